This design comes from an exercise in tuning for small area on the open sky130 flow, not from production work.
RTL that was checked went through simulation tests only; none was proved equivalent to the original.
Order is by start time. A run may have started before the one above it ended, and the first run may already hold edits.
Not every run is shown, and edits may drop behaviour that the tests do not exercise.
For runs 15, 17 and 21, only the layout was checked, not whether the RTL still works.

## design/flow/design.v

```verilog
module tr1_demod (
    input  wire               clk,
    input  wire               rst,         
    input  wire               start,       
    input  wire [1:0]         car,         
    input  wire [1:0]         lc,          
    input  wire               in_valid,
    input  wire signed [11:0] in_sample,
    input  wire               finish,      
    output reg                lv_valid,
    output reg  [1:0]         lv_count,    
    output reg  [5:0]         lv_data,     
    output reg                done,
    output reg  [7:0]         status       
);
    localparam [1:0] CAR_ASK = 2'd0, CAR_FSK = 2'd1, CAR_QAM = 2'd2;
    localparam [1:0] LC_NRZ = 2'd0, LC_MAN = 2'd1, LC_AMI = 2'd2;
    localparam [1:0] LV_ZERO = 2'b00, LV_POS = 2'b01, LV_NEG = 2'b11;
    localparam [3:0] ERR_CONFIG = 4'd5, ERR_SIGNAL = 4'd6;
    localparam [3:0] STAGE_COMMAND = 4'd1, STAGE_CARRIER = 4'd7;
    localparam [17:0] ASK_HI = 18'd12800;
    localparam [17:0] ASK_LO = 18'd6400;
    localparam [53:0] QAM_R2_LO  = 54'd2684354560000;    
    localparam [53:0] QAM_R2_MID = 54'd24159191040000;   
    reg       active;
    reg [1:0] cur_car;
    reg [1:0] cur_lc;
    reg       cfg_err;
    reg       sig_err;
    reg       partial;
    reg       fin_pending;
    reg       pol_neg;           
    wire take = active && in_valid && !cfg_err && !sig_err;
    reg [6:0] k;                 
    reg [6:0] m_s2, m_c2, m_s4, m_c4;
    reg        [17:0] acc_abs;
    reg signed [26:0] acc_s2, acc_c2, acc_s4, acc_c4;
    wire signed [9:0] t_s2, t_c2, t_s4, t_c4;
    tr1_sintab u_tab_s2 (.m(m_s2), .v(t_s2));
    tr1_sintab u_tab_c2 (.m(m_c2), .v(t_c2));
    tr1_sintab u_tab_s4 (.m(m_s4), .v(t_s4));
    tr1_sintab u_tab_c4 (.m(m_c4), .v(t_c4));
    wire [7:0] m_s2_inc = {1'b0, m_s2} + 8'd2;
    wire [7:0] m_c2_inc = {1'b0, m_c2} + 8'd2;
    wire [7:0] m_s4_inc = {1'b0, m_s4} + 8'd4;
    wire [7:0] m_c4_inc = {1'b0, m_c4} + 8'd4;
    wire [7:0] m_s2_nxt = (m_s2_inc >= 8'd100) ? m_s2_inc - 8'd100 : m_s2_inc;
    wire [7:0] m_c2_nxt = (m_c2_inc >= 8'd100) ? m_c2_inc - 8'd100 : m_c2_inc;
    wire [7:0] m_s4_nxt = (m_s4_inc >= 8'd100) ? m_s4_inc - 8'd100 : m_s4_inc;
    wire [7:0] m_c4_nxt = (m_c4_inc >= 8'd100) ? m_c4_inc - 8'd100 : m_c4_inc;
    wire signed [20:0] p_s2 = in_sample * t_s2;
    wire signed [20:0] p_c2 = in_sample * t_c2;
    wire signed [20:0] p_s4 = in_sample * t_s4;
    wire signed [20:0] p_c4 = in_sample * t_c4;
    wire        [11:0] a_in = in_sample[11] ? -in_sample : in_sample;
    wire        [17:0] sum_abs = acc_abs + {6'd0, a_in};
    wire signed [26:0] sum_s2  = acc_s2 + p_s2;
    wire signed [26:0] sum_c2  = acc_c2 + p_c2;
    wire signed [26:0] sum_s4  = acc_s4 + p_s4;
    wire signed [26:0] sum_c4  = acc_c4 + p_c4;
    reg               snap_valid;
    reg        [17:0] snap_abs;
    reg signed [26:0] snap_s2, snap_c2, snap_s4, snap_c4;
    wire [53:0] sq_s2 = snap_s2 * snap_s2;
    wire [53:0] sq_c2 = snap_c2 * snap_c2;
    wire [53:0] sq_s4 = snap_s4 * snap_s4;
    wire [53:0] sq_c4 = snap_c4 * snap_c4;
    wire [53:0] e2 = sq_s2 + sq_c2;      
    wire [53:0] e4 = sq_s4 + sq_c4;      
    wire [26:0] abs_i = snap_s2[26] ? -snap_s2 : snap_s2;
    wire [26:0] abs_q = snap_c2[26] ? -snap_c2 : snap_c2;
    reg       dec_err;
    reg [1:0] dec_n;             
    reg [2:0] dec_p;             
    reg [1:0] ph;
    always @(*) begin
        dec_err = 1'b0;
        dec_n   = 2'd1;
        dec_p   = 3'b000;
        ph      = 2'd0;
        case (cur_car)
            CAR_ASK: begin
                if (snap_abs > ASK_HI)      dec_p[0] = 1'b1;
                else if (snap_abs < ASK_LO) dec_p[0] = 1'b0;
                else                        dec_err  = 1'b1;
            end
            CAR_FSK: begin
                if (e4 > e2)      dec_p[0] = 1'b1;
                else if (e2 > e4) dec_p[0] = 1'b0;
                else              dec_err  = 1'b1;
            end
            default: begin
                dec_n = 2'd3;
                if (e2 < QAM_R2_LO || e2 == QAM_R2_MID) dec_err = 1'b1;
                if (abs_i > abs_q)      ph = snap_s2[26] ? 2'd2 : 2'd0;
                else if (abs_q > abs_i) ph = snap_c2[26] ? 2'd3 : 2'd1;
                else                    dec_err = 1'b1;
                dec_p[0] = ph[1];
                dec_p[1] = ph[0];
                dec_p[2] = (e2 > QAM_R2_MID);
            end
        endcase
    end
    reg [5:0] rec_data;
    reg       rec_pol;
    integer   i;
    always @(*) begin
        rec_data = 6'd0;
        rec_pol  = pol_neg;
        for (i = 0; i < 3; i = i + 1) begin
            if (i < dec_n) begin
                case (cur_lc)
                    LC_NRZ: rec_data[2*i +: 2] = dec_p[i] ? LV_POS : LV_NEG;
                    LC_MAN: rec_data[2*i +: 2] = dec_p[i] ? LV_POS : LV_ZERO;
                    default: begin
                        if (dec_p[i]) begin
                            rec_data[2*i +: 2] = rec_pol ? LV_NEG : LV_POS;
                            rec_pol = ~rec_pol;
                        end else begin
                            rec_data[2*i +: 2] = LV_ZERO;
                        end
                    end
                endcase
            end
        end
    end
    always @(posedge clk) begin
        if (rst) begin
            active      <= 1'b0;
            cur_car     <= 2'd0;
            cur_lc      <= 2'd0;
            cfg_err     <= 1'b0;
            sig_err     <= 1'b0;
            partial     <= 1'b0;
            fin_pending <= 1'b0;
            pol_neg     <= 1'b0;
            k           <= 7'd0;
            m_s2        <= 7'd0;
            m_c2        <= 7'd25;
            m_s4        <= 7'd0;
            m_c4        <= 7'd25;
            acc_abs     <= 18'd0;
            acc_s2      <= 27'sd0;
            acc_c2      <= 27'sd0;
            acc_s4      <= 27'sd0;
            acc_c4      <= 27'sd0;
            snap_valid  <= 1'b0;
            snap_abs    <= 18'd0;
            snap_s2     <= 27'sd0;
            snap_c2     <= 27'sd0;
            snap_s4     <= 27'sd0;
            snap_c4     <= 27'sd0;
            lv_valid    <= 1'b0;
            lv_count    <= 2'd0;
            lv_data     <= 6'd0;
            done        <= 1'b0;
            status      <= 8'd0;
        end else begin
            lv_valid <= 1'b0;
            done     <= 1'b0;
            if (start) begin
                active      <= 1'b1;
                cur_car     <= car;
                cur_lc      <= lc;
                cfg_err     <= (car == 2'd3) || (lc == 2'd3);
                sig_err     <= 1'b0;
                partial     <= 1'b0;
                fin_pending <= 1'b0;
                pol_neg     <= 1'b0;
                k           <= 7'd0;
                m_s2        <= 7'd0;
                m_c2        <= 7'd25;
                m_s4        <= 7'd0;
                m_c4        <= 7'd25;
                acc_abs     <= 18'd0;
                acc_s2      <= 27'sd0;
                acc_c2      <= 27'sd0;
                acc_s4      <= 27'sd0;
                acc_c4      <= 27'sd0;
                snap_valid  <= 1'b0;
            end else begin
                snap_valid <= 1'b0;
                if (take) begin
                    m_s2 <= m_s2_nxt[6:0];
                    m_c2 <= m_c2_nxt[6:0];
                    m_s4 <= m_s4_nxt[6:0];
                    m_c4 <= m_c4_nxt[6:0];
                    if (k == 7'd99) begin
                        k          <= 7'd0;
                        acc_abs    <= 18'd0;
                        acc_s2     <= 27'sd0;
                        acc_c2     <= 27'sd0;
                        acc_s4     <= 27'sd0;
                        acc_c4     <= 27'sd0;
                        snap_valid <= 1'b1;
                        snap_abs   <= sum_abs;
                        snap_s2    <= sum_s2;
                        snap_c2    <= sum_c2;
                        snap_s4    <= sum_s4;
                        snap_c4    <= sum_c4;
                    end else begin
                        k       <= k + 7'd1;
                        acc_abs <= sum_abs;
                        acc_s2  <= sum_s2;
                        acc_c2  <= sum_c2;
                        acc_s4  <= sum_s4;
                        acc_c4  <= sum_c4;
                    end
                end
                if (snap_valid) begin
                    if (dec_err) begin
                        sig_err <= 1'b1;
                    end else begin
                        lv_valid <= 1'b1;
                        lv_count <= dec_n;
                        lv_data  <= rec_data;
                        pol_neg  <= rec_pol;
                    end
                end
                if (active && finish && !fin_pending) begin
                    fin_pending <= 1'b1;
                    partial     <= (k != 7'd0);
                end
                if (fin_pending) begin
                    fin_pending <= 1'b0;
                    active      <= 1'b0;
                    done        <= 1'b1;
                    if (cfg_err)
                        status <= {STAGE_COMMAND, ERR_CONFIG};
                    else if (partial || sig_err)
                        status <= {STAGE_CARRIER, ERR_SIGNAL};
                    else
                        status <= 8'd0;
                end
            end
        end
    end
endmodule
module tr1_sintab (
    input  wire [6:0]        m,
    output reg  signed [9:0] v
);
    always @(*) begin
        case (m)
            7'd0: v = 10'sd0;
            7'd1: v = 10'sd16;
            7'd2: v = 10'sd32;
            7'd3: v = 10'sd48;
            7'd4: v = 10'sd64;
            7'd5: v = 10'sd79;
            7'd6: v = 10'sd94;
            7'd7: v = 10'sd109;
            7'd8: v = 10'sd123;
            7'd9: v = 10'sd137;
            7'd10: v = 10'sd150;
            7'd11: v = 10'sd163;
            7'd12: v = 10'sd175;
            7'd13: v = 10'sd187;
            7'd14: v = 10'sd197;
            7'd15: v = 10'sd207;
            7'd16: v = 10'sd216;
            7'd17: v = 10'sd224;
            7'd18: v = 10'sd232;
            7'd19: v = 10'sd238;
            7'd20: v = 10'sd243;
            7'd21: v = 10'sd248;
            7'd22: v = 10'sd251;
            7'd23: v = 10'sd254;
            7'd24: v = 10'sd255;
            7'd25: v = 10'sd256;
            7'd26: v = 10'sd255;
            7'd27: v = 10'sd254;
            7'd28: v = 10'sd251;
            7'd29: v = 10'sd248;
            7'd30: v = 10'sd243;
            7'd31: v = 10'sd238;
            7'd32: v = 10'sd232;
            7'd33: v = 10'sd224;
            7'd34: v = 10'sd216;
            7'd35: v = 10'sd207;
            7'd36: v = 10'sd197;
            7'd37: v = 10'sd187;
            7'd38: v = 10'sd175;
            7'd39: v = 10'sd163;
            7'd40: v = 10'sd150;
            7'd41: v = 10'sd137;
            7'd42: v = 10'sd123;
            7'd43: v = 10'sd109;
            7'd44: v = 10'sd94;
            7'd45: v = 10'sd79;
            7'd46: v = 10'sd64;
            7'd47: v = 10'sd48;
            7'd48: v = 10'sd32;
            7'd49: v = 10'sd16;
            7'd50: v = 10'sd0;
            7'd51: v = -10'sd16;
            7'd52: v = -10'sd32;
            7'd53: v = -10'sd48;
            7'd54: v = -10'sd64;
            7'd55: v = -10'sd79;
            7'd56: v = -10'sd94;
            7'd57: v = -10'sd109;
            7'd58: v = -10'sd123;
            7'd59: v = -10'sd137;
            7'd60: v = -10'sd150;
            7'd61: v = -10'sd163;
            7'd62: v = -10'sd175;
            7'd63: v = -10'sd187;
            7'd64: v = -10'sd197;
            7'd65: v = -10'sd207;
            7'd66: v = -10'sd216;
            7'd67: v = -10'sd224;
            7'd68: v = -10'sd232;
            7'd69: v = -10'sd238;
            7'd70: v = -10'sd243;
            7'd71: v = -10'sd248;
            7'd72: v = -10'sd251;
            7'd73: v = -10'sd254;
            7'd74: v = -10'sd255;
            7'd75: v = -10'sd256;
            7'd76: v = -10'sd255;
            7'd77: v = -10'sd254;
            7'd78: v = -10'sd251;
            7'd79: v = -10'sd248;
            7'd80: v = -10'sd243;
            7'd81: v = -10'sd238;
            7'd82: v = -10'sd232;
            7'd83: v = -10'sd224;
            7'd84: v = -10'sd216;
            7'd85: v = -10'sd207;
            7'd86: v = -10'sd197;
            7'd87: v = -10'sd187;
            7'd88: v = -10'sd175;
            7'd89: v = -10'sd163;
            7'd90: v = -10'sd150;
            7'd91: v = -10'sd137;
            7'd92: v = -10'sd123;
            7'd93: v = -10'sd109;
            7'd94: v = -10'sd94;
            7'd95: v = -10'sd79;
            7'd96: v = -10'sd64;
            7'd97: v = -10'sd48;
            7'd98: v = -10'sd32;
            7'd99: v = -10'sd16;
            default: v = 10'sd0;
        endcase
    end
endmodule
```

## design/flow/run.sh

```bash
#!/bin/bash
# synth_recipe.tcl (not shown) runs the flow's synth.tcl, then flattens the netlist and writes it again
# the make line also repeats each setting of config.mk as NAME=value (left out here)
make -C /OpenROAD-flow-scripts/flow DESIGN_CONFIG=/design/flow/config.mk WORK_HOME=/design/flow/orfs CLKGATE_MAP_FILE= SYNTH_SCRIPT=/design/flow/synth_recipe.tcl finish
```

## design/flow/config.mk

```make
export PLATFORM = sky130hd
export DESIGN_NAME = tr1_demod
export DESIGN_NICKNAME = tr1_demod
export VERILOG_FILES = /design/flow/design.v
export SDC_FILE = /design/flow/constraint.sdc
export NUM_CORES = 4
export LEC_CHECK = 0
export CAP_MARGIN = 20
export CORE_MARGIN = 2
export CORE_UTILIZATION = 40
export SLEW_MARGIN = 20
```

## design/flow/constraint.sdc

```tcl
create_clock -name core_clock -period 16.0 [get_ports {clk}]
set_input_delay 3.2000 -clock core_clock [delete_from_list [all_inputs] [get_ports {clk}]]
set_output_delay 3.2000 -clock core_clock [all_outputs]
set_load 0.01 [all_outputs]
```

==> results of run 1 <==
[per-stage QoR]
| stage | instances | hold WS [ps] | utilization, % | cell area [µm²] |
|---|---|---|---|---|
| floorplan | 14540 | 435.6 | - | 133400 |
| global placement | 18570 | 442.9 | 41.58 | 138300 |
| detailed placement | 18570 | 446.9 | 41.58 | 138300 |
| CTS | 18660 | 454.4 | 42.11 | 140100 |
| global route | 18660 | 470.2 | 42.12 | 140100 |
| finish | 18660 | 454.4 | 42.12 | 140100 |
[layer usage]
metal  routed length (µm)  vias up
li1                     -    42000
met1               149300    48120
met2               175300     2303
met3                18540      599
met4                19620       10
met5                   58        -
[Yosys cell counts, types with 7 or more instances]
cell / n
a211oi_1: 42
a21boi_0: 19
a21o_1: 121
a21oi_1: 422
a221oi_1: 9
a22o_1: 19
a22oi_1: 91
a31o_2: 8
a31oi_1: 45
and2_1: 641
and3_1: 38
and4_1: 7
buf_1: 21
clkbuf_1: 535
clkinv_1: 17
dfxtp_1: 343
fa_1: 3391
ha_1: 1028
inv_1: 4056
mux2i_1: 27
nand2_1: 1599
nand2b_1: 93
nand3_1: 107
nand4_1: 40
nor2_1: 522
nor2b_1: 69
nor3_1: 96
nor3b_1: 9
nor4_1: 26
o2111ai_1: 14
o211ai_1: 33
o21a_1: 42
o21ai_0: 202
o21ai_1: 7
o21bai_1: 37
o22ai_1: 14
o31a_1: 10
o31ai_1: 38
o41ai_1: 16
or2_2: 32
or3_1: 38
or4_1: 20
xnor2_1: 362
xor2_1: 112
[worst max-delay path: cells and delay by family, from the launching register on]
| kind | cells | cell delay, ps |
|---|---|---|
| adder cells (fa/ha/maj) | 15 | 6200 |
| AO/OA/AOI/OAI | 14 | 4260 |
| buffers and inverters | 9 | 1260 |
| AND/OR/NAND/NOR | 6 | 870 |
| multiplexers | 3 | 560 |
| flip-flops | 1 | 310 |
| XOR/XNOR | 1 | 160 |
[cells by family after synthesis]
logic type	synth area share, %
multiplexers	0.2533
buffers and inverters	13.09
adder cells (fa/ha/maj)	60.56
AND/OR/NAND/NOR	11.67
flip-flops	5.149
XOR/XNOR	3.125
AO/OA/AOI/OAI	6.153
other	0.002812
[sequential cells by signal (all words and copies together), names as in the netlist, 3 cells and up]
register  flops
t_s2          9
status        3
acc_abs      18
acc_c4       27
m_s4          5
snap_abs     18
acc_s2       27
k             7
snap_c2      27
t_s4          9
m_s2          6
snap_s4      27
snap_s2      27
t_c2         10
t_c4         10
lv_data       6
m_c4          5
m_c2          6
snap_c4      27
acc_c2       27
acc_s4       27
[final cells by class]
| type | count | area [µm²] | area share, % |
|---|---|---|---|
| well taps | 4387 | 5489 | 3.918 |
| repair buffers | 200 | 1541 | 1.100 |
| multi-input cells | 9559 | 109100 | 77.88 |
| flip-flops and latches | 343 | 6873 | 4.906 |
| diodes | 2 | 5.005 | 0.003572 |
| clock inverters | 32 | 490.5 | 0.3501 |
| clock buffers | 58 | 1290 | 0.9208 |
| inverters | 4076 | 15300 | 10.92 |
[worst paths after layout]
path          startpoint    endpoint  slack, ps  cells past startpoint
max          snap_s4[10]     pol_neg       2250                     48
min           snap_c2[4]  snap_c2[4]        450                      2
max reg2reg  snap_s4[10]     pol_neg       2250                     48
min reg2reg   snap_c2[4]  snap_c2[4]        450                      2
==> flow_summary.yaml, run 1 <==
worst_setup_path:
  crit_arrival_ps: 14320
  crit_path_end_kind: "flip-flop"
  crit_path_frequent_cell: "fa_1"
  crit_path_start_kind: "flip-flop"
  cp_max_fo: 23
  cpMaxStageDelayCell: "o41ai_1"
  worstSetupPathType: "flip-flop to flip-flop"
  slowest_delay_ps: 950
  crit_required_ps: 16570
sta:
  setup_ws_ps: 2254
  period_needed_ps: 13750
  finalSetupViolCount: 0
  relSlewSlack_pct: 19.52
  setup-tns-final_ps: 0
  clock_skew_ps: 32.27
  worstMarginPinSlew_ps: 1206
  rsz0062_at_grt: "no"
  maxSlewViolCount: 0
  hold_viol: 0
  fin_crit_sh_pct: 85.91
  max_freq_mhz: 72.75
clock_network:
  root_buffer: "clkbuf_16"
  clkSinkCount: 343
  cts_buffer_depth: 3
  cts_resized: 0
  post_cts_buffers: 0
  path_clk_slew_ps: 70
  cts_made_buffers: 49
  ctsHoldBuffers: 0
  insertion_delay_ps: 680
  cts_max_level: 2
  cts_tree: "done"
yosys:
  synth_seq_area_share_pct: 5.149
  yosys.area.top_type: "fa_1"
  syn_avg_cell_area_um2: 9.171
  synthTopCellsByArea: "fa_1 (51%), inv_1 (11%), ha_1 (9.6%)"
  syn_area_um2: 133400
  synth_seq_cells: 343
  netlist_instances: 14540
  synth_top_cell_area_share_pct: 50.90
  yosys.cell_types.count: 94
  async_flop_share_pct: 0
  ys.flop_type: "dfxtp_1"
  yosys_warnings: 2
  synth_edf_count: 0
placed_design:
  numPortBuffers: 36
  dpl.hpwl_um: 301900
  gp_congestion: 0.9503
  pre_cts_ws_ps: 2399
cells_and_area:
  fillCellCount: 33150
  drive_above_1_share_pct: 2.418
  layout.nets: 18670
  layout_commonest_cell: "inv_1"
  area_growth_pct: 5.051
  mostFrequentLayoutCells: "inv_1 (4056), fa_1 (3390), nand2_1 (1599), ha_1 (1028), and2_1 (641)"
floorplanning:
  ioPinCount: 39
  dieWidth_um: 581.4
  initial_core_util_pct: 40.09
  core_um2: 332600
  die_area_um2: 338000
  fp.dieH_um: 581.4
  rows: 212
drt:
  num_vias: 93030
  first_iter_violations: 5595
  vias_per_cell: 4.986
  drc: 0
  dr.pass1.iters: 6
  finalWirelength_um: 362800
  wire_per_inst_um: 19.44
  ant_nets: 0
global_route:
  met2_usage_pct: 37.49
  grt_pass1_wl_um: 581200
  grt_usage_pct: 22.26
  met3_usage_pct: 2.349
  grt_pass1_vias: 102300
  grt_use_met1_pct: 29.02
  grt_max_degree: 84
  grt-ovfl-total: 0
  top_usage_layer: "met2"
  antenna_found_initial: 18
worst_hold_path:
  hp-class: "flip-flop to flip-flop"
run_status:
  status: "timing/DRC/antenna clean"
flow_run:
  cap_viol_max_count: 0
Power of run 1 is not shown: the default activity estimate is doubtful for this run.
==> run 2, diff against run 1 <==
==> design/flow/design.v (replaced) <==
module tr1_demod (
    input  wire               clk,
    input  wire               rst,         
    input  wire               start,       
    input  wire [1:0]         car,         
    input  wire [1:0]         lc,          
    input  wire               in_valid,
    input  wire signed [11:0] in_sample,
    input  wire               finish,      
    output wire               lv_valid,
    output wire [1:0]         lv_count,    
    output reg  [5:0]         lv_data,     
    output wire               done,
    output wire [7:0]         status       
);
    localparam [1:0] CAR_ASK = 2'd0, CAR_FSK = 2'd1, CAR_QAM = 2'd2;
    localparam [1:0] LC_NRZ = 2'd0, LC_MAN = 2'd1, LC_AMI = 2'd2;
    localparam [1:0] LV_ZERO = 2'b00, LV_POS = 2'b01, LV_NEG = 2'b11;
    reg       active;
    reg [1:0] cur_car;
    reg [1:0] cur_lc;
    reg       cfg_err;
    reg       sig_err;
    reg       fin_pending;
    reg       pol_neg;           
    reg [5:0] kk;                
    reg       kh;                
    wire take  = active & in_valid & ~cfg_err & ~sig_err;
    wire first = (kk == 6'd0) & ~kh;
    wire last  = (kk == 6'd49) & kh;
    reg signed [9:0] f1, f2, f3, f4, q1, q3;
    always @(*) begin
        case (kk)
            6'd0: begin f1 = -10'sd256; f2 = 10'sd256; f3 = 10'sd256; f4 = 10'sd256; q1 = 10'sd256; q3 = -10'sd256; end
            6'd1: begin f1 = -10'sd190; f2 = 10'sd318; f3 = 10'sd216; f4 = 10'sd280; q1 = 10'sd286; q3 = -10'sd222; end
            6'd2: begin f1 = -10'sd125; f2 = 10'sd371; f3 = 10'sd160; f4 = 10'sd288; q1 = 10'sd312; q3 = -10'sd184; end
            6'd3: begin f1 = -10'sd63; f2 = 10'sd413; f3 = 10'sd93; f4 = 10'sd281; q1 = 10'sd332; q3 = -10'sd144; end
            6'd4: begin f1 = -10'sd8; f2 = 10'sd440; f3 = 10'sd14; f4 = 10'sd260; q1 = 10'sd347; q3 = -10'sd101; end
            6'd5: begin f1 = 10'sd36; f2 = 10'sd450; f3 = -10'sd71; f4 = 10'sd229; q1 = 10'sd357; q3 = -10'sd57; end
            6'd6: begin f1 = 10'sd68; f2 = 10'sd442; f3 = -10'sd159; f4 = 10'sd191; q1 = 10'sd362; q3 = -10'sd12; end
            6'd7: begin f1 = 10'sd88; f2 = 10'sd414; f3 = -10'sd245; f4 = 10'sd149; q1 = 10'sd360; q3 = 10'sd34; end
            6'd8: begin f1 = 10'sd95; f2 = 10'sd369; f3 = -10'sd325; f4 = 10'sd107; q1 = 10'sd353; q3 = 10'sd79; end
            6'd9: begin f1 = 10'sd88; f2 = 10'sd306; f3 = -10'sd395; f4 = 10'sd69; q1 = 10'sd341; q3 = 10'sd123; end
            6'd10: begin f1 = 10'sd71; f2 = 10'sd229; f3 = -10'sd450; f4 = 10'sd36; q1 = 10'sd322; q3 = 10'sd164; end
            6'd11: begin f1 = 10'sd46; f2 = 10'sd142; f3 = -10'sd489; f4 = 10'sd13; q1 = 10'sd299; q3 = 10'sd203; end
            6'd12: begin f1 = 10'sd16; f2 = 10'sd48; f3 = -10'sd509; f4 = 10'sd1; q1 = 10'sd271; q3 = 10'sd239; end
            6'd13: begin f1 = -10'sd16; f2 = -10'sd48; f3 = -10'sd509; f4 = 10'sd1; q1 = 10'sd239; q3 = 10'sd271; end
            6'd14: begin f1 = -10'sd46; f2 = -10'sd142; f3 = -10'sd489; f4 = 10'sd13; q1 = 10'sd203; q3 = 10'sd299; end
            6'd15: begin f1 = -10'sd71; f2 = -10'sd229; f3 = -10'sd450; f4 = 10'sd36; q1 = 10'sd164; q3 = 10'sd322; end
            6'd16: begin f1 = -10'sd88; f2 = -10'sd306; f3 = -10'sd395; f4 = 10'sd69; q1 = 10'sd123; q3 = 10'sd341; end
            6'd17: begin f1 = -10'sd95; f2 = -10'sd369; f3 = -10'sd325; f4 = 10'sd107; q1 = 10'sd79; q3 = 10'sd353; end
            6'd18: begin f1 = -10'sd88; f2 = -10'sd414; f3 = -10'sd245; f4 = 10'sd149; q1 = 10'sd34; q3 = 10'sd360; end
            6'd19: begin f1 = -10'sd68; f2 = -10'sd442; f3 = -10'sd159; f4 = 10'sd191; q1 = -10'sd12; q3 = 10'sd362; end
            6'd20: begin f1 = -10'sd36; f2 = -10'sd450; f3 = -10'sd71; f4 = 10'sd229; q1 = -10'sd57; q3 = 10'sd357; end
            6'd21: begin f1 = 10'sd8; f2 = -10'sd440; f3 = 10'sd14; f4 = 10'sd260; q1 = -10'sd101; q3 = 10'sd347; end
            6'd22: begin f1 = 10'sd63; f2 = -10'sd413; f3 = 10'sd93; f4 = 10'sd281; q1 = -10'sd144; q3 = 10'sd332; end
            6'd23: begin f1 = 10'sd125; f2 = -10'sd371; f3 = 10'sd160; f4 = 10'sd288; q1 = -10'sd184; q3 = 10'sd312; end
            6'd24: begin f1 = 10'sd190; f2 = -10'sd318; f3 = 10'sd216; f4 = 10'sd280; q1 = -10'sd222; q3 = 10'sd286; end
            6'd25: begin f1 = 10'sd256; f2 = -10'sd256; f3 = 10'sd256; f4 = 10'sd256; q1 = -10'sd256; q3 = 10'sd256; end
            6'd26: begin f1 = 10'sd318; f2 = -10'sd190; f3 = 10'sd280; f4 = 10'sd216; q1 = -10'sd286; q3 = 10'sd222; end
            6'd27: begin f1 = 10'sd371; f2 = -10'sd125; f3 = 10'sd288; f4 = 10'sd160; q1 = -10'sd312; q3 = 10'sd184; end
            6'd28: begin f1 = 10'sd413; f2 = -10'sd63; f3 = 10'sd281; f4 = 10'sd93; q1 = -10'sd332; q3 = 10'sd144; end
            6'd29: begin f1 = 10'sd440; f2 = -10'sd8; f3 = 10'sd260; f4 = 10'sd14; q1 = -10'sd347; q3 = 10'sd101; end
            6'd30: begin f1 = 10'sd450; f2 = 10'sd36; f3 = 10'sd229; f4 = -10'sd71; q1 = -10'sd357; q3 = 10'sd57; end
            6'd31: begin f1 = 10'sd442; f2 = 10'sd68; f3 = 10'sd191; f4 = -10'sd159; q1 = -10'sd362; q3 = 10'sd12; end
            6'd32: begin f1 = 10'sd414; f2 = 10'sd88; f3 = 10'sd149; f4 = -10'sd245; q1 = -10'sd360; q3 = -10'sd34; end
            6'd33: begin f1 = 10'sd369; f2 = 10'sd95; f3 = 10'sd107; f4 = -10'sd325; q1 = -10'sd353; q3 = -10'sd79; end
            6'd34: begin f1 = 10'sd306; f2 = 10'sd88; f3 = 10'sd69; f4 = -10'sd395; q1 = -10'sd341; q3 = -10'sd123; end
            6'd35: begin f1 = 10'sd229; f2 = 10'sd71; f3 = 10'sd36; f4 = -10'sd450; q1 = -10'sd322; q3 = -10'sd164; end
            6'd36: begin f1 = 10'sd142; f2 = 10'sd46; f3 = 10'sd13; f4 = -10'sd489; q1 = -10'sd299; q3 = -10'sd203; end
            6'd37: begin f1 = 10'sd48; f2 = 10'sd16; f3 = 10'sd1; f4 = -10'sd509; q1 = -10'sd271; q3 = -10'sd239; end
            6'd38: begin f1 = -10'sd48; f2 = -10'sd16; f3 = 10'sd1; f4 = -10'sd509; q1 = -10'sd239; q3 = -10'sd271; end
            6'd39: begin f1 = -10'sd142; f2 = -10'sd46; f3 = 10'sd13; f4 = -10'sd489; q1 = -10'sd203; q3 = -10'sd299; end
            6'd40: begin f1 = -10'sd229; f2 = -10'sd71; f3 = 10'sd36; f4 = -10'sd450; q1 = -10'sd164; q3 = -10'sd322; end
            6'd41: begin f1 = -10'sd306; f2 = -10'sd88; f3 = 10'sd69; f4 = -10'sd395; q1 = -10'sd123; q3 = -10'sd341; end
            6'd42: begin f1 = -10'sd369; f2 = -10'sd95; f3 = 10'sd107; f4 = -10'sd325; q1 = -10'sd79; q3 = -10'sd353; end
            6'd43: begin f1 = -10'sd414; f2 = -10'sd88; f3 = 10'sd149; f4 = -10'sd245; q1 = -10'sd34; q3 = -10'sd360; end
            6'd44: begin f1 = -10'sd442; f2 = -10'sd68; f3 = 10'sd191; f4 = -10'sd159; q1 = 10'sd12; q3 = -10'sd362; end
            6'd45: begin f1 = -10'sd450; f2 = -10'sd36; f3 = 10'sd229; f4 = -10'sd71; q1 = 10'sd57; q3 = -10'sd357; end
            6'd46: begin f1 = -10'sd440; f2 = 10'sd8; f3 = 10'sd260; f4 = 10'sd14; q1 = 10'sd101; q3 = -10'sd347; end
            6'd47: begin f1 = -10'sd413; f2 = 10'sd63; f3 = 10'sd281; f4 = 10'sd93; q1 = 10'sd144; q3 = -10'sd332; end
            6'd48: begin f1 = -10'sd371; f2 = 10'sd125; f3 = 10'sd288; f4 = 10'sd160; q1 = 10'sd184; q3 = -10'sd312; end
            6'd49: begin f1 = -10'sd318; f2 = 10'sd190; f3 = 10'sd280; f4 = 10'sd216; q1 = 10'sd222; q3 = -10'sd286; end
            default: begin f1 = 10'sd0; f2 = 10'sd0; f3 = 10'sd0; f4 = 10'sd0; q1 = 10'sd0; q3 = 10'sd0; end
        endcase
    end
    reg signed [9:0] c1, c2, c3, c4;
    always @(*) begin
        case (cur_car)
            CAR_ASK: begin
                c1 = in_sample[11] ? -10'sd1 : 10'sd1;
                c2 = c1;
                c3 = 10'sd0;
                c4 = 10'sd0;
            end
            CAR_FSK: begin
                c1 = f1; c2 = f2; c3 = f3; c4 = f4;
            end
            default: begin
                c1 = q1; c2 = q1; c3 = q3; c4 = q3;
            end
        endcase
    end
    reg signed [26:0] acc1, acc2, acc3, acc4;
    wire signed [26:0] sum1 = (first ? 27'sd0 : acc1) + in_sample * c1;
    wire signed [26:0] sum2 = (first ? 27'sd0 : acc2) + in_sample * c2;
    wire signed [26:0] sum3 = (first ? 27'sd0 : acc3) + in_sample * c3;
    wire signed [26:0] sum4 = (first ? 27'sd0 : acc4) + in_sample * c4;
    reg        [53:0] xr;        
    reg signed [26:0] y1, y2;
    reg signed [28:0] hacc;      
    reg               sticky;    
    reg               hbusy;
    reg        [5:0]  hstep;
    reg               dvalid;    
    wire signed [26:0] hterm = xr[0] ? (hstep[0] ? y2 : y1) : 27'sd0;
    wire               hneg  = (hstep[5:1] == 5'd26);
    wire signed [28:0] hbase = (hstep == 6'd0) ? 29'sd0 : hacc;
    wire signed [28:0] hsum  = hneg ? hbase - hterm : hbase + hterm;
    wire p_zero = (hacc == 29'sd0) & ~sticky;
    wire y1_zero = (y1 == 27'sd0);
    wire y2_zero = (y2 == 27'sd0);
    reg       dec_err;
    reg [1:0] dec_n;             
    reg [2:0] dec_p;             
    always @(*) begin
        dec_err = 1'b0;
        dec_n   = 2'd1;
        dec_p   = 3'b000;
        case (cur_car)
            CAR_ASK: begin
                if (y1 > 27'sd12800)     dec_p[0] = 1'b1;
                else if (y1 < 27'sd6400) dec_p[0] = 1'b0;
                else                     dec_err  = 1'b1;
            end
            CAR_FSK: begin
                dec_err  = p_zero;
                dec_p[0] = ~hacc[28];
            end
            default: begin
                dec_n = 2'd3;
                dec_err = (hacc < 29'sd40000) | ((hacc == 29'sd360000) & ~sticky) |
                          y1_zero | y2_zero;
                dec_p[0] = y1[26];
                dec_p[1] = y1[26] ^ y2[26];
                dec_p[2] = (hacc > 29'sd360000) | ((hacc == 29'sd360000) & sticky);
            end
        endcase
    end
    reg rec_pol;
    integer i;
    always @(*) begin
        lv_data = 6'd0;
        rec_pol = pol_neg;
        for (i = 0; i < 3; i = i + 1) begin
            if (i < dec_n) begin
                case (cur_lc)
                    LC_NRZ: lv_data[2*i +: 2] = dec_p[i] ? LV_POS : LV_NEG;
                    LC_MAN: lv_data[2*i +: 2] = dec_p[i] ? LV_POS : LV_ZERO;
                    default: begin
                        if (dec_p[i]) begin
                            lv_data[2*i +: 2] = rec_pol ? LV_NEG : LV_POS;
                            rec_pol = ~rec_pol;
                        end else begin
                            lv_data[2*i +: 2] = LV_ZERO;
                        end
                    end
                endcase
            end
        end
    end
    assign lv_valid = dvalid & ~dec_err & ~sig_err;
    assign lv_count = (cur_car == CAR_QAM) ? 2'd3 : 2'd1;
    assign done   = fin_pending & ~hbusy & ~dvalid;
    assign status = cfg_err ? 8'h15 : (sig_err | kh | (kk != 6'd0)) ? 8'h76 : 8'h00;
    always @(posedge clk) begin
        if (take) begin
            acc1 <= sum1;
            acc2 <= sum2;
            acc3 <= sum3;
            acc4 <= sum4;
        end
        if (take & last) begin
            xr <= {sum3[26], sum1[26], sum3[25], sum1[25], sum3[24], sum1[24],
                   sum3[23], sum1[23], sum3[22], sum1[22], sum3[21], sum1[21],
                   sum3[20], sum1[20], sum3[19], sum1[19], sum3[18], sum1[18],
                   sum3[17], sum1[17], sum3[16], sum1[16], sum3[15], sum1[15],
                   sum3[14], sum1[14], sum3[13], sum1[13], sum3[12], sum1[12],
                   sum3[11], sum1[11], sum3[10], sum1[10], sum3[9],  sum1[9],
                   sum3[8],  sum1[8],  sum3[7],  sum1[7],  sum3[6],  sum1[6],
                   sum3[5],  sum1[5],  sum3[4],  sum1[4],  sum3[3],  sum1[3],
                   sum3[2],  sum1[2],  sum3[1],  sum1[1],  sum3[0],  sum1[0]};
            y1 <= sum2;
            y2 <= sum4;
        end else begin
            xr <= xr >> 1;
        end
        if (hbusy) begin
            if (hstep[0]) begin
                hacc   <= hsum >>> 1;
                sticky <= ((hstep == 6'd1) ? 1'b0 : sticky) | hsum[0];
            end else begin
                hacc   <= hsum;
            end
        end
        if (rst) begin
            active      <= 1'b0;
            fin_pending <= 1'b0;
            hbusy       <= 1'b0;
            dvalid      <= 1'b0;
        end else begin
            if (start) begin
                active      <= 1'b1;
                cur_car     <= car;
                cur_lc      <= lc;
                cfg_err     <= (car == 2'd3) || (lc == 2'd3);
                sig_err     <= 1'b0;
                fin_pending <= 1'b0;
                pol_neg     <= 1'b0;
                kk          <= 6'd0;
                kh          <= 1'b0;
            end else begin
                if (take) begin
                    if (kk == 6'd49) begin
                        kk <= 6'd0;
                        kh <= ~kh;
                    end else begin
                        kk <= kk + 6'd1;
                    end
                end
                if (take & last) begin
                    hbusy <= 1'b1;
                    hstep <= 6'd0;
                end else if (hbusy) begin
                    hstep <= hstep + 6'd1;
                    if (hstep == 6'd53) hbusy <= 1'b0;
                end
                dvalid <= hbusy & (hstep == 6'd53);
                if (dvalid & ~sig_err) begin
                    if (dec_err) sig_err <= 1'b1;
                    else         pol_neg <= rec_pol;
                end
                if (active & finish) fin_pending <= 1'b1;
                if (done) begin
                    fin_pending <= 1'b0;
                    active      <= 1'b0;
                end
            end
        end
    end
endmodule
==> run 2 against run 1 <==
Against the previous run: still clean; clock skew is 6.7 ps lower; core utilization is 1.0 points higher; global-route usage is 1.1 points lower; hold slack worse by 45 ps; first-iteration DRC count is 58% lower; cell area is 68% lower; via count is 67% lower; critical path depth is 24 lower; maximum frequency is 39% higher; register-to-register slack better by 5500 ps; routed wire length is 70% lower; critical endpoint is now xr[52]; largest cell class unchanged.
==> flow_summary.yaml, run 2 <==
yosys:
  synth_common_cells: "inv_1 (816), fa_1 (581), nand2_1 (565)"
  synth_comb_area_leader: "adder cells"
  synth_seq_cells: 327
  muxShareOfSynthArea_pct: 1.620
  synth_edf_count: 212
  async_flop_share_pct: 0
  yosys.area.top_type: "fa_1"
  yosys.area_share.xor_xnor_pct: 3.333
  synth_top_cell_area_share_pct: 28.04
  synth-adder-area-share_pct: 37.99
  synth_compound_area_share_pct: 11.25
  synth.most_common_cell: "inv_1"
  yosys_warnings: 1
  ys.flop_type: "edfxtp_1"
  netlist_instances: 4567
  synthTopCellsByArea: "fa_1 (28%), edfxtp_1 (15%), ha_1 (10%)"
  synth_seq_area_share_pct: 20.90
  syn_area_um2: 41480
  yosys.cell_types.count: 96
  syn_avg_cell_area_um2: 9.083
  yosys.area_share.simple_pct: 15.20
global_route:
  grt_max_degree: 71
  antenna_found_initial: 2
  grt-ovfl-total: 0
  grt_usage_pct: 21.16
  grt_pass1_vias: 32570
  grt_pass1_wl_um: 179300
cells_and_area:
  largest_reg_flops: 54
  largest_register: "xr"
  layout_commonest_cell: "inv_1"
  layout.nets: 5404
  mostFrequentLayoutCells: "inv_1 (815), fa_1 (581), nand2_1 (564), ha_1 (330), and2_1 (251)"
  area_growth_pct: 7.278
  antenna_cells: 0
  fillCellCount: 10140
  largestRegisters: "xr x54, hacc x29"
  drive_above_1_share_pct: 4.683
clock_network:
  root_buffer: "clkbuf_16"
  cts_buffer_depth: 3
  path_clk_slew_ps: 60
  cts_made_buffers: 43
  cts_tree: "done"
  clkSinkCount: 327
  cts_resized: 0
  cts_max_level: 2
  ctsHoldBuffers: 0
  insertion_delay_ps: 580
  post_cts_buffers: 0
worst_setup_path:
  cp_max_fo: 39
  cp_cell_sequence: "buf_2 -> buf_4 -> a21oi_1 -> buf_4 -> a21oi_1 -> nand2_1 -> fa_1 -> fa_1 -> fa_1 -> inv_1 -> fa_1 -> inv_1 -> fa_1 -> inv_1 -> ha_1 -> or3_1 -> a311o_1 -> a31oi_2 -> o211ai_2 -> a41oi_2 -> a31o_2 -> o21ai_1 -> xnor2_1 -> mux2_2"
  critPathBufInv: 6
  worstSetupPathType: "input port to flip-flop"
  cpLargestDelayFamily: "adder cells"
  crit_path_end_kind: "flip-flop"
  crit_required_ps: 16470
  crit_path_frequent_cell: "fa_1"
  slowest_delay_ps: 810
  reg2reg_slack_ps: 7720
  crit_arrival_ps: 10330
  cpMaxStageDelayCell: "a21oi_1"
  crit_path_start_kind: "input port"
floorplanning:
  dieWidth_um: 326.0
  initial_core_util_pct: 40.20
  rows: 118
  fp.dieH_um: 326.0
  ioPinCount: 39
  die_area_um2: 106300
  core_um2: 103200
sta:
  clock_skew_ps: 25.55
  worstMarginPinSlew_ps: 1097
  period_needed_ps: 9860
  setup_ws_ps: 6140
  finalSetupViolCount: 0
  max_freq_mhz: 101.4
  hold_viol: 0
  fin_crit_sh_pct: 61.62
  rsz0062_at_grt: "no"
  maxSlewViolCount: 0
  setup-tns-final_ps: 0
  relSlewSlack_pct: 26.84
drt:
  dr.pass1.iters: 6
  drc: 0
  num_vias: 30990
  vias_per_cell: 5.265
  ant_nets: 0
  first_iter_violations: 2373
  wire_per_inst_um: 18.66
  finalWirelength_um: 109800
placed_design:
  dpl.hpwl_um: 83560
  gp_congestion: 0.9457
  pre_cts_ws_ps: 5634
  numPortBuffers: 35
run_status:
  status: "timing/DRC/antenna clean"
worst_hold_path:
  hp-class: "flip-flop to flip-flop"
flow_run:
  cap_viol_max_count: 0
## run 2: cell type report
class | instances | area, µm² | share of cell area [%]
clock inverter | 34 | 354.1 | 0.7957
sequential | 327 | 8668 | 19.48
tap | 1380 | 1727 | 3.880
timing repair buffer | 86 | 733.2 | 1.648
inverter | 818 | 3073 | 6.905
clock buffer | 45 | 1084 | 2.435
multi-input combinational | 3196 | 28860 | 64.86
## run 2: worst paths after layout
path / start / end / cells after the start
max: in_sample[11] / xr[52] / 24
min: xr[29] / xr[28] / 2
max reg2reg: cur_car[1] / acc4[26] / 24
min reg2reg: xr[29] / xr[28] / 2
## run 2: layer usage
metal	GRT usage (%)	wire, µm	vias up
met2	35.44	52220	973
met5	0	15	-
met1	28.13	47360	15350
li1	-	-	14440
met3	2.777	6134	223
met4	7.423	4080	2
## run 2: worst register-to-register path, delay by kind of cell, from the launching register on
family                     cells  cell delay, ps
AOI/OAI and AO/OA             10            2990
and+or+nand+nor                3             870
buffers and inverters          5             850
adders and majority gates      6            2820
DFF                            1             590
## run 2: per-stage QoR
step	hold slack [ps]	area (µm²)	instances	util (%)
floorplan	398.9	41490	4568	-
global placement	402.2	43020	5804	41.69
detailed placement	406.6	43020	5804	41.69
CTS	414.2	44460	5883	43.08
global route	433.0	44500	5886	43.12
finish	409.5	44500	5886	43.12
## run 2: cells by family after synthesis
kind of cell    Yosys count
other cells               2
fa+ha+maj               911
mux                      62
buf+inv                1045
compound gates          726
flops                   327
xor+xnor                157
simple gates           1337
Power of run 2 is left out: the tool's default activity adds up to more than one toggle a clock period on the data nets, which glitch-free logic cannot reach.
==> run 3, diff against run 2 <==
==> design/flow/design.v (replaced) <==
module tr1_demod (
    input  wire               clk,
    input  wire               rst,         
    input  wire               start,       
    input  wire [1:0]         car,         
    input  wire [1:0]         lc,          
    input  wire               in_valid,
    input  wire signed [11:0] in_sample,
    input  wire               finish,      
    output wire               lv_valid,
    output wire [1:0]         lv_count,    
    output reg  [5:0]         lv_data,     
    output wire               done,
    output wire [7:0]         status       
);
    localparam [1:0] CAR_ASK = 2'd0, CAR_FSK = 2'd1, CAR_QAM = 2'd2;
    localparam [1:0] LC_NRZ = 2'd0, LC_MAN = 2'd1, LC_AMI = 2'd2;
    localparam [1:0] LV_ZERO = 2'b00, LV_POS = 2'b01, LV_NEG = 2'b11;
    reg       active;
    reg [1:0] cur_car;
    reg [1:0] cur_lc;
    reg       cfg_err;
    reg       sig_err;
    reg       fin_pending;
    reg       pol_neg;           
    reg [3:0] lo;
    reg       down;
    reg       half;
    reg       wh;
    wire take  = active & in_valid & ~cfg_err & ~sig_err;
    wire first = ~down & (lo == 4'd0) & ~half & ~wh;
    wire last  = down & (lo == 4'd1) & half & wh;
    wire [4:0] fidx = {half, lo};
    wire [59:0] from;
    assign from[0] = (fidx == 5'd20) | (fidx == 5'd26);
    assign from[1] = (fidx == 5'd1) | (fidx == 5'd3) | (fidx == 5'd17) | (fidx == 5'd21) | (fidx == 5'd27);
    assign from[2] = (fidx == 5'd1) | (fidx == 5'd2) | (fidx == 5'd3) | (fidx == 5'd5) | (fidx == 5'd10) | (fidx == 5'd17) | (fidx == 5'd18) | (fidx == 5'd19) | (fidx == 5'd22);
    assign from[3] = (fidx == 5'd7) | (fidx == 5'd8) | (fidx == 5'd22) | (fidx == 5'd25);
    assign from[4] = (fidx == 5'd25) | (fidx == 5'd26) | (fidx == 5'd27) | (fidx == 5'd28);
    assign from[5] = (fidx == 5'd3) | (fidx == 5'd5) | (fidx == 5'd6) | (fidx == 5'd7) | (fidx == 5'd8) | (fidx == 5'd9) | (fidx == 5'd11) | (fidx == 5'd12) | (fidx == 5'd19) | (fidx == 5'd21) | (fidx == 5'd22) | (fidx == 5'd23) | (fidx == 5'd24) | (fidx == 5'd25) | (fidx == 5'd27) | (fidx == 5'd28);
    assign from[6] = (fidx == 5'd4) | (fidx == 5'd5) | (fidx == 5'd7) | (fidx == 5'd8) | (fidx == 5'd9) | (fidx == 5'd10) | (fidx == 5'd11) | (fidx == 5'd19) | (fidx == 5'd23) | (fidx == 5'd24) | (fidx == 5'd25) | (fidx == 5'd28);
    assign from[7] = (fidx == 5'd7) | (fidx == 5'd8) | (fidx == 5'd11) | (fidx == 5'd20) | (fidx == 5'd23) | (fidx == 5'd25) | (fidx == 5'd27);
    assign from[8] = (fidx == 5'd2) | (fidx == 5'd6) | (fidx == 5'd9) | (fidx == 5'd10) | (fidx == 5'd17) | (fidx == 5'd18) | (fidx == 5'd19) | (fidx == 5'd21) | (fidx == 5'd24) | (fidx == 5'd26);
    assign from[9] = (fidx == 5'd0) | (fidx == 5'd1) | (fidx == 5'd2) | (fidx == 5'd3) | (fidx == 5'd4) | (fidx == 5'd5) | (fidx == 5'd6) | (fidx == 5'd7) | (fidx == 5'd16) | (fidx == 5'd17) | (fidx == 5'd18) | (fidx == 5'd22) | (fidx == 5'd23) | (fidx == 5'd24);
    assign from[10] = (fidx == 5'd6) | (fidx == 5'd8) | (fidx == 5'd20) | (fidx == 5'd23) | (fidx == 5'd24) | (fidx == 5'd26) | (fidx == 5'd27) | (fidx == 5'd28);
    assign from[11] = (fidx == 5'd1) | (fidx == 5'd3) | (fidx == 5'd8) | (fidx == 5'd11) | (fidx == 5'd17) | (fidx == 5'd19) | (fidx == 5'd21) | (fidx == 5'd23) | (fidx == 5'd24);
    assign from[12] = (fidx == 5'd2) | (fidx == 5'd5) | (fidx == 5'd8) | (fidx == 5'd10) | (fidx == 5'd18) | (fidx == 5'd22) | (fidx == 5'd25);
    assign from[13] = (fidx == 5'd6) | (fidx == 5'd7) | (fidx == 5'd17) | (fidx == 5'd18) | (fidx == 5'd21) | (fidx == 5'd24);
    assign from[14] = (fidx == 5'd22) | (fidx == 5'd23) | (fidx == 5'd24) | (fidx == 5'd25) | (fidx == 5'd26) | (fidx == 5'd27) | (fidx == 5'd28);
    assign from[15] = (fidx == 5'd4) | (fidx == 5'd10);
    assign from[16] = (fidx == 5'd1) | (fidx == 5'd5) | (fidx == 5'd11) | (fidx == 5'd17) | (fidx == 5'd19);
    assign from[17] = (fidx == 5'd1) | (fidx == 5'd2) | (fidx == 5'd3) | (fidx == 5'd6) | (fidx == 5'd17) | (fidx == 5'd18) | (fidx == 5'd19) | (fidx == 5'd21) | (fidx == 5'd26);
    assign from[18] = (fidx == 5'd6) | (fidx == 5'd9) | (fidx == 5'd23) | (fidx == 5'd24);
    assign from[19] = (fidx == 5'd9) | (fidx == 5'd10) | (fidx == 5'd11) | (fidx == 5'd12);
    assign from[20] = (fidx == 5'd3) | (fidx == 5'd5) | (fidx == 5'd6) | (fidx == 5'd7) | (fidx == 5'd8) | (fidx == 5'd9) | (fidx == 5'd11) | (fidx == 5'd12) | (fidx == 5'd19) | (fidx == 5'd21) | (fidx == 5'd22) | (fidx == 5'd23) | (fidx == 5'd24) | (fidx == 5'd25) | (fidx == 5'd27) | (fidx == 5'd28);
    assign from[21] = (fidx == 5'd3) | (fidx == 5'd7) | (fidx == 5'd8) | (fidx == 5'd9) | (fidx == 5'd12) | (fidx == 5'd20) | (fidx == 5'd21) | (fidx == 5'd23) | (fidx == 5'd24) | (fidx == 5'd25) | (fidx == 5'd26) | (fidx == 5'd27);
    assign from[22] = (fidx == 5'd4) | (fidx == 5'd7) | (fidx == 5'd9) | (fidx == 5'd11) | (fidx == 5'd23) | (fidx == 5'd24) | (fidx == 5'd27);
    assign from[23] = (fidx == 5'd1) | (fidx == 5'd2) | (fidx == 5'd3) | (fidx == 5'd5) | (fidx == 5'd8) | (fidx == 5'd10) | (fidx == 5'd18) | (fidx == 5'd22) | (fidx == 5'd25) | (fidx == 5'd26);
    assign from[24] = (fidx == 5'd0) | (fidx == 5'd1) | (fidx == 5'd2) | (fidx == 5'd6) | (fidx == 5'd7) | (fidx == 5'd8) | (fidx == 5'd16) | (fidx == 5'd17) | (fidx == 5'd18) | (fidx == 5'd19) | (fidx == 5'd20) | (fidx == 5'd21) | (fidx == 5'd22) | (fidx == 5'd23);
    assign from[25] = (fidx == 5'd4) | (fidx == 5'd7) | (fidx == 5'd8) | (fidx == 5'd10) | (fidx == 5'd11) | (fidx == 5'd12) | (fidx == 5'd22) | (fidx == 5'd24);
    assign from[26] = (fidx == 5'd1) | (fidx == 5'd3) | (fidx == 5'd5) | (fidx == 5'd7) | (fidx == 5'd8) | (fidx == 5'd17) | (fidx == 5'd19) | (fidx == 5'd24) | (fidx == 5'd27);
    assign from[27] = (fidx == 5'd2) | (fidx == 5'd6) | (fidx == 5'd9) | (fidx == 5'd18) | (fidx == 5'd21) | (fidx == 5'd24) | (fidx == 5'd26);
    assign from[28] = (fidx == 5'd1) | (fidx == 5'd2) | (fidx == 5'd5) | (fidx == 5'd8) | (fidx == 5'd22) | (fidx == 5'd23);
    assign from[29] = (fidx == 5'd6) | (fidx == 5'd7) | (fidx == 5'd8) | (fidx == 5'd9) | (fidx == 5'd10) | (fidx == 5'd11) | (fidx == 5'd12);
    assign from[30] = (fidx == 5'd1) | (fidx == 5'd5) | (fidx == 5'd6) | (fidx == 5'd7) | (fidx == 5'd9) | (fidx == 5'd11) | (fidx == 5'd17) | (fidx == 5'd27);
    assign from[31] = (fidx == 5'd4) | (fidx == 5'd20) | (fidx == 5'd23) | (fidx == 5'd25) | (fidx == 5'd26);
    assign from[32] = (fidx == 5'd3) | (fidx == 5'd7) | (fidx == 5'd10) | (fidx == 5'd21) | (fidx == 5'd23) | (fidx == 5'd24) | (fidx == 5'd25);
    assign from[33] = (fidx == 5'd2) | (fidx == 5'd3) | (fidx == 5'd7) | (fidx == 5'd8) | (fidx == 5'd11) | (fidx == 5'd18);
    assign from[34] = (fidx == 5'd3) | (fidx == 5'd4) | (fidx == 5'd5) | (fidx == 5'd6) | (fidx == 5'd7);
    assign from[35] = (fidx == 5'd2) | (fidx == 5'd3) | (fidx == 5'd8) | (fidx == 5'd10) | (fidx == 5'd18) | (fidx == 5'd19) | (fidx == 5'd24) | (fidx == 5'd26);
    assign from[36] = (fidx == 5'd2) | (fidx == 5'd3) | (fidx == 5'd5) | (fidx == 5'd6) | (fidx == 5'd9) | (fidx == 5'd10) | (fidx == 5'd17) | (fidx == 5'd18) | (fidx == 5'd21) | (fidx == 5'd22);
    assign from[37] = (fidx == 5'd2) | (fidx == 5'd8) | (fidx == 5'd9) | (fidx == 5'd11) | (fidx == 5'd12) | (fidx == 5'd27) | (fidx == 5'd28);
    assign from[38] = (fidx == 5'd1) | (fidx == 5'd4) | (fidx == 5'd5) | (fidx == 5'd6) | (fidx == 5'd9) | (fidx == 5'd12) | (fidx == 5'd17) | (fidx == 5'd19) | (fidx == 5'd21) | (fidx == 5'd22) | (fidx == 5'd23) | (fidx == 5'd24) | (fidx == 5'd25) | (fidx == 5'd26) | (fidx == 5'd27);
    assign from[39] = (fidx == 5'd0) | (fidx == 5'd1) | (fidx == 5'd2) | (fidx == 5'd8) | (fidx == 5'd9) | (fidx == 5'd10) | (fidx == 5'd11) | (fidx == 5'd16) | (fidx == 5'd17);
    assign from[40] = (fidx == 5'd1) | (fidx == 5'd2) | (fidx == 5'd5) | (fidx == 5'd6) | (fidx == 5'd7) | (fidx == 5'd9) | (fidx == 5'd11) | (fidx == 5'd17) | (fidx == 5'd18) | (fidx == 5'd24) | (fidx == 5'd26) | (fidx == 5'd27);
    assign from[41] = (fidx == 5'd3) | (fidx == 5'd4) | (fidx == 5'd6) | (fidx == 5'd20) | (fidx == 5'd23) | (fidx == 5'd25);
    assign from[42] = (fidx == 5'd2) | (fidx == 5'd8) | (fidx == 5'd9) | (fidx == 5'd10) | (fidx == 5'd12) | (fidx == 5'd21) | (fidx == 5'd27);
    assign from[43] = (fidx == 5'd3) | (fidx == 5'd4) | (fidx == 5'd5) | (fidx == 5'd6) | (fidx == 5'd7) | (fidx == 5'd11) | (fidx == 5'd18) | (fidx == 5'd19);
    assign from[44] = (fidx == 5'd16) | (fidx == 5'd17);
    assign from[45] = (fidx == 5'd1) | (fidx == 5'd11) | (fidx == 5'd17) | (fidx == 5'd21) | (fidx == 5'd22) | (fidx == 5'd23) | (fidx == 5'd25) | (fidx == 5'd27);
    assign from[46] = (fidx == 5'd4) | (fidx == 5'd7) | (fidx == 5'd9) | (fidx == 5'd10) | (fidx == 5'd20);
    assign from[47] = (fidx == 5'd5) | (fidx == 5'd7) | (fidx == 5'd8) | (fidx == 5'd9) | (fidx == 5'd19) | (fidx == 5'd23) | (fidx == 5'd26);
    assign from[48] = (fidx == 5'd2) | (fidx == 5'd18) | (fidx == 5'd19) | (fidx == 5'd23) | (fidx == 5'd24) | (fidx == 5'd27);
    assign from[49] = (fidx == 5'd19) | (fidx == 5'd20) | (fidx == 5'd21) | (fidx == 5'd22) | (fidx == 5'd23);
    assign from[50] = (fidx == 5'd2) | (fidx == 5'd3) | (fidx == 5'd8) | (fidx == 5'd10) | (fidx == 5'd18) | (fidx == 5'd19) | (fidx == 5'd24) | (fidx == 5'd26);
    assign from[51] = (fidx == 5'd1) | (fidx == 5'd2) | (fidx == 5'd5) | (fidx == 5'd6) | (fidx == 5'd18) | (fidx == 5'd19) | (fidx == 5'd21) | (fidx == 5'd22) | (fidx == 5'd25) | (fidx == 5'd26);
    assign from[52] = (fidx == 5'd11) | (fidx == 5'd12) | (fidx == 5'd18) | (fidx == 5'd24) | (fidx == 5'd25) | (fidx == 5'd27) | (fidx == 5'd28);
    assign from[53] = (fidx == 5'd1) | (fidx == 5'd3) | (fidx == 5'd5) | (fidx == 5'd6) | (fidx == 5'd7) | (fidx == 5'd8) | (fidx == 5'd9) | (fidx == 5'd10) | (fidx == 5'd11) | (fidx == 5'd17) | (fidx == 5'd20) | (fidx == 5'd21) | (fidx == 5'd22) | (fidx == 5'd25) | (fidx == 5'd28);
    assign from[54] = (fidx == 5'd0) | (fidx == 5'd1) | (fidx == 5'd16) | (fidx == 5'd17) | (fidx == 5'd18) | (fidx == 5'd24) | (fidx == 5'd25) | (fidx == 5'd26) | (fidx == 5'd27);
    assign from[55] = (fidx == 5'd1) | (fidx == 5'd2) | (fidx == 5'd8) | (fidx == 5'd10) | (fidx == 5'd11) | (fidx == 5'd17) | (fidx == 5'd18) | (fidx == 5'd21) | (fidx == 5'd22) | (fidx == 5'd23) | (fidx == 5'd25) | (fidx == 5'd27);
    assign from[56] = (fidx == 5'd4) | (fidx == 5'd7) | (fidx == 5'd9) | (fidx == 5'd19) | (fidx == 5'd20) | (fidx == 5'd22);
    assign from[57] = (fidx == 5'd5) | (fidx == 5'd11) | (fidx == 5'd18) | (fidx == 5'd24) | (fidx == 5'd25) | (fidx == 5'd26) | (fidx == 5'd28);
    assign from[58] = (fidx == 5'd2) | (fidx == 5'd3) | (fidx == 5'd19) | (fidx == 5'd20) | (fidx == 5'd21) | (fidx == 5'd22) | (fidx == 5'd23) | (fidx == 5'd27);
    assign from[59] = (fidx == 5'd0) | (fidx == 5'd1);
    wire [29:0] qrom;
    assign qrom[0] = (lo == 4'd1) | (lo == 4'd3);
    assign qrom[1] = (lo == 4'd2) | (lo == 4'd8);
    assign qrom[2] = (lo == 4'd4) | (lo == 4'd7);
    assign qrom[3] = (lo == 4'd8) | (lo == 4'd9);
    assign qrom[4] = 1'b0;
    assign qrom[5] = (lo == 4'd5) | (lo == 4'd6) | (lo == 4'd7) | (lo == 4'd8) | (lo == 4'd9) | (lo == 4'd10);
    assign qrom[6] = (lo == 4'd6) | (lo == 4'd7) | (lo == 4'd9);
    assign qrom[7] = (lo == 4'd3) | (lo == 4'd5) | (lo == 4'd8) | (lo == 4'd9) | (lo == 4'd10) | (lo == 4'd11) | (lo == 4'd12);
    assign qrom[8] = (lo == 4'd5) | (lo == 4'd6) | (lo == 4'd7) | (lo == 4'd10) | (lo == 4'd11);
    assign qrom[9] = (lo == 4'd0) | (lo == 4'd1) | (lo == 4'd2) | (lo == 4'd3) | (lo == 4'd4) | (lo == 4'd5) | (lo == 4'd6) | (lo == 4'd7) | (lo == 4'd8);
    assign qrom[10] = (lo == 4'd1) | (lo == 4'd3) | (lo == 4'd5) | (lo == 4'd6) | (lo == 4'd7) | (lo == 4'd10);
    assign qrom[11] = (lo == 4'd2) | (lo == 4'd6) | (lo == 4'd8) | (lo == 4'd9);
    assign qrom[12] = (lo == 4'd3) | (lo == 4'd4) | (lo == 4'd7) | (lo == 4'd9) | (lo == 4'd11);
    assign qrom[13] = (lo == 4'd5) | (lo == 4'd6) | (lo == 4'd7) | (lo == 4'd8);
    assign qrom[14] = 1'b0;
    assign qrom[15] = (lo == 4'd3) | (lo == 4'd5);
    assign qrom[16] = (lo == 4'd5) | (lo == 4'd8) | (lo == 4'd9);
    assign qrom[17] = (lo == 4'd1) | (lo == 4'd3) | (lo == 4'd8);
    assign qrom[18] = (lo == 4'd4) | (lo == 4'd5);
    assign qrom[19] = 1'b0;
    assign qrom[20] = (lo == 4'd4) | (lo == 4'd6) | (lo == 4'd7) | (lo == 4'd10) | (lo == 4'd11) | (lo == 4'd12);
    assign qrom[21] = (lo == 4'd4) | (lo == 4'd7) | (lo == 4'd10) | (lo == 4'd11);
    assign qrom[22] = (lo == 4'd5) | (lo == 4'd6) | (lo == 4'd9) | (lo == 4'd10);
    assign qrom[23] = (lo == 4'd1) | (lo == 4'd2) | (lo == 4'd3) | (lo == 4'd6) | (lo == 4'd7) | (lo == 4'd8);
    assign qrom[24] = (lo == 4'd5) | (lo == 4'd6) | (lo == 4'd7) | (lo == 4'd8) | (lo == 4'd9) | (lo == 4'd10) | (lo == 4'd11) | (lo == 4'd12);
    assign qrom[25] = (lo == 4'd3) | (lo == 4'd4) | (lo == 4'd5) | (lo == 4'd6) | (lo == 4'd10) | (lo == 4'd11) | (lo == 4'd12);
    assign qrom[26] = (lo == 4'd4) | (lo == 4'd8) | (lo == 4'd9) | (lo == 4'd11);
    assign qrom[27] = (lo == 4'd1) | (lo == 4'd6) | (lo == 4'd9) | (lo == 4'd10);
    assign qrom[28] = (lo == 4'd5) | (lo == 4'd6) | (lo == 4'd7) | (lo == 4'd8);
    assign qrom[29] = 1'b0;
    wire [14:0] bf1 = from[59:45], bf2 = from[44:30], bf3 = from[29:15], bf4 = from[14:0];
    wire [14:0] bqs = qrom[29:15], bqc = qrom[14:0];
    wire [11:0] xg = take ? in_sample : 12'd0;
    wire [4:0] fneg = {5{down}};
    wire [4:0] sneg = {5{half}};
    wire [4:0] cneg = {5{half ^ down}};
    reg [14:0] d1, d2, d3, d4;
    always @(*) begin
        case (cur_car)
            CAR_ASK: begin
                d1 = {4'd0, xg[11], 5'd1, 5'd0};
                d2 = d1;
                d3 = 15'd0;
                d4 = 15'd0;
            end
            CAR_FSK: begin
                d1 = {bf1[14:10] ^ fneg, bf1[9:0]};
                d2 = {bf2[14:10] ^ fneg, bf2[9:0]};
                d3 = bf3;
                d4 = bf4;
            end
            default: begin
                d1 = {bqs[14:10] ^ sneg, bqs[9:0]};
                d2 = d1;
                d3 = {bqc[14:10] ^ cneg, bqc[9:0]};
                d4 = d3;
            end
        endcase
    end
    reg signed [26:0] acc1, acc2, acc3, acc4;
    wire [26:0] sum1, sum2, sum3, sum4;
    tr1_mac u_mac1 (.base(first ? 27'd0 : acc1), .x(xg), .neg(d1[14:10]), .one(d1[9:5]), .two(d1[4:0]), .sum(sum1));
    tr1_mac u_mac2 (.base(first ? 27'd0 : acc2), .x(xg), .neg(d2[14:10]), .one(d2[9:5]), .two(d2[4:0]), .sum(sum2));
    tr1_mac u_mac3 (.base(first ? 27'd0 : acc3), .x(xg), .neg(d3[14:10]), .one(d3[9:5]), .two(d3[4:0]), .sum(sum3));
    tr1_mac u_mac4 (.base(first ? 27'd0 : acc4), .x(xg), .neg(d4[14:10]), .one(d4[9:5]), .two(d4[4:0]), .sum(sum4));
    reg        [53:0] xr;        
    reg signed [26:0] y1, y2;
    reg        [28:0] hacc;      
    reg               sticky;    
    reg               hbusy;
    reg        [5:0]  hstep;
    reg               dvalid;    
    wire        [26:0] hterm = xr[0] ? (hstep[0] ? y2 : y1) : 27'd0;
    wire               hneg  = (hstep[5:1] == 5'd26);
    wire        [26:0] ht    = hterm ^ {27{hneg}};
    wire        [28:0] hsum;
    wire h_0 = hacc[0] ^ ht[0];
    wire h_1 = hacc[0] & ht[0];
    wire h_2 = hacc[1] ^ ht[1];
    wire h_3 = hacc[1] & ht[1];
    wire h_4 = hacc[2] ^ ht[2];
    wire h_5 = hacc[2] & ht[2];
    wire h_6 = hacc[3] ^ ht[3];
    wire h_7 = hacc[3] & ht[3];
    wire h_8 = hacc[4] ^ ht[4];
    wire h_9 = hacc[4] & ht[4];
    wire h_10 = hacc[5] ^ ht[5];
    wire h_11 = hacc[5] & ht[5];
    wire h_12 = hacc[6] ^ ht[6];
    wire h_13 = hacc[6] & ht[6];
    wire h_14 = hacc[7] ^ ht[7];
    wire h_15 = hacc[7] & ht[7];
    wire h_16 = hacc[8] ^ ht[8];
    wire h_17 = hacc[8] & ht[8];
    wire h_18 = hacc[9] ^ ht[9];
    wire h_19 = hacc[9] & ht[9];
    wire h_20 = hacc[10] ^ ht[10];
    wire h_21 = hacc[10] & ht[10];
    wire h_22 = hacc[11] ^ ht[11];
    wire h_23 = hacc[11] & ht[11];
    wire h_24 = hacc[12] ^ ht[12];
    wire h_25 = hacc[12] & ht[12];
    wire h_26 = hacc[13] ^ ht[13];
    wire h_27 = hacc[13] & ht[13];
    wire h_28 = hacc[14] ^ ht[14];
    wire h_29 = hacc[14] & ht[14];
    wire h_30 = hacc[15] ^ ht[15];
    wire h_31 = hacc[15] & ht[15];
    wire h_32 = hacc[16] ^ ht[16];
    wire h_33 = hacc[16] & ht[16];
    wire h_34 = hacc[17] ^ ht[17];
    wire h_35 = hacc[17] & ht[17];
    wire h_36 = hacc[18] ^ ht[18];
    wire h_37 = hacc[18] & ht[18];
    wire h_38 = hacc[19] ^ ht[19];
    wire h_39 = hacc[19] & ht[19];
    wire h_40 = hacc[20] ^ ht[20];
    wire h_41 = hacc[20] & ht[20];
    wire h_42 = hacc[21] ^ ht[21];
    wire h_43 = hacc[21] & ht[21];
    wire h_44 = hacc[22] ^ ht[22];
    wire h_45 = hacc[22] & ht[22];
    wire h_46 = hacc[23] ^ ht[23];
    wire h_47 = hacc[23] & ht[23];
    wire h_48 = hacc[24] ^ ht[24];
    wire h_49 = hacc[24] & ht[24];
    wire h_50 = hacc[25] ^ ht[25];
    wire h_51 = hacc[25] & ht[25];
    wire h_52 = hacc[26] ^ ht[26];
    wire h_53 = hacc[26] & ht[26];
    wire h_54 = hacc[27] ^ ht[26];
    wire h_55 = hacc[27] & ht[26];
    wire h_56 = hacc[28] ^ ht[26];
    wire h_57 = hacc[28] & ht[26];
    wire h_58 = hneg ^ h_0;
    wire h_59 = hneg & h_0;
    wire h_60 = h_2 ^ h_1 ^ h_59;
    wire h_61 = (h_2 & h_1) | (h_2 & h_59) | (h_1 & h_59);
    wire h_62 = h_4 ^ h_3 ^ h_61;
    wire h_63 = (h_4 & h_3) | (h_4 & h_61) | (h_3 & h_61);
    wire h_64 = h_6 ^ h_5 ^ h_63;
    wire h_65 = (h_6 & h_5) | (h_6 & h_63) | (h_5 & h_63);
    wire h_66 = h_8 ^ h_7 ^ h_65;
    wire h_67 = (h_8 & h_7) | (h_8 & h_65) | (h_7 & h_65);
    wire h_68 = h_10 ^ h_9 ^ h_67;
    wire h_69 = (h_10 & h_9) | (h_10 & h_67) | (h_9 & h_67);
    wire h_70 = h_12 ^ h_11 ^ h_69;
    wire h_71 = (h_12 & h_11) | (h_12 & h_69) | (h_11 & h_69);
    wire h_72 = h_14 ^ h_13 ^ h_71;
    wire h_73 = (h_14 & h_13) | (h_14 & h_71) | (h_13 & h_71);
    wire h_74 = h_16 ^ h_15 ^ h_73;
    wire h_75 = (h_16 & h_15) | (h_16 & h_73) | (h_15 & h_73);
    wire h_76 = h_18 ^ h_17 ^ h_75;
    wire h_77 = (h_18 & h_17) | (h_18 & h_75) | (h_17 & h_75);
    wire h_78 = h_20 ^ h_19 ^ h_77;
    wire h_79 = (h_20 & h_19) | (h_20 & h_77) | (h_19 & h_77);
    wire h_80 = h_22 ^ h_21 ^ h_79;
    wire h_81 = (h_22 & h_21) | (h_22 & h_79) | (h_21 & h_79);
    wire h_82 = h_24 ^ h_23 ^ h_81;
    wire h_83 = (h_24 & h_23) | (h_24 & h_81) | (h_23 & h_81);
    wire h_84 = h_26 ^ h_25 ^ h_83;
    wire h_85 = (h_26 & h_25) | (h_26 & h_83) | (h_25 & h_83);
    wire h_86 = h_28 ^ h_27 ^ h_85;
    wire h_87 = (h_28 & h_27) | (h_28 & h_85) | (h_27 & h_85);
    wire h_88 = h_30 ^ h_29 ^ h_87;
    wire h_89 = (h_30 & h_29) | (h_30 & h_87) | (h_29 & h_87);
    wire h_90 = h_32 ^ h_31 ^ h_89;
    wire h_91 = (h_32 & h_31) | (h_32 & h_89) | (h_31 & h_89);
    wire h_92 = h_34 ^ h_33 ^ h_91;
    wire h_93 = (h_34 & h_33) | (h_34 & h_91) | (h_33 & h_91);
    wire h_94 = h_36 ^ h_35 ^ h_93;
    wire h_95 = (h_36 & h_35) | (h_36 & h_93) | (h_35 & h_93);
    wire h_96 = h_38 ^ h_37 ^ h_95;
    wire h_97 = (h_38 & h_37) | (h_38 & h_95) | (h_37 & h_95);
    wire h_98 = h_40 ^ h_39 ^ h_97;
    wire h_99 = (h_40 & h_39) | (h_40 & h_97) | (h_39 & h_97);
    wire h_100 = h_42 ^ h_41 ^ h_99;
    wire h_101 = (h_42 & h_41) | (h_42 & h_99) | (h_41 & h_99);
    wire h_102 = h_44 ^ h_43 ^ h_101;
    wire h_103 = (h_44 & h_43) | (h_44 & h_101) | (h_43 & h_101);
    wire h_104 = h_46 ^ h_45 ^ h_103;
    wire h_105 = (h_46 & h_45) | (h_46 & h_103) | (h_45 & h_103);
    wire h_106 = h_48 ^ h_47 ^ h_105;
    wire h_107 = (h_48 & h_47) | (h_48 & h_105) | (h_47 & h_105);
    wire h_108 = h_50 ^ h_49 ^ h_107;
    wire h_109 = (h_50 & h_49) | (h_50 & h_107) | (h_49 & h_107);
    wire h_110 = h_52 ^ h_51 ^ h_109;
    wire h_111 = (h_52 & h_51) | (h_52 & h_109) | (h_51 & h_109);
    wire h_112 = h_54 ^ h_53 ^ h_111;
    wire h_113 = (h_54 & h_53) | (h_54 & h_111) | (h_53 & h_111);
    wire h_114 = h_56 ^ h_55 ^ h_113;
    assign hsum = {h_114, h_112, h_110, h_108, h_106, h_104, h_102, h_100, h_98, h_96, h_94, h_92, h_90, h_88, h_86, h_84, h_82, h_80, h_78, h_76, h_74, h_72, h_70, h_68, h_66, h_64, h_62, h_60, h_58};
    wire p_zero = (hacc == 29'd0) & ~sticky;
    reg  a_bit;                  
    reg  c_s, c_d;               
    reg  nz_s, nz_d;             
    reg  sg_s, sg_d;             
    wire s_bit = a_bit ^ xr[0] ^ c_s;
    wire d_bit = a_bit ^ ~xr[0] ^ c_d;
    reg       dec_err;
    reg [1:0] dec_n;             
    reg [2:0] dec_p;             
    always @(*) begin
        dec_err = 1'b0;
        dec_n   = 2'd1;
        dec_p   = 3'b000;
        case (cur_car)
            CAR_ASK: begin
                if (y1 > 27'sd12800)     dec_p[0] = 1'b1;
                else if (y1 < 27'sd6400) dec_p[0] = 1'b0;
                else                     dec_err  = 1'b1;
            end
            CAR_FSK: begin
                dec_err  = p_zero;
                dec_p[0] = ~hacc[28];
            end
            default: begin
                dec_n = 2'd3;
                dec_err = (hacc < 29'd20000) | ((hacc == 29'd180000) & ~sticky) |
                          ~nz_s | ~nz_d;
                dec_p[0] = sg_s;
                dec_p[1] = sg_s ^ sg_d;
                dec_p[2] = (hacc > 29'd180000) | ((hacc == 29'd180000) & sticky);
            end
        endcase
    end
    reg rec_pol;
    integer i;
    always @(*) begin
        lv_data = 6'd0;
        rec_pol = pol_neg;
        for (i = 0; i < 3; i = i + 1) begin
            if (i < dec_n) begin
                case (cur_lc)
                    LC_NRZ: lv_data[2*i +: 2] = dec_p[i] ? LV_POS : LV_NEG;
                    LC_MAN: lv_data[2*i +: 2] = dec_p[i] ? LV_POS : LV_ZERO;
                    default: begin
                        if (dec_p[i]) begin
                            lv_data[2*i +: 2] = rec_pol ? LV_NEG : LV_POS;
                            rec_pol = ~rec_pol;
                        end else begin
                            lv_data[2*i +: 2] = LV_ZERO;
                        end
                    end
                endcase
            end
        end
    end
    assign lv_valid = dvalid & ~dec_err & ~sig_err;
    assign lv_count = (cur_car == CAR_QAM) ? 2'd3 : 2'd1;
    assign done   = fin_pending & ~hbusy & ~dvalid;
    assign status = cfg_err ? 8'h15 : (sig_err | ~first) ? 8'h76 : 8'h00;
    always @(posedge clk) begin
        acc1 <= sum1;
        acc2 <= sum2;
        acc3 <= sum3;
        acc4 <= sum4;
        if (take & last) begin
            xr <= {sum3[26], sum1[26], sum3[25], sum1[25], sum3[24], sum1[24],
                   sum3[23], sum1[23], sum3[22], sum1[22], sum3[21], sum1[21],
                   sum3[20], sum1[20], sum3[19], sum1[19], sum3[18], sum1[18],
                   sum3[17], sum1[17], sum3[16], sum1[16], sum3[15], sum1[15],
                   sum3[14], sum1[14], sum3[13], sum1[13], sum3[12], sum1[12],
                   sum3[11], sum1[11], sum3[10], sum1[10], sum3[9],  sum1[9],
                   sum3[8],  sum1[8],  sum3[7],  sum1[7],  sum3[6],  sum1[6],
                   sum3[5],  sum1[5],  sum3[4],  sum1[4],  sum3[3],  sum1[3],
                   sum3[2],  sum1[2],  sum3[1],  sum1[1],  sum3[0],  sum1[0]};
            y1 <= sum2;
            y2 <= sum4;
        end else begin
            xr <= xr >> 1;
        end
        a_bit <= xr[0];
        if (take & last) begin
            c_s  <= 1'b0;
            c_d  <= 1'b1;
            nz_s <= 1'b0;
            nz_d <= 1'b0;
        end else if (hstep[0]) begin
            c_s  <= (a_bit & xr[0]) | (a_bit & c_s) | (xr[0] & c_s);
            c_d  <= (a_bit & ~xr[0]) | (a_bit & c_d) | (~xr[0] & c_d);
            nz_s <= nz_s | s_bit;
            nz_d <= nz_d | d_bit;
            sg_s <= s_bit;
            sg_d <= d_bit;
        end
        if (take & last) begin
            hacc   <= 29'd0;
            sticky <= 1'b0;
        end else begin
            hacc   <= hstep[0] ? {hsum[28], hsum[28:1]} : hsum;
            sticky <= sticky | (hstep[0] & hsum[0]);
        end
        if (rst) begin
            active      <= 1'b0;
            fin_pending <= 1'b0;
            hbusy       <= 1'b0;
            dvalid      <= 1'b0;
        end else begin
            if (start) begin
                active      <= 1'b1;
                cur_car     <= car;
                cur_lc      <= lc;
                cfg_err     <= (car == 2'd3) || (lc == 2'd3);
                sig_err     <= 1'b0;
                fin_pending <= 1'b0;
                pol_neg     <= 1'b0;
                lo          <= 4'd0;
                down        <= 1'b0;
                half        <= 1'b0;
                wh          <= 1'b0;
            end else begin
                if (take) begin
                    if (~down) begin
                        if (lo == 4'd12) down <= 1'b1;
                        else             lo   <= lo + 4'd1;
                    end else if (lo == 4'd1) begin
                        down <= 1'b0;
                        lo   <= 4'd0;
                        half <= ~half;
                        if (half) wh <= ~wh;
                    end else begin
                        lo <= lo - 4'd1;
                    end
                end
                if (take & last) begin
                    hbusy <= 1'b1;
                    hstep <= 6'd0;
                end else if (hbusy) begin
                    hstep <= hstep + 6'd1;
                    if (hstep == 6'd53) hbusy <= 1'b0;
                end
                dvalid <= hbusy & (hstep == 6'd53);
                if (dvalid & ~sig_err) begin
                    if (dec_err) sig_err <= 1'b1;
                    else         pol_neg <= rec_pol;
                end
                if (active & finish) fin_pending <= 1'b1;
                if (done) begin
                    fin_pending <= 1'b0;
                    active      <= 1'b0;
                end
            end
        end
    end
endmodule
module tr1_mac (
    input  wire [26:0] base,
    input  wire [11:0] x,
    input  wire [4:0]  neg,
    input  wire [4:0]  one,
    input  wire [4:0]  two,
    output wire [26:0] sum
);
    wire t_0 = ((one[0] & x[0])) ^ neg[0];
    wire t_1 = ((one[0] & x[1]) | (two[0] & x[0])) ^ neg[0];
    wire t_2 = ((one[0] & x[2]) | (two[0] & x[1])) ^ neg[0];
    wire t_3 = ((one[0] & x[3]) | (two[0] & x[2])) ^ neg[0];
    wire t_4 = ((one[0] & x[4]) | (two[0] & x[3])) ^ neg[0];
    wire t_5 = ((one[0] & x[5]) | (two[0] & x[4])) ^ neg[0];
    wire t_6 = ((one[0] & x[6]) | (two[0] & x[5])) ^ neg[0];
    wire t_7 = ((one[0] & x[7]) | (two[0] & x[6])) ^ neg[0];
    wire t_8 = ((one[0] & x[8]) | (two[0] & x[7])) ^ neg[0];
    wire t_9 = ((one[0] & x[9]) | (two[0] & x[8])) ^ neg[0];
    wire t_10 = ((one[0] & x[10]) | (two[0] & x[9])) ^ neg[0];
    wire t_11 = ((one[0] & x[11]) | (two[0] & x[10])) ^ neg[0];
    wire t_12 = ((one[0] & x[11]) | (two[0] & x[11])) ^ neg[0];
    wire t_13 = ~t_12;
    wire t_14 = ((one[1] & x[0])) ^ neg[1];
    wire t_15 = ((one[1] & x[1]) | (two[1] & x[0])) ^ neg[1];
    wire t_16 = ((one[1] & x[2]) | (two[1] & x[1])) ^ neg[1];
    wire t_17 = ((one[1] & x[3]) | (two[1] & x[2])) ^ neg[1];
    wire t_18 = ((one[1] & x[4]) | (two[1] & x[3])) ^ neg[1];
    wire t_19 = ((one[1] & x[5]) | (two[1] & x[4])) ^ neg[1];
    wire t_20 = ((one[1] & x[6]) | (two[1] & x[5])) ^ neg[1];
    wire t_21 = ((one[1] & x[7]) | (two[1] & x[6])) ^ neg[1];
    wire t_22 = ((one[1] & x[8]) | (two[1] & x[7])) ^ neg[1];
    wire t_23 = ((one[1] & x[9]) | (two[1] & x[8])) ^ neg[1];
    wire t_24 = ((one[1] & x[10]) | (two[1] & x[9])) ^ neg[1];
    wire t_25 = ((one[1] & x[11]) | (two[1] & x[10])) ^ neg[1];
    wire t_26 = ((one[1] & x[11]) | (two[1] & x[11])) ^ neg[1];
    wire t_27 = ~t_26;
    wire t_28 = ((one[2] & x[0])) ^ neg[2];
    wire t_29 = ((one[2] & x[1]) | (two[2] & x[0])) ^ neg[2];
    wire t_30 = ((one[2] & x[2]) | (two[2] & x[1])) ^ neg[2];
    wire t_31 = ((one[2] & x[3]) | (two[2] & x[2])) ^ neg[2];
    wire t_32 = ((one[2] & x[4]) | (two[2] & x[3])) ^ neg[2];
    wire t_33 = ((one[2] & x[5]) | (two[2] & x[4])) ^ neg[2];
    wire t_34 = ((one[2] & x[6]) | (two[2] & x[5])) ^ neg[2];
    wire t_35 = ((one[2] & x[7]) | (two[2] & x[6])) ^ neg[2];
    wire t_36 = ((one[2] & x[8]) | (two[2] & x[7])) ^ neg[2];
    wire t_37 = ((one[2] & x[9]) | (two[2] & x[8])) ^ neg[2];
    wire t_38 = ((one[2] & x[10]) | (two[2] & x[9])) ^ neg[2];
    wire t_39 = ((one[2] & x[11]) | (two[2] & x[10])) ^ neg[2];
    wire t_40 = ((one[2] & x[11]) | (two[2] & x[11])) ^ neg[2];
    wire t_41 = ~t_40;
    wire t_42 = ((one[3] & x[0])) ^ neg[3];
    wire t_43 = ((one[3] & x[1]) | (two[3] & x[0])) ^ neg[3];
    wire t_44 = ((one[3] & x[2]) | (two[3] & x[1])) ^ neg[3];
    wire t_45 = ((one[3] & x[3]) | (two[3] & x[2])) ^ neg[3];
    wire t_46 = ((one[3] & x[4]) | (two[3] & x[3])) ^ neg[3];
    wire t_47 = ((one[3] & x[5]) | (two[3] & x[4])) ^ neg[3];
    wire t_48 = ((one[3] & x[6]) | (two[3] & x[5])) ^ neg[3];
    wire t_49 = ((one[3] & x[7]) | (two[3] & x[6])) ^ neg[3];
    wire t_50 = ((one[3] & x[8]) | (two[3] & x[7])) ^ neg[3];
    wire t_51 = ((one[3] & x[9]) | (two[3] & x[8])) ^ neg[3];
    wire t_52 = ((one[3] & x[10]) | (two[3] & x[9])) ^ neg[3];
    wire t_53 = ((one[3] & x[11]) | (two[3] & x[10])) ^ neg[3];
    wire t_54 = ((one[3] & x[11]) | (two[3] & x[11])) ^ neg[3];
    wire t_55 = ~t_54;
    wire t_56 = ((one[4] & x[0])) ^ neg[4];
    wire t_57 = ((one[4] & x[1]) | (two[4] & x[0])) ^ neg[4];
    wire t_58 = ((one[4] & x[2]) | (two[4] & x[1])) ^ neg[4];
    wire t_59 = ((one[4] & x[3]) | (two[4] & x[2])) ^ neg[4];
    wire t_60 = ((one[4] & x[4]) | (two[4] & x[3])) ^ neg[4];
    wire t_61 = ((one[4] & x[5]) | (two[4] & x[4])) ^ neg[4];
    wire t_62 = ((one[4] & x[6]) | (two[4] & x[5])) ^ neg[4];
    wire t_63 = ((one[4] & x[7]) | (two[4] & x[6])) ^ neg[4];
    wire t_64 = ((one[4] & x[8]) | (two[4] & x[7])) ^ neg[4];
    wire t_65 = ((one[4] & x[9]) | (two[4] & x[8])) ^ neg[4];
    wire t_66 = ((one[4] & x[10]) | (two[4] & x[9])) ^ neg[4];
    wire t_67 = ((one[4] & x[11]) | (two[4] & x[10])) ^ neg[4];
    wire t_68 = ((one[4] & x[11]) | (two[4] & x[11])) ^ neg[4];
    wire t_69 = ~t_68;
    wire t_70 = base[8] ^ t_8;
    wire t_71 = base[8] & t_8;
    wire t_72 = base[9] ^ t_9;
    wire t_73 = base[9] & t_9;
    wire t_74 = base[10] ^ t_10;
    wire t_75 = base[10] & t_10;
    wire t_76 = base[11] ^ t_11;
    wire t_77 = base[11] & t_11;
    wire t_78 = base[12] ^ t_13 ^ t_24;
    wire t_79 = (base[12] & t_13) | (base[12] & t_24) | (t_13 & t_24);
    wire t_80 = base[13] ^ t_25;
    wire t_81 = base[13] & t_25;
    wire t_82 = base[4] ^ t_4;
    wire t_83 = base[4] & t_4;
    wire t_84 = base[5] ^ t_5;
    wire t_85 = base[5] & t_5;
    wire t_86 = base[6] ^ t_6 ^ t_18;
    wire t_87 = (base[6] & t_6) | (base[6] & t_18) | (t_6 & t_18);
    wire t_88 = t_30 ^ t_42;
    wire t_89 = t_30 & t_42;
    wire t_90 = base[7] ^ t_7 ^ t_19;
    wire t_91 = (base[7] & t_7) | (base[7] & t_19) | (t_7 & t_19);
    wire t_92 = t_31 ^ t_43;
    wire t_93 = t_31 & t_43;
    wire t_94 = t_20 ^ t_32 ^ t_44;
    wire t_95 = (t_20 & t_32) | (t_20 & t_44) | (t_32 & t_44);
    wire t_96 = t_56 ^ neg[4] ^ t_70;
    wire t_97 = (t_56 & neg[4]) | (t_56 & t_70) | (neg[4] & t_70);
    wire t_98 = t_21 ^ t_33 ^ t_45;
    wire t_99 = (t_21 & t_33) | (t_21 & t_45) | (t_33 & t_45);
    wire t_100 = t_57 ^ t_72 ^ t_71;
    wire t_101 = (t_57 & t_72) | (t_57 & t_71) | (t_72 & t_71);
    wire t_102 = t_22 ^ t_34 ^ t_46;
    wire t_103 = (t_22 & t_34) | (t_22 & t_46) | (t_34 & t_46);
    wire t_104 = t_58 ^ t_74 ^ t_73;
    wire t_105 = (t_58 & t_74) | (t_58 & t_73) | (t_74 & t_73);
    wire t_106 = t_23 ^ t_35 ^ t_47;
    wire t_107 = (t_23 & t_35) | (t_23 & t_47) | (t_35 & t_47);
    wire t_108 = t_59 ^ t_76 ^ t_75;
    wire t_109 = (t_59 & t_76) | (t_59 & t_75) | (t_76 & t_75);
    wire t_110 = t_36 ^ t_48 ^ t_60;
    wire t_111 = (t_36 & t_48) | (t_36 & t_60) | (t_48 & t_60);
    wire t_112 = 1'b1 ^ t_78 ^ t_77;
    wire t_113 = (1'b1 & t_78) | (1'b1 & t_77) | (t_78 & t_77);
    wire t_114 = t_37 ^ t_49 ^ t_61;
    wire t_115 = (t_37 & t_49) | (t_37 & t_61) | (t_49 & t_61);
    wire t_116 = 1'b1 ^ t_80 ^ t_79;
    wire t_117 = (1'b1 & t_80) | (1'b1 & t_79) | (t_80 & t_79);
    wire t_118 = base[14] ^ t_27 ^ t_38;
    wire t_119 = (base[14] & t_27) | (base[14] & t_38) | (t_27 & t_38);
    wire t_120 = t_50 ^ t_62 ^ t_81;
    wire t_121 = (t_50 & t_62) | (t_50 & t_81) | (t_62 & t_81);
    wire t_122 = base[15] ^ t_39 ^ t_51;
    wire t_123 = (base[15] & t_39) | (base[15] & t_51) | (t_39 & t_51);
    wire t_124 = t_63 ^ 1'b1;
    wire t_125 = t_63 & 1'b1;
    wire t_126 = base[16] ^ t_41 ^ t_52;
    wire t_127 = (base[16] & t_41) | (base[16] & t_52) | (t_41 & t_52);
    wire t_128 = base[17] ^ t_53;
    wire t_129 = base[17] & t_53;
    wire t_130 = base[2] ^ t_2;
    wire t_131 = base[2] & t_2;
    wire t_132 = base[3] ^ t_3;
    wire t_133 = base[3] & t_3;
    wire t_134 = t_16 ^ t_28 ^ neg[2];
    wire t_135 = (t_16 & t_28) | (t_16 & neg[2]) | (t_28 & neg[2]);
    wire t_136 = t_17 ^ t_29 ^ t_84;
    wire t_137 = (t_17 & t_29) | (t_17 & t_84) | (t_29 & t_84);
    wire t_138 = neg[3] ^ t_86 ^ t_88;
    wire t_139 = (neg[3] & t_86) | (neg[3] & t_88) | (t_86 & t_88);
    wire t_140 = t_90 ^ t_92 ^ t_87;
    wire t_141 = (t_90 & t_92) | (t_90 & t_87) | (t_92 & t_87);
    wire t_142 = t_94 ^ t_96 ^ t_91;
    wire t_143 = (t_94 & t_96) | (t_94 & t_91) | (t_96 & t_91);
    wire t_144 = t_98 ^ t_100 ^ t_95;
    wire t_145 = (t_98 & t_100) | (t_98 & t_95) | (t_100 & t_95);
    wire t_146 = t_102 ^ t_104 ^ t_99;
    wire t_147 = (t_102 & t_104) | (t_102 & t_99) | (t_104 & t_99);
    wire t_148 = t_106 ^ t_108 ^ t_103;
    wire t_149 = (t_106 & t_108) | (t_106 & t_103) | (t_108 & t_103);
    wire t_150 = t_110 ^ t_112 ^ t_107;
    wire t_151 = (t_110 & t_112) | (t_110 & t_107) | (t_112 & t_107);
    wire t_152 = t_114 ^ t_116 ^ t_111;
    wire t_153 = (t_114 & t_116) | (t_114 & t_111) | (t_116 & t_111);
    wire t_154 = t_118 ^ t_120 ^ t_115;
    wire t_155 = (t_118 & t_120) | (t_118 & t_115) | (t_120 & t_115);
    wire t_156 = t_122 ^ t_124 ^ t_119;
    wire t_157 = (t_122 & t_124) | (t_122 & t_119) | (t_124 & t_119);
    wire t_158 = t_64 ^ t_126 ^ t_123;
    wire t_159 = (t_64 & t_126) | (t_64 & t_123) | (t_126 & t_123);
    wire t_160 = t_65 ^ 1'b1 ^ t_128;
    wire t_161 = (t_65 & 1'b1) | (t_65 & t_128) | (1'b1 & t_128);
    wire t_162 = base[18] ^ t_55 ^ t_66;
    wire t_163 = (base[18] & t_55) | (base[18] & t_66) | (t_55 & t_66);
    wire t_164 = base[19] ^ t_67;
    wire t_165 = base[19] & t_67;
    wire t_166 = base[0] ^ t_0;
    wire t_167 = base[0] & t_0;
    wire t_168 = base[1] ^ t_1;
    wire t_169 = base[1] & t_1;
    wire t_170 = t_14 ^ neg[1] ^ t_130;
    wire t_171 = (t_14 & neg[1]) | (t_14 & t_130) | (neg[1] & t_130);
    wire t_172 = t_15 ^ t_132 ^ t_131;
    wire t_173 = (t_15 & t_132) | (t_15 & t_131) | (t_132 & t_131);
    wire t_174 = t_82 ^ t_134 ^ t_133;
    wire t_175 = (t_82 & t_134) | (t_82 & t_133) | (t_134 & t_133);
    wire t_176 = t_83 ^ t_136 ^ t_135;
    wire t_177 = (t_83 & t_136) | (t_83 & t_135) | (t_136 & t_135);
    wire t_178 = t_85 ^ t_138 ^ t_137;
    wire t_179 = (t_85 & t_138) | (t_85 & t_137) | (t_138 & t_137);
    wire t_180 = t_89 ^ t_140 ^ t_139;
    wire t_181 = (t_89 & t_140) | (t_89 & t_139) | (t_140 & t_139);
    wire t_182 = t_93 ^ t_142 ^ t_141;
    wire t_183 = (t_93 & t_142) | (t_93 & t_141) | (t_142 & t_141);
    wire t_184 = t_97 ^ t_144 ^ t_143;
    wire t_185 = (t_97 & t_144) | (t_97 & t_143) | (t_144 & t_143);
    wire t_186 = t_101 ^ t_146 ^ t_145;
    wire t_187 = (t_101 & t_146) | (t_101 & t_145) | (t_146 & t_145);
    wire t_188 = t_105 ^ t_148 ^ t_147;
    wire t_189 = (t_105 & t_148) | (t_105 & t_147) | (t_148 & t_147);
    wire t_190 = t_109 ^ t_150 ^ t_149;
    wire t_191 = (t_109 & t_150) | (t_109 & t_149) | (t_150 & t_149);
    wire t_192 = t_113 ^ t_152 ^ t_151;
    wire t_193 = (t_113 & t_152) | (t_113 & t_151) | (t_152 & t_151);
    wire t_194 = t_117 ^ t_154 ^ t_153;
    wire t_195 = (t_117 & t_154) | (t_117 & t_153) | (t_154 & t_153);
    wire t_196 = t_121 ^ t_156 ^ t_155;
    wire t_197 = (t_121 & t_156) | (t_121 & t_155) | (t_156 & t_155);
    wire t_198 = t_125 ^ t_158 ^ t_157;
    wire t_199 = (t_125 & t_158) | (t_125 & t_157) | (t_158 & t_157);
    wire t_200 = t_127 ^ t_160 ^ t_159;
    wire t_201 = (t_127 & t_160) | (t_127 & t_159) | (t_160 & t_159);
    wire t_202 = t_129 ^ t_162 ^ t_161;
    wire t_203 = (t_129 & t_162) | (t_129 & t_161) | (t_162 & t_161);
    wire t_204 = 1'b1 ^ t_164 ^ t_163;
    wire t_205 = (1'b1 & t_164) | (1'b1 & t_163) | (t_164 & t_163);
    wire t_206 = base[20] ^ t_69 ^ t_165;
    wire t_207 = (base[20] & t_69) | (base[20] & t_165) | (t_69 & t_165);
    wire t_208 = base[21] ^ 1'b1;
    wire t_209 = base[21] & 1'b1;
    wire t_210 = base[22] ^ 1'b1;
    wire t_211 = base[22] & 1'b1;
    wire t_212 = base[23] ^ 1'b1;
    wire t_213 = base[23] & 1'b1;
    wire t_214 = base[24] ^ 1'b1;
    wire t_215 = base[24] & 1'b1;
    wire t_216 = base[25] ^ 1'b1;
    wire t_217 = base[25] & 1'b1;
    wire t_218 = base[26] ^ 1'b1;
    wire t_219 = base[26] & 1'b1;
    wire t_220 = neg[0] ^ t_166;
    wire t_221 = neg[0] & t_166;
    wire t_222 = t_168 ^ t_167 ^ t_221;
    wire t_223 = (t_168 & t_167) | (t_168 & t_221) | (t_167 & t_221);
    wire t_224 = t_170 ^ t_169 ^ t_223;
    wire t_225 = (t_170 & t_169) | (t_170 & t_223) | (t_169 & t_223);
    wire t_226 = t_172 ^ t_171 ^ t_225;
    wire t_227 = (t_172 & t_171) | (t_172 & t_225) | (t_171 & t_225);
    wire t_228 = t_174 ^ t_173 ^ t_227;
    wire t_229 = (t_174 & t_173) | (t_174 & t_227) | (t_173 & t_227);
    wire t_230 = t_176 ^ t_175 ^ t_229;
    wire t_231 = (t_176 & t_175) | (t_176 & t_229) | (t_175 & t_229);
    wire t_232 = t_178 ^ t_177 ^ t_231;
    wire t_233 = (t_178 & t_177) | (t_178 & t_231) | (t_177 & t_231);
    wire t_234 = t_180 ^ t_179 ^ t_233;
    wire t_235 = (t_180 & t_179) | (t_180 & t_233) | (t_179 & t_233);
    wire t_236 = t_182 ^ t_181 ^ t_235;
    wire t_237 = (t_182 & t_181) | (t_182 & t_235) | (t_181 & t_235);
    wire t_238 = t_184 ^ t_183 ^ t_237;
    wire t_239 = (t_184 & t_183) | (t_184 & t_237) | (t_183 & t_237);
    wire t_240 = t_186 ^ t_185 ^ t_239;
    wire t_241 = (t_186 & t_185) | (t_186 & t_239) | (t_185 & t_239);
    wire t_242 = t_188 ^ t_187 ^ t_241;
    wire t_243 = (t_188 & t_187) | (t_188 & t_241) | (t_187 & t_241);
    wire t_244 = t_190 ^ t_189 ^ t_243;
    wire t_245 = (t_190 & t_189) | (t_190 & t_243) | (t_189 & t_243);
    wire t_246 = t_192 ^ t_191 ^ t_245;
    wire t_247 = (t_192 & t_191) | (t_192 & t_245) | (t_191 & t_245);
    wire t_248 = t_194 ^ t_193 ^ t_247;
    wire t_249 = (t_194 & t_193) | (t_194 & t_247) | (t_193 & t_247);
    wire t_250 = t_196 ^ t_195 ^ t_249;
    wire t_251 = (t_196 & t_195) | (t_196 & t_249) | (t_195 & t_249);
    wire t_252 = t_198 ^ t_197 ^ t_251;
    wire t_253 = (t_198 & t_197) | (t_198 & t_251) | (t_197 & t_251);
    wire t_254 = t_200 ^ t_199 ^ t_253;
    wire t_255 = (t_200 & t_199) | (t_200 & t_253) | (t_199 & t_253);
    wire t_256 = t_202 ^ t_201 ^ t_255;
    wire t_257 = (t_202 & t_201) | (t_202 & t_255) | (t_201 & t_255);
    wire t_258 = t_204 ^ t_203 ^ t_257;
    wire t_259 = (t_204 & t_203) | (t_204 & t_257) | (t_203 & t_257);
    wire t_260 = t_206 ^ t_205 ^ t_259;
    wire t_261 = (t_206 & t_205) | (t_206 & t_259) | (t_205 & t_259);
    wire t_262 = t_208 ^ t_207 ^ t_261;
    wire t_263 = (t_208 & t_207) | (t_208 & t_261) | (t_207 & t_261);
    wire t_264 = t_210 ^ t_209 ^ t_263;
    wire t_265 = (t_210 & t_209) | (t_210 & t_263) | (t_209 & t_263);
    wire t_266 = t_212 ^ t_211 ^ t_265;
    wire t_267 = (t_212 & t_211) | (t_212 & t_265) | (t_211 & t_265);
    wire t_268 = t_214 ^ t_213 ^ t_267;
    wire t_269 = (t_214 & t_213) | (t_214 & t_267) | (t_213 & t_267);
    wire t_270 = t_216 ^ t_215 ^ t_269;
    wire t_271 = (t_216 & t_215) | (t_216 & t_269) | (t_215 & t_269);
    wire t_272 = t_218 ^ t_217 ^ t_271;
    assign sum = {t_272, t_270, t_268, t_266, t_264, t_262, t_260, t_258, t_256, t_254, t_252, t_250, t_248, t_246, t_244, t_242, t_240, t_238, t_236, t_234, t_232, t_230, t_228, t_226, t_224, t_222, t_220};
endmodule
==> run 3 against run 2 <==
Against the previous run: critical path depth is 17 higher; maximum frequency is 32% lower; sequential cell count is 50 lower; sequential share of layout area is 2.7 points higher; global-route usage is 0.98 points higher; area after synthesis is 37% lower; synthesized cell count is 40% lower; die area is 36% lower; via count is 38% lower; clock-buffer cell count is 5 lower; setup slack worse by 4600 ps; largest cell class unchanged.
==> flow_summary.yaml, run 3 <==
cells_and_area:
  largestRegisters: "xr x54, hacc x29"
  largest_reg_flops: 54
  layout_commonest_cell: "inv_1"
  antenna_cells: 0
  layout.nets: 3159
  largest_register: "xr"
  drive_above_1_share_pct: 8.825
  area_growth_pct: 8.728
  mostFrequentLayoutCells: "inv_1 (370), fa_1 (313), nand2_1 (206), xnor2_1 (200), dfxtp_1 (200)"
floorplanning:
  dieWidth_um: 259.9
  ioPinCount: 39
  initial_core_util_pct: 40.56
  fp.dieH_um: 259.9
  die_area_um2: 67550
  rows: 93
  core_um2: 64580
drt:
  finalWirelength_um: 73070
  wire_per_inst_um: 20.38
  drc: 0
  num_vias: 19330
  ant_nets: 0
  dr.pass1.iters: 8
  vias_per_cell: 5.389
  first_iter_violations: 1512
yosys:
  ys.flop_type: "dfxtp_1"
  syn_avg_cell_area_um2: 9.490
  syn_area_um2: 26190
  synth_top_cell_area_share_pct: 23.92
  synth_edf_count: 76
  yosys.cell_types.count: 90
  synthTopCellsByArea: "fa_1 (24%), dfxtp_1 (15%), edfxtp_1 (8.7%)"
  synth.most_common_cell: "inv_1"
  synth_common_cells: "inv_1 (370), fa_1 (313), nand2_1 (206)"
  yosys_warnings: 1
  async_flop_share_pct: 0
  yosys.area.top_type: "fa_1"
  netlist_instances: 2760
  synth_seq_cells: 277
  synth_seq_area_share_pct: 24.08
sta:
  max_freq_mhz: 69.13
  setup-tns-final_ps: 0
  worstMarginPinSlew_ps: 978.2
  finalSetupViolCount: 0
  fin_crit_sh_pct: 90.40
  period_needed_ps: 14460
  setup_ws_ps: 1535
  rsz0062_at_grt: "no"
  hold_viol: 0
  clock_skew_ps: 33.55
  relSlewSlack_pct: 34.65
  maxSlewViolCount: 0
global_route:
  antenna_found_initial: 0
  grt_pass1_wl_um: 116600
  grt_usage_pct: 22.15
  grt-ovfl-total: 0
  grt_pass1_vias: 20790
  grt_max_degree: 93
worst_setup_path:
  cp_max_fo: 12
  crit_path_start_kind: "input port"
  crit_path_end_kind: "flip-flop"
  critPathBufInv: 8
  cpLargestDelayFamily: "adder cells"
  crit_required_ps: 16440
  crit_arrival_ps: 14910
  cpMaxStageDelayCell: "nor4_1"
  crit_path_frequent_cell: "fa_1"
  worstSetupPathType: "input port to flip-flop"
  slowest_delay_ps: 580
clock_network:
  cts_resized: 0
  cts_buffer_depth: 3
  cts_max_level: 2
  ctsHoldBuffers: 0
  cts_tree: "done"
  insertion_delay_ps: 570
  post_cts_buffers: 0
  cts_made_buffers: 34
  clkSinkCount: 277
  root_buffer: "clkbuf_16"
  path_clk_slew_ps: 60
placed_design:
  numPortBuffers: 35
  dpl.hpwl_um: 54960
  gp_congestion: 0.9279
  pre_cts_ws_ps: 684.2
worst_hold_path:
  hp-class: "flip-flop to flip-flop"
flow_run:
  cap_viol_max_count: 0
run_status:
  status: "timing/DRC/antenna clean"
run 3: cell types whose count changed after synthesis, sizes merged, moves of 86 or more:
cell,delta
inv,-448
nand2,-359
fa,-268
ha,-211
and2,-152
edfxtp,-136
nor2,-133
o22ai,+124
a21oi,-120
o21ai,-103
xnor2,+94
dfxtp,+86
run 3: kinds of logic after synthesis:
| logic type | share of synthesized area [%] |
|---|---|
| mux | 1.720 |
| xor+xnor | 10.92 |
| fa+ha+maj | 29.61 |
| simple gates | 10.24 |
| compound gates | 13.85 |
| other cells | 0.02867 |
| flops | 24.08 |
| buf+inv | 9.549 |
run 3: through the flow:
stage                     hold WS [ps]  area (µm²)  instances  utilization, %
after CTS                        415.5       28480       3586           44.10
after global placement           398.4       27300       3525           42.28
after global routing             427.8       28480       3586           44.10
after detailed placement         400.4       27300       3525           42.28
final                            412.8       28480       3586           44.10
after floorplan                  391.8       26200       2761               -
run 3: layer usage:
| layer | share of wire [%] | vias up | GRT usage, % |
|---|---|---|---|
| li1 | - | 8907 | - |
| met4 | 4.2 | 0 | 9.387 |
| met1 | 42 | 9581 | 28.47 |
| met5 | 0 | - | 0 |
| met2 | 48 | 656 | 36.95 |
| met3 | 5.8 | 182 | 3.519 |
run 3: tightest hold or removal path: cells and delay by family (launching register included):
family        cells  cell delay [ps]
simple gates      2               80
flops             1              300
run 3: layout make-up:
type                            instances  area, µm²
Inverter                              372       1396
Tap cell                              855       1070
Multi-Input combinational cell       1889      17450
Timing Repair Buffer                  132       1079
Fill cell                            6178      36100
Clock buffer                           40      893.4
Sequential cell                       277       6307
Clock inverter                         21      279.0
run 3: final timing paths:
check | depth (start not counted) | slack, ps | to | start
max reg2reg | 39 | 2650 | hacc[27] | hstep[3]
max | 41 | 1540 | xr[53] | in_valid
min reg2reg | 2 | 410 | xr[10] | xr[11]
min | 2 | 410 | xr[10] | xr[11]
Power of run 3 is not shown: the default activity estimate is doubtful for this run.
==> run 4, diff against run 3 <==
--- a/design/flow/config.mk
+++ b/design/flow/config.mk
@@ -10,2 +10,3 @@
 export CORE_UTILIZATION = 40
+export CTS_BUF_LIST = sky130_fd_sc_hd__clkbuf_4
 export SLEW_MARGIN = 20
==> run 4 against run 3 <==
Against the previous run: register-to-register slack about the same; setup slack better by 250 ps; first-iteration DRC count grew 3.6%; global-route usage up 0.20 points; maximum frequency rose by 1.8%; core utilization is 0.27 points lower; critical endpoint unchanged; die area stayed put; critical path type unchanged; via count grew 1.7%; final cell count is 2.2% higher; still clean on timing, DRC and antenna.
==> flow_summary.yaml, run 4 <==
run_status:
  status: "timing/DRC/antenna clean"
cells_and_area:
  layout.nets: 3204
  drive_above_1_share_pct: 11.07
  mostFrequentLayoutCells: "inv_1 (370), fa_1 (313), nand2_1 (206), xnor2_1 (200), dfxtp_1 (200)"
  area_growth_pct: 8.063
  fin_area_um2: 28300
  largest_reg_flops: 54
  layout_commonest_cell: "inv_1"
  fillCellCount: 6253
  largestRegisters: "xr x54, hacc x29"
  largest_register: "xr"
yosys:
  synth_seq_area_share_pct: 24.08
  netlist_instances: 2760
  yosys.area.top_type: "fa_1"
  yosys.cell_types.count: 90
  synthTopCellsByArea: "fa_1 (24%), dfxtp_1 (15%), edfxtp_1 (8.7%)"
  syn_area_um2: 26190
  yosys_warnings: 1
  synth.most_common_cell: "inv_1"
  synth_top_cell_area_share_pct: 23.92
  ys.flop_type: "dfxtp_1"
  async_flop_share_pct: 0
  synth_common_cells: "inv_1 (370), fa_1 (313), nand2_1 (206)"
  syn_avg_cell_area_um2: 9.490
  synth_seq_cells: 277
  synth_edf_count: 76
drt:
  dr.pass1.iters: 5
  wire_per_inst_um: 20.05
  vias_per_cell: 5.361
  first_iter_violations: 1566
  finalWirelength_um: 73490
  num_vias: 19660
  ant_nets: 0
  drc: 0
sta:
  setup-tns-final_ps: 0
  rsz0062_at_grt: "no"
  fin_crit_sh_pct: 88.83
  relSlewSlack_pct: 31.88
  hold_viol: 0
  period_needed_ps: 14210
  maxSlewViolCount: 0
  finalSetupViolCount: 0
  max_freq_mhz: 70.36
  clock_skew_ps: 52.60
  worstMarginPinSlew_ps: 1020
worst_setup_path:
  startpoint: "in_valid"
  cpMaxStageDelayCell: "nor4_1"
  r2r_start: "hstep[0]"
  crit_path_start_kind: "input port"
  reg2reg_depth: 37
  crit_arrival_ps: 14920
  crit_path_end_kind: "flip-flop"
  crit_path_frequent_cell: "fa_1"
  slowest_delay_ps: 600
  reg2reg_slack_ps: 2640
  r2r_end: "hacc[27]"
  cp_max_fo: 12
  crit_required_ps: 16700
  worstSetupPathType: "input port to flip-flop"
floorplanning:
  rows: 93
  core_um2: 64580
  fp.dieH_um: 259.9
  initial_core_util_pct: 40.56
  die_area_um2: 67550
  dieWidth_um: 259.9
  ioPinCount: 39
global_route:
  grt-ovfl-total: 0
  grt_max_degree: 93
  antenna_found_initial: 2
  grt_use_met1_pct: 28.33
  grt_usage_pct: 22.35
  met2_usage_pct: 36.87
  met3_usage_pct: 3.957
  grt_pass1_wl_um: 117300
  grt_pass1_vias: 21150
  top_usage_layer: "met2"
placed_design:
  placed_area_um2: 27300
  gp_congestion: 0.9279
  dpl.hpwl_um: 54960
  numPortBuffers: 35
clock_network:
  cts_made_buffers: 79
  cts_resized: 0
  post_cts_buffers: 0
  cts_max_level: 3
  cts_tree: "done"
  path_clk_slew_ps: 60
  root_buffer: "clkbuf_4"
  cts_buffer_depth: 3
  clkSinkCount: 277
  ctsHoldBuffers: 0
  insertion_delay_ps: 830
flow_run:
  cap_viol_max_count: 0
worst_hold_path:
  hp-class: "flip-flop to flip-flop"
  hold_depth: 2
  hold_start: "xr[17]"
  hold_end: "xr[16]"
-- run 4: cell counts after synthesis --
Identical to the previous run, type by type.
-- run 4: layer usage --
metal  wire, µm  vias up
met2      34930      703
li1           -     9044
met3       4613      209
met4       3284        0
met5          0        -
met1      30670     9699
-- run 4: area by class of cell --
type                       count  area, µm²  area share [%]
multi-input combinational   1889      17450           61.67
sequential                   277       6307           22.28
inverter                     372       1396           4.933
timing repair buffer         132       1079           3.810
tap                          855       1070           3.780
clock buffer                 111      833.3           2.944
clock inverter                29      162.7          0.5747
antenna                        1      2.502        0.008841
-- run 4: stage by stage --
step                      hold slack [ps]  instances  utilization, %  worst slack [ps]
final                               405.9       3666           43.83              1787
after global routing                409.2       3666           43.83              1177
after CTS                           409.9       3665           43.82              1694
after detailed placement            400.4       3525           42.28             684.2
after global placement              398.4       3525           42.28             890.9
after floorplan                     391.8       2761               -              2234
-- run 4: worst max-delay path, delay by kind of cell --
kind / cells / cell delay (ps)
xor+xnor: 2 / 320
fa+ha+maj: 27 / 9020
buf+inv: 8 / 980
simple gates: 4 / 1410
-- run 4: worst max-delay path by stage --
stage	slack (ps)	endpoint	cells after the start
after floorplan	2230	xr[53]	41
final	1790	xr[53]	41
after detailed placement	680	xr[53]	41
after global placement	890	xr[53]	41
after global routing	1180	xr[53]	41
after CTS	1690	xr[53]	41
-- run 4: kinds of logic (layout without fill, tap and decap cells) --
group	count (synthesis)	after routing	share of synthesized area, %
buffers and inverters	595	644	9.549
AND/OR/NAND/NOR	553	553	10.24
AO/OA/AOI/OAI	535	535	13.85
adder cells (fa/ha/maj)	432	432	29.61
XOR/XNOR	325	325	10.92
flip-flops	277	277	24.08
multiplexers	41	41	1.720
other	2	4	0.02867
Power of run 4 is not shown: the default activity estimate is doubtful for this run.
==> run 5, diff against run 4 <==
--- a/design/flow/config.mk
+++ b/design/flow/config.mk
@@ -10,3 +10,3 @@
 export CORE_UTILIZATION = 40
-export CTS_BUF_LIST = sky130_fd_sc_hd__clkbuf_4
+export CTS_BUF_LIST = sky130_fd_sc_hd__clkbuf_8
 export SLEW_MARGIN = 20
==> run 5 against run 4 <==
Against the previous run: core utilization barely moved; clock skew fell by 21 ps; non-clock buffer count did not move; sequential share of layout area barely moved; sequential cell count did not move.
==> flow_summary.yaml, run 5 <==
global_route:
  met3_usage_pct: 3.606
  grt_use_met1_pct: 28.37
  grt_pass1_wl_um: 116500
  grt_usage_pct: 22.13
  grt-ovfl-total: 0
  antenna_found_initial: 2
  met2_usage_pct: 36.84
  grt_pass1_vias: 20830
  grt_max_degree: 93
  top_usage_layer: "met2"
yosys:
  async_flop_share_pct: 0
  yosys.area.top_type: "fa_1"
  ys.flop_type: "dfxtp_1"
  netlist_instances: 2760
  synth_common_cells: "inv_1 (370), fa_1 (313), nand2_1 (206)"
  yosys.cell_types.count: 90
  synthTopCellsByArea: "fa_1 (24%), dfxtp_1 (15%), edfxtp_1 (8.7%)"
  synth_top_cell_area_share_pct: 23.92
  synth.most_common_cell: "inv_1"
  yosys_warnings: 1
  synth_seq_cells: 277
  syn_area_um2: 26190
  synth_seq_area_share_pct: 24.08
  synth_edf_count: 76
  syn_avg_cell_area_um2: 9.490
drt:
  finalWirelength_um: 72900
  first_iter_violations: 1637
  drc: 0
  num_vias: 19390
  vias_per_cell: 5.368
  dr.pass1.iters: 5
  wire_per_inst_um: 20.18
  ant_nets: 0
clock_network:
  post_cts_buffers: 0
  ctsHoldBuffers: 0
  insertion_delay_ps: 650
  path_clk_slew_ps: 60
  root_buffer: "clkbuf_8"
  cts_buffer_depth: 3
  cts_made_buffers: 50
  clkSinkCount: 277
  cts_max_level: 2
  cts_tree: "done"
  cts_resized: 0
floorplanning:
  ioPinCount: 39
  dieWidth_um: 259.9
  die_area_um2: 67550
  initial_core_util_pct: 40.56
  core_um2: 64580
  rows: 93
  fp.dieH_um: 259.9
sta:
  rsz0062_at_grt: "no"
  maxSlewViolCount: 0
  hold_viol: 0
  setup_ws_ps: 1610
  max_freq_mhz: 69.49
  relSlewSlack_pct: 35.16
  hold_ws_ps: 402.3
  fin_crit_sh_pct: 89.94
  finalSetupViolCount: 0
  clock_skew_ps: 31.28
  period_needed_ps: 14390
  setup-tns-final_ps: 0
  worstMarginPinSlew_ps: 970.5
worst_setup_path:
  cp_max_fo: 12
  critPathBufInv: 8
  worstSetupPathType: "input port to flip-flop"
  r2r_start: "hstep[3]"
  crit_path_end_kind: "flip-flop"
  startpoint: "in_valid"
  crit_path_start_kind: "input port"
  crit_arrival_ps: 14910
  cpLargestDelayFamily: "adder cells"
  cpMaxStageDelayCell: "nor4_1"
  slowest_delay_ps: 600
  crit_path_frequent_cell: "fa_1"
  crit_required_ps: 16520
flow_run:
  cap_viol_max_count: 0
cells_and_area:
  largest_reg_flops: 54
  largest_register: "xr"
  largestRegisters: "xr x54, hacc x29"
  layout_commonest_cell: "inv_1"
  drive_above_1_share_pct: 9.398
  layout.nets: 3175
  area_growth_pct: 8.102
  mostFrequentLayoutCells: "inv_1 (381), fa_1 (313), nand2_1 (206), xnor2_1 (200), dfxtp_1 (200)"
worst_hold_path:
  hold_start: "xr[17]"
  hp-class: "flip-flop to flip-flop"
placed_design:
  dpl.hpwl_um: 54960
  pre_cts_ws_ps: 684.2
  numPortBuffers: 35
  gp_congestion: 0.9279
run_status:
  status: "timing/DRC/antenna clean"
-- run 5: worst paths after layout --
kind | slack [ps] | depth (start not counted) | to
min | 400 | 2 | xr[16]
max reg2reg | 2650 | 39 | hacc[27]
max | 1610 | 41 | xr[53]
min reg2reg | 400 | 2 | xr[16]
-- run 5: cells by family (layout without fill, tap and decap cells) --
family	Yosys count	count (layout)	synth area share (%)
adders and majority gates	432	432	29.61
xor gates and xnor gates	325	325	10.92
AOI/OAI and AO/OA	535	535	13.85
DFF	277	277	24.08
other	2	4	0.02867
muxes	41	41	1.720
buffers and inverters	595	590	9.549
and+or+nand+nor	553	553	10.24
-- run 5: layer usage --
layer	share of wire, %	vias to the layer above	wire length (µm)
met5	0	-	0
met4	4.1	0	3005
met3	6.4	193	4659
met2	47	726	34610
met1	42	9521	30620
li1	-	8951	-
-- run 5: worst min-delay path, stage by stage, from the launching register on --
cell and delay, ps:
dfxtp_1 300, nand2_1 40, nand2_1 50
-- run 5: per-stage QoR --
step                      instance area [µm²]  util, %  std cells
final                                   28310    43.84       3612
after global routing                    28310    43.84       3612
after CTS                               28310    43.84       3611
after detailed placement                27300    42.28       3525
after global placement                  27300    42.28       3525
after floorplan                         26200        -       2761
-- run 5: area by class of cell --
| class | count | area [µm²] |
|---|---|---|
| fill | 6216 | 36270 |
| multi-input combinational | 1889 | 17450 |
| sequential | 277 | 6307 |
| inverter | 372 | 1396 |
| timing repair buffer | 132 | 1079 |
| tap | 855 | 1070 |
| clock buffer | 60 | 825.8 |
| clock inverter | 26 | 180.2 |
| antenna | 1 | 2.502 |
Power of run 5 is not shown: the default activity estimate is doubtful for this run.
==> run 6, diff against run 5 <==
--- a/design/flow/config.mk
+++ b/design/flow/config.mk
@@ -11,2 +11,4 @@
 export CTS_BUF_LIST = sky130_fd_sc_hd__clkbuf_8
+export CTS_CLUSTER_DIAMETER = 60
+export CTS_CLUSTER_SIZE = 18
 export SLEW_MARGIN = 20
==> run 6 against run 5 <==
Against the previous run: synthesized cell count stayed put; critical path depth unchanged; first-iteration DRC count decreased by 8.8%; global-route usage down 0.19 points; sequential cell count unchanged; sequential share of layout area is 0.20 points higher; clock-buffer cell count shrank 29; register-to-register slack about the same; clock skew decreased by 7.8 ps; critical endpoint unchanged; highest routed layer unchanged.
==> flow_summary.yaml, run 6 <==
run_status:
  status: "timing/DRC/antenna clean"
sta:
  finalSetupViolCount: 0
  hold_ws_ps: 413.5
  maxSlewViolCount: 0
  relSlewSlack_pct: 31.06
  fin_crit_sh_pct: 89.42
  max_freq_mhz: 69.90
  setup-tns-final_ps: 0
  hold_viol: 0
  clock_skew_ps: 23.52
  period_needed_ps: 14310
  worstMarginPinSlew_ps: 1032
  rsz0062_at_grt: "no"
global_route:
  antenna_found_initial: 2
  grt_max_degree: 93
  grt-ovfl-total: 0
  grt_usage_pct: 21.94
  grt_pass1_vias: 20680
  grt_pass1_wl_um: 116200
placed_design:
  gp_congestion: 0.9279
  placed_cells: 3525
  numPortBuffers: 35
  dpl.hpwl_um: 54960
  placed_area_um2: 27300
clock_network:
  insertion_delay_ps: 700
  ctsHoldBuffers: 0
  cts_tree: "done"
  clkSinkCount: 277
  root_buffer: "clkbuf_8"
  cts_max_level: 1
  cts_made_buffers: 30
  post_cts_buffers: 0
  cts_buffer_depth: 3
  cts_resized: 0
  path_clk_slew_ps: 110
yosys:
  synth_top_cell_area_share_pct: 23.92
  syn_avg_cell_area_um2: 9.490
  yosys.cell_types.count: 90
  synthTopCellsByArea: "fa_1 (24%), dfxtp_1 (15%), edfxtp_1 (8.7%)"
  ys.flop_type: "dfxtp_1"
  synth.most_common_cell: "inv_1"
  netlist_instances: 2760
  synth_common_cells: "inv_1 (370), fa_1 (313), nand2_1 (206)"
  yosys.area.top_type: "fa_1"
  syn_area_um2: 26190
  async_flop_share_pct: 0
  synth_seq_cells: 277
  synth_edf_count: 76
  yosys_warnings: 1
  synth_seq_area_share_pct: 24.08
cells_and_area:
  drive_above_1_share_pct: 8.951
  fin_area_um2: 28060
  largest_register: "xr"
  finalNonFillerCells: 3582
  largestRegisters: "xr x54, hacc x29"
  area_growth_pct: 7.142
  mostFrequentLayoutCells: "inv_1 (370), fa_1 (313), nand2_1 (206), xnor2_1 (200), dfxtp_1 (200)"
  largest_reg_flops: 54
  layout_commonest_cell: "inv_1"
  layout.nets: 3155
worst_setup_path:
  slowest_delay_ps: 580
  cp_max_fo: 12
  crit_path_end_kind: "flip-flop"
  crit_path_start_kind: "input port"
  crit_path_frequent_cell: "fa_1"
  worstSetupPathType: "input port to flip-flop"
  crit_required_ps: 16590
  crit_arrival_ps: 14900
  cpMaxStageDelayCell: "nor4_1"
floorplanning:
  rows: 93
  fp.dieH_um: 259.9
  ioPinCount: 39
  core_um2: 64580
  dieWidth_um: 259.9
  initial_core_util_pct: 40.56
  die_area_um2: 67550
drt:
  num_vias: 19350
  ant_nets: 0
  drc: 0
  dr.pass1.iters: 7
  vias_per_cell: 5.401
  finalWirelength_um: 72820
  first_iter_violations: 1493
  wire_per_inst_um: 20.33
worst_hold_path:
  hp-class: "flip-flop to flip-flop"
flow_run:
  cap_viol_max_count: 0
[run 6: cell counts after synthesis]
No cell type changed its count.
[run 6: final cells by class]
| type | instances | area [µm²] |
|---|---|---|
| Antenna cell | 1 | 2.502 |
| Clock inverter | 25 | 327.8 |
| Inverter | 372 | 1396 |
| Tap cell | 855 | 1070 |
| Timing Repair Buffer | 132 | 1079 |
| Sequential cell | 277 | 6307 |
| Multi-Input combinational cell | 1889 | 17450 |
| Clock buffer | 31 | 426.7 |
| Fill cell | 6238 | 36520 |
[run 6: routing by layer]
layer	share of wire (%)	track usage, %
met4	4.3	9.084
met3	5.9	3.138
met5	0	0
met2	48	36.84
met1	42	28.32
[run 6: cell families (layout without fill, tap and decap cells)]
logic type / count (synthesis) / in the layout / share of synthesized area (%)
flip-flops: 277 / 277 / 24.08
AND/OR/NAND/NOR: 553 / 553 / 10.24
multiplexers: 41 / 41 / 1.720
XOR/XNOR: 325 / 325 / 10.92
other: 2 / 4 / 0.02867
buffers and inverters: 595 / 560 / 9.549
AO/OA/AOI/OAI: 535 / 535 / 13.85
adder cells (fa/ha/maj): 432 / 432 / 29.61
[run 6: final timing paths]
path            start       end  slack (ps)  depth (start not counted)
max          in_valid    xr[53]        1690                         41
min            xr[17]    xr[16]         410                          2
max reg2reg  hstep[3]  hacc[27]        2640                         39
min reg2reg    xr[17]    xr[16]         410                          2
[run 6: through the flow]
step	worst slack (ps)	utilization, %
5_1_grt	1020	43.45
3_5_place_dp	684.2	42.28
6_report	1693	43.45
3_3_place_gp	890.9	42.28
4_1_cts	1530	43.45
2_1_floorplan	2234	-
[run 6: critical path: cells and delay by family]
family,cells,cell delay (ps)
simple gates,4,1380
fa+ha+maj,27,9030
buf+inv,8,970
xor+xnor,2,330
Power of run 6 is not shown: the default activity estimate is doubtful for this run.
==> run 7, diff against run 6 <==
--- a/design/flow/config.mk
+++ b/design/flow/config.mk
@@ -10,5 +10,5 @@
 export CORE_UTILIZATION = 40
-export CTS_BUF_LIST = sky130_fd_sc_hd__clkbuf_8
-export CTS_CLUSTER_DIAMETER = 60
-export CTS_CLUSTER_SIZE = 18
+export CTS_BUF_LIST = sky130_fd_sc_hd__clkbuf_16
+export CTS_CLUSTER_DIAMETER = 80
+export CTS_CLUSTER_SIZE = 25
 export SLEW_MARGIN = 20
==> run 7 against run 6 <==
Against the previous run: final cell count is 0.47% lower; cell area is 0.48% higher; critical endpoint unchanged; clock-buffer cell count is 8 lower; global-route usage hardly changed; first-iteration DRC count is 3.5% higher; synthesized cell count stayed put; core utilization is 0.21 points higher; register-to-register slack better by 30 ps; maximum frequency is 1.1% lower; critical path type unchanged; routed wire length hardly changed; sequential share of layout area is 0.11 points lower.
==> flow_summary.yaml, run 7 <==
clock_network:
  cts_resized: 0
  cts_made_buffers: 22
  cts_tree: "done"
  insertion_delay_ps: 570
  cts_buffer_depth: 3
  ctsHoldBuffers: 0
  cts_max_level: 1
  path_clk_slew_ps: 90
  clkSinkCount: 277
  post_cts_buffers: 0
  root_buffer: "clkbuf_16"
yosys:
  synth_common_cells: "inv_1 (370), fa_1 (313), nand2_1 (206)"
  async_flop_share_pct: 0
  synth_seq_area_share_pct: 24.08
  syn_area_um2: 26190
  yosys.cell_types.count: 90
  synth_top_cell_area_share_pct: 23.92
  synth_seq_cells: 277
  ys.flop_type: "dfxtp_1"
  synth_edf_count: 76
  netlist_instances: 2760
  synthTopCellsByArea: "fa_1 (24%), dfxtp_1 (15%), edfxtp_1 (8.7%)"
  syn_avg_cell_area_um2: 9.490
  yosys_warnings: 1
  synth.most_common_cell: "inv_1"
  yosys.area.top_type: "fa_1"
cells_and_area:
  layout_commonest_cell: "inv_1"
  antenna_cells: 0
  largest_reg_flops: 54
  finalNonFillerCells: 3565
  layout.nets: 3147
  drive_above_1_share_pct: 8.450
  largest_register: "xr"
  largestRegisters: "xr x54, hacc x29"
  mostFrequentLayoutCells: "inv_1 (370), fa_1 (313), nand2_1 (206), xnor2_1 (200), dfxtp_1 (200)"
  area_growth_pct: 7.652
worst_setup_path:
  critPathBufInv: 8
  crit_path_frequent_cell: "fa_1"
  r2r_start: "hstep[3]"
  crit_arrival_ps: 14940
  crit_required_ps: 16480
  startpoint: "in_valid"
  worstSetupPathType: "input port to flip-flop"
  cp_max_fo: 12
  cpMaxStageDelayCell: "nor4_1"
  cpLargestDelayFamily: "adder cells"
  slowest_delay_ps: 600
  crit_path_end_kind: "flip-flop"
  crit_path_start_kind: "input port"
drt:
  wl_met2_um: 34770
  highest_layer: "met4"
  drc: 0
  dr.pass1.iters: 6
  finalWirelength_um: 72780
  dr_wl_met3_um: 4249
  met1_length_um: 30650
  num_vias: 19240
  vias_per_cell: 5.397
  ant_nets: 0
  first_iter_violations: 1545
  wire_per_inst_um: 20.42
placed_design:
  numPortBuffers: 35
  dpl.hpwl_um: 54960
  gp_congestion: 0.9279
  placed_cells: 3525
sta:
  relSlewSlack_pct: 34.19
  hold_viol: 0
  period_needed_ps: 14460
  worstMarginPinSlew_ps: 985.1
  maxSlewViolCount: 0
  setup-tns-final_ps: 0
  clock_skew_ps: 24.01
  fin_crit_sh_pct: 90.38
  max_freq_mhz: 69.15
  finalSetupViolCount: 0
  rsz0062_at_grt: "no"
floorplanning:
  rows: 93
  fp.dieH_um: 259.9
  initial_core_util_pct: 40.56
  die_area_um2: 67550
  dieWidth_um: 259.9
  core_um2: 64580
  ioPinCount: 39
global_route:
  grt_usage_pct: 21.97
  grt_pass1_vias: 20600
  grt_pass1_wl_um: 116100
  grt-ovfl-total: 0
  antenna_found_initial: 1
  grt_max_degree: 93
flow_run:
  cap_viol_max_count: 0
worst_hold_path:
  hp-class: "flip-flop to flip-flop"
  hold_start: "xr[17]"
run_status:
  status: "timing/DRC/antenna clean"
[run 7: cell counts after synthesis]
Identical to the previous run, type by type.
[run 7: logic make-up after synthesis]
kind of cell	after synthesis	share of synthesized area (%)
DFF	277	24.08
adders and majority gates	432	29.61
other	2	0.02867
xor gates and xnor gates	325	10.92
buffers and inverters	595	9.549
muxes	41	1.720
AOI/OAI and AO/OA	535	13.85
and+or+nand+nor	553	10.24
[run 7: worst min-delay path, delay by kind of cell (launching register included)]
family        cells  cell delay (ps)
flops             1              310
simple gates      2               90
[run 7: worst paths after layout]
check	depth (start not counted)	endpoint	slack, ps
setup reg to reg	39	hacc[27]	2670
setup / recovery	41	xr[53]	1540
hold reg to reg	2	xr[16]	420
hold / removal	2	xr[16]	420
[run 7: metal layers]
metal  track usage (%)  up-vias
li1                  -     8874
met2             36.70      665
met3             3.304      178
met1             28.36     9522
met4             9.211        0
met5                 0        -
[run 7: final cells by class]
cell class	instances	area [µm²]
fill	6208	36380
multi-input combinational	1889	17450
sequential	277	6307
inverter	372	1396
timing repair buffer	132	1079
tap	855	1070
clock buffer	23	575.6
clock inverter	17	315.3
[run 7: stage by stage]
stage,utilization [%],worst slack (ps),area [µm²],hold WS (ps)
6_report,43.66,1539,28200,415.6
2_1_floorplan,-,2234,26200,391.8
3_3_place_gp,42.28,890.9,27300,398.4
4_1_cts,43.66,1403,28200,415.5
5_1_grt,43.66,908.1,28200,439.7
3_5_place_dp,42.28,684.2,27300,400.4
Power of run 7 is not shown: the default activity estimate is doubtful for this run.
==> run 8, diff against run 7 <==
--- a/design/flow/design.v
+++ b/design/flow/design.v
@@ -156,6 +156,11 @@
     wire [26:0] sum1, sum2, sum3, sum4;
-    tr1_mac u_mac1 (.base(first ? 27'd0 : acc1), .x(xg), .neg(d1[14:10]), .one(d1[9:5]), .two(d1[4:0]), .sum(sum1));
-    tr1_mac u_mac2 (.base(first ? 27'd0 : acc2), .x(xg), .neg(d2[14:10]), .one(d2[9:5]), .two(d2[4:0]), .sum(sum2));
-    tr1_mac u_mac3 (.base(first ? 27'd0 : acc3), .x(xg), .neg(d3[14:10]), .one(d3[9:5]), .two(d3[4:0]), .sum(sum3));
-    tr1_mac u_mac4 (.base(first ? 27'd0 : acc4), .x(xg), .neg(d4[14:10]), .one(d4[9:5]), .two(d4[4:0]), .sum(sum4));
+    localparam [26:0] INIT = 27'd128761856;
+    wire [26:0] base1 = first ? INIT : acc1;
+    wire [26:0] base2 = first ? INIT : acc2;
+    wire [26:0] base3 = first ? INIT : acc3;
+    wire [26:0] base4 = first ? INIT : acc4;
+    tr1_mac u_mac1 (.base(base1), .x(xg), .tk(take), .neg(d1[14:10]), .one(d1[9:5]), .two(d1[4:0]), .sum(sum1));
+    tr1_mac u_mac2 (.base(base2), .x(xg), .tk(take), .neg(d2[14:10]), .one(d2[9:5]), .two(d2[4:0]), .sum(sum2));
+    tr1_mac u_mac3 (.base(base3), .x(xg), .tk(take), .neg(d3[14:10]), .one(d3[9:5]), .two(d3[4:0]), .sum(sum3));
+    tr1_mac u_mac4 (.base(base4), .x(xg), .tk(take), .neg(d4[14:10]), .one(d4[9:5]), .two(d4[4:0]), .sum(sum4));
     reg        [53:0] xr;        
@@ -231,58 +236,85 @@
     wire h_59 = hneg & h_0;
-    wire h_60 = h_2 ^ h_1 ^ h_59;
-    wire h_61 = (h_2 & h_1) | (h_2 & h_59) | (h_1 & h_59);
-    wire h_62 = h_4 ^ h_3 ^ h_61;
-    wire h_63 = (h_4 & h_3) | (h_4 & h_61) | (h_3 & h_61);
-    wire h_64 = h_6 ^ h_5 ^ h_63;
-    wire h_65 = (h_6 & h_5) | (h_6 & h_63) | (h_5 & h_63);
-    wire h_66 = h_8 ^ h_7 ^ h_65;
-    wire h_67 = (h_8 & h_7) | (h_8 & h_65) | (h_7 & h_65);
-    wire h_68 = h_10 ^ h_9 ^ h_67;
-    wire h_69 = (h_10 & h_9) | (h_10 & h_67) | (h_9 & h_67);
-    wire h_70 = h_12 ^ h_11 ^ h_69;
-    wire h_71 = (h_12 & h_11) | (h_12 & h_69) | (h_11 & h_69);
-    wire h_72 = h_14 ^ h_13 ^ h_71;
-    wire h_73 = (h_14 & h_13) | (h_14 & h_71) | (h_13 & h_71);
-    wire h_74 = h_16 ^ h_15 ^ h_73;
-    wire h_75 = (h_16 & h_15) | (h_16 & h_73) | (h_15 & h_73);
-    wire h_76 = h_18 ^ h_17 ^ h_75;
-    wire h_77 = (h_18 & h_17) | (h_18 & h_75) | (h_17 & h_75);
-    wire h_78 = h_20 ^ h_19 ^ h_77;
-    wire h_79 = (h_20 & h_19) | (h_20 & h_77) | (h_19 & h_77);
-    wire h_80 = h_22 ^ h_21 ^ h_79;
-    wire h_81 = (h_22 & h_21) | (h_22 & h_79) | (h_21 & h_79);
-    wire h_82 = h_24 ^ h_23 ^ h_81;
-    wire h_83 = (h_24 & h_23) | (h_24 & h_81) | (h_23 & h_81);
-    wire h_84 = h_26 ^ h_25 ^ h_83;
-    wire h_85 = (h_26 & h_25) | (h_26 & h_83) | (h_25 & h_83);
-    wire h_86 = h_28 ^ h_27 ^ h_85;
-    wire h_87 = (h_28 & h_27) | (h_28 & h_85) | (h_27 & h_85);
-    wire h_88 = h_30 ^ h_29 ^ h_87;
-    wire h_89 = (h_30 & h_29) | (h_30 & h_87) | (h_29 & h_87);
-    wire h_90 = h_32 ^ h_31 ^ h_89;
-    wire h_91 = (h_32 & h_31) | (h_32 & h_89) | (h_31 & h_89);
-    wire h_92 = h_34 ^ h_33 ^ h_91;
-    wire h_93 = (h_34 & h_33) | (h_34 & h_91) | (h_33 & h_91);
-    wire h_94 = h_36 ^ h_35 ^ h_93;
-    wire h_95 = (h_36 & h_35) | (h_36 & h_93) | (h_35 & h_93);
-    wire h_96 = h_38 ^ h_37 ^ h_95;
-    wire h_97 = (h_38 & h_37) | (h_38 & h_95) | (h_37 & h_95);
-    wire h_98 = h_40 ^ h_39 ^ h_97;
-    wire h_99 = (h_40 & h_39) | (h_40 & h_97) | (h_39 & h_97);
-    wire h_100 = h_42 ^ h_41 ^ h_99;
-    wire h_101 = (h_42 & h_41) | (h_42 & h_99) | (h_41 & h_99);
-    wire h_102 = h_44 ^ h_43 ^ h_101;
-    wire h_103 = (h_44 & h_43) | (h_44 & h_101) | (h_43 & h_101);
-    wire h_104 = h_46 ^ h_45 ^ h_103;
-    wire h_105 = (h_46 & h_45) | (h_46 & h_103) | (h_45 & h_103);
-    wire h_106 = h_48 ^ h_47 ^ h_105;
-    wire h_107 = (h_48 & h_47) | (h_48 & h_105) | (h_47 & h_105);
-    wire h_108 = h_50 ^ h_49 ^ h_107;
-    wire h_109 = (h_50 & h_49) | (h_50 & h_107) | (h_49 & h_107);
-    wire h_110 = h_52 ^ h_51 ^ h_109;
-    wire h_111 = (h_52 & h_51) | (h_52 & h_109) | (h_51 & h_109);
-    wire h_112 = h_54 ^ h_53 ^ h_111;
-    wire h_113 = (h_54 & h_53) | (h_54 & h_111) | (h_53 & h_111);
-    wire h_114 = h_56 ^ h_55 ^ h_113;
-    assign hsum = {h_114, h_112, h_110, h_108, h_106, h_104, h_102, h_100, h_98, h_96, h_94, h_92, h_90, h_88, h_86, h_84, h_82, h_80, h_78, h_76, h_74, h_72, h_70, h_68, h_66, h_64, h_62, h_60, h_58};
+    wire h_60 = h_2 ^ h_1;
+    wire h_61 = h_60 ^ h_59;
+    wire h_62 = (h_2 & h_1) | (h_60 & h_59);
+    wire h_63 = h_4 ^ h_3;
+    wire h_64 = h_63 ^ h_62;
+    wire h_65 = (h_4 & h_3) | (h_63 & h_62);
+    wire h_66 = h_6 ^ h_5;
+    wire h_67 = h_66 ^ h_65;
+    wire h_68 = (h_6 & h_5) | (h_66 & h_65);
+    wire h_69 = h_8 ^ h_7;
+    wire h_70 = h_69 ^ h_68;
+    wire h_71 = (h_8 & h_7) | (h_69 & h_68);
+    wire h_72 = h_10 ^ h_9;
+    wire h_73 = h_72 ^ h_71;
+    wire h_74 = (h_10 & h_9) | (h_72 & h_71);
+    wire h_75 = h_12 ^ h_11;
+    wire h_76 = h_75 ^ h_74;
+    wire h_77 = (h_12 & h_11) | (h_75 & h_74);
+    wire h_78 = h_14 ^ h_13;
+    wire h_79 = h_78 ^ h_77;
+    wire h_80 = (h_14 & h_13) | (h_78 & h_77);
+    wire h_81 = h_16 ^ h_15;
+    wire h_82 = h_81 ^ h_80;
+    wire h_83 = (h_16 & h_15) | (h_81 & h_80);
+    wire h_84 = h_18 ^ h_17;
+    wire h_85 = h_84 ^ h_83;
+    wire h_86 = (h_18 & h_17) | (h_84 & h_83);
+    wire h_87 = h_20 ^ h_19;
+    wire h_88 = h_87 ^ h_86;
+    wire h_89 = (h_20 & h_19) | (h_87 & h_86);
+    wire h_90 = h_22 ^ h_21;
+    wire h_91 = h_90 ^ h_89;
+    wire h_92 = (h_22 & h_21) | (h_90 & h_89);
+    wire h_93 = h_24 ^ h_23;
+    wire h_94 = h_93 ^ h_92;
+    wire h_95 = (h_24 & h_23) | (h_93 & h_92);
+    wire h_96 = h_26 ^ h_25;
+    wire h_97 = h_96 ^ h_95;
+    wire h_98 = (h_26 & h_25) | (h_96 & h_95);
+    wire h_99 = h_28 ^ h_27;
+    wire h_100 = h_99 ^ h_98;
+    wire h_101 = (h_28 & h_27) | (h_99 & h_98);
+    wire h_102 = h_30 ^ h_29;
+    wire h_103 = h_102 ^ h_101;
+    wire h_104 = (h_30 & h_29) | (h_102 & h_101);
+    wire h_105 = h_32 ^ h_31;
+    wire h_106 = h_105 ^ h_104;
+    wire h_107 = (h_32 & h_31) | (h_105 & h_104);
+    wire h_108 = h_34 ^ h_33;
+    wire h_109 = h_108 ^ h_107;
+    wire h_110 = (h_34 & h_33) | (h_108 & h_107);
+    wire h_111 = h_36 ^ h_35;
+    wire h_112 = h_111 ^ h_110;
+    wire h_113 = (h_36 & h_35) | (h_111 & h_110);
+    wire h_114 = h_38 ^ h_37;
+    wire h_115 = h_114 ^ h_113;
+    wire h_116 = (h_38 & h_37) | (h_114 & h_113);
+    wire h_117 = h_40 ^ h_39;
+    wire h_118 = h_117 ^ h_116;
+    wire h_119 = (h_40 & h_39) | (h_117 & h_116);
+    wire h_120 = h_42 ^ h_41;
+    wire h_121 = h_120 ^ h_119;
+    wire h_122 = (h_42 & h_41) | (h_120 & h_119);
+    wire h_123 = h_44 ^ h_43;
+    wire h_124 = h_123 ^ h_122;
+    wire h_125 = (h_44 & h_43) | (h_123 & h_122);
+    wire h_126 = h_46 ^ h_45;
+    wire h_127 = h_126 ^ h_125;
+    wire h_128 = (h_46 & h_45) | (h_126 & h_125);
+    wire h_129 = h_48 ^ h_47;
+    wire h_130 = h_129 ^ h_128;
+    wire h_131 = (h_48 & h_47) | (h_129 & h_128);
+    wire h_132 = h_50 ^ h_49;
+    wire h_133 = h_132 ^ h_131;
+    wire h_134 = (h_50 & h_49) | (h_132 & h_131);
+    wire h_135 = h_52 ^ h_51;
+    wire h_136 = h_135 ^ h_134;
+    wire h_137 = (h_52 & h_51) | (h_135 & h_134);
+    wire h_138 = h_54 ^ h_53;
+    wire h_139 = h_138 ^ h_137;
+    wire h_140 = (h_54 & h_53) | (h_138 & h_137);
+    wire h_141 = h_56 ^ h_55 ^ h_140;
+    assign hsum = {h_141, h_139, h_136, h_133, h_130, h_127, h_124, h_121, h_118, h_115, h_112, h_109, h_106, h_103, h_100, h_97, h_94, h_91, h_88, h_85, h_82, h_79, h_76, h_73, h_70, h_67, h_64, h_61, h_58};
     wire p_zero = (hacc == 29'd0) & ~sticky;
@@ -444,2 +476,3 @@
     input  wire [11:0] x,
+    input  wire        tk,
     input  wire [4:0]  neg,
@@ -449,276 +482,325 @@
 );
-    wire t_0 = ((one[0] & x[0])) ^ neg[0];
-    wire t_1 = ((one[0] & x[1]) | (two[0] & x[0])) ^ neg[0];
-    wire t_2 = ((one[0] & x[2]) | (two[0] & x[1])) ^ neg[0];
-    wire t_3 = ((one[0] & x[3]) | (two[0] & x[2])) ^ neg[0];
-    wire t_4 = ((one[0] & x[4]) | (two[0] & x[3])) ^ neg[0];
-    wire t_5 = ((one[0] & x[5]) | (two[0] & x[4])) ^ neg[0];
-    wire t_6 = ((one[0] & x[6]) | (two[0] & x[5])) ^ neg[0];
-    wire t_7 = ((one[0] & x[7]) | (two[0] & x[6])) ^ neg[0];
-    wire t_8 = ((one[0] & x[8]) | (two[0] & x[7])) ^ neg[0];
-    wire t_9 = ((one[0] & x[9]) | (two[0] & x[8])) ^ neg[0];
-    wire t_10 = ((one[0] & x[10]) | (two[0] & x[9])) ^ neg[0];
-    wire t_11 = ((one[0] & x[11]) | (two[0] & x[10])) ^ neg[0];
-    wire t_12 = ((one[0] & x[11]) | (two[0] & x[11])) ^ neg[0];
-    wire t_13 = ~t_12;
-    wire t_14 = ((one[1] & x[0])) ^ neg[1];
-    wire t_15 = ((one[1] & x[1]) | (two[1] & x[0])) ^ neg[1];
-    wire t_16 = ((one[1] & x[2]) | (two[1] & x[1])) ^ neg[1];
-    wire t_17 = ((one[1] & x[3]) | (two[1] & x[2])) ^ neg[1];
-    wire t_18 = ((one[1] & x[4]) | (two[1] & x[3])) ^ neg[1];
-    wire t_19 = ((one[1] & x[5]) | (two[1] & x[4])) ^ neg[1];
-    wire t_20 = ((one[1] & x[6]) | (two[1] & x[5])) ^ neg[1];
-    wire t_21 = ((one[1] & x[7]) | (two[1] & x[6])) ^ neg[1];
-    wire t_22 = ((one[1] & x[8]) | (two[1] & x[7])) ^ neg[1];
-    wire t_23 = ((one[1] & x[9]) | (two[1] & x[8])) ^ neg[1];
-    wire t_24 = ((one[1] & x[10]) | (two[1] & x[9])) ^ neg[1];
-    wire t_25 = ((one[1] & x[11]) | (two[1] & x[10])) ^ neg[1];
-    wire t_26 = ((one[1] & x[11]) | (two[1] & x[11])) ^ neg[1];
-    wire t_27 = ~t_26;
-    wire t_28 = ((one[2] & x[0])) ^ neg[2];
-    wire t_29 = ((one[2] & x[1]) | (two[2] & x[0])) ^ neg[2];
-    wire t_30 = ((one[2] & x[2]) | (two[2] & x[1])) ^ neg[2];
-    wire t_31 = ((one[2] & x[3]) | (two[2] & x[2])) ^ neg[2];
-    wire t_32 = ((one[2] & x[4]) | (two[2] & x[3])) ^ neg[2];
-    wire t_33 = ((one[2] & x[5]) | (two[2] & x[4])) ^ neg[2];
-    wire t_34 = ((one[2] & x[6]) | (two[2] & x[5])) ^ neg[2];
-    wire t_35 = ((one[2] & x[7]) | (two[2] & x[6])) ^ neg[2];
-    wire t_36 = ((one[2] & x[8]) | (two[2] & x[7])) ^ neg[2];
-    wire t_37 = ((one[2] & x[9]) | (two[2] & x[8])) ^ neg[2];
-    wire t_38 = ((one[2] & x[10]) | (two[2] & x[9])) ^ neg[2];
-    wire t_39 = ((one[2] & x[11]) | (two[2] & x[10])) ^ neg[2];
-    wire t_40 = ((one[2] & x[11]) | (two[2] & x[11])) ^ neg[2];
-    wire t_41 = ~t_40;
-    wire t_42 = ((one[3] & x[0])) ^ neg[3];
-    wire t_43 = ((one[3] & x[1]) | (two[3] & x[0])) ^ neg[3];
-    wire t_44 = ((one[3] & x[2]) | (two[3] & x[1])) ^ neg[3];
-    wire t_45 = ((one[3] & x[3]) | (two[3] & x[2])) ^ neg[3];
-    wire t_46 = ((one[3] & x[4]) | (two[3] & x[3])) ^ neg[3];
-    wire t_47 = ((one[3] & x[5]) | (two[3] & x[4])) ^ neg[3];
-    wire t_48 = ((one[3] & x[6]) | (two[3] & x[5])) ^ neg[3];
-    wire t_49 = ((one[3] & x[7]) | (two[3] & x[6])) ^ neg[3];
-    wire t_50 = ((one[3] & x[8]) | (two[3] & x[7])) ^ neg[3];
-    wire t_51 = ((one[3] & x[9]) | (two[3] & x[8])) ^ neg[3];
-    wire t_52 = ((one[3] & x[10]) | (two[3] & x[9])) ^ neg[3];
-    wire t_53 = ((one[3] & x[11]) | (two[3] & x[10])) ^ neg[3];
-    wire t_54 = ((one[3] & x[11]) | (two[3] & x[11])) ^ neg[3];
-    wire t_55 = ~t_54;
-    wire t_56 = ((one[4] & x[0])) ^ neg[4];
-    wire t_57 = ((one[4] & x[1]) | (two[4] & x[0])) ^ neg[4];
-    wire t_58 = ((one[4] & x[2]) | (two[4] & x[1])) ^ neg[4];
-    wire t_59 = ((one[4] & x[3]) | (two[4] & x[2])) ^ neg[4];
-    wire t_60 = ((one[4] & x[4]) | (two[4] & x[3])) ^ neg[4];
-    wire t_61 = ((one[4] & x[5]) | (two[4] & x[4])) ^ neg[4];
-    wire t_62 = ((one[4] & x[6]) | (two[4] & x[5])) ^ neg[4];
-    wire t_63 = ((one[4] & x[7]) | (two[4] & x[6])) ^ neg[4];
-    wire t_64 = ((one[4] & x[8]) | (two[4] & x[7])) ^ neg[4];
-    wire t_65 = ((one[4] & x[9]) | (two[4] & x[8])) ^ neg[4];
-    wire t_66 = ((one[4] & x[10]) | (two[4] & x[9])) ^ neg[4];
-    wire t_67 = ((one[4] & x[11]) | (two[4] & x[10])) ^ neg[4];
-    wire t_68 = ((one[4] & x[11]) | (two[4] & x[11])) ^ neg[4];
-    wire t_69 = ~t_68;
-    wire t_70 = base[8] ^ t_8;
-    wire t_71 = base[8] & t_8;
-    wire t_72 = base[9] ^ t_9;
-    wire t_73 = base[9] & t_9;
-    wire t_74 = base[10] ^ t_10;
-    wire t_75 = base[10] & t_10;
-    wire t_76 = base[11] ^ t_11;
-    wire t_77 = base[11] & t_11;
-    wire t_78 = base[12] ^ t_13 ^ t_24;
-    wire t_79 = (base[12] & t_13) | (base[12] & t_24) | (t_13 & t_24);
-    wire t_80 = base[13] ^ t_25;
-    wire t_81 = base[13] & t_25;
-    wire t_82 = base[4] ^ t_4;
-    wire t_83 = base[4] & t_4;
-    wire t_84 = base[5] ^ t_5;
-    wire t_85 = base[5] & t_5;
-    wire t_86 = base[6] ^ t_6 ^ t_18;
-    wire t_87 = (base[6] & t_6) | (base[6] & t_18) | (t_6 & t_18);
-    wire t_88 = t_30 ^ t_42;
-    wire t_89 = t_30 & t_42;
-    wire t_90 = base[7] ^ t_7 ^ t_19;
-    wire t_91 = (base[7] & t_7) | (base[7] & t_19) | (t_7 & t_19);
-    wire t_92 = t_31 ^ t_43;
-    wire t_93 = t_31 & t_43;
-    wire t_94 = t_20 ^ t_32 ^ t_44;
-    wire t_95 = (t_20 & t_32) | (t_20 & t_44) | (t_32 & t_44);
-    wire t_96 = t_56 ^ neg[4] ^ t_70;
-    wire t_97 = (t_56 & neg[4]) | (t_56 & t_70) | (neg[4] & t_70);
-    wire t_98 = t_21 ^ t_33 ^ t_45;
-    wire t_99 = (t_21 & t_33) | (t_21 & t_45) | (t_33 & t_45);
-    wire t_100 = t_57 ^ t_72 ^ t_71;
-    wire t_101 = (t_57 & t_72) | (t_57 & t_71) | (t_72 & t_71);
-    wire t_102 = t_22 ^ t_34 ^ t_46;
-    wire t_103 = (t_22 & t_34) | (t_22 & t_46) | (t_34 & t_46);
-    wire t_104 = t_58 ^ t_74 ^ t_73;
-    wire t_105 = (t_58 & t_74) | (t_58 & t_73) | (t_74 & t_73);
-    wire t_106 = t_23 ^ t_35 ^ t_47;
-    wire t_107 = (t_23 & t_35) | (t_23 & t_47) | (t_35 & t_47);
-    wire t_108 = t_59 ^ t_76 ^ t_75;
-    wire t_109 = (t_59 & t_76) | (t_59 & t_75) | (t_76 & t_75);
-    wire t_110 = t_36 ^ t_48 ^ t_60;
-    wire t_111 = (t_36 & t_48) | (t_36 & t_60) | (t_48 & t_60);
-    wire t_112 = 1'b1 ^ t_78 ^ t_77;
-    wire t_113 = (1'b1 & t_78) | (1'b1 & t_77) | (t_78 & t_77);
-    wire t_114 = t_37 ^ t_49 ^ t_61;
-    wire t_115 = (t_37 & t_49) | (t_37 & t_61) | (t_49 & t_61);
-    wire t_116 = 1'b1 ^ t_80 ^ t_79;
-    wire t_117 = (1'b1 & t_80) | (1'b1 & t_79) | (t_80 & t_79);
-    wire t_118 = base[14] ^ t_27 ^ t_38;
-    wire t_119 = (base[14] & t_27) | (base[14] & t_38) | (t_27 & t_38);
-    wire t_120 = t_50 ^ t_62 ^ t_81;
-    wire t_121 = (t_50 & t_62) | (t_50 & t_81) | (t_62 & t_81);
-    wire t_122 = base[15] ^ t_39 ^ t_51;
-    wire t_123 = (base[15] & t_39) | (base[15] & t_51) | (t_39 & t_51);
-    wire t_124 = t_63 ^ 1'b1;
-    wire t_125 = t_63 & 1'b1;
-    wire t_126 = base[16] ^ t_41 ^ t_52;
-    wire t_127 = (base[16] & t_41) | (base[16] & t_52) | (t_41 & t_52);
-    wire t_128 = base[17] ^ t_53;
-    wire t_129 = base[17] & t_53;
-    wire t_130 = base[2] ^ t_2;
-    wire t_131 = base[2] & t_2;
-    wire t_132 = base[3] ^ t_3;
-    wire t_133 = base[3] & t_3;
-    wire t_134 = t_16 ^ t_28 ^ neg[2];
-    wire t_135 = (t_16 & t_28) | (t_16 & neg[2]) | (t_28 & neg[2]);
-    wire t_136 = t_17 ^ t_29 ^ t_84;
-    wire t_137 = (t_17 & t_29) | (t_17 & t_84) | (t_29 & t_84);
-    wire t_138 = neg[3] ^ t_86 ^ t_88;
-    wire t_139 = (neg[3] & t_86) | (neg[3] & t_88) | (t_86 & t_88);
-    wire t_140 = t_90 ^ t_92 ^ t_87;
-    wire t_141 = (t_90 & t_92) | (t_90 & t_87) | (t_92 & t_87);
-    wire t_142 = t_94 ^ t_96 ^ t_91;
-    wire t_143 = (t_94 & t_96) | (t_94 & t_91) | (t_96 & t_91);
-    wire t_144 = t_98 ^ t_100 ^ t_95;
-    wire t_145 = (t_98 & t_100) | (t_98 & t_95) | (t_100 & t_95);
-    wire t_146 = t_102 ^ t_104 ^ t_99;
-    wire t_147 = (t_102 & t_104) | (t_102 & t_99) | (t_104 & t_99);
-    wire t_148 = t_106 ^ t_108 ^ t_103;
-    wire t_149 = (t_106 & t_108) | (t_106 & t_103) | (t_108 & t_103);
-    wire t_150 = t_110 ^ t_112 ^ t_107;
-    wire t_151 = (t_110 & t_112) | (t_110 & t_107) | (t_112 & t_107);
-    wire t_152 = t_114 ^ t_116 ^ t_111;
-    wire t_153 = (t_114 & t_116) | (t_114 & t_111) | (t_116 & t_111);
-    wire t_154 = t_118 ^ t_120 ^ t_115;
-    wire t_155 = (t_118 & t_120) | (t_118 & t_115) | (t_120 & t_115);
-    wire t_156 = t_122 ^ t_124 ^ t_119;
-    wire t_157 = (t_122 & t_124) | (t_122 & t_119) | (t_124 & t_119);
-    wire t_158 = t_64 ^ t_126 ^ t_123;
-    wire t_159 = (t_64 & t_126) | (t_64 & t_123) | (t_126 & t_123);
-    wire t_160 = t_65 ^ 1'b1 ^ t_128;
-    wire t_161 = (t_65 & 1'b1) | (t_65 & t_128) | (1'b1 & t_128);
-    wire t_162 = base[18] ^ t_55 ^ t_66;
-    wire t_163 = (base[18] & t_55) | (base[18] & t_66) | (t_55 & t_66);
-    wire t_164 = base[19] ^ t_67;
-    wire t_165 = base[19] & t_67;
-    wire t_166 = base[0] ^ t_0;
-    wire t_167 = base[0] & t_0;
-    wire t_168 = base[1] ^ t_1;
-    wire t_169 = base[1] & t_1;
-    wire t_170 = t_14 ^ neg[1] ^ t_130;
-    wire t_171 = (t_14 & neg[1]) | (t_14 & t_130) | (neg[1] & t_130);
-    wire t_172 = t_15 ^ t_132 ^ t_131;
-    wire t_173 = (t_15 & t_132) | (t_15 & t_131) | (t_132 & t_131);
-    wire t_174 = t_82 ^ t_134 ^ t_133;
-    wire t_175 = (t_82 & t_134) | (t_82 & t_133) | (t_134 & t_133);
-    wire t_176 = t_83 ^ t_136 ^ t_135;
-    wire t_177 = (t_83 & t_136) | (t_83 & t_135) | (t_136 & t_135);
-    wire t_178 = t_85 ^ t_138 ^ t_137;
-    wire t_179 = (t_85 & t_138) | (t_85 & t_137) | (t_138 & t_137);
-    wire t_180 = t_89 ^ t_140 ^ t_139;
-    wire t_181 = (t_89 & t_140) | (t_89 & t_139) | (t_140 & t_139);
-    wire t_182 = t_93 ^ t_142 ^ t_141;
-    wire t_183 = (t_93 & t_142) | (t_93 & t_141) | (t_142 & t_141);
-    wire t_184 = t_97 ^ t_144 ^ t_143;
-    wire t_185 = (t_97 & t_144) | (t_97 & t_143) | (t_144 & t_143);
-    wire t_186 = t_101 ^ t_146 ^ t_145;
-    wire t_187 = (t_101 & t_146) | (t_101 & t_145) | (t_146 & t_145);
-    wire t_188 = t_105 ^ t_148 ^ t_147;
-    wire t_189 = (t_105 & t_148) | (t_105 & t_147) | (t_148 & t_147);
-    wire t_190 = t_109 ^ t_150 ^ t_149;
-    wire t_191 = (t_109 & t_150) | (t_109 & t_149) | (t_150 & t_149);
-    wire t_192 = t_113 ^ t_152 ^ t_151;
-    wire t_193 = (t_113 & t_152) | (t_113 & t_151) | (t_152 & t_151);
-    wire t_194 = t_117 ^ t_154 ^ t_153;
-    wire t_195 = (t_117 & t_154) | (t_117 & t_153) | (t_154 & t_153);
-    wire t_196 = t_121 ^ t_156 ^ t_155;
-    wire t_197 = (t_121 & t_156) | (t_121 & t_155) | (t_156 & t_155);
-    wire t_198 = t_125 ^ t_158 ^ t_157;
-    wire t_199 = (t_125 & t_158) | (t_125 & t_157) | (t_158 & t_157);
-    wire t_200 = t_127 ^ t_160 ^ t_159;
-    wire t_201 = (t_127 & t_160) | (t_127 & t_159) | (t_160 & t_159);
-    wire t_202 = t_129 ^ t_162 ^ t_161;
-    wire t_203 = (t_129 & t_162) | (t_129 & t_161) | (t_162 & t_161);
-    wire t_204 = 1'b1 ^ t_164 ^ t_163;
-    wire t_205 = (1'b1 & t_164) | (1'b1 & t_163) | (t_164 & t_163);
-    wire t_206 = base[20] ^ t_69 ^ t_165;
-    wire t_207 = (base[20] & t_69) | (base[20] & t_165) | (t_69 & t_165);
-    wire t_208 = base[21] ^ 1'b1;
-    wire t_209 = base[21] & 1'b1;
-    wire t_210 = base[22] ^ 1'b1;
-    wire t_211 = base[22] & 1'b1;
-    wire t_212 = base[23] ^ 1'b1;
-    wire t_213 = base[23] & 1'b1;
-    wire t_214 = base[24] ^ 1'b1;
-    wire t_215 = base[24] & 1'b1;
-    wire t_216 = base[25] ^ 1'b1;
-    wire t_217 = base[25] & 1'b1;
-    wire t_218 = base[26] ^ 1'b1;
-    wire t_219 = base[26] & 1'b1;
-    wire t_220 = neg[0] ^ t_166;
-    wire t_221 = neg[0] & t_166;
-    wire t_222 = t_168 ^ t_167 ^ t_221;
-    wire t_223 = (t_168 & t_167) | (t_168 & t_221) | (t_167 & t_221);
-    wire t_224 = t_170 ^ t_169 ^ t_223;
-    wire t_225 = (t_170 & t_169) | (t_170 & t_223) | (t_169 & t_223);
-    wire t_226 = t_172 ^ t_171 ^ t_225;
-    wire t_227 = (t_172 & t_171) | (t_172 & t_225) | (t_171 & t_225);
-    wire t_228 = t_174 ^ t_173 ^ t_227;
-    wire t_229 = (t_174 & t_173) | (t_174 & t_227) | (t_173 & t_227);
-    wire t_230 = t_176 ^ t_175 ^ t_229;
-    wire t_231 = (t_176 & t_175) | (t_176 & t_229) | (t_175 & t_229);
-    wire t_232 = t_178 ^ t_177 ^ t_231;
-    wire t_233 = (t_178 & t_177) | (t_178 & t_231) | (t_177 & t_231);
-    wire t_234 = t_180 ^ t_179 ^ t_233;
-    wire t_235 = (t_180 & t_179) | (t_180 & t_233) | (t_179 & t_233);
-    wire t_236 = t_182 ^ t_181 ^ t_235;
-    wire t_237 = (t_182 & t_181) | (t_182 & t_235) | (t_181 & t_235);
-    wire t_238 = t_184 ^ t_183 ^ t_237;
-    wire t_239 = (t_184 & t_183) | (t_184 & t_237) | (t_183 & t_237);
-    wire t_240 = t_186 ^ t_185 ^ t_239;
-    wire t_241 = (t_186 & t_185) | (t_186 & t_239) | (t_185 & t_239);
-    wire t_242 = t_188 ^ t_187 ^ t_241;
-    wire t_243 = (t_188 & t_187) | (t_188 & t_241) | (t_187 & t_241);
-    wire t_244 = t_190 ^ t_189 ^ t_243;
-    wire t_245 = (t_190 & t_189) | (t_190 & t_243) | (t_189 & t_243);
-    wire t_246 = t_192 ^ t_191 ^ t_245;
-    wire t_247 = (t_192 & t_191) | (t_192 & t_245) | (t_191 & t_245);
-    wire t_248 = t_194 ^ t_193 ^ t_247;
-    wire t_249 = (t_194 & t_193) | (t_194 & t_247) | (t_193 & t_247);
-    wire t_250 = t_196 ^ t_195 ^ t_249;
-    wire t_251 = (t_196 & t_195) | (t_196 & t_249) | (t_195 & t_249);
-    wire t_252 = t_198 ^ t_197 ^ t_251;
-    wire t_253 = (t_198 & t_197) | (t_198 & t_251) | (t_197 & t_251);
-    wire t_254 = t_200 ^ t_199 ^ t_253;
-    wire t_255 = (t_200 & t_199) | (t_200 & t_253) | (t_199 & t_253);
-    wire t_256 = t_202 ^ t_201 ^ t_255;
-    wire t_257 = (t_202 & t_201) | (t_202 & t_255) | (t_201 & t_255);
-    wire t_258 = t_204 ^ t_203 ^ t_257;
-    wire t_259 = (t_204 & t_203) | (t_204 & t_257) | (t_203 & t_257);
-    wire t_260 = t_206 ^ t_205 ^ t_259;
-    wire t_261 = (t_206 & t_205) | (t_206 & t_259) | (t_205 & t_259);
-    wire t_262 = t_208 ^ t_207 ^ t_261;
-    wire t_263 = (t_208 & t_207) | (t_208 & t_261) | (t_207 & t_261);
-    wire t_264 = t_210 ^ t_209 ^ t_263;
-    wire t_265 = (t_210 & t_209) | (t_210 & t_263) | (t_209 & t_263);
-    wire t_266 = t_212 ^ t_211 ^ t_265;
-    wire t_267 = (t_212 & t_211) | (t_212 & t_265) | (t_211 & t_265);
-    wire t_268 = t_214 ^ t_213 ^ t_267;
-    wire t_269 = (t_214 & t_213) | (t_214 & t_267) | (t_213 & t_267);
-    wire t_270 = t_216 ^ t_215 ^ t_269;
-    wire t_271 = (t_216 & t_215) | (t_216 & t_269) | (t_215 & t_269);
-    wire t_272 = t_218 ^ t_217 ^ t_271;
-    assign sum = {t_272, t_270, t_268, t_266, t_264, t_262, t_260, t_258, t_256, t_254, t_252, t_250, t_248, t_246, t_244, t_242, t_240, t_238, t_236, t_234, t_232, t_230, t_228, t_226, t_224, t_222, t_220};
+    wire t_0 = neg[0] & tk;
+    wire t_1 = ((one[0] & x[0])) ^ t_0;
+    wire t_2 = ((one[0] & x[1]) | (two[0] & x[0])) ^ t_0;
+    wire t_3 = ((one[0] & x[2]) | (two[0] & x[1])) ^ t_0;
+    wire t_4 = ((one[0] & x[3]) | (two[0] & x[2])) ^ t_0;
+    wire t_5 = ((one[0] & x[4]) | (two[0] & x[3])) ^ t_0;
+    wire t_6 = ((one[0] & x[5]) | (two[0] & x[4])) ^ t_0;
+    wire t_7 = ((one[0] & x[6]) | (two[0] & x[5])) ^ t_0;
+    wire t_8 = ((one[0] & x[7]) | (two[0] & x[6])) ^ t_0;
+    wire t_9 = ((one[0] & x[8]) | (two[0] & x[7])) ^ t_0;
+    wire t_10 = ((one[0] & x[9]) | (two[0] & x[8])) ^ t_0;
+    wire t_11 = ((one[0] & x[10]) | (two[0] & x[9])) ^ t_0;
+    wire t_12 = ((one[0] & x[11]) | (two[0] & x[10])) ^ t_0;
+    wire t_13 = ~(((one[0] & x[11]) | (two[0] & x[11])) ^ t_0) & tk;
+    wire t_14 = neg[1] & tk;
+    wire t_15 = ((one[1] & x[0])) ^ t_14;
+    wire t_16 = ((one[1] & x[1]) | (two[1] & x[0])) ^ t_14;
+    wire t_17 = ((one[1] & x[2]) | (two[1] & x[1])) ^ t_14;
+    wire t_18 = ((one[1] & x[3]) | (two[1] & x[2])) ^ t_14;
+    wire t_19 = ((one[1] & x[4]) | (two[1] & x[3])) ^ t_14;
+    wire t_20 = ((one[1] & x[5]) | (two[1] & x[4])) ^ t_14;
+    wire t_21 = ((one[1] & x[6]) | (two[1] & x[5])) ^ t_14;
+    wire t_22 = ((one[1] & x[7]) | (two[1] & x[6])) ^ t_14;
+    wire t_23 = ((one[1] & x[8]) | (two[1] & x[7])) ^ t_14;
+    wire t_24 = ((one[1] & x[9]) | (two[1] & x[8])) ^ t_14;
+    wire t_25 = ((one[1] & x[10]) | (two[1] & x[9])) ^ t_14;
+    wire t_26 = ((one[1] & x[11]) | (two[1] & x[10])) ^ t_14;
+    wire t_27 = ~(((one[1] & x[11]) | (two[1] & x[11])) ^ t_14) & tk;
+    wire t_28 = neg[2] & tk;
+    wire t_29 = ((one[2] & x[0])) ^ t_28;
+    wire t_30 = ((one[2] & x[1]) | (two[2] & x[0])) ^ t_28;
+    wire t_31 = ((one[2] & x[2]) | (two[2] & x[1])) ^ t_28;
+    wire t_32 = ((one[2] & x[3]) | (two[2] & x[2])) ^ t_28;
+    wire t_33 = ((one[2] & x[4]) | (two[2] & x[3])) ^ t_28;
+    wire t_34 = ((one[2] & x[5]) | (two[2] & x[4])) ^ t_28;
+    wire t_35 = ((one[2] & x[6]) | (two[2] & x[5])) ^ t_28;
+    wire t_36 = ((one[2] & x[7]) | (two[2] & x[6])) ^ t_28;
+    wire t_37 = ((one[2] & x[8]) | (two[2] & x[7])) ^ t_28;
+    wire t_38 = ((one[2] & x[9]) | (two[2] & x[8])) ^ t_28;
+    wire t_39 = ((one[2] & x[10]) | (two[2] & x[9])) ^ t_28;
+    wire t_40 = ((one[2] & x[11]) | (two[2] & x[10])) ^ t_28;
+    wire t_41 = ~(((one[2] & x[11]) | (two[2] & x[11])) ^ t_28) & tk;
+    wire t_42 = neg[3] & tk;
+    wire t_43 = ((one[3] & x[0])) ^ t_42;
+    wire t_44 = ((one[3] & x[1]) | (two[3] & x[0])) ^ t_42;
+    wire t_45 = ((one[3] & x[2]) | (two[3] & x[1])) ^ t_42;
+    wire t_46 = ((one[3] & x[3]) | (two[3] & x[2])) ^ t_42;
+    wire t_47 = ((one[3] & x[4]) | (two[3] & x[3])) ^ t_42;
+    wire t_48 = ((one[3] & x[5]) | (two[3] & x[4])) ^ t_42;
+    wire t_49 = ((one[3] & x[6]) | (two[3] & x[5])) ^ t_42;
+    wire t_50 = ((one[3] & x[7]) | (two[3] & x[6])) ^ t_42;
+    wire t_51 = ((one[3] & x[8]) | (two[3] & x[7])) ^ t_42;
+    wire t_52 = ((one[3] & x[9]) | (two[3] & x[8])) ^ t_42;
+    wire t_53 = ((one[3] & x[10]) | (two[3] & x[9])) ^ t_42;
+    wire t_54 = ((one[3] & x[11]) | (two[3] & x[10])) ^ t_42;
+    wire t_55 = ~(((one[3] & x[11]) | (two[3] & x[11])) ^ t_42) & tk;
+    wire t_56 = neg[4] & tk;
+    wire t_57 = ((one[4] & x[0])) ^ t_56;
+    wire t_58 = ((one[4] & x[1]) | (two[4] & x[0])) ^ t_56;
+    wire t_59 = ((one[4] & x[2]) | (two[4] & x[1])) ^ t_56;
+    wire t_60 = ((one[4] & x[3]) | (two[4] & x[2])) ^ t_56;
+    wire t_61 = ((one[4] & x[4]) | (two[4] & x[3])) ^ t_56;
+    wire t_62 = ((one[4] & x[5]) | (two[4] & x[4])) ^ t_56;
+    wire t_63 = ((one[4] & x[6]) | (two[4] & x[5])) ^ t_56;
+    wire t_64 = ((one[4] & x[7]) | (two[4] & x[6])) ^ t_56;
+    wire t_65 = ((one[4] & x[8]) | (two[4] & x[7])) ^ t_56;
+    wire t_66 = ((one[4] & x[9]) | (two[4] & x[8])) ^ t_56;
+    wire t_67 = ((one[4] & x[10]) | (two[4] & x[9])) ^ t_56;
+    wire t_68 = ((one[4] & x[11]) | (two[4] & x[10])) ^ t_56;
+    wire t_69 = ~(((one[4] & x[11]) | (two[4] & x[11])) ^ t_56) & tk;
+    wire t_70 = base[8] ^ t_9;
+    wire t_71 = base[8] & t_9;
+    wire t_72 = base[9] ^ t_10;
+    wire t_73 = base[9] & t_10;
+    wire t_74 = base[10] ^ t_11;
+    wire t_75 = base[10] & t_11;
+    wire t_76 = base[11] ^ t_12;
+    wire t_77 = base[11] & t_12;
+    wire t_78 = base[12] ^ t_13;
+    wire t_79 = base[12] & t_13;
+    wire t_80 = base[4] ^ t_5;
+    wire t_81 = base[4] & t_5;
+    wire t_82 = base[5] ^ t_6;
+    wire t_83 = base[5] & t_6;
+    wire t_84 = base[6] ^ t_7;
+    wire t_85 = t_84 ^ t_19;
+    wire t_86 = (base[6] & t_7) | (t_84 & t_19);
+    wire t_87 = t_31 ^ t_43;
+    wire t_88 = t_31 & t_43;
+    wire t_89 = base[7] ^ t_8;
+    wire t_90 = t_89 ^ t_20;
+    wire t_91 = (base[7] & t_8) | (t_89 & t_20);
+    wire t_92 = t_32 ^ t_44;
+    wire t_93 = t_32 & t_44;
+    wire t_94 = t_21 ^ t_33;
+    wire t_95 = t_94 ^ t_45;
+    wire t_96 = (t_21 & t_33) | (t_94 & t_45);
+    wire t_97 = t_57 ^ t_56;
+    wire t_98 = t_97 ^ t_70;
+    wire t_99 = (t_57 & t_56) | (t_97 & t_70);
+    wire t_100 = t_22 ^ t_34;
+    wire t_101 = t_100 ^ t_46;
+    wire t_102 = (t_22 & t_34) | (t_100 & t_46);
+    wire t_103 = t_58 ^ t_72;
+    wire t_104 = t_103 ^ t_71;
+    wire t_105 = (t_58 & t_72) | (t_103 & t_71);
+    wire t_106 = t_23 ^ t_35;
+    wire t_107 = t_106 ^ t_47;
+    wire t_108 = (t_23 & t_35) | (t_106 & t_47);
+    wire t_109 = t_59 ^ t_74;
+    wire t_110 = t_109 ^ t_73;
+    wire t_111 = (t_59 & t_74) | (t_109 & t_73);
+    wire t_112 = t_24 ^ t_36;
+    wire t_113 = t_112 ^ t_48;
+    wire t_114 = (t_24 & t_36) | (t_112 & t_48);
+    wire t_115 = t_60 ^ t_76;
+    wire t_116 = t_115 ^ t_75;
+    wire t_117 = (t_60 & t_76) | (t_115 & t_75);
+    wire t_118 = t_25 ^ t_37;
+    wire t_119 = t_118 ^ t_49;
+    wire t_120 = (t_25 & t_37) | (t_118 & t_49);
+    wire t_121 = t_61 ^ t_78;
+    wire t_122 = t_121 ^ t_77;
+    wire t_123 = (t_61 & t_78) | (t_121 & t_77);
+    wire t_124 = base[13] ^ t_26;
+    wire t_125 = t_124 ^ t_38;
+    wire t_126 = (base[13] & t_26) | (t_124 & t_38);
+    wire t_127 = t_50 ^ t_62;
+    wire t_128 = t_127 ^ t_79;
+    wire t_129 = (t_50 & t_62) | (t_127 & t_79);
+    wire t_130 = base[14] ^ t_27;
+    wire t_131 = t_130 ^ t_39;
+    wire t_132 = (base[14] & t_27) | (t_130 & t_39);
+    wire t_133 = t_51 ^ t_63;
+    wire t_134 = t_51 & t_63;
+    wire t_135 = base[15] ^ t_40;
+    wire t_136 = t_135 ^ t_52;
+    wire t_137 = (base[15] & t_40) | (t_135 & t_52);
+    wire t_138 = base[16] ^ t_41;
+    wire t_139 = base[16] & t_41;
+    wire t_140 = base[2] ^ t_3;
+    wire t_141 = base[2] & t_3;
+    wire t_142 = base[3] ^ t_4;
+    wire t_143 = base[3] & t_4;
+    wire t_144 = t_17 ^ t_29;
+    wire t_145 = t_144 ^ t_28;
+    wire t_146 = (t_17 & t_29) | (t_144 & t_28);
+    wire t_147 = t_18 ^ t_30;
+    wire t_148 = t_147 ^ t_82;
+    wire t_149 = (t_18 & t_30) | (t_147 & t_82);
+    wire t_150 = t_42 ^ t_85;
+    wire t_151 = t_150 ^ t_87;
+    wire t_152 = (t_42 & t_85) | (t_150 & t_87);
+    wire t_153 = t_90 ^ t_92;
+    wire t_154 = t_153 ^ t_86;
+    wire t_155 = (t_90 & t_92) | (t_153 & t_86);
+    wire t_156 = t_95 ^ t_98;
+    wire t_157 = t_156 ^ t_91;
+    wire t_158 = (t_95 & t_98) | (t_156 & t_91);
+    wire t_159 = t_101 ^ t_104;
+    wire t_160 = t_159 ^ t_96;
+    wire t_161 = (t_101 & t_104) | (t_159 & t_96);
+    wire t_162 = t_107 ^ t_110;
+    wire t_163 = t_162 ^ t_102;
+    wire t_164 = (t_107 & t_110) | (t_162 & t_102);
+    wire t_165 = t_113 ^ t_116;
+    wire t_166 = t_165 ^ t_108;
+    wire t_167 = (t_113 & t_116) | (t_165 & t_108);
+    wire t_168 = t_119 ^ t_122;
+    wire t_169 = t_168 ^ t_114;
+    wire t_170 = (t_119 & t_122) | (t_168 & t_114);
+    wire t_171 = t_125 ^ t_128;
+    wire t_172 = t_171 ^ t_120;
+    wire t_173 = (t_125 & t_128) | (t_171 & t_120);
+    wire t_174 = t_131 ^ t_133;
+    wire t_175 = t_174 ^ t_126;
+    wire t_176 = (t_131 & t_133) | (t_174 & t_126);
+    wire t_177 = t_64 ^ t_136;
+    wire t_178 = t_177 ^ t_132;
+    wire t_179 = (t_64 & t_136) | (t_177 & t_132);
+    wire t_180 = t_53 ^ t_65;
+    wire t_181 = t_180 ^ t_138;
+    wire t_182 = (t_53 & t_65) | (t_180 & t_138);
+    wire t_183 = base[17] ^ t_54;
+    wire t_184 = t_183 ^ t_66;
+    wire t_185 = (base[17] & t_54) | (t_183 & t_66);
+    wire t_186 = base[18] ^ t_55;
+    wire t_187 = base[18] & t_55;
+    wire t_188 = base[0] ^ t_1;
+    wire t_189 = base[0] & t_1;
+    wire t_190 = base[1] ^ t_2;
+    wire t_191 = base[1] & t_2;
+    wire t_192 = t_15 ^ t_14;
+    wire t_193 = t_192 ^ t_140;
+    wire t_194 = (t_15 & t_14) | (t_192 & t_140);
+    wire t_195 = t_16 ^ t_142;
+    wire t_196 = t_195 ^ t_141;
+    wire t_197 = (t_16 & t_142) | (t_195 & t_141);
+    wire t_198 = t_80 ^ t_145;
+    wire t_199 = t_198 ^ t_143;
+    wire t_200 = (t_80 & t_145) | (t_198 & t_143);
+    wire t_201 = t_81 ^ t_148;
+    wire t_202 = t_201 ^ t_146;
+    wire t_203 = (t_81 & t_148) | (t_201 & t_146);
+    wire t_204 = t_83 ^ t_151;
+    wire t_205 = t_204 ^ t_149;
+    wire t_206 = (t_83 & t_151) | (t_204 & t_149);
+    wire t_207 = t_88 ^ t_154;
+    wire t_208 = t_207 ^ t_152;
+    wire t_209 = (t_88 & t_154) | (t_207 & t_152);
+    wire t_210 = t_93 ^ t_157;
+    wire t_211 = t_210 ^ t_155;
+    wire t_212 = (t_93 & t_157) | (t_210 & t_155);
+    wire t_213 = t_99 ^ t_160;
+    wire t_214 = t_213 ^ t_158;
+    wire t_215 = (t_99 & t_160) | (t_213 & t_158);
+    wire t_216 = t_105 ^ t_163;
+    wire t_217 = t_216 ^ t_161;
+    wire t_218 = (t_105 & t_163) | (t_216 & t_161);
+    wire t_219 = t_111 ^ t_166;
+    wire t_220 = t_219 ^ t_164;
+    wire t_221 = (t_111 & t_166) | (t_219 & t_164);
+    wire t_222 = t_117 ^ t_169;
+    wire t_223 = t_222 ^ t_167;
+    wire t_224 = (t_117 & t_169) | (t_222 & t_167);
+    wire t_225 = t_123 ^ t_172;
+    wire t_226 = t_225 ^ t_170;
+    wire t_227 = (t_123 & t_172) | (t_225 & t_170);
+    wire t_228 = t_129 ^ t_175;
+    wire t_229 = t_228 ^ t_173;
+    wire t_230 = (t_129 & t_175) | (t_228 & t_173);
+    wire t_231 = t_134 ^ t_178;
+    wire t_232 = t_231 ^ t_176;
+    wire t_233 = (t_134 & t_178) | (t_231 & t_176);
+    wire t_234 = t_137 ^ t_181;
+    wire t_235 = t_234 ^ t_179;
+    wire t_236 = (t_137 & t_181) | (t_234 & t_179);
+    wire t_237 = t_139 ^ t_184;
+    wire t_238 = t_237 ^ t_182;
+    wire t_239 = (t_139 & t_184) | (t_237 & t_182);
+    wire t_240 = t_67 ^ t_186;
+    wire t_241 = t_240 ^ t_185;
+    wire t_242 = (t_67 & t_186) | (t_240 & t_185);
+    wire t_243 = base[19] ^ t_68;
+    wire t_244 = t_243 ^ t_187;
+    wire t_245 = (base[19] & t_68) | (t_243 & t_187);
+    wire t_246 = base[20] ^ t_69;
+    wire t_247 = base[20] & t_69;
+    wire t_248 = t_0 ^ t_188;
+    wire t_249 = t_0 & t_188;
+    wire t_250 = t_190 ^ t_189;
+    wire t_251 = t_250 ^ t_249;
+    wire t_252 = (t_190 & t_189) | (t_250 & t_249);
+    wire t_253 = t_193 ^ t_191;
+    wire t_254 = t_253 ^ t_252;
+    wire t_255 = (t_193 & t_191) | (t_253 & t_252);
+    wire t_256 = t_196 ^ t_194;
+    wire t_257 = t_256 ^ t_255;
+    wire t_258 = (t_196 & t_194) | (t_256 & t_255);
+    wire t_259 = t_199 ^ t_197;
+    wire t_260 = t_259 ^ t_258;
+    wire t_261 = (t_199 & t_197) | (t_259 & t_258);
+    wire t_262 = t_202 ^ t_200;
+    wire t_263 = t_262 ^ t_261;
+    wire t_264 = (t_202 & t_200) | (t_262 & t_261);
+    wire t_265 = t_205 ^ t_203;
+    wire t_266 = t_265 ^ t_264;
+    wire t_267 = (t_205 & t_203) | (t_265 & t_264);
+    wire t_268 = t_208 ^ t_206;
+    wire t_269 = t_268 ^ t_267;
+    wire t_270 = (t_208 & t_206) | (t_268 & t_267);
+    wire t_271 = t_211 ^ t_209;
+    wire t_272 = t_271 ^ t_270;
+    wire t_273 = (t_211 & t_209) | (t_271 & t_270);
+    wire t_274 = t_214 ^ t_212;
+    wire t_275 = t_274 ^ t_273;
+    wire t_276 = (t_214 & t_212) | (t_274 & t_273);
+    wire t_277 = t_217 ^ t_215;
+    wire t_278 = t_277 ^ t_276;
+    wire t_279 = (t_217 & t_215) | (t_277 & t_276);
+    wire t_280 = t_220 ^ t_218;
+    wire t_281 = t_280 ^ t_279;
+    wire t_282 = (t_220 & t_218) | (t_280 & t_279);
+    wire t_283 = t_223 ^ t_221;
+    wire t_284 = t_283 ^ t_282;
+    wire t_285 = (t_223 & t_221) | (t_283 & t_282);
+    wire t_286 = t_226 ^ t_224;
+    wire t_287 = t_286 ^ t_285;
+    wire t_288 = (t_226 & t_224) | (t_286 & t_285);
+    wire t_289 = t_229 ^ t_227;
+    wire t_290 = t_289 ^ t_288;
+    wire t_291 = (t_229 & t_227) | (t_289 & t_288);
+    wire t_292 = t_232 ^ t_230;
+    wire t_293 = t_292 ^ t_291;
+    wire t_294 = (t_232 & t_230) | (t_292 & t_291);
+    wire t_295 = t_235 ^ t_233;
+    wire t_296 = t_295 ^ t_294;
+    wire t_297 = (t_235 & t_233) | (t_295 & t_294);
+    wire t_298 = t_238 ^ t_236;
+    wire t_299 = t_298 ^ t_297;
+    wire t_300 = (t_238 & t_236) | (t_298 & t_297);
+    wire t_301 = t_241 ^ t_239;
+    wire t_302 = t_301 ^ t_300;
+    wire t_303 = (t_241 & t_239) | (t_301 & t_300);
+    wire t_304 = t_244 ^ t_242;
+    wire t_305 = t_304 ^ t_303;
+    wire t_306 = (t_244 & t_242) | (t_304 & t_303);
+    wire t_307 = t_246 ^ t_245;
+    wire t_308 = t_307 ^ t_306;
+    wire t_309 = (t_246 & t_245) | (t_307 & t_306);
+    wire t_310 = base[21] ^ t_247;
+    wire t_311 = t_310 ^ t_309;
+    wire t_312 = (base[21] & t_247) | (t_310 & t_309);
+    wire t_313 = base[22] ^ t_312;
+    wire t_314 = base[22] & t_312;
+    wire t_315 = base[23] ^ t_314;
+    wire t_316 = base[23] & t_314;
+    wire t_317 = base[24] ^ t_316;
+    wire t_318 = base[24] & t_316;
+    wire t_319 = base[25] ^ t_318;
+    wire t_320 = base[25] & t_318;
+    wire t_321 = base[26] ^ t_320;
+    assign sum = {t_321, t_319, t_317, t_315, t_313, t_311, t_308, t_305, t_302, t_299, t_296, t_293, t_290, t_287, t_284, t_281, t_278, t_275, t_272, t_269, t_266, t_263, t_260, t_257, t_254, t_251, t_248};
 endmodule
--- a/design/flow/config.mk
+++ b/design/flow/config.mk
@@ -10,5 +10,5 @@
 export CORE_UTILIZATION = 40
-export CTS_BUF_LIST = sky130_fd_sc_hd__clkbuf_16
-export CTS_CLUSTER_DIAMETER = 80
-export CTS_CLUSTER_SIZE = 25
+export CTS_BUF_LIST = sky130_fd_sc_hd__clkbuf_8
+export CTS_CLUSTER_DIAMETER = 60
+export CTS_CLUSTER_SIZE = 18
 export SLEW_MARGIN = 20
==> run 8 against run 7 <==
Against the previous run: still clean; area after synthesis is 0.15% higher; global-route usage rose by 1.7 points; core utilization decreased by 0.40 points; sequential share of layout area rose by 0.17 points; critical endpoint is now y1[26]; highest routed layer is now met5.
==> flow_summary.yaml, run 8 <==
placed_design:
  dpl.hpwl_um: 59850
  placed_area_um2: 27300
  numPortBuffers: 35
  gp_congestion: 1.013
worst_setup_path:
  crit_path_end_kind: "flip-flop"
  crit_path_frequent_cell: "fa_1"
  slowest_delay_ps: 720
  cp_max_fo: 13
  worstSetupPathType: "input port to flip-flop"
  cpMaxStageDelayCell: "or3_1"
  reg2reg_depth: 39
  crit_path_start_kind: "input port"
  crit_required_ps: 16420
  crit_arrival_ps: 15190
worst_hold_path:
  hold_depth: 2
  hp-class: "flip-flop to flip-flop"
sta:
  fin_crit_sh_pct: 92.35
  worstMarginPinSlew_ps: 986.1
  rsz0062_at_grt: "no"
  finalSetupViolCount: 0
  maxSlewViolCount: 0
  period_needed_ps: 14780
  setup-tns-final_ps: 0
  hold_viol: 0
  max_freq_mhz: 67.68
  clock_skew_ps: 61.25
  relSlewSlack_pct: 33.82
drt:
  first_iter_violations: 1943
  finalWirelength_um: 79000
  wire_per_inst_um: 22.06
  dr.pass1.iters: 7
  vias_per_cell: 5.600
  ant_nets: 0
  drc: 0
  num_vias: 20050
clock_network:
  root_buffer: "clkbuf_8"
  cts_resized: 0
  ctsHoldBuffers: 0
  clkSinkCount: 277
  post_cts_buffers: 0
  path_clk_slew_ps: 100
  cts_made_buffers: 28
  cts_tree: "done"
  cts_buffer_depth: 3
  insertion_delay_ps: 680
  cts_max_level: 1
cells_and_area:
  drive_above_1_share_pct: 8.073
  mostFrequentLayoutCells: "fa_1 (293), inv_1 (276), nand2_1 (275), dfxtp_1 (200), xnor2_1 (195)"
  area_growth_pct: 6.701
  fillCellCount: 6326
  fin_area_um2: 27990
  largest_register: "xr"
  layout_commonest_cell: "fa_1"
  layout.nets: 3144
  largestRegisters: "xr x54, hacc x29"
  largest_reg_flops: 54
run_status:
  status: "timing/DRC/antenna clean"
yosys:
  synth_seq_area_share_pct: 24.04
  synth_common_cells: "fa_1 (293), nand2_1 (275), inv_1 (270)"
  yosys.cell_types.count: 102
  yosys.area.top_type: "fa_1"
  yosys_warnings: 1
  syn_avg_cell_area_um2: 9.456
  synth_top_cell_area_share_pct: 22.36
  syn_area_um2: 26230
  synth_seq_cells: 277
  synth.most_common_cell: "fa_1"
  ys.flop_type: "dfxtp_1"
  synth_edf_count: 76
  synthTopCellsByArea: "fa_1 (22%), dfxtp_1 (15%), edfxtp_1 (8.7%)"
  netlist_instances: 2774
  async_flop_share_pct: 0
global_route:
  grt_pass1_vias: 20320
  grt_pass1_wl_um: 123000
  grt-ovfl-total: 0
  grt_usage_pct: 23.62
  antenna_found_initial: 3
  grt_max_degree: 76
floorplanning:
  fp.dieH_um: 260.1
  dieWidth_um: 260.1
  rows: 93
  core_um2: 64700
  ioPinCount: 39
  initial_core_util_pct: 40.54
  die_area_um2: 67640
flow_run:
  cap_viol_max_count: 0
[run 8: cell types whose count changed in the layout (fill, tap and decap cells not counted), sizes merged, moves of 29 or more]
cell,delta
inv,-89
nand2,+69
nand2b,+32
o22ai,-29
xor2,-34
[run 8: layout make-up]
| class | instances | area (µm²) | share of cell area [%] |
|---|---|---|---|
| clock inverter | 23 | 277.8 | 0.9924 |
| inverter | 277 | 1045 | 3.733 |
| multi-input combinational | 1993 | 17850 | 63.79 |
| tap | 855 | 1070 | 3.822 |
| timing repair buffer | 126 | 1033 | 3.692 |
| sequential | 277 | 6307 | 22.53 |
| antenna | 1 | 2.502 | 0.008941 |
| clock buffer | 29 | 399.1 | 1.426 |
[run 8: cells by family after synthesis]
kind of cell               after synthesis  share of synthesized area (%)
xor gates and xnor gates               288                          9.778
and+or+nand+nor                        687                          13.04
other                                    2                        0.02863
DFF                                    277                          24.04
muxes                                   61                          2.504
adders and majority gates              420                          28.42
AOI/OAI and AO/OA                      534                          14.17
buffers and inverters                  505                          8.023
[run 8: final timing paths]
kind	from	end	slack (ps)
max reg2reg	lo[0]	xr[53]	2190
max	in_valid	y1[26]	1220
min	xr[21]	xr[20]	410
min reg2reg	xr[21]	xr[20]	410
[run 8: through the flow]
stage,util (%),hold slack [ps],worst slack (ps),std cells
6_report,43.26,413.3,1225,3581
3_5_place_dp,42.20,409.4,557.3,3527
5_1_grt,43.26,442.4,911.2,3581
4_1_cts,43.24,415.8,1316,3579
2_1_floorplan,-,398.9,1808,2775
3_3_place_gp,42.20,404.1,742.6,3527
[run 8: per-layer routing]
| layer | share of wire [%] | up-vias | global-route usage, % |
|---|---|---|---|
| met5 | 0.016 | - | 0 |
| met4 | 3.7 | 2 | 7.778 |
| met3 | 7.1 | 150 | 4.435 |
| met2 | 47 | 753 | 38.66 |
| met1 | 42 | 9974 | 31.45 |
| li1 | - | 9174 | - |
[run 8: critical path: cells and delay by family]
family	cells	cell delay, ps
XOR/XNOR	2	300
adder cells (fa/ha/maj)	27	9380
AND/OR/NAND/NOR	3	1430
buffers and inverters	4	850
Power of run 8 is not shown: the default activity estimate is doubtful for this run.
==> run 9, diff against run 8 <==
==> design/flow/flow/run.sh (new file) <==
#!/bin/bash
# Layout flow: the standard synthesis, an inverter clean-up of the
# synthesized netlist around the full adders (flow/polarity.py; registers
# and all other cells untouched), then the standard layout from there
# with smaller port buffers and a clock tree without dummy loads.
# Each tool's output goes to a log file of its own in this folder.
set -euo pipefail
W=$(pwd)
R=$W/orfs/results/sky130hd/tr1_demod/base
CTS="-sink_clustering_enable -repair_clock_nets -sink_clustering_size 18 -sink_clustering_max_diameter 60 -buf_list sky130_fd_sc_hd__clkbuf_8 -dont_use_dummy_load"
PORTS="-buffer_cell sky130_fd_sc_hd__buf_1"

bash standard.sh "$R/1_2_yosys.v" > synth.log 2>&1
cp "$R/1_2_yosys.v" "$R/1_2_yosys.std.v"
python3 flow/polarity.py "$R/1_2_yosys.std.v" "$R/1_2_yosys.pol.v" 20 > polarity.log 2>&1
cp "$R/1_2_yosys.pol.v" "$R/1_2_yosys.v"
touch "$R/1_2_yosys.v"
bash standard.sh "CTS_ARGS=$CTS" "BUFFER_PORTS_ARGS=$PORTS" finish > layout.log 2>&1
==> design/flow/flow/polarity.py (new file) <==
#!/usr/bin/env python3
"""Inverter clean-up for a flat gate-level netlist (Yosys write_verilog style).

A full adder is self-dual: FA(~a, ~b, ~c) = (~sum, ~cout). Synthesis often
leaves inverters between chained full adders. This script chooses, for every
full-adder cell, whether to use it as is or with all its pins complemented,
so as to need the fewest inverters, then rebuilds the inverters: at most one
per net, for the loads that need the complement. Flip-flops and every other
cell are left as they are.

usage: polarity.py in.v out.v
"""
import re, sys, random

FA = "sky130_fd_sc_hd__fa_1"
INV_RE = re.compile(r"^sky130_fd_sc_hd__(clk)?inv_\d+$")
NEW_INV = "sky130_fd_sc_hd__inv_1"
OUT_PINS = {"X", "Y", "Q", "Q_N", "COUT", "SUM", "HI", "LO"}
FA_IN = ("A", "B", "CIN")
FA_OUT = ("COUT", "SUM")

src = open(sys.argv[1]).read()
m = re.search(r"^module\s+(\w+)\s*\((.*?)\);", src, re.S | re.M)
body_start = m.end()
end = src.rindex("endmodule")
body = src[body_start:end]

decl_re = re.compile(r"^\s*(input|output|inout|wire)\b[^;]*;", re.M)
cell_re = re.compile(r"^\s*(sky130_fd_sc_hd__\w+)\s+(\S+)\s*\((.*?)\);", re.S | re.M)
decls = [d.group(0) for d in decl_re.finditer(body)]
cells = []
for c in cell_re.finditer(body):
    pins = [(p, v.strip()) for p, v in re.findall(r"\.(\w+)\(([^()]*)\)", c.group(3))]
    cells.append([c.group(1), c.group(2), pins])
rest = cell_re.sub("", decl_re.sub("", body)).strip()
assert rest == "", "unexpected netlist content: %r" % rest[:200]

ports_out = set()
for d in decls:
    mm = re.match(r"\s*output\s+(\[\d+:\d+\]\s*)?(\S+)\s*;", d)
    if mm:
        name = mm.group(2)
        if mm.group(1):
            hi, lo = map(int, re.findall(r"\d+", mm.group(1)))
            for i in range(lo, hi + 1):
                ports_out.add("%s[%d]" % (name, i))
        else:
            ports_out.add(name)

# inverters: output net -> input net
inv_of = {}
inv_cells = set()
for i, (t, n, pins) in enumerate(cells):
    if INV_RE.match(t):
        pd = dict(pins)
        inv_of[pd["Y"]] = pd["A"]
        inv_cells.add(i)

def base(net):
    par = 0
    seen = 0
    while net in inv_of:
        net = inv_of[net]
        par ^= 1
        seen += 1
        assert seen < 1000
    return net, par

# loads of each base net: (cell index or None for a port, pin, parity)
loads = {}
driver = {}
for i, (t, n, pins) in enumerate(cells):
    if i in inv_cells:
        continue
    for p, v in pins:
        if p in OUT_PINS:
            driver[v] = (i, p)
        else:
            b, par = base(v)
            loads.setdefault(b, []).append((i, p, par))

fa_cells = [i for i, c in enumerate(cells) if c[0] == FA]
flip = {i: 0 for i in fa_cells}
# a full adder that drives an output port (directly or through inverters)
# keeps its polarity
port_bases = {}
for o in ports_out:
    b, par = base(o)
    port_bases.setdefault(b, []).append((o, par))
fixed = set()
for i in fa_cells:
    for p, v in cells[i][2]:
        if p in OUT_PINS and v in port_bases:
            fixed.add(i)

def net_cost(b):
    d = driver.get(b)
    dp = flip.get(d[0], 0) if d else 0
    for (ci, p, par) in loads.get(b, []):
        need = par ^ (flip.get(ci, 0) if ci is not None else 0)
        if need != dp:
            return 1
    return 0

# nets touching each full adder
fa_nets = {}
for i in fa_cells:
    ns = set()
    for p, v in cells[i][2]:
        ns.add(base(v)[0] if p not in OUT_PINS else v)
    fa_nets[i] = ns

all_bases = set(loads)
before = sum(net_cost(b) for b in all_bases)
rng = random.Random(1)
best = None
for trial in range(int(sys.argv[3]) if len(sys.argv) > 3 else 20):
    if trial:
        for i in fa_cells:
            flip[i] = rng.randint(0, 1) if i not in fixed else 0
    improved = True
    rounds = 0
    while improved and rounds < 100:
        improved = False
        rounds += 1
        order = list(fa_cells)
        rng.shuffle(order)
        for i in order:
            if i in fixed:
                continue
            ns = fa_nets[i]
            c0 = sum(net_cost(b) for b in ns)
            flip[i] ^= 1
            c1 = sum(net_cost(b) for b in ns)
            if c1 < c0 or (c1 == c0 and rng.random() < 0.3 and rounds < 60):
                improved = improved or c1 < c0
            else:
                flip[i] ^= 1
    cost = sum(net_cost(b) for b in all_bases)
    if best is None or cost < best[0]:
        best = (cost, dict(flip))
flip = best[1]
after = best[0]

def esc(v, suffix):
    return (v + suffix) if not v.startswith("\\") else (v + suffix)

# physical name of each base net: a flipped full adder's outputs are renamed,
# since they now carry the complement
phys = {}
new_wires = []
for i in fa_cells:
    if flip[i]:
        for p, v in cells[i][2]:
            if p in OUT_PINS:
                phys[v] = esc(v, "_pn")
                new_wires.append("  wire %s ;" % phys[v] if v.startswith("\\") else "  wire %s;" % phys[v])

def pname(b):
    return phys.get(b, b)

new_cells = []
conn = {}
inv_net = {}
k = 0
for b, ls in loads.items():
    d = driver.get(b)
    dp = flip.get(d[0], 0) if d else 0
    for (ci, p, par) in ls:
        need = par ^ (flip.get(ci, 0) if ci is not None else 0)
        if need == dp:
            target = pname(b)
        else:
            if b not in inv_net:
                y = "pol_inv_%d_y" % k
                inv_net[b] = y
                new_wires.append("  wire %s;" % y)
                new_cells.append([NEW_INV, "pol_inv_%d" % k, [("A", pname(b)), ("Y", y)]])
                k += 1
            target = inv_net[b]
        conn[(ci, p)] = target

out_cells = []
for i, (t, n, pins) in enumerate(cells):
    if i in inv_cells:
        continue
    np_ = []
    for p, v in pins:
        if p in OUT_PINS:
            np_.append((p, pname(v) if (i in flip and flip[i]) else v))
        else:
            np_.append((p, conn.get((i, p), v)))
    out_cells.append([t, n, np_])

# output ports that are inverter outputs: one inverter each, as before
for b, lst in port_bases.items():
    for (o, par) in lst:
        if par == 0:
            assert b == o
            continue
        assert not (driver.get(b) and flip.get(driver[b][0], 0))
        new_cells.append([NEW_INV, "pol_port_inv_%d" % k, [("A", pname(b)), ("Y", o)]])
        k += 1

def fmt(c):
    t, n, pins = c
    def net(v):
        return v + " " if v.startswith("\\") else v
    return "  %s %s (\n%s\n  );" % (t, net(n), ",\n".join("    .%s(%s)" % (p, net(v)) for p, v in pins))

used = set()
for c in out_cells + new_cells:
    for p, v in c[2]:
        used.add(v)
out = [src[:body_start], "\n".join(decls), "\n".join(w for w in new_wires)]
out += [fmt(c) for c in out_cells + new_cells]
out.append("endmodule\n")
open(sys.argv[2], "w").write("\n".join(out))
nflip = sum(flip.values())
print("full adders %d, flipped %d; inverters before %d (nets needing one %d), after %d"
      % (len(fa_cells), nflip, len(inv_cells), before, len(new_cells)))
==> design/flow/standard.sh (new file) <==
#!/bin/bash
# synth_recipe.tcl (not shown) runs the flow's synth.tcl, then flattens the netlist and writes it again
# the make line also repeats each setting of config.mk as NAME=value (left out here)
make -C /OpenROAD-flow-scripts/flow DESIGN_CONFIG=/design/flow/config.mk WORK_HOME=/design/flow/orfs CLKGATE_MAP_FILE= SYNTH_SCRIPT=/design/flow/synth_recipe.tcl "${@:-finish}"
removed: design/flow/run.sh
==> run 9 against run 8 <==
Against the previous run: still clean on timing, DRC and antenna; via count fell by 2.3%; sequential cell count unchanged; clock-buffer cell count shrank 1; critical path type unchanged.
==> flow_summary.yaml, run 9 <==
sta:
  max_freq_mhz: 68.77
  period_needed_ps: 14540
  worstMarginPinSlew_ps: 1021
  fin_crit_sh_pct: 90.88
  clock_skew_ps: 108.6
  relSlewSlack_pct: 31.30
  maxSlewViolCount: 0
  hold_viol: 0
  setup_ws_ps: 1459
  setup-tns-final_ps: 0
  finalSetupViolCount: 0
  rsz0062_at_grt: "no"
  hold_ws_ps: 384.1
cells_and_area:
  largest_reg_flops: 54
  mostFrequentLayoutCells: "fa_1 (293), nand2_1 (275), dfxtp_1 (200), xnor2_1 (195), inv_1 (167)"
  largest_register: "xr"
  layout_commonest_cell: "fa_1"
  fillCellCount: 6281
  multi_input_area_um2: 17850
  largestRegisters: "xr x54, hacc x29"
  layout.nets: 3033
  area_growth_pct: 4.841
  drive_above_1_share_pct: 7.568
  seqCellArea_um2: 6307
worst_setup_path:
  crit_path_start_kind: "input port"
  worstSetupPathType: "input port to flip-flop"
  slowest_delay_ps: 460
  crit_path_end_kind: "flip-flop"
  critPathBufInv: 2
  crit_required_ps: 16570
  cpMaxStageDelayCell: "fa_1"
  crit_path_frequent_cell: "fa_1"
  cpLargestDelayFamily: "adder cells"
  crit_arrival_ps: 15110
  cp_max_fo: 8
  reg2reg_slack_ps: 1990
placed_design:
  pre_cts_ws_ps: 697.1
  dpl.hpwl_um: 58800
  gp_congestion: 0.9716
  numPortBuffers: 35
global_route:
  grt_usage_pct: 23.52
  grt_pass1_vias: 20360
  grt-ovfl-total: 0
  grt_pass1_wl_um: 122000
  grt_max_degree: 66
  antenna_found_initial: 2
clock_network:
  cts_tree: "done"
  ctsHoldBuffers: 0
  clkSinkCount: 277
  cts_made_buffers: 28
  cts_resized: 0
  post_cts_buffers: 0
  path_clk_slew_ps: 100
  root_buffer: "clkbuf_8"
  cts_max_level: 1
  cts_buffer_depth: 3
  insertion_delay_ps: 680
drt:
  first_iter_violations: 1524
  wire_per_inst_um: 22.65
  ant_nets: 0
  num_vias: 19590
  drc: 0
  dr.pass1.iters: 9
  finalWirelength_um: 78100
  vias_per_cell: 5.682
floorplanning:
  dieWidth_um: 258.1
  fp.dieH_um: 258.1
  die_area_um2: 66600
  ioPinCount: 39
  initial_core_util_pct: 40.27
  core_um2: 64120
  rows: 93
yosys:
  yosys_warnings: 1
  netlist_instances: 2665
  syn_avg_cell_area_um2: 9.688
  syn_area_um2: 25820
run_status:
  status: "timing/DRC/antenna clean"
worst_hold_path:
  hp-class: "flip-flop to flip-flop"
flow_run:
  cap_viol_max_count: 0
## run 9: tightest hold or removal path: stages, from the launching register on
cell and delay (ps):
dfxtp_1 300, nand2_1 40, nand2_1 40
## run 9: final cells by class
class                      count  area share (%)
multi-input combinational   1993           65.96
antenna                        3         0.02773
clock buffer                  28           1.424
sequential                   277           23.30
inverter                     168           2.339
timing repair buffer         124           3.000
tap                          855           3.952
## run 9: path summary, 6_finish.rpt
check | end | startpoint | cells after the start
setup reg to reg | xr[53] | lo[0] | 37
hold reg to reg | xr[16] | xr[17] | 2
hold / removal | xr[16] | xr[17] | 2
setup / recovery | xr[53] | in_valid | 35
## run 9: layer usage
| metal | wire [µm] | share of wire, % | up-vias | GRT usage, % |
|---|---|---|---|---|
| met5 | 0 | 0 | - | 0 |
| met4 | 3076 | 3.9 | 0 | 8.767 |
| met3 | 5836 | 7.5 | 181 | 4.937 |
| met2 | 36470 | 47 | 731 | 38.46 |
| met1 | 32710 | 42 | 9774 | 30.66 |
| li1 | - | - | 8906 | - |
## run 9: stage by stage
step	area [µm²]	utilization (%)	instances
finish	27070	42.22	3448
floorplan	25820	-	2666
CTS	27060	42.21	3445
global route	27070	42.22	3447
detailed placement	26680	41.61	3417
global placement	26680	41.61	3417
Power of run 9 is not shown: the default activity estimate is doubtful for this run.
==> run 10, diff against run 9 <==
==> design/flow/run.sh (new file) <==
#!/bin/bash
# synth_recipe.tcl (not shown) runs the flow's synth.tcl, then flattens the netlist and writes it again
# the make line also repeats each setting of config.mk as NAME=value (left out here)
make -C /OpenROAD-flow-scripts/flow DESIGN_CONFIG=/design/flow/config.mk WORK_HOME=/design/flow/orfs CLKGATE_MAP_FILE= SYNTH_SCRIPT=/design/flow/synth_recipe.tcl finish
--- a/design/flow/config.mk
+++ b/design/flow/config.mk
@@ -9,3 +9,3 @@
 export CORE_MARGIN = 2
-export CORE_UTILIZATION = 40
+export CORE_UTILIZATION = 65
 export CTS_BUF_LIST = sky130_fd_sc_hd__clkbuf_8
@@ -13,2 +13,3 @@
 export CTS_CLUSTER_SIZE = 18
+export PLACE_DENSITY = 0.75
 export SLEW_MARGIN = 20
removed: design/flow/flow/run.sh
removed: design/flow/flow/polarity.py
removed: design/flow/standard.sh
==> run 10 against run 9 <==
Against the previous run: non-clock buffer count is 4 higher; global-route usage rose by 15 points; critical path depth up 2; sequential cell count is the same; routed wire length up 0.42%; final cell count decreased by 5.7%; die area decreased by 37%; clock-buffer cell count rose by 1; clock skew down 74 ps; area after synthesis increased by 1.6%; critical path type unchanged.
==> flow_summary.yaml, run 10 <==
run_status:
  status: "timing/DRC/antenna clean"
cells_and_area:
  mostFrequentLayoutCells: "fa_1 (293), inv_1 (275), nand2_1 (275), dfxtp_1 (201), xnor2_1 (195)"
  largest_register: "xr"
  finalNonFillerCells: 3252
  antenna_cells: 0
  area_growth_pct: 5.042
  drive_above_1_share_pct: 8.177
  layout.nets: 3146
  layout_commonest_cell: "fa_1"
  largestRegisters: "xr x54, hacc x29"
  largest_reg_flops: 54
  final_core_util_pct: 69.19
clock_network:
  clkSinkCount: 277
  post_cts_buffers: 0
  insertion_delay_ps: 670
  cts_tree: "done"
  ctsHoldBuffers: 0
  cts_buffer_depth: 3
  cts_resized: 0
  cts_made_buffers: 28
  path_clk_slew_ps: 110
  root_buffer: "clkbuf_8"
  cts_max_level: 1
worst_setup_path:
  slowest_delay_ps: 480
  cpMaxStageDelayCell: "clkdlybuf4s50_1"
  reg2reg_depth: 40
  crit_path_end_kind: "flip-flop"
  reg2reg_slack_ps: 2330
  cp_max_fo: 4
  crit_path_frequent_cell: "fa_1"
  crit_required_ps: 16560
  crit_arrival_ps: 15160
  worstSetupPathType: "input port to flip-flop"
  crit_path_start_kind: "input port"
yosys:
  syn_avg_cell_area_um2: 9.456
  synth.most_common_cell: "fa_1"
  netlist_instances: 2774
  yosys.cell_types.count: 102
  yosys_warnings: 1
  syn_area_um2: 26230
  ys.flop_type: "dfxtp_1"
  yosys.area.top_type: "fa_1"
  synth_top_cell_area_share_pct: 22.36
  synth_seq_area_share_pct: 24.04
  synth_seq_cells: 277
  async_flop_share_pct: 0
  synth_edf_count: 76
  synth_common_cells: "fa_1 (293), nand2_1 (275), inv_1 (270)"
  synthTopCellsByArea: "fa_1 (22%), dfxtp_1 (15%), edfxtp_1 (8.7%)"
global_route:
  grt_usage_pct: 38.13
  grt_pass1_vias: 21160
  grt-ovfl-total: 0
  grt_max_degree: 78
  grt_pass1_wl_um: 121700
  antenna_found_initial: 0
sta:
  setup-tns-final_ps: 0
  worstMarginPinSlew_ps: 1062
  rsz0062_at_grt: "no"
  clock_skew_ps: 34.26
  max_freq_mhz: 68.50
  maxSlewViolCount: 0
  hold_viol: 0
  fin_crit_sh_pct: 91.24
  period_needed_ps: 14600
  relSlewSlack_pct: 29.10
  finalSetupViolCount: 0
flow_run:
  cap_viol_max_count: 0
floorplanning:
  die_area_um2: 41980
  core_um2: 39820
  fp.dieH_um: 204.9
  rows: 73
  dieWidth_um: 204.9
  ioPinCount: 39
  initial_core_util_pct: 65.87
drt:
  ant_nets: 0
  first_iter_violations: 2000
  wire_per_inst_um: 24.11
  dr.pass1.iters: 8
  finalWirelength_um: 78420
  vias_per_cell: 6.376
  num_vias: 20740
  drc: 0
placed_design:
  gp_congestion: 1.009
  placed_cells: 3200
  numPortBuffers: 35
  dpl.hpwl_um: 57880
worst_hold_path:
  hp-class: "flip-flop to flip-flop"
  hold_depth: 2
run 10: final cells by class:
| cell class | instances | area, µm² |
|---|---|---|
| clock buffer | 29 | 399.1 |
| clock inverter | 23 | 237.7 |
| fill | 3078 | 12270 |
| inverter | 277 | 1045 |
| multi-input combinational | 1993 | 17850 |
| sequential | 277 | 6306 |
| tap | 525 | 656.9 |
| timing repair buffer | 128 | 1061 |
run 10: final timing paths:
path / startpoint / to
worst max-delay path: in_valid / xr[53]
worst min-delay path: xr[15] / xr[14]
worst max register to register: lo[0] / xr[53]
worst min register to register: xr[15] / xr[14]
run 10: cell families after synthesis:
kind of cell             after synthesis  share of synthesized area [%]
AO/OA/AOI/OAI                        534                          14.17
XOR/XNOR                             288                          9.778
adder cells (fa/ha/maj)              420                          28.42
buffers and inverters                505                          8.023
flip-flops                           277                          24.04
multiplexers                          61                          2.504
other                                  2                        0.02863
AND/OR/NAND/NOR                      687                          13.04
run 10: per-layer routing:
layer  part of all wire [%]  routed length (µm)  global-route usage [%]  vias to the layer above
met2                     46               36300                   61.47                     1111
li1                       -                   -                       -                     9158
met1                     38               30080                   49.45                    10220
met5                      0                   0                       0                        -
met3                    9.8                7680                   7.302                      251
met4                    5.6                4358                   18.71                        0
run 10: per-stage QoR:
stage | hold slack (ps) | instance area, µm² | setup slack [ps]
after global placement | 401.4 | 26920 | 866.0
after detailed placement | 407.4 | 26920 | 704.4
after floorplan | 398.9 | 26240 | 1808
after global routing | 435.0 | 27550 | 1070
final | 423.9 | 27550 | 1402
after CTS | 427.8 | 27550 | 1420
run 10: critical path, delay by kind of cell:
| kind | cells | cell delay (ps) |
|---|---|---|
| XOR/XNOR | 2 | 370 |
| AO/OA/AOI/OAI | 1 | 340 |
| buffers and inverters | 3 | 610 |
| adder cells (fa/ha/maj) | 27 | 9770 |
| AND/OR/NAND/NOR | 4 | 850 |
Power of run 10 is not shown: the default activity estimate is doubtful for this run.
==> run 11, diff against run 10 <==
==> design/flow/flow/run.sh (new file) <==
#!/bin/bash
# Layout flow:
#  1. the standard synthesis (standard.sh), unchanged;
#  2. flow/polarity.py: each full adder of the netlist is used as is or with
#     all pins complemented (a full adder is self-dual), to need the fewest
#     inverters next to full adders, half adders and flip-flops;
#  3. Yosys/ABC re-map the plain logic gates (flow/remap.abc, area-oriented);
#     flip-flops, full and half adders and tie cells stay as they are, so
#     every register keeps its name and cell;
#  4. the standard layout from that netlist, with buf_1 port buffers and
#     a clock tree of clkbuf_8 without dummy loads.
# Each tool's output goes to a log file of its own in this folder.
set -euo pipefail
W=$(pwd)
R=$W/orfs/results/sky130hd/tr1_demod/base
LIB=$FLOW_HOME/platforms/sky130hd/lib/sky130_fd_sc_hd__tt_025C_1v80.lib
CTS="-sink_clustering_enable -repair_clock_nets -sink_clustering_size 18 -sink_clustering_max_diameter 60 -buf_list sky130_fd_sc_hd__clkbuf_8 -dont_use_dummy_load"
PORTS="-buffer_cell sky130_fd_sc_hd__buf_1"

bash standard.sh "$R/1_2_yosys.v" > synth.log 2>&1
cp "$R/1_2_yosys.v" "$R/1_2_yosys.std.v"

python3 flow/polarity.py "$R/1_2_yosys.std.v" "$R/1_2_yosys.pol.v" 20 --free-logic > polarity.log 2>&1

DU=$(sed 's/^/-dont_use /' flow/dont_use.txt | tr '\n' ' ')
printf 'set_driving_cell sky130_fd_sc_hd__buf_1\nset_load 5\n' > abc.constr
# functional models of the plain logic cells, for Yosys to flatten
cat > models.ys <<EOY
read_liberty -ignore_miss_func $LIB
delete sky130_fd_sc_hd__fa_* sky130_fd_sc_hd__ha_* sky130_fd_sc_hd__*df* sky130_fd_sc_hd__conb_1 sky130_fd_sc_hd__dl* sky130_fd_sc_hd__*lpflow* sky130_fd_sc_hd__e* sky130_fd_sc_hd__decap* sky130_fd_sc_hd__diode* sky130_fd_sc_hd__probe* sky130_fd_sc_hd__macro* sky130_fd_sc_hd__sdf* sky130_fd_sc_hd__fah* sky130_fd_sc_hd__maj3*
write_verilog -noattr $W/models.v
EOY
yosys -l models.log models.ys > /dev/null 2>&1

cat > remap.ys <<EOY
read_liberty -lib $LIB
read_verilog -overwrite $W/models.v
read_verilog $R/1_2_yosys.pol.v
hierarchy -check -top $FLOW_TOP
flatten -noscopeinfo
simplemap
opt -fast
opt_clean -purge
abc -script $W/flow/remap.abc -liberty $LIB $DU -constr $W/abc.constr -D $FLOW_PERIOD_NS
opt_clean -purge
setundef -zero
hilomap -singleton -hicell sky130_fd_sc_hd__conb_1 HI -locell sky130_fd_sc_hd__conb_1 LO
splitnets
opt_clean -purge
insbuf -buf sky130_fd_sc_hd__buf_4 A X
stat -liberty $LIB
write_verilog -noattr -nohex -nodec $R/1_2_yosys.remap.v
EOY
yosys -l remap.log remap.ys > /dev/null 2>&1

cp "$R/1_2_yosys.remap.v" "$R/1_2_yosys.v"
touch "$R/1_2_yosys.v"
bash standard.sh "CTS_ARGS=$CTS" "BUFFER_PORTS_ARGS=$PORTS" finish > layout.log 2>&1
==> design/flow/flow/dont_use.txt (new file) <==
sky130_fd_sc_hd__probe_p_8
sky130_fd_sc_hd__probec_p_8
sky130_fd_sc_hd__lpflow_bleeder_1
sky130_fd_sc_hd__lpflow_clkbufkapwr_1
sky130_fd_sc_hd__lpflow_clkbufkapwr_16
sky130_fd_sc_hd__lpflow_clkbufkapwr_2
sky130_fd_sc_hd__lpflow_clkbufkapwr_4
sky130_fd_sc_hd__lpflow_clkbufkapwr_8
sky130_fd_sc_hd__lpflow_clkinvkapwr_1
sky130_fd_sc_hd__lpflow_clkinvkapwr_16
sky130_fd_sc_hd__lpflow_clkinvkapwr_2
sky130_fd_sc_hd__lpflow_clkinvkapwr_4
sky130_fd_sc_hd__lpflow_clkinvkapwr_8
sky130_fd_sc_hd__lpflow_decapkapwr_12
sky130_fd_sc_hd__lpflow_decapkapwr_3
sky130_fd_sc_hd__lpflow_decapkapwr_4
sky130_fd_sc_hd__lpflow_decapkapwr_6
sky130_fd_sc_hd__lpflow_decapkapwr_8
sky130_fd_sc_hd__lpflow_inputiso0n_1
sky130_fd_sc_hd__lpflow_inputiso0p_1
sky130_fd_sc_hd__lpflow_inputiso1n_1
sky130_fd_sc_hd__lpflow_inputiso1p_1
sky130_fd_sc_hd__lpflow_inputisolatch_1
sky130_fd_sc_hd__lpflow_isobufsrc_1
sky130_fd_sc_hd__lpflow_isobufsrc_16
sky130_fd_sc_hd__lpflow_isobufsrc_2
sky130_fd_sc_hd__lpflow_isobufsrc_4
sky130_fd_sc_hd__lpflow_isobufsrc_8
sky130_fd_sc_hd__lpflow_isobufsrckapwr_16
sky130_fd_sc_hd__lpflow_lsbuf_lh_hl_isowell_tap_1
sky130_fd_sc_hd__lpflow_lsbuf_lh_hl_isowell_tap_2
sky130_fd_sc_hd__lpflow_lsbuf_lh_hl_isowell_tap_4
sky130_fd_sc_hd__lpflow_lsbuf_lh_isowell_4
sky130_fd_sc_hd__lpflow_lsbuf_lh_isowell_tap_1
sky130_fd_sc_hd__lpflow_lsbuf_lh_isowell_tap_2
sky130_fd_sc_hd__lpflow_lsbuf_lh_isowell_tap_4
==> design/flow/flow/polarity.py (new file) <==
#!/usr/bin/env python3
"""Inverter clean-up for a flat gate-level netlist (Yosys write_verilog style).

A full adder is self-dual: FA(~a, ~b, ~c) = (~sum, ~cout). Synthesis often
leaves inverters between chained full adders. This script chooses, for every
full-adder cell, whether to use it as is or with all its pins complemented,
so as to need the fewest inverters, then rebuilds the inverters: at most one
per net, for the loads that need the complement. Flip-flops and every other
cell are left as they are.

usage: polarity.py in.v out.v
"""
import re, sys, random

FA = "sky130_fd_sc_hd__fa_1"
INV_RE = re.compile(r"^sky130_fd_sc_hd__(clk)?inv_\d+$")
NEW_INV = "sky130_fd_sc_hd__inv_1"
OUT_PINS = {"X", "Y", "Q", "Q_N", "COUT", "SUM", "HI", "LO"}
FA_IN = ("A", "B", "CIN")
FA_OUT = ("COUT", "SUM")

src = open(sys.argv[1]).read()
m = re.search(r"^module\s+(\w+)\s*\((.*?)\);", src, re.S | re.M)
body_start = m.end()
end = src.rindex("endmodule")
body = src[body_start:end]

decl_re = re.compile(r"^\s*(input|output|inout|wire)\b[^;]*;", re.M)
cell_re = re.compile(r"^\s*(sky130_fd_sc_hd__\w+)\s+(\S+)\s*\((.*?)\);", re.S | re.M)
decls = [d.group(0) for d in decl_re.finditer(body)]
cells = []
for c in cell_re.finditer(body):
    pins = [(p, v.strip()) for p, v in re.findall(r"\.(\w+)\(([^()]*)\)", c.group(3))]
    cells.append([c.group(1), c.group(2), pins])
rest = cell_re.sub("", decl_re.sub("", body)).strip()
assert rest == "", "unexpected netlist content: %r" % rest[:200]

ports_out = set()
for d in decls:
    mm = re.match(r"\s*output\s+(\[\d+:\d+\]\s*)?(\S+)\s*;", d)
    if mm:
        name = mm.group(2)
        if mm.group(1):
            hi, lo = map(int, re.findall(r"\d+", mm.group(1)))
            for i in range(lo, hi + 1):
                ports_out.add("%s[%d]" % (name, i))
        else:
            ports_out.add(name)

# inverters: output net -> input net
inv_of = {}
inv_cells = set()
for i, (t, n, pins) in enumerate(cells):
    if INV_RE.match(t):
        pd = dict(pins)
        inv_of[pd["Y"]] = pd["A"]
        inv_cells.add(i)

def base(net):
    par = 0
    seen = 0
    while net in inv_of:
        net = inv_of[net]
        par ^= 1
        seen += 1
        assert seen < 1000
    return net, par

# loads of each base net: (cell index or None for a port, pin, parity)
loads = {}
driver = {}
for i, (t, n, pins) in enumerate(cells):
    if i in inv_cells:
        continue
    for p, v in pins:
        if p in OUT_PINS:
            driver[v] = (i, p)
        else:
            b, par = base(v)
            loads.setdefault(b, []).append((i, p, par))

fa_cells = [i for i, c in enumerate(cells) if c[0] == FA]
flip = {i: 0 for i in fa_cells}
# a full adder that drives an output port (directly or through inverters)
# keeps its polarity
port_bases = {}
for o in ports_out:
    b, par = base(o)
    port_bases.setdefault(b, []).append((o, par))
fixed = set()
for i in fa_cells:
    for p, v in cells[i][2]:
        if p in OUT_PINS and v in port_bases:
            fixed.add(i)

FREE_LOGIC = "--free-logic" in sys.argv
FIXED_TYPES = re.compile(r"^sky130_fd_sc_hd__(ha_|e?dfx|dfr|dfs|sdf|dl|conb)")

def is_free(ci):
    # a logic gate: a later re-mapping absorbs inverters at its pins
    if not FREE_LOGIC or ci is None:
        return False
    t = cells[ci][0]
    return t != FA and not FIXED_TYPES.match(t)

def net_cost(b):
    d = driver.get(b)
    needs = set()
    for (ci, p, par) in loads.get(b, []):
        if is_free(ci):
            continue
        needs.add(par ^ (flip.get(ci, 0) if ci is not None else 0))
    if d and is_free(d[0]):
        return 1 if len(needs) == 2 else 0
    dp = flip.get(d[0], 0) if d else 0
    return 1 if any(n != dp for n in needs) else 0

# nets touching each full adder
fa_nets = {}
for i in fa_cells:
    ns = set()
    for p, v in cells[i][2]:
        ns.add(base(v)[0] if p not in OUT_PINS else v)
    fa_nets[i] = ns

all_bases = set(loads)
before = sum(net_cost(b) for b in all_bases)
rng = random.Random(1)
best = None
for trial in range(int(sys.argv[3]) if len(sys.argv) > 3 and sys.argv[3].isdigit() else 20):
    if trial:
        for i in fa_cells:
            flip[i] = rng.randint(0, 1) if i not in fixed else 0
    improved = True
    rounds = 0
    while improved and rounds < 100:
        improved = False
        rounds += 1
        order = list(fa_cells)
        rng.shuffle(order)
        for i in order:
            if i in fixed:
                continue
            ns = fa_nets[i]
            c0 = sum(net_cost(b) for b in ns)
            flip[i] ^= 1
            c1 = sum(net_cost(b) for b in ns)
            if c1 < c0 or (c1 == c0 and rng.random() < 0.3 and rounds < 60):
                improved = improved or c1 < c0
            else:
                flip[i] ^= 1
    cost = sum(net_cost(b) for b in all_bases)
    if best is None or cost < best[0]:
        best = (cost, dict(flip))
flip = best[1]
after = best[0]

def esc(v, suffix):
    return (v + suffix) if not v.startswith("\\") else (v + suffix)

# physical name of each base net: a flipped full adder's outputs are renamed,
# since they now carry the complement
phys = {}
new_wires = []
for i in fa_cells:
    if flip[i]:
        for p, v in cells[i][2]:
            if p in OUT_PINS:
                phys[v] = esc(v, "_pn")
                new_wires.append("  wire %s ;" % phys[v] if v.startswith("\\") else "  wire %s;" % phys[v])

def pname(b):
    return phys.get(b, b)

new_cells = []
conn = {}
inv_net = {}
k = 0
for b, ls in loads.items():
    d = driver.get(b)
    dp = flip.get(d[0], 0) if d else 0
    for (ci, p, par) in ls:
        need = par ^ (flip.get(ci, 0) if ci is not None else 0)
        if need == dp:
            target = pname(b)
        else:
            if b not in inv_net:
                y = "pol_inv_%d_y" % k
                inv_net[b] = y
                new_wires.append("  wire %s;" % y)
                new_cells.append([NEW_INV, "pol_inv_%d" % k, [("A", pname(b)), ("Y", y)]])
                k += 1
            target = inv_net[b]
        conn[(ci, p)] = target

out_cells = []
for i, (t, n, pins) in enumerate(cells):
    if i in inv_cells:
        continue
    np_ = []
    for p, v in pins:
        if p in OUT_PINS:
            np_.append((p, pname(v) if (i in flip and flip[i]) else v))
        else:
            np_.append((p, conn.get((i, p), v)))
    out_cells.append([t, n, np_])

# output ports that are inverter outputs: one inverter each, as before
for b, lst in port_bases.items():
    for (o, par) in lst:
        if par == 0:
            assert b == o
            continue
        assert not (driver.get(b) and flip.get(driver[b][0], 0))
        new_cells.append([NEW_INV, "pol_port_inv_%d" % k, [("A", pname(b)), ("Y", o)]])
        k += 1

def fmt(c):
    t, n, pins = c
    def net(v):
        return v + " " if v.startswith("\\") else v
    return "  %s %s (\n%s\n  );" % (t, net(n), ",\n".join("    .%s(%s)" % (p, net(v)) for p, v in pins))

used = set()
for c in out_cells + new_cells:
    for p, v in c[2]:
        used.add(v)
out = [src[:body_start], "\n".join(decls), "\n".join(w for w in new_wires)]
out += [fmt(c) for c in out_cells + new_cells]
out.append("endmodule\n")
open(sys.argv[2], "w").write("\n".join(out))
nflip = sum(flip.values())
print("full adders %d, flipped %d; inverters before %d (nets needing one %d), after %d"
      % (len(fa_cells), nflip, len(inv_cells), before, len(new_cells)))
==> design/flow/flow/remap.abc (new file) <==
&get -n
&st
&dch
&nf -a
&st
&syn2
&if -g -K 6
&synch2
&nf -a
&st
&dch
&nf -a
&put
==> design/flow/standard.sh (new file) <==
#!/bin/bash
# synth_recipe.tcl (not shown) runs the flow's synth.tcl, then flattens the netlist and writes it again
# the make line also repeats each setting of config.mk as NAME=value (left out here)
make -C /OpenROAD-flow-scripts/flow DESIGN_CONFIG=/design/flow/config.mk WORK_HOME=/design/flow/orfs CLKGATE_MAP_FILE= SYNTH_SCRIPT=/design/flow/synth_recipe.tcl "${@:-finish}"
--- a/design/flow/config.mk
+++ b/design/flow/config.mk
@@ -9,3 +9,3 @@
 export CORE_MARGIN = 2
-export CORE_UTILIZATION = 65
+export CORE_UTILIZATION = 40
 export CTS_BUF_LIST = sky130_fd_sc_hd__clkbuf_8
@@ -13,3 +13,2 @@
 export CTS_CLUSTER_SIZE = 18
-export PLACE_DENSITY = 0.75
 export SLEW_MARGIN = 20
removed: design/flow/run.sh
==> run 11 against run 10 <==
Against the previous run: first-iteration DRC count is 24% lower; critical path depth down 2; sequential share of layout area rose by 1.9 points; via count decreased by 13%; global-route usage decreased by 14 points; hold slack worse by 9.8 ps; setup slack better by 72 ps; routed wire length shrank 9.8%; clock-buffer cell count is the same; maximum frequency increased by 0.49%; sequential cell count unchanged; register-to-register slack improved by 300 ps; critical path type unchanged.
==> flow_summary.yaml, run 11 <==
placed_design:
  dpl.hpwl_um: 53530
  numPortBuffers: 35
  gp_congestion: 0.9006
  placed_cells: 3094
drt:
  ant_nets: 0
  vias_per_cell: 5.799
  finalWirelength_um: 70750
  wire_per_inst_um: 22.65
  dr.pass1.iters: 7
  first_iter_violations: 1526
  drc: 0
  num_vias: 18120
floorplanning:
  die_area_um2: 60230
  core_um2: 57700
  ioPinCount: 39
  rows: 88
  fp.dieH_um: 245.4
  initial_core_util_pct: 40.41
  dieWidth_um: 245.4
sta:
  relSlewSlack_pct: 31.34
  hold_viol: 0
  maxSlewViolCount: 0
  clock_skew_ps: 86.98
  hold_ws_ps: 414.0
  period_needed_ps: 14530
  fin_crit_sh_pct: 90.79
  rsz0062_at_grt: "no"
  finalSetupViolCount: 0
  worstMarginPinSlew_ps: 1027
  max_freq_mhz: 68.84
  setup-tns-final_ps: 0
cells_and_area:
  largestRegisters: "xr x54, hacc x29"
  fillCellCount: 5493
  largest_register: "xr"
  layout.nets: 2801
  largest_reg_flops: 54
  drive_above_1_share_pct: 5.216
  finalNonFillerCells: 3124
  layout_commonest_cell: "fa_1"
  area_growth_pct: 9.129
  mostFrequentLayoutCells: "fa_1 (293), nand2_1 (243), dfxtp_1 (201), xnor2_1 (161), a22oi_1 (149)"
worst_setup_path:
  cpLargestDelayFamily: "adder cells"
  crit_path_start_kind: "input port"
  crit_path_frequent_cell: "fa_1"
  cpMaxStageDelayCell: "and3_1"
  r2r_start: "lo[1]"
  worstSetupPathType: "input port to flip-flop"
  crit_required_ps: 16520
  critPathBufInv: 3
  crit_path_end_kind: "flip-flop"
  reg2reg_slack_ps: 2630
  startpoint: "in_valid"
  slowest_delay_ps: 630
  cp_max_fo: 24
  endpoint: "xr[53]"
  reg2reg_depth: 38
  path_depth: 35
  r2r_end: "y2[26]"
  crit_arrival_ps: 15040
yosys:
  syn_area_um2: 23310
  syn_avg_cell_area_um2: 10.53
  netlist_instances: 2215
  yosys_warnings: 1
clock_network:
  root_buffer: "clkbuf_8"
  insertion_delay_ps: 640
  cts_buffer_depth: 3
  cts_max_level: 1
  cts_resized: 0
  ctsHoldBuffers: 0
  cts_made_buffers: 29
  path_clk_slew_ps: 100
  post_cts_buffers: 0
  clkSinkCount: 277
  cts_tree: "done"
global_route:
  grt_usage_pct: 23.85
  grt_pass1_wl_um: 112000
  antenna_found_initial: 0
  grt_max_degree: 67
  grt_pass1_vias: 18950
  grt-ovfl-total: 0
run_status:
  status: "timing/DRC/antenna clean"
flow_run:
  cap_viol_max_count: 0
worst_hold_path:
  hp-class: "flip-flop to flip-flop"
==> run 11: cell count changes in the layout (fill, tap and decap cells not counted), moves of 32 or more <==
cell             previous run  this run
mux2_2                     34         0
xnor2_1                   195       161
nand2_1                   275       243
clkinv_1                    2        46
inv_1                     275         0
clkdlybuf4s50_1            35         0
buf_1                       0        35
o21ai_0                    38       103
a22oi_1                   112       149
xor2_1                     90       135
and2_1                     82         0
and2_0                      2        95
==> run 11: worst register-to-register path, delay by kind of cell, from the launching register on <==
kind | cells | cell delay [ps]
adder cells (fa/ha/maj) | 28 | 9770
buffers and inverters | 3 | 880
AO/OA/AOI/OAI | 3 | 860
AND/OR/NAND/NOR | 1 | 620
XOR/XNOR | 3 | 610
flip-flops | 1 | 430
==> run 11: how the worst min path moves through the flow <==
stage,startpoint,end,slack (ps),cells after the start
floorplan,xr[53],xr[52],390,2
global placement,xr[14],xr[13],410,2
detailed placement,xr[18],xr[17],410,2
CTS,xr[1],xr[0],400,2
global route,xr[1],xr[0],420,2
finish,xr[1],xr[0],410,2
==> run 11: layout make-up <==
type	instances	area [µm²]	area share, %
inverter	47	178.9	0.7033
antenna	1	2.502	0.009836
sequential	277	6306	24.79
multi-input combinational	1885	16830	66.15
timing repair buffer	120	769.5	3.024
clock buffer	29	399.1	1.569
tap	765	957.2	3.762
==> run 11: metrics by stage <==
stage          instance area [µm²]  setup slack [ps]  util, %
2_1_floorplan                23320             800.8        -
3_3_place_gp                 25040              1034    43.39
3_5_place_dp                 25040             668.6    43.40
4_1_cts                      25440              1477    44.09
5_1_grt                      25440              1087    44.09
6_report                     25440              1474    44.10
==> run 11: layer usage <==
layer  up-vias  track usage [%]  wire length (µm)
met5         -                0                 0
met4         0            8.503              2391
met3       162            3.601              4636
met2       736            38.09             32850
met1      9036            32.90             30870
li1       8181                -                 -
Power of run 11 is not shown: the default activity estimate is doubtful for this run.
==> run 12, diff against run 11 <==
--- a/design/flow/flow/run.sh
+++ b/design/flow/flow/run.sh
@@ -6,3 +6,3 @@
 #     inverters next to full adders, half adders and flip-flops;
-#  3. Yosys/ABC re-map the plain logic gates (flow/remap.abc, area-oriented);
+#  3. Yosys/ABC re-map the plain logic gates (flow/remap.abc, area mapping);
 #     flip-flops, full and half adders and tie cells stay as they are, so
==> design/flow/flow/remap.abc (replaced) <==
strash
&get -n
&syn2
&put
dch
amap
==> run 12 against run 11 <==
Against the previous run: still clean on timing, DRC and antenna; cell area down 1.6%; synthesized cell count up 10%; non-clock buffer count up 3; maximum frequency down 1.2%; hold slack worse by 42 ps; critical endpoint is now y1[26]; largest cell class unchanged.
==> flow_summary.yaml, run 12 <==
run_status:
  status: "timing/DRC/antenna clean"
drt:
  num_vias: 19440
  vias_per_cell: 5.809
  wire_per_inst_um: 22.26
  dr.pass1.iters: 6
  drc: 0
  first_iter_violations: 1589
  ant_nets: 0
  finalWirelength_um: 74500
floorplanning:
  dieWidth_um: 242.6
  die_area_um2: 58860
  core_um2: 56390
  fp.dieH_um: 242.6
  rows: 87
  ioPinCount: 39
  initial_core_util_pct: 40.39
worst_setup_path:
  worstSetupPathType: "input port to flip-flop"
  crit_path_end_kind: "flip-flop"
  reg2reg_depth: 44
  cpLargestDelayFamily: "adder cells"
  reg2reg_slack_ps: 1600
  crit_required_ps: 16380
  cp_max_fo: 24
  cpMaxStageDelayCell: "fa_1"
  critPathBufInv: 5
  slowest_delay_ps: 460
  path_depth: 39
  crit_arrival_ps: 15090
  crit_path_start_kind: "input port"
  crit_path_frequent_cell: "fa_1"
sta:
  fin_crit_sh_pct: 91.91
  period_needed_ps: 14710
  rsz0062_at_grt: "no"
  finalSetupViolCount: 0
  maxSlewViolCount: 0
  setup-tns-final_ps: 0
  max_freq_mhz: 68.00
  hold_viol: 0
  clock_skew_ps: 114.4
  relSlewSlack_pct: 29.19
  worstMarginPinSlew_ps: 1051
yosys:
  netlist_instances: 2438
  syn_avg_cell_area_um2: 9.341
  syn_area_um2: 22770
  yosys_warnings: 1
cells_and_area:
  area_growth_pct: 9.961
  drive_above_1_share_pct: 5.403
  layout.nets: 3034
  mostFrequentLayoutCells: "fa_1 (293), nor2_1 (285), o21ai_0 (269), o22ai_1 (223), nand2_1 (221)"
  layout_commonest_cell: "fa_1"
  largest_reg_flops: 54
  largestRegisters: "xr x54, hacc x29"
  antenna_cells: 0
  largest_register: "xr"
worst_hold_path:
  hold_depth: 1
  hp-class: "flip-flop to flip-flop"
global_route:
  grt_max_degree: 68
  antenna_found_initial: 0
  grt_pass1_wl_um: 116500
  grt_pass1_vias: 19380
  grt-ovfl-total: 0
  grt_usage_pct: 25.43
clock_network:
  cts_tree: "done"
  cts_buffer_depth: 3
  ctsHoldBuffers: 0
  insertion_delay_ps: 650
  cts_max_level: 2
  cts_resized: 0
  post_cts_buffers: 0
  root_buffer: "clkbuf_8"
  cts_made_buffers: 36
  clkSinkCount: 277
  path_clk_slew_ps: 100
flow_run:
  cap_viol_max_count: 0
placed_design:
  numPortBuffers: 35
  dpl.hpwl_um: 57140
  gp_congestion: 0.9439
run 12: cell types whose count changed in the layout (fill, tap and decap cells not counted), moves of 103 or more:
| cell | before | now |
|---|---|---|
| a22oi_1 | 149 | 1 |
| clkinv_1 | 46 | 149 |
| nor2_1 | 93 | 285 |
| o21ai_0 | 103 | 269 |
| o22ai_1 | 84 | 223 |
| xnor2_1 | 161 | 0 |
| xor2_1 | 135 | 0 |
run 12: path summary, 6_finish.rpt:
kind,from,end
worst min register to register,xr[49],xr[48]
worst max register to register,lo[1],y1[26]
worst min-delay path,xr[49],xr[48]
worst max-delay path,in_valid,y1[26]
run 12: metrics by stage:
stage | cells | setup slack (ps) | instance area [µm²] | hold slack, ps | util (%)
finish | 3347 | 1294 | 25040 | 371.6 | 44.41
global route | 3347 | 843.1 | 25040 | 385.3 | 44.41
CTS | 3347 | 1231 | 25040 | 372.9 | 44.40
detailed placement | 3311 | 519.8 | 24540 | 423.4 | 43.52
global placement | 3311 | 651.9 | 24540 | 422.1 | 43.52
floorplan | 2439 | 1.908 | 22800 | 416.1 | -
run 12: layout make-up:
type                       count  area [µm²]
fill                        5562       31340
multi-input combinational   2003       15930
sequential                   277        6307
tap                          756       945.9
timing repair buffer         123       792.0
inverter                     152       574.3
clock buffer                  36       495.5
run 12: per-layer routing:
metal | up-vias | GRT usage, % | wire, µm
met4 | 0 | 9.509 | 2808
met2 | 668 | 41.62 | 34930
met5 | - | 0 | 0
met3 | 145 | 3.682 | 4461
li1 | 9206 | - | -
met1 | 9423 | 34.25 | 32300
Power of run 12 is not shown: the default activity estimate is doubtful for this run.
==> run 13, diff against run 12 <==
--- a/design/flow/config.mk
+++ b/design/flow/config.mk
@@ -7,3 +7,3 @@
 export LEC_CHECK = 0
-export CAP_MARGIN = 20
+export CAP_MARGIN = 10
 export CORE_MARGIN = 2
@@ -13,2 +13,3 @@
 export CTS_CLUSTER_SIZE = 18
-export SLEW_MARGIN = 20
+export GPL_TIMING_DRIVEN = 0
+export SLEW_MARGIN = 10
==> run 13 against run 12 <==
Against the previous run: still clean; setup slack lost 790 ps; sequential cell count unchanged; sequential share of layout area is 0.13 points higher; non-clock buffer count fell by 51; via count fell by 2.4%; area after synthesis did not move; register-to-register slack got worse by 1100 ps; routed wire length is 6.7% lower; maximum frequency fell by 5.1%.
==> flow_summary.yaml, run 13 <==
run_status:
  status: "timing/DRC/antenna clean"
cells_and_area:
  seqCellArea_um2: 6306
  drive_above_1_share_pct: 4.459
  area_growth_pct: 9.362
  largest_reg_flops: 54
  multi_input_area_um2: 16020
  final_core_util_pct: 44.17
  antenna_cells: 0
  fillCellCount: 5493
  largestRegisters: "xr x54, hacc x29"
  fin_area_um2: 24910
  mostFrequentLayoutCells: "fa_1 (293), nor2_1 (283), o21ai_0 (266), o22ai_1 (223), nand2_1 (210)"
  largest_register: "xr"
  layout_commonest_cell: "fa_1"
  layout.nets: 2977
floorplanning:
  core_um2: 56390
  rows: 87
  initial_core_util_pct: 40.39
  ioPinCount: 39
  fp.dieH_um: 242.6
  dieWidth_um: 242.6
  die_area_um2: 58860
worst_setup_path:
  critPathBufInv: 4
  crit_arrival_ps: 16010
  worstSetupPathType: "input port to flip-flop"
  crit_path_start_kind: "input port"
  crit_path_end_kind: "flip-flop"
  crit_required_ps: 16510
  slowest_delay_ps: 470
  cp_max_fo: 24
  crit_path_frequent_cell: "fa_1"
  cpMaxStageDelayCell: "fa_1"
  startpoint: "in_valid"
  cpLargestDelayFamily: "adder cells"
  r2r_start: "lo[3]"
worst_hold_path:
  hold_start: "xr[20]"
  hp-class: "flip-flop to flip-flop"
sta:
  worstMarginPinSlew_ps: 1247
  fin_crit_sh_pct: 96.87
  hold_ws_ps: 421.8
  clock_skew_ps: 113.3
  max_freq_mhz: 64.52
  finalSetupViolCount: 0
  relSlewSlack_pct: 16.85
  period_needed_ps: 15500
  maxSlewViolCount: 0
  rsz0062_at_grt: "no"
  hold_viol: 0
clock_network:
  insertion_delay_ps: 680
  cts_max_level: 1
  cts_buffer_depth: 3
  cts_made_buffers: 30
  path_clk_slew_ps: 100
  clkSinkCount: 277
  cts_tree: "done"
  root_buffer: "clkbuf_8"
global_route:
  grt_usage_pct: 23.77
  grt_pass1_wl_um: 110800
  grt-ovfl-total: 0
  grt_max_degree: 109
  antenna_found_initial: 0
  grt_pass1_vias: 19360
placed_design:
  numPortBuffers: 35
  placed_area_um2: 24410
  gp_congestion: 0.9318
  dpl.hpwl_um: 53220
drt:
  dr.pass1.iters: 5
  drc: 0
  vias_per_cell: 5.770
  finalWirelength_um: 69540
  num_vias: 18980
  ant_nets: 0
  first_iter_violations: 1332
  wire_per_inst_um: 21.14
flow_run:
  cap_viol_max_count: 0
yosys:
  syn_area_um2: 22770
  netlist_instances: 2438
  syn_avg_cell_area_um2: 9.341
  yosys_warnings: 1
run 13: area by class of cell:
type                       count  share of cell area [%]
clock buffer                  30                   1.658
buffer                         7                  0.2110
inverter                     152                   2.421
sequential                   277                   25.32
timing repair buffer          65                   2.266
tap                          756                   3.798
multi-input combinational   2003                   64.33
run 13: what timing repair did:
| item | in CTS | in global routing |
|---|---|---|
| setup buffers | 0 | 3 |
| resized for setup | 7 | 9 |
| endpoints found under the setup margin | 23 | 22 |
| hold buffers | 0 | 0 |
run 13: metrics by stage:
step	TNS [ps]	setup slack, ps	cells
CTS	0	18.11	3287
floorplan	0	1.908	2439
finish	0	500.2	3290
detailed placement	-36120	-1833	3257
global placement	-178940	-3191	3230
global route	0	8.912	3290
run 13: worst paths after layout:
kind | end | slack [ps] | cells past startpoint
worst min-delay path | xr[19] | 420 | 1
worst max register to register | y1[26] | 540 | 41
worst max-delay path | xr[51] | 500 | 38
worst min register to register | xr[19] | 420 | 1
run 13: per-layer routing:
layer	global-route usage [%]	share of wire [%]
met1	32.52	44
met2	38.33	46
met3	3.660	5.7
met4	8.553	3.8
met5	0	0
Power of run 13 is not shown: the default activity estimate is doubtful for this run.
==> run 14, diff against run 13 <==
--- a/design/flow/design.v
+++ b/design/flow/design.v
@@ -177,144 +177,89 @@
     wire h_0 = hacc[0] ^ ht[0];
-    wire h_1 = hacc[0] & ht[0];
-    wire h_2 = hacc[1] ^ ht[1];
-    wire h_3 = hacc[1] & ht[1];
-    wire h_4 = hacc[2] ^ ht[2];
-    wire h_5 = hacc[2] & ht[2];
-    wire h_6 = hacc[3] ^ ht[3];
-    wire h_7 = hacc[3] & ht[3];
-    wire h_8 = hacc[4] ^ ht[4];
-    wire h_9 = hacc[4] & ht[4];
-    wire h_10 = hacc[5] ^ ht[5];
-    wire h_11 = hacc[5] & ht[5];
-    wire h_12 = hacc[6] ^ ht[6];
-    wire h_13 = hacc[6] & ht[6];
-    wire h_14 = hacc[7] ^ ht[7];
-    wire h_15 = hacc[7] & ht[7];
-    wire h_16 = hacc[8] ^ ht[8];
-    wire h_17 = hacc[8] & ht[8];
-    wire h_18 = hacc[9] ^ ht[9];
-    wire h_19 = hacc[9] & ht[9];
-    wire h_20 = hacc[10] ^ ht[10];
-    wire h_21 = hacc[10] & ht[10];
-    wire h_22 = hacc[11] ^ ht[11];
-    wire h_23 = hacc[11] & ht[11];
-    wire h_24 = hacc[12] ^ ht[12];
-    wire h_25 = hacc[12] & ht[12];
-    wire h_26 = hacc[13] ^ ht[13];
-    wire h_27 = hacc[13] & ht[13];
-    wire h_28 = hacc[14] ^ ht[14];
-    wire h_29 = hacc[14] & ht[14];
-    wire h_30 = hacc[15] ^ ht[15];
-    wire h_31 = hacc[15] & ht[15];
-    wire h_32 = hacc[16] ^ ht[16];
-    wire h_33 = hacc[16] & ht[16];
-    wire h_34 = hacc[17] ^ ht[17];
-    wire h_35 = hacc[17] & ht[17];
-    wire h_36 = hacc[18] ^ ht[18];
-    wire h_37 = hacc[18] & ht[18];
-    wire h_38 = hacc[19] ^ ht[19];
-    wire h_39 = hacc[19] & ht[19];
-    wire h_40 = hacc[20] ^ ht[20];
-    wire h_41 = hacc[20] & ht[20];
-    wire h_42 = hacc[21] ^ ht[21];
-    wire h_43 = hacc[21] & ht[21];
-    wire h_44 = hacc[22] ^ ht[22];
-    wire h_45 = hacc[22] & ht[22];
-    wire h_46 = hacc[23] ^ ht[23];
-    wire h_47 = hacc[23] & ht[23];
-    wire h_48 = hacc[24] ^ ht[24];
-    wire h_49 = hacc[24] & ht[24];
-    wire h_50 = hacc[25] ^ ht[25];
-    wire h_51 = hacc[25] & ht[25];
-    wire h_52 = hacc[26] ^ ht[26];
-    wire h_53 = hacc[26] & ht[26];
-    wire h_54 = hacc[27] ^ ht[26];
-    wire h_55 = hacc[27] & ht[26];
-    wire h_56 = hacc[28] ^ ht[26];
-    wire h_57 = hacc[28] & ht[26];
-    wire h_58 = hneg ^ h_0;
-    wire h_59 = hneg & h_0;
-    wire h_60 = h_2 ^ h_1;
-    wire h_61 = h_60 ^ h_59;
-    wire h_62 = (h_2 & h_1) | (h_60 & h_59);
-    wire h_63 = h_4 ^ h_3;
-    wire h_64 = h_63 ^ h_62;
-    wire h_65 = (h_4 & h_3) | (h_63 & h_62);
-    wire h_66 = h_6 ^ h_5;
-    wire h_67 = h_66 ^ h_65;
-    wire h_68 = (h_6 & h_5) | (h_66 & h_65);
-    wire h_69 = h_8 ^ h_7;
-    wire h_70 = h_69 ^ h_68;
-    wire h_71 = (h_8 & h_7) | (h_69 & h_68);
-    wire h_72 = h_10 ^ h_9;
-    wire h_73 = h_72 ^ h_71;
-    wire h_74 = (h_10 & h_9) | (h_72 & h_71);
-    wire h_75 = h_12 ^ h_11;
-    wire h_76 = h_75 ^ h_74;
-    wire h_77 = (h_12 & h_11) | (h_75 & h_74);
-    wire h_78 = h_14 ^ h_13;
-    wire h_79 = h_78 ^ h_77;
-    wire h_80 = (h_14 & h_13) | (h_78 & h_77);
-    wire h_81 = h_16 ^ h_15;
-    wire h_82 = h_81 ^ h_80;
-    wire h_83 = (h_16 & h_15) | (h_81 & h_80);
-    wire h_84 = h_18 ^ h_17;
-    wire h_85 = h_84 ^ h_83;
-    wire h_86 = (h_18 & h_17) | (h_84 & h_83);
-    wire h_87 = h_20 ^ h_19;
-    wire h_88 = h_87 ^ h_86;
-    wire h_89 = (h_20 & h_19) | (h_87 & h_86);
-    wire h_90 = h_22 ^ h_21;
-    wire h_91 = h_90 ^ h_89;
-    wire h_92 = (h_22 & h_21) | (h_90 & h_89);
-    wire h_93 = h_24 ^ h_23;
-    wire h_94 = h_93 ^ h_92;
-    wire h_95 = (h_24 & h_23) | (h_93 & h_92);
-    wire h_96 = h_26 ^ h_25;
-    wire h_97 = h_96 ^ h_95;
-    wire h_98 = (h_26 & h_25) | (h_96 & h_95);
-    wire h_99 = h_28 ^ h_27;
-    wire h_100 = h_99 ^ h_98;
-    wire h_101 = (h_28 & h_27) | (h_99 & h_98);
-    wire h_102 = h_30 ^ h_29;
-    wire h_103 = h_102 ^ h_101;
-    wire h_104 = (h_30 & h_29) | (h_102 & h_101);
-    wire h_105 = h_32 ^ h_31;
-    wire h_106 = h_105 ^ h_104;
-    wire h_107 = (h_32 & h_31) | (h_105 & h_104);
-    wire h_108 = h_34 ^ h_33;
-    wire h_109 = h_108 ^ h_107;
-    wire h_110 = (h_34 & h_33) | (h_108 & h_107);
-    wire h_111 = h_36 ^ h_35;
-    wire h_112 = h_111 ^ h_110;
-    wire h_113 = (h_36 & h_35) | (h_111 & h_110);
-    wire h_114 = h_38 ^ h_37;
-    wire h_115 = h_114 ^ h_113;
-    wire h_116 = (h_38 & h_37) | (h_114 & h_113);
-    wire h_117 = h_40 ^ h_39;
-    wire h_118 = h_117 ^ h_116;
-    wire h_119 = (h_40 & h_39) | (h_117 & h_116);
-    wire h_120 = h_42 ^ h_41;
-    wire h_121 = h_120 ^ h_119;
-    wire h_122 = (h_42 & h_41) | (h_120 & h_119);
-    wire h_123 = h_44 ^ h_43;
-    wire h_124 = h_123 ^ h_122;
-    wire h_125 = (h_44 & h_43) | (h_123 & h_122);
-    wire h_126 = h_46 ^ h_45;
-    wire h_127 = h_126 ^ h_125;
-    wire h_128 = (h_46 & h_45) | (h_126 & h_125);
-    wire h_129 = h_48 ^ h_47;
-    wire h_130 = h_129 ^ h_128;
-    wire h_131 = (h_48 & h_47) | (h_129 & h_128);
-    wire h_132 = h_50 ^ h_49;
-    wire h_133 = h_132 ^ h_131;
-    wire h_134 = (h_50 & h_49) | (h_132 & h_131);
-    wire h_135 = h_52 ^ h_51;
-    wire h_136 = h_135 ^ h_134;
-    wire h_137 = (h_52 & h_51) | (h_135 & h_134);
-    wire h_138 = h_54 ^ h_53;
-    wire h_139 = h_138 ^ h_137;
-    wire h_140 = (h_54 & h_53) | (h_138 & h_137);
-    wire h_141 = h_56 ^ h_55 ^ h_140;
-    assign hsum = {h_141, h_139, h_136, h_133, h_130, h_127, h_124, h_121, h_118, h_115, h_112, h_109, h_106, h_103, h_100, h_97, h_94, h_91, h_88, h_85, h_82, h_79, h_76, h_73, h_70, h_67, h_64, h_61, h_58};
+    wire h_1 = h_0 ^ hneg;
+    wire h_2 = (hacc[0] & ht[0]) | (h_0 & hneg);
+    wire h_3 = h_2 ^ hacc[1];
+    wire h_4 = h_3 ^ ht[1];
+    wire h_5 = (h_2 & hacc[1]) | (h_3 & ht[1]);
+    wire h_6 = h_5 ^ hacc[2];
+    wire h_7 = h_6 ^ ht[2];
+    wire h_8 = (h_5 & hacc[2]) | (h_6 & ht[2]);
+    wire h_9 = h_8 ^ hacc[3];
+    wire h_10 = h_9 ^ ht[3];
+    wire h_11 = (h_8 & hacc[3]) | (h_9 & ht[3]);
+    wire h_12 = h_11 ^ hacc[4];
+    wire h_13 = h_12 ^ ht[4];
+    wire h_14 = (h_11 & hacc[4]) | (h_12 & ht[4]);
+    wire h_15 = h_14 ^ hacc[5];
+    wire h_16 = h_15 ^ ht[5];
+    wire h_17 = (h_14 & hacc[5]) | (h_15 & ht[5]);
+    wire h_18 = h_17 ^ hacc[6];
+    wire h_19 = h_18 ^ ht[6];
+    wire h_20 = (h_17 & hacc[6]) | (h_18 & ht[6]);
+    wire h_21 = h_20 ^ hacc[7];
+    wire h_22 = h_21 ^ ht[7];
+    wire h_23 = (h_20 & hacc[7]) | (h_21 & ht[7]);
+    wire h_24 = h_23 ^ hacc[8];
+    wire h_25 = h_24 ^ ht[8];
+    wire h_26 = (h_23 & hacc[8]) | (h_24 & ht[8]);
+    wire h_27 = h_26 ^ hacc[9];
+    wire h_28 = h_27 ^ ht[9];
+    wire h_29 = (h_26 & hacc[9]) | (h_27 & ht[9]);
+    wire h_30 = h_29 ^ hacc[10];
+    wire h_31 = h_30 ^ ht[10];
+    wire h_32 = (h_29 & hacc[10]) | (h_30 & ht[10]);
+    wire h_33 = h_32 ^ hacc[11];
+    wire h_34 = h_33 ^ ht[11];
+    wire h_35 = (h_32 & hacc[11]) | (h_33 & ht[11]);
+    wire h_36 = h_35 ^ hacc[12];
+    wire h_37 = h_36 ^ ht[12];
+    wire h_38 = (h_35 & hacc[12]) | (h_36 & ht[12]);
+    wire h_39 = h_38 ^ hacc[13];
+    wire h_40 = h_39 ^ ht[13];
+    wire h_41 = (h_38 & hacc[13]) | (h_39 & ht[13]);
+    wire h_42 = h_41 ^ hacc[14];
+    wire h_43 = h_42 ^ ht[14];
+    wire h_44 = (h_41 & hacc[14]) | (h_42 & ht[14]);
+    wire h_45 = h_44 ^ hacc[15];
+    wire h_46 = h_45 ^ ht[15];
+    wire h_47 = (h_44 & hacc[15]) | (h_45 & ht[15]);
+    wire h_48 = h_47 ^ hacc[16];
+    wire h_49 = h_48 ^ ht[16];
+    wire h_50 = (h_47 & hacc[16]) | (h_48 & ht[16]);
+    wire h_51 = h_50 ^ hacc[17];
+    wire h_52 = h_51 ^ ht[17];
+    wire h_53 = (h_50 & hacc[17]) | (h_51 & ht[17]);
+    wire h_54 = h_53 ^ hacc[18];
+    wire h_55 = h_54 ^ ht[18];
+    wire h_56 = (h_53 & hacc[18]) | (h_54 & ht[18]);
+    wire h_57 = h_56 ^ hacc[19];
+    wire h_58 = h_57 ^ ht[19];
+    wire h_59 = (h_56 & hacc[19]) | (h_57 & ht[19]);
+    wire h_60 = h_59 ^ hacc[20];
+    wire h_61 = h_60 ^ ht[20];
+    wire h_62 = (h_59 & hacc[20]) | (h_60 & ht[20]);
+    wire h_63 = h_62 ^ hacc[21];
+    wire h_64 = h_63 ^ ht[21];
+    wire h_65 = (h_62 & hacc[21]) | (h_63 & ht[21]);
+    wire h_66 = h_65 ^ hacc[22];
+    wire h_67 = h_66 ^ ht[22];
+    wire h_68 = (h_65 & hacc[22]) | (h_66 & ht[22]);
+    wire h_69 = h_68 ^ hacc[23];
+    wire h_70 = h_69 ^ ht[23];
+    wire h_71 = (h_68 & hacc[23]) | (h_69 & ht[23]);
+    wire h_72 = h_71 ^ hacc[24];
+    wire h_73 = h_72 ^ ht[24];
+    wire h_74 = (h_71 & hacc[24]) | (h_72 & ht[24]);
+    wire h_75 = h_74 ^ hacc[25];
+    wire h_76 = h_75 ^ ht[25];
+    wire h_77 = (h_74 & hacc[25]) | (h_75 & ht[25]);
+    wire h_78 = h_77 ^ hacc[26];
+    wire h_79 = h_78 ^ ht[26];
+    wire h_80 = (h_77 & hacc[26]) | (h_78 & ht[26]);
+    wire h_81 = h_80 ^ hacc[27];
+    wire h_82 = h_81 ^ ht[26];
+    wire h_83 = (h_80 & hacc[27]) | (h_81 & ht[26]);
+    wire h_84 = h_83 ^ hacc[28];
+    wire h_85 = h_84 ^ ht[26];
+    wire h_86 = (h_83 & hacc[28]) | (h_84 & ht[26]);
+    assign hsum = {h_85, h_82, h_79, h_76, h_73, h_70, h_67, h_64, h_61, h_58, h_55, h_52, h_49, h_46, h_43, h_40, h_37, h_34, h_31, h_28, h_25, h_22, h_19, h_16, h_13, h_10, h_7, h_4, h_1};
     wire p_zero = (hacc == 29'd0) & ~sticky;
@@ -552,56 +497,56 @@
     wire t_69 = ~(((one[4] & x[11]) | (two[4] & x[11])) ^ t_56) & tk;
-    wire t_70 = base[8] ^ t_9;
-    wire t_71 = base[8] & t_9;
-    wire t_72 = base[9] ^ t_10;
-    wire t_73 = base[9] & t_10;
-    wire t_74 = base[10] ^ t_11;
-    wire t_75 = base[10] & t_11;
-    wire t_76 = base[11] ^ t_12;
-    wire t_77 = base[11] & t_12;
-    wire t_78 = base[12] ^ t_13;
-    wire t_79 = base[12] & t_13;
-    wire t_80 = base[4] ^ t_5;
-    wire t_81 = base[4] & t_5;
+    wire t_70 = base[0] ^ t_1;
+    wire t_71 = t_70 ^ t_0;
+    wire t_72 = (base[0] & t_1) | (t_70 & t_0);
+    wire t_73 = base[2] ^ t_3;
+    wire t_74 = t_73 ^ t_15;
+    wire t_75 = (base[2] & t_3) | (t_73 & t_15);
+    wire t_76 = base[3] ^ t_4;
+    wire t_77 = t_76 ^ t_16;
+    wire t_78 = (base[3] & t_4) | (t_76 & t_16);
+    wire t_79 = base[4] ^ t_5;
+    wire t_80 = t_79 ^ t_17;
+    wire t_81 = (base[4] & t_5) | (t_79 & t_17);
     wire t_82 = base[5] ^ t_6;
-    wire t_83 = base[5] & t_6;
-    wire t_84 = base[6] ^ t_7;
-    wire t_85 = t_84 ^ t_19;
-    wire t_86 = (base[6] & t_7) | (t_84 & t_19);
-    wire t_87 = t_31 ^ t_43;
-    wire t_88 = t_31 & t_43;
-    wire t_89 = base[7] ^ t_8;
-    wire t_90 = t_89 ^ t_20;
-    wire t_91 = (base[7] & t_8) | (t_89 & t_20);
-    wire t_92 = t_32 ^ t_44;
-    wire t_93 = t_32 & t_44;
-    wire t_94 = t_21 ^ t_33;
-    wire t_95 = t_94 ^ t_45;
-    wire t_96 = (t_21 & t_33) | (t_94 & t_45);
-    wire t_97 = t_57 ^ t_56;
-    wire t_98 = t_97 ^ t_70;
-    wire t_99 = (t_57 & t_56) | (t_97 & t_70);
-    wire t_100 = t_22 ^ t_34;
-    wire t_101 = t_100 ^ t_46;
-    wire t_102 = (t_22 & t_34) | (t_100 & t_46);
-    wire t_103 = t_58 ^ t_72;
-    wire t_104 = t_103 ^ t_71;
-    wire t_105 = (t_58 & t_72) | (t_103 & t_71);
-    wire t_106 = t_23 ^ t_35;
-    wire t_107 = t_106 ^ t_47;
-    wire t_108 = (t_23 & t_35) | (t_106 & t_47);
-    wire t_109 = t_59 ^ t_74;
-    wire t_110 = t_109 ^ t_73;
-    wire t_111 = (t_59 & t_74) | (t_109 & t_73);
-    wire t_112 = t_24 ^ t_36;
-    wire t_113 = t_112 ^ t_48;
-    wire t_114 = (t_24 & t_36) | (t_112 & t_48);
-    wire t_115 = t_60 ^ t_76;
-    wire t_116 = t_115 ^ t_75;
-    wire t_117 = (t_60 & t_76) | (t_115 & t_75);
-    wire t_118 = t_25 ^ t_37;
-    wire t_119 = t_118 ^ t_49;
-    wire t_120 = (t_25 & t_37) | (t_118 & t_49);
-    wire t_121 = t_61 ^ t_78;
-    wire t_122 = t_121 ^ t_77;
-    wire t_123 = (t_61 & t_78) | (t_121 & t_77);
+    wire t_83 = t_82 ^ t_18;
+    wire t_84 = (base[5] & t_6) | (t_82 & t_18);
+    wire t_85 = base[6] ^ t_7;
+    wire t_86 = t_85 ^ t_19;
+    wire t_87 = (base[6] & t_7) | (t_85 & t_19);
+    wire t_88 = t_31 ^ t_43;
+    wire t_89 = t_88 ^ t_42;
+    wire t_90 = (t_31 & t_43) | (t_88 & t_42);
+    wire t_91 = base[7] ^ t_8;
+    wire t_92 = t_91 ^ t_20;
+    wire t_93 = (base[7] & t_8) | (t_91 & t_20);
+    wire t_94 = base[8] ^ t_9;
+    wire t_95 = t_94 ^ t_21;
+    wire t_96 = (base[8] & t_9) | (t_94 & t_21);
+    wire t_97 = t_33 ^ t_45;
+    wire t_98 = t_97 ^ t_57;
+    wire t_99 = (t_33 & t_45) | (t_97 & t_57);
+    wire t_100 = base[9] ^ t_10;
+    wire t_101 = t_100 ^ t_22;
+    wire t_102 = (base[9] & t_10) | (t_100 & t_22);
+    wire t_103 = t_34 ^ t_46;
+    wire t_104 = t_103 ^ t_58;
+    wire t_105 = (t_34 & t_46) | (t_103 & t_58);
+    wire t_106 = base[10] ^ t_11;
+    wire t_107 = t_106 ^ t_23;
+    wire t_108 = (base[10] & t_11) | (t_106 & t_23);
+    wire t_109 = t_35 ^ t_47;
+    wire t_110 = t_109 ^ t_59;
+    wire t_111 = (t_35 & t_47) | (t_109 & t_59);
+    wire t_112 = base[11] ^ t_12;
+    wire t_113 = t_112 ^ t_24;
+    wire t_114 = (base[11] & t_12) | (t_112 & t_24);
+    wire t_115 = t_36 ^ t_48;
+    wire t_116 = t_115 ^ t_60;
+    wire t_117 = (t_36 & t_48) | (t_115 & t_60);
+    wire t_118 = base[12] ^ t_13;
+    wire t_119 = t_118 ^ t_25;
+    wire t_120 = (base[12] & t_13) | (t_118 & t_25);
+    wire t_121 = t_37 ^ t_49;
+    wire t_122 = t_121 ^ t_61;
+    wire t_123 = (t_37 & t_49) | (t_121 & t_61);
     wire t_124 = base[13] ^ t_26;
@@ -609,198 +554,172 @@
     wire t_126 = (base[13] & t_26) | (t_124 & t_38);
-    wire t_127 = t_50 ^ t_62;
-    wire t_128 = t_127 ^ t_79;
-    wire t_129 = (t_50 & t_62) | (t_127 & t_79);
-    wire t_130 = base[14] ^ t_27;
-    wire t_131 = t_130 ^ t_39;
-    wire t_132 = (base[14] & t_27) | (t_130 & t_39);
-    wire t_133 = t_51 ^ t_63;
-    wire t_134 = t_51 & t_63;
-    wire t_135 = base[15] ^ t_40;
-    wire t_136 = t_135 ^ t_52;
-    wire t_137 = (base[15] & t_40) | (t_135 & t_52);
-    wire t_138 = base[16] ^ t_41;
-    wire t_139 = base[16] & t_41;
-    wire t_140 = base[2] ^ t_3;
-    wire t_141 = base[2] & t_3;
-    wire t_142 = base[3] ^ t_4;
-    wire t_143 = base[3] & t_4;
-    wire t_144 = t_17 ^ t_29;
-    wire t_145 = t_144 ^ t_28;
-    wire t_146 = (t_17 & t_29) | (t_144 & t_28);
-    wire t_147 = t_18 ^ t_30;
-    wire t_148 = t_147 ^ t_82;
-    wire t_149 = (t_18 & t_30) | (t_147 & t_82);
-    wire t_150 = t_42 ^ t_85;
-    wire t_151 = t_150 ^ t_87;
-    wire t_152 = (t_42 & t_85) | (t_150 & t_87);
-    wire t_153 = t_90 ^ t_92;
-    wire t_154 = t_153 ^ t_86;
-    wire t_155 = (t_90 & t_92) | (t_153 & t_86);
-    wire t_156 = t_95 ^ t_98;
-    wire t_157 = t_156 ^ t_91;
-    wire t_158 = (t_95 & t_98) | (t_156 & t_91);
-    wire t_159 = t_101 ^ t_104;
-    wire t_160 = t_159 ^ t_96;
-    wire t_161 = (t_101 & t_104) | (t_159 & t_96);
-    wire t_162 = t_107 ^ t_110;
-    wire t_163 = t_162 ^ t_102;
-    wire t_164 = (t_107 & t_110) | (t_162 & t_102);
-    wire t_165 = t_113 ^ t_116;
-    wire t_166 = t_165 ^ t_108;
-    wire t_167 = (t_113 & t_116) | (t_165 & t_108);
-    wire t_168 = t_119 ^ t_122;
-    wire t_169 = t_168 ^ t_114;
-    wire t_170 = (t_119 & t_122) | (t_168 & t_114);
-    wire t_171 = t_125 ^ t_128;
-    wire t_172 = t_171 ^ t_120;
-    wire t_173 = (t_125 & t_128) | (t_171 & t_120);
-    wire t_174 = t_131 ^ t_133;
-    wire t_175 = t_174 ^ t_126;
-    wire t_176 = (t_131 & t_133) | (t_174 & t_126);
-    wire t_177 = t_64 ^ t_136;
-    wire t_178 = t_177 ^ t_132;
-    wire t_179 = (t_64 & t_136) | (t_177 & t_132);
-    wire t_180 = t_53 ^ t_65;
-    wire t_181 = t_180 ^ t_138;
-    wire t_182 = (t_53 & t_65) | (t_180 & t_138);
-    wire t_183 = base[17] ^ t_54;
-    wire t_184 = t_183 ^ t_66;
-    wire t_185 = (base[17] & t_54) | (t_183 & t_66);
-    wire t_186 = base[18] ^ t_55;
-    wire t_187 = base[18] & t_55;
-    wire t_188 = base[0] ^ t_1;
-    wire t_189 = base[0] & t_1;
-    wire t_190 = base[1] ^ t_2;
-    wire t_191 = base[1] & t_2;
-    wire t_192 = t_15 ^ t_14;
-    wire t_193 = t_192 ^ t_140;
-    wire t_194 = (t_15 & t_14) | (t_192 & t_140);
-    wire t_195 = t_16 ^ t_142;
-    wire t_196 = t_195 ^ t_141;
-    wire t_197 = (t_16 & t_142) | (t_195 & t_141);
-    wire t_198 = t_80 ^ t_145;
-    wire t_199 = t_198 ^ t_143;
-    wire t_200 = (t_80 & t_145) | (t_198 & t_143);
-    wire t_201 = t_81 ^ t_148;
-    wire t_202 = t_201 ^ t_146;
-    wire t_203 = (t_81 & t_148) | (t_201 & t_146);
-    wire t_204 = t_83 ^ t_151;
-    wire t_205 = t_204 ^ t_149;
-    wire t_206 = (t_83 & t_151) | (t_204 & t_149);
-    wire t_207 = t_88 ^ t_154;
-    wire t_208 = t_207 ^ t_152;
-    wire t_209 = (t_88 & t_154) | (t_207 & t_152);
-    wire t_210 = t_93 ^ t_157;
-    wire t_211 = t_210 ^ t_155;
-    wire t_212 = (t_93 & t_157) | (t_210 & t_155);
-    wire t_213 = t_99 ^ t_160;
-    wire t_214 = t_213 ^ t_158;
-    wire t_215 = (t_99 & t_160) | (t_213 & t_158);
-    wire t_216 = t_105 ^ t_163;
-    wire t_217 = t_216 ^ t_161;
-    wire t_218 = (t_105 & t_163) | (t_216 & t_161);
-    wire t_219 = t_111 ^ t_166;
-    wire t_220 = t_219 ^ t_164;
-    wire t_221 = (t_111 & t_166) | (t_219 & t_164);
-    wire t_222 = t_117 ^ t_169;
-    wire t_223 = t_222 ^ t_167;
-    wire t_224 = (t_117 & t_169) | (t_222 & t_167);
-    wire t_225 = t_123 ^ t_172;
-    wire t_226 = t_225 ^ t_170;
-    wire t_227 = (t_123 & t_172) | (t_225 & t_170);
-    wire t_228 = t_129 ^ t_175;
-    wire t_229 = t_228 ^ t_173;
-    wire t_230 = (t_129 & t_175) | (t_228 & t_173);
-    wire t_231 = t_134 ^ t_178;
-    wire t_232 = t_231 ^ t_176;
-    wire t_233 = (t_134 & t_178) | (t_231 & t_176);
-    wire t_234 = t_137 ^ t_181;
-    wire t_235 = t_234 ^ t_179;
-    wire t_236 = (t_137 & t_181) | (t_234 & t_179);
-    wire t_237 = t_139 ^ t_184;
-    wire t_238 = t_237 ^ t_182;
-    wire t_239 = (t_139 & t_184) | (t_237 & t_182);
-    wire t_240 = t_67 ^ t_186;
-    wire t_241 = t_240 ^ t_185;
-    wire t_242 = (t_67 & t_186) | (t_240 & t_185);
-    wire t_243 = base[19] ^ t_68;
-    wire t_244 = t_243 ^ t_187;
-    wire t_245 = (base[19] & t_68) | (t_243 & t_187);
-    wire t_246 = base[20] ^ t_69;
-    wire t_247 = base[20] & t_69;
-    wire t_248 = t_0 ^ t_188;
-    wire t_249 = t_0 & t_188;
-    wire t_250 = t_190 ^ t_189;
-    wire t_251 = t_250 ^ t_249;
-    wire t_252 = (t_190 & t_189) | (t_250 & t_249);
-    wire t_253 = t_193 ^ t_191;
-    wire t_254 = t_253 ^ t_252;
-    wire t_255 = (t_193 & t_191) | (t_253 & t_252);
-    wire t_256 = t_196 ^ t_194;
-    wire t_257 = t_256 ^ t_255;
-    wire t_258 = (t_196 & t_194) | (t_256 & t_255);
-    wire t_259 = t_199 ^ t_197;
-    wire t_260 = t_259 ^ t_258;
-    wire t_261 = (t_199 & t_197) | (t_259 & t_258);
-    wire t_262 = t_202 ^ t_200;
-    wire t_263 = t_262 ^ t_261;
-    wire t_264 = (t_202 & t_200) | (t_262 & t_261);
-    wire t_265 = t_205 ^ t_203;
-    wire t_266 = t_265 ^ t_264;
-    wire t_267 = (t_205 & t_203) | (t_265 & t_264);
-    wire t_268 = t_208 ^ t_206;
-    wire t_269 = t_268 ^ t_267;
-    wire t_270 = (t_208 & t_206) | (t_268 & t_267);
-    wire t_271 = t_211 ^ t_209;
-    wire t_272 = t_271 ^ t_270;
-    wire t_273 = (t_211 & t_209) | (t_271 & t_270);
-    wire t_274 = t_214 ^ t_212;
+    wire t_127 = base[14] ^ t_27;
+    wire t_128 = t_127 ^ t_39;
+    wire t_129 = (base[14] & t_27) | (t_127 & t_39);
+    wire t_130 = base[15] ^ t_40;
+    wire t_131 = t_130 ^ t_52;
+    wire t_132 = (base[15] & t_40) | (t_130 & t_52);
+    wire t_133 = base[16] ^ t_41;
+    wire t_134 = t_133 ^ t_53;
+    wire t_135 = (base[16] & t_41) | (t_133 & t_53);
+    wire t_136 = base[17] ^ t_54;
+    wire t_137 = t_136 ^ t_66;
+    wire t_138 = (base[17] & t_54) | (t_136 & t_66);
+    wire t_139 = base[18] ^ t_55;
+    wire t_140 = t_139 ^ t_67;
+    wire t_141 = (base[18] & t_55) | (t_139 & t_67);
+    wire t_142 = t_72 ^ base[1];
+    wire t_143 = t_142 ^ t_2;
+    wire t_144 = (t_72 & base[1]) | (t_142 & t_2);
+    wire t_145 = t_78 ^ t_80;
+    wire t_146 = t_145 ^ t_29;
+    wire t_147 = (t_78 & t_80) | (t_145 & t_29);
+    wire t_148 = t_81 ^ t_83;
+    wire t_149 = t_148 ^ t_30;
+    wire t_150 = (t_81 & t_83) | (t_148 & t_30);
+    wire t_151 = t_84 ^ t_86;
+    wire t_152 = t_151 ^ t_89;
+    wire t_153 = (t_84 & t_86) | (t_151 & t_89);
+    wire t_154 = t_87 ^ t_90;
+    wire t_155 = t_154 ^ t_92;
+    wire t_156 = (t_87 & t_90) | (t_154 & t_92);
+    wire t_157 = t_93 ^ t_95;
+    wire t_158 = t_157 ^ t_98;
+    wire t_159 = (t_93 & t_95) | (t_157 & t_98);
+    wire t_160 = t_96 ^ t_99;
+    wire t_161 = t_160 ^ t_101;
+    wire t_162 = (t_96 & t_99) | (t_160 & t_101);
+    wire t_163 = t_102 ^ t_105;
+    wire t_164 = t_163 ^ t_107;
+    wire t_165 = (t_102 & t_105) | (t_163 & t_107);
+    wire t_166 = t_108 ^ t_111;
+    wire t_167 = t_166 ^ t_113;
+    wire t_168 = (t_108 & t_111) | (t_166 & t_113);
+    wire t_169 = t_114 ^ t_117;
+    wire t_170 = t_169 ^ t_119;
+    wire t_171 = (t_114 & t_117) | (t_169 & t_119);
+    wire t_172 = t_120 ^ t_123;
+    wire t_173 = t_172 ^ t_125;
+    wire t_174 = (t_120 & t_123) | (t_172 & t_125);
+    wire t_175 = t_126 ^ t_128;
+    wire t_176 = t_175 ^ t_51;
+    wire t_177 = (t_126 & t_128) | (t_175 & t_51);
+    wire t_178 = t_129 ^ t_131;
+    wire t_179 = t_178 ^ t_64;
+    wire t_180 = (t_129 & t_131) | (t_178 & t_64);
+    wire t_181 = t_132 ^ t_134;
+    wire t_182 = t_181 ^ t_65;
+    wire t_183 = (t_132 & t_134) | (t_181 & t_65);
+    wire t_184 = t_141 ^ base[19];
+    wire t_185 = t_184 ^ t_68;
+    wire t_186 = (t_141 & base[19]) | (t_184 & t_68);
+    wire t_187 = t_144 ^ t_74;
+    wire t_188 = t_187 ^ t_14;
+    wire t_189 = (t_144 & t_74) | (t_187 & t_14);
+    wire t_190 = t_153 ^ t_155;
+    wire t_191 = t_190 ^ t_32;
+    wire t_192 = (t_153 & t_155) | (t_190 & t_32);
+    wire t_193 = t_156 ^ t_158;
+    wire t_194 = t_193 ^ t_56;
+    wire t_195 = (t_156 & t_158) | (t_193 & t_56);
+    wire t_196 = t_159 ^ t_161;
+    wire t_197 = t_196 ^ t_104;
+    wire t_198 = (t_159 & t_161) | (t_196 & t_104);
+    wire t_199 = t_162 ^ t_164;
+    wire t_200 = t_199 ^ t_110;
+    wire t_201 = (t_162 & t_164) | (t_199 & t_110);
+    wire t_202 = t_165 ^ t_167;
+    wire t_203 = t_202 ^ t_116;
+    wire t_204 = (t_165 & t_167) | (t_202 & t_116);
+    wire t_205 = t_168 ^ t_170;
+    wire t_206 = t_205 ^ t_122;
+    wire t_207 = (t_168 & t_170) | (t_205 & t_122);
+    wire t_208 = t_171 ^ t_173;
+    wire t_209 = t_208 ^ t_50;
+    wire t_210 = (t_171 & t_173) | (t_208 & t_50);
+    wire t_211 = t_174 ^ t_176;
+    wire t_212 = t_211 ^ t_63;
+    wire t_213 = (t_174 & t_176) | (t_211 & t_63);
+    wire t_214 = t_183 ^ t_135;
+    wire t_215 = t_214 ^ t_137;
+    wire t_216 = (t_183 & t_135) | (t_214 & t_137);
+    wire t_217 = t_186 ^ base[20];
+    wire t_218 = t_217 ^ t_69;
+    wire t_219 = (t_186 & base[20]) | (t_217 & t_69);
+    wire t_220 = t_189 ^ t_75;
+    wire t_221 = t_220 ^ t_77;
+    wire t_222 = (t_189 & t_75) | (t_220 & t_77);
+    wire t_223 = t_207 ^ t_209;
+    wire t_224 = t_223 ^ t_62;
+    wire t_225 = (t_207 & t_209) | (t_223 & t_62);
+    wire t_226 = t_213 ^ t_177;
+    wire t_227 = t_226 ^ t_179;
+    wire t_228 = (t_213 & t_177) | (t_226 & t_179);
+    wire t_229 = t_216 ^ t_138;
+    wire t_230 = t_229 ^ t_140;
+    wire t_231 = (t_216 & t_138) | (t_229 & t_140);
+    wire t_232 = t_222 ^ t_146;
+    wire t_233 = t_232 ^ t_28;
+    wire t_234 = (t_222 & t_146) | (t_232 & t_28);
+    wire t_235 = t_225 ^ t_210;
+    wire t_236 = t_235 ^ t_212;
+    wire t_237 = (t_225 & t_210) | (t_235 & t_212);
+    wire t_238 = t_228 ^ t_180;
+    wire t_239 = t_238 ^ t_182;
+    wire t_240 = (t_228 & t_180) | (t_238 & t_182);
+    wire t_241 = t_234 ^ t_147;
+    wire t_242 = t_241 ^ t_149;
+    wire t_243 = (t_234 & t_147) | (t_241 & t_149);
+    wire t_244 = t_243 ^ t_150;
+    wire t_245 = t_244 ^ t_152;
+    wire t_246 = (t_243 & t_150) | (t_244 & t_152);
+    wire t_247 = t_246 ^ t_191;
+    wire t_248 = t_247 ^ t_44;
+    wire t_249 = (t_246 & t_191) | (t_247 & t_44);
+    wire t_250 = t_249 ^ t_192;
+    wire t_251 = t_250 ^ t_194;
+    wire t_252 = (t_249 & t_192) | (t_250 & t_194);
+    wire t_253 = t_252 ^ t_195;
+    wire t_254 = t_253 ^ t_197;
+    wire t_255 = (t_252 & t_195) | (t_253 & t_197);
+    wire t_256 = t_255 ^ t_198;
+    wire t_257 = t_256 ^ t_200;
+    wire t_258 = (t_255 & t_198) | (t_256 & t_200);
+    wire t_259 = t_258 ^ t_201;
+    wire t_260 = t_259 ^ t_203;
+    wire t_261 = (t_258 & t_201) | (t_259 & t_203);
+    wire t_262 = t_261 ^ t_204;
+    wire t_263 = t_262 ^ t_206;
+    wire t_264 = (t_261 & t_204) | (t_262 & t_206);
+    wire t_265 = t_264 ^ t_224;
+    wire t_266 = t_264 & t_224;
+    wire t_267 = t_236 ^ t_266;
+    wire t_268 = t_236 & t_266;
+    wire t_269 = t_237 ^ t_227;
+    wire t_270 = t_269 ^ t_268;
+    wire t_271 = (t_237 & t_227) | (t_269 & t_268);
+    wire t_272 = t_239 ^ t_271;
+    wire t_273 = t_239 & t_271;
+    wire t_274 = t_240 ^ t_215;
     wire t_275 = t_274 ^ t_273;
-    wire t_276 = (t_214 & t_212) | (t_274 & t_273);
-    wire t_277 = t_217 ^ t_215;
-    wire t_278 = t_277 ^ t_276;
-    wire t_279 = (t_217 & t_215) | (t_277 & t_276);
-    wire t_280 = t_220 ^ t_218;
-    wire t_281 = t_280 ^ t_279;
-    wire t_282 = (t_220 & t_218) | (t_280 & t_279);
-    wire t_283 = t_223 ^ t_221;
-    wire t_284 = t_283 ^ t_282;
-    wire t_285 = (t_223 & t_221) | (t_283 & t_282);
-    wire t_286 = t_226 ^ t_224;
-    wire t_287 = t_286 ^ t_285;
-    wire t_288 = (t_226 & t_224) | (t_286 & t_285);
-    wire t_289 = t_229 ^ t_227;
-    wire t_290 = t_289 ^ t_288;
-    wire t_291 = (t_229 & t_227) | (t_289 & t_288);
-    wire t_292 = t_232 ^ t_230;
-    wire t_293 = t_292 ^ t_291;
-    wire t_294 = (t_232 & t_230) | (t_292 & t_291);
-    wire t_295 = t_235 ^ t_233;
-    wire t_296 = t_295 ^ t_294;
-    wire t_297 = (t_235 & t_233) | (t_295 & t_294);
-    wire t_298 = t_238 ^ t_236;
-    wire t_299 = t_298 ^ t_297;
-    wire t_300 = (t_238 & t_236) | (t_298 & t_297);
-    wire t_301 = t_241 ^ t_239;
-    wire t_302 = t_301 ^ t_300;
-    wire t_303 = (t_241 & t_239) | (t_301 & t_300);
-    wire t_304 = t_244 ^ t_242;
-    wire t_305 = t_304 ^ t_303;
-    wire t_306 = (t_244 & t_242) | (t_304 & t_303);
-    wire t_307 = t_246 ^ t_245;
-    wire t_308 = t_307 ^ t_306;
-    wire t_309 = (t_246 & t_245) | (t_307 & t_306);
-    wire t_310 = base[21] ^ t_247;
-    wire t_311 = t_310 ^ t_309;
-    wire t_312 = (base[21] & t_247) | (t_310 & t_309);
-    wire t_313 = base[22] ^ t_312;
-    wire t_314 = base[22] & t_312;
-    wire t_315 = base[23] ^ t_314;
-    wire t_316 = base[23] & t_314;
-    wire t_317 = base[24] ^ t_316;
-    wire t_318 = base[24] & t_316;
-    wire t_319 = base[25] ^ t_318;
-    wire t_320 = base[25] & t_318;
-    wire t_321 = base[26] ^ t_320;
-    assign sum = {t_321, t_319, t_317, t_315, t_313, t_311, t_308, t_305, t_302, t_299, t_296, t_293, t_290, t_287, t_284, t_281, t_278, t_275, t_272, t_269, t_266, t_263, t_260, t_257, t_254, t_251, t_248};
+    wire t_276 = (t_240 & t_215) | (t_274 & t_273);
+    wire t_277 = t_230 ^ t_276;
+    wire t_278 = t_230 & t_276;
+    wire t_279 = t_231 ^ t_185;
+    wire t_280 = t_279 ^ t_278;
+    wire t_281 = (t_231 & t_185) | (t_279 & t_278);
+    wire t_282 = t_218 ^ t_281;
+    wire t_283 = t_218 & t_281;
+    wire t_284 = t_219 ^ base[21];
+    wire t_285 = t_284 ^ t_283;
+    wire t_286 = (t_219 & base[21]) | (t_284 & t_283);
+    wire t_287 = base[22] ^ t_286;
+    wire t_288 = base[22] & t_286;
+    wire t_289 = base[23] ^ t_288;
+    wire t_290 = base[23] & t_288;
+    wire t_291 = base[24] ^ t_290;
+    wire t_292 = base[24] & t_290;
+    wire t_293 = base[25] ^ t_292;
+    wire t_294 = base[25] & t_292;
+    wire t_295 = base[26] ^ t_294;
+    assign sum = {t_295, t_293, t_291, t_289, t_287, t_285, t_282, t_280, t_277, t_275, t_272, t_270, t_267, t_265, t_263, t_260, t_257, t_254, t_251, t_248, t_245, t_242, t_233, t_221, t_188, t_143, t_71};
 endmodule
--- a/design/flow/flow/polarity.py
+++ b/design/flow/flow/polarity.py
@@ -21,3 +21,3 @@
 
-src = open(sys.argv[1]).read()
+src = re.sub(r"\(\*.*?\*\)", "", open(sys.argv[1]).read())
 m = re.search(r"^module\s+(\w+)\s*\((.*?)\);", src, re.S | re.M)
==> run 14 against run 13 <==
Against the previous run: final cell count decreased by 3.2%; first-iteration DRC count grew 15%; register-to-register slack improved by 400 ps; synthesized cell count decreased by 2.7%; still clean on timing, DRC and antenna; critical path type unchanged; setup slack gained 61 ps; via count shrank 1.1%; sequential cell count unchanged; sequential share of layout area up 0.94 points; die area decreased by 4.2%.
==> flow_summary.yaml, run 14 <==
worst_setup_path:
  slowest_delay_ps: 1040
  cpMaxStageDelayCell: "nand2_1"
  cp_max_fo: 48
  r2r_start: "lo[3]"
  worstSetupPathType: "input port to flip-flop"
  crit_path_frequent_cell: "fa_1"
  startpoint: "in_valid"
  crit_arrival_ps: 15970
  crit_path_start_kind: "input port"
  crit_path_end_kind: "flip-flop"
  crit_required_ps: 16530
drt:
  finalWirelength_um: 70140
  num_vias: 18770
  drc: 0
  ant_nets: 0
  first_iter_violations: 1530
  vias_per_cell: 5.894
  wire_per_inst_um: 22.02
  dr.pass1.iters: 6
clock_network:
  ctsHoldBuffers: 0
  cts_max_level: 1
  cts_buffer_depth: 3
  cts_tree: "done"
  cts_resized: 0
  cts_made_buffers: 31
  path_clk_slew_ps: 110
  root_buffer: "clkbuf_8"
  post_cts_buffers: 0
  clkSinkCount: 277
  insertion_delay_ps: 690
floorplanning:
  dieWidth_um: 237.4
  ioPinCount: 39
  fp.dieH_um: 237.4
  rows: 85
  core_um2: 53810
  die_area_um2: 56380
  initial_core_util_pct: 40.51
sta:
  period_needed_ps: 15440
  worstMarginPinSlew_ps: 1191
  max_freq_mhz: 64.77
  maxSlewViolCount: 0
  relSlewSlack_pct: 20.10
  rsz0062_at_grt: "no"
  fin_crit_sh_pct: 96.49
  finalSetupViolCount: 0
  setup_ws_ps: 561.2
  hold_viol: 0
  clock_skew_ps: 80.97
placed_design:
  dpl.hpwl_um: 53360
  pre_cts_ws_ps: -171.4
  numPortBuffers: 35
  gp_congestion: 0.9923
cells_and_area:
  fillCellCount: 5219
  largestRegisters: "xr x54, hacc x29"
  area_growth_pct: 10.17
  largest_reg_flops: 54
  drive_above_1_share_pct: 5.183
  final_core_util_pct: 44.63
  seqCellArea_um2: 6306
  layout_commonest_cell: "nor2_1"
  largest_register: "xr"
  multi_input_area_um2: 15160
  layout.nets: 2855
  antenna_cells: 0
  mostFrequentLayoutCells: "nor2_1 (340), fa_1 (297), o21ai_0 (240), o22ai_1 (217), dfxtp_1 (201)"
yosys:
  syn_avg_cell_area_um2: 9.194
  syn_area_um2: 21800
  yosys_warnings: 1
  netlist_instances: 2371
global_route:
  grt_pass1_vias: 18850
  grt-ovfl-total: 0
  antenna_found_initial: 0
  grt_max_degree: 54
  grt_usage_pct: 24.90
  grt_pass1_wl_um: 110300
worst_hold_path:
  hold_start: "xr[50]"
  hp-class: "flip-flop to flip-flop"
flow_run:
  cap_viol_max_count: 0
run_status:
  status: "timing/DRC/antenna clean"
==> run 14: changes by cell type in the layout (fill, tap and decap cells not counted), sizes merged, moves of 5 or more <==
cell and delta:
o31ai -9, o22a -5, buf +20, o21ai -25
ha -81, nand2 -11, o21a -7, nor2 +55
o211ai +5, nand3 +8, clkinv -14, a21oi +31
nor3 -9
==> run 14: worst paths after layout <==
| path | endpoint | slack (ps) | cells past startpoint |
|---|---|---|---|
| max | xr[52] | 560 | 37 |
| min | xr[49] | 420 | 1 |
| max reg2reg | y2[26] | 940 | 36 |
| min reg2reg | xr[49] | 420 | 1 |
==> run 14: worst max-delay path: cells and delay by family <==
family	cells	cell delay, ps
AO/OA/AOI/OAI	6	1440
adder cells (fa/ha/maj)	25	8770
buffers and inverters	3	980
AND/OR/NAND/NOR	3	1530
==> run 14: stage by stage <==
step                cells  setup TNS, ps  cell area [µm²]  hold WS [ps]
floorplan            2372              0            21810         425.9
global placement     3103        -823450            22810         429.2
detailed placement   3152         -345.7            23560         432.7
CTS                  3183              0            23990         424.8
global route         3185              0            24020         430.3
finish               3185              0            24020         420.3
==> run 14: per-layer routing <==
metal | vias up | track usage, % | routed length, µm
li1 | 8850 | - | -
met1 | 9086 | 33.93 | 30230
met2 | 678 | 40.74 | 32800
met3 | 158 | 3.217 | 4405
met4 | 0 | 9.205 | 2706
met5 | - | 0 | 0
==> run 14: cell type report <==
cell class,instances,share of cell area (%)
clock buffers,31,1.777
flip-flops and latches,277,26.26
repair buffers,86,2.928
plain buffers,7,0.2188
multi-input cells,1956,63.11
inverters,132,2.079
well taps,696,3.626
Power of run 14 is not shown: the default activity estimate is doubtful for this run.
==> run 15, diff against run 14 <==
--- a/design/flow/design.v
+++ b/design/flow/design.v
@@ -29,3 +29,5 @@
     reg       wh;
-    wire take  = active & in_valid & ~cfg_err & ~sig_err;
+    reg               v_r;
+    reg signed [11:0] s_r;
+    wire take  = active & v_r & ~cfg_err & ~sig_err;
     wire first = ~down & (lo == 4'd0) & ~half & ~wh;
@@ -127,3 +129,3 @@
     wire [14:0] bqs = qrom[29:15], bqc = qrom[14:0];
-    wire [11:0] xg = take ? in_sample : 12'd0;
+    wire [11:0] xg = take ? s_r : 12'd0;
     wire [4:0] fneg = {5{down}};
@@ -365,2 +367,4 @@
         end
+        s_r <= in_sample;
+        v_r <= in_valid & ~rst;
         if (rst) begin
==> run 15 against run 14 <==
Against the previous run: final cell count grew 0.25%; via count shrank 0.67%; highest routed layer is now met5; synthesized cell count grew 0.30%; critical endpoint is now hacc[27].
==> flow_summary.yaml, run 15 <==
placed_design:
  numPortBuffers: 35
  dpl.hpwl_um: 52310
  placed_area_um2: 23630
  gp_congestion: 0.9749
worst_setup_path:
  cpLargestDelayFamily: "adder cells"
  crit_path_end_kind: "flip-flop"
  r2r_end: "hacc[27]"
  slowest_delay_ps: 1150
  crit_path_frequent_cell: "fa_1"
  critPathBufInv: 1
  r2r_start: "hstep[0]"
  crit_arrival_ps: 15630
  reg2reg_slack_ps: 850
  cpMaxStageDelayCell: "edfxtp_1"
  cp_max_fo: 34
  crit_required_ps: 16480
  crit_path_start_kind: "flip-flop"
  reg2reg_depth: 34
  worstSetupPathType: "flip-flop to flip-flop"
drt:
  dr.pass1.iters: 7
  wire_per_inst_um: 21.65
  drc: 0
  ant_nets: 0
  highest_layer: "met5"
  met1_length_um: 30970
  finalWirelength_um: 69140
  wl_met2_um: 31420
  dr_wl_met3_um: 3919
  vias_per_cell: 5.840
  num_vias: 18650
  first_iter_violations: 1528
worst_hold_path:
  hold_depth: 1
  hp-class: "flip-flop to flip-flop"
  hold_end: "xr[51]"
  hold_start: "xr[52]"
cells_and_area:
  largestRegisters: "xr x54, hacc x29"
  layout.nets: 2853
  drive_above_1_share_pct: 4.704
  fillCellCount: 5298
  mostFrequentLayoutCells: "nor2_1 (332), fa_1 (297), o21ai_0 (254), dfxtp_1 (214), o22ai_1 (213)"
  area_growth_pct: 9.403
  largest_reg_flops: 54
  largest_register: "xr"
  layout_commonest_cell: "nor2_1"
  fin_area_um2: 24120
yosys:
  syn_area_um2: 22050
  yosys_warnings: 1
  netlist_instances: 2378
  syn_avg_cell_area_um2: 9.271
flow_run:
  cap_viol_max_count: 0
clock_network:
  cts_max_level: 2
  cts_buffer_depth: 3
  cts_tree: "done"
  cts_resized: 0
  insertion_delay_ps: 620
  root_buffer: "clkbuf_8"
  path_clk_slew_ps: 100
  post_cts_buffers: 0
  cts_made_buffers: 34
  clkSinkCount: 290
  ctsHoldBuffers: 0
sta:
  finalSetupViolCount: 0
  hold_viol: 0
  maxSlewViolCount: 0
  max_freq_mhz: 66.01
  hold_ws_ps: 402.6
  fin_crit_sh_pct: 94.68
  period_needed_ps: 15150
  rsz0062_at_grt: "no"
  relSlewSlack_pct: 16.38
  clock_skew_ps: 68.59
  worstMarginPinSlew_ps: 1248
floorplanning:
  dieWidth_um: 238.8
  rows: 86
  core_um2: 54770
  initial_core_util_pct: 40.25
  die_area_um2: 57010
  ioPinCount: 39
  fp.dieH_um: 238.8
global_route:
  grt_pass1_wl_um: 109700
  grt_pass1_vias: 18880
  grt-ovfl-total: 0
  grt_usage_pct: 24.80
  antenna_found_initial: 2
  grt_max_degree: 79
run_status:
  status: "timing/DRC/antenna clean"
-- run 15: cell type report --
type	count	area [µm²]	share of cell area, %
flip-flops and latches	290	6566	27.22
well taps	704	880.8	3.652
inverters	135	516.7	2.142
plain buffers	7	52.55	0.2179
repair buffers	74	566.8	2.350
multi-input cells	1947	15060	62.45
clock buffers	34	467.9	1.940
diodes	2	5.005	0.02075
-- run 15: metrics by stage --
stage / utilization, % / setup TNS (ps) / setup WS, ps / std cells
detailed placement: 43.14 / 0 / 706.5 / 3156
global placement: 42.11 / -208690 / -4043 / 3118
CTS: 43.99 / 0 / 710.1 / 3190
global route: 44.04 / 0 / 135.7 / 3193
finish: 44.04 / 0 / 851.9 / 3193
floorplan: - / 0 / 1740 / 2379
-- run 15: worst max path at each step --
stage / to / cells past startpoint / from / slack, ps
5_1_grt: hacc[27] / 34 / hstep[0] / 140
3_5_place_dp: hacc[27] / 34 / hstep[0] / 710
2_1_floorplan: hacc[28] / 35 / hstep[3] / 1740
3_3_place_gp: hstep[0] / 6 / half / -4040
6_report: hacc[27] / 34 / hstep[0] / 850
4_1_cts: hacc[27] / 34 / hstep[0] / 710
-- run 15: per-layer routing --
metal | up-vias | track usage, %
li1 | 8871 | -
met1 | 8975 | 33.76
met2 | 655 | 39.28
met3 | 143 | 4.249
met4 | 2 | 10.19
met5 | - | 0
Power of run 15 is not shown: the default activity estimate is doubtful for this run.
==> run 16, diff against run 15 <==
--- a/design/flow/design.v
+++ b/design/flow/design.v
@@ -29,5 +29,3 @@
     reg       wh;
-    reg               v_r;
-    reg signed [11:0] s_r;
-    wire take  = active & v_r & ~cfg_err & ~sig_err;
+    wire take  = active & in_valid & ~cfg_err & ~sig_err;
     wire first = ~down & (lo == 4'd0) & ~half & ~wh;
@@ -129,3 +127,3 @@
     wire [14:0] bqs = qrom[29:15], bqc = qrom[14:0];
-    wire [11:0] xg = take ? s_r : 12'd0;
+    wire [11:0] xg = take ? in_sample : 12'd0;
     wire [4:0] fneg = {5{down}};
@@ -367,4 +365,2 @@
         end
-        s_r <= in_sample;
-        v_r <= in_valid & ~rst;
         if (rst) begin
--- a/design/flow/flow/run.sh
+++ b/design/flow/flow/run.sh
@@ -16,3 +16,3 @@
 LIB=$FLOW_HOME/platforms/sky130hd/lib/sky130_fd_sc_hd__tt_025C_1v80.lib
-CTS="-sink_clustering_enable -repair_clock_nets -sink_clustering_size 18 -sink_clustering_max_diameter 60 -buf_list sky130_fd_sc_hd__clkbuf_8 -dont_use_dummy_load"
+CTS="-sink_clustering_enable -repair_clock_nets -sink_clustering_size 10 -sink_clustering_max_diameter 40 -buf_list sky130_fd_sc_hd__clkbuf_4 -dont_use_dummy_load"
 PORTS="-buffer_cell sky130_fd_sc_hd__buf_1"
==> run 16 against run 15 <==
Against the previous run: still clean; final cell count up 0.47%; critical path depth up 3; synthesized cell count down 0.29%; sequential cell count down 13; non-clock buffer count up 12; setup slack worse by 190 ps; hold slack worse by 3.8 ps; area after synthesis down 1.1%; die area down 1.1%; via count up 1.1%; critical path type is now input port to flip-flop.
==> flow_summary.yaml, run 16 <==
cells_and_area:
  mostFrequentLayoutCells: "nor2_1 (340), fa_1 (297), o21ai_0 (240), o22ai_1 (217), dfxtp_1 (201)"
  area_growth_pct: 10.05
  layout_commonest_cell: "nor2_1"
  largestRegisters: "xr x54, hacc x29"
  largest_register: "xr"
  fillCellCount: 5236
  drive_above_1_share_pct: 6.014
  largest_reg_flops: 54
  layout.nets: 2877
  multi_input_area_um2: 15160
  seqCellArea_um2: 6306
global_route:
  grt_usage_pct: 25.09
  met2_usage_pct: 40.82
  grt_use_met1_pct: 33.67
  grt_pass1_wl_um: 110500
  grt-ovfl-total: 0
  antenna_found_initial: 1
  top_usage_layer: "met2"
  grt_max_degree: 54
  grt_pass1_vias: 19090
  met3_usage_pct: 3.635
worst_setup_path:
  crit_required_ps: 16640
  r2r_end: "y2[26]"
  reg2reg_depth: 36
  crit_path_frequent_cell: "fa_1"
  reg2reg_slack_ps: 960
  crit_path_end_kind: "flip-flop"
  cp_max_fo: 48
  cpMaxStageDelayCell: "nand2_1"
  r2r_start: "lo[3]"
  slowest_delay_ps: 1030
  crit_arrival_ps: 15980
  crit_path_start_kind: "input port"
  worstSetupPathType: "input port to flip-flop"
clock_network:
  cts_tree: "done"
  cts_buffer_depth: 3
  cts_max_level: 2
  insertion_delay_ps: 830
  post_cts_buffers: 0
  root_buffer: "clkbuf_4"
  clkSinkCount: 277
  cts_resized: 0
  path_clk_slew_ps: 90
  cts_made_buffers: 53
  ctsHoldBuffers: 0
floorplanning:
  core_um2: 53810
  fp.dieH_um: 237.4
  initial_core_util_pct: 40.51
  dieWidth_um: 237.4
  rows: 85
  die_area_um2: 56380
  ioPinCount: 39
drt:
  num_vias: 18850
  vias_per_cell: 5.874
  drc: 0
  ant_nets: 0
  wire_per_inst_um: 21.88
  finalWirelength_um: 70190
  dr.pass1.iters: 6
  first_iter_violations: 1540
worst_hold_path:
  hold_start: "xr[2]"
  hold_end: "xr[1]"
  hp-class: "flip-flop to flip-flop"
  hold_depth: 1
sta:
  finalSetupViolCount: 0
  setup_ws_ps: 663.5
  maxSlewViolCount: 0
  max_freq_mhz: 65.20
  relSlewSlack_pct: 16.30
  rsz0062_at_grt: "no"
  fin_crit_sh_pct: 95.85
  clock_skew_ps: 123.3
  hold_viol: 0
  period_needed_ps: 15340
  worstMarginPinSlew_ps: 1248
yosys:
  syn_area_um2: 21800
  yosys_warnings: 1
  syn_avg_cell_area_um2: 9.194
  netlist_instances: 2371
run_status:
  status: "timing/DRC/antenna clean"
placed_design:
  numPortBuffers: 35
  gp_congestion: 0.9923
  pre_cts_ws_ps: -171.4
  dpl.hpwl_um: 53360
flow_run:
  cap_viol_max_count: 0
-- run 16: changes by cell type in the layout (fill, tap and decap cells not counted), moves of 5 or more --
| cell | previous run | this run |
|---|---|---|
| buf_6 | 2 | 11 |
| dfxtp_1 | 214 | 201 |
| nor4_1 | 13 | 8 |
| o21ai_0 | 254 | 240 |
| clkbuf_8 | 34 | 0 |
| a211oi_1 | 25 | 18 |
| clkbuf_4 | 0 | 53 |
| o41ai_1 | 0 | 5 |
| nand3_1 | 38 | 43 |
| nor2_1 | 332 | 340 |
| a21oi_1 | 180 | 199 |
-- run 16: worst max path at each step --
stage	start	end	slack (ps)
2_1_floorplan	half	xr[53]	480
3_3_place_gp	half	xr[53]	-7670
3_5_place_dp	in_valid	xr[52]	-170
4_1_cts	hstep[0]	hacc[27]	630
5_1_grt	in_valid	xr[52]	230
6_report	in_valid	xr[52]	660
-- run 16: layout make-up --
class                           instances  area share, %
Multi-Input combinational cell       1956          63.18
Sequential cell                       277          26.29
Tap cell                              696          3.630
Timing Repair Buffer                   86          2.931
Inverter                              132          2.081
Clock buffer                           53          1.659
Buffer                                  7         0.2191
Antenna cell                            1        0.01043
-- run 16: worst max-delay path: cells and delay by family --
family                     cells  cell delay [ps]
AOI/OAI and AO/OA              6             1440
adders and majority gates     25             8790
buffers and inverters          3              980
and+or+nand+nor                3             1530
-- run 16: stage by stage --
| stage | hold slack [ps] | std cells | TNS [ps] | area, µm² | utilization, % |
|---|---|---|---|---|---|
| 6_report | 398.7 | 3208 | 0 | 23990 | 44.58 |
| 5_1_grt | 428.5 | 3208 | 0 | 23990 | 44.58 |
| 4_1_cts | 405.4 | 3205 | 0 | 23960 | 44.52 |
| 3_5_place_dp | 432.7 | 3152 | -345.7 | 23560 | 43.78 |
| 3_3_place_gp | 429.2 | 3103 | -823450 | 22810 | 42.39 |
| 2_1_floorplan | 425.9 | 2372 | 0 | 21810 | - |
-- run 16: routing by layer --
metal | vias to the layer above | routed length, µm
met2 | 712 | 32870
met3 | 151 | 4250
met4 | 0 | 2740
li1 | 8919 | -
met1 | 9063 | 30330
met5 | - | 0
Power of run 16 is not shown: the default activity estimate is doubtful for this run.
==> run 17, diff against run 16 <==
--- a/design/flow/design.v
+++ b/design/flow/design.v
@@ -265,3 +265,2 @@
     wire p_zero = (hacc == 29'd0) & ~sticky;
-    reg  a_bit;                  
     reg  c_s, c_d;               
@@ -269,4 +268,4 @@
     reg  sg_s, sg_d;             
-    wire s_bit = a_bit ^ xr[0] ^ c_s;
-    wire d_bit = a_bit ^ ~xr[0] ^ c_d;
+    wire s_bit = xr[0] ^ xr[1] ^ c_s;
+    wire d_bit = xr[0] ^ ~xr[1] ^ c_d;
     reg       dec_err;
@@ -344,3 +343,2 @@
         end
-        a_bit <= xr[0];
         if (take & last) begin
@@ -350,5 +348,5 @@
             nz_d <= 1'b0;
-        end else if (hstep[0]) begin
-            c_s  <= (a_bit & xr[0]) | (a_bit & c_s) | (xr[0] & c_s);
-            c_d  <= (a_bit & ~xr[0]) | (a_bit & c_d) | (~xr[0] & c_d);
+        end else if (hbusy & ~hstep[0]) begin
+            c_s  <= (xr[0] & xr[1]) | (xr[0] & c_s) | (xr[1] & c_s);
+            c_d  <= (xr[0] & ~xr[1]) | (xr[0] & c_d) | (~xr[1] & c_d);
             nz_s <= nz_s | s_bit;
--- a/design/flow/config.mk
+++ b/design/flow/config.mk
@@ -14,2 +14,2 @@
 export GPL_TIMING_DRIVEN = 0
-export SLEW_MARGIN = 10
+export SLEW_MARGIN = 0
==> run 17 against run 16 <==
Against the previous run: synthesized cell count increased by 0.34%; core utilization about the same; critical endpoint is now y1[26]; routed wire length increased by 2.9%; critical path depth unchanged; non-clock buffer count decreased by 8; global-route usage increased by 0.76 points; still clean; largest cell class unchanged.
==> flow_summary.yaml, run 17 <==
placed_design:
  gp_congestion: 0.9282
  placed_area_um2: 23650
  numPortBuffers: 35
  placed_cells: 3153
  dpl.hpwl_um: 53420
sta:
  period_needed_ps: 15390
  max_freq_mhz: 64.97
  relSlewSlack_pct: 10.95
  fin_crit_sh_pct: 96.20
  clock_skew_ps: 89.22
  hold_viol: 0
  worstMarginPinSlew_ps: 1336
  rsz0062_at_grt: "no"
  finalSetupViolCount: 0
  maxSlewViolCount: 0
  setup-tns-final_ps: 0
drt:
  drc: 0
  first_iter_violations: 1583
  ant_nets: 0
  finalWirelength_um: 72220
  num_vias: 19200
  dr.pass1.iters: 6
  wire_per_inst_um: 22.51
  vias_per_cell: 5.984
worst_setup_path:
  critPathBufInv: 4
  crit_arrival_ps: 15950
  r2r_start: "lo[2]"
  crit_required_ps: 16560
  r2r_end: "xr[53]"
  crit_path_end_kind: "flip-flop"
  reg2reg_depth: 35
  crit_path_start_kind: "input port"
  worstSetupPathType: "input port to flip-flop"
  cpLargestDelayFamily: "adder cells"
  cpMaxStageDelayCell: "clkdlybuf4s15_1"
  cp_max_fo: 18
  crit_path_frequent_cell: "fa_1"
  reg2reg_slack_ps: 640
  slowest_delay_ps: 750
floorplanning:
  fp.dieH_um: 238.2
  core_um2: 54030
  die_area_um2: 56720
  initial_core_util_pct: 40.60
  ioPinCount: 39
  dieWidth_um: 238.2
  rows: 85
clock_network:
  root_buffer: "clkbuf_4"
  insertion_delay_ps: 830
  path_clk_slew_ps: 90
  post_cts_buffers: 0
  clkSinkCount: 276
  cts_made_buffers: 53
  cts_buffer_depth: 3
  ctsHoldBuffers: 0
  cts_tree: "done"
  cts_max_level: 2
worst_hold_path:
  hold_start: "xr[5]"
  hold_depth: 1
  hp-class: "flip-flop to flip-flop"
  hold_end: "xr[4]"
cells_and_area:
  fin_area_um2: 24080
  mostFrequentLayoutCells: "nor2_1 (380), fa_1 (297), o21ai_0 (226), o22ai_1 (211), dfxtp_1 (200)"
  final_core_util_pct: 44.57
  layout_commonest_cell: "nor2_1"
  largest_register: "xr"
  layout.nets: 2877
  fillCellCount: 5240
  seqCellArea_um2: 6286
  drive_above_1_share_pct: 5.337
  area_growth_pct: 9.794
  largestRegisters: "xr x54, hacc x29"
  largest_reg_flops: 54
  finalNonFillerCells: 3208
  multi_input_area_um2: 15310
global_route:
  grt_pass1_wl_um: 114000
  grt_max_degree: 94
  antenna_found_initial: 2
  grt_usage_pct: 25.85
  grt_pass1_vias: 19270
  grt-ovfl-total: 0
yosys:
  yosys_warnings: 1
  syn_avg_cell_area_um2: 9.220
  syn_area_um2: 21930
  netlist_instances: 2379
run_status:
  status: "timing/DRC/antenna clean"
flow_run:
  cap_viol_max_count: 0
-- run 17: per-layer routing --
metal	part of all wire [%]	vias to the layer above	global-route usage (%)
met5	0	-	0
met4	3.6	0	9.830
met3	7.5	153	4.454
met2	46	792	41.26
met1	43	9278	35.23
li1	-	8975	-
-- run 17: metrics by stage --
stage	setup WS (ps)	hold WS, ps
global placement	-7996	421.7
finish	608.6	413.6
CTS	143.1	418.1
floorplan	367.3	416.1
global route	82.41	425.6
detailed placement	-1310	422.4
-- run 17: repair_timing --
action	CTS	global route
gates cloned	0	0
pin swaps	0	0
endpoints found under the setup margin	13	9
gates resized for setup	1	5
-- run 17: worst max-delay path by stage --
stage / startpoint / cells after the start / endpoint / slack (ps)
floorplan: in_valid / 37 / y1[26] / 370
global placement: half / 34 / xr[53] / -8000
detailed placement: in_valid / 39 / y1[26] / -1310
CTS: in_valid / 39 / y1[26] / 140
global route: in_sample[11] / 36 / y1[26] / 80
finish: in_sample[11] / 37 / y1[26] / 610
-- run 17: layout make-up --
type / count / area share [%]
sequential: 276 / 26.10
tap: 696 / 3.616
inverter: 106 / 1.735
multi-input combinational: 1991 / 63.56
antenna: 1 / 0.01039
clock buffer: 53 / 1.652
timing repair buffer: 78 / 3.107
buffer: 7 / 0.2182
Power of run 17 is not shown: the default activity estimate is doubtful for this run.
==> run 18, diff against run 17 <==
--- a/design/flow/design.v
+++ b/design/flow/design.v
@@ -172,3 +172,3 @@
     reg               dvalid;    
-    wire        [26:0] hterm = xr[0] ? (hstep[0] ? y2 : y1) : 27'd0;
+    wire        [26:0] hterm = xr[0] ? y1 : 27'd0;
     wire               hneg  = (hstep[5:1] == 5'd26);
@@ -342,2 +342,4 @@
             xr <= xr >> 1;
+            y1 <= y2;
+            y2 <= y1;
         end
==> run 18 against run 17 <==
Against the previous run: critical path depth shrank 1; via count grew 1.9%; first-iteration DRC count up 28%; clock-buffer cell count is 1 higher; cell area decreased by 1.4%; non-clock buffer count decreased by 11; routed wire length grew 2.2%; core utilization fell by 0.36 points; largest cell class unchanged; highest routed layer is now met5.
==> flow_summary.yaml, run 18 <==
worst_setup_path:
  crit_path_end_kind: "flip-flop"
  startpoint: "in_valid"
  crit_path_frequent_cell: "fa_1"
  worstSetupPathType: "input port to flip-flop"
  crit_path_start_kind: "input port"
  reg2reg_depth: 38
  r2r_end: "xr[52]"
  crit_arrival_ps: 16300
  reg2reg_slack_ps: 790
  slowest_delay_ps: 740
  r2r_start: "lo[3]"
  cp_max_fo: 24
  cpMaxStageDelayCell: "a311oi_1"
  crit_required_ps: 16680
cells_and_area:
  final_core_util_pct: 44.21
  largest_reg_flops: 54
  largest_register: "xr"
  largestRegisters: "xr x54, hacc x29"
  area_growth_pct: 9.302
  finalNonFillerCells: 3310
  mostFrequentLayoutCells: "nor2_1 (372), o21ai_0 (302), fa_1 (297), dfxtp_1 (254), nand2_1 (253)"
  layout_commonest_cell: "nor2_1"
  layout.nets: 2979
  drive_above_1_share_pct: 4.631
floorplanning:
  ioPinCount: 39
  die_area_um2: 56190
  dieWidth_um: 237.1
  initial_core_util_pct: 40.45
  core_um2: 53710
  fp.dieH_um: 237.1
  rows: 85
worst_hold_path:
  hold_end: "y1[10]"
  hold_depth: 1
  hp-class: "flip-flop to flip-flop"
  hold_start: "y2[10]"
drt:
  ant_nets: 0
  wire_per_inst_um: 22.29
  finalWirelength_um: 73770
  dr.pass1.iters: 6
  vias_per_cell: 5.912
  drc: 0
  num_vias: 19570
  first_iter_violations: 2028
sta:
  rsz0062_at_grt: "yes"
  maxSlewViolCount: 0
  hold_ws_ps: 382.8
  period_needed_ps: 15620
  clock_skew_ps: 188.6
  fin_crit_sh_pct: 97.62
  max_freq_mhz: 64.02
  hold_viol: 0
  finalSetupViolCount: 0
  worstMarginPinSlew_ps: 1258
  relSlewSlack_pct: 15.85
placed_design:
  placed_cells: 3253
  dpl.hpwl_um: 55320
  gp_congestion: 0.9677
  numPortBuffers: 35
global_route:
  grt_pass1_vias: 19100
  grt-ovfl-total: 0
  grt_usage_pct: 26.67
  grt_max_degree: 99
  grt_pass1_wl_um: 115400
  antenna_found_initial: 2
yosys:
  yosys_warnings: 1
  syn_avg_cell_area_um2: 8.721
  syn_area_um2: 21720
  netlist_instances: 2491
clock_network:
  path_clk_slew_ps: 110
  cts_max_level: 2
  cts_made_buffers: 54
  cts_buffer_depth: 3
  post_cts_buffers: 0
  ctsHoldBuffers: 0
  clkSinkCount: 276
  insertion_delay_ps: 860
  cts_tree: "done"
  root_buffer: "clkbuf_4"
run_status:
  status: "timing/DRC/antenna clean"
flow_run:
  cap_viol_max_count: 0
run 18: per-layer routing:
metal	part of all wire, %	GRT usage, %	vias to the layer above
met2	45	41.91	811
met3	8.2	4.861	161
met4	3.9	9.777	2
met1	43	36.86	9446
li1	-	-	9150
met5	0.016	0	-
run 18: worst max-delay path by stage:
stage                     cells past startpoint        to
after global placement                        7  hstep[0]
after detailed placement                     36    xr[53]
after CTS                                    36    xr[53]
after global routing                         36    xr[53]
final                                        36    xr[53]
after floorplan                              37    xr[53]
run 18: critical path: cells and delay by family:
family                     cells  cell delay [ps]
and+or+nand+nor                4             1510
AOI/OAI and AO/OA              4             1780
buffers and inverters          3              710
adders and majority gates     25             9080
run 18: area by class of cell:
cell class,count,area (µm²)
fill,5288,29960
antenna,1,2.502
multi-input combinational,2051,15460
inverter,158,605.6
sequential,276,5746
tap,696,870.8
buffer,7,52.55
timing repair buffer,67,605.6
clock buffer,54,405.4
run 18: per-stage QoR:
step / area [µm²] / setup slack (ps) / setup TNS (ps)
floorplan: 21740 / 178.4 / 0
global placement: 22750 / -3999 / -341340
detailed placement: 23300 / -1410 / -21540
CTS: 23710 / 1.155 / 0
global route: 23750 / -32.20 / -32.20
finish: 23750 / 380.0 / 0
run 18: timing repair:
action | in CTS | in global routing
endpoints found under the setup margin | 10 | 13
gates cloned | 0 | 0
resized for setup | 1 | 2
pin swaps | 0 | 0
Power of run 18 is not shown: the default activity estimate is doubtful for this run.
==> run 19, diff against run 18 <==
--- a/design/flow/flow/run.sh
+++ b/design/flow/flow/run.sh
@@ -6,3 +6,5 @@
 #     inverters next to full adders, half adders and flip-flops;
-#  3. Yosys/ABC re-map the plain logic gates (flow/remap.abc, area mapping);
+#  3. Yosys/ABC re-map the plain logic gates with each area-mapping script
+#     flow/map_*.abc, from both polarity choices (with and without counting
+#     inverters next to plain gates), and keep the smallest netlist;
 #     flip-flops, full and half adders and tie cells stay as they are, so
@@ -22,3 +24,4 @@
 
-python3 flow/polarity.py "$R/1_2_yosys.std.v" "$R/1_2_yosys.pol.v" 20 --free-logic > polarity.log 2>&1
+python3 flow/polarity.py "$R/1_2_yosys.std.v" "$R/1_2_yosys.pol_free.v" 20 --free-logic > polarity_free.log 2>&1
+python3 flow/polarity.py "$R/1_2_yosys.std.v" "$R/1_2_yosys.pol_fixed.v" 20 > polarity_fixed.log 2>&1
 
@@ -34,6 +37,11 @@
 
-cat > remap.ys <<EOY
+# re-map with each ABC script in flow/map_*.abc, from each polarity choice,
+# and keep the smallest netlist
+for p in free fixed; do
+  for f in flow/map_*.abc; do
+    m=$(basename "$f" .abc)
+    cat > remap_${p}_${m}.ys <<EOY
 read_liberty -lib $LIB
 read_verilog -overwrite $W/models.v
-read_verilog $R/1_2_yosys.pol.v
+read_verilog $R/1_2_yosys.pol_${p}.v
 hierarchy -check -top $FLOW_TOP
@@ -43,3 +51,3 @@
 opt_clean -purge
-abc -script $W/flow/remap.abc -liberty $LIB $DU -constr $W/abc.constr -D $FLOW_PERIOD_NS
+abc -script $W/$f -liberty $LIB $DU -constr $W/abc.constr -D $FLOW_PERIOD_NS
 opt_clean -purge
@@ -50,6 +58,21 @@
 insbuf -buf sky130_fd_sc_hd__buf_4 A X
-stat -liberty $LIB
-write_verilog -noattr -nohex -nodec $R/1_2_yosys.remap.v
+tee -o $W/remap_${p}_${m}.area stat -liberty $LIB
+write_verilog -noattr -nohex -nodec $R/1_2_yosys.remap_${p}_${m}.v
 EOY
-yosys -l remap.log remap.ys > /dev/null 2>&1
+    yosys -l remap_${p}_${m}.log remap_${p}_${m}.ys > /dev/null 2>&1 &
+    while [ "$(jobs -r | wc -l)" -ge "${NUM_CORES:-4}" ]; do sleep 1; done
+  done
+done
+wait
+best=""
+bestarea=""
+for a in remap_*.area; do
+  v=$(grep "Chip area for module" "$a" | tail -1 | awk '{print $NF}')
+  [ -n "$v" ] || continue
+  if [ -z "$bestarea" ] || python3 -c "import sys; sys.exit(0 if float('$v') < float('$bestarea') else 1)"; then
+    best=${a%.area}; bestarea=$v
+  fi
+done
+echo "best $best $bestarea" > remap_choice.log
+cp "$R/1_2_yosys.remap_${best#remap_}.v" "$R/1_2_yosys.remap.v"
 
==> design/flow/flow/map_a1.abc (new file) <==
strash
dch -f
amap
==> design/flow/flow/map_a3.abc (new file) <==
strash
dch
amap -m
==> design/flow/flow/map_a4.abc (new file) <==
strash
&get -n
&syn2
&put
dch
amap
==> design/flow/flow/map_a5.abc (new file) <==
strash
dch
amap -F 5 -A 5
==> design/flow/flow/map_s4.abc (new file) <==
strash
dch
amap
removed: design/flow/flow/remap.abc
==> run 19 against run 18 <==
Against the previous run: still clean; register-to-register slack better by 170 ps; sequential cell count stayed put; maximum frequency is 2.2% higher; clock-buffer cell count is 3 lower; synthesized cell count is 1.2% lower; critical path depth stayed put; area after synthesis is 0.35% lower; via count is 0.40% higher; largest cell class unchanged.
==> flow_summary.yaml, run 19 <==
cells_and_area:
  drive_above_1_share_pct: 5.247
  largest_register: "xr"
  mostFrequentLayoutCells: "o21ai_0 (313), fa_1 (297), nand2_1 (277), nor2_1 (271), dfxtp_1 (254)"
  largest_reg_flops: 54
  layout_commonest_cell: "o21ai_0"
  fin_area_um2: 23840
  layout.nets: 2958
  largestRegisters: "xr x54, hacc x29"
  area_growth_pct: 10.10
  final_core_util_pct: 44.38
clock_network:
  cts_buffer_depth: 3
  root_buffer: "clkbuf_4"
  clkSinkCount: 276
  path_clk_slew_ps: 100
  cts_max_level: 2
  ctsHoldBuffers: 0
  insertion_delay_ps: 830
  cts_made_buffers: 51
  cts_tree: "done"
worst_setup_path:
  r2r_start: "lo[0]"
  r2r_end: "xr[53]"
  crit_required_ps: 16570
  reg2reg_depth: 44
  cpMaxStageDelayCell: "nand3_1"
  slowest_delay_ps: 580
  crit_path_start_kind: "input port"
  worstSetupPathType: "input port to flip-flop"
  crit_path_frequent_cell: "fa_1"
  cp_max_fo: 23
  crit_arrival_ps: 15860
  startpoint: "in_valid"
  crit_path_end_kind: "flip-flop"
  reg2reg_slack_ps: 960
drt:
  dr.pass1.iters: 7
  num_vias: 19650
  first_iter_violations: 1993
  vias_per_cell: 5.970
  ant_nets: 0
  wire_per_inst_um: 21.48
  finalWirelength_um: 70690
  drc: 0
floorplanning:
  rows: 85
  dieWidth_um: 236.6
  fp.dieH_um: 236.6
  die_area_um2: 56000
  ioPinCount: 39
  core_um2: 53710
  initial_core_util_pct: 40.31
placed_design:
  numPortBuffers: 35
  pre_cts_ws_ps: -489.0
  gp_congestion: 0.9418
  placed_area_um2: 23340
  dpl.hpwl_um: 53380
worst_hold_path:
  hold_end: "y1[6]"
  hp-class: "flip-flop to flip-flop"
  hold_depth: 2
  hold_start: "y2[6]"
sta:
  relSlewSlack_pct: 8.221
  maxSlewViolCount: 0
  period_needed_ps: 15290
  clock_skew_ps: 154.3
  rsz0062_at_grt: "no"
  worstMarginPinSlew_ps: 1377
  finalSetupViolCount: 0
  setup_ws_ps: 711.0
  max_freq_mhz: 65.41
  fin_crit_sh_pct: 95.56
  hold_viol: 0
yosys:
  netlist_instances: 2460
  yosys_warnings: 1
  syn_avg_cell_area_um2: 8.801
  syn_area_um2: 21650
global_route:
  antenna_found_initial: 2
  grt_pass1_vias: 19140
  grt_max_degree: 132
  grt_usage_pct: 25.81
  grt-ovfl-total: 0
  grt_pass1_wl_um: 113200
flow_run:
  cap_viol_max_count: 0
run_status:
  status: "timing/DRC/antenna clean"
[run 19: cell type report]
type,instances,area [µm²]
buffer,7,52.55
timing repair buffer,80,770.7
sequential,276,5746
tap,696,870.8
fill,5316,29870
inverter,181,698.2
multi-input combinational,1997,15310
clock buffer,51,382.9
antenna,3,7.507
[run 19: worst max-delay path by stage]
stage / endpoint / cells past startpoint
5_1_grt: xr[53] / 36
3_3_place_gp: xr[52] / 34
6_report: xr[53] / 36
3_5_place_dp: xr[53] / 36
2_1_floorplan: xr[52] / 34
4_1_cts: xr[53] / 42
[run 19: per-stage QoR]
stage / cells / hold WS, ps / setup TNS, ps
6_report: 3291 / 404.3 / 0
5_1_grt: 3291 / 418.5 / 0
4_1_cts: 3284 / 402.1 / 0
3_5_place_dp: 3233 / 411.3 / -604.6
3_3_place_gp: 3192 / 408.5 / -537840
2_1_floorplan: 2461 / 401.4 / 0
[run 19: worst max-delay path, delay by kind of cell]
family	cells	cell delay, ps
compound gates	4	1310
fa+ha+maj	25	8940
buf+inv	3	1010
simple gates	4	1360
[run 19: per-layer routing]
layer,global-route usage [%],routed length [µm],vias up
met1,37.19,31150,9495
met5,0,0,-
li1,-,-,9125
met2,38.88,31160,874
met4,8.631,2303,0
met3,4.966,6078,154
[run 19: timing repair]
action                                 4_1_cts  5_1_grt
pin swaps                                    0        0
gates resized for setup                      2        7
setup endpoints to repair                    2        4
endpoints found under the hold margin        0        0
setup buffers                                0        1
Power of run 19 is not shown: the default activity estimate is doubtful for this run.
==> run 20, diff against run 19 <==
--- a/design/flow/design.v
+++ b/design/flow/design.v
@@ -34,92 +34,92 @@
     wire [59:0] from;
-    assign from[0] = (fidx == 5'd20) | (fidx == 5'd26);
-    assign from[1] = (fidx == 5'd1) | (fidx == 5'd3) | (fidx == 5'd17) | (fidx == 5'd21) | (fidx == 5'd27);
-    assign from[2] = (fidx == 5'd1) | (fidx == 5'd2) | (fidx == 5'd3) | (fidx == 5'd5) | (fidx == 5'd10) | (fidx == 5'd17) | (fidx == 5'd18) | (fidx == 5'd19) | (fidx == 5'd22);
-    assign from[3] = (fidx == 5'd7) | (fidx == 5'd8) | (fidx == 5'd22) | (fidx == 5'd25);
-    assign from[4] = (fidx == 5'd25) | (fidx == 5'd26) | (fidx == 5'd27) | (fidx == 5'd28);
-    assign from[5] = (fidx == 5'd3) | (fidx == 5'd5) | (fidx == 5'd6) | (fidx == 5'd7) | (fidx == 5'd8) | (fidx == 5'd9) | (fidx == 5'd11) | (fidx == 5'd12) | (fidx == 5'd19) | (fidx == 5'd21) | (fidx == 5'd22) | (fidx == 5'd23) | (fidx == 5'd24) | (fidx == 5'd25) | (fidx == 5'd27) | (fidx == 5'd28);
-    assign from[6] = (fidx == 5'd4) | (fidx == 5'd5) | (fidx == 5'd7) | (fidx == 5'd8) | (fidx == 5'd9) | (fidx == 5'd10) | (fidx == 5'd11) | (fidx == 5'd19) | (fidx == 5'd23) | (fidx == 5'd24) | (fidx == 5'd25) | (fidx == 5'd28);
-    assign from[7] = (fidx == 5'd7) | (fidx == 5'd8) | (fidx == 5'd11) | (fidx == 5'd20) | (fidx == 5'd23) | (fidx == 5'd25) | (fidx == 5'd27);
-    assign from[8] = (fidx == 5'd2) | (fidx == 5'd6) | (fidx == 5'd9) | (fidx == 5'd10) | (fidx == 5'd17) | (fidx == 5'd18) | (fidx == 5'd19) | (fidx == 5'd21) | (fidx == 5'd24) | (fidx == 5'd26);
-    assign from[9] = (fidx == 5'd0) | (fidx == 5'd1) | (fidx == 5'd2) | (fidx == 5'd3) | (fidx == 5'd4) | (fidx == 5'd5) | (fidx == 5'd6) | (fidx == 5'd7) | (fidx == 5'd16) | (fidx == 5'd17) | (fidx == 5'd18) | (fidx == 5'd22) | (fidx == 5'd23) | (fidx == 5'd24);
-    assign from[10] = (fidx == 5'd6) | (fidx == 5'd8) | (fidx == 5'd20) | (fidx == 5'd23) | (fidx == 5'd24) | (fidx == 5'd26) | (fidx == 5'd27) | (fidx == 5'd28);
-    assign from[11] = (fidx == 5'd1) | (fidx == 5'd3) | (fidx == 5'd8) | (fidx == 5'd11) | (fidx == 5'd17) | (fidx == 5'd19) | (fidx == 5'd21) | (fidx == 5'd23) | (fidx == 5'd24);
-    assign from[12] = (fidx == 5'd2) | (fidx == 5'd5) | (fidx == 5'd8) | (fidx == 5'd10) | (fidx == 5'd18) | (fidx == 5'd22) | (fidx == 5'd25);
-    assign from[13] = (fidx == 5'd6) | (fidx == 5'd7) | (fidx == 5'd17) | (fidx == 5'd18) | (fidx == 5'd21) | (fidx == 5'd24);
-    assign from[14] = (fidx == 5'd22) | (fidx == 5'd23) | (fidx == 5'd24) | (fidx == 5'd25) | (fidx == 5'd26) | (fidx == 5'd27) | (fidx == 5'd28);
-    assign from[15] = (fidx == 5'd4) | (fidx == 5'd10);
-    assign from[16] = (fidx == 5'd1) | (fidx == 5'd5) | (fidx == 5'd11) | (fidx == 5'd17) | (fidx == 5'd19);
-    assign from[17] = (fidx == 5'd1) | (fidx == 5'd2) | (fidx == 5'd3) | (fidx == 5'd6) | (fidx == 5'd17) | (fidx == 5'd18) | (fidx == 5'd19) | (fidx == 5'd21) | (fidx == 5'd26);
-    assign from[18] = (fidx == 5'd6) | (fidx == 5'd9) | (fidx == 5'd23) | (fidx == 5'd24);
-    assign from[19] = (fidx == 5'd9) | (fidx == 5'd10) | (fidx == 5'd11) | (fidx == 5'd12);
-    assign from[20] = (fidx == 5'd3) | (fidx == 5'd5) | (fidx == 5'd6) | (fidx == 5'd7) | (fidx == 5'd8) | (fidx == 5'd9) | (fidx == 5'd11) | (fidx == 5'd12) | (fidx == 5'd19) | (fidx == 5'd21) | (fidx == 5'd22) | (fidx == 5'd23) | (fidx == 5'd24) | (fidx == 5'd25) | (fidx == 5'd27) | (fidx == 5'd28);
-    assign from[21] = (fidx == 5'd3) | (fidx == 5'd7) | (fidx == 5'd8) | (fidx == 5'd9) | (fidx == 5'd12) | (fidx == 5'd20) | (fidx == 5'd21) | (fidx == 5'd23) | (fidx == 5'd24) | (fidx == 5'd25) | (fidx == 5'd26) | (fidx == 5'd27);
-    assign from[22] = (fidx == 5'd4) | (fidx == 5'd7) | (fidx == 5'd9) | (fidx == 5'd11) | (fidx == 5'd23) | (fidx == 5'd24) | (fidx == 5'd27);
-    assign from[23] = (fidx == 5'd1) | (fidx == 5'd2) | (fidx == 5'd3) | (fidx == 5'd5) | (fidx == 5'd8) | (fidx == 5'd10) | (fidx == 5'd18) | (fidx == 5'd22) | (fidx == 5'd25) | (fidx == 5'd26);
-    assign from[24] = (fidx == 5'd0) | (fidx == 5'd1) | (fidx == 5'd2) | (fidx == 5'd6) | (fidx == 5'd7) | (fidx == 5'd8) | (fidx == 5'd16) | (fidx == 5'd17) | (fidx == 5'd18) | (fidx == 5'd19) | (fidx == 5'd20) | (fidx == 5'd21) | (fidx == 5'd22) | (fidx == 5'd23);
-    assign from[25] = (fidx == 5'd4) | (fidx == 5'd7) | (fidx == 5'd8) | (fidx == 5'd10) | (fidx == 5'd11) | (fidx == 5'd12) | (fidx == 5'd22) | (fidx == 5'd24);
-    assign from[26] = (fidx == 5'd1) | (fidx == 5'd3) | (fidx == 5'd5) | (fidx == 5'd7) | (fidx == 5'd8) | (fidx == 5'd17) | (fidx == 5'd19) | (fidx == 5'd24) | (fidx == 5'd27);
-    assign from[27] = (fidx == 5'd2) | (fidx == 5'd6) | (fidx == 5'd9) | (fidx == 5'd18) | (fidx == 5'd21) | (fidx == 5'd24) | (fidx == 5'd26);
-    assign from[28] = (fidx == 5'd1) | (fidx == 5'd2) | (fidx == 5'd5) | (fidx == 5'd8) | (fidx == 5'd22) | (fidx == 5'd23);
-    assign from[29] = (fidx == 5'd6) | (fidx == 5'd7) | (fidx == 5'd8) | (fidx == 5'd9) | (fidx == 5'd10) | (fidx == 5'd11) | (fidx == 5'd12);
-    assign from[30] = (fidx == 5'd1) | (fidx == 5'd5) | (fidx == 5'd6) | (fidx == 5'd7) | (fidx == 5'd9) | (fidx == 5'd11) | (fidx == 5'd17) | (fidx == 5'd27);
-    assign from[31] = (fidx == 5'd4) | (fidx == 5'd20) | (fidx == 5'd23) | (fidx == 5'd25) | (fidx == 5'd26);
-    assign from[32] = (fidx == 5'd3) | (fidx == 5'd7) | (fidx == 5'd10) | (fidx == 5'd21) | (fidx == 5'd23) | (fidx == 5'd24) | (fidx == 5'd25);
-    assign from[33] = (fidx == 5'd2) | (fidx == 5'd3) | (fidx == 5'd7) | (fidx == 5'd8) | (fidx == 5'd11) | (fidx == 5'd18);
-    assign from[34] = (fidx == 5'd3) | (fidx == 5'd4) | (fidx == 5'd5) | (fidx == 5'd6) | (fidx == 5'd7);
-    assign from[35] = (fidx == 5'd2) | (fidx == 5'd3) | (fidx == 5'd8) | (fidx == 5'd10) | (fidx == 5'd18) | (fidx == 5'd19) | (fidx == 5'd24) | (fidx == 5'd26);
-    assign from[36] = (fidx == 5'd2) | (fidx == 5'd3) | (fidx == 5'd5) | (fidx == 5'd6) | (fidx == 5'd9) | (fidx == 5'd10) | (fidx == 5'd17) | (fidx == 5'd18) | (fidx == 5'd21) | (fidx == 5'd22);
-    assign from[37] = (fidx == 5'd2) | (fidx == 5'd8) | (fidx == 5'd9) | (fidx == 5'd11) | (fidx == 5'd12) | (fidx == 5'd27) | (fidx == 5'd28);
-    assign from[38] = (fidx == 5'd1) | (fidx == 5'd4) | (fidx == 5'd5) | (fidx == 5'd6) | (fidx == 5'd9) | (fidx == 5'd12) | (fidx == 5'd17) | (fidx == 5'd19) | (fidx == 5'd21) | (fidx == 5'd22) | (fidx == 5'd23) | (fidx == 5'd24) | (fidx == 5'd25) | (fidx == 5'd26) | (fidx == 5'd27);
-    assign from[39] = (fidx == 5'd0) | (fidx == 5'd1) | (fidx == 5'd2) | (fidx == 5'd8) | (fidx == 5'd9) | (fidx == 5'd10) | (fidx == 5'd11) | (fidx == 5'd16) | (fidx == 5'd17);
-    assign from[40] = (fidx == 5'd1) | (fidx == 5'd2) | (fidx == 5'd5) | (fidx == 5'd6) | (fidx == 5'd7) | (fidx == 5'd9) | (fidx == 5'd11) | (fidx == 5'd17) | (fidx == 5'd18) | (fidx == 5'd24) | (fidx == 5'd26) | (fidx == 5'd27);
-    assign from[41] = (fidx == 5'd3) | (fidx == 5'd4) | (fidx == 5'd6) | (fidx == 5'd20) | (fidx == 5'd23) | (fidx == 5'd25);
-    assign from[42] = (fidx == 5'd2) | (fidx == 5'd8) | (fidx == 5'd9) | (fidx == 5'd10) | (fidx == 5'd12) | (fidx == 5'd21) | (fidx == 5'd27);
-    assign from[43] = (fidx == 5'd3) | (fidx == 5'd4) | (fidx == 5'd5) | (fidx == 5'd6) | (fidx == 5'd7) | (fidx == 5'd11) | (fidx == 5'd18) | (fidx == 5'd19);
-    assign from[44] = (fidx == 5'd16) | (fidx == 5'd17);
-    assign from[45] = (fidx == 5'd1) | (fidx == 5'd11) | (fidx == 5'd17) | (fidx == 5'd21) | (fidx == 5'd22) | (fidx == 5'd23) | (fidx == 5'd25) | (fidx == 5'd27);
-    assign from[46] = (fidx == 5'd4) | (fidx == 5'd7) | (fidx == 5'd9) | (fidx == 5'd10) | (fidx == 5'd20);
-    assign from[47] = (fidx == 5'd5) | (fidx == 5'd7) | (fidx == 5'd8) | (fidx == 5'd9) | (fidx == 5'd19) | (fidx == 5'd23) | (fidx == 5'd26);
-    assign from[48] = (fidx == 5'd2) | (fidx == 5'd18) | (fidx == 5'd19) | (fidx == 5'd23) | (fidx == 5'd24) | (fidx == 5'd27);
-    assign from[49] = (fidx == 5'd19) | (fidx == 5'd20) | (fidx == 5'd21) | (fidx == 5'd22) | (fidx == 5'd23);
-    assign from[50] = (fidx == 5'd2) | (fidx == 5'd3) | (fidx == 5'd8) | (fidx == 5'd10) | (fidx == 5'd18) | (fidx == 5'd19) | (fidx == 5'd24) | (fidx == 5'd26);
-    assign from[51] = (fidx == 5'd1) | (fidx == 5'd2) | (fidx == 5'd5) | (fidx == 5'd6) | (fidx == 5'd18) | (fidx == 5'd19) | (fidx == 5'd21) | (fidx == 5'd22) | (fidx == 5'd25) | (fidx == 5'd26);
-    assign from[52] = (fidx == 5'd11) | (fidx == 5'd12) | (fidx == 5'd18) | (fidx == 5'd24) | (fidx == 5'd25) | (fidx == 5'd27) | (fidx == 5'd28);
-    assign from[53] = (fidx == 5'd1) | (fidx == 5'd3) | (fidx == 5'd5) | (fidx == 5'd6) | (fidx == 5'd7) | (fidx == 5'd8) | (fidx == 5'd9) | (fidx == 5'd10) | (fidx == 5'd11) | (fidx == 5'd17) | (fidx == 5'd20) | (fidx == 5'd21) | (fidx == 5'd22) | (fidx == 5'd25) | (fidx == 5'd28);
-    assign from[54] = (fidx == 5'd0) | (fidx == 5'd1) | (fidx == 5'd16) | (fidx == 5'd17) | (fidx == 5'd18) | (fidx == 5'd24) | (fidx == 5'd25) | (fidx == 5'd26) | (fidx == 5'd27);
-    assign from[55] = (fidx == 5'd1) | (fidx == 5'd2) | (fidx == 5'd8) | (fidx == 5'd10) | (fidx == 5'd11) | (fidx == 5'd17) | (fidx == 5'd18) | (fidx == 5'd21) | (fidx == 5'd22) | (fidx == 5'd23) | (fidx == 5'd25) | (fidx == 5'd27);
-    assign from[56] = (fidx == 5'd4) | (fidx == 5'd7) | (fidx == 5'd9) | (fidx == 5'd19) | (fidx == 5'd20) | (fidx == 5'd22);
-    assign from[57] = (fidx == 5'd5) | (fidx == 5'd11) | (fidx == 5'd18) | (fidx == 5'd24) | (fidx == 5'd25) | (fidx == 5'd26) | (fidx == 5'd28);
-    assign from[58] = (fidx == 5'd2) | (fidx == 5'd3) | (fidx == 5'd19) | (fidx == 5'd20) | (fidx == 5'd21) | (fidx == 5'd22) | (fidx == 5'd23) | (fidx == 5'd27);
-    assign from[59] = (fidx == 5'd0) | (fidx == 5'd1);
+    assign from[0] = (fidx[4] & fidx[3] & fidx[1] & ~fidx[0]) | (fidx[4] & ~fidx[3] & fidx[2] & ~fidx[1] & ~fidx[0]);
+    assign from[1] = (~fidx[4] & ~fidx[3] & ~fidx[2] & fidx[0]) | (fidx[4] & ~fidx[3] & ~fidx[1] & fidx[0]) | (fidx[4] & fidx[3] & fidx[1] & fidx[0]);
+    assign from[2] = (~fidx[3] & ~fidx[2] & fidx[1]) | (~fidx[3] & ~fidx[2] & fidx[0]) | (~fidx[4] & ~fidx[3] & ~fidx[1] & fidx[0]) | (~fidx[4] & fidx[3] & fidx[1] & ~fidx[0]) | (fidx[4] & ~fidx[3] & fidx[1] & ~fidx[0]);
+    assign from[3] = (~fidx[4] & fidx[2] & fidx[1] & fidx[0]) | (fidx[4] & fidx[3] & ~fidx[1] & fidx[0]) | (fidx[4] & fidx[2] & fidx[1] & ~fidx[0]) | (~fidx[4] & fidx[3] & ~fidx[2] & ~fidx[1] & ~fidx[0]);
+    assign from[4] = (fidx[4] & fidx[3] & fidx[1]) | (fidx[4] & fidx[3] & fidx[2]) | (fidx[4] & fidx[3] & fidx[0]);
+    assign from[5] = (fidx[3] & ~fidx[1]) | (fidx[1] & fidx[0]) | (fidx[2] & fidx[1]) | (fidx[2] & fidx[0]);
+    assign from[6] = (~fidx[4] & fidx[3] & ~fidx[2]) | (fidx[4] & fidx[3] & ~fidx[1]) | (~fidx[4] & fidx[2] & fidx[0]) | (fidx[4] & ~fidx[3] & fidx[1] & fidx[0]) | (~fidx[4] & ~fidx[3] & fidx[2] & ~fidx[1]);
+    assign from[7] = (fidx[4] & fidx[3] & fidx[0]) | (fidx[2] & fidx[1] & fidx[0]) | (fidx[3] & fidx[1] & fidx[0]) | (~fidx[4] & fidx[3] & ~fidx[2] & ~fidx[1] & ~fidx[0]) | (fidx[4] & ~fidx[3] & fidx[2] & ~fidx[1] & ~fidx[0]);
+    assign from[8] = (~fidx[2] & fidx[1] & ~fidx[0]) | (fidx[4] & ~fidx[3] & ~fidx[2] & fidx[0]) | (~fidx[4] & fidx[1] & ~fidx[0]) | (~fidx[4] & fidx[3] & ~fidx[1] & fidx[0]) | (fidx[4] & ~fidx[3] & ~fidx[1] & fidx[0]) | (fidx[4] & fidx[3] & ~fidx[2] & ~fidx[0]);
+    assign from[9] = (~fidx[4] & ~fidx[3]) | (fidx[2] & fidx[1]) | (~fidx[3] & ~fidx[2] & ~fidx[1]) | (~fidx[3] & ~fidx[2] & ~fidx[0]) | (fidx[4] & ~fidx[2] & ~fidx[1] & ~fidx[0]);
+    assign from[10] = (fidx[4] & fidx[3] & ~fidx[0]) | (fidx[4] & fidx[3] & fidx[1]) | (~fidx[4] & fidx[2] & fidx[1] & ~fidx[0]) | (fidx[4] & fidx[2] & ~fidx[1] & ~fidx[0]) | (fidx[4] & fidx[2] & fidx[1] & fidx[0]) | (fidx[3] & ~fidx[2] & ~fidx[1] & ~fidx[0]);
+    assign from[11] = (fidx[4] & ~fidx[3] & fidx[0]) | (~fidx[3] & ~fidx[2] & fidx[0]) | (fidx[3] & ~fidx[2] & ~fidx[1] & ~fidx[0]) | (~fidx[4] & fidx[3] & fidx[1] & fidx[0]);
+    assign from[12] = (~fidx[4] & fidx[3] & ~fidx[2] & ~fidx[0]) | (fidx[4] & ~fidx[3] & fidx[1] & ~fidx[0]) | (~fidx[4] & ~fidx[2] & fidx[1] & ~fidx[0]) | (~fidx[4] & fidx[2] & ~fidx[1] & fidx[0]) | (fidx[4] & fidx[3] & ~fidx[1] & fidx[0]);
+    assign from[13] = (~fidx[4] & fidx[2] & fidx[1]) | (fidx[4] & ~fidx[3] & ~fidx[1] & fidx[0]) | (fidx[4] & ~fidx[3] & ~fidx[2] & fidx[1] & ~fidx[0]) | (fidx[4] & fidx[3] & ~fidx[2] & ~fidx[1] & ~fidx[0]);
+    assign from[14] = (fidx[4] & fidx[3]) | (fidx[4] & fidx[2] & fidx[1]);
+    assign from[15] = (~fidx[4] & fidx[3] & fidx[1] & ~fidx[0]) | (~fidx[4] & ~fidx[3] & fidx[2] & ~fidx[1] & ~fidx[0]);
+    assign from[16] = (~fidx[4] & ~fidx[3] & ~fidx[1] & fidx[0]) | (fidx[4] & ~fidx[3] & ~fidx[2] & fidx[0]) | (~fidx[4] & fidx[3] & fidx[1] & fidx[0]);
+    assign from[17] = (~fidx[3] & ~fidx[2] & fidx[1]) | (~fidx[3] & ~fidx[2] & fidx[0]) | (~fidx[4] & ~fidx[3] & fidx[1] & ~fidx[0]) | (fidx[4] & ~fidx[3] & ~fidx[1] & fidx[0]) | (fidx[4] & fidx[3] & fidx[1] & ~fidx[0]);
+    assign from[18] = (~fidx[4] & fidx[3] & ~fidx[1] & fidx[0]) | (~fidx[4] & fidx[2] & fidx[1] & ~fidx[0]) | (fidx[4] & fidx[2] & fidx[1] & fidx[0]) | (fidx[4] & fidx[3] & ~fidx[2] & ~fidx[1] & ~fidx[0]);
+    assign from[19] = (~fidx[4] & fidx[3] & fidx[1]) | (~fidx[4] & fidx[3] & fidx[2]) | (~fidx[4] & fidx[3] & fidx[0]);
+    assign from[20] = (fidx[3] & ~fidx[1]) | (fidx[1] & fidx[0]) | (fidx[2] & fidx[1]) | (fidx[2] & fidx[0]);
+    assign from[21] = (fidx[4] & fidx[3] & ~fidx[2]) | (~fidx[4] & fidx[3] & ~fidx[1]) | (fidx[4] & fidx[2] & fidx[0]) | (~fidx[4] & ~fidx[3] & fidx[1] & fidx[0]) | (fidx[4] & ~fidx[3] & fidx[2] & ~fidx[1]);
+    assign from[22] = (~fidx[4] & fidx[3] & fidx[0]) | (fidx[2] & fidx[1] & fidx[0]) | (fidx[3] & fidx[1] & fidx[0]) | (~fidx[4] & ~fidx[3] & fidx[2] & ~fidx[1] & ~fidx[0]) | (fidx[4] & fidx[3] & ~fidx[2] & ~fidx[1] & ~fidx[0]);
+    assign from[23] = (~fidx[2] & fidx[1] & ~fidx[0]) | (~fidx[4] & ~fidx[3] & ~fidx[2] & fidx[0]) | (fidx[4] & fidx[1] & ~fidx[0]) | (~fidx[4] & ~fidx[3] & ~fidx[1] & fidx[0]) | (~fidx[4] & fidx[3] & ~fidx[2] & ~fidx[0]) | (fidx[4] & fidx[3] & ~fidx[1] & fidx[0]);
+    assign from[24] = (fidx[4] & ~fidx[3]) | (fidx[2] & fidx[1]) | (~fidx[3] & ~fidx[2] & ~fidx[1]) | (~fidx[3] & ~fidx[2] & ~fidx[0]) | (~fidx[4] & ~fidx[2] & ~fidx[1] & ~fidx[0]);
+    assign from[25] = (~fidx[4] & fidx[3] & ~fidx[0]) | (~fidx[4] & fidx[3] & fidx[1]) | (~fidx[4] & fidx[2] & ~fidx[1] & ~fidx[0]) | (~fidx[4] & fidx[2] & fidx[1] & fidx[0]) | (fidx[4] & fidx[2] & fidx[1] & ~fidx[0]) | (fidx[3] & ~fidx[2] & ~fidx[1] & ~fidx[0]);
+    assign from[26] = (~fidx[4] & ~fidx[3] & fidx[0]) | (~fidx[3] & ~fidx[2] & fidx[0]) | (fidx[3] & ~fidx[2] & ~fidx[1] & ~fidx[0]) | (fidx[4] & fidx[3] & fidx[1] & fidx[0]);
+    assign from[27] = (~fidx[4] & ~fidx[3] & fidx[1] & ~fidx[0]) | (fidx[4] & fidx[3] & ~fidx[2] & ~fidx[0]) | (~fidx[4] & fidx[3] & ~fidx[1] & fidx[0]) | (fidx[4] & ~fidx[2] & fidx[1] & ~fidx[0]) | (fidx[4] & fidx[2] & ~fidx[1] & fidx[0]);
+    assign from[28] = (fidx[4] & fidx[2] & fidx[1]) | (~fidx[4] & ~fidx[3] & ~fidx[1] & fidx[0]) | (~fidx[4] & ~fidx[3] & ~fidx[2] & fidx[1] & ~fidx[0]) | (~fidx[4] & fidx[3] & ~fidx[2] & ~fidx[1] & ~fidx[0]);
+    assign from[29] = (~fidx[4] & fidx[3]) | (~fidx[4] & fidx[2] & fidx[1]);
+    assign from[30] = (~fidx[4] & ~fidx[1] & fidx[0]) | (~fidx[4] & fidx[2] & fidx[1]) | (fidx[3] & fidx[1] & fidx[0]) | (~fidx[3] & ~fidx[2] & ~fidx[1] & fidx[0]);
+    assign from[31] = (~fidx[3] & fidx[2] & ~fidx[1] & ~fidx[0]) | (fidx[4] & fidx[3] & ~fidx[1] & fidx[0]) | (fidx[4] & fidx[3] & fidx[1] & ~fidx[0]) | (fidx[4] & fidx[2] & fidx[1] & fidx[0]);
+    assign from[32] = (fidx[4] & fidx[2] & fidx[0]) | (~fidx[4] & ~fidx[3] & fidx[1] & fidx[0]) | (fidx[4] & fidx[3] & ~fidx[2] & ~fidx[1]) | (~fidx[4] & fidx[3] & fidx[1] & ~fidx[0]);
+    assign from[33] = (~fidx[4] & fidx[1] & fidx[0]) | (~fidx[3] & ~fidx[2] & fidx[1] & ~fidx[0]) | (~fidx[4] & fidx[3] & ~fidx[2] & ~fidx[1] & ~fidx[0]);
+    assign from[34] = (~fidx[4] & ~fidx[3] & fidx[2]) | (~fidx[4] & ~fidx[3] & fidx[1] & fidx[0]);
+    assign from[35] = (~fidx[3] & ~fidx[2] & fidx[1]) | (fidx[3] & ~fidx[2] & ~fidx[0]);
+    assign from[36] = (~fidx[3] & fidx[1] & ~fidx[0]) | (fidx[2] & ~fidx[1] & fidx[0]) | (~fidx[4] & fidx[1] & ~fidx[0]) | (~fidx[4] & ~fidx[3] & ~fidx[2] & fidx[1]) | (~fidx[4] & fidx[3] & ~fidx[1] & fidx[0]) | (fidx[4] & ~fidx[3] & ~fidx[1] & fidx[0]);
+    assign from[37] = (~fidx[4] & fidx[3] & ~fidx[1]) | (fidx[3] & fidx[1] & fidx[0]) | (fidx[3] & fidx[2]) | (~fidx[4] & ~fidx[3] & ~fidx[2] & fidx[1] & ~fidx[0]);
+    assign from[38] = (fidx[4] & fidx[0]) | (~fidx[1] & fidx[0]) | (~fidx[4] & fidx[2] & ~fidx[0]) | (fidx[4] & fidx[3] & ~fidx[2]) | (fidx[4] & fidx[2] & fidx[1]);
+    assign from[39] = (~fidx[4] & fidx[3] & ~fidx[2]) | (~fidx[3] & ~fidx[2] & ~fidx[1]) | (~fidx[4] & ~fidx[2] & ~fidx[0]);
+    assign from[40] = (~fidx[4] & ~fidx[1] & fidx[0]) | (~fidx[4] & fidx[2] & fidx[1]) | (fidx[4] & fidx[3] & fidx[1]) | (~fidx[3] & ~fidx[2] & fidx[1] & ~fidx[0]) | (~fidx[4] & fidx[3] & fidx[0]) | (fidx[4] & fidx[3] & ~fidx[2] & ~fidx[0]) | (~fidx[3] & ~fidx[2] & ~fidx[1] & fidx[0]);
+    assign from[41] = (~fidx[4] & ~fidx[3] & fidx[2] & ~fidx[0]) | (fidx[4] & fidx[3] & ~fidx[1] & fidx[0]) | (fidx[4] & fidx[2] & fidx[1] & fidx[0]) | (~fidx[3] & fidx[2] & ~fidx[1] & ~fidx[0]) | (~fidx[4] & ~fidx[3] & ~fidx[2] & fidx[1] & fidx[0]);
+    assign from[42] = (~fidx[4] & fidx[3] & ~fidx[1]) | (~fidx[4] & ~fidx[2] & fidx[1] & ~fidx[0]) | (fidx[4] & fidx[3] & fidx[1] & fidx[0]) | (fidx[4] & fidx[2] & ~fidx[1] & fidx[0]);
+    assign from[43] = (~fidx[4] & ~fidx[3] & fidx[2]) | (~fidx[4] & fidx[1] & fidx[0]) | (fidx[4] & ~fidx[3] & ~fidx[2] & fidx[1]);
+    assign from[44] = (fidx[4] & ~fidx[3] & ~fidx[2] & ~fidx[1]);
+    assign from[45] = (fidx[4] & ~fidx[1] & fidx[0]) | (fidx[4] & fidx[2] & fidx[1]) | (fidx[3] & fidx[1] & fidx[0]) | (~fidx[3] & ~fidx[2] & ~fidx[1] & fidx[0]);
+    assign from[46] = (~fidx[3] & fidx[2] & ~fidx[1] & ~fidx[0]) | (~fidx[4] & fidx[3] & ~fidx[1] & fidx[0]) | (~fidx[4] & fidx[3] & fidx[1] & ~fidx[0]) | (~fidx[4] & fidx[2] & fidx[1] & fidx[0]);
+    assign from[47] = (~fidx[4] & fidx[2] & fidx[0]) | (~fidx[4] & fidx[3] & ~fidx[2] & ~fidx[1]) | (fidx[4] & ~fidx[3] & fidx[1] & fidx[0]) | (fidx[4] & fidx[3] & fidx[1] & ~fidx[0]);
+    assign from[48] = (fidx[4] & fidx[1] & fidx[0]) | (~fidx[3] & ~fidx[2] & fidx[1] & ~fidx[0]) | (fidx[4] & fidx[3] & ~fidx[2] & ~fidx[1] & ~fidx[0]);
+    assign from[49] = (fidx[4] & ~fidx[3] & fidx[2]) | (fidx[4] & ~fidx[3] & fidx[1] & fidx[0]);
+    assign from[50] = (~fidx[3] & ~fidx[2] & fidx[1]) | (fidx[3] & ~fidx[2] & ~fidx[0]);
+    assign from[51] = (~fidx[3] & fidx[1] & ~fidx[0]) | (fidx[2] & ~fidx[1] & fidx[0]) | (fidx[4] & fidx[1] & ~fidx[0]) | (~fidx[4] & ~fidx[3] & ~fidx[1] & fidx[0]) | (fidx[4] & ~fidx[3] & ~fidx[2] & fidx[1]) | (fidx[4] & fidx[3] & ~fidx[1] & fidx[0]);
+    assign from[52] = (fidx[4] & fidx[3] & ~fidx[1]) | (fidx[3] & fidx[1] & fidx[0]) | (fidx[3] & fidx[2]) | (fidx[4] & ~fidx[3] & ~fidx[2] & fidx[1] & ~fidx[0]);
+    assign from[53] = (~fidx[4] & fidx[0]) | (~fidx[1] & fidx[0]) | (fidx[4] & fidx[2] & ~fidx[0]) | (~fidx[4] & fidx[3] & ~fidx[2]) | (~fidx[4] & fidx[2] & fidx[1]);
+    assign from[54] = (fidx[4] & fidx[3] & ~fidx[2]) | (~fidx[3] & ~fidx[2] & ~fidx[1]) | (fidx[4] & ~fidx[2] & ~fidx[0]);
+    assign from[55] = (fidx[4] & ~fidx[1] & fidx[0]) | (~fidx[4] & fidx[3] & fidx[1]) | (fidx[4] & fidx[2] & fidx[1]) | (~fidx[3] & ~fidx[2] & fidx[1] & ~fidx[0]) | (fidx[4] & fidx[3] & fidx[0]) | (~fidx[4] & fidx[3] & ~fidx[2] & ~fidx[0]) | (~fidx[3] & ~fidx[2] & ~fidx[1] & fidx[0]);
+    assign from[56] = (fidx[4] & ~fidx[3] & fidx[2] & ~fidx[0]) | (~fidx[4] & fidx[3] & ~fidx[1] & fidx[0]) | (~fidx[4] & fidx[2] & fidx[1] & fidx[0]) | (~fidx[3] & fidx[2] & ~fidx[1] & ~fidx[0]) | (fidx[4] & ~fidx[3] & ~fidx[2] & fidx[1] & fidx[0]);
+    assign from[57] = (fidx[4] & fidx[3] & ~fidx[1]) | (fidx[4] & ~fidx[2] & fidx[1] & ~fidx[0]) | (~fidx[4] & fidx[3] & fidx[1] & fidx[0]) | (~fidx[4] & fidx[2] & ~fidx[1] & fidx[0]);
+    assign from[58] = (fidx[4] & ~fidx[3] & fidx[2]) | (fidx[4] & fidx[1] & fidx[0]) | (~fidx[4] & ~fidx[3] & ~fidx[2] & fidx[1]);
+    assign from[59] = (~fidx[4] & ~fidx[3] & ~fidx[2] & ~fidx[1]);
     wire [29:0] qrom;
-    assign qrom[0] = (lo == 4'd1) | (lo == 4'd3);
-    assign qrom[1] = (lo == 4'd2) | (lo == 4'd8);
-    assign qrom[2] = (lo == 4'd4) | (lo == 4'd7);
-    assign qrom[3] = (lo == 4'd8) | (lo == 4'd9);
+    assign qrom[0] = (~lo[3] & ~lo[2] & lo[0]);
+    assign qrom[1] = (~lo[3] & ~lo[2] & lo[1] & ~lo[0]) | (lo[3] & ~lo[2] & ~lo[1] & ~lo[0]);
+    assign qrom[2] = (lo[2] & lo[1] & lo[0]) | (~lo[3] & lo[2] & ~lo[1] & ~lo[0]);
+    assign qrom[3] = (lo[3] & ~lo[2] & ~lo[1]);
     assign qrom[4] = 1'b0;
-    assign qrom[5] = (lo == 4'd5) | (lo == 4'd6) | (lo == 4'd7) | (lo == 4'd8) | (lo == 4'd9) | (lo == 4'd10);
-    assign qrom[6] = (lo == 4'd6) | (lo == 4'd7) | (lo == 4'd9);
-    assign qrom[7] = (lo == 4'd3) | (lo == 4'd5) | (lo == 4'd8) | (lo == 4'd9) | (lo == 4'd10) | (lo == 4'd11) | (lo == 4'd12);
-    assign qrom[8] = (lo == 4'd5) | (lo == 4'd6) | (lo == 4'd7) | (lo == 4'd10) | (lo == 4'd11);
-    assign qrom[9] = (lo == 4'd0) | (lo == 4'd1) | (lo == 4'd2) | (lo == 4'd3) | (lo == 4'd4) | (lo == 4'd5) | (lo == 4'd6) | (lo == 4'd7) | (lo == 4'd8);
-    assign qrom[10] = (lo == 4'd1) | (lo == 4'd3) | (lo == 4'd5) | (lo == 4'd6) | (lo == 4'd7) | (lo == 4'd10);
-    assign qrom[11] = (lo == 4'd2) | (lo == 4'd6) | (lo == 4'd8) | (lo == 4'd9);
-    assign qrom[12] = (lo == 4'd3) | (lo == 4'd4) | (lo == 4'd7) | (lo == 4'd9) | (lo == 4'd11);
-    assign qrom[13] = (lo == 4'd5) | (lo == 4'd6) | (lo == 4'd7) | (lo == 4'd8);
+    assign qrom[5] = (lo[2] & lo[1]) | (lo[3] & ~lo[2] & ~lo[1]) | (lo[2] & lo[0]) | (lo[3] & ~lo[2] & ~lo[0]);
+    assign qrom[6] = (lo[2] & lo[1]) | (lo[3] & ~lo[1] & lo[0]);
+    assign qrom[7] = (lo[3]) | (~lo[2] & lo[1] & lo[0]) | (lo[2] & ~lo[1] & lo[0]);
+    assign qrom[8] = (lo[3] & lo[1]) | (lo[2] & lo[1]) | (lo[2] & lo[0]);
+    assign qrom[9] = (~lo[3]) | (~lo[2] & ~lo[1] & ~lo[0]);
+    assign qrom[10] = (~lo[3] & lo[0]) | (lo[2] & lo[1]) | (lo[3] & lo[1] & ~lo[0]);
+    assign qrom[11] = (~lo[3] & lo[1] & ~lo[0]) | (lo[3] & ~lo[2] & ~lo[1]);
+    assign qrom[12] = (lo[1] & lo[0]) | (lo[3] & lo[0]) | (~lo[3] & lo[2] & ~lo[1] & ~lo[0]);
+    assign qrom[13] = (lo[2] & lo[1]) | (lo[2] & lo[0]) | (lo[3] & ~lo[2] & ~lo[1] & ~lo[0]);
     assign qrom[14] = 1'b0;
-    assign qrom[15] = (lo == 4'd3) | (lo == 4'd5);
-    assign qrom[16] = (lo == 4'd5) | (lo == 4'd8) | (lo == 4'd9);
-    assign qrom[17] = (lo == 4'd1) | (lo == 4'd3) | (lo == 4'd8);
-    assign qrom[18] = (lo == 4'd4) | (lo == 4'd5);
+    assign qrom[15] = (lo[2] & ~lo[1] & lo[0]) | (~lo[3] & ~lo[2] & lo[1] & lo[0]);
+    assign qrom[16] = (lo[3] & ~lo[2] & ~lo[1]) | (lo[2] & ~lo[1] & lo[0]);
+    assign qrom[17] = (~lo[3] & ~lo[2] & lo[0]) | (lo[3] & ~lo[2] & ~lo[1] & ~lo[0]);
+    assign qrom[18] = (~lo[3] & lo[2] & ~lo[1]);
     assign qrom[19] = 1'b0;
-    assign qrom[20] = (lo == 4'd4) | (lo == 4'd6) | (lo == 4'd7) | (lo == 4'd10) | (lo == 4'd11) | (lo == 4'd12);
-    assign qrom[21] = (lo == 4'd4) | (lo == 4'd7) | (lo == 4'd10) | (lo == 4'd11);
-    assign qrom[22] = (lo == 4'd5) | (lo == 4'd6) | (lo == 4'd9) | (lo == 4'd10);
-    assign qrom[23] = (lo == 4'd1) | (lo == 4'd2) | (lo == 4'd3) | (lo == 4'd6) | (lo == 4'd7) | (lo == 4'd8);
-    assign qrom[24] = (lo == 4'd5) | (lo == 4'd6) | (lo == 4'd7) | (lo == 4'd8) | (lo == 4'd9) | (lo == 4'd10) | (lo == 4'd11) | (lo == 4'd12);
-    assign qrom[25] = (lo == 4'd3) | (lo == 4'd4) | (lo == 4'd5) | (lo == 4'd6) | (lo == 4'd10) | (lo == 4'd11) | (lo == 4'd12);
-    assign qrom[26] = (lo == 4'd4) | (lo == 4'd8) | (lo == 4'd9) | (lo == 4'd11);
-    assign qrom[27] = (lo == 4'd1) | (lo == 4'd6) | (lo == 4'd9) | (lo == 4'd10);
-    assign qrom[28] = (lo == 4'd5) | (lo == 4'd6) | (lo == 4'd7) | (lo == 4'd8);
+    assign qrom[20] = (lo[2] & ~lo[0]) | (lo[3] & lo[1]) | (lo[2] & lo[1]);
+    assign qrom[21] = (lo[3] & lo[1]) | (lo[2] & lo[1] & lo[0]) | (~lo[3] & lo[2] & ~lo[1] & ~lo[0]);
+    assign qrom[22] = (lo[3] & ~lo[1] & lo[0]) | (lo[3] & lo[1] & ~lo[0]) | (lo[2] & ~lo[1] & lo[0]) | (lo[2] & lo[1] & ~lo[0]);
+    assign qrom[23] = (~lo[3] & lo[1]) | (~lo[3] & ~lo[2] & lo[0]) | (lo[3] & ~lo[2] & ~lo[1] & ~lo[0]);
+    assign qrom[24] = (lo[3]) | (lo[2] & lo[1]) | (lo[2] & lo[0]);
+    assign qrom[25] = (lo[2] & ~lo[1]) | (lo[3] & lo[1]) | (lo[2] & ~lo[0]) | (~lo[2] & lo[1] & lo[0]);
+    assign qrom[26] = (lo[3] & lo[0]) | (lo[3] & ~lo[2] & ~lo[1]) | (~lo[3] & lo[2] & ~lo[1] & ~lo[0]);
+    assign qrom[27] = (~lo[2] & ~lo[1] & lo[0]) | (lo[3] & lo[1] & ~lo[0]) | (lo[2] & lo[1] & ~lo[0]);
+    assign qrom[28] = (lo[2] & lo[1]) | (lo[2] & lo[0]) | (lo[3] & ~lo[2] & ~lo[1] & ~lo[0]);
     assign qrom[29] = 1'b0;
==> run 20 against run 19 <==
Against the previous run: hold slack better by 13 ps; synthesized cell count decreased by 1.7%; clock skew down 25 ps; first-iteration DRC count shrank 17%; via count decreased by 3.4%; global-route usage down 1.8 points; cell area is 2.0% lower; routed wire length down 7.1%; non-clock buffer count is 8 lower; still clean on timing, DRC and antenna.
==> flow_summary.yaml, run 20 <==
clock_network:
  cts_made_buffers: 47
  path_clk_slew_ps: 100
  cts_max_level: 2
  clkSinkCount: 276
  insertion_delay_ps: 820
  cts_buffer_depth: 3
  root_buffer: "clkbuf_4"
  cts_tree: "done"
sta:
  hold_viol: 0
  clock_skew_ps: 129.2
  rsz0062_at_grt: "no"
  maxSlewViolCount: 0
  hold_ws_ps: 417.1
  fin_crit_sh_pct: 95.26
  finalSetupViolCount: 0
  period_needed_ps: 15240
  worstMarginPinSlew_ps: 1264
  setup_ws_ps: 757.6
  relSlewSlack_pct: 15.74
  max_freq_mhz: 65.61
global_route:
  antenna_found_initial: 2
  grt_pass1_wl_um: 106200
  grt-ovfl-total: 0
  grt_max_degree: 102
  grt_pass1_vias: 18580
  grt_usage_pct: 23.98
worst_setup_path:
  slowest_delay_ps: 650
  cp_max_fo: 25
  crit_arrival_ps: 15880
  reg2reg_depth: 37
  worstSetupPathType: "input port to flip-flop"
  cpMaxStageDelayCell: "a311o_1"
  reg2reg_slack_ps: 1200
  crit_required_ps: 16640
  crit_path_frequent_cell: "fa_1"
  crit_path_start_kind: "input port"
  crit_path_end_kind: "flip-flop"
cells_and_area:
  area_growth_pct: 8.964
  layout.nets: 2901
  drive_above_1_share_pct: 4.730
  largest_reg_flops: 54
  mostFrequentLayoutCells: "nor2_1 (350), fa_1 (297), o22ai_1 (257), dfxtp_1 (254), nand2_1 (236)"
  largest_register: "xr"
  layout_commonest_cell: "nor2_1"
  largestRegisters: "xr x54, hacc x29"
floorplanning:
  rows: 84
  fp.dieH_um: 235.5
  core_um2: 52760
  ioPinCount: 39
  die_area_um2: 55470
  initial_core_util_pct: 40.64
  dieWidth_um: 235.5
worst_hold_path:
  hp-class: "flip-flop to flip-flop"
  hold_depth: 1
drt:
  dr.pass1.iters: 7
  vias_per_cell: 5.884
  first_iter_violations: 1645
  wire_per_inst_um: 20.36
  finalWirelength_um: 65670
  drc: 0
  ant_nets: 0
  num_vias: 18980
flow_run:
  cap_viol_max_count: 0
placed_design:
  pre_cts_ws_ps: -1088
  dpl.hpwl_um: 48520
  numPortBuffers: 35
  gp_congestion: 0.9538
yosys:
  netlist_instances: 2417
  syn_avg_cell_area_um2: 8.871
  yosys_warnings: 1
  syn_area_um2: 21440
run_status:
  status: "timing/DRC/antenna clean"
run 20: cell types whose count changed in the layout (fill, tap and decap cells not counted), moves of 7 or more:
cell | before | now
a21oi_1 | 135 | 182
a22o_1 | 80 | 4
a31oi_1 | 29 | 17
buf_16 | 9 | 2
clkinv_1 | 175 | 158
nand2_1 | 277 | 236
nor2_1 | 271 | 350
nor3_1 | 33 | 25
nor4_1 | 17 | 5
o21ai_0 | 313 | 221
o22a_1 | 2 | 84
o22ai_1 | 246 | 257
run 20: worst max-delay path: cells and delay by family:
family / cells / cell delay, ps
and+or+nand+nor: 3 / 1280
adders and majority gates: 25 / 8830
buffers and inverters: 3 / 820
AOI/OAI and AO/OA: 5 / 1670
run 20: layout make-up:
cell class,count,area (µm²)
repair buffers,72,580.6
well taps,688,860.8
multi-input cells,1973,15150
diodes,1,2.502
inverters,162,621.8
fillers,5246,29400
flip-flops and latches,276,5746
plain buffers,7,52.55
clock buffers,47,352.8
run 20: timing repair:
action / in CTS / in global routing
hold endpoints to repair: 0 / 0
hold buffers: 0 / 0
setup endpoints to repair: 4 / 21
setup buffers: 0 / 0
resized for setup: 1 / 4
run 20: worst paths after layout:
path,from,end
worst max-delay path,in_valid,xr[52]
worst max register to register,hstep[3],hacc[27]
worst min-delay path,xr[52],xr[51]
worst min register to register,xr[52],xr[51]
run 20: metrics by stage:
| step | utilization (%) | instances | TNS (ps) | instance area, µm² |
|---|---|---|---|---|
| final | 44.28 | 3226 | 0 | 23360 |
| after global routing | 44.28 | 3226 | 0 | 23360 |
| after CTS | 44.20 | 3222 | 0 | 23320 |
| after detailed placement | 43.53 | 3175 | -16220 | 22970 |
| after global placement | 42.55 | 3141 | -719780 | 22450 |
| after floorplan | - | 2418 | 0 | 21460 |
run 20: routing by layer:
| metal | wire length (µm) | GRT usage, % |
|---|---|---|
| met2 | 29810 | 37.85 |
| met4 | 2013 | 7.682 |
| met1 | 28910 | 33.56 |
| met3 | 4925 | 4.057 |
| met5 | 13 | 0 |
Power of run 20 is not shown: the default activity estimate is doubtful for this run.
==> run 21, diff against run 20 <==
--- a/design/flow/design.v
+++ b/design/flow/design.v
@@ -172,2 +172,3 @@
     reg               dvalid;    
+    reg               ld_r;      
     wire        [26:0] hterm = xr[0] ? y1 : 27'd0;
@@ -321,3 +322,3 @@
     assign lv_count = (cur_car == CAR_QAM) ? 2'd3 : 2'd1;
-    assign done   = fin_pending & ~hbusy & ~dvalid;
+    assign done   = fin_pending & ~ld_r & ~hbusy & ~dvalid;
     assign status = cfg_err ? 8'h15 : (sig_err | ~first) ? 8'h76 : 8'h00;
@@ -328,14 +329,15 @@
         acc4 <= sum4;
-        if (take & last) begin
-            xr <= {sum3[26], sum1[26], sum3[25], sum1[25], sum3[24], sum1[24],
-                   sum3[23], sum1[23], sum3[22], sum1[22], sum3[21], sum1[21],
-                   sum3[20], sum1[20], sum3[19], sum1[19], sum3[18], sum1[18],
-                   sum3[17], sum1[17], sum3[16], sum1[16], sum3[15], sum1[15],
-                   sum3[14], sum1[14], sum3[13], sum1[13], sum3[12], sum1[12],
-                   sum3[11], sum1[11], sum3[10], sum1[10], sum3[9],  sum1[9],
-                   sum3[8],  sum1[8],  sum3[7],  sum1[7],  sum3[6],  sum1[6],
-                   sum3[5],  sum1[5],  sum3[4],  sum1[4],  sum3[3],  sum1[3],
-                   sum3[2],  sum1[2],  sum3[1],  sum1[1],  sum3[0],  sum1[0]};
-            y1 <= sum2;
-            y2 <= sum4;
+        ld_r <= ~rst & take & last;
+        if (ld_r) begin
+            xr <= {acc3[26], acc1[26], acc3[25], acc1[25], acc3[24], acc1[24],
+                   acc3[23], acc1[23], acc3[22], acc1[22], acc3[21], acc1[21],
+                   acc3[20], acc1[20], acc3[19], acc1[19], acc3[18], acc1[18],
+                   acc3[17], acc1[17], acc3[16], acc1[16], acc3[15], acc1[15],
+                   acc3[14], acc1[14], acc3[13], acc1[13], acc3[12], acc1[12],
+                   acc3[11], acc1[11], acc3[10], acc1[10], acc3[9],  acc1[9],
+                   acc3[8],  acc1[8],  acc3[7],  acc1[7],  acc3[6],  acc1[6],
+                   acc3[5],  acc1[5],  acc3[4],  acc1[4],  acc3[3],  acc1[3],
+                   acc3[2],  acc1[2],  acc3[1],  acc1[1],  acc3[0],  acc1[0]};
+            y1 <= acc2;
+            y2 <= acc4;
         end else begin
@@ -345,3 +347,3 @@
         end
-        if (take & last) begin
+        if (ld_r) begin
             c_s  <= 1'b0;
@@ -358,3 +360,3 @@
         end
-        if (take & last) begin
+        if (ld_r) begin
             hacc   <= 29'd0;
@@ -397,3 +399,3 @@
                 end
-                if (take & last) begin
+                if (ld_r) begin
                     hbusy <= 1'b1;
==> run 21 against run 20 <==
Against the previous run: still clean on timing, DRC and antenna; non-clock buffer count unchanged; via count rose by 2.0%; setup slack got worse by 230 ps; final cell count rose by 2.9%; maximum frequency shrank 1.5%; first-iteration DRC count shrank 0.30%; sequential share of layout area is 0.17 points lower; hold slack got worse by 48 ps; critical path depth stayed put; critical path type unchanged; critical endpoint is now acc2[26]; largest cell class unchanged.
==> flow_summary.yaml, run 21 <==
run_status:
  status: "timing/DRC/antenna clean"
floorplanning:
  die_area_um2: 55810
  rows: 85
  core_um2: 53600
  ioPinCount: 39
  dieWidth_um: 236.3
  fp.dieH_um: 236.3
  initial_core_util_pct: 40.25
worst_setup_path:
  reg2reg_slack_ps: 1710
  crit_path_frequent_cell: "fa_1"
  cpMaxStageDelayCell: "buf_1"
  critPathBufInv: 3
  crit_required_ps: 16720
  worstSetupPathType: "input port to flip-flop"
  crit_arrival_ps: 16180
  crit_path_end_kind: "flip-flop"
  cp_max_fo: 23
  crit_path_start_kind: "input port"
  slowest_delay_ps: 870
  cpLargestDelayFamily: "adder cells"
global_route:
  grt_pass1_vias: 19520
  antenna_found_initial: 1
  grt_max_degree: 105
  grt_pass1_wl_um: 110800
  grt_usage_pct: 25.35
  grt-ovfl-total: 0
drt:
  vias_per_cell: 5.833
  drc: 0
  finalWirelength_um: 69940
  dr.pass1.iters: 5
  wire_per_inst_um: 21.07
  ant_nets: 0
  num_vias: 19360
  first_iter_violations: 1640
cells_and_area:
  largestRegisters: "xr x54, hacc x29"
  final_core_util_pct: 44.07
  area_growth_pct: 9.493
  fillCellCount: 5338
  largest_reg_flops: 54
  largest_register: "xr"
  mostFrequentLayoutCells: "nor2_1 (336), nand2_1 (322), o21ai_0 (322), fa_1 (297), dfxtp_1 (254)"
  layout.nets: 2986
  fin_area_um2: 23620
  layout_commonest_cell: "nor2_1"
  drive_above_1_share_pct: 4.844
sta:
  hold_ws_ps: 369.2
  hold_viol: 0
  rsz0062_at_grt: "no"
  relSlewSlack_pct: 12.08
  clock_skew_ps: 133.3
  max_freq_mhz: 64.65
  finalSetupViolCount: 0
  worstMarginPinSlew_ps: 1319
  maxSlewViolCount: 0
  period_needed_ps: 15470
  fin_crit_sh_pct: 96.68
worst_hold_path:
  hp-class: "flip-flop to flip-flop"
placed_design:
  placed_area_um2: 23210
  gp_congestion: 0.9737
  dpl.hpwl_um: 51220
  numPortBuffers: 35
yosys:
  yosys_warnings: 1
  syn_avg_cell_area_um2: 8.641
  netlist_instances: 2497
  syn_area_um2: 21580
clock_network:
  post_cts_buffers: 0
  cts_made_buffers: 52
  ctsHoldBuffers: 0
  cts_buffer_depth: 3
  insertion_delay_ps: 850
  root_buffer: "clkbuf_4"
  cts_max_level: 2
  path_clk_slew_ps: 100
  cts_tree: "done"
  clkSinkCount: 277
flow_run:
  cap_viol_max_count: 0
-- run 21: path summary, 6_finish.rpt --
check	start	endpoint	depth (start not counted)
setup / recovery	in_sample[11]	acc2[26]	36
hold / removal	acc3[2]	xr[5]	2
setup reg to reg	lo[3]	acc2[26]	39
hold reg to reg	acc3[2]	xr[5]	2
-- run 21: layout make-up --
cell class                      instances  area, µm²  share of cell area (%)
Tap cell                              696      870.8                   3.686
Antenna cell                            1      2.502                 0.01059
Sequential cell                       277       5769                   24.42
Inverter                              212      809.5                   3.427
Multi-Input combinational cell       2002      15090                   63.87
Buffer                                  7      52.55                  0.2224
Timing Repair Buffer                   72      640.6                   2.712
Clock buffer                           52      390.4                   1.652
-- run 21: per-stage QoR --
stage / setup TNS [ps] / setup WS, ps / instances
3_3_place_gp: -158120 / -4283 / 3229
3_5_place_dp: -1257 / -424.9 / 3264
5_1_grt: 0 / 60.38 / 3319
2_1_floorplan: 0 / 459.3 / 2498
4_1_cts: 0 / 495.1 / 3316
6_report: 0 / 530.9 / 3319
-- run 21: routing by layer --
metal,share of wire (%),vias to the layer above,GRT usage (%)
met4,3.8,0,10.53
met2,46,788,40.91
met3,6.8,186,3.663
met5,0,-,0
met1,43,9229,34.22
li1,-,9156,-
-- run 21: worst reg2reg max path, delay by kind of cell (launching register included) --
family | cells | cell delay, ps
adder cells (fa/ha/maj) | 25 | 8880
AND/OR/NAND/NOR | 5 | 1880
buffers and inverters | 4 | 1590
AO/OA/AOI/OAI | 5 | 1080
flip-flops | 1 | 870
-- run 21: repair_timing --
item,CTS,global route
setup endpoints to repair,0,2
hold endpoints to repair,0,0
resized for setup,0,1
Power of run 21 is not shown: the default activity estimate is doubtful for this run.
==> run 22, diff against run 21 <==
==> design/flow/design.v: back to that of run 20 <==
--- a/design/flow/flow/run.sh
+++ b/design/flow/flow/run.sh
@@ -18,3 +18,3 @@
 LIB=$FLOW_HOME/platforms/sky130hd/lib/sky130_fd_sc_hd__tt_025C_1v80.lib
-CTS="-sink_clustering_enable -repair_clock_nets -sink_clustering_size 10 -sink_clustering_max_diameter 40 -buf_list sky130_fd_sc_hd__clkbuf_4 -dont_use_dummy_load"
+CTS="-sink_clustering_enable -repair_clock_nets -sink_clustering_size 12 -sink_clustering_max_diameter 45 -buf_list sky130_fd_sc_hd__clkbuf_4 -dont_use_dummy_load"
 PORTS="-buffer_cell sky130_fd_sc_hd__buf_1"
==> run 22 against run 21 <==
Against the previous run: area after synthesis is 0.63% lower; critical endpoint is now xr[52]; setup slack better by 180 ps; maximum frequency is 1.2% higher; final cell count is 2.9% lower; clock-buffer cell count is 10 lower; non-clock buffer count stayed put; first-iteration DRC count is 11% higher; synthesized cell count is 3.2% lower; critical path type unchanged; global-route usage is 1.4 points lower; via count is 2.2% lower.
==> flow_summary.yaml, run 22 <==
worst_setup_path:
  crit_path_start_kind: "input port"
  crit_path_end_kind: "flip-flop"
  crit_path_frequent_cell: "fa_1"
  slowest_delay_ps: 660
  critPathBufInv: 3
  r2r_start: "hstep[3]"
  cpMaxStageDelayCell: "a311o_1"
  cpLargestDelayFamily: "adder cells"
  startpoint: "in_valid"
  crit_arrival_ps: 15890
  worstSetupPathType: "input port to flip-flop"
  cp_max_fo: 25
  path_depth: 36
  reg2reg_slack_ps: 1150
  reg2reg_depth: 37
  crit_required_ps: 16600
yosys:
  yosys_warnings: 1
  syn_area_um2: 21440
  netlist_instances: 2417
  syn_avg_cell_area_um2: 8.871
cells_and_area:
  area_growth_pct: 8.800
  fillCellCount: 5247
  layout.nets: 2896
  multi_input_area_um2: 15150
  largest_register: "xr"
  mostFrequentLayoutCells: "nor2_1 (350), fa_1 (297), o22ai_1 (257), dfxtp_1 (254), nand2_1 (236)"
  fin_area_um2: 23330
  seqCellArea_um2: 5746
  layout_commonest_cell: "nor2_1"
  drive_above_1_share_pct: 4.542
  largest_reg_flops: 54
  largestRegisters: "xr x54, hacc x29"
drt:
  ant_nets: 0
  num_vias: 18920
  finalWirelength_um: 65610
  vias_per_cell: 5.873
  dr.pass1.iters: 6
  first_iter_violations: 1814
  drc: 0
  wire_per_inst_um: 20.36
floorplanning:
  initial_core_util_pct: 40.64
  fp.dieH_um: 235.5
  die_area_um2: 55470
  core_um2: 52760
  rows: 84
  dieWidth_um: 235.5
  ioPinCount: 39
sta:
  hold_ws_ps: 368.6
  clock_skew_ps: 139.6
  relSlewSlack_pct: 15.34
  rsz0062_at_grt: "no"
  maxSlewViolCount: 0
  finalSetupViolCount: 0
  worstMarginPinSlew_ps: 1270
  period_needed_ps: 15290
  fin_crit_sh_pct: 95.55
  setup_ws_ps: 711.6
  hold_viol: 0
  setup-tns-final_ps: 0
  max_freq_mhz: 65.41
worst_hold_path:
  hp-class: "flip-flop to flip-flop"
  hold_depth: 1
  hold_start: "xr[28]"
clock_network:
  cts_tree: "done"
  clkSinkCount: 276
  root_buffer: "clkbuf_4"
  cts_max_level: 2
  path_clk_slew_ps: 90
  cts_made_buffers: 42
  insertion_delay_ps: 800
  post_cts_buffers: 0
  cts_buffer_depth: 3
flow_run:
  cap_viol_max_count: 0
global_route:
  grt_pass1_wl_um: 106100
  antenna_found_initial: 4
  grt-ovfl-total: 0
  grt_max_degree: 102
  grt_pass1_vias: 18550
  grt_usage_pct: 23.95
run_status:
  status: "timing/DRC/antenna clean"
placed_design:
  pre_cts_ws_ps: -1088
  placed_area_um2: 22970
  gp_congestion: 0.9538
  dpl.hpwl_um: 48520
  numPortBuffers: 35
-- run 22: worst paths after layout --
| kind | endpoint |
|---|---|
| hold reg to reg | xr[27] |
| setup / recovery | xr[52] |
| setup reg to reg | hacc[27] |
| hold / removal | xr[27] |
-- run 22: worst reg2reg max path: cells and delay by family (launching register included) --
kind,cells,cell delay [ps]
adder cells (fa/ha/maj),27,11570
AND/OR/NAND/NOR,4,1110
flip-flops,1,380
buffers and inverters,2,1050
AO/OA/AOI/OAI,4,560
-- run 22: per-layer routing --
layer  vias to the layer above  wire, µm  GRT usage [%]
li1                       8922         -              -
met1                      9119     28860          33.58
met2                       759     29910          37.94
met3                       122      4965          3.999
met4                         2      1854          7.334
met5                         -        13              0
-- run 22: what timing repair did --
item	4_1_cts	5_1_grt
resized for setup	1	4
hold endpoints to repair	0	0
setup endpoints to repair	3	21
hold buffers	0	0
-- run 22: through the flow --
step,instances,utilization (%)
4_1_cts,3217,44.13
5_1_grt,3222,44.21
3_3_place_gp,3141,42.55
3_5_place_dp,3175,43.53
6_report,3222,44.21
2_1_floorplan,2418,-
-- run 22: layout make-up --
type	count	share of cell area [%]
multi-input combinational	1973	64.93
sequential	276	24.63
inverter	162	2.666
antenna	2	0.02145
tap	688	3.690
clock buffer	42	1.352
buffer	7	0.2253
timing repair buffer	72	2.489
Power of run 22 is not shown: the default activity estimate is doubtful for this run.

## port drivers added, routing unchanged
Ports are ideal in the flow. The routed layouts listed here were re-timed in OpenROAD. Step 1: set_driving_cell puts a clkbuf_16 on clk and a buf_2 on each other input, an assumption about the parent block. Step 2 adds t to the input delays and takes it off the output delays; t is the mean of the earliest and latest rising clock arrival at the registers after step 1. Input paths then give back, and output paths get back, about the clock's delay inside the block. Slacks: ideal / step 1 / step 2; pairs: ideal / step 1.
| run | shift t [ns] | setup slack, ns | clock arrival spread, ns | slew at the worst register clock pin (ns) |
|---|---|---|---|---|
| run 1 | 0.750 | 2.254 / 2.254 / 2.254 | 0.038 / 0.038 | 0.07 / 0.07 |
| run 2 | 0.639 | 6.140 / 6.188 / 5.549 | 0.028 / 0.028 | 0.07 / 0.07 |
| run 3 | 0.617 | 1.535 / 1.569 / 0.953 | 0.034 / 0.033 | 0.07 / 0.07 |
| run 4 | 0.857 | 1.787 / 1.814 / 0.957 | 0.062 / 0.063 | 0.07 / 0.07 |
| run 5 | 0.691 | 1.610 / 1.637 / 0.947 | 0.031 / 0.031 | 0.07 / 0.07 |
| run 6 | 0.742 | 1.693 / 1.721 / 0.980 | 0.033 / 0.033 | 0.11 / 0.11 |
| run 7 | 0.631 | 1.539 / 1.575 / 0.944 | 0.037 / 0.037 | 0.10 / 0.10 |
| run 8 | 0.704 | 1.225 / 1.246 / 0.542 | 0.062 / 0.061 | 0.12 / 0.12 |
| run 9 | 0.686 | 1.459 / 1.483 / 0.797 | 0.115 / 0.116 | 0.11 / 0.11 |
| run 10 | 0.706 | 1.402 / 1.406 / 0.701 | 0.034 / 0.035 | 0.11 / 0.11 |
| run 11 | 0.658 | 1.474 / 1.470 / 0.811 | 0.100 / 0.099 | 0.11 / 0.11 |
| run 12 | 0.643 | 1.294 / 1.322 / 0.679 | 0.114 / 0.114 | 0.11 / 0.11 |
| run 13 | 0.672 | 0.500 / 0.526 / -0.146 | 0.118 / 0.118 | 0.11 / 0.11 |
| run 14 | 0.707 | 0.561 / 0.597 / -0.109 | 0.081 / 0.081 | 0.11 / 0.11 |
| run 15 | 0.647 | 0.852 / 0.852 / 0.852 | 0.069 / 0.069 | 0.10 / 0.10 |
| run 16 | 0.815 | 0.663 / 0.696 / -0.119 | 0.138 / 0.138 | 0.11 / 0.11 |
| run 17 | 0.836 | 0.609 / 0.622 / -0.213 | 0.089 / 0.089 | 0.11 / 0.11 |
| run 18 | 0.822 | 0.380 / 0.406 / -0.416 | 0.193 / 0.192 | 0.11 / 0.11 |
| run 19 | 0.810 | 0.711 / 0.740 / -0.070 | 0.166 / 0.166 | 0.11 / 0.11 |
| run 20 | 0.806 | 0.758 / 0.782 / -0.024 | 0.129 / 0.129 | 0.11 / 0.11 |
| run 21 | 0.836 | 0.531 / 0.552 / -0.283 | 0.133 / 0.133 | 0.11 / 0.11 |
| run 22 | 0.783 | 0.712 / 0.734 / -0.049 | 0.149 / 0.148 | 0.12 / 0.12 |
Met with ideal ports but missed after step 2: setup timing in 9 of these runs. The setup slack of run 4, which loses most, moves by +0.027 ns with the drivers and by -0.830 ns with both steps.
